What follows belongs to an exercise in optimizing a design on an open flow for small area, a short achievable clock period and few clock cycles per item; a production flow would make more cautious choices. Function was checked by simulation only, so behaviour that the tests miss may differ from the original. Runs are listed by start time; runs that overlapped did not see each other's results, and the first one shown may already differ from the original design. Some runs may be left out. An edit can pass the tests and still lose a function that they never use.

==> flow/design.v <==
module fp32_mul (
    input  wire [31:0] a,
    input  wire [31:0] b,
    output reg  [31:0] y
);
    wire        sa = a[31];
    wire        sb = b[31];
    wire [7:0]  ea = a[30:23];
    wire [7:0]  eb = b[30:23];
    wire [22:0] fa = a[22:0];
    wire [22:0] fb = b[22:0];
    wire        sy = sa ^ sb;
    wire a_nan  = (ea == 8'hFF) && (fa != 0);
    wire b_nan  = (eb == 8'hFF) && (fb != 0);
    wire a_inf  = (ea == 8'hFF) && (fa == 0);
    wire b_inf  = (eb == 8'hFF) && (fb == 0);
    wire a_zero = (ea == 8'h00) && (fa == 0);
    wire b_zero = (eb == 8'h00) && (fb == 0);
    wire [23:0] ma = {(ea != 0), fa};
    wire [23:0] mb = {(eb != 0), fb};
    wire [9:0]  xa = (ea == 0) ? 10'd1 : {2'b00, ea};
    wire [9:0]  xb = (eb == 0) ? 10'd1 : {2'b00, eb};
    wire [47:0] prod = ma * mb;
    reg  [5:0]  lz;
    integer i;
    always @* begin
        lz = 6'd48;
        for (i = 0; i < 48; i = i + 1)
            if (prod[i]) lz = 6'd47 - i[5:0];
    end
    reg  [47:0]        pn;        
    reg  signed [11:0] e;         
    reg  [5:0]         sh;        
    reg  [47:0]        q;
    reg                sticky;
    reg  [7:0]         ef;
    reg  [30:0]        mag;
    reg                rnd;
    reg                inc;
    reg  [47:0]        lost;
    always @* begin
        pn     = prod << lz;
        e      = $signed({2'b00, xa}) + $signed({2'b00, xb}) - 12'sd126 - $signed({6'd0, lz});
        sh     = 6'd0;
        lost   = 48'd0;
        q      = pn;
        sticky = 1'b0;
        if (e <= 0) begin
            if (e < -12'sd46) sh = 6'd48;
            else              sh = 6'd1 - e[5:0];
            q    = pn >> sh;
            lost = pn & ~({48{1'b1}} << sh);
            ef   = 8'd0;
        end else begin
            ef   = e[7:0];
        end
        sticky = (|q[22:0]) | (|lost);
        rnd    = q[23];
        inc    = rnd & (sticky | q[24]);
        mag    = {ef, q[46:24]} + {30'd0, inc};
        if (a_nan || b_nan || (a_inf && b_zero) || (a_zero && b_inf))
            y = 32'h7FC00000;
        else if (a_inf || b_inf)
            y = {sy, 8'hFF, 23'd0};
        else if (a_zero || b_zero)
            y = {sy, 31'd0};
        else if (e >= 12'sd255)
            y = {sy, 8'hFF, 23'd0};
        else
            y = {sy, mag};
    end
endmodule
module fp32_add (
    input  wire [31:0] a,
    input  wire [31:0] b,
    output reg  [31:0] y
);
    wire a_nan = (a[30:23] == 8'hFF) && (a[22:0] != 0);
    wire b_nan = (b[30:23] == 8'hFF) && (b[22:0] != 0);
    wire a_inf = (a[30:23] == 8'hFF) && (a[22:0] == 0);
    wire b_inf = (b[30:23] == 8'hFF) && (b[22:0] == 0);
    wire        swap = (b[30:0] > a[30:0]);
    wire [31:0] p = swap ? b : a;
    wire [31:0] s = swap ? a : b;
    wire [7:0]  ep = (p[30:23] == 0) ? 8'd1 : p[30:23];
    wire [7:0]  es = (s[30:23] == 0) ? 8'd1 : s[30:23];
    wire [23:0] mp = {(p[30:23] != 0), p[22:0]};
    wire [23:0] ms = {(s[30:23] != 0), s[22:0]};
    wire [7:0]  d  = ep - es;
    wire        sub = p[31] ^ s[31];
    reg  [26:0] al;
    reg  [26:0] lost;
    reg  [27:0] sum;
    reg  [4:0]  lz;
    reg  [4:0]  sh;
    reg  [26:0] nrm;
    reg  [8:0]  e;
    reg  [7:0]  ef;
    reg         inc;
    reg  [30:0] mag;
    integer i;
    always @* begin
        sh = 5'd0;
        if (d >= 8'd27) begin
            al   = {26'd0, 1'b1};
            lost = 27'd0;
            if (ms == 0) al = 27'd0;
        end else begin
            al   = {ms, 3'b000} >> d;
            lost = {ms, 3'b000} & ~({27{1'b1}} << d);
            al[0] = al[0] | (|lost);
        end
        sum = sub ? ({1'b0, mp, 3'b000} - {1'b0, al}) : ({1'b0, mp, 3'b000} + {1'b0, al});
        lz = 5'd27;
        for (i = 0; i < 27; i = i + 1)
            if (sum[i]) lz = 5'd26 - i[4:0];
        if (sum[27]) begin
            nrm = sum[27:1] | {26'd0, sum[0]};
            e   = {1'b0, ep} + 9'd1;
        end else begin
            if ({4'd0, lz} <= ({1'b0, ep} - 9'd1)) sh = lz;
            else                                   sh = ep[4:0] - 5'd1;
            nrm = sum[26:0] << sh;
            e   = {1'b0, ep} - {4'd0, sh};
        end
        ef  = nrm[26] ? e[7:0] : 8'd0;
        inc = nrm[2] & ((|nrm[1:0]) | nrm[3]);
        mag = {ef, nrm[25:3]} + {30'd0, inc};
        if (a_nan || b_nan || (a_inf && b_inf && (a[31] != b[31])))
            y = 32'h7FC00000;
        else if (a_inf)
            y = a;
        else if (b_inf)
            y = b;
        else if (sum == 28'd0)
            y = {p[31] & s[31], 31'd0};
        else if (e >= 9'd255)
            y = {p[31], 8'hFF, 23'd0};
        else
            y = {p[31], mag};
    end
endmodule
module ladder4_core (
    input  wire        clk,
    input  wire        rst,         
    input  wire        in_valid,
    output wire        in_ready,
    input  wire [31:0] in_x,
    input  wire [31:0] b0,
    input  wire [31:0] b1,
    input  wire [31:0] a1,
    input  wire [31:0] rg,
    input  wire [31:0] wta,
    input  wire [31:0] wtb,
    input  wire [31:0] wtc,
    input  wire [31:0] wtd,
    input  wire [31:0] wte,
    output reg         out_valid,
    output reg  [31:0] out_y
);
    localparam [31:0] K_ONE     = 32'h3F800000;
    localparam [31:0] K_FOUR    = 32'h40800000;
    localparam [31:0] COMP_GAIN = 32'h3F000000;    
    localparam [1:0] P_IDLE  = 2'd0,
                     P_SACC  = 2'd1,
                     P_STAGE = 2'd2,
                     P_MIX   = 2'd3;
    reg  [1:0]  phase;
    reg  [2:0]  sub;        
    reg  [2:0]  idx;        
    reg  [31:0] pi_r [1:4];
    reg  [31:0] po_r [1:4];
    reg  [31:0] fbr;
    reg  [31:0] x_r;
    reg  [31:0] k4;
    reg  [31:0] t;
    reg  [31:0] p;
    reg  [31:0] acc;
    reg  [31:0] tap [0:4];    
    reg  [31:0] mul_a, mul_b, add_a, add_b;
    wire [31:0] mul_y, add_y;
    fp32_mul u_mul (.a(mul_a), .b(mul_b), .y(mul_y));
    fp32_add u_add (.a(add_a), .b(add_b), .y(add_y));
    wire [31:0] fb_clip = (add_y[30:0] > K_ONE[30:0]) ? {add_y[31], K_ONE[30:0]} : add_y;
    reg [31:0] wt;
    always @* begin
        case (idx)
            3'd0:    wt = wta;
            3'd1:    wt = wtb;
            3'd2:    wt = wtc;
            3'd3:    wt = wtd;
            default: wt = wte;
        endcase
    end
    always @* begin
        mul_a = 32'd0; mul_b = 32'd0;
        add_a = 32'd0; add_b = 32'd0;
        case (phase)
            P_SACC: case (sub)
                3'd0: begin mul_a = K_FOUR; mul_b = rg;        end   
                3'd1: begin mul_a = k4;     mul_b = COMP_GAIN; end   
                3'd2: begin add_a = K_ONE;  add_b = t;         end   
                3'd3: begin mul_a = t;      mul_b = x_r;       end   
                3'd4: begin mul_a = k4;     mul_b = fbr;       end   
                default: begin add_a = t;   add_b = {~p[31], p[30:0]}; end   
            endcase
            P_STAGE: case (sub)
                3'd0: begin mul_a = b0;     mul_b = tap[idx - 3'd1]; end
                3'd1: begin mul_a = b1;     mul_b = pi_r[idx];       end
                3'd2: begin add_a = p;      add_b = t;               end
                3'd3: begin mul_a = a1;     mul_b = po_r[idx];       end
                default: begin add_a = t;   add_b = p;               end
            endcase
            P_MIX: begin
                mul_a = tap[idx]; mul_b = wt;
                add_a = acc;      add_b = p;
            end
            default: ;
        endcase
    end
    assign in_ready = (phase == P_IDLE);
    integer k;
    always @(posedge clk) begin
        if (rst) begin
            phase     <= P_IDLE;
            sub       <= 3'd0;
            idx       <= 3'd0;
            out_valid <= 1'b0;
            out_y     <= 32'd0;
            fbr       <= 32'd0;
            for (k = 1; k <= 4; k = k + 1) begin
                pi_r[k] <= 32'd0;
                po_r[k] <= 32'd0;
            end
        end else begin
            out_valid <= 1'b0;
            case (phase)
                P_IDLE: if (in_valid) begin
                    x_r   <= in_x;
                    phase <= P_SACC;
                    sub   <= 3'd0;
                end
                P_SACC: begin
                    case (sub)
                        3'd0: k4 <= mul_y;
                        3'd1: t  <= mul_y;
                        3'd2: t  <= add_y;
                        3'd3: t  <= mul_y;
                        3'd4: p  <= mul_y;
                        default: tap[0] <= fb_clip;
                    endcase
                    if (sub == 3'd5) begin
                        phase <= P_STAGE;
                        sub   <= 3'd0;
                        idx   <= 3'd1;
                    end else begin
                        sub <= sub + 3'd1;
                    end
                end
                P_STAGE: begin
                    case (sub)
                        3'd0: p <= mul_y;
                        3'd1: t <= mul_y;
                        3'd2: t <= add_y;
                        3'd3: p <= mul_y;
                        default: begin
                            tap[idx]  <= add_y;
                            pi_r[idx] <= tap[idx - 3'd1];
                            po_r[idx] <= add_y;
                        end
                    endcase
                    if (sub == 3'd4) begin
                        sub <= 3'd0;
                        if (idx == 3'd4) begin
                            phase <= P_MIX;
                            idx   <= 3'd0;
                        end else begin
                            idx <= idx + 3'd1;
                        end
                    end else begin
                        sub <= sub + 3'd1;
                    end
                end
                P_MIX: begin
                    if (idx == 3'd0) begin
                        acc <= mul_y;
                        idx <= 3'd1;
                    end else if (sub == 3'd0) begin
                        p   <= mul_y;
                        sub <= 3'd1;
                    end else begin
                        acc <= add_y;
                        sub <= 3'd0;
                        if (idx == 3'd4) begin
                            fbr       <= tap[4];
                            out_y     <= add_y;
                            out_valid <= 1'b1;
                            phase     <= P_IDLE;
                            idx       <= 3'd0;
                        end else begin
                            idx <= idx + 3'd1;
                        end
                    end
                end
            endcase
        end
    end
endmodule
==> flow/run.sh <==
#!/bin/bash
# synth_recipe.tcl (not shown) runs the flow's synth.tcl, then flattens the netlist and writes it again
# the make line also repeats each setting of config.mk as NAME=value (left out here)
make -C /OpenROAD-flow-scripts/flow DESIGN_CONFIG=/design/flow/config.mk WORK_HOME=/design/flow/orfs CLKGATE_MAP_FILE= SYNTH_SCRIPT=/design/flow/synth_recipe.tcl finish
==> flow/config.mk <==
export PLATFORM = sky130hd
export DESIGN_NAME = ladder4_core
export DESIGN_NICKNAME = ladder4_core
export VERILOG_FILES = /design/flow/design.v
export SDC_FILE = /design/flow/constraint.sdc
export NUM_CORES = 4
export LEC_CHECK = 0
export CAP_MARGIN = 20
export CORE_MARGIN = 2
export CORE_UTILIZATION = 40
export SLEW_MARGIN = 20
==> flow/constraint.sdc <==
create_clock -name core_clock -period 30.0 [get_ports {clk}]
set_input_delay 6.0000 -clock core_clock [delete_from_list [all_inputs] [get_ports {clk}]]
set_output_delay 6.0000 -clock core_clock [all_outputs]
set_load 0.01 [all_outputs]
==> run summary, run 1 <==
CTS H-Tree Depth 3; category of the most critical setup path input port to register; launching element type of the critical path input port; nets@finish 10,200; total setup buffers inserted after CTS 0; main area contributors after synthesis edfxtp_1 (30%), fa_1 (12%), nand2_1 (5.4%), mux4_2 (5.3%), ha_1 (4.8%); endpoint of the most critical register-to-register path tap[2][18]; overall global routing resource usage 33.9%; worst reg2reg startpoint phase[1]; IO buf count 356; clk buf depth 3; count of unique library cells instantiated by Yosys 129; data arrival time of the critical path 24.82 ns; Routed Antenna Nets 0; outcome complete, no violations; post-synthesis to final-layout area growth 12.0%; Synth Instances 8,991; Final Wtd Congestion 1.06; dominant cell type by area after synthesis edfxtp_1; worst reg-to-reg setup slack 5.76 ns; CP max stage cell a222oi_1; DRC violation count after routing 0; R2R cell count 88; CTS tree done; vias in the first global route 75,900; die boundary height 462 um; Post-Syn Area per Cell 9.33 sq um; global-route wire length before repair 533,000 um; Setup Total Neg Slack 0 ns; setup slack after placement 5.36 ns; number of failing hold endpoints at the final stage 0; final slew viol count 0; area fraction of the dominant cell type after synthesis 29.8%; class of the tightest hold or removal check register to register; count of endpoints failing setup in the final report 0; setup repair after global routing missed its margin false; max-slew headroom at the worst pin 12.0%; vias post-DR 78,800; Via-to-Cell Ratio 6.59; total clock sinks 908; worst clock skew on the final layout 0.0501 ns; clock edge transition at the registers on the reported setup and hold paths 0.07 ns; longest individual stage delay on the worst path 1.11 ns; number of cells traversed by the worst hold path 2; Worst Path Required 30.45 ns; top cells by count, synth nand2_1 (1,208), nor2_1 (844), edfxtp_1 (832); count of warnings emitted by yosys 3; most common cell in the synthesized netlist nand2_1; die width 462 um; final global-route overflow total 0; hold worst-path end fbr[24]; post-CTS resize count 0; Worst setup EP type register; root buffer selected by CTS clkbuf_16; register bit count reported by yosys 908; number of clock buffers inserted by TritonCTS 89; crit share post-route 81.2%; Final HPWL DP 274,000 um; ports placed on the boundary 357; hold-fix buffer count after cts 0; min Tclk post-route 24.37 ns; critical-path maximum fanout 41; sequential share of the synthesized area 31.6%; start point of the worst hold path fbr[24]; achievable frequency 0.0410 GHz; clock insertion delay at the later pin of the skew report 0.73 ns; number of enable flip-flop cells after synthesis 832; Cell Area, Synth 83,900 sq um; final setup margin 5.63 ns; maximum capacitance violations 0; Detailed Routing Iterations Pass 1 12; async set or reset register ratio after synthesis 0%; number of antenna violations at the first check in global routing 7; number of core rows 168; pin slew with the least headroom to its limit 1.32 ns; die area 213,000 sq um; Post-Syn Nets 10,100; pin count of the biggest net entering global routing 85; aggregate routed wire length 373,000 um; most used flip-flop cell after synthesis edfxtp_1; routed wirelength normalized by instance count 31.1 um; Initial DRC Count 11,200; area of the placeable core 209,000 sq um; share of layout cells above drive strength 1 9.97%; starting density of the core 40.1%
[sequential cells by signal, summed over array words and instances, names as in the netlist, 32 cells and up, named ones only]
register  flops
fbr          32
t            32
out_y        32
k4           32
pi_r        256
po_r        256
x_r          32
p            32
acc          32
tap         160
[through the flow]
step	instance area, sq um	hold slack [ns]	utilization [%]	cells
after floorplan	83900	0.433	-	8991
after global placement	90800	0.440	43.5	11800
after detailed placement	90900	0.447	43.5	11800
after CTS	93900	0.456	44.9	12000
after global routing	93900	0.476	45.0	12000
final	94000	0.453	45.0	12000
[worst max-delay path: cells and delay by family]
kind	cells	cell delay, ns
AOI/OAI and AO/OA	20	6.36
xor gates and xnor gates	3	0.72
adders and majority gates	10	4.64
buffers and inverters	10	2.04
muxes	1	0.29
and+or+nand+nor	15	4.69
[worst max path at each step]
stage	startpoint	to
final	a1[16]	acc[22]
after global routing	phase[1]	tap[2][1]
after CTS	a1[4]	t[19]
after detailed placement	a1[4]	t[19]
after global placement	a1[19]	t[2]
after floorplan	a1[19]	acc[26]
[layout make-up]
| type | instances | area [sq um] |
|---|---|---|
| Tap cell | 2805 | 3510 |
| Sequential cell | 908 | 26500 |
| Inverter | 601 | 2260 |
| Timing Repair Buffer | 627 | 5620 |
| Antenna cell | 4 | 10.0 |
| Multi-Input combinational cell | 6856 | 53000 |
| Clock inverter | 51 | 657 |
| Fill cell | 20100 | 115000 |
| Clock buffer | 114 | 2400 |
[logic make-up after synthesis]
logic type	count (synthesis)	synth area share (%)
flops	908	31.6
xor+xnor	148	1.55
mux	431	8.22
compound gates	2323	19.2
buf+inv	1227	5.84
simple gates	3147	17.2
fa+ha+maj	807	16.4
[cells in the final DEF (no fill, tap or decap), types with 96 or more instances in the layout]
cell,n
and2_1,96
nand2_1,1205
clkdlybuf4s50_1,355
a211oi_1,128
mux4_2,199
nor3_1,249
xnor2_1,100
a21oi_1,506
buf_4,266
fa_1,487
edfxtp_1,832
ha_1,309
o22ai_1,104
o21ai_0,364
a22oi_1,178
nor2_1,838
inv_1,586
nand3_1,196
mux2i_1,162
[metal layers]
metal | GRT usage [%] | part of all wire (%) | vias up | wire length [um]
met5 | 0 | 0.011 | - | 42
met4 | 21.9 | 7.6 | 6 | 28300
met2 | 50.1 | 43 | 5308 | 159000
met3 | 8.02 | 11 | 1011 | 42000
li1 | - | - | 33300 | -
met1 | 44.5 | 38 | 39200 | 143000
Testbench counts, summed over its fixed seeds: cycles 73,760, items 2,048.
Power of run 1 is not shown: default switching activity piles up to over one toggle a cycle in this logic, so the estimate is an artifact.
==> run 2: changes to the inputs <==
==> flow/design.v (replaced) <==
module fp32_mul (
    input  wire [31:0] a,
    input  wire [31:0] b,
    output reg  [31:0] y
);
    wire        sy = a[31] ^ b[31];
    wire [7:0]  ea = a[30:23];
    wire [7:0]  eb = b[30:23];
    wire        a_enz = |ea;
    wire        b_enz = |eb;
    wire        a_fnz = |a[22:0];
    wire        b_fnz = |b[22:0];
    wire        a_max = &ea;
    wire        b_max = &eb;
    wire        a_nan = a_max & a_fnz;
    wire        b_nan = b_max & b_fnz;
    wire        a_inf = a_max & ~a_fnz;
    wire        b_inf = b_max & ~b_fnz;
    wire        a_zero = ~a_enz & ~a_fnz;
    wire        b_zero = ~b_enz & ~b_fnz;
    wire [23:0] ma = {a_enz, a[22:0]};
    wire [23:0] mb = {b_enz, b[22:0]};
    wire [47:0] prod;
    mul24 u_m (.a(ma), .b(mb), .p(prod));
    wire signed [10:0] s = $signed({3'b000, ea[7:1], ea[0] | ~a_enz})
                         + $signed({3'b000, eb[7:1], eb[0] | ~b_enz}) - 11'sd127;
    reg [4:0] lz;
    integer i;
    always @* begin
        lz = 5'd24;
        for (i = 23; i <= 47; i = i + 1)
            if (prod[i]) lz = 5'd23 - (i[4:0] - 5'd24);
    end
    wire        neg  = s[10];
    wire        lim  = ~neg && (s < $signed({6'd0, lz}));
    wire [4:0]  lsh  = neg ? 5'd0 : (lim ? s[4:0] : lz);
    wire [10:0] rs   = -s;
    wire [4:0]  rsh  = (rs > 11'd26) ? 5'd26 : rs[4:0];
    wire [47:0] ql   = prod << lsh;
    wire [24:0] qr   = prod[47:23] >> rsh;
    wire [24:0] rmsk = ~({25{1'b1}} << rsh);
    wire        st_r = (|prod[22:0]) | (|(prod[47:23] & rmsk));
    wire        st_l = |ql[22:0];
    wire [24:0] q    = neg ? qr : ql[47:23];
    wire        st   = neg ? st_r : st_l;
    wire [9:0]  base = neg ? 10'd0 : (s[9:0] - {5'd0, lsh});
    wire [9:0]  ef   = base + {9'd0, q[24]};
    wire        inc  = q[0] & (st | q[1]);
    wire [32:0] mag  = {ef, q[23:1]} + {32'd0, inc};
    always @* begin
        if (a_nan | b_nan | (a_inf & b_zero) | (a_zero & b_inf))
            y = 32'h7FC00000;
        else if (a_inf | b_inf)
            y = {sy, 8'hFF, 23'd0};
        else if (a_zero | b_zero)
            y = {sy, 31'd0};
        else if (mag[32:23] >= 10'd255)
            y = {sy, 8'hFF, 23'd0};
        else
            y = {sy, mag[30:0]};
    end
endmodule
module mul24 (input wire [23:0] a, input wire [23:0] b, output wire [47:0] p);
    wire [25:0] bx = {2'b00, b};
    wire [24:-1] ax;
    assign ax = {1'b0, a, 1'b0};
    wire one0 = bx[0] ^ 1'b0;
    wire two0 = (bx[1] & ~bx[0] & ~1'b0) | (~bx[1] & bx[0] & 1'b0);
    wire neg0 = bx[1];
    wire [24:0] pp0;
    assign pp0[0] = ((one0 & ax[0]) | (two0 & ax[-1])) ^ neg0;
    assign pp0[1] = ((one0 & ax[1]) | (two0 & ax[0])) ^ neg0;
    assign pp0[2] = ((one0 & ax[2]) | (two0 & ax[1])) ^ neg0;
    assign pp0[3] = ((one0 & ax[3]) | (two0 & ax[2])) ^ neg0;
    assign pp0[4] = ((one0 & ax[4]) | (two0 & ax[3])) ^ neg0;
    assign pp0[5] = ((one0 & ax[5]) | (two0 & ax[4])) ^ neg0;
    assign pp0[6] = ((one0 & ax[6]) | (two0 & ax[5])) ^ neg0;
    assign pp0[7] = ((one0 & ax[7]) | (two0 & ax[6])) ^ neg0;
    assign pp0[8] = ((one0 & ax[8]) | (two0 & ax[7])) ^ neg0;
    assign pp0[9] = ((one0 & ax[9]) | (two0 & ax[8])) ^ neg0;
    assign pp0[10] = ((one0 & ax[10]) | (two0 & ax[9])) ^ neg0;
    assign pp0[11] = ((one0 & ax[11]) | (two0 & ax[10])) ^ neg0;
    assign pp0[12] = ((one0 & ax[12]) | (two0 & ax[11])) ^ neg0;
    assign pp0[13] = ((one0 & ax[13]) | (two0 & ax[12])) ^ neg0;
    assign pp0[14] = ((one0 & ax[14]) | (two0 & ax[13])) ^ neg0;
    assign pp0[15] = ((one0 & ax[15]) | (two0 & ax[14])) ^ neg0;
    assign pp0[16] = ((one0 & ax[16]) | (two0 & ax[15])) ^ neg0;
    assign pp0[17] = ((one0 & ax[17]) | (two0 & ax[16])) ^ neg0;
    assign pp0[18] = ((one0 & ax[18]) | (two0 & ax[17])) ^ neg0;
    assign pp0[19] = ((one0 & ax[19]) | (two0 & ax[18])) ^ neg0;
    assign pp0[20] = ((one0 & ax[20]) | (two0 & ax[19])) ^ neg0;
    assign pp0[21] = ((one0 & ax[21]) | (two0 & ax[20])) ^ neg0;
    assign pp0[22] = ((one0 & ax[22]) | (two0 & ax[21])) ^ neg0;
    assign pp0[23] = ((one0 & ax[23]) | (two0 & ax[22])) ^ neg0;
    assign pp0[24] = ((one0 & ax[24]) | (two0 & ax[23])) ^ neg0;
    wire one1 = bx[2] ^ bx[1];
    wire two1 = (bx[3] & ~bx[2] & ~bx[1]) | (~bx[3] & bx[2] & bx[1]);
    wire neg1 = bx[3];
    wire [24:0] pp1;
    assign pp1[0] = ((one1 & ax[0]) | (two1 & ax[-1])) ^ neg1;
    assign pp1[1] = ((one1 & ax[1]) | (two1 & ax[0])) ^ neg1;
    assign pp1[2] = ((one1 & ax[2]) | (two1 & ax[1])) ^ neg1;
    assign pp1[3] = ((one1 & ax[3]) | (two1 & ax[2])) ^ neg1;
    assign pp1[4] = ((one1 & ax[4]) | (two1 & ax[3])) ^ neg1;
    assign pp1[5] = ((one1 & ax[5]) | (two1 & ax[4])) ^ neg1;
    assign pp1[6] = ((one1 & ax[6]) | (two1 & ax[5])) ^ neg1;
    assign pp1[7] = ((one1 & ax[7]) | (two1 & ax[6])) ^ neg1;
    assign pp1[8] = ((one1 & ax[8]) | (two1 & ax[7])) ^ neg1;
    assign pp1[9] = ((one1 & ax[9]) | (two1 & ax[8])) ^ neg1;
    assign pp1[10] = ((one1 & ax[10]) | (two1 & ax[9])) ^ neg1;
    assign pp1[11] = ((one1 & ax[11]) | (two1 & ax[10])) ^ neg1;
    assign pp1[12] = ((one1 & ax[12]) | (two1 & ax[11])) ^ neg1;
    assign pp1[13] = ((one1 & ax[13]) | (two1 & ax[12])) ^ neg1;
    assign pp1[14] = ((one1 & ax[14]) | (two1 & ax[13])) ^ neg1;
    assign pp1[15] = ((one1 & ax[15]) | (two1 & ax[14])) ^ neg1;
    assign pp1[16] = ((one1 & ax[16]) | (two1 & ax[15])) ^ neg1;
    assign pp1[17] = ((one1 & ax[17]) | (two1 & ax[16])) ^ neg1;
    assign pp1[18] = ((one1 & ax[18]) | (two1 & ax[17])) ^ neg1;
    assign pp1[19] = ((one1 & ax[19]) | (two1 & ax[18])) ^ neg1;
    assign pp1[20] = ((one1 & ax[20]) | (two1 & ax[19])) ^ neg1;
    assign pp1[21] = ((one1 & ax[21]) | (two1 & ax[20])) ^ neg1;
    assign pp1[22] = ((one1 & ax[22]) | (two1 & ax[21])) ^ neg1;
    assign pp1[23] = ((one1 & ax[23]) | (two1 & ax[22])) ^ neg1;
    assign pp1[24] = ((one1 & ax[24]) | (two1 & ax[23])) ^ neg1;
    wire one2 = bx[4] ^ bx[3];
    wire two2 = (bx[5] & ~bx[4] & ~bx[3]) | (~bx[5] & bx[4] & bx[3]);
    wire neg2 = bx[5];
    wire [24:0] pp2;
    assign pp2[0] = ((one2 & ax[0]) | (two2 & ax[-1])) ^ neg2;
    assign pp2[1] = ((one2 & ax[1]) | (two2 & ax[0])) ^ neg2;
    assign pp2[2] = ((one2 & ax[2]) | (two2 & ax[1])) ^ neg2;
    assign pp2[3] = ((one2 & ax[3]) | (two2 & ax[2])) ^ neg2;
    assign pp2[4] = ((one2 & ax[4]) | (two2 & ax[3])) ^ neg2;
    assign pp2[5] = ((one2 & ax[5]) | (two2 & ax[4])) ^ neg2;
    assign pp2[6] = ((one2 & ax[6]) | (two2 & ax[5])) ^ neg2;
    assign pp2[7] = ((one2 & ax[7]) | (two2 & ax[6])) ^ neg2;
    assign pp2[8] = ((one2 & ax[8]) | (two2 & ax[7])) ^ neg2;
    assign pp2[9] = ((one2 & ax[9]) | (two2 & ax[8])) ^ neg2;
    assign pp2[10] = ((one2 & ax[10]) | (two2 & ax[9])) ^ neg2;
    assign pp2[11] = ((one2 & ax[11]) | (two2 & ax[10])) ^ neg2;
    assign pp2[12] = ((one2 & ax[12]) | (two2 & ax[11])) ^ neg2;
    assign pp2[13] = ((one2 & ax[13]) | (two2 & ax[12])) ^ neg2;
    assign pp2[14] = ((one2 & ax[14]) | (two2 & ax[13])) ^ neg2;
    assign pp2[15] = ((one2 & ax[15]) | (two2 & ax[14])) ^ neg2;
    assign pp2[16] = ((one2 & ax[16]) | (two2 & ax[15])) ^ neg2;
    assign pp2[17] = ((one2 & ax[17]) | (two2 & ax[16])) ^ neg2;
    assign pp2[18] = ((one2 & ax[18]) | (two2 & ax[17])) ^ neg2;
    assign pp2[19] = ((one2 & ax[19]) | (two2 & ax[18])) ^ neg2;
    assign pp2[20] = ((one2 & ax[20]) | (two2 & ax[19])) ^ neg2;
    assign pp2[21] = ((one2 & ax[21]) | (two2 & ax[20])) ^ neg2;
    assign pp2[22] = ((one2 & ax[22]) | (two2 & ax[21])) ^ neg2;
    assign pp2[23] = ((one2 & ax[23]) | (two2 & ax[22])) ^ neg2;
    assign pp2[24] = ((one2 & ax[24]) | (two2 & ax[23])) ^ neg2;
    wire one3 = bx[6] ^ bx[5];
    wire two3 = (bx[7] & ~bx[6] & ~bx[5]) | (~bx[7] & bx[6] & bx[5]);
    wire neg3 = bx[7];
    wire [24:0] pp3;
    assign pp3[0] = ((one3 & ax[0]) | (two3 & ax[-1])) ^ neg3;
    assign pp3[1] = ((one3 & ax[1]) | (two3 & ax[0])) ^ neg3;
    assign pp3[2] = ((one3 & ax[2]) | (two3 & ax[1])) ^ neg3;
    assign pp3[3] = ((one3 & ax[3]) | (two3 & ax[2])) ^ neg3;
    assign pp3[4] = ((one3 & ax[4]) | (two3 & ax[3])) ^ neg3;
    assign pp3[5] = ((one3 & ax[5]) | (two3 & ax[4])) ^ neg3;
    assign pp3[6] = ((one3 & ax[6]) | (two3 & ax[5])) ^ neg3;
    assign pp3[7] = ((one3 & ax[7]) | (two3 & ax[6])) ^ neg3;
    assign pp3[8] = ((one3 & ax[8]) | (two3 & ax[7])) ^ neg3;
    assign pp3[9] = ((one3 & ax[9]) | (two3 & ax[8])) ^ neg3;
    assign pp3[10] = ((one3 & ax[10]) | (two3 & ax[9])) ^ neg3;
    assign pp3[11] = ((one3 & ax[11]) | (two3 & ax[10])) ^ neg3;
    assign pp3[12] = ((one3 & ax[12]) | (two3 & ax[11])) ^ neg3;
    assign pp3[13] = ((one3 & ax[13]) | (two3 & ax[12])) ^ neg3;
    assign pp3[14] = ((one3 & ax[14]) | (two3 & ax[13])) ^ neg3;
    assign pp3[15] = ((one3 & ax[15]) | (two3 & ax[14])) ^ neg3;
    assign pp3[16] = ((one3 & ax[16]) | (two3 & ax[15])) ^ neg3;
    assign pp3[17] = ((one3 & ax[17]) | (two3 & ax[16])) ^ neg3;
    assign pp3[18] = ((one3 & ax[18]) | (two3 & ax[17])) ^ neg3;
    assign pp3[19] = ((one3 & ax[19]) | (two3 & ax[18])) ^ neg3;
    assign pp3[20] = ((one3 & ax[20]) | (two3 & ax[19])) ^ neg3;
    assign pp3[21] = ((one3 & ax[21]) | (two3 & ax[20])) ^ neg3;
    assign pp3[22] = ((one3 & ax[22]) | (two3 & ax[21])) ^ neg3;
    assign pp3[23] = ((one3 & ax[23]) | (two3 & ax[22])) ^ neg3;
    assign pp3[24] = ((one3 & ax[24]) | (two3 & ax[23])) ^ neg3;
    wire one4 = bx[8] ^ bx[7];
    wire two4 = (bx[9] & ~bx[8] & ~bx[7]) | (~bx[9] & bx[8] & bx[7]);
    wire neg4 = bx[9];
    wire [24:0] pp4;
    assign pp4[0] = ((one4 & ax[0]) | (two4 & ax[-1])) ^ neg4;
    assign pp4[1] = ((one4 & ax[1]) | (two4 & ax[0])) ^ neg4;
    assign pp4[2] = ((one4 & ax[2]) | (two4 & ax[1])) ^ neg4;
    assign pp4[3] = ((one4 & ax[3]) | (two4 & ax[2])) ^ neg4;
    assign pp4[4] = ((one4 & ax[4]) | (two4 & ax[3])) ^ neg4;
    assign pp4[5] = ((one4 & ax[5]) | (two4 & ax[4])) ^ neg4;
    assign pp4[6] = ((one4 & ax[6]) | (two4 & ax[5])) ^ neg4;
    assign pp4[7] = ((one4 & ax[7]) | (two4 & ax[6])) ^ neg4;
    assign pp4[8] = ((one4 & ax[8]) | (two4 & ax[7])) ^ neg4;
    assign pp4[9] = ((one4 & ax[9]) | (two4 & ax[8])) ^ neg4;
    assign pp4[10] = ((one4 & ax[10]) | (two4 & ax[9])) ^ neg4;
    assign pp4[11] = ((one4 & ax[11]) | (two4 & ax[10])) ^ neg4;
    assign pp4[12] = ((one4 & ax[12]) | (two4 & ax[11])) ^ neg4;
    assign pp4[13] = ((one4 & ax[13]) | (two4 & ax[12])) ^ neg4;
    assign pp4[14] = ((one4 & ax[14]) | (two4 & ax[13])) ^ neg4;
    assign pp4[15] = ((one4 & ax[15]) | (two4 & ax[14])) ^ neg4;
    assign pp4[16] = ((one4 & ax[16]) | (two4 & ax[15])) ^ neg4;
    assign pp4[17] = ((one4 & ax[17]) | (two4 & ax[16])) ^ neg4;
    assign pp4[18] = ((one4 & ax[18]) | (two4 & ax[17])) ^ neg4;
    assign pp4[19] = ((one4 & ax[19]) | (two4 & ax[18])) ^ neg4;
    assign pp4[20] = ((one4 & ax[20]) | (two4 & ax[19])) ^ neg4;
    assign pp4[21] = ((one4 & ax[21]) | (two4 & ax[20])) ^ neg4;
    assign pp4[22] = ((one4 & ax[22]) | (two4 & ax[21])) ^ neg4;
    assign pp4[23] = ((one4 & ax[23]) | (two4 & ax[22])) ^ neg4;
    assign pp4[24] = ((one4 & ax[24]) | (two4 & ax[23])) ^ neg4;
    wire one5 = bx[10] ^ bx[9];
    wire two5 = (bx[11] & ~bx[10] & ~bx[9]) | (~bx[11] & bx[10] & bx[9]);
    wire neg5 = bx[11];
    wire [24:0] pp5;
    assign pp5[0] = ((one5 & ax[0]) | (two5 & ax[-1])) ^ neg5;
    assign pp5[1] = ((one5 & ax[1]) | (two5 & ax[0])) ^ neg5;
    assign pp5[2] = ((one5 & ax[2]) | (two5 & ax[1])) ^ neg5;
    assign pp5[3] = ((one5 & ax[3]) | (two5 & ax[2])) ^ neg5;
    assign pp5[4] = ((one5 & ax[4]) | (two5 & ax[3])) ^ neg5;
    assign pp5[5] = ((one5 & ax[5]) | (two5 & ax[4])) ^ neg5;
    assign pp5[6] = ((one5 & ax[6]) | (two5 & ax[5])) ^ neg5;
    assign pp5[7] = ((one5 & ax[7]) | (two5 & ax[6])) ^ neg5;
    assign pp5[8] = ((one5 & ax[8]) | (two5 & ax[7])) ^ neg5;
    assign pp5[9] = ((one5 & ax[9]) | (two5 & ax[8])) ^ neg5;
    assign pp5[10] = ((one5 & ax[10]) | (two5 & ax[9])) ^ neg5;
    assign pp5[11] = ((one5 & ax[11]) | (two5 & ax[10])) ^ neg5;
    assign pp5[12] = ((one5 & ax[12]) | (two5 & ax[11])) ^ neg5;
    assign pp5[13] = ((one5 & ax[13]) | (two5 & ax[12])) ^ neg5;
    assign pp5[14] = ((one5 & ax[14]) | (two5 & ax[13])) ^ neg5;
    assign pp5[15] = ((one5 & ax[15]) | (two5 & ax[14])) ^ neg5;
    assign pp5[16] = ((one5 & ax[16]) | (two5 & ax[15])) ^ neg5;
    assign pp5[17] = ((one5 & ax[17]) | (two5 & ax[16])) ^ neg5;
    assign pp5[18] = ((one5 & ax[18]) | (two5 & ax[17])) ^ neg5;
    assign pp5[19] = ((one5 & ax[19]) | (two5 & ax[18])) ^ neg5;
    assign pp5[20] = ((one5 & ax[20]) | (two5 & ax[19])) ^ neg5;
    assign pp5[21] = ((one5 & ax[21]) | (two5 & ax[20])) ^ neg5;
    assign pp5[22] = ((one5 & ax[22]) | (two5 & ax[21])) ^ neg5;
    assign pp5[23] = ((one5 & ax[23]) | (two5 & ax[22])) ^ neg5;
    assign pp5[24] = ((one5 & ax[24]) | (two5 & ax[23])) ^ neg5;
    wire one6 = bx[12] ^ bx[11];
    wire two6 = (bx[13] & ~bx[12] & ~bx[11]) | (~bx[13] & bx[12] & bx[11]);
    wire neg6 = bx[13];
    wire [24:0] pp6;
    assign pp6[0] = ((one6 & ax[0]) | (two6 & ax[-1])) ^ neg6;
    assign pp6[1] = ((one6 & ax[1]) | (two6 & ax[0])) ^ neg6;
    assign pp6[2] = ((one6 & ax[2]) | (two6 & ax[1])) ^ neg6;
    assign pp6[3] = ((one6 & ax[3]) | (two6 & ax[2])) ^ neg6;
    assign pp6[4] = ((one6 & ax[4]) | (two6 & ax[3])) ^ neg6;
    assign pp6[5] = ((one6 & ax[5]) | (two6 & ax[4])) ^ neg6;
    assign pp6[6] = ((one6 & ax[6]) | (two6 & ax[5])) ^ neg6;
    assign pp6[7] = ((one6 & ax[7]) | (two6 & ax[6])) ^ neg6;
    assign pp6[8] = ((one6 & ax[8]) | (two6 & ax[7])) ^ neg6;
    assign pp6[9] = ((one6 & ax[9]) | (two6 & ax[8])) ^ neg6;
    assign pp6[10] = ((one6 & ax[10]) | (two6 & ax[9])) ^ neg6;
    assign pp6[11] = ((one6 & ax[11]) | (two6 & ax[10])) ^ neg6;
    assign pp6[12] = ((one6 & ax[12]) | (two6 & ax[11])) ^ neg6;
    assign pp6[13] = ((one6 & ax[13]) | (two6 & ax[12])) ^ neg6;
    assign pp6[14] = ((one6 & ax[14]) | (two6 & ax[13])) ^ neg6;
    assign pp6[15] = ((one6 & ax[15]) | (two6 & ax[14])) ^ neg6;
    assign pp6[16] = ((one6 & ax[16]) | (two6 & ax[15])) ^ neg6;
    assign pp6[17] = ((one6 & ax[17]) | (two6 & ax[16])) ^ neg6;
    assign pp6[18] = ((one6 & ax[18]) | (two6 & ax[17])) ^ neg6;
    assign pp6[19] = ((one6 & ax[19]) | (two6 & ax[18])) ^ neg6;
    assign pp6[20] = ((one6 & ax[20]) | (two6 & ax[19])) ^ neg6;
    assign pp6[21] = ((one6 & ax[21]) | (two6 & ax[20])) ^ neg6;
    assign pp6[22] = ((one6 & ax[22]) | (two6 & ax[21])) ^ neg6;
    assign pp6[23] = ((one6 & ax[23]) | (two6 & ax[22])) ^ neg6;
    assign pp6[24] = ((one6 & ax[24]) | (two6 & ax[23])) ^ neg6;
    wire one7 = bx[14] ^ bx[13];
    wire two7 = (bx[15] & ~bx[14] & ~bx[13]) | (~bx[15] & bx[14] & bx[13]);
    wire neg7 = bx[15];
    wire [24:0] pp7;
    assign pp7[0] = ((one7 & ax[0]) | (two7 & ax[-1])) ^ neg7;
    assign pp7[1] = ((one7 & ax[1]) | (two7 & ax[0])) ^ neg7;
    assign pp7[2] = ((one7 & ax[2]) | (two7 & ax[1])) ^ neg7;
    assign pp7[3] = ((one7 & ax[3]) | (two7 & ax[2])) ^ neg7;
    assign pp7[4] = ((one7 & ax[4]) | (two7 & ax[3])) ^ neg7;
    assign pp7[5] = ((one7 & ax[5]) | (two7 & ax[4])) ^ neg7;
    assign pp7[6] = ((one7 & ax[6]) | (two7 & ax[5])) ^ neg7;
    assign pp7[7] = ((one7 & ax[7]) | (two7 & ax[6])) ^ neg7;
    assign pp7[8] = ((one7 & ax[8]) | (two7 & ax[7])) ^ neg7;
    assign pp7[9] = ((one7 & ax[9]) | (two7 & ax[8])) ^ neg7;
    assign pp7[10] = ((one7 & ax[10]) | (two7 & ax[9])) ^ neg7;
    assign pp7[11] = ((one7 & ax[11]) | (two7 & ax[10])) ^ neg7;
    assign pp7[12] = ((one7 & ax[12]) | (two7 & ax[11])) ^ neg7;
    assign pp7[13] = ((one7 & ax[13]) | (two7 & ax[12])) ^ neg7;
    assign pp7[14] = ((one7 & ax[14]) | (two7 & ax[13])) ^ neg7;
    assign pp7[15] = ((one7 & ax[15]) | (two7 & ax[14])) ^ neg7;
    assign pp7[16] = ((one7 & ax[16]) | (two7 & ax[15])) ^ neg7;
    assign pp7[17] = ((one7 & ax[17]) | (two7 & ax[16])) ^ neg7;
    assign pp7[18] = ((one7 & ax[18]) | (two7 & ax[17])) ^ neg7;
    assign pp7[19] = ((one7 & ax[19]) | (two7 & ax[18])) ^ neg7;
    assign pp7[20] = ((one7 & ax[20]) | (two7 & ax[19])) ^ neg7;
    assign pp7[21] = ((one7 & ax[21]) | (two7 & ax[20])) ^ neg7;
    assign pp7[22] = ((one7 & ax[22]) | (two7 & ax[21])) ^ neg7;
    assign pp7[23] = ((one7 & ax[23]) | (two7 & ax[22])) ^ neg7;
    assign pp7[24] = ((one7 & ax[24]) | (two7 & ax[23])) ^ neg7;
    wire one8 = bx[16] ^ bx[15];
    wire two8 = (bx[17] & ~bx[16] & ~bx[15]) | (~bx[17] & bx[16] & bx[15]);
    wire neg8 = bx[17];
    wire [24:0] pp8;
    assign pp8[0] = ((one8 & ax[0]) | (two8 & ax[-1])) ^ neg8;
    assign pp8[1] = ((one8 & ax[1]) | (two8 & ax[0])) ^ neg8;
    assign pp8[2] = ((one8 & ax[2]) | (two8 & ax[1])) ^ neg8;
    assign pp8[3] = ((one8 & ax[3]) | (two8 & ax[2])) ^ neg8;
    assign pp8[4] = ((one8 & ax[4]) | (two8 & ax[3])) ^ neg8;
    assign pp8[5] = ((one8 & ax[5]) | (two8 & ax[4])) ^ neg8;
    assign pp8[6] = ((one8 & ax[6]) | (two8 & ax[5])) ^ neg8;
    assign pp8[7] = ((one8 & ax[7]) | (two8 & ax[6])) ^ neg8;
    assign pp8[8] = ((one8 & ax[8]) | (two8 & ax[7])) ^ neg8;
    assign pp8[9] = ((one8 & ax[9]) | (two8 & ax[8])) ^ neg8;
    assign pp8[10] = ((one8 & ax[10]) | (two8 & ax[9])) ^ neg8;
    assign pp8[11] = ((one8 & ax[11]) | (two8 & ax[10])) ^ neg8;
    assign pp8[12] = ((one8 & ax[12]) | (two8 & ax[11])) ^ neg8;
    assign pp8[13] = ((one8 & ax[13]) | (two8 & ax[12])) ^ neg8;
    assign pp8[14] = ((one8 & ax[14]) | (two8 & ax[13])) ^ neg8;
    assign pp8[15] = ((one8 & ax[15]) | (two8 & ax[14])) ^ neg8;
    assign pp8[16] = ((one8 & ax[16]) | (two8 & ax[15])) ^ neg8;
    assign pp8[17] = ((one8 & ax[17]) | (two8 & ax[16])) ^ neg8;
    assign pp8[18] = ((one8 & ax[18]) | (two8 & ax[17])) ^ neg8;
    assign pp8[19] = ((one8 & ax[19]) | (two8 & ax[18])) ^ neg8;
    assign pp8[20] = ((one8 & ax[20]) | (two8 & ax[19])) ^ neg8;
    assign pp8[21] = ((one8 & ax[21]) | (two8 & ax[20])) ^ neg8;
    assign pp8[22] = ((one8 & ax[22]) | (two8 & ax[21])) ^ neg8;
    assign pp8[23] = ((one8 & ax[23]) | (two8 & ax[22])) ^ neg8;
    assign pp8[24] = ((one8 & ax[24]) | (two8 & ax[23])) ^ neg8;
    wire one9 = bx[18] ^ bx[17];
    wire two9 = (bx[19] & ~bx[18] & ~bx[17]) | (~bx[19] & bx[18] & bx[17]);
    wire neg9 = bx[19];
    wire [24:0] pp9;
    assign pp9[0] = ((one9 & ax[0]) | (two9 & ax[-1])) ^ neg9;
    assign pp9[1] = ((one9 & ax[1]) | (two9 & ax[0])) ^ neg9;
    assign pp9[2] = ((one9 & ax[2]) | (two9 & ax[1])) ^ neg9;
    assign pp9[3] = ((one9 & ax[3]) | (two9 & ax[2])) ^ neg9;
    assign pp9[4] = ((one9 & ax[4]) | (two9 & ax[3])) ^ neg9;
    assign pp9[5] = ((one9 & ax[5]) | (two9 & ax[4])) ^ neg9;
    assign pp9[6] = ((one9 & ax[6]) | (two9 & ax[5])) ^ neg9;
    assign pp9[7] = ((one9 & ax[7]) | (two9 & ax[6])) ^ neg9;
    assign pp9[8] = ((one9 & ax[8]) | (two9 & ax[7])) ^ neg9;
    assign pp9[9] = ((one9 & ax[9]) | (two9 & ax[8])) ^ neg9;
    assign pp9[10] = ((one9 & ax[10]) | (two9 & ax[9])) ^ neg9;
    assign pp9[11] = ((one9 & ax[11]) | (two9 & ax[10])) ^ neg9;
    assign pp9[12] = ((one9 & ax[12]) | (two9 & ax[11])) ^ neg9;
    assign pp9[13] = ((one9 & ax[13]) | (two9 & ax[12])) ^ neg9;
    assign pp9[14] = ((one9 & ax[14]) | (two9 & ax[13])) ^ neg9;
    assign pp9[15] = ((one9 & ax[15]) | (two9 & ax[14])) ^ neg9;
    assign pp9[16] = ((one9 & ax[16]) | (two9 & ax[15])) ^ neg9;
    assign pp9[17] = ((one9 & ax[17]) | (two9 & ax[16])) ^ neg9;
    assign pp9[18] = ((one9 & ax[18]) | (two9 & ax[17])) ^ neg9;
    assign pp9[19] = ((one9 & ax[19]) | (two9 & ax[18])) ^ neg9;
    assign pp9[20] = ((one9 & ax[20]) | (two9 & ax[19])) ^ neg9;
    assign pp9[21] = ((one9 & ax[21]) | (two9 & ax[20])) ^ neg9;
    assign pp9[22] = ((one9 & ax[22]) | (two9 & ax[21])) ^ neg9;
    assign pp9[23] = ((one9 & ax[23]) | (two9 & ax[22])) ^ neg9;
    assign pp9[24] = ((one9 & ax[24]) | (two9 & ax[23])) ^ neg9;
    wire one10 = bx[20] ^ bx[19];
    wire two10 = (bx[21] & ~bx[20] & ~bx[19]) | (~bx[21] & bx[20] & bx[19]);
    wire neg10 = bx[21];
    wire [24:0] pp10;
    assign pp10[0] = ((one10 & ax[0]) | (two10 & ax[-1])) ^ neg10;
    assign pp10[1] = ((one10 & ax[1]) | (two10 & ax[0])) ^ neg10;
    assign pp10[2] = ((one10 & ax[2]) | (two10 & ax[1])) ^ neg10;
    assign pp10[3] = ((one10 & ax[3]) | (two10 & ax[2])) ^ neg10;
    assign pp10[4] = ((one10 & ax[4]) | (two10 & ax[3])) ^ neg10;
    assign pp10[5] = ((one10 & ax[5]) | (two10 & ax[4])) ^ neg10;
    assign pp10[6] = ((one10 & ax[6]) | (two10 & ax[5])) ^ neg10;
    assign pp10[7] = ((one10 & ax[7]) | (two10 & ax[6])) ^ neg10;
    assign pp10[8] = ((one10 & ax[8]) | (two10 & ax[7])) ^ neg10;
    assign pp10[9] = ((one10 & ax[9]) | (two10 & ax[8])) ^ neg10;
    assign pp10[10] = ((one10 & ax[10]) | (two10 & ax[9])) ^ neg10;
    assign pp10[11] = ((one10 & ax[11]) | (two10 & ax[10])) ^ neg10;
    assign pp10[12] = ((one10 & ax[12]) | (two10 & ax[11])) ^ neg10;
    assign pp10[13] = ((one10 & ax[13]) | (two10 & ax[12])) ^ neg10;
    assign pp10[14] = ((one10 & ax[14]) | (two10 & ax[13])) ^ neg10;
    assign pp10[15] = ((one10 & ax[15]) | (two10 & ax[14])) ^ neg10;
    assign pp10[16] = ((one10 & ax[16]) | (two10 & ax[15])) ^ neg10;
    assign pp10[17] = ((one10 & ax[17]) | (two10 & ax[16])) ^ neg10;
    assign pp10[18] = ((one10 & ax[18]) | (two10 & ax[17])) ^ neg10;
    assign pp10[19] = ((one10 & ax[19]) | (two10 & ax[18])) ^ neg10;
    assign pp10[20] = ((one10 & ax[20]) | (two10 & ax[19])) ^ neg10;
    assign pp10[21] = ((one10 & ax[21]) | (two10 & ax[20])) ^ neg10;
    assign pp10[22] = ((one10 & ax[22]) | (two10 & ax[21])) ^ neg10;
    assign pp10[23] = ((one10 & ax[23]) | (two10 & ax[22])) ^ neg10;
    assign pp10[24] = ((one10 & ax[24]) | (two10 & ax[23])) ^ neg10;
    wire one11 = bx[22] ^ bx[21];
    wire two11 = (bx[23] & ~bx[22] & ~bx[21]) | (~bx[23] & bx[22] & bx[21]);
    wire neg11 = bx[23];
    wire [24:0] pp11;
    assign pp11[0] = ((one11 & ax[0]) | (two11 & ax[-1])) ^ neg11;
    assign pp11[1] = ((one11 & ax[1]) | (two11 & ax[0])) ^ neg11;
    assign pp11[2] = ((one11 & ax[2]) | (two11 & ax[1])) ^ neg11;
    assign pp11[3] = ((one11 & ax[3]) | (two11 & ax[2])) ^ neg11;
    assign pp11[4] = ((one11 & ax[4]) | (two11 & ax[3])) ^ neg11;
    assign pp11[5] = ((one11 & ax[5]) | (two11 & ax[4])) ^ neg11;
    assign pp11[6] = ((one11 & ax[6]) | (two11 & ax[5])) ^ neg11;
    assign pp11[7] = ((one11 & ax[7]) | (two11 & ax[6])) ^ neg11;
    assign pp11[8] = ((one11 & ax[8]) | (two11 & ax[7])) ^ neg11;
    assign pp11[9] = ((one11 & ax[9]) | (two11 & ax[8])) ^ neg11;
    assign pp11[10] = ((one11 & ax[10]) | (two11 & ax[9])) ^ neg11;
    assign pp11[11] = ((one11 & ax[11]) | (two11 & ax[10])) ^ neg11;
    assign pp11[12] = ((one11 & ax[12]) | (two11 & ax[11])) ^ neg11;
    assign pp11[13] = ((one11 & ax[13]) | (two11 & ax[12])) ^ neg11;
    assign pp11[14] = ((one11 & ax[14]) | (two11 & ax[13])) ^ neg11;
    assign pp11[15] = ((one11 & ax[15]) | (two11 & ax[14])) ^ neg11;
    assign pp11[16] = ((one11 & ax[16]) | (two11 & ax[15])) ^ neg11;
    assign pp11[17] = ((one11 & ax[17]) | (two11 & ax[16])) ^ neg11;
    assign pp11[18] = ((one11 & ax[18]) | (two11 & ax[17])) ^ neg11;
    assign pp11[19] = ((one11 & ax[19]) | (two11 & ax[18])) ^ neg11;
    assign pp11[20] = ((one11 & ax[20]) | (two11 & ax[19])) ^ neg11;
    assign pp11[21] = ((one11 & ax[21]) | (two11 & ax[20])) ^ neg11;
    assign pp11[22] = ((one11 & ax[22]) | (two11 & ax[21])) ^ neg11;
    assign pp11[23] = ((one11 & ax[23]) | (two11 & ax[22])) ^ neg11;
    assign pp11[24] = ((one11 & ax[24]) | (two11 & ax[23])) ^ neg11;
    wire one12 = bx[24] ^ bx[23];
    wire two12 = (bx[25] & ~bx[24] & ~bx[23]) | (~bx[25] & bx[24] & bx[23]);
    wire neg12 = bx[25];
    wire [24:0] pp12;
    assign pp12[0] = ((one12 & ax[0]) | (two12 & ax[-1])) ^ neg12;
    assign pp12[1] = ((one12 & ax[1]) | (two12 & ax[0])) ^ neg12;
    assign pp12[2] = ((one12 & ax[2]) | (two12 & ax[1])) ^ neg12;
    assign pp12[3] = ((one12 & ax[3]) | (two12 & ax[2])) ^ neg12;
    assign pp12[4] = ((one12 & ax[4]) | (two12 & ax[3])) ^ neg12;
    assign pp12[5] = ((one12 & ax[5]) | (two12 & ax[4])) ^ neg12;
    assign pp12[6] = ((one12 & ax[6]) | (two12 & ax[5])) ^ neg12;
    assign pp12[7] = ((one12 & ax[7]) | (two12 & ax[6])) ^ neg12;
    assign pp12[8] = ((one12 & ax[8]) | (two12 & ax[7])) ^ neg12;
    assign pp12[9] = ((one12 & ax[9]) | (two12 & ax[8])) ^ neg12;
    assign pp12[10] = ((one12 & ax[10]) | (two12 & ax[9])) ^ neg12;
    assign pp12[11] = ((one12 & ax[11]) | (two12 & ax[10])) ^ neg12;
    assign pp12[12] = ((one12 & ax[12]) | (two12 & ax[11])) ^ neg12;
    assign pp12[13] = ((one12 & ax[13]) | (two12 & ax[12])) ^ neg12;
    assign pp12[14] = ((one12 & ax[14]) | (two12 & ax[13])) ^ neg12;
    assign pp12[15] = ((one12 & ax[15]) | (two12 & ax[14])) ^ neg12;
    assign pp12[16] = ((one12 & ax[16]) | (two12 & ax[15])) ^ neg12;
    assign pp12[17] = ((one12 & ax[17]) | (two12 & ax[16])) ^ neg12;
    assign pp12[18] = ((one12 & ax[18]) | (two12 & ax[17])) ^ neg12;
    assign pp12[19] = ((one12 & ax[19]) | (two12 & ax[18])) ^ neg12;
    assign pp12[20] = ((one12 & ax[20]) | (two12 & ax[19])) ^ neg12;
    assign pp12[21] = ((one12 & ax[21]) | (two12 & ax[20])) ^ neg12;
    assign pp12[22] = ((one12 & ax[22]) | (two12 & ax[21])) ^ neg12;
    assign pp12[23] = ((one12 & ax[23]) | (two12 & ax[22])) ^ neg12;
    assign pp12[24] = ((one12 & ax[24]) | (two12 & ax[23])) ^ neg12;
    wire t1 = pp0[24] ^ pp1[22];
    wire t2 = pp0[24] & pp1[22];
    wire t3 = ~neg0 ^ pp1[23] ^ pp2[21];
    wire t4 = (~neg0 & pp1[23]) | (~neg0 & pp2[21]) | (pp1[23] & pp2[21]);
    wire t5 = pp1[24] ^ pp2[22];
    wire t6 = pp1[24] & pp2[22];
    wire t7 = pp0[16] ^ pp1[14];
    wire t8 = pp0[16] & pp1[14];
    wire t9 = pp0[17] ^ pp1[15];
    wire t10 = pp0[17] & pp1[15];
    wire t11 = pp0[18] ^ pp1[16] ^ pp2[14];
    wire t12 = (pp0[18] & pp1[16]) | (pp0[18] & pp2[14]) | (pp1[16] & pp2[14]);
    wire t13 = pp3[12] ^ pp4[10];
    wire t14 = pp3[12] & pp4[10];
    wire t15 = pp0[19] ^ pp1[17] ^ pp2[15];
    wire t16 = (pp0[19] & pp1[17]) | (pp0[19] & pp2[15]) | (pp1[17] & pp2[15]);
    wire t17 = pp3[13] ^ pp4[11];
    wire t18 = pp3[13] & pp4[11];
    wire t19 = pp0[20] ^ pp1[18] ^ pp2[16];
    wire t20 = (pp0[20] & pp1[18]) | (pp0[20] & pp2[16]) | (pp1[18] & pp2[16]);
    wire t21 = pp3[14] ^ pp4[12] ^ pp5[10];
    wire t22 = (pp3[14] & pp4[12]) | (pp3[14] & pp5[10]) | (pp4[12] & pp5[10]);
    wire t23 = pp6[8] ^ pp7[6];
    wire t24 = pp6[8] & pp7[6];
    wire t25 = pp0[21] ^ pp1[19] ^ pp2[17];
    wire t26 = (pp0[21] & pp1[19]) | (pp0[21] & pp2[17]) | (pp1[19] & pp2[17]);
    wire t27 = pp3[15] ^ pp4[13] ^ pp5[11];
    wire t28 = (pp3[15] & pp4[13]) | (pp3[15] & pp5[11]) | (pp4[13] & pp5[11]);
    wire t29 = pp6[9] ^ pp7[7];
    wire t30 = pp6[9] & pp7[7];
    wire t31 = pp0[22] ^ pp1[20] ^ pp2[18];
    wire t32 = (pp0[22] & pp1[20]) | (pp0[22] & pp2[18]) | (pp1[20] & pp2[18]);
    wire t33 = pp3[16] ^ pp4[14] ^ pp5[12];
    wire t34 = (pp3[16] & pp4[14]) | (pp3[16] & pp5[12]) | (pp4[14] & pp5[12]);
    wire t35 = pp6[10] ^ pp7[8] ^ pp8[6];
    wire t36 = (pp6[10] & pp7[8]) | (pp6[10] & pp8[6]) | (pp7[8] & pp8[6]);
    wire t37 = pp9[4] ^ pp10[2];
    wire t38 = pp9[4] & pp10[2];
    wire t39 = pp0[23] ^ pp1[21] ^ pp2[19];
    wire t40 = (pp0[23] & pp1[21]) | (pp0[23] & pp2[19]) | (pp1[21] & pp2[19]);
    wire t41 = pp3[17] ^ pp4[15] ^ pp5[13];
    wire t42 = (pp3[17] & pp4[15]) | (pp3[17] & pp5[13]) | (pp4[15] & pp5[13]);
    wire t43 = pp6[11] ^ pp7[9] ^ pp8[7];
    wire t44 = (pp6[11] & pp7[9]) | (pp6[11] & pp8[7]) | (pp7[9] & pp8[7]);
    wire t45 = pp9[5] ^ pp10[3];
    wire t46 = pp9[5] & pp10[3];
    wire t47 = t1 ^ pp2[20] ^ pp3[18];
    wire t48 = (t1 & pp2[20]) | (t1 & pp3[18]) | (pp2[20] & pp3[18]);
    wire t49 = pp4[16] ^ pp5[14] ^ pp6[12];
    wire t50 = (pp4[16] & pp5[14]) | (pp4[16] & pp6[12]) | (pp5[14] & pp6[12]);
    wire t51 = pp7[10] ^ pp8[8] ^ pp9[6];
    wire t52 = (pp7[10] & pp8[8]) | (pp7[10] & pp9[6]) | (pp8[8] & pp9[6]);
    wire t53 = pp10[4] ^ pp11[2] ^ pp12[0];
    wire t54 = (pp10[4] & pp11[2]) | (pp10[4] & pp12[0]) | (pp11[2] & pp12[0]);
    wire t55 = t2 ^ t3 ^ pp3[19];
    wire t56 = (t2 & t3) | (t2 & pp3[19]) | (t3 & pp3[19]);
    wire t57 = pp4[17] ^ pp5[15] ^ pp6[13];
    wire t58 = (pp4[17] & pp5[15]) | (pp4[17] & pp6[13]) | (pp5[15] & pp6[13]);
    wire t59 = pp7[11] ^ pp8[9] ^ pp9[7];
    wire t60 = (pp7[11] & pp8[9]) | (pp7[11] & pp9[7]) | (pp8[9] & pp9[7]);
    wire t61 = pp10[5] ^ pp11[3] ^ pp12[1];
    wire t62 = (pp10[5] & pp11[3]) | (pp10[5] & pp12[1]) | (pp11[3] & pp12[1]);
    wire t63 = t4 ^ t5 ^ pp3[20];
    wire t64 = (t4 & t5) | (t4 & pp3[20]) | (t5 & pp3[20]);
    wire t65 = pp4[18] ^ pp5[16] ^ pp6[14];
    wire t66 = (pp4[18] & pp5[16]) | (pp4[18] & pp6[14]) | (pp5[16] & pp6[14]);
    wire t67 = pp7[12] ^ pp8[10] ^ pp9[8];
    wire t68 = (pp7[12] & pp8[10]) | (pp7[12] & pp9[8]) | (pp8[10] & pp9[8]);
    wire t69 = pp10[6] ^ pp11[4] ^ pp12[2];
    wire t70 = (pp10[6] & pp11[4]) | (pp10[6] & pp12[2]) | (pp11[4] & pp12[2]);
    wire t71 = t6 ^ ~neg1 ^ pp2[23];
    wire t72 = (t6 & ~neg1) | (t6 & pp2[23]) | (~neg1 & pp2[23]);
    wire t73 = pp3[21] ^ pp4[19] ^ pp5[17];
    wire t74 = (pp3[21] & pp4[19]) | (pp3[21] & pp5[17]) | (pp4[19] & pp5[17]);
    wire t75 = pp6[15] ^ pp7[13] ^ pp8[11];
    wire t76 = (pp6[15] & pp7[13]) | (pp6[15] & pp8[11]) | (pp7[13] & pp8[11]);
    wire t77 = pp9[9] ^ pp10[7] ^ pp11[5];
    wire t78 = (pp9[9] & pp10[7]) | (pp9[9] & pp11[5]) | (pp10[7] & pp11[5]);
    wire t79 = pp2[24] ^ pp3[22] ^ pp4[20];
    wire t80 = (pp2[24] & pp3[22]) | (pp2[24] & pp4[20]) | (pp3[22] & pp4[20]);
    wire t81 = pp5[18] ^ pp6[16] ^ pp7[14];
    wire t82 = (pp5[18] & pp6[16]) | (pp5[18] & pp7[14]) | (pp6[16] & pp7[14]);
    wire t83 = pp8[12] ^ pp9[10] ^ pp10[8];
    wire t84 = (pp8[12] & pp9[10]) | (pp8[12] & pp10[8]) | (pp9[10] & pp10[8]);
    wire t85 = pp11[6] ^ pp12[4];
    wire t86 = pp11[6] & pp12[4];
    wire t87 = ~neg2 ^ pp3[23] ^ pp4[21];
    wire t88 = (~neg2 & pp3[23]) | (~neg2 & pp4[21]) | (pp3[23] & pp4[21]);
    wire t89 = pp5[19] ^ pp6[17] ^ pp7[15];
    wire t90 = (pp5[19] & pp6[17]) | (pp5[19] & pp7[15]) | (pp6[17] & pp7[15]);
    wire t91 = pp8[13] ^ pp9[11] ^ pp10[9];
    wire t92 = (pp8[13] & pp9[11]) | (pp8[13] & pp10[9]) | (pp9[11] & pp10[9]);
    wire t93 = pp3[24] ^ pp4[22] ^ pp5[20];
    wire t94 = (pp3[24] & pp4[22]) | (pp3[24] & pp5[20]) | (pp4[22] & pp5[20]);
    wire t95 = pp6[18] ^ pp7[16] ^ pp8[14];
    wire t96 = (pp6[18] & pp7[16]) | (pp6[18] & pp8[14]) | (pp7[16] & pp8[14]);
    wire t97 = pp9[12] ^ pp10[10];
    wire t98 = pp9[12] & pp10[10];
    wire t99 = ~neg3 ^ pp4[23] ^ pp5[21];
    wire t100 = (~neg3 & pp4[23]) | (~neg3 & pp5[21]) | (pp4[23] & pp5[21]);
    wire t101 = pp6[19] ^ pp7[17] ^ pp8[15];
    wire t102 = (pp6[19] & pp7[17]) | (pp6[19] & pp8[15]) | (pp7[17] & pp8[15]);
    wire t103 = pp4[24] ^ pp5[22] ^ pp6[20];
    wire t104 = (pp4[24] & pp5[22]) | (pp4[24] & pp6[20]) | (pp5[22] & pp6[20]);
    wire t105 = pp7[18] ^ pp8[16];
    wire t106 = pp7[18] & pp8[16];
    wire t107 = ~neg4 ^ pp5[23] ^ pp6[21];
    wire t108 = (~neg4 & pp5[23]) | (~neg4 & pp6[21]) | (pp5[23] & pp6[21]);
    wire t109 = pp5[24] ^ pp6[22];
    wire t110 = pp5[24] & pp6[22];
    wire t111 = pp0[10] ^ pp1[8];
    wire t112 = pp0[10] & pp1[8];
    wire t113 = pp0[11] ^ pp1[9];
    wire t114 = pp0[11] & pp1[9];
    wire t115 = pp0[12] ^ pp1[10] ^ pp2[8];
    wire t116 = (pp0[12] & pp1[10]) | (pp0[12] & pp2[8]) | (pp1[10] & pp2[8]);
    wire t117 = pp3[6] ^ pp4[4];
    wire t118 = pp3[6] & pp4[4];
    wire t119 = pp0[13] ^ pp1[11] ^ pp2[9];
    wire t120 = (pp0[13] & pp1[11]) | (pp0[13] & pp2[9]) | (pp1[11] & pp2[9]);
    wire t121 = pp3[7] ^ pp4[5];
    wire t122 = pp3[7] & pp4[5];
    wire t123 = pp0[14] ^ pp1[12] ^ pp2[10];
    wire t124 = (pp0[14] & pp1[12]) | (pp0[14] & pp2[10]) | (pp1[12] & pp2[10]);
    wire t125 = pp3[8] ^ pp4[6] ^ pp5[4];
    wire t126 = (pp3[8] & pp4[6]) | (pp3[8] & pp5[4]) | (pp4[6] & pp5[4]);
    wire t127 = pp6[2] ^ pp7[0];
    wire t128 = pp6[2] & pp7[0];
    wire t129 = pp0[15] ^ pp1[13] ^ pp2[11];
    wire t130 = (pp0[15] & pp1[13]) | (pp0[15] & pp2[11]) | (pp1[13] & pp2[11]);
    wire t131 = pp3[9] ^ pp4[7] ^ pp5[5];
    wire t132 = (pp3[9] & pp4[7]) | (pp3[9] & pp5[5]) | (pp4[7] & pp5[5]);
    wire t133 = pp6[3] ^ pp7[1];
    wire t134 = pp6[3] & pp7[1];
    wire t135 = t7 ^ pp2[12] ^ pp3[10];
    wire t136 = (t7 & pp2[12]) | (t7 & pp3[10]) | (pp2[12] & pp3[10]);
    wire t137 = pp4[8] ^ pp5[6] ^ pp6[4];
    wire t138 = (pp4[8] & pp5[6]) | (pp4[8] & pp6[4]) | (pp5[6] & pp6[4]);
    wire t139 = pp7[2] ^ pp8[0] ^ neg8;
    wire t140 = (pp7[2] & pp8[0]) | (pp7[2] & neg8) | (pp8[0] & neg8);
    wire t141 = t8 ^ t9 ^ pp2[13];
    wire t142 = (t8 & t9) | (t8 & pp2[13]) | (t9 & pp2[13]);
    wire t143 = pp3[11] ^ pp4[9] ^ pp5[7];
    wire t144 = (pp3[11] & pp4[9]) | (pp3[11] & pp5[7]) | (pp4[9] & pp5[7]);
    wire t145 = pp6[5] ^ pp7[3] ^ pp8[1];
    wire t146 = (pp6[5] & pp7[3]) | (pp6[5] & pp8[1]) | (pp7[3] & pp8[1]);
    wire t147 = t10 ^ t11 ^ t13;
    wire t148 = (t10 & t11) | (t10 & t13) | (t11 & t13);
    wire t149 = pp5[8] ^ pp6[6] ^ pp7[4];
    wire t150 = (pp5[8] & pp6[6]) | (pp5[8] & pp7[4]) | (pp6[6] & pp7[4]);
    wire t151 = pp8[2] ^ pp9[0] ^ neg9;
    wire t152 = (pp8[2] & pp9[0]) | (pp8[2] & neg9) | (pp9[0] & neg9);
    wire t153 = t12 ^ t14 ^ t15;
    wire t154 = (t12 & t14) | (t12 & t15) | (t14 & t15);
    wire t155 = t17 ^ pp5[9] ^ pp6[7];
    wire t156 = (t17 & pp5[9]) | (t17 & pp6[7]) | (pp5[9] & pp6[7]);
    wire t157 = pp7[5] ^ pp8[3] ^ pp9[1];
    wire t158 = (pp7[5] & pp8[3]) | (pp7[5] & pp9[1]) | (pp8[3] & pp9[1]);
    wire t159 = t16 ^ t18 ^ t19;
    wire t160 = (t16 & t18) | (t16 & t19) | (t18 & t19);
    wire t161 = t21 ^ t23 ^ pp8[4];
    wire t162 = (t21 & t23) | (t21 & pp8[4]) | (t23 & pp8[4]);
    wire t163 = pp9[2] ^ pp10[0] ^ neg10;
    wire t164 = (pp9[2] & pp10[0]) | (pp9[2] & neg10) | (pp10[0] & neg10);
    wire t165 = t20 ^ t22 ^ t24;
    wire t166 = (t20 & t22) | (t20 & t24) | (t22 & t24);
    wire t167 = t25 ^ t27 ^ t29;
    wire t168 = (t25 & t27) | (t25 & t29) | (t27 & t29);
    wire t169 = pp8[5] ^ pp9[3] ^ pp10[1];
    wire t170 = (pp8[5] & pp9[3]) | (pp8[5] & pp10[1]) | (pp9[3] & pp10[1]);
    wire t171 = t26 ^ t28 ^ t30;
    wire t172 = (t26 & t28) | (t26 & t30) | (t28 & t30);
    wire t173 = t31 ^ t33 ^ t35;
    wire t174 = (t31 & t33) | (t31 & t35) | (t33 & t35);
    wire t175 = t37 ^ pp11[0] ^ neg11;
    wire t176 = (t37 & pp11[0]) | (t37 & neg11) | (pp11[0] & neg11);
    wire t177 = t32 ^ t34 ^ t36;
    wire t178 = (t32 & t34) | (t32 & t36) | (t34 & t36);
    wire t179 = t38 ^ t39 ^ t41;
    wire t180 = (t38 & t39) | (t38 & t41) | (t39 & t41);
    wire t181 = t43 ^ t45 ^ pp11[1];
    wire t182 = (t43 & t45) | (t43 & pp11[1]) | (t45 & pp11[1]);
    wire t183 = t40 ^ t42 ^ t44;
    wire t184 = (t40 & t42) | (t40 & t44) | (t42 & t44);
    wire t185 = t46 ^ t47 ^ t49;
    wire t186 = (t46 & t47) | (t46 & t49) | (t47 & t49);
    wire t187 = t51 ^ t53 ^ neg12;
    wire t188 = (t51 & t53) | (t51 & neg12) | (t53 & neg12);
    wire t189 = t48 ^ t50 ^ t52;
    wire t190 = (t48 & t50) | (t48 & t52) | (t50 & t52);
    wire t191 = t54 ^ t55 ^ t57;
    wire t192 = (t54 & t55) | (t54 & t57) | (t55 & t57);
    wire t193 = t59 ^ t61 ^ 1'b1;
    wire t194 = (t59 & t61) | (t59 & 1'b1) | (t61 & 1'b1);
    wire t195 = t56 ^ t58 ^ t60;
    wire t196 = (t56 & t58) | (t56 & t60) | (t58 & t60);
    wire t197 = t62 ^ t63 ^ t65;
    wire t198 = (t62 & t63) | (t62 & t65) | (t63 & t65);
    wire t199 = t67 ^ t69 ^ 1'b1;
    wire t200 = (t67 & t69) | (t67 & 1'b1) | (t69 & 1'b1);
    wire t201 = t64 ^ t66 ^ t68;
    wire t202 = (t64 & t66) | (t64 & t68) | (t66 & t68);
    wire t203 = t70 ^ t71 ^ t73;
    wire t204 = (t70 & t71) | (t70 & t73) | (t71 & t73);
    wire t205 = t75 ^ t77 ^ pp12[3];
    wire t206 = (t75 & t77) | (t75 & pp12[3]) | (t77 & pp12[3]);
    wire t207 = t72 ^ t74 ^ t76;
    wire t208 = (t72 & t74) | (t72 & t76) | (t74 & t76);
    wire t209 = t78 ^ t79 ^ t81;
    wire t210 = (t78 & t79) | (t78 & t81) | (t79 & t81);
    wire t211 = t83 ^ t85 ^ 1'b1;
    wire t212 = (t83 & t85) | (t83 & 1'b1) | (t85 & 1'b1);
    wire t213 = t80 ^ t82 ^ t84;
    wire t214 = (t80 & t82) | (t80 & t84) | (t82 & t84);
    wire t215 = t86 ^ t87 ^ t89;
    wire t216 = (t86 & t87) | (t86 & t89) | (t87 & t89);
    wire t217 = t91 ^ pp11[7] ^ pp12[5];
    wire t218 = (t91 & pp11[7]) | (t91 & pp12[5]) | (pp11[7] & pp12[5]);
    wire t219 = t88 ^ t90 ^ t92;
    wire t220 = (t88 & t90) | (t88 & t92) | (t90 & t92);
    wire t221 = t93 ^ t95 ^ t97;
    wire t222 = (t93 & t95) | (t93 & t97) | (t95 & t97);
    wire t223 = pp11[8] ^ pp12[6] ^ 1'b1;
    wire t224 = (pp11[8] & pp12[6]) | (pp11[8] & 1'b1) | (pp12[6] & 1'b1);
    wire t225 = t94 ^ t96 ^ t98;
    wire t226 = (t94 & t96) | (t94 & t98) | (t96 & t98);
    wire t227 = t99 ^ t101 ^ pp9[13];
    wire t228 = (t99 & t101) | (t99 & pp9[13]) | (t101 & pp9[13]);
    wire t229 = pp10[11] ^ pp11[9] ^ pp12[7];
    wire t230 = (pp10[11] & pp11[9]) | (pp10[11] & pp12[7]) | (pp11[9] & pp12[7]);
    wire t231 = t100 ^ t102 ^ t103;
    wire t232 = (t100 & t102) | (t100 & t103) | (t102 & t103);
    wire t233 = t105 ^ pp9[14] ^ pp10[12];
    wire t234 = (t105 & pp9[14]) | (t105 & pp10[12]) | (pp9[14] & pp10[12]);
    wire t235 = pp11[10] ^ pp12[8] ^ 1'b1;
    wire t236 = (pp11[10] & pp12[8]) | (pp11[10] & 1'b1) | (pp12[8] & 1'b1);
    wire t237 = t104 ^ t106 ^ t107;
    wire t238 = (t104 & t106) | (t104 & t107) | (t106 & t107);
    wire t239 = pp7[19] ^ pp8[17] ^ pp9[15];
    wire t240 = (pp7[19] & pp8[17]) | (pp7[19] & pp9[15]) | (pp8[17] & pp9[15]);
    wire t241 = pp10[13] ^ pp11[11] ^ pp12[9];
    wire t242 = (pp10[13] & pp11[11]) | (pp10[13] & pp12[9]) | (pp11[11] & pp12[9]);
    wire t243 = t108 ^ t109 ^ pp7[20];
    wire t244 = (t108 & t109) | (t108 & pp7[20]) | (t109 & pp7[20]);
    wire t245 = pp8[18] ^ pp9[16] ^ pp10[14];
    wire t246 = (pp8[18] & pp9[16]) | (pp8[18] & pp10[14]) | (pp9[16] & pp10[14]);
    wire t247 = pp11[12] ^ pp12[10] ^ 1'b1;
    wire t248 = (pp11[12] & pp12[10]) | (pp11[12] & 1'b1) | (pp12[10] & 1'b1);
    wire t249 = t110 ^ ~neg5 ^ pp6[23];
    wire t250 = (t110 & ~neg5) | (t110 & pp6[23]) | (~neg5 & pp6[23]);
    wire t251 = pp7[21] ^ pp8[19] ^ pp9[17];
    wire t252 = (pp7[21] & pp8[19]) | (pp7[21] & pp9[17]) | (pp8[19] & pp9[17]);
    wire t253 = pp10[15] ^ pp11[13] ^ pp12[11];
    wire t254 = (pp10[15] & pp11[13]) | (pp10[15] & pp12[11]) | (pp11[13] & pp12[11]);
    wire t255 = pp6[24] ^ pp7[22] ^ pp8[20];
    wire t256 = (pp6[24] & pp7[22]) | (pp6[24] & pp8[20]) | (pp7[22] & pp8[20]);
    wire t257 = pp9[18] ^ pp10[16] ^ pp11[14];
    wire t258 = (pp9[18] & pp10[16]) | (pp9[18] & pp11[14]) | (pp10[16] & pp11[14]);
    wire t259 = pp12[12] ^ 1'b1;
    wire t260 = pp12[12] & 1'b1;
    wire t261 = ~neg6 ^ pp7[23] ^ pp8[21];
    wire t262 = (~neg6 & pp7[23]) | (~neg6 & pp8[21]) | (pp7[23] & pp8[21]);
    wire t263 = pp9[19] ^ pp10[17] ^ pp11[15];
    wire t264 = (pp9[19] & pp10[17]) | (pp9[19] & pp11[15]) | (pp10[17] & pp11[15]);
    wire t265 = pp7[24] ^ pp8[22] ^ pp9[20];
    wire t266 = (pp7[24] & pp8[22]) | (pp7[24] & pp9[20]) | (pp8[22] & pp9[20]);
    wire t267 = pp10[18] ^ pp11[16];
    wire t268 = pp10[18] & pp11[16];
    wire t269 = ~neg7 ^ pp8[23] ^ pp9[21];
    wire t270 = (~neg7 & pp8[23]) | (~neg7 & pp9[21]) | (pp8[23] & pp9[21]);
    wire t271 = pp8[24] ^ pp9[22];
    wire t272 = pp8[24] & pp9[22];
    wire t273 = pp0[6] ^ pp1[4];
    wire t274 = pp0[6] & pp1[4];
    wire t275 = pp0[7] ^ pp1[5];
    wire t276 = pp0[7] & pp1[5];
    wire t277 = pp0[8] ^ pp1[6] ^ pp2[4];
    wire t278 = (pp0[8] & pp1[6]) | (pp0[8] & pp2[4]) | (pp1[6] & pp2[4]);
    wire t279 = pp3[2] ^ pp4[0];
    wire t280 = pp3[2] & pp4[0];
    wire t281 = pp0[9] ^ pp1[7] ^ pp2[5];
    wire t282 = (pp0[9] & pp1[7]) | (pp0[9] & pp2[5]) | (pp1[7] & pp2[5]);
    wire t283 = pp3[3] ^ pp4[1];
    wire t284 = pp3[3] & pp4[1];
    wire t285 = t111 ^ pp2[6] ^ pp3[4];
    wire t286 = (t111 & pp2[6]) | (t111 & pp3[4]) | (pp2[6] & pp3[4]);
    wire t287 = pp4[2] ^ pp5[0] ^ neg5;
    wire t288 = (pp4[2] & pp5[0]) | (pp4[2] & neg5) | (pp5[0] & neg5);
    wire t289 = t112 ^ t113 ^ pp2[7];
    wire t290 = (t112 & t113) | (t112 & pp2[7]) | (t113 & pp2[7]);
    wire t291 = pp3[5] ^ pp4[3] ^ pp5[1];
    wire t292 = (pp3[5] & pp4[3]) | (pp3[5] & pp5[1]) | (pp4[3] & pp5[1]);
    wire t293 = t114 ^ t115 ^ t117;
    wire t294 = (t114 & t115) | (t114 & t117) | (t115 & t117);
    wire t295 = pp5[2] ^ pp6[0] ^ neg6;
    wire t296 = (pp5[2] & pp6[0]) | (pp5[2] & neg6) | (pp6[0] & neg6);
    wire t297 = t116 ^ t118 ^ t119;
    wire t298 = (t116 & t118) | (t116 & t119) | (t118 & t119);
    wire t299 = t121 ^ pp5[3] ^ pp6[1];
    wire t300 = (t121 & pp5[3]) | (t121 & pp6[1]) | (pp5[3] & pp6[1]);
    wire t301 = t120 ^ t122 ^ t123;
    wire t302 = (t120 & t122) | (t120 & t123) | (t122 & t123);
    wire t303 = t125 ^ t127 ^ neg7;
    wire t304 = (t125 & t127) | (t125 & neg7) | (t127 & neg7);
    wire t305 = t124 ^ t126 ^ t128;
    wire t306 = (t124 & t126) | (t124 & t128) | (t126 & t128);
    wire t307 = t129 ^ t131 ^ t133;
    wire t308 = (t129 & t131) | (t129 & t133) | (t131 & t133);
    wire t309 = t130 ^ t132 ^ t134;
    wire t310 = (t130 & t132) | (t130 & t134) | (t132 & t134);
    wire t311 = t135 ^ t137 ^ t139;
    wire t312 = (t135 & t137) | (t135 & t139) | (t137 & t139);
    wire t313 = t136 ^ t138 ^ t140;
    wire t314 = (t136 & t138) | (t136 & t140) | (t138 & t140);
    wire t315 = t141 ^ t143 ^ t145;
    wire t316 = (t141 & t143) | (t141 & t145) | (t143 & t145);
    wire t317 = t142 ^ t144 ^ t146;
    wire t318 = (t142 & t144) | (t142 & t146) | (t144 & t146);
    wire t319 = t147 ^ t149 ^ t151;
    wire t320 = (t147 & t149) | (t147 & t151) | (t149 & t151);
    wire t321 = t148 ^ t150 ^ t152;
    wire t322 = (t148 & t150) | (t148 & t152) | (t150 & t152);
    wire t323 = t153 ^ t155 ^ t157;
    wire t324 = (t153 & t155) | (t153 & t157) | (t155 & t157);
    wire t325 = t154 ^ t156 ^ t158;
    wire t326 = (t154 & t156) | (t154 & t158) | (t156 & t158);
    wire t327 = t159 ^ t161 ^ t163;
    wire t328 = (t159 & t161) | (t159 & t163) | (t161 & t163);
    wire t329 = t160 ^ t162 ^ t164;
    wire t330 = (t160 & t162) | (t160 & t164) | (t162 & t164);
    wire t331 = t165 ^ t167 ^ t169;
    wire t332 = (t165 & t167) | (t165 & t169) | (t167 & t169);
    wire t333 = t166 ^ t168 ^ t170;
    wire t334 = (t166 & t168) | (t166 & t170) | (t168 & t170);
    wire t335 = t171 ^ t173 ^ t175;
    wire t336 = (t171 & t173) | (t171 & t175) | (t173 & t175);
    wire t337 = t172 ^ t174 ^ t176;
    wire t338 = (t172 & t174) | (t172 & t176) | (t174 & t176);
    wire t339 = t177 ^ t179 ^ t181;
    wire t340 = (t177 & t179) | (t177 & t181) | (t179 & t181);
    wire t341 = t178 ^ t180 ^ t182;
    wire t342 = (t178 & t180) | (t178 & t182) | (t180 & t182);
    wire t343 = t183 ^ t185 ^ t187;
    wire t344 = (t183 & t185) | (t183 & t187) | (t185 & t187);
    wire t345 = t184 ^ t186 ^ t188;
    wire t346 = (t184 & t186) | (t184 & t188) | (t186 & t188);
    wire t347 = t189 ^ t191 ^ t193;
    wire t348 = (t189 & t191) | (t189 & t193) | (t191 & t193);
    wire t349 = t190 ^ t192 ^ t194;
    wire t350 = (t190 & t192) | (t190 & t194) | (t192 & t194);
    wire t351 = t195 ^ t197 ^ t199;
    wire t352 = (t195 & t197) | (t195 & t199) | (t197 & t199);
    wire t353 = t196 ^ t198 ^ t200;
    wire t354 = (t196 & t198) | (t196 & t200) | (t198 & t200);
    wire t355 = t201 ^ t203 ^ t205;
    wire t356 = (t201 & t203) | (t201 & t205) | (t203 & t205);
    wire t357 = t202 ^ t204 ^ t206;
    wire t358 = (t202 & t204) | (t202 & t206) | (t204 & t206);
    wire t359 = t207 ^ t209 ^ t211;
    wire t360 = (t207 & t209) | (t207 & t211) | (t209 & t211);
    wire t361 = t208 ^ t210 ^ t212;
    wire t362 = (t208 & t210) | (t208 & t212) | (t210 & t212);
    wire t363 = t213 ^ t215 ^ t217;
    wire t364 = (t213 & t215) | (t213 & t217) | (t215 & t217);
    wire t365 = t214 ^ t216 ^ t218;
    wire t366 = (t214 & t216) | (t214 & t218) | (t216 & t218);
    wire t367 = t219 ^ t221 ^ t223;
    wire t368 = (t219 & t221) | (t219 & t223) | (t221 & t223);
    wire t369 = t220 ^ t222 ^ t224;
    wire t370 = (t220 & t222) | (t220 & t224) | (t222 & t224);
    wire t371 = t225 ^ t227 ^ t229;
    wire t372 = (t225 & t227) | (t225 & t229) | (t227 & t229);
    wire t373 = t226 ^ t228 ^ t230;
    wire t374 = (t226 & t228) | (t226 & t230) | (t228 & t230);
    wire t375 = t231 ^ t233 ^ t235;
    wire t376 = (t231 & t233) | (t231 & t235) | (t233 & t235);
    wire t377 = t232 ^ t234 ^ t236;
    wire t378 = (t232 & t234) | (t232 & t236) | (t234 & t236);
    wire t379 = t237 ^ t239 ^ t241;
    wire t380 = (t237 & t239) | (t237 & t241) | (t239 & t241);
    wire t381 = t238 ^ t240 ^ t242;
    wire t382 = (t238 & t240) | (t238 & t242) | (t240 & t242);
    wire t383 = t243 ^ t245 ^ t247;
    wire t384 = (t243 & t245) | (t243 & t247) | (t245 & t247);
    wire t385 = t244 ^ t246 ^ t248;
    wire t386 = (t244 & t246) | (t244 & t248) | (t246 & t248);
    wire t387 = t249 ^ t251 ^ t253;
    wire t388 = (t249 & t251) | (t249 & t253) | (t251 & t253);
    wire t389 = t250 ^ t252 ^ t254;
    wire t390 = (t250 & t252) | (t250 & t254) | (t252 & t254);
    wire t391 = t255 ^ t257 ^ t259;
    wire t392 = (t255 & t257) | (t255 & t259) | (t257 & t259);
    wire t393 = t256 ^ t258 ^ t260;
    wire t394 = (t256 & t258) | (t256 & t260) | (t258 & t260);
    wire t395 = t261 ^ t263 ^ pp12[13];
    wire t396 = (t261 & t263) | (t261 & pp12[13]) | (t263 & pp12[13]);
    wire t397 = t262 ^ t264 ^ t265;
    wire t398 = (t262 & t264) | (t262 & t265) | (t264 & t265);
    wire t399 = t267 ^ pp12[14] ^ 1'b1;
    wire t400 = (t267 & pp12[14]) | (t267 & 1'b1) | (pp12[14] & 1'b1);
    wire t401 = t266 ^ t268 ^ t269;
    wire t402 = (t266 & t268) | (t266 & t269) | (t268 & t269);
    wire t403 = pp10[19] ^ pp11[17] ^ pp12[15];
    wire t404 = (pp10[19] & pp11[17]) | (pp10[19] & pp12[15]) | (pp11[17] & pp12[15]);
    wire t405 = t270 ^ t271 ^ pp10[20];
    wire t406 = (t270 & t271) | (t270 & pp10[20]) | (t271 & pp10[20]);
    wire t407 = pp11[18] ^ pp12[16] ^ 1'b1;
    wire t408 = (pp11[18] & pp12[16]) | (pp11[18] & 1'b1) | (pp12[16] & 1'b1);
    wire t409 = t272 ^ ~neg8 ^ pp9[23];
    wire t410 = (t272 & ~neg8) | (t272 & pp9[23]) | (~neg8 & pp9[23]);
    wire t411 = pp10[21] ^ pp11[19] ^ pp12[17];
    wire t412 = (pp10[21] & pp11[19]) | (pp10[21] & pp12[17]) | (pp11[19] & pp12[17]);
    wire t413 = pp9[24] ^ pp10[22] ^ pp11[20];
    wire t414 = (pp9[24] & pp10[22]) | (pp9[24] & pp11[20]) | (pp10[22] & pp11[20]);
    wire t415 = pp12[18] ^ 1'b1;
    wire t416 = pp12[18] & 1'b1;
    wire t417 = ~neg9 ^ pp10[23] ^ pp11[21];
    wire t418 = (~neg9 & pp10[23]) | (~neg9 & pp11[21]) | (pp10[23] & pp11[21]);
    wire t419 = pp10[24] ^ pp11[22];
    wire t420 = pp10[24] & pp11[22];
    wire t421 = pp0[4] ^ pp1[2];
    wire t422 = pp0[4] & pp1[2];
    wire t423 = pp0[5] ^ pp1[3];
    wire t424 = pp0[5] & pp1[3];
    wire t425 = t273 ^ pp2[2] ^ pp3[0];
    wire t426 = (t273 & pp2[2]) | (t273 & pp3[0]) | (pp2[2] & pp3[0]);
    wire t427 = t274 ^ t275 ^ pp2[3];
    wire t428 = (t274 & t275) | (t274 & pp2[3]) | (t275 & pp2[3]);
    wire t429 = t276 ^ t277 ^ t279;
    wire t430 = (t276 & t277) | (t276 & t279) | (t277 & t279);
    wire t431 = t278 ^ t280 ^ t281;
    wire t432 = (t278 & t280) | (t278 & t281) | (t280 & t281);
    wire t433 = t282 ^ t284 ^ t285;
    wire t434 = (t282 & t284) | (t282 & t285) | (t284 & t285);
    wire t435 = t286 ^ t288 ^ t289;
    wire t436 = (t286 & t288) | (t286 & t289) | (t288 & t289);
    wire t437 = t290 ^ t292 ^ t293;
    wire t438 = (t290 & t292) | (t290 & t293) | (t292 & t293);
    wire t439 = t294 ^ t296 ^ t297;
    wire t440 = (t294 & t296) | (t294 & t297) | (t296 & t297);
    wire t441 = t298 ^ t300 ^ t301;
    wire t442 = (t298 & t300) | (t298 & t301) | (t300 & t301);
    wire t443 = t302 ^ t304 ^ t305;
    wire t444 = (t302 & t304) | (t302 & t305) | (t304 & t305);
    wire t445 = t306 ^ t308 ^ t309;
    wire t446 = (t306 & t308) | (t306 & t309) | (t308 & t309);
    wire t447 = t310 ^ t312 ^ t313;
    wire t448 = (t310 & t312) | (t310 & t313) | (t312 & t313);
    wire t449 = t314 ^ t316 ^ t317;
    wire t450 = (t314 & t316) | (t314 & t317) | (t316 & t317);
    wire t451 = t318 ^ t320 ^ t321;
    wire t452 = (t318 & t320) | (t318 & t321) | (t320 & t321);
    wire t453 = t322 ^ t324 ^ t325;
    wire t454 = (t322 & t324) | (t322 & t325) | (t324 & t325);
    wire t455 = t326 ^ t328 ^ t329;
    wire t456 = (t326 & t328) | (t326 & t329) | (t328 & t329);
    wire t457 = t330 ^ t332 ^ t333;
    wire t458 = (t330 & t332) | (t330 & t333) | (t332 & t333);
    wire t459 = t334 ^ t336 ^ t337;
    wire t460 = (t334 & t336) | (t334 & t337) | (t336 & t337);
    wire t461 = t338 ^ t340 ^ t341;
    wire t462 = (t338 & t340) | (t338 & t341) | (t340 & t341);
    wire t463 = t342 ^ t344 ^ t345;
    wire t464 = (t342 & t344) | (t342 & t345) | (t344 & t345);
    wire t465 = t346 ^ t348 ^ t349;
    wire t466 = (t346 & t348) | (t346 & t349) | (t348 & t349);
    wire t467 = t350 ^ t352 ^ t353;
    wire t468 = (t350 & t352) | (t350 & t353) | (t352 & t353);
    wire t469 = t354 ^ t356 ^ t357;
    wire t470 = (t354 & t356) | (t354 & t357) | (t356 & t357);
    wire t471 = t358 ^ t360 ^ t361;
    wire t472 = (t358 & t360) | (t358 & t361) | (t360 & t361);
    wire t473 = t362 ^ t364 ^ t365;
    wire t474 = (t362 & t364) | (t362 & t365) | (t364 & t365);
    wire t475 = t366 ^ t368 ^ t369;
    wire t476 = (t366 & t368) | (t366 & t369) | (t368 & t369);
    wire t477 = t370 ^ t372 ^ t373;
    wire t478 = (t370 & t372) | (t370 & t373) | (t372 & t373);
    wire t479 = t374 ^ t376 ^ t377;
    wire t480 = (t374 & t376) | (t374 & t377) | (t376 & t377);
    wire t481 = t378 ^ t380 ^ t381;
    wire t482 = (t378 & t380) | (t378 & t381) | (t380 & t381);
    wire t483 = t382 ^ t384 ^ t385;
    wire t484 = (t382 & t384) | (t382 & t385) | (t384 & t385);
    wire t485 = t386 ^ t388 ^ t389;
    wire t486 = (t386 & t388) | (t386 & t389) | (t388 & t389);
    wire t487 = t390 ^ t392 ^ t393;
    wire t488 = (t390 & t392) | (t390 & t393) | (t392 & t393);
    wire t489 = t394 ^ t396 ^ t397;
    wire t490 = (t394 & t396) | (t394 & t397) | (t396 & t397);
    wire t491 = t398 ^ t400 ^ t401;
    wire t492 = (t398 & t400) | (t398 & t401) | (t400 & t401);
    wire t493 = t402 ^ t404 ^ t405;
    wire t494 = (t402 & t404) | (t402 & t405) | (t404 & t405);
    wire t495 = t406 ^ t408 ^ t409;
    wire t496 = (t406 & t408) | (t406 & t409) | (t408 & t409);
    wire t497 = t410 ^ t412 ^ t413;
    wire t498 = (t410 & t412) | (t410 & t413) | (t412 & t413);
    wire t499 = t414 ^ t416 ^ t417;
    wire t500 = (t414 & t416) | (t414 & t417) | (t416 & t417);
    wire t501 = t418 ^ t419 ^ pp12[20];
    wire t502 = (t418 & t419) | (t418 & pp12[20]) | (t419 & pp12[20]);
    wire t503 = t420 ^ ~neg10 ^ pp11[23];
    wire t504 = (t420 & ~neg10) | (t420 & pp11[23]) | (~neg10 & pp11[23]);
    wire t505 = pp11[24] ^ pp12[22];
    wire t506 = pp11[24] & pp12[22];
    wire t507 = pp0[2] ^ pp1[0];
    wire t508 = pp0[2] & pp1[0];
    wire t509 = pp0[3] ^ pp1[1];
    wire t510 = pp0[3] & pp1[1];
    wire t511 = t421 ^ pp2[0] ^ neg2;
    wire t512 = (t421 & pp2[0]) | (t421 & neg2) | (pp2[0] & neg2);
    wire t513 = t422 ^ t423 ^ pp2[1];
    wire t514 = (t422 & t423) | (t422 & pp2[1]) | (t423 & pp2[1]);
    wire t515 = t424 ^ t425 ^ neg3;
    wire t516 = (t424 & t425) | (t424 & neg3) | (t425 & neg3);
    wire t517 = t426 ^ t427 ^ pp3[1];
    wire t518 = (t426 & t427) | (t426 & pp3[1]) | (t427 & pp3[1]);
    wire t519 = t428 ^ t429 ^ neg4;
    wire t520 = (t428 & t429) | (t428 & neg4) | (t429 & neg4);
    wire t521 = t430 ^ t431 ^ t283;
    wire t522 = (t430 & t431) | (t430 & t283) | (t431 & t283);
    wire t523 = t432 ^ t433 ^ t287;
    wire t524 = (t432 & t433) | (t432 & t287) | (t433 & t287);
    wire t525 = t434 ^ t435 ^ t291;
    wire t526 = (t434 & t435) | (t434 & t291) | (t435 & t291);
    wire t527 = t436 ^ t437 ^ t295;
    wire t528 = (t436 & t437) | (t436 & t295) | (t437 & t295);
    wire t529 = t438 ^ t439 ^ t299;
    wire t530 = (t438 & t439) | (t438 & t299) | (t439 & t299);
    wire t531 = t440 ^ t441 ^ t303;
    wire t532 = (t440 & t441) | (t440 & t303) | (t441 & t303);
    wire t533 = t442 ^ t443 ^ t307;
    wire t534 = (t442 & t443) | (t442 & t307) | (t443 & t307);
    wire t535 = t444 ^ t445 ^ t311;
    wire t536 = (t444 & t445) | (t444 & t311) | (t445 & t311);
    wire t537 = t446 ^ t447 ^ t315;
    wire t538 = (t446 & t447) | (t446 & t315) | (t447 & t315);
    wire t539 = t448 ^ t449 ^ t319;
    wire t540 = (t448 & t449) | (t448 & t319) | (t449 & t319);
    wire t541 = t450 ^ t451 ^ t323;
    wire t542 = (t450 & t451) | (t450 & t323) | (t451 & t323);
    wire t543 = t452 ^ t453 ^ t327;
    wire t544 = (t452 & t453) | (t452 & t327) | (t453 & t327);
    wire t545 = t454 ^ t455 ^ t331;
    wire t546 = (t454 & t455) | (t454 & t331) | (t455 & t331);
    wire t547 = t456 ^ t457 ^ t335;
    wire t548 = (t456 & t457) | (t456 & t335) | (t457 & t335);
    wire t549 = t458 ^ t459 ^ t339;
    wire t550 = (t458 & t459) | (t458 & t339) | (t459 & t339);
    wire t551 = t460 ^ t461 ^ t343;
    wire t552 = (t460 & t461) | (t460 & t343) | (t461 & t343);
    wire t553 = t462 ^ t463 ^ t347;
    wire t554 = (t462 & t463) | (t462 & t347) | (t463 & t347);
    wire t555 = t464 ^ t465 ^ t351;
    wire t556 = (t464 & t465) | (t464 & t351) | (t465 & t351);
    wire t557 = t466 ^ t467 ^ t355;
    wire t558 = (t466 & t467) | (t466 & t355) | (t467 & t355);
    wire t559 = t468 ^ t469 ^ t359;
    wire t560 = (t468 & t469) | (t468 & t359) | (t469 & t359);
    wire t561 = t470 ^ t471 ^ t363;
    wire t562 = (t470 & t471) | (t470 & t363) | (t471 & t363);
    wire t563 = t472 ^ t473 ^ t367;
    wire t564 = (t472 & t473) | (t472 & t367) | (t473 & t367);
    wire t565 = t474 ^ t475 ^ t371;
    wire t566 = (t474 & t475) | (t474 & t371) | (t475 & t371);
    wire t567 = t476 ^ t477 ^ t375;
    wire t568 = (t476 & t477) | (t476 & t375) | (t477 & t375);
    wire t569 = t478 ^ t479 ^ t379;
    wire t570 = (t478 & t479) | (t478 & t379) | (t479 & t379);
    wire t571 = t480 ^ t481 ^ t383;
    wire t572 = (t480 & t481) | (t480 & t383) | (t481 & t383);
    wire t573 = t482 ^ t483 ^ t387;
    wire t574 = (t482 & t483) | (t482 & t387) | (t483 & t387);
    wire t575 = t484 ^ t485 ^ t391;
    wire t576 = (t484 & t485) | (t484 & t391) | (t485 & t391);
    wire t577 = t486 ^ t487 ^ t395;
    wire t578 = (t486 & t487) | (t486 & t395) | (t487 & t395);
    wire t579 = t488 ^ t489 ^ t399;
    wire t580 = (t488 & t489) | (t488 & t399) | (t489 & t399);
    wire t581 = t490 ^ t491 ^ t403;
    wire t582 = (t490 & t491) | (t490 & t403) | (t491 & t403);
    wire t583 = t492 ^ t493 ^ t407;
    wire t584 = (t492 & t493) | (t492 & t407) | (t493 & t407);
    wire t585 = t494 ^ t495 ^ t411;
    wire t586 = (t494 & t495) | (t494 & t411) | (t495 & t411);
    wire t587 = t496 ^ t497 ^ t415;
    wire t588 = (t496 & t497) | (t496 & t415) | (t497 & t415);
    wire t589 = t498 ^ t499 ^ pp12[19];
    wire t590 = (t498 & t499) | (t498 & pp12[19]) | (t499 & pp12[19]);
    wire t591 = t500 ^ t501 ^ 1'b1;
    wire t592 = (t500 & t501) | (t500 & 1'b1) | (t501 & 1'b1);
    wire t593 = t502 ^ t503 ^ pp12[21];
    wire t594 = (t502 & t503) | (t502 & pp12[21]) | (t503 & pp12[21]);
    wire t595 = t504 ^ t505 ^ 1'b1;
    wire t596 = (t504 & t505) | (t504 & 1'b1) | (t505 & 1'b1);
    wire t597 = t506 ^ ~neg11 ^ pp12[23];
    wire t598 = (t506 & ~neg11) | (t506 & pp12[23]) | (~neg11 & pp12[23]);
    wire [47:0] r0 = {t596, t594, t592, t590, t588, t586, t584, t582, t580, t578, t576, t574, t572, t570, t568, t566, t564, t562, t560, t558, t556, t554, t552, t550, t548, t546, t544, t542, t540, t538, t536, t534, t532, t530, t528, t526, t524, t522, t520, t518, t516, t514, t512, t510, t508, t507, pp0[1], pp0[0]};
    wire [47:0] r1 = {t597, t595, t593, t591, t589, t587, t585, t583, t581, t579, t577, t575, t573, t571, t569, t567, t565, t563, t561, t559, t557, t555, t553, t551, t549, t547, t545, t543, t541, t539, t537, t535, t533, t531, t529, t527, t525, t523, t521, t519, t517, t515, t513, t511, t509, neg1, 1'b0, neg0};
    assign p = r0 + r1;
endmodule
module fp32_add (
    input  wire [31:0] a,
    input  wire [31:0] b,
    output reg  [31:0] y
);
    wire a_nan = (a[30:23] == 8'hFF) && (a[22:0] != 0);
    wire b_nan = (b[30:23] == 8'hFF) && (b[22:0] != 0);
    wire a_inf = (a[30:23] == 8'hFF) && (a[22:0] == 0);
    wire b_inf = (b[30:23] == 8'hFF) && (b[22:0] == 0);
    wire        swap = (b[30:0] > a[30:0]);
    wire [31:0] p = swap ? b : a;
    wire [31:0] s = swap ? a : b;
    wire [7:0]  ep = (p[30:23] == 0) ? 8'd1 : p[30:23];
    wire [7:0]  es = (s[30:23] == 0) ? 8'd1 : s[30:23];
    wire [23:0] mp = {(p[30:23] != 0), p[22:0]};
    wire [23:0] ms = {(s[30:23] != 0), s[22:0]};
    wire [7:0]  d  = ep - es;
    wire        sub = p[31] ^ s[31];
    reg  [26:0] al;
    reg  [26:0] lost;
    reg  [27:0] sum;
    reg  [4:0]  lz;
    reg  [4:0]  sh;
    reg  [26:0] nrm;
    reg  [8:0]  e;
    reg  [7:0]  ef;
    reg         inc;
    reg  [30:0] mag;
    integer i;
    always @* begin
        sh = 5'd0;
        if (d >= 8'd27) begin
            al   = {26'd0, 1'b1};
            lost = 27'd0;
            if (ms == 0) al = 27'd0;
        end else begin
            al   = {ms, 3'b000} >> d;
            lost = {ms, 3'b000} & ~({27{1'b1}} << d);
            al[0] = al[0] | (|lost);
        end
        sum = sub ? ({1'b0, mp, 3'b000} - {1'b0, al}) : ({1'b0, mp, 3'b000} + {1'b0, al});
        lz = 5'd27;
        for (i = 0; i < 27; i = i + 1)
            if (sum[i]) lz = 5'd26 - i[4:0];
        if (sum[27]) begin
            nrm = sum[27:1] | {26'd0, sum[0]};
            e   = {1'b0, ep} + 9'd1;
        end else begin
            if ({4'd0, lz} <= ({1'b0, ep} - 9'd1)) sh = lz;
            else                                   sh = ep[4:0] - 5'd1;
            nrm = sum[26:0] << sh;
            e   = {1'b0, ep} - {4'd0, sh};
        end
        ef  = nrm[26] ? e[7:0] : 8'd0;
        inc = nrm[2] & ((|nrm[1:0]) | nrm[3]);
        mag = {ef, nrm[25:3]} + {30'd0, inc};
        if (a_nan || b_nan || (a_inf && b_inf && (a[31] != b[31])))
            y = 32'h7FC00000;
        else if (a_inf)
            y = a;
        else if (b_inf)
            y = b;
        else if (sum == 28'd0)
            y = {p[31] & s[31], 31'd0};
        else if (e >= 9'd255)
            y = {p[31], 8'hFF, 23'd0};
        else
            y = {p[31], mag};
    end
endmodule
module ladder4_core (
    input  wire        clk,
    input  wire        rst,         
    input  wire        in_valid,
    output wire        in_ready,
    input  wire [31:0] in_x,
    input  wire [31:0] b0,
    input  wire [31:0] b1,
    input  wire [31:0] a1,
    input  wire [31:0] rg,
    input  wire [31:0] wta,
    input  wire [31:0] wtb,
    input  wire [31:0] wtc,
    input  wire [31:0] wtd,
    input  wire [31:0] wte,
    output reg         out_valid,
    output wire [31:0] out_y
);
    localparam [31:0] K_ONE = 32'h3F800000;
    reg  [31:0] s1, o1, o2, o3, o4;
    reg  [31:0] xr, cr, p, h, s, drv;
    reg         xf;                      
    reg         run;                     
    reg  [4:0]  c;
    reg  [1:0]  st;                      
    reg         stv;                     
    assign in_ready = ~xf;
    assign out_y    = s;
    function [31:0] dbl(input [31:0] v);
        dbl = (v[30:23] != 8'd0) ? v + 32'h00800000 : {v[31], v[29:0], 1'b0};
    endfunction
    function [31:0] half(input [31:0] v);    
        half = (v[30:24] != 7'd0) ? v - 32'h00800000 : {v[31], 1'b0, v[30:1]};
    endfunction
    wire [31:0] k4 = dbl(dbl(rg));
    reg  [31:0] ma;
    wire [31:0] my;
    fp32_mul u_mul (.a(ma), .b(cr), .y(my));
    reg  [31:0] aa, ab;
    wire [31:0] ay;
    fp32_add u_add (.a(aa), .b(ab), .y(ay));
    wire [31:0] ay_clip = (ay[30:0] > K_ONE[30:0]) ? {ay[31], K_ONE[30:0]} : ay;
    always @* begin
        case (c)
            5'd0, 5'd12, 5'd17:  ma = o4;
            5'd1, 5'd13:         ma = s1;
            5'd3, 5'd4, 5'd14:   ma = o1;
            5'd6, 5'd7, 5'd15:   ma = o2;
            5'd9, 5'd10, 5'd16:  ma = o3;
            5'd18:               ma = xr;
            default:             ma = s;      
        endcase
        if (stv) ma = xr;
    end
    wire h_we = stv ? (st == 2'd3) :
                (run && (c == 5'd1 || c == 5'd4 || c == 5'd7 || c == 5'd10 ||
                         c == 5'd13 || (c == 5'd18 && xf)));
    always @* begin
        aa = s;
        ab = p;
        case (c)
            5'd0:  begin aa = K_ONE; ab = half(cr); end
            5'd1:  begin aa = h;     ab = {~p[31], p[30:0]}; end
            5'd3, 5'd6, 5'd9, 5'd12, 5'd15: aa = h;
            default: ;
        endcase
        if (stv) begin aa = K_ONE; ab = half(cr); end
    end
    reg [31:0] cr_n;
    always @* begin
        case (c)
            5'd0, 5'd3, 5'd6, 5'd9:   cr_n = b1;
            5'd1, 5'd4, 5'd7, 5'd10:  cr_n = b0;
            5'd2, 5'd5, 5'd8, 5'd11:  cr_n = a1;
            5'd12: cr_n = wta;
            5'd13: cr_n = wtb;
            5'd14: cr_n = wtc;
            5'd15: cr_n = wtd;
            5'd16: cr_n = wte;
            5'd17: cr_n = drv;
            default: cr_n = k4;      
        endcase
        if (!run) cr_n = k4;
        if (stv && st == 2'd1) cr_n = drv;
        if (stv && st == 2'd2) cr_n = drv;
    end
    always @(posedge clk) begin
        p  <= my;
        s  <= (run && c == 5'd1) ? ay_clip : ay;
        cr <= cr_n;
        if (h_we) h <= my;
        if ((run && c == 5'd0) || (stv && st == 2'd1)) drv <= ay;
        if (in_valid && !xf) xr <= in_x;
    end
    always @(posedge clk) begin
        if (rst) begin
            s1 <= 32'd0; o1 <= 32'd0; o2 <= 32'd0; o3 <= 32'd0; o4 <= 32'd0;
            xf <= 1'b0;
            run <= 1'b0;
            c <= 5'd0;
            st <= 2'd0;
            stv <= 1'b0;
            out_valid <= 1'b0;
        end else begin
            out_valid <= run && (c == 5'd18);
            if (run) begin
                case (c)
                    5'd1:  s1 <= ay_clip;
                    5'd4:  o1 <= ay;
                    5'd7:  o2 <= ay;
                    5'd10: o3 <= ay;
                    5'd13: o4 <= ay;
                    default: ;
                endcase
            end
            if (in_valid && !xf)
                xf <= 1'b1;
            else if ((run && c == 5'd18) || (stv && st == 2'd3))
                xf <= 1'b0;
            if (stv) begin
                st <= st + 2'd1;
                if (st == 2'd3) begin
                    stv <= 1'b0;
                    run <= 1'b1;
                    c   <= 5'd0;
                end
            end else if (run) begin
                if (c == 5'd18) begin
                    c <= 5'd0;
                    if (!xf) run <= 1'b0;
                end else begin
                    c <= c + 5'd1;
                end
            end else if (xf) begin
                stv <= 1'b1;
                st  <= 2'd0;
            end
        end
    end
endmodule
==> run summary, run 2 <==
outcome complete, no violations; area fraction of the dominant cell type after synthesis 8.66%; clk buf depth 3; root buffer selected by CTS clkbuf_16; count of endpoints failing setup in the final report 0; crit share post-route 84.6%; number of failing hold endpoints at the final stage 0; most common cell in the synthesized netlist nand2_1; maximum capacitance violations 0; number of enable flip-flop cells after synthesis 96; CTS tree done; commonest cells after routing, fill and taps aside nand2_1 (1,174), a21oi_1 (984), nor2_1 (818); number of placed instances, taps included 10,700; Worst setup EP type register; share of layout cells above drive strength 1 6.86%; final global-route overflow total 0; most used flip-flop cell after synthesis dfxtp_1; critical-path maximum fanout 73; dominant cell type by area after synthesis dfxtp_1; top cells by count, synth nand2_1 (1,174), a21oi_1 (985), nor2_1 (830); starting density of the core 40.2%; final setup margin 4.63 ns; worst clock skew on the final layout 0.0464 ns; achievable frequency 0.0394 GHz; total setup buffers inserted after CTS 0; register bit count reported by yosys 363; Detailed Routing Iterations Pass 1 13; async set or reset register ratio after synthesis 0%; sequential share of the synthesized area 13.3%; ports placed on the boundary 357; Initial DRC Count 10,600; nets@finish 9,537; Final Wtd Congestion 1.03; cell with the most instances on the worst path a21oi_1; CTS H-Tree Depth 2; vias in the first global route 66,400; longest individual stage delay on the worst path 0.95 ns; count of warnings emitted by yosys 3; most common cell after layout, fill and taps aside nand2_1; number of clock buffers inserted by TritonCTS 40; count of unique library cells instantiated by Yosys 140; Routed Antenna Nets 0; DRC violation count after routing 0; Post-Syn Area per Cell 6.90 sq um; pin slew with the least headroom to its limit 1.25 ns; area of the placeable core 154,000 sq um; pin count of the biggest net entering global routing 102; post-synthesis to final-layout area growth 9.95%; aggregate routed wire length 315,000 um; main area contributors after synthesis dfxtp_1 (8.7%), fa_1 (8.0%), a21oi_1 (8.0%), nand2_1 (7.1%), nor2_1 (5.0%); clock insertion delay at the later pin of the skew report 0.60 ns; setup slack after placement 5.29 ns; Post-Syn Nets 9,753; Cell Area, Synth 61,800 sq um; die width 397 um; die area 158,000 sq um; launching element type of the critical path register; Final Instance Count excl. Fillers 10,800; global-route wire length before repair 456,000 um; Synth Instances 8,950; total clock sinks 363; vias post-DR 72,800; die boundary height 397 um; setup repair after global routing missed its margin false; Final HPWL DP 237,000 um; CP max stage cell o21ai_1; Worst Path Required 30.52 ns; routed wirelength normalized by instance count 29.1 um; final slew viol count 0; post-CTS resize count 0; class of the tightest hold or removal check register to register; hold-fix buffer count after cts 0; IO buf count 356; max-slew headroom at the worst pin 15.6%; Via-to-Cell Ratio 6.73; Setup Total Neg Slack 0 ns; number of antenna violations at the first check in global routing 16; number of core rows 144; min Tclk post-route 25.37 ns; Final Util 44.2%; overall global routing resource usage 38.1%; category of the most critical setup path register to register; clock edge transition at the registers on the reported setup and hold paths 0.06 ns; data arrival time of the critical path 25.89 ns
==> run 2: cell types whose count changed after synthesis, moves of 191 or more <==
cell / change
dfxtp_1: +191
mux4_2: -197
fa_1: -240
a21oi_1: +477
clkbuf_1: +242
edfxtp_1: -736
==> run 2: cell type report <==
cell class / count / area [sq um]
timing repair buffer: 596 / 5360
clock inverter: 21 / 254
antenna: 9 / 22.5
tap: 2044 / 2560
sequential: 363 / 8290
clock buffer: 53 / 1080
multi-input combinational: 7288 / 48700
inverter: 445 / 1670
fill: 15900 / 85800
==> run 2: final timing paths <==
| path | cells after the start | to | slack (ns) | start |
|---|---|---|---|---|
| setup / recovery | 81 | s1[18] | 4.63 | c[4] |
| hold / removal | 2 | o4[10] | 0.46 | o4[10] |
| setup reg to reg | 81 | s1[18] | 4.63 | c[4] |
| hold reg to reg | 2 | o4[10] | 0.46 | o4[10] |
==> run 2: worst max-delay path, delay by kind of cell, from the launching register on <==
kind,cells,cell delay [ns]
xor+xnor,2,0.45
buf+inv,10,3.18
fa+ha+maj,8,2.61
compound gates,32,9.66
simple gates,29,8.41
flops,1,0.85
==> run 2: logic make-up after synthesis <==
group / count (synthesis) / synth area share (%)
AOI/OAI and AO/OA: 3214 / 34.4
xor gates and xnor gates: 243 / 3.55
adders and majority gates: 621 / 15.0
buffers and inverters: 1299 / 8.38
DFF: 363 / 13.3
muxes: 170 / 2.89
and+or+nand+nor: 3040 / 22.5
==> run 2: metrics by stage <==
step	cell area (sq um)	hold WS [ns]
5_1_grt	67900	0.470
6_report	67900	0.457
3_3_place_gp	66500	0.442
4_1_cts	67900	0.455
3_5_place_dp	66500	0.446
2_1_floorplan	61800	0.430
==> run 2: metal layers <==
layer	global-route usage, %	up-vias	wire length (um)
li1	-	32300	-
met5	0.272	-	156
met3	8.15	893	33600
met1	50.2	35000	126000
met2	57.6	4601	135000
met4	21.0	13	20500
Testbench counts for the RTL of run 2, summed over its fixed seeds: cycles 39,136, items 2,048.
Power of run 2 is left out for the same reason.
==> run 3: changes to the inputs <==
--- a/flow/design.v
+++ b/flow/design.v
@@ -446,3 +446,3 @@
     wire t3 = ~neg0 ^ pp1[23] ^ pp2[21];
-    wire t4 = (~neg0 & pp1[23]) | (~neg0 & pp2[21]) | (pp1[23] & pp2[21]);
+    wire t4 = (~neg0 & (pp1[23] | pp2[21])) | (pp1[23] & pp2[21]);
     wire t5 = pp1[24] ^ pp2[22];
@@ -454,3 +454,3 @@
     wire t11 = pp0[18] ^ pp1[16] ^ pp2[14];
-    wire t12 = (pp0[18] & pp1[16]) | (pp0[18] & pp2[14]) | (pp1[16] & pp2[14]);
+    wire t12 = (pp0[18] & (pp1[16] | pp2[14])) | (pp1[16] & pp2[14]);
     wire t13 = pp3[12] ^ pp4[10];
@@ -458,3 +458,3 @@
     wire t15 = pp0[19] ^ pp1[17] ^ pp2[15];
-    wire t16 = (pp0[19] & pp1[17]) | (pp0[19] & pp2[15]) | (pp1[17] & pp2[15]);
+    wire t16 = (pp0[19] & (pp1[17] | pp2[15])) | (pp1[17] & pp2[15]);
     wire t17 = pp3[13] ^ pp4[11];
@@ -462,5 +462,5 @@
     wire t19 = pp0[20] ^ pp1[18] ^ pp2[16];
-    wire t20 = (pp0[20] & pp1[18]) | (pp0[20] & pp2[16]) | (pp1[18] & pp2[16]);
+    wire t20 = (pp0[20] & (pp1[18] | pp2[16])) | (pp1[18] & pp2[16]);
     wire t21 = pp3[14] ^ pp4[12] ^ pp5[10];
-    wire t22 = (pp3[14] & pp4[12]) | (pp3[14] & pp5[10]) | (pp4[12] & pp5[10]);
+    wire t22 = (pp3[14] & (pp4[12] | pp5[10])) | (pp4[12] & pp5[10]);
     wire t23 = pp6[8] ^ pp7[6];
@@ -468,5 +468,5 @@
     wire t25 = pp0[21] ^ pp1[19] ^ pp2[17];
-    wire t26 = (pp0[21] & pp1[19]) | (pp0[21] & pp2[17]) | (pp1[19] & pp2[17]);
+    wire t26 = (pp0[21] & (pp1[19] | pp2[17])) | (pp1[19] & pp2[17]);
     wire t27 = pp3[15] ^ pp4[13] ^ pp5[11];
-    wire t28 = (pp3[15] & pp4[13]) | (pp3[15] & pp5[11]) | (pp4[13] & pp5[11]);
+    wire t28 = (pp3[15] & (pp4[13] | pp5[11])) | (pp4[13] & pp5[11]);
     wire t29 = pp6[9] ^ pp7[7];
@@ -474,7 +474,7 @@
     wire t31 = pp0[22] ^ pp1[20] ^ pp2[18];
-    wire t32 = (pp0[22] & pp1[20]) | (pp0[22] & pp2[18]) | (pp1[20] & pp2[18]);
+    wire t32 = (pp0[22] & (pp1[20] | pp2[18])) | (pp1[20] & pp2[18]);
     wire t33 = pp3[16] ^ pp4[14] ^ pp5[12];
-    wire t34 = (pp3[16] & pp4[14]) | (pp3[16] & pp5[12]) | (pp4[14] & pp5[12]);
+    wire t34 = (pp3[16] & (pp4[14] | pp5[12])) | (pp4[14] & pp5[12]);
     wire t35 = pp6[10] ^ pp7[8] ^ pp8[6];
-    wire t36 = (pp6[10] & pp7[8]) | (pp6[10] & pp8[6]) | (pp7[8] & pp8[6]);
+    wire t36 = (pp6[10] & (pp7[8] | pp8[6])) | (pp7[8] & pp8[6]);
     wire t37 = pp9[4] ^ pp10[2];
@@ -482,7 +482,7 @@
     wire t39 = pp0[23] ^ pp1[21] ^ pp2[19];
-    wire t40 = (pp0[23] & pp1[21]) | (pp0[23] & pp2[19]) | (pp1[21] & pp2[19]);
+    wire t40 = (pp0[23] & (pp1[21] | pp2[19])) | (pp1[21] & pp2[19]);
     wire t41 = pp3[17] ^ pp4[15] ^ pp5[13];
-    wire t42 = (pp3[17] & pp4[15]) | (pp3[17] & pp5[13]) | (pp4[15] & pp5[13]);
+    wire t42 = (pp3[17] & (pp4[15] | pp5[13])) | (pp4[15] & pp5[13]);
     wire t43 = pp6[11] ^ pp7[9] ^ pp8[7];
-    wire t44 = (pp6[11] & pp7[9]) | (pp6[11] & pp8[7]) | (pp7[9] & pp8[7]);
+    wire t44 = (pp6[11] & (pp7[9] | pp8[7])) | (pp7[9] & pp8[7]);
     wire t45 = pp9[5] ^ pp10[3];
@@ -490,39 +490,39 @@
     wire t47 = t1 ^ pp2[20] ^ pp3[18];
-    wire t48 = (t1 & pp2[20]) | (t1 & pp3[18]) | (pp2[20] & pp3[18]);
+    wire t48 = (t1 & (pp2[20] | pp3[18])) | (pp2[20] & pp3[18]);
     wire t49 = pp4[16] ^ pp5[14] ^ pp6[12];
-    wire t50 = (pp4[16] & pp5[14]) | (pp4[16] & pp6[12]) | (pp5[14] & pp6[12]);
+    wire t50 = (pp4[16] & (pp5[14] | pp6[12])) | (pp5[14] & pp6[12]);
     wire t51 = pp7[10] ^ pp8[8] ^ pp9[6];
-    wire t52 = (pp7[10] & pp8[8]) | (pp7[10] & pp9[6]) | (pp8[8] & pp9[6]);
+    wire t52 = (pp7[10] & (pp8[8] | pp9[6])) | (pp8[8] & pp9[6]);
     wire t53 = pp10[4] ^ pp11[2] ^ pp12[0];
-    wire t54 = (pp10[4] & pp11[2]) | (pp10[4] & pp12[0]) | (pp11[2] & pp12[0]);
+    wire t54 = (pp10[4] & (pp11[2] | pp12[0])) | (pp11[2] & pp12[0]);
     wire t55 = t2 ^ t3 ^ pp3[19];
-    wire t56 = (t2 & t3) | (t2 & pp3[19]) | (t3 & pp3[19]);
+    wire t56 = (t2 & (t3 | pp3[19])) | (t3 & pp3[19]);
     wire t57 = pp4[17] ^ pp5[15] ^ pp6[13];
-    wire t58 = (pp4[17] & pp5[15]) | (pp4[17] & pp6[13]) | (pp5[15] & pp6[13]);
+    wire t58 = (pp4[17] & (pp5[15] | pp6[13])) | (pp5[15] & pp6[13]);
     wire t59 = pp7[11] ^ pp8[9] ^ pp9[7];
-    wire t60 = (pp7[11] & pp8[9]) | (pp7[11] & pp9[7]) | (pp8[9] & pp9[7]);
+    wire t60 = (pp7[11] & (pp8[9] | pp9[7])) | (pp8[9] & pp9[7]);
     wire t61 = pp10[5] ^ pp11[3] ^ pp12[1];
-    wire t62 = (pp10[5] & pp11[3]) | (pp10[5] & pp12[1]) | (pp11[3] & pp12[1]);
+    wire t62 = (pp10[5] & (pp11[3] | pp12[1])) | (pp11[3] & pp12[1]);
     wire t63 = t4 ^ t5 ^ pp3[20];
-    wire t64 = (t4 & t5) | (t4 & pp3[20]) | (t5 & pp3[20]);
+    wire t64 = (t4 & (t5 | pp3[20])) | (t5 & pp3[20]);
     wire t65 = pp4[18] ^ pp5[16] ^ pp6[14];
-    wire t66 = (pp4[18] & pp5[16]) | (pp4[18] & pp6[14]) | (pp5[16] & pp6[14]);
+    wire t66 = (pp4[18] & (pp5[16] | pp6[14])) | (pp5[16] & pp6[14]);
     wire t67 = pp7[12] ^ pp8[10] ^ pp9[8];
-    wire t68 = (pp7[12] & pp8[10]) | (pp7[12] & pp9[8]) | (pp8[10] & pp9[8]);
+    wire t68 = (pp7[12] & (pp8[10] | pp9[8])) | (pp8[10] & pp9[8]);
     wire t69 = pp10[6] ^ pp11[4] ^ pp12[2];
-    wire t70 = (pp10[6] & pp11[4]) | (pp10[6] & pp12[2]) | (pp11[4] & pp12[2]);
+    wire t70 = (pp10[6] & (pp11[4] | pp12[2])) | (pp11[4] & pp12[2]);
     wire t71 = t6 ^ ~neg1 ^ pp2[23];
-    wire t72 = (t6 & ~neg1) | (t6 & pp2[23]) | (~neg1 & pp2[23]);
+    wire t72 = (t6 & (~neg1 | pp2[23])) | (~neg1 & pp2[23]);
     wire t73 = pp3[21] ^ pp4[19] ^ pp5[17];
-    wire t74 = (pp3[21] & pp4[19]) | (pp3[21] & pp5[17]) | (pp4[19] & pp5[17]);
+    wire t74 = (pp3[21] & (pp4[19] | pp5[17])) | (pp4[19] & pp5[17]);
     wire t75 = pp6[15] ^ pp7[13] ^ pp8[11];
-    wire t76 = (pp6[15] & pp7[13]) | (pp6[15] & pp8[11]) | (pp7[13] & pp8[11]);
+    wire t76 = (pp6[15] & (pp7[13] | pp8[11])) | (pp7[13] & pp8[11]);
     wire t77 = pp9[9] ^ pp10[7] ^ pp11[5];
-    wire t78 = (pp9[9] & pp10[7]) | (pp9[9] & pp11[5]) | (pp10[7] & pp11[5]);
+    wire t78 = (pp9[9] & (pp10[7] | pp11[5])) | (pp10[7] & pp11[5]);
     wire t79 = pp2[24] ^ pp3[22] ^ pp4[20];
-    wire t80 = (pp2[24] & pp3[22]) | (pp2[24] & pp4[20]) | (pp3[22] & pp4[20]);
+    wire t80 = (pp2[24] & (pp3[22] | pp4[20])) | (pp3[22] & pp4[20]);
     wire t81 = pp5[18] ^ pp6[16] ^ pp7[14];
-    wire t82 = (pp5[18] & pp6[16]) | (pp5[18] & pp7[14]) | (pp6[16] & pp7[14]);
+    wire t82 = (pp5[18] & (pp6[16] | pp7[14])) | (pp6[16] & pp7[14]);
     wire t83 = pp8[12] ^ pp9[10] ^ pp10[8];
-    wire t84 = (pp8[12] & pp9[10]) | (pp8[12] & pp10[8]) | (pp9[10] & pp10[8]);
+    wire t84 = (pp8[12] & (pp9[10] | pp10[8])) | (pp9[10] & pp10[8]);
     wire t85 = pp11[6] ^ pp12[4];
@@ -530,11 +530,11 @@
     wire t87 = ~neg2 ^ pp3[23] ^ pp4[21];
-    wire t88 = (~neg2 & pp3[23]) | (~neg2 & pp4[21]) | (pp3[23] & pp4[21]);
+    wire t88 = (~neg2 & (pp3[23] | pp4[21])) | (pp3[23] & pp4[21]);
     wire t89 = pp5[19] ^ pp6[17] ^ pp7[15];
-    wire t90 = (pp5[19] & pp6[17]) | (pp5[19] & pp7[15]) | (pp6[17] & pp7[15]);
+    wire t90 = (pp5[19] & (pp6[17] | pp7[15])) | (pp6[17] & pp7[15]);
     wire t91 = pp8[13] ^ pp9[11] ^ pp10[9];
-    wire t92 = (pp8[13] & pp9[11]) | (pp8[13] & pp10[9]) | (pp9[11] & pp10[9]);
+    wire t92 = (pp8[13] & (pp9[11] | pp10[9])) | (pp9[11] & pp10[9]);
     wire t93 = pp3[24] ^ pp4[22] ^ pp5[20];
-    wire t94 = (pp3[24] & pp4[22]) | (pp3[24] & pp5[20]) | (pp4[22] & pp5[20]);
+    wire t94 = (pp3[24] & (pp4[22] | pp5[20])) | (pp4[22] & pp5[20]);
     wire t95 = pp6[18] ^ pp7[16] ^ pp8[14];
-    wire t96 = (pp6[18] & pp7[16]) | (pp6[18] & pp8[14]) | (pp7[16] & pp8[14]);
+    wire t96 = (pp6[18] & (pp7[16] | pp8[14])) | (pp7[16] & pp8[14]);
     wire t97 = pp9[12] ^ pp10[10];
@@ -542,7 +542,7 @@
     wire t99 = ~neg3 ^ pp4[23] ^ pp5[21];
-    wire t100 = (~neg3 & pp4[23]) | (~neg3 & pp5[21]) | (pp4[23] & pp5[21]);
+    wire t100 = (~neg3 & (pp4[23] | pp5[21])) | (pp4[23] & pp5[21]);
     wire t101 = pp6[19] ^ pp7[17] ^ pp8[15];
-    wire t102 = (pp6[19] & pp7[17]) | (pp6[19] & pp8[15]) | (pp7[17] & pp8[15]);
+    wire t102 = (pp6[19] & (pp7[17] | pp8[15])) | (pp7[17] & pp8[15]);
     wire t103 = pp4[24] ^ pp5[22] ^ pp6[20];
-    wire t104 = (pp4[24] & pp5[22]) | (pp4[24] & pp6[20]) | (pp5[22] & pp6[20]);
+    wire t104 = (pp4[24] & (pp5[22] | pp6[20])) | (pp5[22] & pp6[20]);
     wire t105 = pp7[18] ^ pp8[16];
@@ -550,3 +550,3 @@
     wire t107 = ~neg4 ^ pp5[23] ^ pp6[21];
-    wire t108 = (~neg4 & pp5[23]) | (~neg4 & pp6[21]) | (pp5[23] & pp6[21]);
+    wire t108 = (~neg4 & (pp5[23] | pp6[21])) | (pp5[23] & pp6[21]);
     wire t109 = pp5[24] ^ pp6[22];
@@ -558,3 +558,3 @@
     wire t115 = pp0[12] ^ pp1[10] ^ pp2[8];
-    wire t116 = (pp0[12] & pp1[10]) | (pp0[12] & pp2[8]) | (pp1[10] & pp2[8]);
+    wire t116 = (pp0[12] & (pp1[10] | pp2[8])) | (pp1[10] & pp2[8]);
     wire t117 = pp3[6] ^ pp4[4];
@@ -562,3 +562,3 @@
     wire t119 = pp0[13] ^ pp1[11] ^ pp2[9];
-    wire t120 = (pp0[13] & pp1[11]) | (pp0[13] & pp2[9]) | (pp1[11] & pp2[9]);
+    wire t120 = (pp0[13] & (pp1[11] | pp2[9])) | (pp1[11] & pp2[9]);
     wire t121 = pp3[7] ^ pp4[5];
@@ -566,5 +566,5 @@
     wire t123 = pp0[14] ^ pp1[12] ^ pp2[10];
-    wire t124 = (pp0[14] & pp1[12]) | (pp0[14] & pp2[10]) | (pp1[12] & pp2[10]);
+    wire t124 = (pp0[14] & (pp1[12] | pp2[10])) | (pp1[12] & pp2[10]);
     wire t125 = pp3[8] ^ pp4[6] ^ pp5[4];
-    wire t126 = (pp3[8] & pp4[6]) | (pp3[8] & pp5[4]) | (pp4[6] & pp5[4]);
+    wire t126 = (pp3[8] & (pp4[6] | pp5[4])) | (pp4[6] & pp5[4]);
     wire t127 = pp6[2] ^ pp7[0];
@@ -572,5 +572,5 @@
     wire t129 = pp0[15] ^ pp1[13] ^ pp2[11];
-    wire t130 = (pp0[15] & pp1[13]) | (pp0[15] & pp2[11]) | (pp1[13] & pp2[11]);
+    wire t130 = (pp0[15] & (pp1[13] | pp2[11])) | (pp1[13] & pp2[11]);
     wire t131 = pp3[9] ^ pp4[7] ^ pp5[5];
-    wire t132 = (pp3[9] & pp4[7]) | (pp3[9] & pp5[5]) | (pp4[7] & pp5[5]);
+    wire t132 = (pp3[9] & (pp4[7] | pp5[5])) | (pp4[7] & pp5[5]);
     wire t133 = pp6[3] ^ pp7[1];
@@ -578,125 +578,125 @@
     wire t135 = t7 ^ pp2[12] ^ pp3[10];
-    wire t136 = (t7 & pp2[12]) | (t7 & pp3[10]) | (pp2[12] & pp3[10]);
+    wire t136 = (t7 & (pp2[12] | pp3[10])) | (pp2[12] & pp3[10]);
     wire t137 = pp4[8] ^ pp5[6] ^ pp6[4];
-    wire t138 = (pp4[8] & pp5[6]) | (pp4[8] & pp6[4]) | (pp5[6] & pp6[4]);
+    wire t138 = (pp4[8] & (pp5[6] | pp6[4])) | (pp5[6] & pp6[4]);
     wire t139 = pp7[2] ^ pp8[0] ^ neg8;
-    wire t140 = (pp7[2] & pp8[0]) | (pp7[2] & neg8) | (pp8[0] & neg8);
+    wire t140 = (pp7[2] & (pp8[0] | neg8)) | (pp8[0] & neg8);
     wire t141 = t8 ^ t9 ^ pp2[13];
-    wire t142 = (t8 & t9) | (t8 & pp2[13]) | (t9 & pp2[13]);
+    wire t142 = (t8 & (t9 | pp2[13])) | (t9 & pp2[13]);
     wire t143 = pp3[11] ^ pp4[9] ^ pp5[7];
-    wire t144 = (pp3[11] & pp4[9]) | (pp3[11] & pp5[7]) | (pp4[9] & pp5[7]);
+    wire t144 = (pp3[11] & (pp4[9] | pp5[7])) | (pp4[9] & pp5[7]);
     wire t145 = pp6[5] ^ pp7[3] ^ pp8[1];
-    wire t146 = (pp6[5] & pp7[3]) | (pp6[5] & pp8[1]) | (pp7[3] & pp8[1]);
+    wire t146 = (pp6[5] & (pp7[3] | pp8[1])) | (pp7[3] & pp8[1]);
     wire t147 = t10 ^ t11 ^ t13;
-    wire t148 = (t10 & t11) | (t10 & t13) | (t11 & t13);
+    wire t148 = (t10 & (t11 | t13)) | (t11 & t13);
     wire t149 = pp5[8] ^ pp6[6] ^ pp7[4];
-    wire t150 = (pp5[8] & pp6[6]) | (pp5[8] & pp7[4]) | (pp6[6] & pp7[4]);
+    wire t150 = (pp5[8] & (pp6[6] | pp7[4])) | (pp6[6] & pp7[4]);
     wire t151 = pp8[2] ^ pp9[0] ^ neg9;
-    wire t152 = (pp8[2] & pp9[0]) | (pp8[2] & neg9) | (pp9[0] & neg9);
+    wire t152 = (pp8[2] & (pp9[0] | neg9)) | (pp9[0] & neg9);
     wire t153 = t12 ^ t14 ^ t15;
-    wire t154 = (t12 & t14) | (t12 & t15) | (t14 & t15);
+    wire t154 = (t12 & (t14 | t15)) | (t14 & t15);
     wire t155 = t17 ^ pp5[9] ^ pp6[7];
-    wire t156 = (t17 & pp5[9]) | (t17 & pp6[7]) | (pp5[9] & pp6[7]);
+    wire t156 = (t17 & (pp5[9] | pp6[7])) | (pp5[9] & pp6[7]);
     wire t157 = pp7[5] ^ pp8[3] ^ pp9[1];
-    wire t158 = (pp7[5] & pp8[3]) | (pp7[5] & pp9[1]) | (pp8[3] & pp9[1]);
+    wire t158 = (pp7[5] & (pp8[3] | pp9[1])) | (pp8[3] & pp9[1]);
     wire t159 = t16 ^ t18 ^ t19;
-    wire t160 = (t16 & t18) | (t16 & t19) | (t18 & t19);
+    wire t160 = (t16 & (t18 | t19)) | (t18 & t19);
     wire t161 = t21 ^ t23 ^ pp8[4];
-    wire t162 = (t21 & t23) | (t21 & pp8[4]) | (t23 & pp8[4]);
+    wire t162 = (t21 & (t23 | pp8[4])) | (t23 & pp8[4]);
     wire t163 = pp9[2] ^ pp10[0] ^ neg10;
-    wire t164 = (pp9[2] & pp10[0]) | (pp9[2] & neg10) | (pp10[0] & neg10);
+    wire t164 = (pp9[2] & (pp10[0] | neg10)) | (pp10[0] & neg10);
     wire t165 = t20 ^ t22 ^ t24;
-    wire t166 = (t20 & t22) | (t20 & t24) | (t22 & t24);
+    wire t166 = (t20 & (t22 | t24)) | (t22 & t24);
     wire t167 = t25 ^ t27 ^ t29;
-    wire t168 = (t25 & t27) | (t25 & t29) | (t27 & t29);
+    wire t168 = (t25 & (t27 | t29)) | (t27 & t29);
     wire t169 = pp8[5] ^ pp9[3] ^ pp10[1];
-    wire t170 = (pp8[5] & pp9[3]) | (pp8[5] & pp10[1]) | (pp9[3] & pp10[1]);
+    wire t170 = (pp8[5] & (pp9[3] | pp10[1])) | (pp9[3] & pp10[1]);
     wire t171 = t26 ^ t28 ^ t30;
-    wire t172 = (t26 & t28) | (t26 & t30) | (t28 & t30);
+    wire t172 = (t26 & (t28 | t30)) | (t28 & t30);
     wire t173 = t31 ^ t33 ^ t35;
-    wire t174 = (t31 & t33) | (t31 & t35) | (t33 & t35);
+    wire t174 = (t31 & (t33 | t35)) | (t33 & t35);
     wire t175 = t37 ^ pp11[0] ^ neg11;
-    wire t176 = (t37 & pp11[0]) | (t37 & neg11) | (pp11[0] & neg11);
+    wire t176 = (t37 & (pp11[0] | neg11)) | (pp11[0] & neg11);
     wire t177 = t32 ^ t34 ^ t36;
-    wire t178 = (t32 & t34) | (t32 & t36) | (t34 & t36);
+    wire t178 = (t32 & (t34 | t36)) | (t34 & t36);
     wire t179 = t38 ^ t39 ^ t41;
-    wire t180 = (t38 & t39) | (t38 & t41) | (t39 & t41);
+    wire t180 = (t38 & (t39 | t41)) | (t39 & t41);
     wire t181 = t43 ^ t45 ^ pp11[1];
-    wire t182 = (t43 & t45) | (t43 & pp11[1]) | (t45 & pp11[1]);
+    wire t182 = (t43 & (t45 | pp11[1])) | (t45 & pp11[1]);
     wire t183 = t40 ^ t42 ^ t44;
-    wire t184 = (t40 & t42) | (t40 & t44) | (t42 & t44);
+    wire t184 = (t40 & (t42 | t44)) | (t42 & t44);
     wire t185 = t46 ^ t47 ^ t49;
-    wire t186 = (t46 & t47) | (t46 & t49) | (t47 & t49);
+    wire t186 = (t46 & (t47 | t49)) | (t47 & t49);
     wire t187 = t51 ^ t53 ^ neg12;
-    wire t188 = (t51 & t53) | (t51 & neg12) | (t53 & neg12);
+    wire t188 = (t51 & (t53 | neg12)) | (t53 & neg12);
     wire t189 = t48 ^ t50 ^ t52;
-    wire t190 = (t48 & t50) | (t48 & t52) | (t50 & t52);
+    wire t190 = (t48 & (t50 | t52)) | (t50 & t52);
     wire t191 = t54 ^ t55 ^ t57;
-    wire t192 = (t54 & t55) | (t54 & t57) | (t55 & t57);
+    wire t192 = (t54 & (t55 | t57)) | (t55 & t57);
     wire t193 = t59 ^ t61 ^ 1'b1;
-    wire t194 = (t59 & t61) | (t59 & 1'b1) | (t61 & 1'b1);
+    wire t194 = (t59 & (t61 | 1'b1)) | (t61 & 1'b1);
     wire t195 = t56 ^ t58 ^ t60;
-    wire t196 = (t56 & t58) | (t56 & t60) | (t58 & t60);
+    wire t196 = (t56 & (t58 | t60)) | (t58 & t60);
     wire t197 = t62 ^ t63 ^ t65;
-    wire t198 = (t62 & t63) | (t62 & t65) | (t63 & t65);
+    wire t198 = (t62 & (t63 | t65)) | (t63 & t65);
     wire t199 = t67 ^ t69 ^ 1'b1;
-    wire t200 = (t67 & t69) | (t67 & 1'b1) | (t69 & 1'b1);
+    wire t200 = (t67 & (t69 | 1'b1)) | (t69 & 1'b1);
     wire t201 = t64 ^ t66 ^ t68;
-    wire t202 = (t64 & t66) | (t64 & t68) | (t66 & t68);
+    wire t202 = (t64 & (t66 | t68)) | (t66 & t68);
     wire t203 = t70 ^ t71 ^ t73;
-    wire t204 = (t70 & t71) | (t70 & t73) | (t71 & t73);
+    wire t204 = (t70 & (t71 | t73)) | (t71 & t73);
     wire t205 = t75 ^ t77 ^ pp12[3];
-    wire t206 = (t75 & t77) | (t75 & pp12[3]) | (t77 & pp12[3]);
+    wire t206 = (t75 & (t77 | pp12[3])) | (t77 & pp12[3]);
     wire t207 = t72 ^ t74 ^ t76;
-    wire t208 = (t72 & t74) | (t72 & t76) | (t74 & t76);
+    wire t208 = (t72 & (t74 | t76)) | (t74 & t76);
     wire t209 = t78 ^ t79 ^ t81;
-    wire t210 = (t78 & t79) | (t78 & t81) | (t79 & t81);
+    wire t210 = (t78 & (t79 | t81)) | (t79 & t81);
     wire t211 = t83 ^ t85 ^ 1'b1;
-    wire t212 = (t83 & t85) | (t83 & 1'b1) | (t85 & 1'b1);
+    wire t212 = (t83 & (t85 | 1'b1)) | (t85 & 1'b1);
     wire t213 = t80 ^ t82 ^ t84;
-    wire t214 = (t80 & t82) | (t80 & t84) | (t82 & t84);
+    wire t214 = (t80 & (t82 | t84)) | (t82 & t84);
     wire t215 = t86 ^ t87 ^ t89;
-    wire t216 = (t86 & t87) | (t86 & t89) | (t87 & t89);
+    wire t216 = (t86 & (t87 | t89)) | (t87 & t89);
     wire t217 = t91 ^ pp11[7] ^ pp12[5];
-    wire t218 = (t91 & pp11[7]) | (t91 & pp12[5]) | (pp11[7] & pp12[5]);
+    wire t218 = (t91 & (pp11[7] | pp12[5])) | (pp11[7] & pp12[5]);
     wire t219 = t88 ^ t90 ^ t92;
-    wire t220 = (t88 & t90) | (t88 & t92) | (t90 & t92);
+    wire t220 = (t88 & (t90 | t92)) | (t90 & t92);
     wire t221 = t93 ^ t95 ^ t97;
-    wire t222 = (t93 & t95) | (t93 & t97) | (t95 & t97);
+    wire t222 = (t93 & (t95 | t97)) | (t95 & t97);
     wire t223 = pp11[8] ^ pp12[6] ^ 1'b1;
-    wire t224 = (pp11[8] & pp12[6]) | (pp11[8] & 1'b1) | (pp12[6] & 1'b1);
+    wire t224 = (pp11[8] & (pp12[6] | 1'b1)) | (pp12[6] & 1'b1);
     wire t225 = t94 ^ t96 ^ t98;
-    wire t226 = (t94 & t96) | (t94 & t98) | (t96 & t98);
+    wire t226 = (t94 & (t96 | t98)) | (t96 & t98);
     wire t227 = t99 ^ t101 ^ pp9[13];
-    wire t228 = (t99 & t101) | (t99 & pp9[13]) | (t101 & pp9[13]);
+    wire t228 = (t99 & (t101 | pp9[13])) | (t101 & pp9[13]);
     wire t229 = pp10[11] ^ pp11[9] ^ pp12[7];
-    wire t230 = (pp10[11] & pp11[9]) | (pp10[11] & pp12[7]) | (pp11[9] & pp12[7]);
+    wire t230 = (pp10[11] & (pp11[9] | pp12[7])) | (pp11[9] & pp12[7]);
     wire t231 = t100 ^ t102 ^ t103;
-    wire t232 = (t100 & t102) | (t100 & t103) | (t102 & t103);
+    wire t232 = (t100 & (t102 | t103)) | (t102 & t103);
     wire t233 = t105 ^ pp9[14] ^ pp10[12];
-    wire t234 = (t105 & pp9[14]) | (t105 & pp10[12]) | (pp9[14] & pp10[12]);
+    wire t234 = (t105 & (pp9[14] | pp10[12])) | (pp9[14] & pp10[12]);
     wire t235 = pp11[10] ^ pp12[8] ^ 1'b1;
-    wire t236 = (pp11[10] & pp12[8]) | (pp11[10] & 1'b1) | (pp12[8] & 1'b1);
+    wire t236 = (pp11[10] & (pp12[8] | 1'b1)) | (pp12[8] & 1'b1);
     wire t237 = t104 ^ t106 ^ t107;
-    wire t238 = (t104 & t106) | (t104 & t107) | (t106 & t107);
+    wire t238 = (t104 & (t106 | t107)) | (t106 & t107);
     wire t239 = pp7[19] ^ pp8[17] ^ pp9[15];
-    wire t240 = (pp7[19] & pp8[17]) | (pp7[19] & pp9[15]) | (pp8[17] & pp9[15]);
+    wire t240 = (pp7[19] & (pp8[17] | pp9[15])) | (pp8[17] & pp9[15]);
     wire t241 = pp10[13] ^ pp11[11] ^ pp12[9];
-    wire t242 = (pp10[13] & pp11[11]) | (pp10[13] & pp12[9]) | (pp11[11] & pp12[9]);
+    wire t242 = (pp10[13] & (pp11[11] | pp12[9])) | (pp11[11] & pp12[9]);
     wire t243 = t108 ^ t109 ^ pp7[20];
-    wire t244 = (t108 & t109) | (t108 & pp7[20]) | (t109 & pp7[20]);
+    wire t244 = (t108 & (t109 | pp7[20])) | (t109 & pp7[20]);
     wire t245 = pp8[18] ^ pp9[16] ^ pp10[14];
-    wire t246 = (pp8[18] & pp9[16]) | (pp8[18] & pp10[14]) | (pp9[16] & pp10[14]);
+    wire t246 = (pp8[18] & (pp9[16] | pp10[14])) | (pp9[16] & pp10[14]);
     wire t247 = pp11[12] ^ pp12[10] ^ 1'b1;
-    wire t248 = (pp11[12] & pp12[10]) | (pp11[12] & 1'b1) | (pp12[10] & 1'b1);
+    wire t248 = (pp11[12] & (pp12[10] | 1'b1)) | (pp12[10] & 1'b1);
     wire t249 = t110 ^ ~neg5 ^ pp6[23];
-    wire t250 = (t110 & ~neg5) | (t110 & pp6[23]) | (~neg5 & pp6[23]);
+    wire t250 = (t110 & (~neg5 | pp6[23])) | (~neg5 & pp6[23]);
     wire t251 = pp7[21] ^ pp8[19] ^ pp9[17];
-    wire t252 = (pp7[21] & pp8[19]) | (pp7[21] & pp9[17]) | (pp8[19] & pp9[17]);
+    wire t252 = (pp7[21] & (pp8[19] | pp9[17])) | (pp8[19] & pp9[17]);
     wire t253 = pp10[15] ^ pp11[13] ^ pp12[11];
-    wire t254 = (pp10[15] & pp11[13]) | (pp10[15] & pp12[11]) | (pp11[13] & pp12[11]);
+    wire t254 = (pp10[15] & (pp11[13] | pp12[11])) | (pp11[13] & pp12[11]);
     wire t255 = pp6[24] ^ pp7[22] ^ pp8[20];
-    wire t256 = (pp6[24] & pp7[22]) | (pp6[24] & pp8[20]) | (pp7[22] & pp8[20]);
+    wire t256 = (pp6[24] & (pp7[22] | pp8[20])) | (pp7[22] & pp8[20]);
     wire t257 = pp9[18] ^ pp10[16] ^ pp11[14];
-    wire t258 = (pp9[18] & pp10[16]) | (pp9[18] & pp11[14]) | (pp10[16] & pp11[14]);
+    wire t258 = (pp9[18] & (pp10[16] | pp11[14])) | (pp10[16] & pp11[14]);
     wire t259 = pp12[12] ^ 1'b1;
@@ -704,7 +704,7 @@
     wire t261 = ~neg6 ^ pp7[23] ^ pp8[21];
-    wire t262 = (~neg6 & pp7[23]) | (~neg6 & pp8[21]) | (pp7[23] & pp8[21]);
+    wire t262 = (~neg6 & (pp7[23] | pp8[21])) | (pp7[23] & pp8[21]);
     wire t263 = pp9[19] ^ pp10[17] ^ pp11[15];
-    wire t264 = (pp9[19] & pp10[17]) | (pp9[19] & pp11[15]) | (pp10[17] & pp11[15]);
+    wire t264 = (pp9[19] & (pp10[17] | pp11[15])) | (pp10[17] & pp11[15]);
     wire t265 = pp7[24] ^ pp8[22] ^ pp9[20];
-    wire t266 = (pp7[24] & pp8[22]) | (pp7[24] & pp9[20]) | (pp8[22] & pp9[20]);
+    wire t266 = (pp7[24] & (pp8[22] | pp9[20])) | (pp8[22] & pp9[20]);
     wire t267 = pp10[18] ^ pp11[16];
@@ -712,3 +712,3 @@
     wire t269 = ~neg7 ^ pp8[23] ^ pp9[21];
-    wire t270 = (~neg7 & pp8[23]) | (~neg7 & pp9[21]) | (pp8[23] & pp9[21]);
+    wire t270 = (~neg7 & (pp8[23] | pp9[21])) | (pp8[23] & pp9[21]);
     wire t271 = pp8[24] ^ pp9[22];
@@ -720,3 +720,3 @@
     wire t277 = pp0[8] ^ pp1[6] ^ pp2[4];
-    wire t278 = (pp0[8] & pp1[6]) | (pp0[8] & pp2[4]) | (pp1[6] & pp2[4]);
+    wire t278 = (pp0[8] & (pp1[6] | pp2[4])) | (pp1[6] & pp2[4]);
     wire t279 = pp3[2] ^ pp4[0];
@@ -724,3 +724,3 @@
     wire t281 = pp0[9] ^ pp1[7] ^ pp2[5];
-    wire t282 = (pp0[9] & pp1[7]) | (pp0[9] & pp2[5]) | (pp1[7] & pp2[5]);
+    wire t282 = (pp0[9] & (pp1[7] | pp2[5])) | (pp1[7] & pp2[5]);
     wire t283 = pp3[3] ^ pp4[1];
@@ -728,131 +728,131 @@
     wire t285 = t111 ^ pp2[6] ^ pp3[4];
-    wire t286 = (t111 & pp2[6]) | (t111 & pp3[4]) | (pp2[6] & pp3[4]);
+    wire t286 = (t111 & (pp2[6] | pp3[4])) | (pp2[6] & pp3[4]);
     wire t287 = pp4[2] ^ pp5[0] ^ neg5;
-    wire t288 = (pp4[2] & pp5[0]) | (pp4[2] & neg5) | (pp5[0] & neg5);
+    wire t288 = (pp4[2] & (pp5[0] | neg5)) | (pp5[0] & neg5);
     wire t289 = t112 ^ t113 ^ pp2[7];
-    wire t290 = (t112 & t113) | (t112 & pp2[7]) | (t113 & pp2[7]);
+    wire t290 = (t112 & (t113 | pp2[7])) | (t113 & pp2[7]);
     wire t291 = pp3[5] ^ pp4[3] ^ pp5[1];
-    wire t292 = (pp3[5] & pp4[3]) | (pp3[5] & pp5[1]) | (pp4[3] & pp5[1]);
+    wire t292 = (pp3[5] & (pp4[3] | pp5[1])) | (pp4[3] & pp5[1]);
     wire t293 = t114 ^ t115 ^ t117;
-    wire t294 = (t114 & t115) | (t114 & t117) | (t115 & t117);
+    wire t294 = (t114 & (t115 | t117)) | (t115 & t117);
     wire t295 = pp5[2] ^ pp6[0] ^ neg6;
-    wire t296 = (pp5[2] & pp6[0]) | (pp5[2] & neg6) | (pp6[0] & neg6);
+    wire t296 = (pp5[2] & (pp6[0] | neg6)) | (pp6[0] & neg6);
     wire t297 = t116 ^ t118 ^ t119;
-    wire t298 = (t116 & t118) | (t116 & t119) | (t118 & t119);
+    wire t298 = (t116 & (t118 | t119)) | (t118 & t119);
     wire t299 = t121 ^ pp5[3] ^ pp6[1];
-    wire t300 = (t121 & pp5[3]) | (t121 & pp6[1]) | (pp5[3] & pp6[1]);
+    wire t300 = (t121 & (pp5[3] | pp6[1])) | (pp5[3] & pp6[1]);
     wire t301 = t120 ^ t122 ^ t123;
-    wire t302 = (t120 & t122) | (t120 & t123) | (t122 & t123);
+    wire t302 = (t120 & (t122 | t123)) | (t122 & t123);
     wire t303 = t125 ^ t127 ^ neg7;
-    wire t304 = (t125 & t127) | (t125 & neg7) | (t127 & neg7);
+    wire t304 = (t125 & (t127 | neg7)) | (t127 & neg7);
     wire t305 = t124 ^ t126 ^ t128;
-    wire t306 = (t124 & t126) | (t124 & t128) | (t126 & t128);
+    wire t306 = (t124 & (t126 | t128)) | (t126 & t128);
     wire t307 = t129 ^ t131 ^ t133;
-    wire t308 = (t129 & t131) | (t129 & t133) | (t131 & t133);
+    wire t308 = (t129 & (t131 | t133)) | (t131 & t133);
     wire t309 = t130 ^ t132 ^ t134;
-    wire t310 = (t130 & t132) | (t130 & t134) | (t132 & t134);
+    wire t310 = (t130 & (t132 | t134)) | (t132 & t134);
     wire t311 = t135 ^ t137 ^ t139;
-    wire t312 = (t135 & t137) | (t135 & t139) | (t137 & t139);
+    wire t312 = (t135 & (t137 | t139)) | (t137 & t139);
     wire t313 = t136 ^ t138 ^ t140;
-    wire t314 = (t136 & t138) | (t136 & t140) | (t138 & t140);
+    wire t314 = (t136 & (t138 | t140)) | (t138 & t140);
     wire t315 = t141 ^ t143 ^ t145;
-    wire t316 = (t141 & t143) | (t141 & t145) | (t143 & t145);
+    wire t316 = (t141 & (t143 | t145)) | (t143 & t145);
     wire t317 = t142 ^ t144 ^ t146;
-    wire t318 = (t142 & t144) | (t142 & t146) | (t144 & t146);
+    wire t318 = (t142 & (t144 | t146)) | (t144 & t146);
     wire t319 = t147 ^ t149 ^ t151;
-    wire t320 = (t147 & t149) | (t147 & t151) | (t149 & t151);
+    wire t320 = (t147 & (t149 | t151)) | (t149 & t151);
     wire t321 = t148 ^ t150 ^ t152;
-    wire t322 = (t148 & t150) | (t148 & t152) | (t150 & t152);
+    wire t322 = (t148 & (t150 | t152)) | (t150 & t152);
     wire t323 = t153 ^ t155 ^ t157;
-    wire t324 = (t153 & t155) | (t153 & t157) | (t155 & t157);
+    wire t324 = (t153 & (t155 | t157)) | (t155 & t157);
     wire t325 = t154 ^ t156 ^ t158;
-    wire t326 = (t154 & t156) | (t154 & t158) | (t156 & t158);
+    wire t326 = (t154 & (t156 | t158)) | (t156 & t158);
     wire t327 = t159 ^ t161 ^ t163;
-    wire t328 = (t159 & t161) | (t159 & t163) | (t161 & t163);
+    wire t328 = (t159 & (t161 | t163)) | (t161 & t163);
     wire t329 = t160 ^ t162 ^ t164;
-    wire t330 = (t160 & t162) | (t160 & t164) | (t162 & t164);
+    wire t330 = (t160 & (t162 | t164)) | (t162 & t164);
     wire t331 = t165 ^ t167 ^ t169;
-    wire t332 = (t165 & t167) | (t165 & t169) | (t167 & t169);
+    wire t332 = (t165 & (t167 | t169)) | (t167 & t169);
     wire t333 = t166 ^ t168 ^ t170;
-    wire t334 = (t166 & t168) | (t166 & t170) | (t168 & t170);
+    wire t334 = (t166 & (t168 | t170)) | (t168 & t170);
     wire t335 = t171 ^ t173 ^ t175;
-    wire t336 = (t171 & t173) | (t171 & t175) | (t173 & t175);
+    wire t336 = (t171 & (t173 | t175)) | (t173 & t175);
     wire t337 = t172 ^ t174 ^ t176;
-    wire t338 = (t172 & t174) | (t172 & t176) | (t174 & t176);
+    wire t338 = (t172 & (t174 | t176)) | (t174 & t176);
     wire t339 = t177 ^ t179 ^ t181;
-    wire t340 = (t177 & t179) | (t177 & t181) | (t179 & t181);
+    wire t340 = (t177 & (t179 | t181)) | (t179 & t181);
     wire t341 = t178 ^ t180 ^ t182;
-    wire t342 = (t178 & t180) | (t178 & t182) | (t180 & t182);
+    wire t342 = (t178 & (t180 | t182)) | (t180 & t182);
     wire t343 = t183 ^ t185 ^ t187;
-    wire t344 = (t183 & t185) | (t183 & t187) | (t185 & t187);
+    wire t344 = (t183 & (t185 | t187)) | (t185 & t187);
     wire t345 = t184 ^ t186 ^ t188;
-    wire t346 = (t184 & t186) | (t184 & t188) | (t186 & t188);
+    wire t346 = (t184 & (t186 | t188)) | (t186 & t188);
     wire t347 = t189 ^ t191 ^ t193;
-    wire t348 = (t189 & t191) | (t189 & t193) | (t191 & t193);
+    wire t348 = (t189 & (t191 | t193)) | (t191 & t193);
     wire t349 = t190 ^ t192 ^ t194;
-    wire t350 = (t190 & t192) | (t190 & t194) | (t192 & t194);
+    wire t350 = (t190 & (t192 | t194)) | (t192 & t194);
     wire t351 = t195 ^ t197 ^ t199;
-    wire t352 = (t195 & t197) | (t195 & t199) | (t197 & t199);
+    wire t352 = (t195 & (t197 | t199)) | (t197 & t199);
     wire t353 = t196 ^ t198 ^ t200;
-    wire t354 = (t196 & t198) | (t196 & t200) | (t198 & t200);
+    wire t354 = (t196 & (t198 | t200)) | (t198 & t200);
     wire t355 = t201 ^ t203 ^ t205;
-    wire t356 = (t201 & t203) | (t201 & t205) | (t203 & t205);
+    wire t356 = (t201 & (t203 | t205)) | (t203 & t205);
     wire t357 = t202 ^ t204 ^ t206;
-    wire t358 = (t202 & t204) | (t202 & t206) | (t204 & t206);
+    wire t358 = (t202 & (t204 | t206)) | (t204 & t206);
     wire t359 = t207 ^ t209 ^ t211;
-    wire t360 = (t207 & t209) | (t207 & t211) | (t209 & t211);
+    wire t360 = (t207 & (t209 | t211)) | (t209 & t211);
     wire t361 = t208 ^ t210 ^ t212;
-    wire t362 = (t208 & t210) | (t208 & t212) | (t210 & t212);
+    wire t362 = (t208 & (t210 | t212)) | (t210 & t212);
     wire t363 = t213 ^ t215 ^ t217;
-    wire t364 = (t213 & t215) | (t213 & t217) | (t215 & t217);
+    wire t364 = (t213 & (t215 | t217)) | (t215 & t217);
     wire t365 = t214 ^ t216 ^ t218;
-    wire t366 = (t214 & t216) | (t214 & t218) | (t216 & t218);
+    wire t366 = (t214 & (t216 | t218)) | (t216 & t218);
     wire t367 = t219 ^ t221 ^ t223;
-    wire t368 = (t219 & t221) | (t219 & t223) | (t221 & t223);
+    wire t368 = (t219 & (t221 | t223)) | (t221 & t223);
     wire t369 = t220 ^ t222 ^ t224;
-    wire t370 = (t220 & t222) | (t220 & t224) | (t222 & t224);
+    wire t370 = (t220 & (t222 | t224)) | (t222 & t224);
     wire t371 = t225 ^ t227 ^ t229;
-    wire t372 = (t225 & t227) | (t225 & t229) | (t227 & t229);
+    wire t372 = (t225 & (t227 | t229)) | (t227 & t229);
     wire t373 = t226 ^ t228 ^ t230;
-    wire t374 = (t226 & t228) | (t226 & t230) | (t228 & t230);
+    wire t374 = (t226 & (t228 | t230)) | (t228 & t230);
     wire t375 = t231 ^ t233 ^ t235;
-    wire t376 = (t231 & t233) | (t231 & t235) | (t233 & t235);
+    wire t376 = (t231 & (t233 | t235)) | (t233 & t235);
     wire t377 = t232 ^ t234 ^ t236;
-    wire t378 = (t232 & t234) | (t232 & t236) | (t234 & t236);
+    wire t378 = (t232 & (t234 | t236)) | (t234 & t236);
     wire t379 = t237 ^ t239 ^ t241;
-    wire t380 = (t237 & t239) | (t237 & t241) | (t239 & t241);
+    wire t380 = (t237 & (t239 | t241)) | (t239 & t241);
     wire t381 = t238 ^ t240 ^ t242;
-    wire t382 = (t238 & t240) | (t238 & t242) | (t240 & t242);
+    wire t382 = (t238 & (t240 | t242)) | (t240 & t242);
     wire t383 = t243 ^ t245 ^ t247;
-    wire t384 = (t243 & t245) | (t243 & t247) | (t245 & t247);
+    wire t384 = (t243 & (t245 | t247)) | (t245 & t247);
     wire t385 = t244 ^ t246 ^ t248;
-    wire t386 = (t244 & t246) | (t244 & t248) | (t246 & t248);
+    wire t386 = (t244 & (t246 | t248)) | (t246 & t248);
     wire t387 = t249 ^ t251 ^ t253;
-    wire t388 = (t249 & t251) | (t249 & t253) | (t251 & t253);
+    wire t388 = (t249 & (t251 | t253)) | (t251 & t253);
     wire t389 = t250 ^ t252 ^ t254;
-    wire t390 = (t250 & t252) | (t250 & t254) | (t252 & t254);
+    wire t390 = (t250 & (t252 | t254)) | (t252 & t254);
     wire t391 = t255 ^ t257 ^ t259;
-    wire t392 = (t255 & t257) | (t255 & t259) | (t257 & t259);
+    wire t392 = (t255 & (t257 | t259)) | (t257 & t259);
     wire t393 = t256 ^ t258 ^ t260;
-    wire t394 = (t256 & t258) | (t256 & t260) | (t258 & t260);
+    wire t394 = (t256 & (t258 | t260)) | (t258 & t260);
     wire t395 = t261 ^ t263 ^ pp12[13];
-    wire t396 = (t261 & t263) | (t261 & pp12[13]) | (t263 & pp12[13]);
+    wire t396 = (t261 & (t263 | pp12[13])) | (t263 & pp12[13]);
     wire t397 = t262 ^ t264 ^ t265;
-    wire t398 = (t262 & t264) | (t262 & t265) | (t264 & t265);
+    wire t398 = (t262 & (t264 | t265)) | (t264 & t265);
     wire t399 = t267 ^ pp12[14] ^ 1'b1;
-    wire t400 = (t267 & pp12[14]) | (t267 & 1'b1) | (pp12[14] & 1'b1);
+    wire t400 = (t267 & (pp12[14] | 1'b1)) | (pp12[14] & 1'b1);
     wire t401 = t266 ^ t268 ^ t269;
-    wire t402 = (t266 & t268) | (t266 & t269) | (t268 & t269);
+    wire t402 = (t266 & (t268 | t269)) | (t268 & t269);
     wire t403 = pp10[19] ^ pp11[17] ^ pp12[15];
-    wire t404 = (pp10[19] & pp11[17]) | (pp10[19] & pp12[15]) | (pp11[17] & pp12[15]);
+    wire t404 = (pp10[19] & (pp11[17] | pp12[15])) | (pp11[17] & pp12[15]);
     wire t405 = t270 ^ t271 ^ pp10[20];
-    wire t406 = (t270 & t271) | (t270 & pp10[20]) | (t271 & pp10[20]);
+    wire t406 = (t270 & (t271 | pp10[20])) | (t271 & pp10[20]);
     wire t407 = pp11[18] ^ pp12[16] ^ 1'b1;
-    wire t408 = (pp11[18] & pp12[16]) | (pp11[18] & 1'b1) | (pp12[16] & 1'b1);
+    wire t408 = (pp11[18] & (pp12[16] | 1'b1)) | (pp12[16] & 1'b1);
     wire t409 = t272 ^ ~neg8 ^ pp9[23];
-    wire t410 = (t272 & ~neg8) | (t272 & pp9[23]) | (~neg8 & pp9[23]);
+    wire t410 = (t272 & (~neg8 | pp9[23])) | (~neg8 & pp9[23]);
     wire t411 = pp10[21] ^ pp11[19] ^ pp12[17];
-    wire t412 = (pp10[21] & pp11[19]) | (pp10[21] & pp12[17]) | (pp11[19] & pp12[17]);
+    wire t412 = (pp10[21] & (pp11[19] | pp12[17])) | (pp11[19] & pp12[17]);
     wire t413 = pp9[24] ^ pp10[22] ^ pp11[20];
-    wire t414 = (pp9[24] & pp10[22]) | (pp9[24] & pp11[20]) | (pp10[22] & pp11[20]);
+    wire t414 = (pp9[24] & (pp10[22] | pp11[20])) | (pp10[22] & pp11[20]);
     wire t415 = pp12[18] ^ 1'b1;
@@ -860,3 +860,3 @@
     wire t417 = ~neg9 ^ pp10[23] ^ pp11[21];
-    wire t418 = (~neg9 & pp10[23]) | (~neg9 & pp11[21]) | (pp10[23] & pp11[21]);
+    wire t418 = (~neg9 & (pp10[23] | pp11[21])) | (pp10[23] & pp11[21]);
     wire t419 = pp10[24] ^ pp11[22];
@@ -868,81 +868,81 @@
     wire t425 = t273 ^ pp2[2] ^ pp3[0];
-    wire t426 = (t273 & pp2[2]) | (t273 & pp3[0]) | (pp2[2] & pp3[0]);
+    wire t426 = (t273 & (pp2[2] | pp3[0])) | (pp2[2] & pp3[0]);
     wire t427 = t274 ^ t275 ^ pp2[3];
-    wire t428 = (t274 & t275) | (t274 & pp2[3]) | (t275 & pp2[3]);
+    wire t428 = (t274 & (t275 | pp2[3])) | (t275 & pp2[3]);
     wire t429 = t276 ^ t277 ^ t279;
-    wire t430 = (t276 & t277) | (t276 & t279) | (t277 & t279);
+    wire t430 = (t276 & (t277 | t279)) | (t277 & t279);
     wire t431 = t278 ^ t280 ^ t281;
-    wire t432 = (t278 & t280) | (t278 & t281) | (t280 & t281);
+    wire t432 = (t278 & (t280 | t281)) | (t280 & t281);
     wire t433 = t282 ^ t284 ^ t285;
-    wire t434 = (t282 & t284) | (t282 & t285) | (t284 & t285);
+    wire t434 = (t282 & (t284 | t285)) | (t284 & t285);
     wire t435 = t286 ^ t288 ^ t289;
-    wire t436 = (t286 & t288) | (t286 & t289) | (t288 & t289);
+    wire t436 = (t286 & (t288 | t289)) | (t288 & t289);
     wire t437 = t290 ^ t292 ^ t293;
-    wire t438 = (t290 & t292) | (t290 & t293) | (t292 & t293);
+    wire t438 = (t290 & (t292 | t293)) | (t292 & t293);
     wire t439 = t294 ^ t296 ^ t297;
-    wire t440 = (t294 & t296) | (t294 & t297) | (t296 & t297);
+    wire t440 = (t294 & (t296 | t297)) | (t296 & t297);
     wire t441 = t298 ^ t300 ^ t301;
-    wire t442 = (t298 & t300) | (t298 & t301) | (t300 & t301);
+    wire t442 = (t298 & (t300 | t301)) | (t300 & t301);
     wire t443 = t302 ^ t304 ^ t305;
-    wire t444 = (t302 & t304) | (t302 & t305) | (t304 & t305);
+    wire t444 = (t302 & (t304 | t305)) | (t304 & t305);
     wire t445 = t306 ^ t308 ^ t309;
-    wire t446 = (t306 & t308) | (t306 & t309) | (t308 & t309);
+    wire t446 = (t306 & (t308 | t309)) | (t308 & t309);
     wire t447 = t310 ^ t312 ^ t313;
-    wire t448 = (t310 & t312) | (t310 & t313) | (t312 & t313);
+    wire t448 = (t310 & (t312 | t313)) | (t312 & t313);
     wire t449 = t314 ^ t316 ^ t317;
-    wire t450 = (t314 & t316) | (t314 & t317) | (t316 & t317);
+    wire t450 = (t314 & (t316 | t317)) | (t316 & t317);
     wire t451 = t318 ^ t320 ^ t321;
-    wire t452 = (t318 & t320) | (t318 & t321) | (t320 & t321);
+    wire t452 = (t318 & (t320 | t321)) | (t320 & t321);
     wire t453 = t322 ^ t324 ^ t325;
-    wire t454 = (t322 & t324) | (t322 & t325) | (t324 & t325);
+    wire t454 = (t322 & (t324 | t325)) | (t324 & t325);
     wire t455 = t326 ^ t328 ^ t329;
-    wire t456 = (t326 & t328) | (t326 & t329) | (t328 & t329);
+    wire t456 = (t326 & (t328 | t329)) | (t328 & t329);
     wire t457 = t330 ^ t332 ^ t333;
-    wire t458 = (t330 & t332) | (t330 & t333) | (t332 & t333);
+    wire t458 = (t330 & (t332 | t333)) | (t332 & t333);
     wire t459 = t334 ^ t336 ^ t337;
-    wire t460 = (t334 & t336) | (t334 & t337) | (t336 & t337);
+    wire t460 = (t334 & (t336 | t337)) | (t336 & t337);
     wire t461 = t338 ^ t340 ^ t341;
-    wire t462 = (t338 & t340) | (t338 & t341) | (t340 & t341);
+    wire t462 = (t338 & (t340 | t341)) | (t340 & t341);
     wire t463 = t342 ^ t344 ^ t345;
-    wire t464 = (t342 & t344) | (t342 & t345) | (t344 & t345);
+    wire t464 = (t342 & (t344 | t345)) | (t344 & t345);
     wire t465 = t346 ^ t348 ^ t349;
-    wire t466 = (t346 & t348) | (t346 & t349) | (t348 & t349);
+    wire t466 = (t346 & (t348 | t349)) | (t348 & t349);
     wire t467 = t350 ^ t352 ^ t353;
-    wire t468 = (t350 & t352) | (t350 & t353) | (t352 & t353);
+    wire t468 = (t350 & (t352 | t353)) | (t352 & t353);
     wire t469 = t354 ^ t356 ^ t357;
-    wire t470 = (t354 & t356) | (t354 & t357) | (t356 & t357);
+    wire t470 = (t354 & (t356 | t357)) | (t356 & t357);
     wire t471 = t358 ^ t360 ^ t361;
-    wire t472 = (t358 & t360) | (t358 & t361) | (t360 & t361);
+    wire t472 = (t358 & (t360 | t361)) | (t360 & t361);
     wire t473 = t362 ^ t364 ^ t365;
-    wire t474 = (t362 & t364) | (t362 & t365) | (t364 & t365);
+    wire t474 = (t362 & (t364 | t365)) | (t364 & t365);
     wire t475 = t366 ^ t368 ^ t369;
-    wire t476 = (t366 & t368) | (t366 & t369) | (t368 & t369);
+    wire t476 = (t366 & (t368 | t369)) | (t368 & t369);
     wire t477 = t370 ^ t372 ^ t373;
-    wire t478 = (t370 & t372) | (t370 & t373) | (t372 & t373);
+    wire t478 = (t370 & (t372 | t373)) | (t372 & t373);
     wire t479 = t374 ^ t376 ^ t377;
-    wire t480 = (t374 & t376) | (t374 & t377) | (t376 & t377);
+    wire t480 = (t374 & (t376 | t377)) | (t376 & t377);
     wire t481 = t378 ^ t380 ^ t381;
-    wire t482 = (t378 & t380) | (t378 & t381) | (t380 & t381);
+    wire t482 = (t378 & (t380 | t381)) | (t380 & t381);
     wire t483 = t382 ^ t384 ^ t385;
-    wire t484 = (t382 & t384) | (t382 & t385) | (t384 & t385);
+    wire t484 = (t382 & (t384 | t385)) | (t384 & t385);
     wire t485 = t386 ^ t388 ^ t389;
-    wire t486 = (t386 & t388) | (t386 & t389) | (t388 & t389);
+    wire t486 = (t386 & (t388 | t389)) | (t388 & t389);
     wire t487 = t390 ^ t392 ^ t393;
-    wire t488 = (t390 & t392) | (t390 & t393) | (t392 & t393);
+    wire t488 = (t390 & (t392 | t393)) | (t392 & t393);
     wire t489 = t394 ^ t396 ^ t397;
-    wire t490 = (t394 & t396) | (t394 & t397) | (t396 & t397);
+    wire t490 = (t394 & (t396 | t397)) | (t396 & t397);
     wire t491 = t398 ^ t400 ^ t401;
-    wire t492 = (t398 & t400) | (t398 & t401) | (t400 & t401);
+    wire t492 = (t398 & (t400 | t401)) | (t400 & t401);
     wire t493 = t402 ^ t404 ^ t405;
-    wire t494 = (t402 & t404) | (t402 & t405) | (t404 & t405);
+    wire t494 = (t402 & (t404 | t405)) | (t404 & t405);
     wire t495 = t406 ^ t408 ^ t409;
-    wire t496 = (t406 & t408) | (t406 & t409) | (t408 & t409);
+    wire t496 = (t406 & (t408 | t409)) | (t408 & t409);
     wire t497 = t410 ^ t412 ^ t413;
-    wire t498 = (t410 & t412) | (t410 & t413) | (t412 & t413);
+    wire t498 = (t410 & (t412 | t413)) | (t412 & t413);
     wire t499 = t414 ^ t416 ^ t417;
-    wire t500 = (t414 & t416) | (t414 & t417) | (t416 & t417);
+    wire t500 = (t414 & (t416 | t417)) | (t416 & t417);
     wire t501 = t418 ^ t419 ^ pp12[20];
-    wire t502 = (t418 & t419) | (t418 & pp12[20]) | (t419 & pp12[20]);
+    wire t502 = (t418 & (t419 | pp12[20])) | (t419 & pp12[20]);
     wire t503 = t420 ^ ~neg10 ^ pp11[23];
-    wire t504 = (t420 & ~neg10) | (t420 & pp11[23]) | (~neg10 & pp11[23]);
+    wire t504 = (t420 & (~neg10 | pp11[23])) | (~neg10 & pp11[23]);
     wire t505 = pp11[24] ^ pp12[22];
@@ -954,89 +954,89 @@
     wire t511 = t421 ^ pp2[0] ^ neg2;
-    wire t512 = (t421 & pp2[0]) | (t421 & neg2) | (pp2[0] & neg2);
+    wire t512 = (t421 & (pp2[0] | neg2)) | (pp2[0] & neg2);
     wire t513 = t422 ^ t423 ^ pp2[1];
-    wire t514 = (t422 & t423) | (t422 & pp2[1]) | (t423 & pp2[1]);
+    wire t514 = (t422 & (t423 | pp2[1])) | (t423 & pp2[1]);
     wire t515 = t424 ^ t425 ^ neg3;
-    wire t516 = (t424 & t425) | (t424 & neg3) | (t425 & neg3);
+    wire t516 = (t424 & (t425 | neg3)) | (t425 & neg3);
     wire t517 = t426 ^ t427 ^ pp3[1];
-    wire t518 = (t426 & t427) | (t426 & pp3[1]) | (t427 & pp3[1]);
+    wire t518 = (t426 & (t427 | pp3[1])) | (t427 & pp3[1]);
     wire t519 = t428 ^ t429 ^ neg4;
-    wire t520 = (t428 & t429) | (t428 & neg4) | (t429 & neg4);
+    wire t520 = (t428 & (t429 | neg4)) | (t429 & neg4);
     wire t521 = t430 ^ t431 ^ t283;
-    wire t522 = (t430 & t431) | (t430 & t283) | (t431 & t283);
+    wire t522 = (t430 & (t431 | t283)) | (t431 & t283);
     wire t523 = t432 ^ t433 ^ t287;
-    wire t524 = (t432 & t433) | (t432 & t287) | (t433 & t287);
+    wire t524 = (t432 & (t433 | t287)) | (t433 & t287);
     wire t525 = t434 ^ t435 ^ t291;
-    wire t526 = (t434 & t435) | (t434 & t291) | (t435 & t291);
+    wire t526 = (t434 & (t435 | t291)) | (t435 & t291);
     wire t527 = t436 ^ t437 ^ t295;
-    wire t528 = (t436 & t437) | (t436 & t295) | (t437 & t295);
+    wire t528 = (t436 & (t437 | t295)) | (t437 & t295);
     wire t529 = t438 ^ t439 ^ t299;
-    wire t530 = (t438 & t439) | (t438 & t299) | (t439 & t299);
+    wire t530 = (t438 & (t439 | t299)) | (t439 & t299);
     wire t531 = t440 ^ t441 ^ t303;
-    wire t532 = (t440 & t441) | (t440 & t303) | (t441 & t303);
+    wire t532 = (t440 & (t441 | t303)) | (t441 & t303);
     wire t533 = t442 ^ t443 ^ t307;
-    wire t534 = (t442 & t443) | (t442 & t307) | (t443 & t307);
+    wire t534 = (t442 & (t443 | t307)) | (t443 & t307);
     wire t535 = t444 ^ t445 ^ t311;
-    wire t536 = (t444 & t445) | (t444 & t311) | (t445 & t311);
+    wire t536 = (t444 & (t445 | t311)) | (t445 & t311);
     wire t537 = t446 ^ t447 ^ t315;
-    wire t538 = (t446 & t447) | (t446 & t315) | (t447 & t315);
+    wire t538 = (t446 & (t447 | t315)) | (t447 & t315);
     wire t539 = t448 ^ t449 ^ t319;
-    wire t540 = (t448 & t449) | (t448 & t319) | (t449 & t319);
+    wire t540 = (t448 & (t449 | t319)) | (t449 & t319);
     wire t541 = t450 ^ t451 ^ t323;
-    wire t542 = (t450 & t451) | (t450 & t323) | (t451 & t323);
+    wire t542 = (t450 & (t451 | t323)) | (t451 & t323);
     wire t543 = t452 ^ t453 ^ t327;
-    wire t544 = (t452 & t453) | (t452 & t327) | (t453 & t327);
+    wire t544 = (t452 & (t453 | t327)) | (t453 & t327);
     wire t545 = t454 ^ t455 ^ t331;
-    wire t546 = (t454 & t455) | (t454 & t331) | (t455 & t331);
+    wire t546 = (t454 & (t455 | t331)) | (t455 & t331);
     wire t547 = t456 ^ t457 ^ t335;
-    wire t548 = (t456 & t457) | (t456 & t335) | (t457 & t335);
+    wire t548 = (t456 & (t457 | t335)) | (t457 & t335);
     wire t549 = t458 ^ t459 ^ t339;
-    wire t550 = (t458 & t459) | (t458 & t339) | (t459 & t339);
+    wire t550 = (t458 & (t459 | t339)) | (t459 & t339);
     wire t551 = t460 ^ t461 ^ t343;
-    wire t552 = (t460 & t461) | (t460 & t343) | (t461 & t343);
+    wire t552 = (t460 & (t461 | t343)) | (t461 & t343);
     wire t553 = t462 ^ t463 ^ t347;
-    wire t554 = (t462 & t463) | (t462 & t347) | (t463 & t347);
+    wire t554 = (t462 & (t463 | t347)) | (t463 & t347);
     wire t555 = t464 ^ t465 ^ t351;
-    wire t556 = (t464 & t465) | (t464 & t351) | (t465 & t351);
+    wire t556 = (t464 & (t465 | t351)) | (t465 & t351);
     wire t557 = t466 ^ t467 ^ t355;
-    wire t558 = (t466 & t467) | (t466 & t355) | (t467 & t355);
+    wire t558 = (t466 & (t467 | t355)) | (t467 & t355);
     wire t559 = t468 ^ t469 ^ t359;
-    wire t560 = (t468 & t469) | (t468 & t359) | (t469 & t359);
+    wire t560 = (t468 & (t469 | t359)) | (t469 & t359);
     wire t561 = t470 ^ t471 ^ t363;
-    wire t562 = (t470 & t471) | (t470 & t363) | (t471 & t363);
+    wire t562 = (t470 & (t471 | t363)) | (t471 & t363);
     wire t563 = t472 ^ t473 ^ t367;
-    wire t564 = (t472 & t473) | (t472 & t367) | (t473 & t367);
+    wire t564 = (t472 & (t473 | t367)) | (t473 & t367);
     wire t565 = t474 ^ t475 ^ t371;
-    wire t566 = (t474 & t475) | (t474 & t371) | (t475 & t371);
+    wire t566 = (t474 & (t475 | t371)) | (t475 & t371);
     wire t567 = t476 ^ t477 ^ t375;
-    wire t568 = (t476 & t477) | (t476 & t375) | (t477 & t375);
+    wire t568 = (t476 & (t477 | t375)) | (t477 & t375);
     wire t569 = t478 ^ t479 ^ t379;
-    wire t570 = (t478 & t479) | (t478 & t379) | (t479 & t379);
+    wire t570 = (t478 & (t479 | t379)) | (t479 & t379);
     wire t571 = t480 ^ t481 ^ t383;
-    wire t572 = (t480 & t481) | (t480 & t383) | (t481 & t383);
+    wire t572 = (t480 & (t481 | t383)) | (t481 & t383);
     wire t573 = t482 ^ t483 ^ t387;
-    wire t574 = (t482 & t483) | (t482 & t387) | (t483 & t387);
+    wire t574 = (t482 & (t483 | t387)) | (t483 & t387);
     wire t575 = t484 ^ t485 ^ t391;
-    wire t576 = (t484 & t485) | (t484 & t391) | (t485 & t391);
+    wire t576 = (t484 & (t485 | t391)) | (t485 & t391);
     wire t577 = t486 ^ t487 ^ t395;
-    wire t578 = (t486 & t487) | (t486 & t395) | (t487 & t395);
+    wire t578 = (t486 & (t487 | t395)) | (t487 & t395);
     wire t579 = t488 ^ t489 ^ t399;
-    wire t580 = (t488 & t489) | (t488 & t399) | (t489 & t399);
+    wire t580 = (t488 & (t489 | t399)) | (t489 & t399);
     wire t581 = t490 ^ t491 ^ t403;
-    wire t582 = (t490 & t491) | (t490 & t403) | (t491 & t403);
+    wire t582 = (t490 & (t491 | t403)) | (t491 & t403);
     wire t583 = t492 ^ t493 ^ t407;
-    wire t584 = (t492 & t493) | (t492 & t407) | (t493 & t407);
+    wire t584 = (t492 & (t493 | t407)) | (t493 & t407);
     wire t585 = t494 ^ t495 ^ t411;
-    wire t586 = (t494 & t495) | (t494 & t411) | (t495 & t411);
+    wire t586 = (t494 & (t495 | t411)) | (t495 & t411);
     wire t587 = t496 ^ t497 ^ t415;
-    wire t588 = (t496 & t497) | (t496 & t415) | (t497 & t415);
+    wire t588 = (t496 & (t497 | t415)) | (t497 & t415);
     wire t589 = t498 ^ t499 ^ pp12[19];
-    wire t590 = (t498 & t499) | (t498 & pp12[19]) | (t499 & pp12[19]);
+    wire t590 = (t498 & (t499 | pp12[19])) | (t499 & pp12[19]);
     wire t591 = t500 ^ t501 ^ 1'b1;
-    wire t592 = (t500 & t501) | (t500 & 1'b1) | (t501 & 1'b1);
+    wire t592 = (t500 & (t501 | 1'b1)) | (t501 & 1'b1);
     wire t593 = t502 ^ t503 ^ pp12[21];
-    wire t594 = (t502 & t503) | (t502 & pp12[21]) | (t503 & pp12[21]);
+    wire t594 = (t502 & (t503 | pp12[21])) | (t503 & pp12[21]);
     wire t595 = t504 ^ t505 ^ 1'b1;
-    wire t596 = (t504 & t505) | (t504 & 1'b1) | (t505 & 1'b1);
+    wire t596 = (t504 & (t505 | 1'b1)) | (t505 & 1'b1);
     wire t597 = t506 ^ ~neg11 ^ pp12[23];
-    wire t598 = (t506 & ~neg11) | (t506 & pp12[23]) | (~neg11 & pp12[23]);
+    wire t598 = (t506 & (~neg11 | pp12[23])) | (~neg11 & pp12[23]);
     wire [47:0] r0 = {t596, t594, t592, t590, t588, t586, t584, t582, t580, t578, t576, t574, t572, t570, t568, t566, t564, t562, t560, t558, t556, t554, t552, t550, t548, t546, t544, t542, t540, t538, t536, t534, t532, t530, t528, t526, t524, t522, t520, t518, t516, t514, t512, t510, t508, t507, pp0[1], pp0[0]};
@@ -1050,6 +1050,10 @@
 );
-    wire a_nan = (a[30:23] == 8'hFF) && (a[22:0] != 0);
-    wire b_nan = (b[30:23] == 8'hFF) && (b[22:0] != 0);
-    wire a_inf = (a[30:23] == 8'hFF) && (a[22:0] == 0);
-    wire b_inf = (b[30:23] == 8'hFF) && (b[22:0] == 0);
+    wire a_emax = &a[30:23];
+    wire b_emax = &b[30:23];
+    wire a_fnz  = |a[22:0];
+    wire b_fnz  = |b[22:0];
+    wire a_nan  = a_emax & a_fnz;
+    wire b_nan  = b_emax & b_fnz;
+    wire a_inf  = a_emax & ~a_fnz;
+    wire b_inf  = b_emax & ~b_fnz;
     wire        swap = (b[30:0] > a[30:0]);
@@ -1057,47 +1061,35 @@
     wire [31:0] s = swap ? a : b;
-    wire [7:0]  ep = (p[30:23] == 0) ? 8'd1 : p[30:23];
-    wire [7:0]  es = (s[30:23] == 0) ? 8'd1 : s[30:23];
-    wire [23:0] mp = {(p[30:23] != 0), p[22:0]};
-    wire [23:0] ms = {(s[30:23] != 0), s[22:0]};
-    wire [7:0]  d  = ep - es;
-    wire        sub = p[31] ^ s[31];
-    reg  [26:0] al;
-    reg  [26:0] lost;
-    reg  [27:0] sum;
+    wire        a_enz = |a[30:23];
+    wire        b_enz = |b[30:23];
+    wire [7:0]  xa = {a[30:24], a[23] | ~a_enz};
+    wire [7:0]  xb = {b[30:24], b[23] | ~b_enz};
+    wire [8:0]  dab = {1'b0, xa} - {1'b0, xb};
+    wire [8:0]  dba = {1'b0, xb} - {1'b0, xa};
+    wire [7:0]  d   = dab[8] ? dba[7:0] : dab[7:0];
+    wire [4:0]  dd  = (d > 8'd27) ? 5'd27 : d[4:0];
+    wire [7:0]  ep  = swap ? xb : xa;
+    wire [23:0] mp = {swap ? b_enz : a_enz, p[22:0]};
+    wire [23:0] ms = {swap ? a_enz : b_enz, s[22:0]};
+    wire        sub = a[31] ^ b[31];
+    wire [26:0] ms3  = {ms, 3'b000};
+    wire [26:0] al0  = ms3 >> dd;
+    wire [26:0] lmsk = ~({27{1'b1}} << dd);
+    wire        stk  = |(ms3 & lmsk);
+    wire [26:0] al   = {al0[26:1], al0[0] | stk};
+    wire [27:0] sum = sub ? ({1'b0, mp, 3'b000} - {1'b0, al}) : ({1'b0, mp, 3'b000} + {1'b0, al});
+    wire [27:0] mark = (ep > 8'd27) ? 28'd0 : (28'h8000000 >> ep);
+    wire [27:0] lzin = sum | mark;
     reg  [4:0]  lz;
-    reg  [4:0]  sh;
-    reg  [26:0] nrm;
-    reg  [8:0]  e;
-    reg  [7:0]  ef;
-    reg         inc;
-    reg  [30:0] mag;
     integer i;
     always @* begin
-        sh = 5'd0;
-        if (d >= 8'd27) begin
-            al   = {26'd0, 1'b1};
-            lost = 27'd0;
-            if (ms == 0) al = 27'd0;
-        end else begin
-            al   = {ms, 3'b000} >> d;
-            lost = {ms, 3'b000} & ~({27{1'b1}} << d);
-            al[0] = al[0] | (|lost);
-        end
-        sum = sub ? ({1'b0, mp, 3'b000} - {1'b0, al}) : ({1'b0, mp, 3'b000} + {1'b0, al});
         lz = 5'd27;
-        for (i = 0; i < 27; i = i + 1)
-            if (sum[i]) lz = 5'd26 - i[4:0];
-        if (sum[27]) begin
-            nrm = sum[27:1] | {26'd0, sum[0]};
-            e   = {1'b0, ep} + 9'd1;
-        end else begin
-            if ({4'd0, lz} <= ({1'b0, ep} - 9'd1)) sh = lz;
-            else                                   sh = ep[4:0] - 5'd1;
-            nrm = sum[26:0] << sh;
-            e   = {1'b0, ep} - {4'd0, sh};
-        end
-        ef  = nrm[26] ? e[7:0] : 8'd0;
-        inc = nrm[2] & ((|nrm[1:0]) | nrm[3]);
-        mag = {ef, nrm[25:3]} + {30'd0, inc};
-        if (a_nan || b_nan || (a_inf && b_inf && (a[31] != b[31])))
+        for (i = 0; i < 28; i = i + 1)
+            if (lzin[i]) lz = 5'd27 - i[4:0];
+    end
+    wire [27:0] nrm = sum << lz;
+    wire [8:0]  ef  = {1'b0, ep} - {4'd0, lz} + {8'd0, nrm[27]};
+    wire        inc = nrm[3] & ((|nrm[2:0]) | nrm[4]);
+    wire [31:0] mag = {ef, nrm[26:4]} + {31'd0, inc};
+    always @* begin
+        if (a_nan || b_nan || (a_inf && b_inf && sub))
             y = 32'h7FC00000;
@@ -1108,7 +1100,7 @@
         else if (sum == 28'd0)
-            y = {p[31] & s[31], 31'd0};
-        else if (e >= 9'd255)
+            y = {a[31] & b[31], 31'd0};
+        else if (mag[31:23] >= 9'd255)
             y = {p[31], 8'hFF, 23'd0};
         else
-            y = {p[31], mag};
+            y = {p[31], mag[30:0]};
     end
@@ -1137,6 +1129,3 @@
     reg         xf;                      
-    reg         run;                     
-    reg  [4:0]  c;
-    reg  [1:0]  st;                      
-    reg         stv;                     
+    reg  [4:0]  c;                       
     assign in_ready = ~xf;
@@ -1146,3 +1135,3 @@
     endfunction
-    function [31:0] half(input [31:0] v);    
+    function [31:0] half(input [31:0] v);
         half = (v[30:24] != 7'd0) ? v - 32'h00800000 : {v[31], 1'b0, v[30:1]};
@@ -1150,60 +1139,76 @@
     wire [31:0] k4 = dbl(dbl(rg));
-    reg  [31:0] ma;
+    wire accept  = in_valid & ~xf;
+    wire consume = (c == 5'd18) | (c == 5'd23);
+    reg  [4:0] cn;
+    always @* begin
+        if (c == 5'd31)       cn = xf ? 5'd20 : 5'd31;
+        else if (c == 5'd18)  cn = xf ? 5'd0 : 5'd31;
+        else if (c == 5'd23)  cn = 5'd0;
+        else                  cn = c + 5'd1;
+    end
+    reg        m_o4, m_s1, m_s, m_o1, m_o2, m_o3, m_x;    
+    reg        h_we, drv_we, s1_we, o1_we, o2_we, o3_we, o4_we, s_clip;
+    reg        a_one, a_h, a_s;                          
+    reg        b_half, b_negp;                           
+    reg        q_b1, q_b0, q_a1, q_wa, q_wb, q_wc, q_wd, q_we, q_drv;    
+    reg        ov_n;
+    always @(posedge clk) begin
+        m_o4  <= (cn == 5'd0) | (cn == 5'd12) | (cn == 5'd17);
+        m_s1  <= (cn == 5'd1) | (cn == 5'd13);
+        m_s   <= (cn == 5'd2) | (cn == 5'd5) | (cn == 5'd8) | (cn == 5'd11);
+        m_o1  <= (cn == 5'd3) | (cn == 5'd4) | (cn == 5'd14);
+        m_o2  <= (cn == 5'd6) | (cn == 5'd7) | (cn == 5'd15);
+        m_o3  <= (cn == 5'd9) | (cn == 5'd10) | (cn == 5'd16);
+        m_x   <= (cn == 5'd18) | (cn == 5'd23);
+        h_we  <= (cn == 5'd1) | (cn == 5'd4) | (cn == 5'd7) | (cn == 5'd10) |
+                 (cn == 5'd13) | (cn == 5'd18) | (cn == 5'd23);
+        drv_we <= (cn == 5'd0) | (cn == 5'd21);
+        s_clip <= (cn == 5'd1);
+        a_one <= (cn == 5'd0) | (cn == 5'd21);
+        a_h   <= (cn == 5'd1) | (cn == 5'd3) | (cn == 5'd6) | (cn == 5'd9) |
+                 (cn == 5'd12) | (cn == 5'd15);
+        a_s   <= ~((cn == 5'd0) | (cn == 5'd21) | (cn == 5'd1) | (cn == 5'd3) | (cn == 5'd6) |
+                   (cn == 5'd9) | (cn == 5'd12) | (cn == 5'd15));
+        b_half <= (cn == 5'd0) | (cn == 5'd21);
+        b_negp <= (cn == 5'd1);
+        q_b1  <= (cn == 5'd0) | (cn == 5'd3) | (cn == 5'd6) | (cn == 5'd9);
+        q_b0  <= (cn == 5'd1) | (cn == 5'd4) | (cn == 5'd7) | (cn == 5'd10);
+        q_a1  <= (cn == 5'd2) | (cn == 5'd5) | (cn == 5'd8) | (cn == 5'd11);
+        q_wa  <= (cn == 5'd12);
+        q_wb  <= (cn == 5'd13);
+        q_wc  <= (cn == 5'd14);
+        q_wd  <= (cn == 5'd15);
+        q_we  <= (cn == 5'd16);
+        q_drv <= (cn == 5'd17) | (cn == 5'd22);
+        if (rst) begin
+            s1_we <= 1'b0; o1_we <= 1'b0; o2_we <= 1'b0; o3_we <= 1'b0; o4_we <= 1'b0;
+            ov_n  <= 1'b0;
+        end else begin
+            s1_we <= (cn == 5'd1);
+            o1_we <= (cn == 5'd4);
+            o2_we <= (cn == 5'd7);
+            o3_we <= (cn == 5'd10);
+            o4_we <= (cn == 5'd13);
+            ov_n  <= (cn == 5'd18);
+        end
+    end
+    wire [31:0] ma = ({32{m_o4}} & o4) | ({32{m_s1}} & s1) | ({32{m_s}} & s) |
+                     ({32{m_o1}} & o1) | ({32{m_o2}} & o2) | ({32{m_o3}} & o3) |
+                     ({32{m_x}} & xr);
     wire [31:0] my;
     fp32_mul u_mul (.a(ma), .b(cr), .y(my));
-    reg  [31:0] aa, ab;
+    wire [31:0] aa = ({32{a_one}} & K_ONE) | ({32{a_h}} & h) | ({32{a_s}} & s);
+    wire [31:0] ab = b_half ? half(cr) : {p[31] ^ b_negp, p[30:0]};
     wire [31:0] ay;
     fp32_add u_add (.a(aa), .b(ab), .y(ay));
-    wire [31:0] ay_clip = (ay[30:0] > K_ONE[30:0]) ? {ay[31], K_ONE[30:0]} : ay;
-    always @* begin
-        case (c)
-            5'd0, 5'd12, 5'd17:  ma = o4;
-            5'd1, 5'd13:         ma = s1;
-            5'd3, 5'd4, 5'd14:   ma = o1;
-            5'd6, 5'd7, 5'd15:   ma = o2;
-            5'd9, 5'd10, 5'd16:  ma = o3;
-            5'd18:               ma = xr;
-            default:             ma = s;      
-        endcase
-        if (stv) ma = xr;
-    end
-    wire h_we = stv ? (st == 2'd3) :
-                (run && (c == 5'd1 || c == 5'd4 || c == 5'd7 || c == 5'd10 ||
-                         c == 5'd13 || (c == 5'd18 && xf)));
-    always @* begin
-        aa = s;
-        ab = p;
-        case (c)
-            5'd0:  begin aa = K_ONE; ab = half(cr); end
-            5'd1:  begin aa = h;     ab = {~p[31], p[30:0]}; end
-            5'd3, 5'd6, 5'd9, 5'd12, 5'd15: aa = h;
-            default: ;
-        endcase
-        if (stv) begin aa = K_ONE; ab = half(cr); end
-    end
-    reg [31:0] cr_n;
-    always @* begin
-        case (c)
-            5'd0, 5'd3, 5'd6, 5'd9:   cr_n = b1;
-            5'd1, 5'd4, 5'd7, 5'd10:  cr_n = b0;
-            5'd2, 5'd5, 5'd8, 5'd11:  cr_n = a1;
-            5'd12: cr_n = wta;
-            5'd13: cr_n = wtb;
-            5'd14: cr_n = wtc;
-            5'd15: cr_n = wtd;
-            5'd16: cr_n = wte;
-            5'd17: cr_n = drv;
-            default: cr_n = k4;      
-        endcase
-        if (!run) cr_n = k4;
-        if (stv && st == 2'd1) cr_n = drv;
-        if (stv && st == 2'd2) cr_n = drv;
-    end
+    wire [31:0] ay_clip = (s_clip && ay[30:0] > K_ONE[30:0]) ? {ay[31], K_ONE[30:0]} : ay;
+    wire [31:0] cr_n = q_b1 ? b1 : q_b0 ? b0 : q_a1 ? a1 : q_wa ? wta : q_wb ? wtb :
+                       q_wc ? wtc : q_wd ? wtd : q_we ? wte : q_drv ? drv : k4;
     always @(posedge clk) begin
         p  <= my;
-        s  <= (run && c == 5'd1) ? ay_clip : ay;
+        s  <= ay_clip;
         cr <= cr_n;
         if (h_we) h <= my;
-        if ((run && c == 5'd0) || (stv && st == 2'd1)) drv <= ay;
-        if (in_valid && !xf) xr <= in_x;
+        if (drv_we) drv <= ay;
+        if (accept) xr <= in_x;
     end
@@ -1213,41 +1218,14 @@
             xf <= 1'b0;
-            run <= 1'b0;
-            c <= 5'd0;
-            st <= 2'd0;
-            stv <= 1'b0;
+            c  <= 5'd31;
             out_valid <= 1'b0;
         end else begin
-            out_valid <= run && (c == 5'd18);
-            if (run) begin
-                case (c)
-                    5'd1:  s1 <= ay_clip;
-                    5'd4:  o1 <= ay;
-                    5'd7:  o2 <= ay;
-                    5'd10: o3 <= ay;
-                    5'd13: o4 <= ay;
-                    default: ;
-                endcase
-            end
-            if (in_valid && !xf)
-                xf <= 1'b1;
-            else if ((run && c == 5'd18) || (stv && st == 2'd3))
-                xf <= 1'b0;
-            if (stv) begin
-                st <= st + 2'd1;
-                if (st == 2'd3) begin
-                    stv <= 1'b0;
-                    run <= 1'b1;
-                    c   <= 5'd0;
-                end
-            end else if (run) begin
-                if (c == 5'd18) begin
-                    c <= 5'd0;
-                    if (!xf) run <= 1'b0;
-                end else begin
-                    c <= c + 5'd1;
-                end
-            end else if (xf) begin
-                stv <= 1'b1;
-                st  <= 2'd0;
-            end
+            out_valid <= ov_n;
+            if (s1_we) s1 <= ay_clip;
+            if (o1_we) o1 <= ay;
+            if (o2_we) o2 <= ay;
+            if (o3_we) o3 <= ay;
+            if (o4_we) o4 <= ay;
+            if (accept)       xf <= 1'b1;
+            else if (consume) xf <= 1'b0;
+            c <= cn;
         end
==> run summary, run 3 <==
cell with the most instances on the worst path fa_1; clock edge transition at the registers on the reported setup and hold paths 0.07 ns; worst clock skew on the final layout 0.0670 ns; achievable frequency 0.0532 GHz; Cell Area, Synth 61,000 sq um; count of warnings emitted by yosys 3; R2R cell count 54; hold-fix buffer count after cts 0; clk buf depth 3; min Tclk post-route 18.79 ns; die width 395 um; Setup Total Neg Slack 0 ns; count of unique library cells instantiated by Yosys 132; number of clock buffers inserted by TritonCTS 44; post-CTS resize count 0; endpoint of the most critical register-to-register path h[15]; number of failing hold endpoints at the final stage 0; maximum capacitance violations 0; CTS H-Tree Depth 2; Worst setup EP type register; Worst Path Required 30.30 ns; most used flip-flop cell after synthesis dfxtp_1; area fraction of the dominant cell type after synthesis 9.48%; Final Wtd Congestion 0.998; async set or reset register ratio after synthesis 0%; top cells by count, synth nor2_1 (1,060), nand2_1 (1,026), a21oi_1 (951); count of endpoints failing setup in the final report 0; start point of the worst hold path ov_n; Via-to-Cell Ratio 6.52; dominant cell type by area after synthesis dfxtp_1; commonest cells after routing, fill and taps aside nor2_1 (1,059), nand2_1 (1,025), a21oi_1 (951); nets@finish 9,408; outcome complete, no violations; number of placed instances, taps included 10,600; Routed Antenna Nets 0; area used by multi-input combinational logic 47,700 sq um; die area 156,000 sq um; worst reg-to-reg setup slack 11.21 ns; routed wirelength normalized by instance count 27.4 um; CP max stage cell or4b_1; clock insertion delay at the later pin of the skew report 0.62 ns; sequential share of the synthesized area 14.2%; worst reg2reg startpoint m_o4; IO buf count 356; number of enable flip-flop cells after synthesis 96; vias in the first global route 64,500; overall global routing resource usage 35.6%; most common cell in the synthesized netlist nor2_1; global-route wire length before repair 428,000 um; pin slew with the least headroom to its limit 1.26 ns; hold worst-path end out_valid; total clock sinks 385; final slew viol count 0; number of antenna violations at the first check in global routing 14; setup repair after global routing missed its margin false; launching element type of the critical path register; number of cells traversed by the worst hold path 1; starting density of the core 40.2%; pin count of the biggest net entering global routing 107; Layout fillers 15,800; total setup buffers inserted after CTS 0; class of the tightest hold or removal check register to register; vias post-DR 69,700; Detailed Routing Iterations Pass 1 8; register bit count reported by yosys 385; final global-route overflow total 0; crit share post-route 62.6%; Post-Syn Area per Cell 6.95 sq um; main area contributors after synthesis dfxtp_1 (9.5%), fa_1 (8.1%), a21oi_1 (7.8%), nor2_1 (6.5%), nand2_1 (6.3%); data arrival time of the critical path 19.09 ns; number of core rows 143; Initial DRC Count 9,331; die boundary height 395 um; most common cell after layout, fill and taps aside nor2_1; critical-path maximum fanout 54; CTS tree done; register area 8750 sq um; Final HPWL DP 219,000 um; post-synthesis to final-layout area growth 10.3%; worst hold-check slack 0.472 ns; area of the placeable core 152,000 sq um; DRC violation count after routing 0; max-slew headroom at the worst pin 16.3%; ports placed on the boundary 357; Post-Syn Nets 9,584; root buffer selected by CTS clkbuf_16; Final Util 44.4%; longest individual stage delay on the worst path 0.93 ns; category of the most critical setup path register to register; share of layout cells above drive strength 1 6.18%; Synth Instances 8,786; aggregate routed wire length 292,000 um; Final Instance Count excl. Fillers 10,700
## run 3: cell count changes after synthesis, sizes merged, moves of 115 or more
cell and change:
o21ai -149, maj3 +115, nand3 +184, nand2 -151
mux2i +165, o31ai -120, nor2 +225
## run 3: metrics by stage
step / worst slack [ns] / cell area, sq um
after floorplan: 15.00 / 61000
after global placement: 11.62 / 65800
after detailed placement: 11.42 / 65800
after CTS: 11.34 / 67300
after global routing: 10.21 / 67300
final: 11.21 / 67300
## run 3: critical path, delay by kind of cell, from the launching register on
kind	cells	cell delay, ns
simple gates	19	5.95
compound gates	14	4.91
fa+ha+maj	8	3.49
buf+inv	9	2.56
mux	4	1.19
flops	1	0.29
## run 3: metal layers
layer  GRT usage [%]  share of wire, %  vias to the layer above
met5               0             0.016                        -
met4            17.3               5.6                        8
met3            6.64                10                      845
met2            56.4                44                     4285
met1            46.4                40                    33300
li1                -                 -                    31200
## run 3: cell type report
| type | count | area share, % |
|---|---|---|
| flip-flops and latches | 385 | 13.0 |
| diodes | 7 | 0.0260 |
| repair buffers | 575 | 7.80 |
| clock buffers | 64 | 1.94 |
| well taps | 2030 | 3.77 |
| inverters | 413 | 2.30 |
| clock inverters | 17 | 0.230 |
| multi-input cells | 7191 | 70.9 |
## run 3: cell families (layout without fill, tap and decap cells)
family	Yosys count	in the layout	share of synthesized area [%]
AOI/OAI and AO/OA	2648	2648	27.7
DFF	385	385	14.2
xor gates and xnor gates	247	247	3.58
adders and majority gates	731	731	17.0
muxes	357	357	6.06
buffers and inverters	1210	1069	7.73
other	0	7	0
and+or+nand+nor	3208	3208	23.7
## run 3: worst max-delay path by stage
stage          start  slack, ns     to
6_report        m_o4      11.21  h[15]
2_1_floorplan   m_o4      15.00   h[4]
3_5_place_dp    m_o4      11.42  h[15]
3_3_place_gp    m_o4      11.62  h[15]
5_1_grt         m_o4      10.21  h[15]
4_1_cts         m_o4      11.34  h[15]
Testbench counts for the RTL of run 3, summed over its fixed seeds: cycles 39,136, items 2,048.
Power of run 3 is left out for the same reason.
==> run 4: changes to the inputs <==
--- a/flow/design.v
+++ b/flow/design.v
@@ -1,2 +1,3 @@
 module fp32_mul (
+    input  wire        clk,
     input  wire [31:0] a,
@@ -5,3 +6,2 @@
 );
-    wire        sy = a[31] ^ b[31];
     wire [7:0]  ea = a[30:23];
@@ -14,4 +14,2 @@
     wire        b_max = &eb;
-    wire        a_nan = a_max & a_fnz;
-    wire        b_nan = b_max & b_fnz;
     wire        a_inf = a_max & ~a_fnz;
@@ -20,2 +18,5 @@
     wire        b_zero = ~b_enz & ~b_fnz;
+    wire        f_nan  = (a_max & a_fnz) | (b_max & b_fnz) | (a_inf & b_zero) | (a_zero & b_inf);
+    wire        f_inf  = a_inf | b_inf;
+    wire        f_zero = a_zero | b_zero;
     wire [23:0] ma = {a_enz, a[22:0]};
@@ -24,38 +25,59 @@
     mul24 u_m (.a(ma), .b(mb), .p(prod));
+    function [4:0] lzc24(input [23:0] m);
+        integer i;
+        begin
+            lzc24 = 5'd24;
+            for (i = 0; i < 24; i = i + 1)
+                if (m[i]) lzc24 = 5'd23 - i[4:0];
+        end
+    endfunction
+    wire [5:0]  l1 = {1'b0, lzc24(ma)} + {1'b0, lzc24(mb)};
     wire signed [10:0] s = $signed({3'b000, ea[7:1], ea[0] | ~a_enz})
                          + $signed({3'b000, eb[7:1], eb[0] | ~b_enz}) - 11'sd127;
-    reg [4:0] lz;
-    integer i;
-    always @* begin
-        lz = 5'd24;
-        for (i = 23; i <= 47; i = i + 1)
-            if (prod[i]) lz = 5'd23 - (i[4:0] - 5'd24);
-    end
     wire        neg  = s[10];
-    wire        lim  = ~neg && (s < $signed({6'd0, lz}));
-    wire [4:0]  lsh  = neg ? 5'd0 : (lim ? s[4:0] : lz);
+    wire        fine_ok = ~neg && ($signed({5'd0, l1}) < s);
+    wire [4:0]  lc   = neg ? 5'd0 : (fine_ok ? l1[4:0] : s[4:0]);
     wire [10:0] rs   = -s;
     wire [4:0]  rsh  = (rs > 11'd26) ? 5'd26 : rs[4:0];
-    wire [47:0] ql   = prod << lsh;
-    wire [24:0] qr   = prod[47:23] >> rsh;
-    wire [24:0] rmsk = ~({25{1'b1}} << rsh);
-    wire        st_r = (|prod[22:0]) | (|(prod[47:23] & rmsk));
-    wire        st_l = |ql[22:0];
-    wire [24:0] q    = neg ? qr : ql[47:23];
-    wire        st   = neg ? st_r : st_l;
-    wire [9:0]  base = neg ? 10'd0 : (s[9:0] - {5'd0, lsh});
-    wire [9:0]  ef   = base + {9'd0, q[24]};
-    wire        inc  = q[0] & (st | q[1]);
-    wire [32:0] mag  = {ef, q[23:1]} + {32'd0, inc};
+    wire [9:0]  base = neg ? 10'd0 : (s[9:0] - {5'd0, lc});
+    reg  [47:0] r_prod;
+    reg  [4:0]  r_sh;
+    reg         r_neg, r_fine, r_nan, r_inf, r_zero, r_sy;
+    reg  [9:0]  r_base;
+    always @(posedge clk) begin
+        r_prod <= prod;
+        r_sh   <= neg ? rsh : lc;
+        r_neg  <= neg;
+        r_fine <= fine_ok;
+        r_base <= base;
+        r_nan  <= f_nan;
+        r_inf  <= f_inf;
+        r_zero <= f_zero;
+        r_sy   <= a[31] ^ b[31];
+    end
+    wire [47:0] ql    = r_prod << r_sh;
+    wire [21:0] lmsk  = {22{1'b1}} >> r_sh;
+    wire        stl   = |(r_prod[21:0] & lmsk);
+    wire        top0  = r_fine & ~ql[47];
+    wire [24:0] qlw   = top0 ? ql[46:22] : ql[47:23];
+    wire        stlw  = top0 ? stl : (stl | ql[22]);
+    wire [24:0] qr    = r_prod[47:23] >> r_sh;
+    wire [24:0] rmsk  = ~({25{1'b1}} << r_sh);
+    wire        str   = (|r_prod[22:0]) | (|(r_prod[47:23] & rmsk));
+    wire [24:0] q     = r_neg ? qr : qlw;
+    wire        st    = r_neg ? str : stlw;
+    wire [9:0]  ef    = (top0 ? r_base - 10'd1 : r_base) + {9'd0, q[24]};
+    wire        inc   = q[0] & (st | q[1]);
+    wire [32:0] mag   = {ef, q[23:1]} + {32'd0, inc};
     always @* begin
-        if (a_nan | b_nan | (a_inf & b_zero) | (a_zero & b_inf))
+        if (r_nan)
             y = 32'h7FC00000;
-        else if (a_inf | b_inf)
-            y = {sy, 8'hFF, 23'd0};
-        else if (a_zero | b_zero)
-            y = {sy, 31'd0};
+        else if (r_inf)
+            y = {r_sy, 8'hFF, 23'd0};
+        else if (r_zero)
+            y = {r_sy, 31'd0};
         else if (mag[32:23] >= 10'd255)
-            y = {sy, 8'hFF, 23'd0};
+            y = {r_sy, 8'hFF, 23'd0};
         else
-            y = {sy, mag[30:0]};
+            y = {r_sy, mag[30:0]};
     end
@@ -1046,2 +1068,3 @@
 module fp32_add (
+    input  wire        clk,
     input  wire [31:0] a,
@@ -1058,2 +1081,3 @@
     wire b_inf  = b_emax & ~b_fnz;
+    wire sub    = a[31] ^ b[31];
     wire        swap = (b[30:0] > a[30:0]);
@@ -1072,3 +1096,2 @@
     wire [23:0] ms = {swap ? a_enz : b_enz, s[22:0]};
-    wire        sub = a[31] ^ b[31];
     wire [26:0] ms3  = {ms, 3'b000};
@@ -1079,4 +1102,16 @@
     wire [27:0] sum = sub ? ({1'b0, mp, 3'b000} - {1'b0, al}) : ({1'b0, mp, 3'b000} + {1'b0, al});
-    wire [27:0] mark = (ep > 8'd27) ? 28'd0 : (28'h8000000 >> ep);
-    wire [27:0] lzin = sum | mark;
+    reg  [27:0] r_sum;
+    reg  [7:0]  r_ep;
+    reg         r_sp, r_zs, r_nan, r_inf, r_is;
+    always @(posedge clk) begin
+        r_sum <= sum;
+        r_ep  <= ep;
+        r_sp  <= p[31];
+        r_zs  <= a[31] & b[31];
+        r_nan <= a_nan | b_nan | (a_inf & b_inf & sub);
+        r_inf <= a_inf | b_inf;
+        r_is  <= a_inf ? a[31] : b[31];
+    end
+    wire [27:0] mark = (r_ep > 8'd27) ? 28'd0 : (28'h8000000 >> r_ep);
+    wire [27:0] lzin = r_sum | mark;
     reg  [4:0]  lz;
@@ -1088,4 +1123,4 @@
     end
-    wire [27:0] nrm = sum << lz;
-    wire [8:0]  ef  = {1'b0, ep} - {4'd0, lz} + {8'd0, nrm[27]};
+    wire [27:0] nrm = r_sum << lz;
+    wire [8:0]  ef  = {1'b0, r_ep} - {4'd0, lz} + {8'd0, nrm[27]};
     wire        inc = nrm[3] & ((|nrm[2:0]) | nrm[4]);
@@ -1093,14 +1128,12 @@
     always @* begin
-        if (a_nan || b_nan || (a_inf && b_inf && sub))
+        if (r_nan)
             y = 32'h7FC00000;
-        else if (a_inf)
-            y = a;
-        else if (b_inf)
-            y = b;
-        else if (sum == 28'd0)
-            y = {a[31] & b[31], 31'd0};
+        else if (r_inf)
+            y = {r_is, 8'hFF, 23'd0};
+        else if (r_sum == 28'd0)
+            y = {r_zs, 31'd0};
         else if (mag[31:23] >= 9'd255)
-            y = {p[31], 8'hFF, 23'd0};
+            y = {r_sp, 8'hFF, 23'd0};
         else
-            y = {p[31], mag[30:0]};
+            y = {r_sp, mag[30:0]};
     end
@@ -1127,7 +1160,10 @@
     reg  [31:0] s1, o1, o2, o3, o4;
-    reg  [31:0] xr, cr, p, h, s, drv;
+    reg  [31:0] xr, cr, p, h, q, m, acc, s, drv;
     reg         xf;                      
-    reg  [4:0]  c;                       
+    reg  [5:0]  c;                       
+    reg         dr;                      
+    reg         tp;                      
+    reg         nx;                      
     assign in_ready = ~xf;
-    assign out_y    = s;
+    assign out_y    = acc;
     function [31:0] dbl(input [31:0] v);
@@ -1139,55 +1175,60 @@
     wire [31:0] k4 = dbl(dbl(rg));
-    wire accept  = in_valid & ~xf;
-    wire consume = (c == 5'd18) | (c == 5'd23);
-    reg  [4:0] cn;
+    wire accept = in_valid & ~xf;
+    reg  [5:0] cn;
     always @* begin
-        if (c == 5'd31)       cn = xf ? 5'd20 : 5'd31;
-        else if (c == 5'd18)  cn = xf ? 5'd0 : 5'd31;
-        else if (c == 5'd23)  cn = 5'd0;
-        else                  cn = c + 5'd1;
+        if (c == 6'd63)       cn = xf ? 6'd32 : 6'd63;
+        else if (c == 6'd36)  cn = 6'd0;
+        else if (c == 6'd27)  cn = 6'd0;
+        else if (dr && c == 6'd7) cn = 6'd63;
+        else                  cn = c + 6'd1;
     end
-    reg        m_o4, m_s1, m_s, m_o1, m_o2, m_o3, m_x;    
-    reg        h_we, drv_we, s1_we, o1_we, o2_we, o3_we, o4_we, s_clip;
-    reg        a_one, a_h, a_s;                          
-    reg        b_half, b_negp;                           
-    reg        q_b1, q_b0, q_a1, q_wa, q_wb, q_wc, q_wd, q_we, q_drv;    
-    reg        ov_n;
+    wire run_n = (cn[5] == 1'b0);
+    wire dr_n  = (c == 6'd27) ? ~nx : (cn == 6'd63 ? 1'b0 : dr);
+    reg m_o4, m_s1, m_s, m_o1, m_o2, m_o3, m_x;        
+    reg h_we, q_we, m_we, am_we;                       
+    reg a_one, a_h, a_s, a_acc;                        
+    reg b_half, b_negp, b_p, b_q, b_m;                 
+    reg drv_we, s1_we, o1_we, o2_we, o3_we, o4_we, aa_we;    
+    reg k_b1, k_b0, k_a1, k_wa, k_wb, k_wc, k_wd, k_we, k_drv;    
     always @(posedge clk) begin
-        m_o4  <= (cn == 5'd0) | (cn == 5'd12) | (cn == 5'd17);
-        m_s1  <= (cn == 5'd1) | (cn == 5'd13);
-        m_s   <= (cn == 5'd2) | (cn == 5'd5) | (cn == 5'd8) | (cn == 5'd11);
-        m_o1  <= (cn == 5'd3) | (cn == 5'd4) | (cn == 5'd14);
-        m_o2  <= (cn == 5'd6) | (cn == 5'd7) | (cn == 5'd15);
-        m_o3  <= (cn == 5'd9) | (cn == 5'd10) | (cn == 5'd16);
-        m_x   <= (cn == 5'd18) | (cn == 5'd23);
-        h_we  <= (cn == 5'd1) | (cn == 5'd4) | (cn == 5'd7) | (cn == 5'd10) |
-                 (cn == 5'd13) | (cn == 5'd18) | (cn == 5'd23);
-        drv_we <= (cn == 5'd0) | (cn == 5'd21);
-        s_clip <= (cn == 5'd1);
-        a_one <= (cn == 5'd0) | (cn == 5'd21);
-        a_h   <= (cn == 5'd1) | (cn == 5'd3) | (cn == 5'd6) | (cn == 5'd9) |
-                 (cn == 5'd12) | (cn == 5'd15);
-        a_s   <= ~((cn == 5'd0) | (cn == 5'd21) | (cn == 5'd1) | (cn == 5'd3) | (cn == 5'd6) |
-                   (cn == 5'd9) | (cn == 5'd12) | (cn == 5'd15));
-        b_half <= (cn == 5'd0) | (cn == 5'd21);
-        b_negp <= (cn == 5'd1);
-        q_b1  <= (cn == 5'd0) | (cn == 5'd3) | (cn == 5'd6) | (cn == 5'd9);
-        q_b0  <= (cn == 5'd1) | (cn == 5'd4) | (cn == 5'd7) | (cn == 5'd10);
-        q_a1  <= (cn == 5'd2) | (cn == 5'd5) | (cn == 5'd8) | (cn == 5'd11);
-        q_wa  <= (cn == 5'd12);
-        q_wb  <= (cn == 5'd13);
-        q_wc  <= (cn == 5'd14);
-        q_wd  <= (cn == 5'd15);
-        q_we  <= (cn == 5'd16);
-        q_drv <= (cn == 5'd17) | (cn == 5'd22);
+        m_o4  <= run_n & ((cn == 6'd0) | (cn == 6'd3) | (cn == 6'd20));
+        m_s1  <= run_n & ((cn == 6'd1) | (cn == 6'd4) | (cn == 6'd6));
+        m_o1  <= run_n & ((cn == 6'd2) | (cn == 6'd7) | (cn == 6'd11));
+        m_o2  <= run_n & ((cn == 6'd8) | (cn == 6'd13) | (cn == 6'd17));
+        m_o3  <= run_n & ((cn == 6'd14) | (cn == 6'd19) | (cn == 6'd23));
+        m_s   <= run_n & ((cn == 6'd10) | (cn == 6'd16) | (cn == 6'd22));
+        m_x   <= (cn == 6'd26) | (cn == 6'd36);
+        h_we  <= (cn == 6'd2) | (cn == 6'd8) | (cn == 6'd14) | (cn == 6'd20) | (cn == 6'd27) |
+                 (cn == 6'd0 && c == 6'd36);
+        q_we  <= (cn == 6'd3) | (cn == 6'd9) | (cn == 6'd15) | (cn == 6'd21);
+        m_we  <= (cn == 6'd4) | (cn == 6'd12) | (cn == 6'd18) | (cn == 6'd24);
+        am_we <= (cn == 6'd7);
+        a_one <= (cn == 6'd0) | (cn == 6'd33);
+        a_h   <= (cn == 6'd2) | (cn == 6'd6) | (cn == 6'd12) | (cn == 6'd18) | (cn == 6'd24);
+        a_s   <= (cn == 6'd8) | (cn == 6'd14) | (cn == 6'd20) | (cn == 6'd26);
+        a_acc <= (cn == 6'd5) | (cn == 6'd13) | (cn == 6'd19) | (cn == 6'd25);
+        b_half <= (cn == 6'd0) | (cn == 6'd33);
+        b_negp <= (cn == 6'd2);
+        b_p   <= (cn == 6'd2) | (cn == 6'd6) | (cn == 6'd12) | (cn == 6'd18) | (cn == 6'd24);
+        b_q   <= (cn == 6'd8) | (cn == 6'd14) | (cn == 6'd20) | (cn == 6'd26);
+        b_m   <= (cn == 6'd5) | (cn == 6'd13) | (cn == 6'd19) | (cn == 6'd25);
+        drv_we <= (cn == 6'd1) | (cn == 6'd34);
+        aa_we <= (cn == 6'd6) | (cn == 6'd14) | (cn == 6'd20) | (cn == 6'd26);
+        k_b1  <= (cn == 6'd0) | (cn == 6'd6) | (cn == 6'd12) | (cn == 6'd18);
+        k_a1  <= (cn == 6'd1) | (cn == 6'd7) | (cn == 6'd13) | (cn == 6'd19);
+        k_b0  <= (cn == 6'd3) | (cn == 6'd9) | (cn == 6'd15) | (cn == 6'd21);
+        k_we  <= (cn == 6'd2);
+        k_wa  <= (cn == 6'd5);
+        k_wb  <= (cn == 6'd10);
+        k_wc  <= (cn == 6'd16);
+        k_wd  <= (cn == 6'd22);
+        k_drv <= (cn == 6'd25) | (cn == 6'd35);
         if (rst) begin
             s1_we <= 1'b0; o1_we <= 1'b0; o2_we <= 1'b0; o3_we <= 1'b0; o4_we <= 1'b0;
-            ov_n  <= 1'b0;
         end else begin
-            s1_we <= (cn == 5'd1);
-            o1_we <= (cn == 5'd4);
-            o2_we <= (cn == 5'd7);
-            o3_we <= (cn == 5'd10);
-            o4_we <= (cn == 5'd13);
-            ov_n  <= (cn == 5'd18);
+            s1_we <= (cn == 6'd3) & ~dr_n;
+            o1_we <= (cn == 6'd9);
+            o2_we <= (cn == 6'd15);
+            o3_we <= (cn == 6'd21);
+            o4_we <= (cn == 6'd27);
         end
@@ -1198,15 +1239,21 @@
     wire [31:0] my;
-    fp32_mul u_mul (.a(ma), .b(cr), .y(my));
-    wire [31:0] aa = ({32{a_one}} & K_ONE) | ({32{a_h}} & h) | ({32{a_s}} & s);
-    wire [31:0] ab = b_half ? half(cr) : {p[31] ^ b_negp, p[30:0]};
+    fp32_mul u_mul (.clk(clk), .a(ma), .b(cr), .y(my));
+    wire [31:0] aa = ({32{a_one}} & K_ONE) | ({32{a_h}} & h) | ({32{a_s}} & s) |
+                     ({32{a_acc}} & acc);
+    wire [31:0] ab = ({32{b_half}} & half(cr)) | ({32{b_p}} & {p[31] ^ b_negp, p[30:0]}) |
+                     ({32{b_q}} & q) | ({32{b_m}} & m);
     wire [31:0] ay;
-    fp32_add u_add (.a(aa), .b(ab), .y(ay));
-    wire [31:0] ay_clip = (s_clip && ay[30:0] > K_ONE[30:0]) ? {ay[31], K_ONE[30:0]} : ay;
-    wire [31:0] cr_n = q_b1 ? b1 : q_b0 ? b0 : q_a1 ? a1 : q_wa ? wta : q_wb ? wtb :
-                       q_wc ? wtc : q_wd ? wtd : q_we ? wte : q_drv ? drv : k4;
+    fp32_add u_add (.clk(clk), .a(aa), .b(ab), .y(ay));
+    wire [31:0] ay_clip = (ay[30:0] > K_ONE[30:0]) ? {ay[31], K_ONE[30:0]} : ay;
+    wire [31:0] cr_n = k_b1 ? b1 : k_b0 ? b0 : k_a1 ? a1 : k_wa ? wta : k_wb ? wtb :
+                       k_wc ? wtc : k_wd ? wtd : k_we ? wte : k_drv ? drv : k4;
     always @(posedge clk) begin
         p  <= my;
-        s  <= ay_clip;
+        s  <= ay;
         cr <= cr_n;
         if (h_we) h <= my;
+        if (q_we) q <= my;
+        if (m_we) m <= my;
+        if (am_we)      acc <= my;
+        else if (aa_we) acc <= ay;
         if (drv_we) drv <= ay;
@@ -1218,6 +1265,9 @@
             xf <= 1'b0;
-            c  <= 5'd31;
+            c  <= 6'd63;
+            dr <= 1'b0;
+            tp <= 1'b0;
+            nx <= 1'b0;
             out_valid <= 1'b0;
         end else begin
-            out_valid <= ov_n;
+            out_valid <= tp && (c == 6'd6);
             if (s1_we) s1 <= ay_clip;
@@ -1227,5 +1277,11 @@
             if (o4_we) o4 <= ay;
-            if (accept)       xf <= 1'b1;
-            else if (consume) xf <= 1'b0;
-            c <= cn;
+            if (accept)
+                xf <= 1'b1;
+            else if ((c == 6'd26 && !dr) || c == 6'd36)
+                xf <= 1'b0;
+            if (c == 6'd26) nx <= xf;
+            if (c == 6'd27)     tp <= 1'b1;
+            else if (c == 6'd7) tp <= 1'b0;
+            dr <= dr_n;
+            c  <= cn;
         end
==> run summary, run 4 <==
endpoint of the most critical register-to-register path u_add.r_sum[25]; largest reg by FF count u_mul.r_prod; commonest cells after routing, fill and taps aside nor2_1 (1,011), a21oi_1 (791), nand2_1 (648); Final Instance Count excl. Fillers 10,100; number of clock buffers inserted by TritonCTS 71; Initial DRC Count 8,989; most common cell after layout, fill and taps aside nor2_1; aggregate routed wire length 278,000 um; longest individual stage delay on the worst path 0.92 ns; final global-route overflow total 0; die area 159,000 sq um; Worst setup EP type register; post-CTS resize count 0; count of warnings emitted by yosys 3; Cell Area, Synth 62,400 sq um; clock insertion delay at the later pin of the skew report 0.69 ns; critical-path maximum fanout 10; Final HPWL DP 205,000 um; global-route wire length before repair 407,000 um; vias post-DR 64,800; DRC violation count after routing 0; max-slew headroom at the worst pin 21.1%; post-synthesis to final-layout area growth 11.0%; top cells by count, synth nor2_1 (1,018), a21oi_1 (791), nand2_1 (648); Largest register FFs 48; number of placed instances, taps included 9,921; launching element type of the critical path register; worst hold-check slack 0.457 ns; Detailed Routing Iterations Pass 1 13; Final Wtd Congestion 0.971; final slew viol count 0; hold worst-path end tp; nets@finish 8,756; number of antenna violations at the first check in global routing 24; Synth Instances 8,132; pin count of the biggest net entering global routing 100; ports placed on the boundary 357; hold-fix buffer count after cts 0; sequential share of the synthesized area 22.3%; overall global routing resource usage 33.8%; class of the tightest hold or removal check register to register; min Tclk post-route 11.92 ns; start point of the worst hold path tp; number of cells traversed by the worst hold path 2; Post-Syn Nets 8,938; clk buf depth 3; crit share post-route 39.7%; Worst Path Required 30.56 ns; vias in the first global route 60,100; maximum capacitance violations 0; IO buf count 356; pin slew with the least headroom to its limit 1.17 ns; share of layout cells above drive strength 1 7.21%; setup repair after global routing missed its margin false; R2R cell count 49; most used flip-flop cell after synthesis dfxtp_1; number of core rows 144; Setup Total Neg Slack 0 ns; worst reg-to-reg setup slack 18.08 ns; CP max stage cell o31ai_1; die width 399 um; count of unique library cells instantiated by Yosys 133; starting density of the core 40.4%; die boundary height 399 um; CTS tree done; total buffers and inverters traversed by the critical path 5; most common cell in the synthesized netlist nor2_1; register bit count reported by yosys 599; number of failing hold endpoints at the final stage 0; CTS H-Tree Depth 3; Routed Antenna Nets 0; main area contributors after synthesis dfxtp_1 (13%), edfxtp_1 (9.2%), fa_1 (8.0%), a21oi_1 (6.3%), nor2_1 (6.1%); total setup buffers inserted after CTS 0; clock edge transition at the registers on the reported setup and hold paths 0.06 ns; data arrival time of the critical path 12.48 ns; critical path's top delay family compound AO/OA/AOI/OAI gates; area fraction of the dominant cell type after synthesis 13.1%; outcome complete, no violations; count of endpoints failing setup in the final report 0; async set or reset register ratio after synthesis 0%; routed wirelength normalized by instance count 27.6 um; dominant cell type by area after synthesis dfxtp_1; area of the placeable core 154,000 sq um; total clock sinks 599; Post-Syn Area per Cell 7.67 sq um; worst reg2reg startpoint cr[26]; root buffer selected by CTS clkbuf_16; achievable frequency 0.0839 GHz; worst clock skew on the final layout 0.0675 ns; number of enable flip-flop cells after synthesis 192; Via-to-Cell Ratio 6.43; category of the most critical setup path register to register
==> run 4: logic make-up (layout without fill, tap and decap cells) <==
group                      count (synthesis)  after routing  share of synthesized area, %
AOI/OAI and AO/OA                       2610           2610                          27.0
and+or+nand+nor                         2435           2435                          17.5
buffers and inverters                   1276           1151                          8.05
DFF                                      599            599                          22.3
adders and majority gates                530            530                          13.4
muxes                                    456            456                          8.48
xor gates and xnor gates                 226            226                          3.20
other                                      0             15                             0
==> run 4: metal layers <==
layer  vias up  part of all wire, %  track usage, %
li1      29100                    -               -
met1     31300                   40            44.8
met2      3749                   45            53.3
met3       671                   10            6.39
met4        16                  5.0            15.2
met5         -                0.045           0.182
==> run 4: area by class of cell <==
| class | count | area (sq um) |
|---|---|---|
| clock buffer | 91 | 1910 |
| tap | 2044 | 2560 |
| multi-input combinational | 6257 | 43600 |
| fill | 15300 | 85200 |
| timing repair buffer | 529 | 4860 |
| antenna | 15 | 37.5 |
| inverter | 492 | 1850 |
| clock inverter | 39 | 414 |
| sequential | 599 | 14000 |
==> run 4: metrics by stage <==
step / setup WS [ns] / area [sq um] / utilization [%]
2_1_floorplan: 20.55 / 62400 / -
3_3_place_gp: 18.55 / 66900 / 43.3
3_5_place_dp: 18.44 / 66900 / 43.3
4_1_cts: 18.41 / 69200 / 44.8
5_1_grt: 17.33 / 69200 / 44.8
6_report: 18.08 / 69200 / 44.8
==> run 4: worst min-delay path, delay by kind of cell, from the launching register on <==
family	cells	cell delay, ns
DFF	1	0.31
and+or+nand+nor	1	0.05
AOI/OAI and AO/OA	1	0.05
==> run 4: worst max path at each step <==
| stage | cells after the start | slack, ns | startpoint | end |
|---|---|---|---|---|
| floorplan | 19 | 20.55 | rg[28] | cr[6] |
| global placement | 47 | 18.55 | cr[26] | u_add.r_sum[25] |
| detailed placement | 47 | 18.44 | cr[26] | u_add.r_sum[25] |
| CTS | 47 | 18.41 | cr[26] | u_add.r_sum[25] |
| global route | 47 | 17.33 | cr[26] | u_add.r_sum[25] |
| finish | 49 | 18.08 | cr[26] | u_add.r_sum[25] |
Testbench counts for the RTL of run 4, summed over its fixed seeds: cycles 57,824, items 2,048.
Power of run 4 is left out for the same reason.
==> run 5: changes to the inputs <==
==> flow/design.v: back to that of run 3 <==
--- a/flow/config.mk
+++ b/flow/config.mk
@@ -7,2 +7,3 @@
 export LEC_CHECK = 0
+export ABC_AREA = 1
 export CAP_MARGIN = 20
==> run summary, run 5 <==
post-synthesis to final-layout area growth 12.7%; clock edge transition at the registers on the reported setup and hold paths 0.06 ns; worst reg-to-reg setup slack 13.43 ns; main area contributors after synthesis nand2_1 (13%), dfxtp_1 (11%), fa_1 (9.9%), inv_1 (7.3%), nand3_1 (7.0%); Setup Total Neg Slack 0 ns; Final Instance Count excl. Fillers 9,602; total setup buffers inserted after CTS 0; root buffer selected by CTS clkbuf_16; async set or reset register ratio after synthesis 0%; vias in the first global route 52,600; most used flip-flop cell after synthesis dfxtp_1; number of core rows 130; top cells by count, synth nand2_1 (1,789), inv_1 (976), nand3_1 (703); total clock sinks 385; number of placed instances, taps included 9,511; final setup margin 13.43 ns; area of the placeable core 125,000 sq um; overall global routing resource usage 33.5%; global-route wire length before repair 330,000 um; final slew viol count 0; longest individual stage delay on the worst path 0.77 ns; clock insertion delay at the later pin of the skew report 0.59 ns; Final Wtd Congestion 1.00; post-CTS resize count 0; IO buf count 356; CTS H-Tree Depth 2; achievable frequency 0.0604 GHz; vias post-DR 56,200; die width 359 um; commonest cells after routing, fill and taps aside nand2_1 (1,789), inv_1 (974), nand3_1 (703); count of warnings emitted by yosys 3; Layout fillers 13,300; max-slew headroom at the worst pin 23.4%; class of the tightest hold or removal check register to register; final global-route overflow total 0; clk buf depth 3; crit share post-route 55.2%; pin slew with the least headroom to its limit 1.15 ns; Routed Antenna Nets 0; category of the most critical setup path register to register; Synth Instances 7,820; die boundary height 359 um; die area 129,000 sq um; routed wirelength normalized by instance count 23.2 um; register bit count reported by yosys 385; data arrival time of the critical path 16.91 ns; CP max stage cell a2111oi_1; DRC violation count after routing 0; starting density of the core 40.2%; CTS tree done; maximum capacitance violations 0; outcome complete, no violations; count of unique library cells instantiated by Yosys 77; cell with the most instances on the worst path inv_1; nets@finish 8,705; Worst setup EP type register; dominant cell type by area after synthesis nand2_1; area fraction of the dominant cell type after synthesis 13.3%; Final HPWL DP 172,000 um; hold-fix buffer count after cts 0; number of enable flip-flop cells after synthesis 96; aggregate routed wire length 223,000 um; setup repair after global routing missed its margin false; most common cell in the synthesized netlist nand2_1; share of layout cells above drive strength 1 5.10%; Post-Syn Area per Cell 6.44 sq um; number of antenna violations at the first check in global routing 20; ports placed on the boundary 357; Detailed Routing Iterations Pass 1 6; worst hold-check slack 0.421 ns; count of endpoints failing setup in the final report 0; Cell Area, Synth 50,300 sq um; number of failing hold endpoints at the final stage 0; Worst Path Required 30.34 ns; Initial DRC Count 6,638; Post-Syn Nets 8,618; pin count of the biggest net entering global routing 122; number of clock buffers inserted by TritonCTS 44; launching element type of the critical path register; min Tclk post-route 16.57 ns; setup slack after placement 13.82 ns; critical-path maximum fanout 54; most common cell after layout, fill and taps aside nand2_1; Via-to-Cell Ratio 5.85; worst clock skew on the final layout 0.0331 ns; sequential share of the synthesized area 17.2%
## run 5: changes by cell type after synthesis, sizes merged, moves of 115 or more
cell / before / now
a21oi: 796 / 437
a22oi: 119 / 4
clkbuf: 550 / 316
dfxtp: 407 / 289
inv: 489 / 1014
mux2i: 337 / 42
nand2: 651 / 1814
nand3: 194 / 713
nor2: 1027 / 596
xor2: 83 / 385
## run 5: layout make-up
class | instances | area, sq um | share of cell area (%)
multi-input combinational | 5961 | 36100 | 63.6
sequential | 385 | 8680 | 15.3
timing repair buffer | 480 | 4490 | 7.92
clock buffer | 58 | 1210 | 2.14
inverter | 1035 | 3890 | 6.85
clock inverter | 24 | 275 | 0.485
tap | 1650 | 2060 | 3.64
antenna | 9 | 22.5 | 0.0397
## run 5: cell families (layout without fill, tap and decap cells)
logic type,after synthesis,after routing,share of synthesized area [%]
adder cells (fa/ha/maj),478,478,15.6
AO/OA/AOI/OAI,1621,1621,18.5
buffers and inverters,1474,1597,11.5
XOR/XNOR,418,418,7.32
flip-flops,385,385,17.2
other,0,9,0
AND/OR/NAND/NOR,3402,3402,29.1
multiplexers,42,42,0.835
## run 5: worst paths after layout
check | startpoint | to | cells past startpoint
setup / recovery | q_a1 | h[4] | 69
setup reg to reg | q_a1 | h[4] | 69
hold / removal | ov_n | out_valid | 2
hold reg to reg | ov_n | out_valid | 2
## run 5: layer usage
layer / share of wire, % / vias to the layer above / global-route usage (%)
li1: - / 26000 / -
met1: 42 / 26600 / 45.3
met2: 44 / 3077 / 52.8
met3: 9.4 / 508 / 5.57
met4: 4.5 / 12 / 13.7
met5: 0.037 / - / 0
## run 5: metrics by stage
step | cell area (sq um) | utilization [%]
after floorplan | 50300 | -
after global placement | 55200 | 44.1
after global routing | 56700 | 45.3
after CTS | 56700 | 45.3
final | 56700 | 45.3
after detailed placement | 55200 | 44.1
## run 5: critical path: cells and delay by family (launching register included)
kind	cells	cell delay, ns
adder cells (fa/ha/maj)	10	3.96
flip-flops	1	0.32
XOR/XNOR	2	0.68
AO/OA/AOI/OAI	9	2.22
AND/OR/NAND/NOR	33	6.64
buffers and inverters	15	2.45
Testbench counts for the RTL of run 5, summed over its fixed seeds: cycles 39,136, items 2,048.
Power of run 5 is left out for the same reason.
==> run 6: changes to the inputs <==
==> flow/design.v: back to that of run 4 <==
==> run summary, run 6 <==
number of clock buffers inserted by TritonCTS 69; Post-Syn Area per Cell 6.96 sq um; Initial DRC Count 6,865; final global-route overflow total 0; launching element type of the critical path register; final setup margin 17.98 ns; IO buf count 356; Setup Total Neg Slack 0 ns; nets@finish 8,913; starting density of the core 40.4%; most common cell after layout, fill and taps aside nand2_1; Via-to-Cell Ratio 5.80; die width 377 um; Largest register FFs 48; Cell Area, Synth 55,700 sq um; most common cell in the synthesized netlist nand2_1; clock insertion delay at the later pin of the skew report 0.68 ns; total setup buffers inserted after CTS 0; Post-Syn Nets 8,811; longest individual stage delay on the worst path 0.68 ns; die area 142,000 sq um; most used flip-flop cell after synthesis dfxtp_1; largest reg by FF count u_mul.r_prod; area of the placeable core 138,000 sq um; adder-cell area share of the yosys netlist 14.2%; async set or reset register ratio after synthesis 0%; post-synthesis to final-layout area growth 13.2%; Routed Antenna Nets 0; synthesized-area fraction occupied by and/or/nand/nor cells 22.8%; M1 wire length 98,800 um; class of the tightest hold or removal check register to register; largest family of logic cells by synthesized area simple AND/OR/NAND/NOR gates; Detailed Routing Iterations Pass 1 9; CTS tree done; CP max stage cell inv_1; dominant cell type by area after synthesis dfxtp_1; share of layout cells above drive strength 1 4.66%; Final Wtd Congestion 1.04; count of endpoints failing setup in the final report 0; met3 wire length 24,500 um; vias in the first global route 54,400; setup repair after global routing missed its margin false; critical-path maximum fanout 33; global-route wire length before repair 355,000 um; min Tclk post-route 12.02 ns; number of enable flip-flop cells after synthesis 192; number of core rows 136; Final HPWL DP 187,000 um; clk buf depth 3; maximum capacitance violations 0; sequential share of the synthesized area 25.0%; Worst setup EP type register; data arrival time of the critical path 12.59 ns; die boundary height 377 um; Worst Path Required 30.57 ns; post-CTS resize count 0; achievable frequency 0.0832 GHz; count of warnings emitted by yosys 3; root buffer selected by CTS clkbuf_16; number of placed instances, taps included 9,829; main area contributors after synthesis dfxtp_1 (15%), nand2_1 (11%), edfxtp_1 (10%), fa_1 (8.9%), inv_1 (7.0%); worst clock skew on the final layout 0.0539 ns; vias post-DR 57,700; clock edge transition at the registers on the reported setup and hold paths 0.06 ns; setup slack after placement 18.41 ns; number of failing hold endpoints at the final stage 0; CTS H-Tree Depth 3; count of unique library cells instantiated by Yosys 76; XOR/XNOR share of the synthesized area 6.62%; pin slew with the least headroom to its limit 1.14 ns; final slew viol count 0; Synth Instances 8,005; outcome complete, no violations; category of the most critical setup path register to register; synthesized-area fraction occupied by ao, oa, aoi and oai cells 20.2%; total clock sinks 599; crit share post-route 40.1%; number of antenna violations at the first check in global routing 21; routed wirelength normalized by instance count 24.4 um; max-slew headroom at the worst pin 23.5%; top cells by count, synth nand2_1 (1,668), inv_1 (1,038), o21ai_0 (772); hold-fix buffer count after cts 0; overall global routing resource usage 33.3%; ports placed on the boundary 357; commonest cells after routing, fill and taps aside nand2_1 (1,667), inv_1 (1,037), o21ai_0 (772); DRC violation count after routing 0; pin count of the biggest net entering global routing 126; Final Instance Count excl. Fillers 9,960; top sig layer met5; share of cell area taken by muxes after synthesis 0.613%; cell with the most instances on the worst path inv_1; total length of routed met2 wires 107,000 um; register bit count reported by yosys 599; area fraction of the dominant cell type after synthesis 14.6%; aggregate routed wire length 243,000 um
[run 6: kinds of logic (layout without fill, tap and decap cells)]
kind of cell,count (synthesis),in the layout
adders and majority gates,483,483
xor gates and xnor gates,421,421
and+or+nand+nor,2996,2996
muxes,34,34
AOI/OAI and AO/OA,1954,1954
DFF,599,599
buffers and inverters,1518,1676
other,0,3
[run 6: layout make-up]
class | instances | area, sq um
clock inverters | 37 | 447
diodes | 3 | 7.51
inverters | 1067 | 4010
well taps | 1794 | 2240
flip-flops and latches | 599 | 13900
repair buffers | 482 | 4530
fillers | 14100 | 74800
clock buffers | 90 | 1920
multi-input cells | 5888 | 36000
[run 6: path summary, 6_finish.rpt]
path / startpoint / slack, ns / cells past startpoint / to
worst max-delay path: cr[27] / 17.98 / 61 / u_add.r_sum[24]
worst min register to register: s1[30] / 0.44 / 2 / s1[30]
worst max register to register: cr[27] / 17.98 / 61 / u_add.r_sum[24]
worst min-delay path: s1[30] / 0.44 / 2 / s1[30]
[run 6: through the flow]
stage | util, % | area [sq um] | hold WS, ns
after floorplan | - | 55700 | 0.419
after global placement | 44.0 | 60700 | 0.430
after detailed placement | 44.0 | 60700 | 0.430
after CTS | 45.7 | 63000 | 0.441
after global routing | 45.8 | 63100 | 0.484
final | 45.8 | 63100 | 0.438
[run 6: routing by layer]
| metal | global-route usage, % | vias up |
|---|---|---|
| met4 | 15.0 | 24 |
| li1 | - | 26800 |
| met2 | 52.3 | 3043 |
| met3 | 7.27 | 555 |
| met5 | 0 | - |
| met1 | 43.5 | 27300 |
[run 6: worst max-delay path, delay by kind of cell (launching register included)]
family          cells  cell delay [ns]
compound gates     21             3.89
simple gates       21             3.79
buf+inv            14             2.48
fa+ha+maj           3             0.94
xor+xnor            2             0.44
flops               1             0.37
Testbench counts for the RTL of run 6, summed over its fixed seeds: cycles 57,824, items 2,048.
Power of run 6 is left out for the same reason.
==> run 7: changes to the inputs <==
--- a/flow/design.v
+++ b/flow/design.v
@@ -1084,3 +1084,2 @@
     wire [31:0] p = swap ? b : a;
-    wire [31:0] s = swap ? a : b;
     wire        a_enz = |a[30:23];
@@ -1092,12 +1091,14 @@
     wire [7:0]  d   = dab[8] ? dba[7:0] : dab[7:0];
-    wire [4:0]  dd  = (d > 8'd27) ? 5'd27 : d[4:0];
+    wire        dbig = |d[7:5];
     wire [7:0]  ep  = swap ? xb : xa;
-    wire [23:0] mp = {swap ? b_enz : a_enz, p[22:0]};
-    wire [23:0] ms = {swap ? a_enz : b_enz, s[22:0]};
-    wire [26:0] ms3  = {ms, 3'b000};
-    wire [26:0] al0  = ms3 >> dd;
-    wire [26:0] lmsk = ~({27{1'b1}} << dd);
-    wire        stk  = |(ms3 & lmsk);
-    wire [26:0] al   = {al0[26:1], al0[0] | stk};
-    wire [27:0] sum = sub ? ({1'b0, mp, 3'b000} - {1'b0, al}) : ({1'b0, mp, 3'b000} + {1'b0, al});
+    wire [26:0] ma3  = {a_enz, a[22:0], 3'b000};
+    wire [26:0] mb3  = {b_enz, b[22:0], 3'b000};
+    wire [26:0] ala  = dbig ? 27'd0 : (ma3 >> d[4:0]);
+    wire [26:0] alb  = dbig ? 27'd0 : (mb3 >> d[4:0]);
+    wire [26:0] lmsk = dbig ? {27{1'b1}} : ~({27{1'b1}} << d[4:0]);
+    wire        stka = |(ma3 & lmsk);
+    wire        stkb = |(mb3 & lmsk);
+    wire [26:0] al   = swap ? {ala[26:1], ala[0] | stka} : {alb[26:1], alb[0] | stkb};
+    wire [26:0] mp3  = swap ? mb3 : ma3;
+    wire [27:0] sum = sub ? ({1'b0, mp3} - {1'b0, al}) : ({1'b0, mp3} + {1'b0, al});
     reg  [27:0] r_sum;
@@ -1160,3 +1161,3 @@
     reg  [31:0] s1, o1, o2, o3, o4;
-    reg  [31:0] xr, cr, p, h, q, m, acc, s, drv;
+    reg  [31:0] xr, cr, p, h, acc, s, drv;
     reg         xf;                      
@@ -1168,9 +1169,6 @@
     assign out_y    = acc;
-    function [31:0] dbl(input [31:0] v);
-        dbl = (v[30:23] != 8'd0) ? v + 32'h00800000 : {v[31], v[29:0], 1'b0};
-    endfunction
-    function [31:0] half(input [31:0] v);
-        half = (v[30:24] != 7'd0) ? v - 32'h00800000 : {v[31], 1'b0, v[30:1]};
-    endfunction
-    wire [31:0] k4 = dbl(dbl(rg));
+    wire        rg_n = |rg[30:23];
+    wire [31:0] t2 = rg_n ? {rg[31], rg[30:23] + 8'd1, rg[22:0]} : {rg[31], rg[29:0], 1'b0};
+    wire [31:0] k4 = rg_n ? {rg[31], rg[30:23] + 8'd2, rg[22:0]} :
+                     rg[22] ? {rg[31], 8'd2, rg[21:0], 1'b0} : {rg[31], rg[28:0], 2'b00};
     wire accept = in_valid & ~xf;
@@ -1186,15 +1184,14 @@
     wire dr_n  = (c == 6'd27) ? ~nx : (cn == 6'd63 ? 1'b0 : dr);
-    reg m_o4, m_s1, m_s, m_o1, m_o2, m_o3, m_x;        
-    reg h_we, q_we, m_we, am_we;                       
-    reg a_one, a_h, a_s, a_acc;                        
-    reg b_half, b_negp, b_p, b_q, b_m;                 
+    reg m_o1, m_o2, m_o3, m_o4, m_s1, m_x;             
+    reg h_we, am_we;                                   
+    reg a_one, a_h, a_s, a_acc, b_neg;                 
     reg drv_we, s1_we, o1_we, o2_we, o3_we, o4_we, aa_we;    
-    reg k_b1, k_b0, k_a1, k_wa, k_wb, k_wc, k_wd, k_we, k_drv;    
+    reg k_b1, k_b0, k_a1, k_wa, k_wb, k_wc, k_wd, k_we, k_drv, k_k4;    
+    reg d_t2;                                           
     always @(posedge clk) begin
-        m_o4  <= run_n & ((cn == 6'd0) | (cn == 6'd3) | (cn == 6'd20));
-        m_s1  <= run_n & ((cn == 6'd1) | (cn == 6'd4) | (cn == 6'd6));
-        m_o1  <= run_n & ((cn == 6'd2) | (cn == 6'd7) | (cn == 6'd11));
-        m_o2  <= run_n & ((cn == 6'd8) | (cn == 6'd13) | (cn == 6'd17));
-        m_o3  <= run_n & ((cn == 6'd14) | (cn == 6'd19) | (cn == 6'd23));
-        m_s   <= run_n & ((cn == 6'd10) | (cn == 6'd16) | (cn == 6'd22));
+        m_o4  <= run_n & ((cn == 6'd0) | (cn == 6'd3) | (cn == 6'd24));
+        m_s1  <= run_n & ((cn == 6'd1) | (cn == 6'd4) | (cn == 6'd8));
+        m_o1  <= run_n & ((cn == 6'd6) | (cn == 6'd7) | (cn == 6'd10) | (cn == 6'd11));
+        m_o2  <= run_n & ((cn == 6'd12) | (cn == 6'd13) | (cn == 6'd16) | (cn == 6'd17));
+        m_o3  <= run_n & ((cn == 6'd18) | (cn == 6'd19) | (cn == 6'd22) | (cn == 6'd23));
         m_x   <= (cn == 6'd26) | (cn == 6'd36);
@@ -1202,5 +1199,3 @@
                  (cn == 6'd0 && c == 6'd36);
-        q_we  <= (cn == 6'd3) | (cn == 6'd9) | (cn == 6'd15) | (cn == 6'd21);
-        m_we  <= (cn == 6'd4) | (cn == 6'd12) | (cn == 6'd18) | (cn == 6'd24);
-        am_we <= (cn == 6'd7);
+        am_we <= (cn == 6'd9);
         a_one <= (cn == 6'd0) | (cn == 6'd33);
@@ -1209,14 +1204,11 @@
         a_acc <= (cn == 6'd5) | (cn == 6'd13) | (cn == 6'd19) | (cn == 6'd25);
-        b_half <= (cn == 6'd0) | (cn == 6'd33);
-        b_negp <= (cn == 6'd2);
-        b_p   <= (cn == 6'd2) | (cn == 6'd6) | (cn == 6'd12) | (cn == 6'd18) | (cn == 6'd24);
-        b_q   <= (cn == 6'd8) | (cn == 6'd14) | (cn == 6'd20) | (cn == 6'd26);
-        b_m   <= (cn == 6'd5) | (cn == 6'd13) | (cn == 6'd19) | (cn == 6'd25);
+        b_neg <= (cn == 6'd2);
         drv_we <= (cn == 6'd1) | (cn == 6'd34);
+        d_t2  <= (cn == 6'd27) | (cn == 6'd32) | (cn == 6'd36);
         aa_we <= (cn == 6'd6) | (cn == 6'd14) | (cn == 6'd20) | (cn == 6'd26);
         k_b1  <= (cn == 6'd0) | (cn == 6'd6) | (cn == 6'd12) | (cn == 6'd18);
-        k_a1  <= (cn == 6'd1) | (cn == 6'd7) | (cn == 6'd13) | (cn == 6'd19);
         k_b0  <= (cn == 6'd3) | (cn == 6'd9) | (cn == 6'd15) | (cn == 6'd21);
+        k_a1  <= (cn == 6'd5) | (cn == 6'd11) | (cn == 6'd17) | (cn == 6'd23);
         k_we  <= (cn == 6'd2);
-        k_wa  <= (cn == 6'd5);
+        k_wa  <= (cn == 6'd7);
         k_wb  <= (cn == 6'd10);
@@ -1225,2 +1217,7 @@
         k_drv <= (cn == 6'd25) | (cn == 6'd35);
+        k_k4  <= ~((cn == 6'd0) | (cn == 6'd6) | (cn == 6'd12) | (cn == 6'd18) |
+                   (cn == 6'd3) | (cn == 6'd9) | (cn == 6'd15) | (cn == 6'd21) |
+                   (cn == 6'd5) | (cn == 6'd11) | (cn == 6'd17) | (cn == 6'd23) |
+                   (cn == 6'd2) | (cn == 6'd7) | (cn == 6'd10) | (cn == 6'd16) |
+                   (cn == 6'd22) | (cn == 6'd25) | (cn == 6'd35));
         if (rst) begin
@@ -1235,5 +1232,4 @@
     end
-    wire [31:0] ma = ({32{m_o4}} & o4) | ({32{m_s1}} & s1) | ({32{m_s}} & s) |
-                     ({32{m_o1}} & o1) | ({32{m_o2}} & o2) | ({32{m_o3}} & o3) |
-                     ({32{m_x}} & xr);
+    wire [31:0] ma = ({32{m_o4}} & o4) | ({32{m_s1}} & s1) | ({32{m_o1}} & o1) |
+                     ({32{m_o2}} & o2) | ({32{m_o3}} & o3) | ({32{m_x}} & xr);
     wire [31:0] my;
@@ -1242,4 +1238,3 @@
                      ({32{a_acc}} & acc);
-    wire [31:0] ab = ({32{b_half}} & half(cr)) | ({32{b_p}} & {p[31] ^ b_negp, p[30:0]}) |
-                     ({32{b_q}} & q) | ({32{b_m}} & m);
+    wire [31:0] ab = a_one ? drv : {p[31] ^ b_neg, p[30:0]};
     wire [31:0] ay;
@@ -1247,4 +1242,6 @@
     wire [31:0] ay_clip = (ay[30:0] > K_ONE[30:0]) ? {ay[31], K_ONE[30:0]} : ay;
-    wire [31:0] cr_n = k_b1 ? b1 : k_b0 ? b0 : k_a1 ? a1 : k_wa ? wta : k_wb ? wtb :
-                       k_wc ? wtc : k_wd ? wtd : k_we ? wte : k_drv ? drv : k4;
+    wire [31:0] cr_n = ({32{k_b1}} & b1) | ({32{k_b0}} & b0) | ({32{k_a1}} & a1) |
+                       ({32{k_wa}} & wta) | ({32{k_wb}} & wtb) | ({32{k_wc}} & wtc) |
+                       ({32{k_wd}} & wtd) | ({32{k_we}} & wte) | ({32{k_drv}} & drv) |
+                       ({32{k_k4}} & k4);
     always @(posedge clk) begin
@@ -1254,7 +1251,6 @@
         if (h_we) h <= my;
-        if (q_we) q <= my;
-        if (m_we) m <= my;
         if (am_we)      acc <= my;
         else if (aa_we) acc <= ay;
-        if (drv_we) drv <= ay;
+        if (drv_we)    drv <= ay;
+        else if (d_t2) drv <= t2;
         if (accept) xr <= in_x;
==> run summary, run 7 <==
Post-Syn Nets 8,484; final global-route overflow total 0; count of warnings emitted by yosys 3; crit share post-route 36.0%; Final Wtd Congestion 1.05; min Tclk post-route 10.81 ns; achievable frequency 0.0925 GHz; CTS H-Tree Depth 2; longest individual stage delay on the worst path 0.73 ns; die width 368 um; overall global routing resource usage 33.0%; Worst setup EP type register; vias post-DR 56,000; number of failing hold endpoints at the final stage 0; Cell Area, Synth 53,000 sq um; die boundary height 368 um; Final HPWL DP 179,000 um; aggregate routed wire length 231,000 um; worst clock skew on the final layout 0.116 ns; routed wirelength normalized by instance count 24.0 um; pin slew with the least headroom to its limit 1.12 ns; hold-fix buffer count after cts 0; register bit count reported by yosys 535; share of layout cells above drive strength 1 6.26%; dominant cell type by area after synthesis dfxtp_1; post-synthesis to final-layout area growth 13.6%; category of the most critical setup path register to register; count of unique library cells instantiated by Yosys 78; ports placed on the boundary 357; area fraction of the dominant cell type after synthesis 15.4%; async set or reset register ratio after synthesis 0%; number of enable flip-flop cells after synthesis 128; number of clock buffers inserted by TritonCTS 59; clock edge transition at the registers on the reported setup and hold paths 0.06 ns; data arrival time of the critical path 11.34 ns; final slew viol count 0; most used flip-flop cell after synthesis dfxtp_1; vias in the first global route 52,300; number of antenna violations at the first check in global routing 16; IO buf count 356; most common cell in the synthesized netlist nand2_1; maximum capacitance violations 0; area of the placeable core 131,000 sq um; final setup margin 19.19 ns; sequential share of the synthesized area 22.6%; launching element type of the critical path register; max-slew headroom at the worst pin 23.7%; starting density of the core 40.3%; clock insertion delay at the later pin of the skew report 0.73 ns; Worst Path Required 30.53 ns; CTS tree done; outcome complete, no violations; CP max stage cell nor2_2; main area contributors after synthesis dfxtp_1 (15%), nand2_1 (12%), fa_1 (9.4%), edfxtp_1 (7.3%), inv_1 (6.4%); Post-Syn Area per Cell 6.87 sq um; Detailed Routing Iterations Pass 1 6; Largest register FFs 48; top cells by count, synth nand2_1 (1,701), inv_1 (897), o21ai_0 (671); global-route wire length before repair 340,000 um; total clock sinks 535; class of the tightest hold or removal check register to register; count of endpoints failing setup in the final report 0; most common cell after layout, fill and taps aside nand2_1; die area 135,000 sq um; setup repair after global routing missed its margin false; largest reg by FF count u_mul.r_prod; clk buf depth 3; number of core rows 133; root buffer selected by CTS clkbuf_16; Setup Total Neg Slack 0 ns; total setup buffers inserted after CTS 0; Synth Instances 7,706; critical-path maximum fanout 34; setup slack after placement 19.37 ns; Routed Antenna Nets 0; pin count of the biggest net entering global routing 81; commonest cells after routing, fill and taps aside nand2_1 (1,700), inv_1 (896), o21ai_0 (670); Via-to-Cell Ratio 5.82; DRC violation count after routing 0; post-CTS resize count 0; Initial DRC Count 7,046; nets@finish 8,588
==> run 7: cell count changes after synthesis, moves of 22 or more <==
cell / delta
inv_1: -141
a21oi_1: -91
a211oi_1: -33
xnor2_1: +22
ha_1: -27
nand2_1: +33
o21ai_0: -101
a21oi_2: +22
edfxtp_1: -64
nand2_2: +36
nand3_1: -70
a221oi_1: +35
==> run 7: final cells by class <==
class	instances	area [sq um]
fill	13500	71300
multi-input combinational	5794	35800
sequential	535	12000
timing repair buffer	483	4510
inverter	937	3520
tap	1755	2200
clock buffer	86	1760
clock inverter	26	382
antenna	5	12.5
==> run 7: critical path, delay by kind of cell (launching register included) <==
family,cells,cell delay [ns]
AOI/OAI and AO/OA,8,2.17
xor gates and xnor gates,3,0.50
adders and majority gates,4,1.25
buffers and inverters,12,2.45
DFF,1,0.30
and+or+nand+nor,23,3.88
==> run 7: kinds of logic (layout without fill, tap and decap cells) <==
family / after synthesis / count (layout) / share of synthesized area [%]
adders and majority gates: 456 / 456 / 14.3
AOI/OAI and AO/OA: 1798 / 1798 / 20.2
xor gates and xnor gates: 437 / 437 / 7.23
buffers and inverters: 1377 / 1532 / 10.1
DFF: 535 / 535 / 22.6
other: 0 / 5 / 0
and+or+nand+nor: 3071 / 3071 / 24.9
muxes: 32 / 32 / 0.610
==> run 7: path summary, 6_finish.rpt <==
check | from | to | slack [ns] | cells past startpoint
worst max-delay path | a_one | u_add.r_sum[26] | 19.19 | 50
worst min-delay path | s1[30] | s1[30] | 0.45 | 2
worst max register to register | a_one | u_add.r_sum[26] | 19.19 | 50
worst min register to register | s1[30] | s1[30] | 0.45 | 2
==> run 7: metrics by stage <==
stage                     hold slack (ns)  cells  cell area [sq um]  util, %
after floorplan                     0.405   7706              53000        -
after global placement              0.430   9504              58000     44.1
after detailed placement            0.435   9504              58000     44.1
after CTS                           0.445   9616              60200     45.8
after global routing                0.475   9617              60200     45.8
final                               0.455   9621              60200     45.8
==> run 7: per-layer routing <==
layer / track usage (%) / part of all wire (%)
met1: 45.6 / 42
met2: 51.3 / 44
met3: 6.40 / 9.9
met4: 11.3 / 4.1
met5: 0 / 0.016
Testbench counts for the RTL of run 7, summed over its fixed seeds: cycles 57,824, items 2,048.
Power of run 7 is left out for the same reason.
==> run 8: changes to the inputs <==
--- a/flow/design.v
+++ b/flow/design.v
@@ -1071,3 +1071,4 @@
     input  wire [31:0] b,
-    output reg  [31:0] y
+    output reg  [31:0] y,
+    output wire        gt1       
 );
@@ -1090,4 +1091,2 @@
     wire [8:0]  dba = {1'b0, xb} - {1'b0, xa};
-    wire [7:0]  d   = dab[8] ? dba[7:0] : dab[7:0];
-    wire        dbig = |d[7:5];
     wire [7:0]  ep  = swap ? xb : xa;
@@ -1095,10 +1094,13 @@
     wire [26:0] mb3  = {b_enz, b[22:0], 3'b000};
-    wire [26:0] ala  = dbig ? 27'd0 : (ma3 >> d[4:0]);
-    wire [26:0] alb  = dbig ? 27'd0 : (mb3 >> d[4:0]);
-    wire [26:0] lmsk = dbig ? {27{1'b1}} : ~({27{1'b1}} << d[4:0]);
-    wire        stka = |(ma3 & lmsk);
-    wire        stkb = |(mb3 & lmsk);
+    wire        bga  = ~dba[8] & (|dba[7:5]);            
+    wire        bgb  = ~dab[8] & (|dab[7:5]);
+    wire [4:0]  sha  = dba[8] ? 5'd0 : dba[4:0];
+    wire [4:0]  shb  = dab[8] ? 5'd0 : dab[4:0];
+    wire [26:0] ala  = bga ? 27'd0 : (ma3 >> sha);
+    wire [26:0] alb  = bgb ? 27'd0 : (mb3 >> shb);
+    wire        stka = bga ? (|ma3) : |(ma3 & ~({27{1'b1}} << sha));
+    wire        stkb = bgb ? (|mb3) : |(mb3 & ~({27{1'b1}} << shb));
     wire [26:0] al   = swap ? {ala[26:1], ala[0] | stka} : {alb[26:1], alb[0] | stkb};
     wire [26:0] mp3  = swap ? mb3 : ma3;
-    wire [27:0] sum = sub ? ({1'b0, mp3} - {1'b0, al}) : ({1'b0, mp3} + {1'b0, al});
+    wire [27:0] sum = {1'b0, mp3} + ({1'b0, al} ^ {28{sub}}) + {27'd0, sub};
     reg  [27:0] r_sum;
@@ -1128,2 +1130,6 @@
     wire [31:0] mag = {ef, nrm[26:4]} + {31'd0, inc};
+    wire        zsum = (r_sum == 28'd0);
+    wire        fnz  = |nrm[26:4];
+    assign gt1 = r_nan | r_inf |
+                 (~zsum & (ef > 9'd127 | (ef == 9'd127 & (fnz | inc))));
     always @* begin
@@ -1133,3 +1139,3 @@
             y = {r_is, 8'hFF, 23'd0};
-        else if (r_sum == 28'd0)
+        else if (zsum)
             y = {r_zs, 31'd0};
@@ -1240,4 +1246,5 @@
     wire [31:0] ay;
-    fp32_add u_add (.clk(clk), .a(aa), .b(ab), .y(ay));
-    wire [31:0] ay_clip = (ay[30:0] > K_ONE[30:0]) ? {ay[31], K_ONE[30:0]} : ay;
+    wire        ay_gt1;
+    fp32_add u_add (.clk(clk), .a(aa), .b(ab), .y(ay), .gt1(ay_gt1));
+    wire [31:0] ay_clip = ay_gt1 ? {ay[31], K_ONE[30:0]} : ay;
     wire [31:0] cr_n = ({32{k_b1}} & b1) | ({32{k_b0}} & b0) | ({32{k_a1}} & a1) |
==> run summary, run 8 <==
number of core rows 133; data arrival time of the critical path 9.68 ns; count of warnings emitted by yosys 3; hold-fix buffer count after cts 0; synthesized-area fraction occupied by and/or/nand/nor cells 24.9%; async set or reset register ratio after synthesis 0%; DRC violation count after routing 0; root buffer selected by CTS clkbuf_16; Routed Antenna Nets 0; achievable frequency 0.110 GHz; worst hold-check slack 0.454 ns; Worst setup EP type register; CTS tree done; max-slew headroom at the worst pin 18.7%; top cells by count, synth nand2_1 (1,664), inv_1 (931), o21ai_0 (640); Initial DRC Count 8,240; clk buf depth 3; most used flip-flop cell after synthesis dfxtp_1; CTS H-Tree Depth 2; adder-cell area share of the yosys netlist 14.3%; nets@finish 8,610; count of unique library cells instantiated by Yosys 80; IO buf count 356; dominant cell type by area after synthesis dfxtp_1; number of enable flip-flop cells after synthesis 128; share of cell area taken by muxes after synthesis 0.532%; starting density of the core 40.3%; Worst Path Required 30.58 ns; most common cell in the synthesized netlist nand2_1; Final HPWL DP 195,000 um; aggregate routed wire length 249,000 um; die area 135,000 sq um; most common cell after layout, fill and taps aside nand2_1; clock edge transition at the registers on the reported setup and hold paths 0.06 ns; vias post-DR 57,100; maximum capacitance violations 0; pin slew with the least headroom to its limit 1.22 ns; Post-Syn Nets 8,492; overall global routing resource usage 35.4%; global-route wire length before repair 360,000 um; min Tclk post-route 9.11 ns; largest reg by FF count u_mul.r_prod; setup repair after global routing missed its margin false; top sig layer met5; register bit count reported by yosys 535; category of the most critical setup path register to register; number of clock buffers inserted by TritonCTS 56; commonest cells after routing, fill and taps aside nand2_1 (1,663), inv_1 (929), o21ai_0 (638); Via-to-Cell Ratio 5.92; ports placed on the boundary 357; met3 wire length 27,800 um; main area contributors after synthesis dfxtp_1 (15%), nand2_1 (12%), fa_1 (9.4%), edfxtp_1 (7.3%), xor2_1 (6.7%); area used by multi-input combinational logic 35,600 sq um; area fraction of the dominant cell type after synthesis 15.4%; outcome complete, no violations; Synth Instances 7,714; routed wirelength normalized by instance count 25.8 um; number of failing hold endpoints at the final stage 0; area of the placeable core 131,000 sq um; sequential share of the synthesized area 22.7%; synthesized-area fraction occupied by ao, oa, aoi and oai cells 19.6%; pin count of the biggest net entering global routing 74; Final Util 45.6%; total length of routed met2 wires 103,000 um; Cell Area, Synth 52,900 sq um; register area 12,000 sq um; vias in the first global route 52,400; crit share post-route 30.4%; post-CTS resize count 0; cell with the most instances on the worst path nand2_1; M1 wire length 108,000 um; die boundary height 368 um; Largest register FFs 48; total setup buffers inserted after CTS 0; Final Wtd Congestion 1.07; class of the tightest hold or removal check register to register; final slew viol count 0; final global-route overflow total 0; Post-Syn Area per Cell 6.86 sq um; critical-path maximum fanout 38; count of endpoints failing setup in the final report 0; XOR/XNOR share of the synthesized area 7.60%; Setup Total Neg Slack 0 ns; launching element type of the critical path register; total clock sinks 535; Layout fillers 13,700; Detailed Routing Iterations Pass 1 7; die width 368 um; share of layout cells above drive strength 1 5.68%; CP max stage cell nor4_2; worst clock skew on the final layout 0.0952 ns; clock insertion delay at the later pin of the skew report 0.72 ns; number of antenna violations at the first check in global routing 15; post-synthesis to final-layout area growth 13.2%; longest individual stage delay on the worst path 0.69 ns; largest family of logic cells by synthesized area simple AND/OR/NAND/NOR gates
-- run 8: metrics by stage --
| stage | area [sq um] | cells | worst slack (ns) |
|---|---|---|---|
| floorplan | 52900 | 7714 | 22.43 |
| global placement | 58000 | 9529 | 21.23 |
| detailed placement | 58000 | 9529 | 21.13 |
| CTS | 59900 | 9631 | 21.09 |
| global route | 59900 | 9633 | 19.80 |
| finish | 59900 | 9636 | 20.89 |
-- run 8: metal layers --
layer	up-vias	GRT usage, %
li1	26000	-
met1	27100	51.8
met2	3511	51.7
met3	484	7.59
met4	2	10.9
met5	-	0
-- run 8: cell families (layout without fill, tap and decap cells) --
logic type / after synthesis / count (layout)
AND/OR/NAND/NOR: 3088 / 3088
AO/OA/AOI/OAI: 1745 / 1745
buffers and inverters: 1404 / 1566
flip-flops: 535 / 535
XOR/XNOR: 459 / 459
adder cells (fa/ha/maj): 455 / 455
multiplexers: 28 / 28
other: 0 / 5
-- run 8: final cells by class --
class	count	share of cell area [%]
multi-input combinational	5775	59.3
sequential	535	20.0
timing repair buffer	491	7.63
inverter	973	6.10
tap	1755	3.66
clock buffer	75	2.65
clock inverter	27	0.576
antenna	5	0.0209
-- run 8: critical path: cells and delay by family, from the launching register on --
| kind | cells | cell delay, ns |
|---|---|---|
| simple gates | 12 | 2.58 |
| fa+ha+maj | 4 | 1.03 |
| flops | 1 | 0.34 |
| buf+inv | 7 | 1.91 |
| compound gates | 13 | 2.92 |
| xor+xnor | 1 | 0.14 |
-- run 8: path summary, 6_finish.rpt --
kind / from / to / slack, ns / cells after the start
setup / recovery: a_one / u_add.r_sum[26] / 20.89 / 37
hold / removal: s1[30] / s1[30] / 0.45 / 2
setup reg to reg: a_one / u_add.r_sum[26] / 20.89 / 37
hold reg to reg: s1[30] / s1[30] / 0.45 / 2
Testbench counts for the RTL of run 8, summed over its fixed seeds: cycles 57,824, items 2,048.
Power of run 8 is left out for the same reason.
==> run 9: changes to the inputs <==
==> flow/flow/run.sh (new file) <==
#!/bin/bash
set -euo pipefail
MARGIN=$(cat flow/margin.txt)
bash standard.sh SETUP_SLACK_MARGIN=$MARGIN finish > standard.log 2>&1
==> flow/flow/margin.txt (new file) <==
21
==> flow/standard.sh (new file) <==
#!/bin/bash
# synth_recipe.tcl (not shown) runs the flow's synth.tcl, then flattens the netlist and writes it again
# the make line also repeats each setting of config.mk as NAME=value (left out here)
make -C /OpenROAD-flow-scripts/flow DESIGN_CONFIG=/design/flow/config.mk WORK_HOME=/design/flow/orfs CLKGATE_MAP_FILE= SYNTH_SCRIPT=/design/flow/synth_recipe.tcl "${@:-finish}"
removed: flow/run.sh
==> run summary, run 9 <==
number of clock buffers inserted by TritonCTS 56; timing endpoint of the critical path u_mul.r_prod[46]; Routed Antenna Nets 0; area of the placeable core 131,000 sq um; most common cell after layout, fill and taps aside nand2_1; Synth Instances 7,714; number of enable flip-flop cells after synthesis 128; longest individual stage delay on the worst path 0.57 ns; vias in the first global route 52,400; Post-Syn Area per Cell 6.86 sq um; count of unique library cells instantiated by Yosys 80; DRC violation count after routing 0; worst reg-to-reg setup slack 21.56 ns; class of the tightest hold or removal check register to register; global-route wire length before repair 360,000 um; achievable frequency 0.118 GHz; global-route track usage on met1 51.8%; aggregate routed wire length 249,000 um; number of antenna violations at the first check in global routing 15; Worst Path Required 30.56 ns; most used flip-flop cell after synthesis dfxtp_1; async set or reset register ratio after synthesis 0%; startpoint of the most critical setup path cr[3]; root buffer selected by CTS clkbuf_16; Final Wtd Congestion 1.07; area fraction of the dominant cell type after synthesis 15.4%; final global-route overflow total 0; die area 135,000 sq um; R2R cell count 32; hold-fix buffer count after cts 0; overall global routing resource usage 35.4%; post-synthesis to final-layout area growth 13.6%; starting density of the core 40.3%; count of warnings emitted by yosys 3; commonest cells after routing, fill and taps aside nand2_1 (1,657), inv_1 (926), o21ai_0 (637); Initial DRC Count 8,362; min Tclk post-route 8.44 ns; Worst setup EP type register; fraction of met3 tracks used by global routing 7.59%; nets@finish 8,625; Largest register FFs 48; final slew viol count 0; critical-path maximum fanout 29; Via-to-Cell Ratio 5.92; ports placed on the boundary 357; IO buf count 356; Final Util 45.7%; clk buf depth 3; crit share post-route 28.1%; die boundary height 368 um; GR Layer Usage met2 51.7%; top cells by count, synth nand2_1 (1,664), inv_1 (931), o21ai_0 (640); dominant cell type by area after synthesis dfxtp_1; setup repair after global routing missed its margin false; sequential share of the synthesized area 22.7%; Final HPWL DP 195,000 um; Cell Area, Placed 58,000 sq um; number of core rows 133; most common cell in the synthesized netlist nand2_1; share of layout cells above drive strength 1 6.06%; final standard cell area without fillers 60,100 sq um; clock edge transition at the registers on the reported setup and hold paths 0.06 ns; CTS tree done; Cell Area, Synth 52,900 sq um; largest reg by FF count u_mul.r_prod; worst clock skew on the final layout 0.0982 ns; launching element type of the critical path register; pin slew with the least headroom to its limit 1.21 ns; routed wirelength normalized by instance count 25.8 um; endpoint of the most critical register-to-register path u_mul.r_prod[46]; clock insertion delay at the later pin of the skew report 0.73 ns; maximum capacitance violations 0; Setup Total Neg Slack 0 ns; CTS H-Tree Depth 2; count of endpoints failing setup in the final report 0; CP max stage cell nand2_1; vias post-DR 57,200; Post-Syn Nets 8,492; category of the most critical setup path register to register; total clock sinks 535; data arrival time of the critical path 9.00 ns; die width 368 um; Detailed Routing Iterations Pass 1 9; outcome complete, no violations; pin count of the biggest net entering global routing 74; register bit count reported by yosys 535; GRT Max-Usage Layer met1; worst reg2reg startpoint cr[3]; number of failing hold endpoints at the final stage 0; main area contributors after synthesis dfxtp_1 (15%), nand2_1 (12%), fa_1 (9.4%), edfxtp_1 (7.3%), xor2_1 (6.7%); max-slew headroom at the worst pin 18.9%; cell with the most instances on the worst path nand2_1
## run 9: cell counts after synthesis
No cell type changed its count.
## run 9: how the worst min path moves through the flow
stage / cells after the start / from / end / slack (ns)
floorplan: 2 / u_mul.r_sy / p[31] / 0.41
global placement: 1 / cr[31] / u_mul.r_sy / 0.43
detailed placement: 2 / s1[30] / s1[30] / 0.44
CTS: 2 / s1[30] / s1[30] / 0.45
global route: 2 / s1[30] / s1[30] / 0.46
finish: 2 / s1[30] / s1[30] / 0.45
## run 9: layer usage
metal | routed length (um) | vias to the layer above
met5 | 14 | -
met4 | 9450 | 2
met3 | 28100 | 498
met2 | 104000 | 3560
met1 | 108000 | 27100
li1 | - | 26000
## run 9: cell families (layout without fill, tap and decap cells)
group	count (synthesis)	count (layout)	synth area share, %
buf+inv	1404	1580	10.5
mux	28	28	0.532
fa+ha+maj	455	455	14.3
other cells	0	4	0
xor+xnor	459	459	7.60
simple gates	3088	3089	24.9
compound gates	1745	1745	19.6
flops	535	535	22.7
## run 9: layout make-up
type / instances / area, sq um
sequential: 535 / 12000
clock inverter: 27 / 345
timing repair buffer: 503 / 4660
antenna: 4 / 10.0
clock buffer: 75 / 1590
timing repair inverter: 2 / 10.0
fill: 13600 / 71400
tap: 1755 / 2200
inverter: 973 / 3670
multi-input combinational: 5776 / 35600
## run 9: per-stage QoR
step,hold slack (ns),instances,setup WS [ns]
after global routing,0.462,9648,20.99
after floorplan,0.408,7714,22.43
after CTS,0.448,9631,21.09
final,0.451,9650,21.56
after global placement,0.434,9529,21.23
after detailed placement,0.439,9529,21.13
## run 9: critical path: cells and delay by family (launching register included)
kind                       cells  cell delay (ns)
adders and majority gates      6             2.82
AOI/OAI and AO/OA              7             2.04
and+or+nand+nor               13             2.01
buffers and inverters          4             0.70
xor gates and xnor gates       2             0.35
DFF                            1             0.31
## run 9: repair_timing
action	CTS	global route
setup buffers	0	12
gates resized for setup	0	21
endpoints found under the setup margin	0	126
Power of run 9 is left out for the same reason.
==> run 10: changes to the inputs <==
==> flow/flow/margin.txt (replaced) <==
23
==> run summary, run 10 <==
outcome complete, no violations; starting density of the core 40.3%; final slew viol count 0; vias post-DR 59,300; most common cell in the synthesized netlist nand2_1; share of cell area taken by muxes after synthesis 0.532%; class of the tightest hold or removal check register to register; R2R cell count 35; launching element type of the critical path register; largest reg by FF count u_mul.r_prod; cell-by-cell trace of the critical path buf_2; number of clock buffers inserted by TritonCTS 57; dominant cell type by area after synthesis dfxtp_1; Final Util 51.9%; die boundary height 368 um; Final Wtd Congestion 0.997; vias in the first global route 55,100; number of core rows 133; most common cell after layout, fill and taps aside nand2_1; setup repair after global routing missed its margin true; number of antenna violations at the first check in global routing 9; data arrival time of the critical path 1.49 ns; number of failing hold endpoints at the final stage 0; hold-fix buffer count after cts 0; clk buf depth 3; synthesized-area fraction occupied by ao, oa, aoi and oai cells 19.6%; async set or reset register ratio after synthesis 0%; Layout fillers 12,900; overall global routing resource usage 36.1%; global-route wire length before repair 368,000 um; Initial DRC Count 8,177; worst clock skew on the final layout 0.113 ns; Routed Antenna Nets 0; adder-cell area share of the yosys netlist 14.3%; main area contributors after synthesis dfxtp_1 (15%), nand2_1 (12%), fa_1 (9.4%), edfxtp_1 (7.3%), xor2_1 (6.7%); number of enable flip-flop cells after synthesis 128; area fraction of the dominant cell type after synthesis 15.4%; ports placed on the boundary 357; die area 135,000 sq um; root buffer selected by CTS clkbuf_16; Setup Total Neg Slack 0 ns; XOR/XNOR share of the synthesized area 7.60%; DRC violation count after routing 0; max-slew headroom at the worst pin 21.1%; Worst Path Required 24.00 ns; Final HPWL DP 190,000 um; synthesized-area fraction occupied by and/or/nand/nor cells 24.9%; Via-to-Cell Ratio 5.94; sequential share of the synthesized area 22.7%; CTS H-Tree Depth 2; CP max stage cell edfxtp_1; worst reg-to-reg setup slack 22.86 ns; clock edge transition at the registers on the reported setup and hold paths 0.07 ns; total buffers and inverters traversed by the critical path 1; number of cells traversed by the worst hold path 2; category of the most critical setup path register to primary output; pin count of the biggest net entering global routing 97; commonest cells after routing, fill and taps aside nand2_1 (1,556), inv_1 (867), nor2_1 (576); register bit count reported by yosys 535; min Tclk post-route 7.49 ns; largest family of logic cells by synthesized area simple AND/OR/NAND/NOR gates; cell count along the critical path 1; count of unique library cells instantiated by Yosys 80; IO buf count 356; crit share post-route 25.0%; post-synthesis to final-layout area growth 28.9%; die width 368 um; routed wirelength normalized by instance count 25.9 um; maximum capacitance violations 0; most used flip-flop cell after synthesis dfxtp_1; top cells by count, synth nand2_1 (1,664), inv_1 (931), o21ai_0 (640); final global-route overflow total 0; Post-Syn Area per Cell 6.86 sq um; longest individual stage delay on the worst path 0.56 ns; Detailed Routing Iterations Pass 1 9; clock insertion delay at the later pin of the skew report 0.71 ns; share of layout cells above drive strength 1 18.1%; Post-Syn Nets 8,492; achievable frequency 0.134 GHz; total clock sinks 535; critical-path maximum fanout 2; Worst setup EP type primary output; Cell Area, Synth 52,900 sq um; aggregate routed wire length 259,000 um; CTS tree done; area of the placeable core 131,000 sq um; pin slew with the least headroom to its limit 1.18 ns; count of endpoints failing setup in the final report 0; Largest register FFs 48; critical path's top delay family flip-flops; count of warnings emitted by yosys 3; nets@finish 8,956; Synth Instances 7,714
[run 10: changes by cell type in the layout (fill, tap and decap cells not counted), sizes merged]
cell,previous run,this run
buf,148,470
bufbuf,0,15
bufinv,5,4
clkbuf,75,96
clkdlybuf4s15,0,5
clkdlybuf4s50,355,289
clkinv,39,34
clkinvlp,7,36
dlygate4sd2,0,9
dlymetal6s2s,0,11
inv,951,938
nand2,1696,1702
nor2,640,642
[run 10: worst min-delay path: cells and delay by family (launching register included)]
kind / cells / cell delay (ns)
buffers and inverters: 1 / 0.04
DFF: 1 / 0.30
and+or+nand+nor: 1 / 0.05
[run 10: worst paths after layout]
check                                 from                to
worst min-delay path            u_mul.r_sy             p[31]
worst max-delay path               acc[31]         out_y[31]
worst min register to register  u_mul.r_sy             p[31]
worst max register to register        m_o4  u_mul.r_prod[44]
[run 10: what timing repair did]
action,4_1_cts,5_1_grt
pin swaps,122,216
gates cloned,40,14
resized for setup,678,722
endpoints found under the setup margin,438,443
setup buffers,134,166
[run 10: per-layer routing]
layer  vias to the layer above  wire, um  global-route usage (%)  part of all wire (%)
met2                      3462    109000                    53.1                    42
met4                         4     14300                    15.8                   5.5
met5                         -        17                       0                0.0066
met1                     28400    109000                    50.7                    42
met3                       699     27100                    7.30                    10
li1                      26700         -                       -                     -
[run 10: layout make-up]
cell class                 instances  area [sq um]  area share [%]
timing repair buffer             811          8410            12.3
clock inverter                    23           308           0.451
inverter                         973          3840            5.64
timing repair inverter            16           104           0.152
tap                             1755          2200            3.22
sequential                       535         12000            17.7
antenna                            4          10.0          0.0147
clock buffer                      84          1730            2.54
multi-input combinational       5784         39600            58.0
[run 10: per-stage QoR]
stage | setup slack, ns | area [sq um] | std cells | hold WS [ns]
after global placement | 20.62 | 58100 | 9520 | 0.421
after global routing | 22.52 | 68200 | 9983 | 0.461
final | 22.51 | 68200 | 9985 | 0.443
after detailed placement | 20.49 | 58100 | 9520 | 0.429
after CTS | 22.52 | 63800 | 9801 | 0.436
after floorplan | 22.75 | 53100 | 7714 | 0.408
[run 10: kinds of logic after synthesis]
family | after synthesis
adder cells (fa/ha/maj) | 455
multiplexers | 28
AND/OR/NAND/NOR | 3088
XOR/XNOR | 459
buffers and inverters | 1404
AO/OA/AOI/OAI | 1745
flip-flops | 535
Power of run 10 is left out for the same reason.
==> run 11: changes to the inputs <==
--- a/flow/config.mk
+++ b/flow/config.mk
@@ -10,3 +10,4 @@
 export CORE_MARGIN = 2
-export CORE_UTILIZATION = 40
+export CORE_UTILIZATION = 55
+export PLACE_DENSITY = 0.75
 export SLEW_MARGIN = 20
==> run summary, run 11 <==
outcome complete, no violations; clock edge transition at the registers on the reported setup and hold paths 0.07 ns; final slew viol count 0; async set or reset register ratio after synthesis 0%; largest family of logic cells by synthesized area simple AND/OR/NAND/NOR gates; Largest register FFs 48; dominant cell type by area after synthesis dfxtp_1; synthesized-area fraction occupied by and/or/nand/nor cells 24.9%; area fraction of the dominant cell type after synthesis 15.4%; main area contributors after synthesis dfxtp_1 (15%), nand2_1 (12%), fa_1 (9.4%), edfxtp_1 (7.3%), xor2_1 (6.7%); worst hold-check slack 0.413 ns; global-route wire length before repair 367,000 um; cell with the most instances on the worst path fa_1; share of layout cells above drive strength 1 16.8%; vias post-DR 64,200; achievable frequency 0.133 GHz; number of clock buffers inserted by TritonCTS 55; Routed Antenna Nets 0; post-synthesis to final-layout area growth 26.6%; category of the most critical setup path register to register; XOR/XNOR share of the synthesized area 7.60%; pin count of the biggest net entering global routing 102; nets@finish 8,967; most common cell after layout, fill and taps aside nand2_1; Synth Instances 7,714; top cells by count, synth nand2_1 (1,664), inv_1 (931), o21ai_0 (640); setup repair after global routing missed its margin true; die width 314 um; Final Wtd Congestion 1.13; most common cell in the synthesized netlist nand2_1; Setup Total Neg Slack 0 ns; Via-to-Cell Ratio 6.74; overall global routing resource usage 49.5%; count of unique library cells instantiated by Yosys 80; synthesized-area fraction occupied by ao, oa, aoi and oai cells 19.6%; Initial DRC Count 12,200; register bit count reported by yosys 535; largest reg by FF count u_mul.r_prod; Post-Syn Nets 8,492; total clock sinks 535; number of antenna violations at the first check in global routing 16; pin slew with the least headroom to its limit 1.16 ns; area used by multi-input combinational logic 39,100 sq um; die boundary height 314 um; final standard cell area without fillers 67,000 sq um; clock insertion delay at the later pin of the skew report 0.68 ns; min Tclk post-route 7.51 ns; CTS tree done; aggregate routed wire length 270,000 um; Worst Path Required 30.50 ns; number of enable flip-flop cells after synthesis 128; number of failing hold endpoints at the final stage 0; vias in the first global route 57,000; hold-fix buffer count after cts 0; Worst setup EP type register; Final Util 70.4%; class of the tightest hold or removal check register to register; Post-Syn Area per Cell 6.86 sq um; adder-cell area share of the yosys netlist 14.3%; sequential share of the synthesized area 22.7%; Layout fillers 7,363; max-slew headroom at the worst pin 22.6%; Final HPWL DP 184,000 um; maximum capacitance violations 0; Cell Area, Placed 57,400 sq um; critical-path maximum fanout 12; DRC violation count after routing 0; crit share post-route 25.0%; Detailed Routing Iterations Pass 1 22; root buffer selected by CTS clkbuf_16; IO buf count 356; routed wirelength normalized by instance count 28.4 um; commonest cells after routing, fill and taps aside nand2_1 (1,578), inv_1 (875), nor2_1 (577); count of endpoints failing setup in the final report 0; most used flip-flop cell after synthesis dfxtp_1; final global-route overflow total 0; ports placed on the boundary 357; CTS H-Tree Depth 2; count of warnings emitted by yosys 3; clk buf depth 3; register area 12,000 sq um; data arrival time of the critical path 8.01 ns; die area 98,700 sq um; longest individual stage delay on the worst path 0.55 ns; CP max stage cell fa_1; area of the placeable core 95,200 sq um; share of cell area taken by muxes after synthesis 0.532%; starting density of the core 55.6%; launching element type of the critical path register; number of core rows 113; Cell Area, Synth 52,900 sq um; worst clock skew on the final layout 0.0879 ns
==> run 11: per-layer routing <==
| metal | part of all wire [%] | global-route usage [%] |
|---|---|---|
| met4 | 8.8 | 27.5 |
| met1 | 35 | 65.7 |
| met3 | 17 | 18.2 |
| met2 | 39 | 69.1 |
| met5 | 0.11 | 0.0484 |
==> run 11: kinds of logic after synthesis <==
kind of cell / Yosys count
AND/OR/NAND/NOR: 3088
AO/OA/AOI/OAI: 1745
buffers and inverters: 1404
flip-flops: 535
XOR/XNOR: 459
adder cells (fa/ha/maj): 455
multiplexers: 28
==> run 11: layout make-up <==
class	instances	share of cell area (%)
diodes	12	0.0448
clock buffers	74	2.33
clock inverters	30	0.635
inverters	973	5.68
multi-input cells	5785	58.3
flip-flops and latches	535	18.0
well taps	1265	2.36
repair buffers	824	12.5
repair inverters	15	0.142
==> run 11: critical path: cells and delay by family (launching register included) <==
kind / cells / cell delay [ns]
flops: 1 / 0.38
xor+xnor: 2 / 0.43
compound gates: 7 / 1.52
simple gates: 5 / 0.93
buf+inv: 11 / 1.13
fa+ha+maj: 6 / 2.90
==> run 11: repair_timing <==
item / in CTS / in global routing
setup buffers: 169 / 151
endpoints found under the setup margin: 428 / 449
cloned: 34 / 19
resized for setup: 632 / 594
pin swaps: 104 / 207
==> run 11: through the flow <==
| stage | setup WS (ns) | instances |
|---|---|---|
| after global routing | 22.35 | 9504 |
| after CTS | 22.59 | 9331 |
| after global placement | 20.94 | 9024 |
| after floorplan | 22.75 | 7714 |
| final | 22.49 | 9513 |
| after detailed placement | 20.90 | 9024 |
==> run 11: final timing paths <==
check                           depth (start not counted)  slack [ns]        from                to
worst max-delay path                                   31       22.49        m_o4  u_mul.r_prod[47]
worst min-delay path                                    2        0.41  u_mul.r_sy             p[31]
worst max register to register                         31       22.49        m_o4  u_mul.r_prod[47]
worst min register to register                          2        0.41  u_mul.r_sy             p[31]
Power of run 11 is left out for the same reason.
==> run 12: changes to the inputs <==
--- a/flow/design.v
+++ b/flow/design.v
@@ -4,2 +4,3 @@
     input  wire [31:0] b,
+    input  wire        b4,           
     output reg  [31:0] y
@@ -35,3 +36,4 @@
     wire signed [10:0] s = $signed({3'b000, ea[7:1], ea[0] | ~a_enz})
-                         + $signed({3'b000, eb[7:1], eb[0] | ~b_enz}) - 11'sd127;
+                         + $signed({3'b000, eb[7:1], eb[0] | ~b_enz})
+                         - (b4 ? 11'sd125 : 11'sd127);
     wire        neg  = s[10];
@@ -1170,2 +1172,3 @@
     reg  [5:0]  c;                       
+    reg         v_s1, v_o1, v_o2, v_o3, v_o4;    
     reg         dr;                      
@@ -1175,6 +1178,3 @@
     assign out_y    = acc;
-    wire        rg_n = |rg[30:23];
-    wire [31:0] t2 = rg_n ? {rg[31], rg[30:23] + 8'd1, rg[22:0]} : {rg[31], rg[29:0], 1'b0};
-    wire [31:0] k4 = rg_n ? {rg[31], rg[30:23] + 8'd2, rg[22:0]} :
-                     rg[22] ? {rg[31], 8'd2, rg[21:0], 1'b0} : {rg[31], rg[28:0], 2'b00};
+    wire [31:0] t2 = (|cr[30:23]) ? {cr[31], cr[30:23] + 8'd1, cr[22:0]} : {cr[31], cr[29:0], 1'b0};
     wire accept = in_valid & ~xf;
@@ -1183,3 +1183,3 @@
         if (c == 6'd63)       cn = xf ? 6'd32 : 6'd63;
-        else if (c == 6'd36)  cn = 6'd0;
+        else if (c == 6'd37)  cn = 6'd0;
         else if (c == 6'd27)  cn = 6'd0;
@@ -1190,3 +1190,3 @@
     wire dr_n  = (c == 6'd27) ? ~nx : (cn == 6'd63 ? 1'b0 : dr);
-    reg m_o1, m_o2, m_o3, m_o4, m_s1, m_x;             
+    reg m_o1, m_o2, m_o3, m_o4, m_s1, m_x, m_b4;       
     reg h_we, am_we;                                   
@@ -1194,3 +1194,3 @@
     reg drv_we, s1_we, o1_we, o2_we, o3_we, o4_we, aa_we;    
-    reg k_b1, k_b0, k_a1, k_wa, k_wb, k_wc, k_wd, k_we, k_drv, k_k4;    
+    reg k_b1, k_b0, k_a1, k_wa, k_wb, k_wc, k_wd, k_we, k_drv, k_rg;    
     reg d_t2;                                           
@@ -1202,7 +1202,8 @@
         m_o3  <= run_n & ((cn == 6'd18) | (cn == 6'd19) | (cn == 6'd22) | (cn == 6'd23));
-        m_x   <= (cn == 6'd26) | (cn == 6'd36);
+        m_x   <= (cn == 6'd26) | (cn == 6'd37);
+        m_b4  <= (cn == 6'd0);
         h_we  <= (cn == 6'd2) | (cn == 6'd8) | (cn == 6'd14) | (cn == 6'd20) | (cn == 6'd27) |
-                 (cn == 6'd0 && c == 6'd36);
+                 (cn == 6'd0 && c == 6'd37);
         am_we <= (cn == 6'd9);
-        a_one <= (cn == 6'd0) | (cn == 6'd33);
+        a_one <= (cn == 6'd1) | (cn == 6'd34);
         a_h   <= (cn == 6'd2) | (cn == 6'd6) | (cn == 6'd12) | (cn == 6'd18) | (cn == 6'd24);
@@ -1211,4 +1212,4 @@
         b_neg <= (cn == 6'd2);
-        drv_we <= (cn == 6'd1) | (cn == 6'd34);
-        d_t2  <= (cn == 6'd27) | (cn == 6'd32) | (cn == 6'd36);
+        drv_we <= (cn == 6'd2) | (cn == 6'd35);
+        d_t2  <= (cn == 6'd0) | (cn == 6'd33);
         aa_we <= (cn == 6'd6) | (cn == 6'd14) | (cn == 6'd20) | (cn == 6'd26);
@@ -1222,4 +1223,4 @@
         k_wd  <= (cn == 6'd22);
-        k_drv <= (cn == 6'd25) | (cn == 6'd35);
-        k_k4  <= ~((cn == 6'd0) | (cn == 6'd6) | (cn == 6'd12) | (cn == 6'd18) |
+        k_drv <= (cn == 6'd25) | (cn == 6'd36);
+        k_rg  <= ~((cn == 6'd0) | (cn == 6'd6) | (cn == 6'd12) | (cn == 6'd18) |
                    (cn == 6'd3) | (cn == 6'd9) | (cn == 6'd15) | (cn == 6'd21) |
@@ -1227,3 +1228,3 @@
                    (cn == 6'd2) | (cn == 6'd7) | (cn == 6'd10) | (cn == 6'd16) |
-                   (cn == 6'd22) | (cn == 6'd25) | (cn == 6'd35));
+                   (cn == 6'd22) | (cn == 6'd25) | (cn == 6'd36));
         if (rst) begin
@@ -1238,6 +1239,7 @@
     end
-    wire [31:0] ma = ({32{m_o4}} & o4) | ({32{m_s1}} & s1) | ({32{m_o1}} & o1) |
-                     ({32{m_o2}} & o2) | ({32{m_o3}} & o3) | ({32{m_x}} & xr);
+    wire [31:0] ma = ({32{m_o4 & v_o4}} & o4) | ({32{m_s1 & v_s1}} & s1) |
+                     ({32{m_o1 & v_o1}} & o1) | ({32{m_o2 & v_o2}} & o2) |
+                     ({32{m_o3 & v_o3}} & o3) | ({32{m_x}} & xr);
     wire [31:0] my;
-    fp32_mul u_mul (.clk(clk), .a(ma), .b(cr), .y(my));
+    fp32_mul u_mul (.clk(clk), .a(ma), .b(cr), .b4(m_b4), .y(my));
     wire [31:0] aa = ({32{a_one}} & K_ONE) | ({32{a_h}} & h) | ({32{a_s}} & s) |
@@ -1252,3 +1254,3 @@
                        ({32{k_wd}} & wtd) | ({32{k_we}} & wte) | ({32{k_drv}} & drv) |
-                       ({32{k_k4}} & k4);
+                       ({32{k_rg}} & rg);
     always @(posedge clk) begin
@@ -1262,3 +1264,8 @@
         else if (d_t2) drv <= t2;
-        if (accept) xr <= in_x;
+        if (!xf) xr <= in_x;
+        if (s1_we) s1 <= ay_clip;
+        if (o1_we) o1 <= ay;
+        if (o2_we) o2 <= ay;
+        if (o3_we) o3 <= ay;
+        if (o4_we) o4 <= ay;
     end
@@ -1266,3 +1273,3 @@
         if (rst) begin
-            s1 <= 32'd0; o1 <= 32'd0; o2 <= 32'd0; o3 <= 32'd0; o4 <= 32'd0;
+            v_s1 <= 1'b0; v_o1 <= 1'b0; v_o2 <= 1'b0; v_o3 <= 1'b0; v_o4 <= 1'b0;
             xf <= 1'b0;
@@ -1275,10 +1282,10 @@
             out_valid <= tp && (c == 6'd6);
-            if (s1_we) s1 <= ay_clip;
-            if (o1_we) o1 <= ay;
-            if (o2_we) o2 <= ay;
-            if (o3_we) o3 <= ay;
-            if (o4_we) o4 <= ay;
+            if (s1_we) v_s1 <= 1'b1;
+            if (o1_we) v_o1 <= 1'b1;
+            if (o2_we) v_o2 <= 1'b1;
+            if (o3_we) v_o3 <= 1'b1;
+            if (o4_we) v_o4 <= 1'b1;
             if (accept)
                 xf <= 1'b1;
-            else if ((c == 6'd26 && !dr) || c == 6'd36)
+            else if ((c == 6'd26 && !dr) || c == 6'd37)
                 xf <= 1'b0;
--- a/flow/config.mk
+++ b/flow/config.mk
@@ -10,4 +10,3 @@
 export CORE_MARGIN = 2
-export CORE_UTILIZATION = 55
-export PLACE_DENSITY = 0.75
+export CORE_UTILIZATION = 40
 export SLEW_MARGIN = 20
==> run summary, run 12 <==
number of cells traversed by the worst hold path 2; Final Util 52.4%; CTS tree done; worst reg-to-reg setup slack 22.69 ns; DRC violation count after routing 0; total buffers and inverters traversed by the critical path 1; Initial DRC Count 6,625; Final Wtd Congestion 1.04; global-route wire length before repair 352,000 um; pin count of the biggest net entering global routing 66; aggregate routed wire length 253,000 um; final global-route overflow total 0; number of antenna diodes 0; crit share post-route 24.8%; die area 133,000 sq um; number of failing hold endpoints at the final stage 0; root buffer selected by CTS clkbuf_16; launching element type of the critical path register; clk buf depth 3; IO buf count 356; total clock sinks 541; main area contributors after synthesis edfxtp_1 (17%), nand2_1 (11%), dfxtp_1 (9.7%), fa_1 (9.6%), xor2_1 (6.7%); endpoint of the most critical register-to-register path u_mul.r_prod[42]; top cells by count, synth nand2_1 (1,543), inv_1 (887), nor2_1 (546); commonest cells after routing, fill and taps aside nand2_1 (1,425), inv_1 (814), nor2_1 (482); starting density of the core 40.3%; worst reg2reg startpoint v_o4; area fraction of the dominant cell type after synthesis 16.6%; number of enable flip-flop cells after synthesis 288; class of the tightest hold or removal check register to register; overall global routing resource usage 35.9%; Post-Syn Area per Cell 7.30 sq um; hold-fix buffer count after cts 0; Layout fillers 12,300; Routed Antenna Nets 0; Worst setup EP type primary output; share of layout cells above drive strength 1 19.3%; critical path's top delay family flip-flops; category of the most critical setup path register to primary output; routed wirelength normalized by instance count 26.7 um; largest reg by FF count u_mul.r_prod; Synth Instances 7,127; count of warnings emitted by yosys 3; worst clock skew on the final layout 0.0775 ns; critical-path maximum fanout 2; max-slew headroom at the worst pin 13.5%; sequential share of the synthesized area 26.3%; most common cell after layout, fill and taps aside nand2_1; Final HPWL DP 186,000 um; Largest register FFs 48; count of unique library cells instantiated by Yosys 81; dominant cell type by area after synthesis edfxtp_1; setup repair after global routing missed its margin true; count of endpoints failing setup in the final report 0; CTS H-Tree Depth 2; data arrival time of the critical path 1.45 ns; number of antenna violations at the first check in global routing 15; register bit count reported by yosys 541; die width 365 um; Worst Path Required 24.00 ns; Setup Total Neg Slack 0 ns; Cell Area, Synth 52,100 sq um; start point of the worst hold path u_mul.r_sy; achievable frequency 0.134 GHz; area of the placeable core 129,000 sq um; CP max stage cell edfxtp_1; most used flip-flop cell after synthesis edfxtp_1; post-synthesis to final-layout area growth 30.1%; async set or reset register ratio after synthesis 0%; most common cell in the synthesized netlist nand2_1; clock edge transition at the registers on the reported setup and hold paths 0.07 ns; number of clock buffers inserted by TritonCTS 59; hold worst-path end p[31]; cell-by-cell trace of the critical path buf_6; outcome complete, no violations; pin slew with the least headroom to its limit 1.29 ns; final slew viol count 0; min Tclk post-route 7.45 ns; clock insertion delay at the later pin of the skew report 0.69 ns; R2R cell count 37; nets@finish 8,466; ports placed on the boundary 357; Detailed Routing Iterations Pass 1 6; die boundary height 365 um; maximum capacitance violations 0; Via-to-Cell Ratio 5.87; vias post-DR 55,700; vias in the first global route 51,800; Post-Syn Nets 7,906; number of core rows 132; longest individual stage delay on the worst path 0.56 ns
## run 12: cell type report
cell class | count | area (sq um) | area share, %
clock buffer | 86 | 1790 | 2.64
clock inverter | 25 | 279 | 0.412
inverter | 943 | 3820 | 5.65
multi-input combinational | 5289 | 37300 | 55.1
sequential | 541 | 13700 | 20.3
tap | 1742 | 2180 | 3.22
timing repair buffer | 845 | 8560 | 12.6
timing repair inverter | 8 | 57.6 | 0.0850
## run 12: stage by stage
stage	worst slack [ns]	area, sq um	instances	hold WS (ns)
2_1_floorplan	22.98	52100	7127	0.408
3_3_place_gp	20.78	57300	8988	0.423
3_5_place_dp	20.71	57300	8989	0.427
4_1_cts	22.55	62500	9273	0.438
5_1_grt	22.53	67700	9479	0.457
6_report	22.55	67700	9479	0.450
## run 12: timing repair
item	in CTS	in global routing
setup buffers	155	181
pin swaps	114	261
setup endpoints to repair	400	396
gates cloned	18	24
gates resized for setup	594	797
hold endpoints to repair	0	0
## run 12: tightest hold or removal path, delay by kind of cell (launching register included)
family | cells | cell delay [ns]
and+or+nand+nor | 1 | 0.05
buffers and inverters | 1 | 0.05
DFF | 1 | 0.30
## run 12: worst max-delay path by stage
stage	from	to	slack, ns	depth (start not counted)
after floorplan	v_s1	u_mul.r_prod[46]	22.98	36
after detailed placement	a_one	u_add.r_sum[26]	20.71	47
final	acc[31]	out_y[31]	22.55	1
after global routing	acc[13]	out_y[13]	22.53	1
after CTS	acc[31]	out_y[31]	22.55	1
after global placement	a_one	u_add.r_sum[26]	20.78	47
## run 12: per-layer routing
layer	share of wire, %	GRT usage [%]
met5	0.029	0
met4	6.0	17.0
met3	9.3	6.32
met2	45	57.7
met1	39	46.6
## run 12: cell families after synthesis
family | count (synthesis) | share of synthesized area [%]
other | 1 | 0.00720
XOR/XNOR | 440 | 7.40
multiplexers | 33 | 0.637
flip-flops | 541 | 26.3
AO/OA/AOI/OAI | 1489 | 17.5
buffers and inverters | 1312 | 9.92
AND/OR/NAND/NOR | 2855 | 23.7
adder cells (fa/ha/maj) | 456 | 14.6
Testbench counts for the RTL of run 12, summed over its fixed seeds: cycles 57,856, items 2,048.
Power of run 12 is left out for the same reason.
==> run 13: changes to the inputs <==
==> flow/flow/margin.txt (replaced) <==
22
==> run summary, run 13 <==
vias post-DR 53,600; DRC violation count after routing 0; register area 13,700 sq um; crit share post-route 26.1%; area of the placeable core 129,000 sq um; count of endpoints failing setup in the final report 0; total buffers and inverters traversed by the critical path 1; async set or reset register ratio after synthesis 0%; Cell Area, Synth 52,100 sq um; Synth Instances 7,127; Routed Antenna Nets 0; Detailed Routing Iterations Pass 1 9; count of warnings emitted by yosys 3; ports placed on the boundary 357; total clock sinks 541; Setup Total Neg Slack 0 ns; outcome complete, no violations; CTS H-Tree Depth 2; main area contributors after synthesis edfxtp_1 (17%), nand2_1 (11%), dfxtp_1 (9.7%), fa_1 (9.6%), xor2_1 (6.7%); number of failing hold endpoints at the final stage 0; worst clock skew on the final layout 0.0759 ns; Worst Path Required 24.00 ns; Worst setup EP type primary output; aggregate routed wire length 230,000 um; pin count of the biggest net entering global routing 66; pin slew with the least headroom to its limit 1.12 ns; GR Layer Usage met2 52.3%; Final HPWL DP 177,000 um; final global-route overflow total 0; count of unique library cells instantiated by Yosys 81; number of antenna violations at the first check in global routing 18; overall global routing resource usage 33.3%; nets@finish 8,149; global-route wire length before repair 330,000 um; Final Wtd Congestion 1.05; min Tclk post-route 7.84 ns; Post-Syn Area per Cell 7.30 sq um; routed wirelength normalized by instance count 25.1 um; most common cell in the synthesized netlist nand2_1; commonest cells after routing, fill and taps aside nand2_1 (1,525), inv_1 (866), nor2_1 (528); register bit count reported by yosys 541; clk buf depth 3; sequential share of the synthesized area 26.3%; largest reg by FF count u_mul.r_prod; final slew viol count 0; IO buf count 356; clock edge transition at the registers on the reported setup and hold paths 0.07 ns; area fraction of the dominant cell type after synthesis 16.6%; die area 133,000 sq um; data arrival time of the critical path 1.84 ns; Layout fillers 13,000; global-route track usage on met1 43.8%; clock insertion delay at the later pin of the skew report 0.71 ns; fraction of met3 tracks used by global routing 5.50%; longest individual stage delay on the worst path 0.62 ns; achievable frequency 0.128 GHz; number of enable flip-flop cells after synthesis 288; critical-path maximum fanout 2; starting density of the core 40.3%; share of layout cells above drive strength 1 8.41%; top cells by count, synth nand2_1 (1,543), inv_1 (887), nor2_1 (546); launching element type of the critical path register; number of core rows 132; most common cell after layout, fill and taps aside nand2_1; class of the tightest hold or removal check register to register; CP max stage cell clkdlybuf4s50_1; Largest register FFs 48; number of clock buffers inserted by TritonCTS 59; max-slew headroom at the worst pin 24.4%; vias in the first global route 50,100; setup repair after global routing missed its margin false; Post-Syn Nets 7,906; root buffer selected by CTS clkbuf_16; category of the most critical setup path register to primary output; Initial DRC Count 6,496; GRT Max-Usage Layer met2; die width 365 um; dominant cell type by area after synthesis edfxtp_1; area used by multi-input combinational logic 33,800 sq um; die boundary height 365 um; CTS tree done; cell-by-cell trace of the critical path clkdlybuf4s50_1; critical path's top delay family buffers and inverters; post-synthesis to final-layout area growth 16.3%; Via-to-Cell Ratio 5.84; most used flip-flop cell after synthesis edfxtp_1; maximum capacitance violations 0
run 13: cell counts after synthesis:
Identical to the previous run, type by type.
run 13: cells by family (layout without fill, tap and decap cells):
logic type	Yosys count	after routing	synth area share [%]
AND/OR/NAND/NOR	2855	2862	23.7
AO/OA/AOI/OAI	1489	1489	17.5
buffers and inverters	1312	1599	9.92
flip-flops	541	541	26.3
adder cells (fa/ha/maj)	456	456	14.6
XOR/XNOR	440	440	7.40
multiplexers	33	33	0.637
other	1	4	0.00720
run 13: cell type report:
cell class / count / share of cell area [%]
well taps: 1742 / 3.60
multi-input cells: 5281 / 55.9
clock inverters: 29 / 0.579
inverters: 943 / 6.01
repair inverters: 11 / 0.103
flip-flops and latches: 541 / 22.7
repair buffers: 533 / 8.30
diodes: 3 / 0.0124
clock buffers: 83 / 2.86
run 13: layer usage:
metal,routed length [um],up-vias
met2,102000,3073
met1,91400,25500
li1,-,24400
met4,13900,14
met5,84,-
met3,22500,588
run 13: metrics by stage:
stage	hold WS [ns]	std cells	util, %	setup slack, ns	area, sq um
2_1_floorplan	0.408	7127	-	22.57	52100
3_3_place_gp	0.423	8984	44.3	20.88	57200
3_5_place_dp	0.422	8985	44.3	20.88	57200
4_1_cts	0.468	9113	46.1	21.96	59600
5_1_grt	0.491	9163	46.8	21.98	60500
6_report	0.464	9166	46.8	22.16	60600
run 13: final timing paths:
| path | startpoint | endpoint | slack (ns) | depth (start not counted) |
|---|---|---|---|---|
| worst max-delay path | acc[22] | out_y[22] | 22.16 | 1 |
| worst min-delay path | tp | out_valid | 0.46 | 2 |
| worst max register to register | v_o3 | u_mul.r_prod[45] | 22.38 | 33 |
| worst min register to register | tp | out_valid | 0.46 | 2 |
run 13: timing repair:
item,in CTS,in global routing
pin swaps,2,14
hold buffers,0,0
setup buffers,10,35
gates resized for setup,53,146
gates cloned,6,14
setup endpoints to repair,221,288
Power of run 13 is left out for the same reason.
==> run 14: changes to the inputs <==
==> flow/flow/margin.txt (replaced) <==
22.5
==> run summary, run 14 <==
outcome complete, no violations; most common cell after layout, fill and taps aside nand2_1; vias in the first global route 50,600; area of the placeable core 129,000 sq um; final setup margin 22.51 ns; hold-fix buffer count after cts 0; count of warnings emitted by yosys 3; starting density of the core 40.3%; Initial DRC Count 6,508; aggregate routed wire length 233,000 um; post-synthesis to final-layout area growth 19.1%; Worst setup EP type primary output; clock edge transition at the registers on the reported setup and hold paths 0.06 ns; share of layout cells above drive strength 1 10.7%; worst reg2reg startpoint m_s1; pin slew with the least headroom to its limit 1.14 ns; total clock sinks 541; final slew viol count 0; setup repair after global routing missed its margin false; number of failing hold endpoints at the final stage 0; commonest cells after routing, fill and taps aside nand2_1 (1,513), inv_1 (854), nor2_1 (518); Via-to-Cell Ratio 5.86; die area 133,000 sq um; number of antenna violations at the first check in global routing 14; top cells by count, synth nand2_1 (1,543), inv_1 (887), nor2_1 (546); nets@finish 8,238; Worst Path Required 24.00 ns; Detailed Routing Iterations Pass 1 6; data arrival time of the critical path 1.49 ns; most common cell in the synthesized netlist nand2_1; Final HPWL DP 177,000 um; startpoint of the most critical setup path acc[7]; IO buf count 356; sequential share of the synthesized area 26.3%; number of enable flip-flop cells after synthesis 288; register bit count reported by yosys 541; final global-route overflow total 0; R2R cell count 31; Cell Area, Placed 57,200 sq um; routed wirelength normalized by instance count 25.2 um; cell-by-cell trace of the critical path clkdlybuf4s15_1; die boundary height 365 um; Post-Syn Nets 7,906; number of core rows 132; clock insertion delay at the later pin of the skew report 0.71 ns; root buffer selected by CTS clkbuf_16; CTS H-Tree Depth 2; cell count along the critical path 1; area fraction of the dominant cell type after synthesis 16.6%; max-slew headroom at the worst pin 24.2%; class of the tightest hold or removal check register to register; final standard cell area without fillers 62,000 sq um; longest individual stage delay on the worst path 0.55 ns; maximum capacitance violations 0; Cell Area, Synth 52,100 sq um; number of clock buffers inserted by TritonCTS 59; pin count of the biggest net entering global routing 66; ports placed on the boundary 357; Synth Instances 7,127; Post-Syn Area per Cell 7.30 sq um; most used flip-flop cell after synthesis edfxtp_1; async set or reset register ratio after synthesis 0%; worst clock skew on the final layout 0.0714 ns; largest reg by FF count u_mul.r_prod; die width 365 um; DRC violation count after routing 0; critical path's top delay family flip-flops; min Tclk post-route 7.49 ns; CP max stage cell edfxtp_1; Layout fillers 12,900; global-route wire length before repair 334,000 um; Setup Total Neg Slack 0 ns; Final Wtd Congestion 1.05; count of endpoints failing setup in the final report 0; category of the most critical setup path register to primary output; Routed Antenna Nets 0; dominant cell type by area after synthesis edfxtp_1; overall global routing resource usage 33.7%; vias post-DR 54,200; clk buf depth 3; timing endpoint of the critical path out_y[7]; endpoint of the most critical register-to-register path u_mul.r_prod[40]; area used by multi-input combinational logic 34,400 sq um; total buffers and inverters traversed by the critical path 1; CTS tree done; achievable frequency 0.133 GHz; crit share post-route 25.0%; launching element type of the critical path register; Largest register FFs 48; main area contributors after synthesis edfxtp_1 (17%), nand2_1 (11%), dfxtp_1 (9.7%), fa_1 (9.6%), xor2_1 (6.7%); setup slack after placement 20.88 ns; register area 13,700 sq um; critical-path maximum fanout 2; worst reg-to-reg setup slack 22.75 ns; count of unique library cells instantiated by Yosys 81
run 14: final cells by class:
class / instances / area share [%]
multi-input cells: 5284 / 55.5
flip-flops and latches: 541 / 22.1
clock buffers: 83 / 2.80
well taps: 1742 / 3.52
diodes: 4 / 0.0161
inverters: 943 / 5.92
repair buffers: 617 / 9.40
clock inverters: 29 / 0.565
repair inverters: 13 / 0.135
run 14: how the worst min path moves through the flow:
stage,startpoint,end,slack (ns),cells past startpoint
after floorplan,u_mul.r_sy,p[31],0.41,2
after detailed placement,u_mul.r_sy,p[31],0.42,2
after global routing,tp,out_valid,0.49,2
after global placement,u_mul.r_sy,p[31],0.42,2
final,tp,out_valid,0.46,2
after CTS,tp,out_valid,0.47,2
run 14: metal layers:
metal | up-vias | part of all wire, % | track usage, %
met4 | 8 | 6.6 | 19.1
met1 | 25800 | 39 | 43.8
li1 | 24600 | - | -
met3 | 651 | 10 | 5.83
met5 | - | 0.023 | 0
met2 | 3193 | 44 | 52.8
run 14: logic make-up (layout without fill, tap and decap cells):
group                    Yosys count  after routing  share of synthesized area (%)
multiplexers                      33             33                          0.637
AND/OR/NAND/NOR                 2855           2865                           23.7
AO/OA/AOI/OAI                   1489           1489                           17.5
other                              1              5                        0.00720
buffers and inverters           1312           1685                           9.92
XOR/XNOR                         440            440                           7.40
flip-flops                       541            541                           26.3
adder cells (fa/ha/maj)          456            456                           14.6
run 14: metrics by stage:
step	util (%)	cells	hold WS [ns]
floorplan	-	7127	0.408
finish	47.9	9256	0.465
global placement	44.3	8984	0.423
detailed placement	44.3	8985	0.422
CTS	46.7	9160	0.468
global route	47.9	9252	0.491
run 14: timing repair:
item	4_1_cts	5_1_grt
pin swaps	17	55
gates cloned	17	13
setup endpoints to repair	340	335
resized for setup	213	232
setup buffers	46	79
run 14: worst min-delay path: cells and delay by family, from the launching register on:
kind,cells,cell delay [ns]
DFF,1,0.31
and+or+nand+nor,2,0.11
Power of run 14 is left out for the same reason.
==> run 15: changes to the inputs <==
==> flow/flow/margin.txt (replaced) <==
21.5
==> run summary, run 15 <==
root buffer selected by CTS clkbuf_16; routed wirelength normalized by instance count 25.0 um; worst reg2reg startpoint v_s1; async set or reset register ratio after synthesis 0%; most common cell in the synthesized netlist nand2_1; worst reg-to-reg setup slack 21.89 ns; clock insertion delay at the later pin of the skew report 0.71 ns; Synth Instances 7,127; commonest cells after routing, fill and taps aside nand2_1 (1,530), inv_1 (871), nor2_1 (530); data arrival time of the critical path 8.68 ns; vias post-DR 53,300; hold-fix buffer count after cts 0; count of unique library cells instantiated by Yosys 81; achievable frequency 0.123 GHz; maximum capacitance violations 0; final global-route overflow total 0; area fraction of the dominant cell type after synthesis 16.6%; min Tclk post-route 8.11 ns; setup repair after global routing missed its margin false; main area contributors after synthesis edfxtp_1 (17%), nand2_1 (11%), dfxtp_1 (9.7%), fa_1 (9.6%), xor2_1 (6.7%); worst clock skew on the final layout 0.0711 ns; R2R cell count 29; share of layout cells above drive strength 1 7.43%; endpoint of the most critical register-to-register path u_mul.r_prod[45]; Post-Syn Area per Cell 7.30 sq um; overall global routing resource usage 33.2%; die boundary height 365 um; start point of the worst hold path tp; starting density of the core 40.3%; number of cells traversed by the worst hold path 2; count of warnings emitted by yosys 3; count of endpoints failing setup in the final report 0; dominant cell type by area after synthesis edfxtp_1; Largest register FFs 48; Post-Syn Nets 7,906; global-route wire length before repair 329,000 um; post-synthesis to final-layout area growth 15.1%; final slew viol count 0; number of failing hold endpoints at the final stage 0; Setup Total Neg Slack 0 ns; max-slew headroom at the worst pin 23.2%; longest individual stage delay on the worst path 0.80 ns; top cells by count, synth nand2_1 (1,543), inv_1 (887), nor2_1 (546); Routed Antenna Nets 0; pin count of the biggest net entering global routing 66; Cell Area, Synth 52,100 sq um; pin slew with the least headroom to its limit 1.14 ns; largest reg by FF count u_mul.r_prod; number of clock buffers inserted by TritonCTS 59; clk buf depth 3; clock edge transition at the registers on the reported setup and hold paths 0.06 ns; die width 365 um; CTS H-Tree Depth 2; IO buf count 356; hold worst-path end out_valid; Final Wtd Congestion 1.05; Worst setup EP type register; Final HPWL DP 177,000 um; most used flip-flop cell after synthesis edfxtp_1; ports placed on the boundary 357; nets@finish 8,119; CTS tree done; vias in the first global route 50,000; crit share post-route 27.0%; critical-path maximum fanout 23; CP max stage cell clkinvlp_2; Worst Path Required 30.56 ns; most common cell after layout, fill and taps aside nand2_1; outcome complete, no violations; number of enable flip-flop cells after synthesis 288; area of the placeable core 129,000 sq um; Detailed Routing Iterations Pass 1 6; number of antenna violations at the first check in global routing 17; number of core rows 132; category of the most critical setup path register to register; register bit count reported by yosys 541; sequential share of the synthesized area 26.3%; DRC violation count after routing 0; class of the tightest hold or removal check register to register; number of antenna diodes 0; Initial DRC Count 6,496; total clock sinks 541; die area 133,000 sq um; aggregate routed wire length 228,000 um; launching element type of the critical path register; Via-to-Cell Ratio 5.84; cell with the most instances on the worst path nand2_1
[run 15: cell type report]
cell class                 instances  area (sq um)
fill                           13100         69400
multi-input combinational       5280         33600
sequential                       541         13700
timing repair buffer             507          4760
inverter                         943          3610
tap                             1742          2180
clock buffer                      83          1730
clock inverter                    29           350
timing repair inverter             8          42.5
[run 15: logic make-up after synthesis]
logic type	after synthesis	share of synthesized area, %
buffers and inverters	1312	9.92
AND/OR/NAND/NOR	2855	23.7
adder cells (fa/ha/maj)	456	14.6
other	1	0.00720
multiplexers	33	0.637
flip-flops	541	26.3
XOR/XNOR	440	7.40
AO/OA/AOI/OAI	1489	17.5
[run 15: critical path, delay by kind of cell, from the launching register on]
| kind | cells | cell delay, ns |
|---|---|---|
| simple gates | 9 | 1.58 |
| buf+inv | 6 | 1.35 |
| fa+ha+maj | 6 | 2.77 |
| compound gates | 6 | 1.44 |
| flops | 1 | 0.42 |
| xor+xnor | 2 | 0.40 |
[run 15: routing by layer]
metal | GRT usage (%) | vias up | wire, um
li1 | - | 24300 | -
met3 | 5.55 | 616 | 22400
met4 | 17.7 | 14 | 14400
met1 | 43.6 | 25300 | 90700
met5 | 0 | - | 94
met2 | 52.1 | 3051 | 101000
[run 15: metrics by stage]
step / worst slack (ns) / instance area, sq um / hold slack, ns / util, % / cells
global placement: 20.88 / 57200 / 0.423 / 44.3 / 8984
CTS: 21.49 / 59400 / 0.468 / 45.9 / 9104
floorplan: 22.57 / 52100 / 0.408 / - / 7127
finish: 21.89 / 59900 / 0.464 / 46.4 / 9133
detailed placement: 20.88 / 57200 / 0.422 / 44.3 / 8985
global route: 21.47 / 59900 / 0.491 / 46.4 / 9133
[run 15: repair_timing]
action	in CTS	in global routing
gates cloned	2	12
setup endpoints to repair	60	284
pin swaps	0	8
resized for setup	11	90
setup buffers	5	16
[run 15: worst max path at each step]
stage	start	to	slack, ns	cells past startpoint
floorplan	m_x	u_mul.r_prod[46]	22.57	36
global placement	a_one	u_add.r_sum[26]	20.88	49
detailed placement	a_one	u_add.r_sum[26]	20.88	49
CTS	a_one	u_add.r_sum[26]	21.49	50
global route	a_one	u_add.r_sum[26]	21.47	40
finish	v_s1	u_mul.r_prod[45]	21.89	29
Power of run 15 is left out for the same reason.
==> run 16: changes to the inputs <==
--- a/flow/design.v
+++ b/flow/design.v
@@ -44,5 +44,6 @@
     wire [9:0]  base = neg ? 10'd0 : (s[9:0] - {5'd0, lc});
+    wire [5:0]  k    = neg ? (6'd24 + {1'b0, rsh}) : (6'd24 - {1'b0, lc});
     reg  [47:0] r_prod;
-    reg  [4:0]  r_sh;
-    reg         r_neg, r_fine, r_nan, r_inf, r_zero, r_sy;
+    reg  [5:0]  r_k;
+    reg         r_fine, r_nan, r_inf, r_zero, r_sy;
     reg  [9:0]  r_base;
@@ -50,4 +51,3 @@
         r_prod <= prod;
-        r_sh   <= neg ? rsh : lc;
-        r_neg  <= neg;
+        r_k    <= k;
         r_fine <= fine_ok;
@@ -59,13 +59,10 @@
     end
-    wire [47:0] ql    = r_prod << r_sh;
-    wire [21:0] lmsk  = {22{1'b1}} >> r_sh;
-    wire        stl   = |(r_prod[21:0] & lmsk);
-    wire        top0  = r_fine & ~ql[47];
-    wire [24:0] qlw   = top0 ? ql[46:22] : ql[47:23];
-    wire        stlw  = top0 ? stl : (stl | ql[22]);
-    wire [24:0] qr    = r_prod[47:23] >> r_sh;
-    wire [24:0] rmsk  = ~({25{1'b1}} << r_sh);
-    wire        str   = (|r_prod[22:0]) | (|(r_prod[47:23] & rmsk));
-    wire [24:0] q     = r_neg ? qr : qlw;
-    wire        st    = r_neg ? str : stlw;
+    wire [49:0] pe    = {r_prod, 2'b00};
+    wire [49:0] xs    = pe >> r_k;
+    wire [25:0] x     = xs[25:0];
+    wire [5:0]  km2   = (r_k > 6'd2) ? r_k - 6'd2 : 6'd0;
+    wire        stb   = |(r_prod & ~({48{1'b1}} << km2));    
+    wire        top0  = r_fine & ~x[25];
+    wire [24:0] q     = top0 ? x[24:0] : x[25:1];
+    wire        st    = top0 ? stb : (stb | x[0]);
     wire [9:0]  ef    = (top0 ? r_base - 10'd1 : r_base) + {9'd0, q[24]};
@@ -1094,14 +1091,10 @@
     wire [7:0]  ep  = swap ? xb : xa;
-    wire [26:0] ma3  = {a_enz, a[22:0], 3'b000};
-    wire [26:0] mb3  = {b_enz, b[22:0], 3'b000};
-    wire        bga  = ~dba[8] & (|dba[7:5]);            
-    wire        bgb  = ~dab[8] & (|dab[7:5]);
-    wire [4:0]  sha  = dba[8] ? 5'd0 : dba[4:0];
-    wire [4:0]  shb  = dab[8] ? 5'd0 : dab[4:0];
-    wire [26:0] ala  = bga ? 27'd0 : (ma3 >> sha);
-    wire [26:0] alb  = bgb ? 27'd0 : (mb3 >> shb);
-    wire        stka = bga ? (|ma3) : |(ma3 & ~({27{1'b1}} << sha));
-    wire        stkb = bgb ? (|mb3) : |(mb3 & ~({27{1'b1}} << shb));
-    wire [26:0] al   = swap ? {ala[26:1], ala[0] | stka} : {alb[26:1], alb[0] | stkb};
-    wire [26:0] mp3  = swap ? mb3 : ma3;
+    wire [7:0]  d    = dab[8] ? dba[7:0] : dab[7:0];
+    wire        dbig = |d[7:5];
+    wire [26:0] mp3  = swap ? {b_enz, b[22:0], 3'b000} : {a_enz, a[22:0], 3'b000};
+    wire [26:0] ms3  = swap ? {a_enz, a[22:0], 3'b000} : {b_enz, b[22:0], 3'b000};
+    wire [26:0] al0  = dbig ? 27'd0 : (ms3 >> d[4:0]);
+    wire [26:0] lmsk = dbig ? {27{1'b1}} : ~({27{1'b1}} << d[4:0]);
+    wire        stk  = |(ms3 & lmsk);
+    wire [26:0] al   = {al0[26:1], al0[0] | stk};
     wire [27:0] sum = {1'b0, mp3} + ({1'b0, al} ^ {28{sub}}) + {27'd0, sub};
@@ -1169,3 +1162,3 @@
     reg  [31:0] s1, o1, o2, o3, o4;
-    reg  [31:0] xr, cr, p, h, acc, s, drv;
+    reg  [31:0] xr, cr, p, h, acc, drv;
     reg         xf;                      
@@ -1192,3 +1185,3 @@
     reg h_we, am_we;                                   
-    reg a_one, a_h, a_s, a_acc, b_neg;                 
+    reg a_one, a_h, a_o1, a_o2, a_o3, a_o4, a_acc, b_neg;    
     reg drv_we, s1_we, o1_we, o2_we, o3_we, o4_we, aa_we;    
@@ -1209,3 +1202,6 @@
         a_h   <= (cn == 6'd2) | (cn == 6'd6) | (cn == 6'd12) | (cn == 6'd18) | (cn == 6'd24);
-        a_s   <= (cn == 6'd8) | (cn == 6'd14) | (cn == 6'd20) | (cn == 6'd26);
+        a_o1  <= (cn == 6'd8);
+        a_o2  <= (cn == 6'd14);
+        a_o3  <= (cn == 6'd20);
+        a_o4  <= (cn == 6'd26);
         a_acc <= (cn == 6'd5) | (cn == 6'd13) | (cn == 6'd19) | (cn == 6'd25);
@@ -1233,6 +1229,6 @@
             s1_we <= (cn == 6'd3) & ~dr_n;
-            o1_we <= (cn == 6'd9);
-            o2_we <= (cn == 6'd15);
-            o3_we <= (cn == 6'd21);
-            o4_we <= (cn == 6'd27);
+            o1_we <= ((cn == 6'd7) & ~dr_n) | (cn == 6'd9);
+            o2_we <= (cn == 6'd13) | (cn == 6'd15);
+            o3_we <= (cn == 6'd19) | (cn == 6'd21);
+            o4_we <= (cn == 6'd25) | (cn == 6'd27);
         end
@@ -1244,4 +1240,5 @@
     fp32_mul u_mul (.clk(clk), .a(ma), .b(cr), .b4(m_b4), .y(my));
-    wire [31:0] aa = ({32{a_one}} & K_ONE) | ({32{a_h}} & h) | ({32{a_s}} & s) |
-                     ({32{a_acc}} & acc);
+    wire [31:0] aa = ({32{a_one}} & K_ONE) | ({32{a_h}} & h) | ({32{a_acc}} & acc) |
+                     ({32{a_o1}} & o1) | ({32{a_o2}} & o2) | ({32{a_o3}} & o3) |
+                     ({32{a_o4}} & o4);
     wire [31:0] ab = a_one ? drv : {p[31] ^ b_neg, p[30:0]};
@@ -1257,3 +1254,2 @@
         p  <= my;
-        s  <= ay;
         cr <= cr_n;
==> flow/flow/margin.txt (replaced) <==
22
==> run summary, run 16 <==
achievable frequency 0.126 GHz; number of core rows 129; crit share post-route 26.5%; die area 128,000 sq um; CTS tree done; vias post-DR 51,500; Initial DRC Count 6,416; category of the most critical setup path register to primary output; nets@finish 7,903; setup repair after global routing missed its margin true; top cells by count, synth nand2_1 (1,500), inv_1 (905), o21ai_0 (511); global-route wire length before repair 315,000 um; count of endpoints failing setup in the final report 0; die boundary height 358 um; post-synthesis to final-layout area growth 16.9%; data arrival time of the critical path 1.94 ns; worst clock skew on the final layout 0.0761 ns; dominant cell type by area after synthesis edfxtp_1; Final Wtd Congestion 0.990; clock edge transition at the registers on the reported setup and hold paths 0.06 ns; pin count of the biggest net entering global routing 69; final standard cell area without fillers 58,600 sq um; most used flip-flop cell after synthesis edfxtp_1; number of antenna violations at the first check in global routing 12; Post-Syn Nets 7,640; overall global routing resource usage 33.0%; worst hold-check slack 0.440 ns; total clock sinks 512; clk buf depth 3; number of clock buffers inserted by TritonCTS 59; Via-to-Cell Ratio 5.85; number of enable flip-flop cells after synthesis 288; maximum capacitance violations 0; vias in the first global route 48,000; share of layout cells above drive strength 1 7.54%; hold-fix buffer count after cts 0; main area contributors after synthesis edfxtp_1 (17%), nand2_1 (11%), fa_1 (9.9%), dfxtp_1 (8.9%), xor2_1 (7.1%); Worst setup EP type primary output; number of failing hold endpoints at the final stage 0; sequential share of the synthesized area 26.2%; most common cell in the synthesized netlist nand2_1; most common cell after layout, fill and taps aside nand2_1; starting density of the core 40.4%; Final HPWL DP 168,000 um; clock insertion delay at the later pin of the skew report 0.70 ns; DRC violation count after routing 0; async set or reset register ratio after synthesis 0%; count of warnings emitted by yosys 3; largest reg by FF count u_mul.r_prod; aggregate routed wire length 220,000 um; die width 358 um; pin slew with the least headroom to its limit 1.19 ns; class of the tightest hold or removal check register to register; area fraction of the dominant cell type after synthesis 17.3%; Synth Instances 6,858; Detailed Routing Iterations Pass 1 8; area of the placeable core 124,000 sq um; min Tclk post-route 7.94 ns; final slew viol count 0; Routed Antenna Nets 0; Largest register FFs 48; ports placed on the boundary 357; root buffer selected by CTS clkbuf_16; outcome complete, no violations; Worst Path Required 24.00 ns; Cell Area, Synth 50,100 sq um; count of unique library cells instantiated by Yosys 76; IO buf count 356; Setup Total Neg Slack 0 ns; Cell Area, Placed 55,300 sq um; CTS H-Tree Depth 2; Post-Syn Area per Cell 7.31 sq um; max-slew headroom at the worst pin 20.6%; critical-path maximum fanout 18; register bit count reported by yosys 512; final global-route overflow total 0; launching element type of the critical path register; routed wirelength normalized by instance count 24.9 um; commonest cells after routing, fill and taps aside nand2_1 (1,488), inv_1 (888), o21ai_0 (489)
==> run 16: cell type report <==
cell class                      instances  area, sq um
Fill cell                           12500        65400
Multi-Input combinational cell       5068        32600
Sequential cell                       512        13100
Timing Repair Buffer                  534         5040
Inverter                              937         3620
Tap cell                             1637         2050
Clock buffer                           73         1630
Clock inverter                         39          425
Timing Repair inverter                  9         62.6
Antenna cell                            1         2.50
==> run 16: repair_timing <==
item                       4_1_cts  5_1_grt
setup buffers                   29       32
pin swaps                        8       20
setup endpoints to repair      268      272
gates resized for setup         58      113
gates cloned                     8        8
==> run 16: worst max-delay path: stages, from the launching register on <==
cell and delay (ns):
dfxtp_2 0.39, bufinv_16 0.29, clkdlybuf4s50_1 0.56
==> run 16: cells by family after synthesis <==
kind of cell | share of synthesized area, %
multiplexers | 0.779
buffers and inverters | 9.88
other | 0.00748
flip-flops | 26.2
AND/OR/NAND/NOR | 23.2
AO/OA/AOI/OAI | 16.8
adder cells (fa/ha/maj) | 15.2
XOR/XNOR | 7.88
==> run 16: final timing paths <==
check / to / slack [ns] / depth (start not counted) / from
max: in_ready / 22.06 / 2 / xf
min: p[31] / 0.44 / 2 / u_mul.r_sy
max reg2reg: u_add.r_sum[18] / 22.17 / 43 / a_one
min reg2reg: p[31] / 0.44 / 2 / u_mul.r_sy
==> run 16: stage by stage <==
stage                     setup slack (ns)  utilization [%]  cells
after floorplan                      22.42                -   6858
after global routing                 21.83             47.3   8809
final                                22.06             47.3   8810
after CTS                            21.92             46.7   8769
after detailed placement             20.19             44.6   8620
after global placement               20.41             44.6   8620
==> run 16: metal layers <==
metal  wire length, um  GRT usage [%]  vias up
li1                  -              -    23500
met1             89500           44.7    24500
met2             94700           50.7     3025
met3             25300           7.87      526
met4             10100           13.0       12
met5                69              0        -
Testbench counts for the RTL of run 16, summed over its fixed seeds: cycles 57,856, items 2,048.
Power of run 16 is left out for the same reason.
==> run 17: changes to the inputs <==
==> flow/flow/margin.txt (replaced) <==
22.5
--- a/flow/config.mk
+++ b/flow/config.mk
@@ -11,2 +11,4 @@
 export CORE_UTILIZATION = 40
+export CTS_BUF_LIST = sky130_fd_sc_hd__clkbuf_8 sky130_fd_sc_hd__clkbuf_4
+export CTS_CLUSTER_SIZE = 30
 export SLEW_MARGIN = 20
==> run summary, run 17 <==
outcome complete, no violations; die boundary height 358 um; routed wirelength normalized by instance count 24.9 um; Final HPWL DP 168,000 um; post-synthesis to final-layout area growth 20.5%; Detailed Routing Iterations Pass 1 6; CP max stage cell edfxtp_1; clock insertion delay at the later pin of the skew report 0.78 ns; Largest register FFs 48; setup repair after global routing missed its margin true; largest reg by FF count u_mul.r_prod; top cells by count, synth nand2_1 (1,500), inv_1 (905), o21ai_0 (511); CTS tree done; DRC violation count after routing 0; maximum capacitance violations 0; global-route wire length before repair 319,000 um; pin count of the biggest net entering global routing 93; most used flip-flop cell after synthesis edfxtp_1; class of the tightest hold or removal check register to register; number of failing hold endpoints at the final stage 0; overall global routing resource usage 33.3%; critical-path maximum fanout 2; number of antenna violations at the first check in global routing 18; clock edge transition at the registers on the reported setup and hold paths 0.06 ns; die width 358 um; area of the placeable core 124,000 sq um; main area contributors after synthesis edfxtp_1 (17%), nand2_1 (11%), fa_1 (9.9%), dfxtp_1 (8.9%), xor2_1 (7.1%); achievable frequency 0.133 GHz; starting density of the core 40.4%; count of unique library cells instantiated by Yosys 76; vias in the first global route 48,600; number of clock buffers inserted by TritonCTS 92; Worst Path Required 24.00 ns; register bit count reported by yosys 512; nets@finish 8,035; Worst setup EP type primary output; longest individual stage delay on the worst path 0.56 ns; Final Wtd Congestion 1.02; share of layout cells above drive strength 1 11.6%; hold-fix buffer count after cts 0; sequential share of the synthesized area 26.2%; number of core rows 129; clk buf depth 3; category of the most critical setup path register to primary output; final slew viol count 0; Post-Syn Area per Cell 7.31 sq um; commonest cells after routing, fill and taps aside nand2_1 (1,471), inv_1 (879), o21ai_0 (463); Setup Total Neg Slack 0 ns; max-slew headroom at the worst pin 16.6%; count of warnings emitted by yosys 3; data arrival time of the critical path 1.52 ns; critical path's top delay family flip-flops; area fraction of the dominant cell type after synthesis 17.3%; total buffers and inverters traversed by the critical path 1; dominant cell type by area after synthesis edfxtp_1; final global-route overflow total 0; IO buf count 356; launching element type of the critical path register; vias post-DR 52,300; root buffer selected by CTS clkbuf_8; Routed Antenna Nets 0; total clock sinks 512; Layout fillers 12,400; die area 128,000 sq um; min Tclk post-route 7.52 ns; Cell Area, Synth 50,100 sq um; Post-Syn Nets 7,640; worst clock skew on the final layout 0.0956 ns; CTS H-Tree Depth 3; most common cell after layout, fill and taps aside nand2_1; most common cell in the synthesized netlist nand2_1; count of endpoints failing setup in the final report 0; Via-to-Cell Ratio 5.82; Initial DRC Count 6,416; Synth Instances 6,858; async set or reset register ratio after synthesis 0%; aggregate routed wire length 224,000 um; cell-by-cell trace of the critical path buf_6; number of enable flip-flop cells after synthesis 288; crit share post-route 25.1%; pin slew with the least headroom to its limit 1.24 ns; ports placed on the boundary 357
-- run 17: logic make-up (layout without fill, tap and decap cells) --
family,Yosys count,count (layout),share of synthesized area [%]
adders and majority gates,460,460,15.2
xor gates and xnor gates,451,451,7.88
DFF,512,512,26.2
muxes,39,39,0.779
other,1,9,0.00748
and+or+nand+nor,2719,2724,23.2
AOI/OAI and AO/OA,1393,1393,16.8
buffers and inverters,1283,1753,9.88
-- run 17: metrics by stage --
step                      hold slack (ns)  setup slack [ns]  cell area, sq um  util [%]  instances
after global routing                0.454             22.40             60400      48.7       8973
after global placement              0.424             20.88             55400      44.7       8631
after CTS                           0.438             22.44             58600      47.3       8872
final                               0.446             22.48             60400      48.7       8978
after floorplan                     0.408             22.51             50100         -       6858
after detailed placement            0.435             20.72             55400      44.7       8631
-- run 17: path summary, 6_finish.rpt --
kind	startpoint	endpoint	slack (ns)	depth (start not counted)
max reg2reg	v_s1	u_mul.r_prod[46]	22.62	34
min reg2reg	u_mul.r_sy	p[31]	0.45	2
min	u_mul.r_sy	p[31]	0.45	2
max	acc[12]	out_y[12]	22.48	1
-- run 17: layout make-up --
class / instances / area [sq um] / share of cell area [%]
Antenna cell: 8 / 20.0 / 0.0332
Clock buffer: 140 / 1740 / 2.88
Clock inverter: 34 / 449 / 0.744
Inverter: 937 / 3610 / 5.98
Multi-Input combinational cell: 5068 / 33300 / 55.1
Sequential cell: 512 / 13100 / 21.8
Tap cell: 1637 / 2050 / 3.39
Timing Repair Buffer: 633 / 6020 / 9.97
Timing Repair inverter: 9 / 62.6 / 0.104
-- run 17: metal layers --
metal / vias up / track usage (%) / share of wire, %
met2: 3183 / 50.7 / 43
met1: 24800 / 45.1 / 40
met3: 516 / 7.67 / 11
met5: - / 0 / 0.027
met4: 10 / 14.7 / 5.4
li1: 23800 / - / -
-- run 17: repair_timing --
action | in CTS | in global routing
resized for setup | 279 | 261
pin swaps | 27 | 70
setup buffers | 57 | 80
setup endpoints to repair | 318 | 332
cloned | 10 | 17
-- run 17: worst reg2reg max path, delay by kind of cell, from the launching register on --
family                     cells  cell delay [ns]
AOI/OAI and AO/OA              7             1.12
DFF                            1             0.35
and+or+nand+nor               10             1.38
xor gates and xnor gates       2             0.34
buffers and inverters          8             0.90
adders and majority gates      7             3.19
Power of run 17 is left out for the same reason.
==> run 18: changes to the inputs <==
--- a/flow/design.v
+++ b/flow/design.v
@@ -1187,3 +1187,3 @@
     reg drv_we, s1_we, o1_we, o2_we, o3_we, o4_we, aa_we;    
-    reg k_b1, k_b0, k_a1, k_wa, k_wb, k_wc, k_wd, k_we, k_drv, k_rg;    
+    reg k_b1, k_b0, k_a1, k_wa, k_wb, k_wc, k_wd, k_we, k_rg;    
     reg d_t2;                                           
@@ -1219,3 +1219,2 @@
         k_wd  <= (cn == 6'd22);
-        k_drv <= (cn == 6'd25) | (cn == 6'd36);
         k_rg  <= ~((cn == 6'd0) | (cn == 6'd6) | (cn == 6'd12) | (cn == 6'd18) |
@@ -1224,3 +1223,3 @@
                    (cn == 6'd2) | (cn == 6'd7) | (cn == 6'd10) | (cn == 6'd16) |
-                   (cn == 6'd22) | (cn == 6'd25) | (cn == 6'd36));
+                   (cn == 6'd22));
         if (rst) begin
@@ -1238,4 +1237,5 @@
                      ({32{m_o3 & v_o3}} & o3) | ({32{m_x}} & xr);
+    wire [31:0] mb = m_x ? drv : cr;
     wire [31:0] my;
-    fp32_mul u_mul (.clk(clk), .a(ma), .b(cr), .b4(m_b4), .y(my));
+    fp32_mul u_mul (.clk(clk), .a(ma), .b(mb), .b4(m_b4), .y(my));
     wire [31:0] aa = ({32{a_one}} & K_ONE) | ({32{a_h}} & h) | ({32{a_acc}} & acc) |
@@ -1250,4 +1250,3 @@
                        ({32{k_wa}} & wta) | ({32{k_wb}} & wtb) | ({32{k_wc}} & wtc) |
-                       ({32{k_wd}} & wtd) | ({32{k_we}} & wte) | ({32{k_drv}} & drv) |
-                       ({32{k_rg}} & rg);
+                       ({32{k_wd}} & wtd) | ({32{k_we}} & wte) | ({32{k_rg}} & rg);
     always @(posedge clk) begin
--- a/flow/config.mk
+++ b/flow/config.mk
@@ -11,4 +11,2 @@
 export CORE_UTILIZATION = 40
-export CTS_BUF_LIST = sky130_fd_sc_hd__clkbuf_8 sky130_fd_sc_hd__clkbuf_4
-export CTS_CLUSTER_SIZE = 30
 export SLEW_MARGIN = 20
==> run summary, run 18 <==
outcome complete, no violations; register bit count reported by yosys 511; Final Wtd Congestion 1.02; Final HPWL DP 171,000 um; category of the most critical setup path register to register; vias post-DR 52,300; async set or reset register ratio after synthesis 0%; global-route wire length before repair 321,000 um; die width 358 um; number of core rows 129; register area 13,100 sq um; min Tclk post-route 7.50 ns; final global-route overflow total 0; overall global routing resource usage 33.7%; final standard cell area without fillers 61,000 sq um; pin slew with the least headroom to its limit 1.37 ns; total length of routed met2 wires 97,400 um; clock edge transition at the registers on the reported setup and hold paths 0.07 ns; final slew viol count 0; worst clock skew on the final layout 0.0869 ns; class of the tightest hold or removal check register to register; final setup margin 22.50 ns; Synth Instances 6,922; met3 wire length 26,400 um; number of failing hold endpoints at the final stage 0; area of the placeable core 124,000 sq um; Cell Area, Placed 55,400 sq um; worst hold-check slack 0.473 ns; top sig layer met5; max-slew headroom at the worst pin 7.90%; Setup Total Neg Slack 0 ns; root buffer selected by CTS clkbuf_16; dominant cell type by area after synthesis edfxtp_1; critical-path maximum fanout 23; cell with the most instances on the worst path nand2_1; clock insertion delay at the later pin of the skew report 0.69 ns; longest individual stage delay on the worst path 0.52 ns; CP max stage cell fa_1; CTS H-Tree Depth 2; most common cell after layout, fill and taps aside nand2_1; IO buf count 356; Layout fillers 12,300; ports placed on the boundary 357; Cell Area, Synth 50,100 sq um; launching element type of the critical path register; crit share post-route 25.0%; die boundary height 358 um; main area contributors after synthesis edfxtp_1 (17%), nand2_1 (11%), fa_1 (9.9%), dfxtp_1 (8.9%), xor2_1 (7.5%); area fraction of the dominant cell type after synthesis 17.3%; nets@finish 8,098; Post-Syn Nets 7,704; share of layout cells above drive strength 1 10.7%; aggregate routed wire length 225,000 um; Largest register FFs 48; count of unique library cells instantiated by Yosys 67; count of warnings emitted by yosys 3; Initial DRC Count 7,005; area used by multi-input combinational logic 33,300 sq um; Routed Antenna Nets 0; routed wirelength normalized by instance count 25.0 um; commonest cells after routing, fill and taps aside nand2_1 (1,473), inv_1 (932), o21ai_0 (476); number of antenna violations at the first check in global routing 14; vias in the first global route 48,400; DRC violation count after routing 0; top cells by count, synth nand2_1 (1,524), inv_1 (963), o21ai_0 (556); total clock sinks 511; Detailed Routing Iterations Pass 1 8; Worst setup EP type register; maximum capacitance violations 0; Via-to-Cell Ratio 5.81; post-synthesis to final-layout area growth 21.6%; achievable frequency 0.133 GHz; Post-Syn Area per Cell 7.24 sq um; most common cell in the synthesized netlist nand2_1; starting density of the core 40.4%; number of clock buffers inserted by TritonCTS 58; CTS tree done; Worst Path Required 30.54 ns; data arrival time of the critical path 8.05 ns; count of endpoints failing setup in the final report 0; die area 128,000 sq um; largest reg by FF count u_mul.r_prod; sequential share of the synthesized area 26.2%; setup slack after placement 20.37 ns; number of enable flip-flop cells after synthesis 288; hold-fix buffer count after cts 0; pin count of the biggest net entering global routing 70; M1 wire length 88,900 um; most used flip-flop cell after synthesis edfxtp_1; clk buf depth 3; setup repair after global routing missed its margin true
==> run 18: changes by cell type in the layout (fill, tap and decap cells not counted), sizes merged, moves of 21 or more <==
cell	previous run	this run
clkbuf	150	81
o21ai	533	599
inv	914	975
nand3	407	353
a22o	49	98
a221o	33	2
xor2	405	430
or2	54	30
o22ai	280	301
==> run 18: area by class of cell <==
cell class                 count  area share, %
antenna                        6         0.0246
clock buffer                  73           2.52
timing repair inverter         6         0.0636
inverter                    1000           6.40
multi-input combinational   5073           54.7
tap                         1637           3.36
sequential                   511           21.6
clock inverter                37          0.782
timing repair buffer         666           10.6
==> run 18: per-layer routing <==
layer | global-route usage [%] | up-vias
li1 | - | 23900
met1 | 45.0 | 24700
met2 | 51.6 | 3186
met3 | 7.47 | 499
met4 | 15.8 | 8
met5 | 0 | -
==> run 18: worst max-delay path: cells and delay by family, from the launching register on <==
family	cells	cell delay, ns
xor+xnor	2	0.55
fa+ha+maj	4	1.83
buf+inv	7	1.29
flops	1	0.47
compound gates	15	2.04
simple gates	12	1.14
==> run 18: what timing repair did <==
action,4_1_cts,5_1_grt
pin swaps,47,74
gates resized for setup,349,213
cloned,17,10
setup buffers,90,83
setup endpoints to repair,321,321
==> run 18: per-stage QoR <==
stage / util, % / std cells
after CTS: 48.0 / 8910
after detailed placement: 44.7 / 8693
after global routing: 49.2 / 9009
after floorplan: - / 6922
after global placement: 44.7 / 8692
final: 49.2 / 9009
==> run 18: kinds of logic (layout without fill, tap and decap cells) <==
| group | count (synthesis) | after routing | synth area share (%) |
|---|---|---|---|
| XOR/XNOR | 470 | 470 | 8.23 |
| AO/OA/AOI/OAI | 1477 | 1478 | 17.6 |
| multiplexers | 20 | 20 | 0.399 |
| buffers and inverters | 1344 | 1782 | 10.2 |
| other | 1 | 7 | 0.00748 |
| adder cells (fa/ha/maj) | 460 | 460 | 15.2 |
| AND/OR/NAND/NOR | 2639 | 2644 | 22.2 |
| flip-flops | 511 | 511 | 26.2 |
==> run 18: final timing paths <==
| path | slack [ns] | to | start | cells past startpoint |
|---|---|---|---|---|
| setup reg to reg | 22.50 | u_mul.r_prod[46] | m_x | 40 |
| hold reg to reg | 0.47 | out_valid | tp | 2 |
| hold / removal | 0.47 | out_valid | tp | 2 |
| setup / recovery | 22.50 | u_mul.r_prod[46] | m_x | 40 |
Testbench counts for the RTL of run 18, summed over its fixed seeds: cycles 57,856, items 2,048.
Power of run 18 is left out for the same reason.
==> run 19: changes to the inputs <==
--- a/flow/config.mk
+++ b/flow/config.mk
@@ -8,5 +8,7 @@
 export ABC_AREA = 1
-export CAP_MARGIN = 20
+export CAP_MARGIN = 10
 export CORE_MARGIN = 2
 export CORE_UTILIZATION = 40
-export SLEW_MARGIN = 20
+export CTS_BUF_LIST = sky130_fd_sc_hd__clkbuf_8 sky130_fd_sc_hd__clkbuf_4
+export CTS_CLUSTER_SIZE = 30
+export SLEW_MARGIN = 10
==> run summary, run 19 <==
outcome complete, no violations; die boundary height 358 um; pin slew with the least headroom to its limit 1.27 ns; worst clock skew on the final layout 0.0977 ns; CTS tree done; die area 128,000 sq um; die width 358 um; critical-path maximum fanout 5; ports placed on the boundary 357; GRT Max-Usage Layer met2; critical path's top delay family adder cells; Initial DRC Count 7,250; count of unique library cells instantiated by Yosys 67; crit share post-route 25.4%; Cell Area, Synth 50,100 sq um; commonest cells after routing, fill and taps aside nand2_1 (1,467), inv_1 (932), o21ai_0 (479); area of the placeable core 124,000 sq um; root buffer selected by CTS clkbuf_8; Worst Path Required 30.61 ns; number of core rows 129; Detailed Routing Iterations Pass 1 8; Synth Instances 6,922; number of antenna violations at the first check in global routing 17; pin count of the biggest net entering global routing 70; routed wirelength normalized by instance count 25.0 um; vias post-DR 53,100; Worst setup EP type register; setup repair after global routing missed its margin true; total clock sinks 511; post-synthesis to final-layout area growth 22.8%; Routed Antenna Nets 0; max-slew headroom at the worst pin 14.5%; Final HPWL DP 171,000 um; fraction of met3 tracks used by global routing 8.01%; DRC violation count after routing 0; Post-Syn Nets 7,704; IO buf count 356; top cells by count, synth nand2_1 (1,524), inv_1 (963), o21ai_0 (556); final slew viol count 0; sequential share of the synthesized area 26.2%; Setup Total Neg Slack 0 ns; longest individual stage delay on the worst path 0.58 ns; Largest register FFs 48; CP max stage cell fa_1; min Tclk post-route 7.63 ns; Via-to-Cell Ratio 5.82; category of the most critical setup path register to register; final global-route overflow total 0; number of failing hold endpoints at the final stage 0; clock insertion delay at the later pin of the skew report 0.77 ns; maximum capacitance violations 0; data arrival time of the critical path 8.25 ns; Final Wtd Congestion 1.02; most common cell after layout, fill and taps aside nand2_1; largest reg by FF count u_mul.r_prod; register bit count reported by yosys 511; Post-Syn Area per Cell 7.24 sq um; GR Layer Usage met2 51.5%; total buffers and inverters traversed by the critical path 11; most common cell in the synthesized netlist nand2_1; class of the tightest hold or removal check register to register; most used flip-flop cell after synthesis edfxtp_1; share of layout cells above drive strength 1 12.7%; achievable frequency 0.131 GHz; async set or reset register ratio after synthesis 0%; count of warnings emitted by yosys 3; CTS H-Tree Depth 3; number of enable flip-flop cells after synthesis 288; dominant cell type by area after synthesis edfxtp_1; overall global routing resource usage 33.7%; global-route track usage on met1 44.7%; global-route wire length before repair 321,000 um; worst reg-to-reg setup slack 22.37 ns; clock edge transition at the registers on the reported setup and hold paths 0.07 ns; number of clock buffers inserted by TritonCTS 92; aggregate routed wire length 228,000 um; clk buf depth 3; nets@finish 8,178; starting density of the core 40.4%; cell with the most instances on the worst path inv_2; main area contributors after synthesis edfxtp_1 (17%), nand2_1 (11%), fa_1 (9.9%), dfxtp_1 (8.9%), xor2_1 (7.5%); area fraction of the dominant cell type after synthesis 17.3%; vias in the first global route 48,700; count of endpoints failing setup in the final report 0; launching element type of the critical path register
[run 19: layout make-up]
cell class / instances / area, sq um
Antenna cell: 10 / 25.0
Clock buffer: 134 / 1660
Clock inverter: 34 / 404
Fill cell: 12300 / 62400
Inverter: 1000 / 3910
Multi-Input combinational cell: 5072 / 33500
Sequential cell: 511 / 13100
Tap cell: 1637 / 2050
Timing Repair Buffer: 712 / 6850
Timing Repair inverter: 7 / 47.5
[run 19: repair_timing]
action | in CTS | in global routing
hold buffers | 0 | 0
hold endpoints to repair | 0 | 0
pin swaps | 44 | 92
endpoints found under the setup margin | 321 | 324
gates cloned | 16 | 14
resized for setup | 373 | 297
setup buffers | 89 | 126
[run 19: final timing paths]
| check | from | endpoint | depth (start not counted) |
|---|---|---|---|
| min | tp | out_valid | 2 |
| max | v_o2 | u_mul.r_prod[47] | 38 |
| min reg2reg | tp | out_valid | 2 |
| max reg2reg | v_o2 | u_mul.r_prod[47] | 38 |
[run 19: stage by stage]
stage	worst slack, ns	instances	hold slack [ns]	instance area (sq um)	util [%]
floorplan	22.54	6922	0.408	50200	-
global placement	20.43	8692	0.448	55400	44.7
detailed placement	20.37	8693	0.454	55400	44.7
CTS	22.38	8966	0.473	59300	47.8
global route	21.98	9114	0.516	61600	49.7
finish	22.37	9117	0.472	61600	49.7
[run 19: kinds of logic after synthesis]
family | after synthesis | share of synthesized area (%)
compound gates | 1477 | 17.6
xor+xnor | 470 | 8.23
fa+ha+maj | 460 | 15.2
buf+inv | 1344 | 10.2
flops | 511 | 26.2
mux | 20 | 0.399
other cells | 1 | 0.00748
simple gates | 2639 | 22.2
[run 19: worst register-to-register path: cells and delay by family (launching register included)]
family / cells / cell delay, ns
AO/OA/AOI/OAI: 5 / 0.95
buffers and inverters: 11 / 1.09
XOR/XNOR: 2 / 0.41
flip-flops: 1 / 0.32
adder cells (fa/ha/maj): 7 / 3.17
AND/OR/NAND/NOR: 13 / 1.55
[run 19: routing by layer]
metal / wire, um / part of all wire [%]
met1: 89400 / 39
met2: 97800 / 43
met3: 27200 / 12
met4: 13000 / 5.7
met5: 57 / 0.025
Power of run 19 is left out for the same reason.
==> run 20: changes to the inputs <==
--- a/flow/design.v
+++ b/flow/design.v
@@ -1157,3 +1157,3 @@
     input  wire [31:0] wte,
-    output reg         out_valid,
+    output wire        out_valid,
     output wire [31:0] out_y
@@ -1162,3 +1162,5 @@
     reg  [31:0] s1, o1, o2, o3, o4;
-    reg  [31:0] xr, cr, p, h, acc, drv;
+    reg  [31:0] xr, cra, crb, p, h, acc, drv;
+    reg         rst_r;                   
+    reg         ov;
     reg         xf;                      
@@ -1169,6 +1171,7 @@
     reg         nx;                      
-    assign in_ready = ~xf;
+    assign in_ready  = ~xf & ~rst_r;
+    assign out_valid = ov & ~rst_r;
     assign out_y    = acc;
-    wire [31:0] t2 = (|cr[30:23]) ? {cr[31], cr[30:23] + 8'd1, cr[22:0]} : {cr[31], cr[29:0], 1'b0};
-    wire accept = in_valid & ~xf;
+    wire [31:0] t2 = (|crb[30:23]) ? {crb[31], crb[30:23] + 8'd1, crb[22:0]} : {crb[31], crb[29:0], 1'b0};
+    wire accept = in_valid & in_ready;
     reg  [5:0] cn;
@@ -1187,3 +1190,5 @@
     reg drv_we, s1_we, o1_we, o2_we, o3_we, o4_we, aa_we;    
-    reg k_b1, k_b0, k_a1, k_wa, k_wb, k_wc, k_wd, k_we, k_rg;    
+    reg ka_b1, ka_b0, ka_a1, ka_wa, ka_wb;              
+    reg kb_rg, kb_wc, kb_wd, kb_we, kb_drv;             
+    reg m_ba;                                           
     reg d_t2;                                           
@@ -1211,16 +1216,19 @@
         aa_we <= (cn == 6'd6) | (cn == 6'd14) | (cn == 6'd20) | (cn == 6'd26);
-        k_b1  <= (cn == 6'd0) | (cn == 6'd6) | (cn == 6'd12) | (cn == 6'd18);
-        k_b0  <= (cn == 6'd3) | (cn == 6'd9) | (cn == 6'd15) | (cn == 6'd21);
-        k_a1  <= (cn == 6'd5) | (cn == 6'd11) | (cn == 6'd17) | (cn == 6'd23);
-        k_we  <= (cn == 6'd2);
-        k_wa  <= (cn == 6'd7);
-        k_wb  <= (cn == 6'd10);
-        k_wc  <= (cn == 6'd16);
-        k_wd  <= (cn == 6'd22);
-        k_rg  <= ~((cn == 6'd0) | (cn == 6'd6) | (cn == 6'd12) | (cn == 6'd18) |
-                   (cn == 6'd3) | (cn == 6'd9) | (cn == 6'd15) | (cn == 6'd21) |
-                   (cn == 6'd5) | (cn == 6'd11) | (cn == 6'd17) | (cn == 6'd23) |
-                   (cn == 6'd2) | (cn == 6'd7) | (cn == 6'd10) | (cn == 6'd16) |
-                   (cn == 6'd22));
-        if (rst) begin
+        ka_b1 <= (cn == 6'd0) | (cn == 6'd6) | (cn == 6'd12) | (cn == 6'd18) |
+                 (cn >= 6'd24 && cn <= 6'd27) | cn[5];
+        ka_b0 <= (cn >= 6'd1 && cn <= 6'd3) | (cn == 6'd8) | (cn == 6'd9) |
+                 (cn >= 6'd13 && cn <= 6'd15) | (cn >= 6'd19 && cn <= 6'd21);
+        ka_a1 <= (cn == 6'd4) | (cn == 6'd5) | (cn == 6'd11) | (cn == 6'd16) | (cn == 6'd17) |
+                 (cn == 6'd22) | (cn == 6'd23);
+        ka_wa <= (cn == 6'd7);
+        ka_wb <= (cn == 6'd10);
+        kb_we <= (cn <= 6'd2);
+        kb_wc <= (cn >= 6'd3 && cn <= 6'd16);
+        kb_wd <= (cn >= 6'd17 && cn <= 6'd22);
+        kb_drv <= (cn >= 6'd23 && cn <= 6'd25) | (cn == 6'd36);
+        kb_rg <= (cn == 6'd26) | (cn == 6'd27) | (cn[5] & (cn != 6'd36));
+        m_ba  <= (cn == 6'd1) | (cn == 6'd4) | (cn == 6'd6) | (cn == 6'd7) | (cn == 6'd8) |
+                 (cn == 6'd10) | (cn == 6'd11) | (cn == 6'd12) | (cn == 6'd13) |
+                 (cn == 6'd16) | (cn == 6'd18) | (cn == 6'd19) | (cn == 6'd22) | (cn == 6'd24);
+        if (rst_r) begin
             s1_we <= 1'b0; o1_we <= 1'b0; o2_we <= 1'b0; o3_we <= 1'b0; o4_we <= 1'b0;
@@ -1237,4 +1245,4 @@
                      ({32{m_o3 & v_o3}} & o3) | ({32{m_x}} & xr);
-    wire [31:0] mb = m_x ? drv : cr;
     wire [31:0] my;
+    wire [31:0] mb = m_ba ? cra : crb;
     fp32_mul u_mul (.clk(clk), .a(ma), .b(mb), .b4(m_b4), .y(my));
@@ -1248,8 +1256,11 @@
     wire [31:0] ay_clip = ay_gt1 ? {ay[31], K_ONE[30:0]} : ay;
-    wire [31:0] cr_n = ({32{k_b1}} & b1) | ({32{k_b0}} & b0) | ({32{k_a1}} & a1) |
-                       ({32{k_wa}} & wta) | ({32{k_wb}} & wtb) | ({32{k_wc}} & wtc) |
-                       ({32{k_wd}} & wtd) | ({32{k_we}} & wte) | ({32{k_rg}} & rg);
+    wire [31:0] cra_n = ({32{ka_b1}} & b1) | ({32{ka_b0}} & b0) | ({32{ka_a1}} & a1) |
+                        ({32{ka_wa}} & wta) | ({32{ka_wb}} & wtb);
+    wire [31:0] crb_n = ({32{kb_rg}} & rg) | ({32{kb_wc}} & wtc) | ({32{kb_wd}} & wtd) |
+                        ({32{kb_we}} & wte) | ({32{kb_drv}} & drv);
     always @(posedge clk) begin
         p  <= my;
-        cr <= cr_n;
+        cra <= cra_n;
+        crb <= crb_n;
+        rst_r <= rst;
         if (h_we) h <= my;
@@ -1267,3 +1278,3 @@
     always @(posedge clk) begin
-        if (rst) begin
+        if (rst_r) begin
             v_s1 <= 1'b0; v_o1 <= 1'b0; v_o2 <= 1'b0; v_o3 <= 1'b0; v_o4 <= 1'b0;
@@ -1274,5 +1285,5 @@
             nx <= 1'b0;
-            out_valid <= 1'b0;
+            ov <= 1'b0;
         end else begin
-            out_valid <= tp && (c == 6'd6);
+            ov <= tp && (c == 6'd6);
             if (s1_we) v_s1 <= 1'b1;
--- a/flow/config.mk
+++ b/flow/config.mk
@@ -8,3 +8,3 @@
 export ABC_AREA = 1
-export CAP_MARGIN = 10
+export CAP_MARGIN = 20
 export CORE_MARGIN = 2
@@ -13,2 +13,2 @@
 export CTS_CLUSTER_SIZE = 30
-export SLEW_MARGIN = 10
+export SLEW_MARGIN = 20
==> run summary, run 20 <==
outcome complete, no violations; CTS H-Tree Depth 3; Final HPWL DP 174,000 um; largest family of logic cells by synthesized area simple AND/OR/NAND/NOR gates; sequential share of the synthesized area 26.9%; cell-by-cell trace of the critical path buf_6; Post-Syn Nets 7,839; synthesized-area fraction occupied by and/or/nand/nor cells 23.1%; register area 13,900 sq um; aggregate routed wire length 234,000 um; die area 132,000 sq um; most common cell in the synthesized netlist nand2_1; count of endpoints failing setup in the final report 0; max-slew headroom at the worst pin 18.8%; Layout fillers 12,500; die boundary height 363 um; total clock sinks 547; clk buf depth 3; pin slew with the least headroom to its limit 1.22 ns; startpoint of the most critical setup path acc[7]; Setup Total Neg Slack 0 ns; count of unique library cells instantiated by Yosys 75; Via-to-Cell Ratio 5.82; largest reg by FF count u_mul.r_prod; category of the most critical setup path register to primary output; most common cell after layout, fill and taps aside nand2_1; longest individual stage delay on the worst path 0.55 ns; nets@finish 8,288; data arrival time of the critical path 1.54 ns; CTS tree done; final slew viol count 0; dominant cell type by area after synthesis edfxtp_1; Routed Antenna Nets 0; Largest register FFs 48; Final Wtd Congestion 0.985; Worst Path Required 24.00 ns; synthesized-area fraction occupied by ao, oa, aoi and oai cells 16.5%; number of clock buffers inserted by TritonCTS 96; launching element type of the critical path register; area used by multi-input combinational logic 33,900 sq um; count of warnings emitted by yosys 3; area of the placeable core 128,000 sq um; GR Layer Usage met2 49.7%; register bit count reported by yosys 547; starting density of the core 40.3%; DRC violation count after routing 0; setup repair after global routing missed its margin true; Final Util 48.9%; number of core rows 131; XOR/XNOR share of the synthesized area 7.93%; total buffers and inverters traversed by the critical path 1; endpoint of the most critical register-to-register path u_mul.r_prod[46]; achievable frequency 0.133 GHz; Initial DRC Count 7,002; adder-cell area share of the yosys netlist 14.8%; vias in the first global route 49,600; overall global routing resource usage 33.4%; Cell Area, Synth 51,500 sq um; die width 363 um; worst hold-check slack 0.475 ns; top cells by count, synth nand2_1 (1,628), inv_1 (957), o21ai_0 (517); CP max stage cell edfxtp_1; pin count of the biggest net entering global routing 88; start point of the worst hold path v_o1; clock insertion delay at the later pin of the skew report 0.83 ns; worst reg-to-reg setup slack 22.68 ns; maximum capacitance violations 0; share of cell area taken by muxes after synthesis 0.897%; routed wirelength normalized by instance count 25.3 um; area fraction of the dominant cell type after synthesis 16.8%; async set or reset register ratio after synthesis 0%; global-route track usage on met1 44.0%; share of layout cells above drive strength 1 12.2%; Final Instance Count excl. Fillers 9,255; class of the tightest hold or removal check register to register; hold-fix buffer count after cts 0; final global-route overflow total 0; Detailed Routing Iterations Pass 1 6; timing endpoint of the critical path out_y[7]; R2R cell count 35; GRT Max-Usage Layer met2; Worst setup EP type primary output; number of placed instances, taps included 8,869; most used flip-flop cell after synthesis edfxtp_1; Synth Instances 7,057; worst reg2reg startpoint v_o4; fraction of met3 tracks used by global routing 10.3%; ports placed on the boundary 357; cell count along the critical path 1; IO buf count 356; post-synthesis to final-layout area growth 21.3%; critical-path maximum fanout 2; crit share post-route 25.1%; vias post-DR 53,900; number of enable flip-flop cells after synthesis 288; clock edge transition at the registers on the reported setup and hold paths 0.06 ns; root buffer selected by CTS clkbuf_8; critical path's top delay family flip-flops; commonest cells after routing, fill and taps aside nand2_1 (1,601), inv_1 (929), o21ai_0 (455); worst clock skew on the final layout 0.112 ns; global-route wire length before repair 327,000 um; Post-Syn Area per Cell 7.30 sq um; min Tclk post-route 7.54 ns; main area contributors after synthesis edfxtp_1 (17%), nand2_1 (12%), dfxtp_1 (10%), fa_1 (9.7%), xor2_1 (7.2%); number of failing hold endpoints at the final stage 0; number of antenna violations at the first check in global routing 13
## run 20: through the flow
| step | setup slack, ns | area (sq um) |
|---|---|---|
| floorplan | 22.55 | 51500 |
| CTS | 22.43 | 60200 |
| global placement | 21.06 | 57000 |
| finish | 22.46 | 62400 |
| global route | 22.40 | 62400 |
| detailed placement | 20.69 | 57000 |
## run 20: per-layer routing
metal	routed length, um	vias to the layer above
met3	30800	672
met1	91000	25200
met4	14200	6
met5	37	-
met2	97900	3560
li1	-	24400
## run 20: final cells by class
type,instances,share of cell area [%]
Multi-Input combinational cell,5184,54.3
Sequential cell,547,22.2
Timing Repair Buffer,684,10.6
Inverter,989,6.14
Tap cell,1662,3.33
Clock buffer,140,2.75
Clock inverter,42,0.593
Timing Repair inverter,4,0.0401
Antenna cell,3,0.0120
## run 20: worst min path at each step
stage / end / slack, ns / cells after the start
finish: v_o1 / 0.47 / 2
global route: ov / 0.51 / 2
CTS: v_o1 / 0.48 / 2
detailed placement: v_o4 / 0.46 / 2
global placement: v_o4 / 0.45 / 2
floorplan: p[31] / 0.41 / 2
## run 20: cells by family after synthesis
family,count (synthesis)
other,1
flip-flops,547
XOR/XNOR,466
AND/OR/NAND/NOR,2791
multiplexers,46
AO/OA/AOI/OAI,1413
adder cells (fa/ha/maj),460
buffers and inverters,1333
## run 20: tightest hold or removal path, cell delays in order (launching register included)
cell and delay (ns):
dfxtp_1 0.32, nor2_1 0.05, nor2_1 0.07
## run 20: repair_timing
item	4_1_cts	5_1_grt
resized for setup	314	289
pin swaps	34	85
setup buffers	69	96
cloned	10	25
setup endpoints to repair	314	323
Testbench counts for the RTL of run 20, summed over its fixed seeds: cycles 57,856, items 2,048.
Power of run 20 is left out for the same reason.
==> run 21: changes to the inputs <==
==> flow/flow/margin.txt (replaced) <==
23
==> run summary, run 21 <==
Initial DRC Count 6,968; vias in the first global route 51,000; number of antenna violations at the first check in global routing 17; outcome complete, no violations; Largest register FFs 48; vias post-DR 55,400; final slew viol count 0; post-synthesis to final-layout area growth 30.9%; overall global routing resource usage 34.5%; critical path's top delay family flip-flops; share of layout cells above drive strength 1 19.5%; launching element type of the critical path register; async set or reset register ratio after synthesis 0%; CTS H-Tree Depth 3; min Tclk post-route 7.57 ns; area of the placeable core 128,000 sq um; R2R cell count 35; setup slack after placement 20.87 ns; clock edge transition at the registers on the reported setup and hold paths 0.06 ns; area fraction of the dominant cell type after synthesis 16.8%; most common cell after layout, fill and taps aside nand2_1; die area 132,000 sq um; pin count of the biggest net entering global routing 88; largest reg by FF count u_mul.r_prod; die boundary height 363 um; start point of the worst hold path tp; number of cells traversed by the worst hold path 2; met3 wire length 31,200 um; DRC violation count after routing 0; number of core rows 131; hold-fix buffer count after cts 0; aggregate routed wire length 243,000 um; Synth Instances 7,057; most used flip-flop cell after synthesis edfxtp_1; category of the most critical setup path register to primary output; commonest cells after routing, fill and taps aside nand2_1 (1,538), inv_1 (879), o21ai_0 (414); number of placed instances, taps included 8,871; IO buf count 356; CP max stage cell edfxtp_1; Worst setup EP type primary output; count of unique library cells instantiated by Yosys 75; number of enable flip-flop cells after synthesis 288; endpoint of the most critical register-to-register path u_mul.r_prod[46]; worst clock skew on the final layout 0.101 ns; Post-Syn Area per Cell 7.30 sq um; cell-by-cell trace of the critical path buf_2; nets@finish 8,540; Routed Antenna Nets 0; worst reg2reg startpoint v_o2; setup repair after global routing missed its margin true; count of warnings emitted by yosys 3; Layout fillers 12,100; Via-to-Cell Ratio 5.82; routed wirelength normalized by instance count 25.6 um; achievable frequency 0.132 GHz; hold worst-path end ov; top sig layer met5; maximum capacitance violations 0; crit share post-route 25.2%; Detailed Routing Iterations Pass 1 8; longest individual stage delay on the worst path 0.55 ns; ports placed on the boundary 357; Post-Syn Nets 7,839; max-slew headroom at the worst pin 24.2%; main area contributors after synthesis edfxtp_1 (17%), nand2_1 (12%), dfxtp_1 (10%), fa_1 (9.7%), xor2_1 (7.2%); worst reg-to-reg setup slack 22.61 ns; starting density of the core 40.3%; sequential share of the synthesized area 26.9%; most common cell in the synthesized netlist nand2_1; class of the tightest hold or removal check register to register; pin slew with the least headroom to its limit 1.14 ns; global-route wire length before repair 337,000 um; Final HPWL DP 177,000 um; count of endpoints failing setup in the final report 0; total length of routed met2 wires 103,000 um; die width 363 um; number of failing hold endpoints at the final stage 0; M1 wire length 93,400 um; clk buf depth 3; data arrival time of the critical path 1.57 ns; root buffer selected by CTS clkbuf_8; Setup Total Neg Slack 0 ns; critical-path maximum fanout 2; top cells by count, synth nand2_1 (1,628), inv_1 (957), o21ai_0 (517); CTS tree done; total clock sinks 547; clock insertion delay at the later pin of the skew report 0.82 ns; total buffers and inverters traversed by the critical path 1; register bit count reported by yosys 547; Cell Area, Synth 51,500 sq um; Final Instance Count excl. Fillers 9,505; final setup margin 22.43 ns; number of clock buffers inserted by TritonCTS 96; Final Wtd Congestion 0.978; final global-route overflow total 0; Worst Path Required 24.00 ns; dominant cell type by area after synthesis edfxtp_1
-- run 21: cell counts after synthesis --
No cell type changed its count.
-- run 21: timing repair --
item / 4_1_cts / 5_1_grt
setup endpoints to repair: 386 / 364
pin swaps: 94 / 231
resized for setup: 535 / 759
setup buffers: 213 / 197
gates cloned: 21 / 20
-- run 21: logic make-up after synthesis --
family / share of synthesized area (%)
AO/OA/AOI/OAI: 16.5
XOR/XNOR: 7.93
adder cells (fa/ha/maj): 14.8
buffers and inverters: 9.91
flip-flops: 26.9
multiplexers: 0.897
other: 0.00728
AND/OR/NAND/NOR: 23.1
-- run 21: per-stage QoR --
step	hold WS (ns)	utilization [%]	cell area [sq um]
finish	0.462	52.8	67400
detailed placement	0.463	44.7	57100
global placement	0.450	44.7	57100
global route	0.482	52.8	67400
floorplan	0.408	-	51700
CTS	0.471	49.0	62500
-- run 21: how the worst max path moves through the flow --
stage	startpoint	cells past startpoint	endpoint	slack, ns
CTS	acc[10]	1	out_y[10]	22.40
global placement	a_one	43	u_add.r_sum[24]	21.31
global route	acc[0]	1	out_y[0]	22.41
floorplan	m_ba	38	u_mul.r_prod[44]	23.01
finish	acc[5]	1	out_y[5]	22.43
detailed placement	a_one	43	u_add.r_sum[24]	20.87
-- run 21: layout make-up --
cell class / instances / area (sq um) / area share [%]
diodes: 4 / 10.0 / 0.0148
clock buffers: 139 / 1710 / 2.54
clock inverters: 40 / 459 / 0.681
inverters: 989 / 4000 / 5.94
multi-input cells: 5186 / 36100 / 53.5
flip-flops and latches: 547 / 13900 / 20.6
well taps: 1662 / 2080 / 3.08
repair buffers: 929 / 9140 / 13.6
repair inverters: 9 / 65.1 / 0.0965
-- run 21: worst reg2reg max path, delay by kind of cell (launching register included) --
kind / cells / cell delay, ns
flip-flops: 1 / 0.34
AND/OR/NAND/NOR: 12 / 1.56
AO/OA/AOI/OAI: 6 / 0.98
XOR/XNOR: 2 / 0.28
buffers and inverters: 8 / 0.90
adder cells (fa/ha/maj): 7 / 3.22
-- run 21: metal layers --
layer / vias up / track usage [%]
li1: 24900 / -
met1: 26100 / 45.3
met2: 3611 / 52.1
met3: 719 / 9.61
met4: 14 / 16.4
met5: - / 0
Power of run 21 is left out for the same reason.
==> run 22: changes to the inputs <==
==> flow/design.v: back to that of run 16 <==
==> flow/flow/run.sh (replaced) <==
#!/bin/bash
set -euo pipefail
MARGIN=$(cat flow/margin.txt)
bash standard.sh SETUP_SLACK_MARGIN=$MARGIN "BUFFER_PORTS_ARGS=-buffer_cell sky130_fd_sc_hd__buf_1" finish > standard.log 2>&1
==> flow/flow/margin.txt (replaced) <==
22.5
==> run summary, run 22 <==
area of the placeable core 124,000 sq um; final standard cell area without fillers 57,800 sq um; number of failing hold endpoints at the final stage 0; async set or reset register ratio after synthesis 0%; total buffers and inverters traversed by the critical path 1; class of the tightest hold or removal check register to register; commonest cells after routing, fill and taps aside nand2_1 (1,478), inv_1 (886), o21ai_0 (469); CTS tree done; crit share post-route 25.1%; IO buf count 356; Detailed Routing Iterations Pass 1 9; top cells by count, synth nand2_1 (1,500), inv_1 (905), o21ai_0 (511); setup slack after placement 20.37 ns; most used flip-flop cell after synthesis edfxtp_1; maximum capacitance violations 0; GR Layer Usage met2 50.9%; CTS H-Tree Depth 3; GRT Max-Usage Layer met2; number of clock buffers inserted by TritonCTS 90; Largest register FFs 48; hold-fix buffer count after cts 0; pin slew with the least headroom to its limit 1.14 ns; Cell Area, Placed 53,100 sq um; die boundary height 358 um; ports placed on the boundary 357; worst reg-to-reg setup slack 22.68 ns; vias in the first global route 48,100; starting density of the core 40.4%; launching element type of the critical path register; number of core rows 129; area fraction of the dominant cell type after synthesis 17.3%; count of endpoints failing setup in the final report 0; pin count of the biggest net entering global routing 93; final slew viol count 0; Via-to-Cell Ratio 5.82; root buffer selected by CTS clkbuf_8; post-synthesis to final-layout area growth 15.3%; Final HPWL DP 169,000 um; setup repair after global routing missed its margin true; vias post-DR 52,000; dominant cell type by area after synthesis edfxtp_1; total clock sinks 512; outcome complete, no violations; max-slew headroom at the worst pin 23.2%; achievable frequency 0.133 GHz; main area contributors after synthesis edfxtp_1 (17%), nand2_1 (11%), fa_1 (9.9%), dfxtp_1 (8.9%), xor2_1 (7.1%); count of unique library cells instantiated by Yosys 76; register bit count reported by yosys 512; Post-Syn Nets 7,640; cell-by-cell trace of the critical path buf_6; fraction of met3 tracks used by global routing 6.56%; global-route wire length before repair 317,000 um; DRC violation count after routing 0; final setup margin 22.46 ns; Synth Instances 6,858; longest individual stage delay on the worst path 0.56 ns; CP max stage cell edfxtp_1; aggregate routed wire length 222,000 um; die area 128,000 sq um; most common cell after layout, fill and taps aside nand2_1; routed wirelength normalized by instance count 24.9 um; largest reg by FF count u_mul.r_prod; number of enable flip-flop cells after synthesis 288; category of the most critical setup path register to primary output; min Tclk post-route 7.54 ns; Setup Total Neg Slack 0 ns; critical path's top delay family flip-flops; clock insertion delay at the later pin of the skew report 0.78 ns; clock edge transition at the registers on the reported setup and hold paths 0.07 ns; worst clock skew on the final layout 0.0742 ns; sequential share of the synthesized area 26.2%; Worst setup EP type primary output; share of layout cells above drive strength 1 10.4%; Layout fillers 12,600; count of warnings emitted by yosys 3; global-route track usage on met1 45.8%; data arrival time of the critical path 1.54 ns; Worst Path Required 24.00 ns; worst hold-check slack 0.457 ns; Post-Syn Area per Cell 7.31 sq um; Cell Area, Synth 50,100 sq um; final global-route overflow total 0; die width 358 um; critical-path maximum fanout 2; clk buf depth 3; nets@finish 8,000; most common cell in the synthesized netlist nand2_1; Initial DRC Count 6,854; number of antenna violations at the first check in global routing 20; Final Wtd Congestion 1.00; overall global routing resource usage 33.2%; Routed Antenna Nets 0
## run 22: cell types whose count changed after synthesis, sizes merged, moves of 35 or more
| cell | change |
|---|---|
| a221oi | -38 |
| dfxtp | -35 |
| inv | -55 |
| nand2 | -129 |
| nand4 | +38 |
| o21ai | -35 |
## run 22: timing repair
item	in CTS	in global routing
pin swaps	27	57
gates cloned	10	10
setup endpoints to repair	287	320
setup buffers	58	58
hold endpoints to repair	0	0
resized for setup	159	202
## run 22: area by class of cell
class | instances | area (sq um) | share of cell area (%)
clock inverter | 33 | 480 | 0.832
sequential | 512 | 13100 | 22.8
inverter | 937 | 3590 | 6.21
antenna | 8 | 20.0 | 0.0347
timing repair inverter | 8 | 47.5 | 0.0823
tap | 1637 | 2050 | 3.55
multi-input combinational | 5069 | 33200 | 57.4
timing repair buffer | 600 | 3560 | 6.16
clock buffer | 136 | 1700 | 2.95
## run 22: worst paths after layout
kind,from,endpoint,depth (start not counted)
worst min-delay path,cr[31],u_mul.r_sy,1
worst min register to register,cr[31],u_mul.r_sy,1
worst max-delay path,acc[31],out_y[31],1
worst max register to register,cr[1],u_mul.r_prod[46],26
## run 22: logic make-up (layout without fill, tap and decap cells)
group	count (synthesis)	after routing	share of synthesized area, %
other	1	9	0.00748
adders and majority gates	460	460	15.2
muxes	39	39	0.779
buffers and inverters	1283	1714	9.88
xor gates and xnor gates	451	451	7.88
and+or+nand+nor	2719	2725	23.2
DFF	512	512	26.2
AOI/OAI and AO/OA	1393	1393	16.8
## run 22: metal layers
| layer | share of wire (%) | vias up |
|---|---|---|
| met5 | 0.037 | - |
| met4 | 4.6 | 12 |
| met3 | 11 | 484 |
| met2 | 43 | 3125 |
| met1 | 41 | 24700 |
| li1 | - | 23700 |
## run 22: metrics by stage
stage / instances / util (%)
2_1_floorplan: 6858 / -
3_3_place_gp: 8627 / 42.9
3_5_place_dp: 8627 / 42.9
4_1_cts: 8864 / 45.6
5_1_grt: 8936 / 46.6
6_report: 8940 / 46.6
Testbench counts for the RTL of run 22, summed over its fixed seeds: cycles 57,856, items 2,048.
Power of run 22 is left out for the same reason.
==> run 23: changes to the inputs <==
==> flow/flow/run.sh (replaced) <==
#!/bin/bash
set -euo pipefail
MARGIN=$(cat flow/margin.txt)
bash standard.sh SETUP_SLACK_MARGIN=$MARGIN "BUFFER_PORTS_ARGS=-buffer_cell sky130_fd_sc_hd__buf_2" finish > standard.log 2>&1
==> run summary, run 23 <==
outcome complete, no violations; R2R cell count 34; main area contributors after synthesis edfxtp_1 (17%), nand2_1 (11%), fa_1 (9.9%), dfxtp_1 (8.9%), xor2_1 (7.1%); Via-to-Cell Ratio 5.84; longest individual stage delay on the worst path 0.57 ns; clock edge transition at the registers on the reported setup and hold paths 0.06 ns; critical-path maximum fanout 2; count of unique library cells instantiated by Yosys 76; data arrival time of the critical path 1.57 ns; dominant cell type by area after synthesis edfxtp_1; Setup Total Neg Slack 0 ns; critical path's top delay family flip-flops; final global-route overflow total 0; sequential share of the synthesized area 26.2%; commonest cells after routing, fill and taps aside nand2_1 (1,472), inv_1 (881), o21ai_0 (459); Synth Instances 6,858; setup repair after global routing missed its margin true; achievable frequency 0.132 GHz; async set or reset register ratio after synthesis 0%; IO buf count 356; Initial DRC Count 6,657; overall global routing resource usage 33.5%; Detailed Routing Iterations Pass 1 7; number of cells traversed by the worst hold path 1; starting density of the core 40.4%; worst reg2reg startpoint v_s1; area of the placeable core 124,000 sq um; endpoint of the most critical register-to-register path u_mul.r_prod[46]; nets@finish 8,001; area fraction of the dominant cell type after synthesis 17.3%; aggregate routed wire length 225,000 um; total clock sinks 512; pin count of the biggest net entering global routing 93; Post-Syn Nets 7,640; total buffers and inverters traversed by the critical path 1; Final Util 46.9%; clk buf depth 3; cell-by-cell trace of the critical path buf_6; adder-cell area share of the yosys netlist 15.2%; die boundary height 358 um; Layout fillers 12,600; final slew viol count 0; CTS tree done; post-synthesis to final-layout area growth 16.1%; number of core rows 129; die area 128,000 sq um; number of antenna violations at the first check in global routing 17; min Tclk post-route 7.57 ns; most common cell in the synthesized netlist nand2_1; max-slew headroom at the worst pin 22.4%; Final Wtd Congestion 0.994; register bit count reported by yosys 512; die width 358 um; global-route wire length before repair 320,000 um; Worst setup EP type primary output; count of endpoints failing setup in the final report 0; synthesized-area fraction occupied by and/or/nand/nor cells 23.2%; largest family of logic cells by synthesized area simple AND/OR/NAND/NOR gates; most used flip-flop cell after synthesis edfxtp_1; crit share post-route 25.2%; XOR/XNOR share of the synthesized area 7.88%; number of clock buffers inserted by TritonCTS 92; clock insertion delay at the later pin of the skew report 0.81 ns; Largest register FFs 48; most common cell after layout, fill and taps aside nand2_1; share of layout cells above drive strength 1 15.4%; vias post-DR 52,200; start point of the worst hold path cr[31]; launching element type of the critical path register; DRC violation count after routing 0; largest reg by FF count u_mul.r_prod; root buffer selected by CTS clkbuf_8; hold-fix buffer count after cts 0; Worst Path Required 24.00 ns; CP max stage cell edfxtp_1; synthesized-area fraction occupied by ao, oa, aoi and oai cells 16.8%; number of enable flip-flop cells after synthesis 288; startpoint of the most critical setup path acc[31]; routed wirelength normalized by instance count 25.1 um; pin slew with the least headroom to its limit 1.16 ns; worst clock skew on the final layout 0.121 ns; class of the tightest hold or removal check register to register; Final HPWL DP 171,000 um; Cell Area, Synth 50,100 sq um; category of the most critical setup path register to primary output; ports placed on the boundary 357; CTS H-Tree Depth 3; number of failing hold endpoints at the final stage 0; vias in the first global route 48,600; top cells by count, synth nand2_1 (1,500), inv_1 (905), o21ai_0 (511); Routed Antenna Nets 0; Post-Syn Area per Cell 7.31 sq um; hold worst-path end u_mul.r_sy; maximum capacitance violations 0; count of warnings emitted by yosys 3; worst reg-to-reg setup slack 22.75 ns; share of cell area taken by muxes after synthesis 0.779%
==> run 23: cell type report <==
cell class	count	area (sq um)	share of cell area, %
inverter	937	3610	6.21
timing repair buffer	600	4000	6.88
timing repair inverter	9	55.1	0.0947
clock inverter	42	380	0.654
sequential	512	13200	22.6
multi-input combinational	5067	33300	57.3
tap	1637	2050	3.52
clock buffer	129	1600	2.75
antenna	7	17.5	0.0301
==> run 23: per-stage QoR <==
step	instances	setup slack, ns	area, sq um	hold WS [ns]
final	8940	22.43	58200	0.458
after global routing	8939	22.43	58200	0.470
after CTS	8848	22.41	56500	0.462
after detailed placement	8631	20.40	53600	0.453
after global placement	8631	20.60	53600	0.449
after floorplan	6858	22.51	50100	0.408
==> run 23: kinds of logic (layout without fill, tap and decap cells) <==
| logic type | after synthesis | after routing |
|---|---|---|
| simple gates | 2719 | 2723 |
| fa+ha+maj | 460 | 460 |
| mux | 39 | 39 |
| buf+inv | 1283 | 1717 |
| other cells | 1 | 8 |
| xor+xnor | 451 | 451 |
| flops | 512 | 512 |
| compound gates | 1393 | 1393 |
==> run 23: timing repair <==
item / CTS / global route
endpoints found under the setup margin: 289 / 305
pin swaps: 21 / 66
resized for setup: 135 / 263
gates cloned: 9 / 14
setup buffers: 37 / 71
==> run 23: how the worst max path moves through the flow <==
stage | depth (start not counted) | to | slack, ns
3_3_place_gp | 41 | u_add.r_sum[20] | 20.60
2_1_floorplan | 31 | u_mul.r_prod[46] | 22.51
5_1_grt | 47 | u_mul.r_base[7] | 22.43
3_5_place_dp | 41 | u_add.r_sum[20] | 20.40
6_report | 1 | out_y[31] | 22.43
4_1_cts | 34 | u_mul.r_prod[46] | 22.41
==> run 23: per-layer routing <==
| layer | vias to the layer above | routed length (um) | track usage [%] |
|---|---|---|---|
| li1 | 23700 | - | - |
| met1 | 24800 | 90700 | 46.2 |
| met2 | 3247 | 96400 | 51.4 |
| met3 | 461 | 26500 | 6.76 |
| met4 | 10 | 11200 | 13.2 |
| met5 | - | 66 | 0 |
Power of run 23 is left out for the same reason.
==> run 24: changes to the inputs <==
--- a/flow/design.v
+++ b/flow/design.v
@@ -1164,2 +1164,4 @@
     reg         xf;                      
+    reg         rdy;                     
+    reg  [31:0] yo;                      
     reg  [5:0]  c;                       
@@ -1169,4 +1171,4 @@
     reg         nx;                      
-    assign in_ready = ~xf;
-    assign out_y    = acc;
+    assign in_ready = rdy;
+    assign out_y    = yo;
     wire [31:0] t2 = (|cr[30:23]) ? {cr[31], cr[30:23] + 8'd1, cr[22:0]} : {cr[31], cr[29:0], 1'b0};
@@ -1254,2 +1256,3 @@
         p  <= my;
+        yo <= ay;
         cr <= cr_n;
@@ -1271,2 +1274,3 @@
             xf <= 1'b0;
+            rdy <= 1'b1;
             c  <= 6'd63;
@@ -1283,6 +1287,9 @@
             if (o4_we) v_o4 <= 1'b1;
-            if (accept)
-                xf <= 1'b1;
-            else if ((c == 6'd26 && !dr) || c == 6'd37)
-                xf <= 1'b0;
+            if (accept) begin
+                xf  <= 1'b1;
+                rdy <= 1'b0;
+            end else if ((c == 6'd26 && !dr) || c == 6'd37) begin
+                xf  <= 1'b0;
+                rdy <= 1'b1;
+            end
             if (c == 6'd26) nx <= xf;
==> flow/flow/run.sh (replaced) <==
#!/bin/bash
set -euo pipefail
MARGIN=$(cat flow/margin.txt)
bash standard.sh SETUP_SLACK_MARGIN=$MARGIN "BUFFER_PORTS_ARGS=-buffer_cell sky130_fd_sc_hd__buf_1" finish > standard.log 2>&1
==> run summary, run 24 <==
ports placed on the boundary 357; clk buf depth 3; achievable frequency 0.132 GHz; IO buf count 356; final slew viol count 0; top cells by count, synth nand2_1 (1,480), inv_1 (876), o21ai_0 (495); most common cell in the synthesized netlist nand2_1; most common cell after layout, fill and taps aside nand2_1; category of the most critical setup path input port to register; cell-by-cell trace of the critical path buf_1, nand2_1, nand4_1, a221oi_1, nand3_1, a221o_1; number of failing hold endpoints at the final stage 0; post-synthesis to final-layout area growth 15.4%; die area 130,000 sq um; Final Wtd Congestion 1.04; commonest cells after routing, fill and taps aside nand2_1 (1,444), inv_1 (847), nor2_1 (462); Detailed Routing Iterations Pass 1 6; Layout fillers 12,800; DRC violation count after routing 0; hold-fix buffer count after cts 0; Worst Path Required 30.70 ns; pin count of the biggest net entering global routing 89; CP max stage cell a221oi_1; overall global routing resource usage 33.6%; count of warnings emitted by yosys 3; count of unique library cells instantiated by Yosys 76; critical path's top delay family compound AO/OA/AOI/OAI gates; area fraction of the dominant cell type after synthesis 17.0%; Setup Total Neg Slack 0 ns; Post-Syn Area per Cell 7.39 sq um; number of core rows 130; vias post-DR 52,700; CTS H-Tree Depth 3; number of enable flip-flop cells after synthesis 288; share of layout cells above drive strength 1 10.8%; launching element type of the critical path input port; final global-route overflow total 0; longest individual stage delay on the worst path 0.99 ns; pin slew with the least headroom to its limit 1.18 ns; die boundary height 360 um; total buffers and inverters traversed by the critical path 1; root buffer selected by CTS clkbuf_8; Routed Antenna Nets 0; max-slew headroom at the worst pin 20.5%; die width 360 um; number of clock buffers inserted by TritonCTS 98; final standard cell area without fillers 58,600 sq um; most used flip-flop cell after synthesis edfxtp_1; Synth Instances 6,872; crit share post-route 25.3%; class of the tightest hold or removal check register to register; number of antenna violations at the first check in global routing 23; worst clock skew on the final layout 0.0983 ns; main area contributors after synthesis edfxtp_1 (17%), nand2_1 (11%), dfxtp_1 (10%), fa_1 (9.8%), xor2_1 (6.8%); clock edge transition at the registers on the reported setup and hold paths 0.07 ns; starting density of the core 40.4%; count of endpoints failing setup in the final report 0; Via-to-Cell Ratio 5.86; Cell Area, Placed 53,800 sq um; outcome complete, no violations; dominant cell type by area after synthesis edfxtp_1; Initial DRC Count 6,596; maximum capacitance violations 0; total clock sinks 545; vias in the first global route 49,500; Final HPWL DP 173,000 um; data arrival time of the critical path 8.29 ns; critical-path maximum fanout 1; register bit count reported by yosys 545; setup repair after global routing missed its margin false; sequential share of the synthesized area 27.2%; nets@finish 8,026; global-route wire length before repair 327,000 um; Largest register FFs 48; Cell Area, Synth 50,800 sq um; routed wirelength normalized by instance count 25.3 um; min Tclk post-route 7.59 ns; largest reg by FF count u_mul.r_prod; CTS tree done; aggregate routed wire length 228,000 um; clock insertion delay at the later pin of the skew report 0.84 ns; Worst setup EP type register; async set or reset register ratio after synthesis 0%; area of the placeable core 126,000 sq um; Post-Syn Nets 7,654
## run 24: cell types whose count changed after synthesis, moves of 16 or more
cell,delta
inv_1,-29
dfxtp_1,+33
nand2_1,-20
nor2_1,+27
o21ai_1,+16
o21ai_0,-16
## run 24: final timing paths
| path | startpoint | end | slack (ns) | cells past startpoint |
|---|---|---|---|---|
| hold / removal | tp | tp | 0.49 | 2 |
| setup / recovery | wta[3] | cr[3] | 22.41 | 6 |
| setup reg to reg | m_s1 | u_mul.r_prod[35] | 22.63 | 29 |
| hold reg to reg | tp | tp | 0.49 | 2 |
## run 24: cell type report
class	count	area, sq um	share of cell area (%)
antenna	13	32.5	0.0555
timing repair buffer	602	3470	5.92
clock buffer	148	1860	3.16
clock inverter	36	488	0.832
inverter	910	3550	6.05
timing repair inverter	14	88.8	0.151
tap	1650	2060	3.52
multi-input combinational	5073	33300	56.8
sequential	545	13800	23.5
## run 24: worst min-delay path: cells and delay by family, from the launching register on
family	cells	cell delay (ns)
compound gates	1	0.05
simple gates	1	0.07
flops	1	0.32
## run 24: layer usage
layer,track usage [%],share of wire [%]
met5,0,0.053
met1,42.3,38
met2,52.4,44
met4,19.0,6.5
met3,8.27,11
## run 24: what timing repair did
action	in CTS	in global routing
cloned	12	10
endpoints found under the setup margin	326	362
gates resized for setup	151	221
pin swaps	19	54
setup buffers	60	57
endpoints found under the hold margin	0	0
## run 24: per-stage QoR
stage | utilization (%) | hold WS [ns] | std cells | setup WS (ns)
floorplan | - | 0.408 | 6872 | 22.56
finish | 46.6 | 0.488 | 8991 | 22.41
global placement | 42.7 | 0.437 | 8654 | 20.72
global route | 46.6 | 0.497 | 8989 | 22.43
detailed placement | 42.7 | 0.452 | 8654 | 20.51
CTS | 45.4 | 0.476 | 8910 | 22.45
## run 24: logic make-up after synthesis
| logic type | Yosys count | synth area share [%] |
|---|---|---|
| other | 1 | 0.00738 |
| buffers and inverters | 1257 | 9.60 |
| adders and majority gates | 460 | 15.0 |
| xor gates and xnor gates | 435 | 7.51 |
| DFF | 545 | 27.2 |
| and+or+nand+nor | 2702 | 22.8 |
| muxes | 37 | 0.734 |
| AOI/OAI and AO/OA | 1435 | 17.2 |
Testbench counts for the RTL of run 24, summed over its fixed seeds: cycles 57,856, items 2,048.
Power of run 24 is left out for the same reason.
==> run 25: changes to the inputs <==
==> flow/flow/margin.txt (replaced) <==
22.8
==> run summary, run 25 <==
worst reg2reg startpoint v_o4; vias post-DR 53,000; clock insertion delay at the later pin of the skew report 0.81 ns; most common cell after layout, fill and taps aside nand2_1; critical-path maximum fanout 7; area fraction of the dominant cell type after synthesis 17.0%; register bit count reported by yosys 545; Layout fillers 12,700; async set or reset register ratio after synthesis 0%; number of failing hold endpoints at the final stage 0; CTS tree done; die width 360 um; Post-Syn Nets 7,654; endpoint of the most critical register-to-register path u_mul.r_prod[46]; Final Instance Count excl. Fillers 9,039; Synth Instances 6,872; IO buf count 356; achievable frequency 0.137 GHz; count of unique library cells instantiated by Yosys 76; count of warnings emitted by yosys 3; nets@finish 8,077; number of enable flip-flop cells after synthesis 288; post-synthesis to final-layout area growth 18.1%; CP max stage cell fa_2; Final HPWL DP 173,000 um; Final Wtd Congestion 0.994; Cell Area, Synth 50,800 sq um; area of the placeable core 126,000 sq um; register area 13,800 sq um; most common cell in the synthesized netlist nand2_1; data arrival time of the critical path 8.00 ns; Setup Total Neg Slack 0 ns; count of endpoints failing setup in the final report 0; Initial DRC Count 6,370; number of core rows 130; CTS H-Tree Depth 3; aggregate routed wire length 228,000 um; starting density of the core 40.4%; Final Util 47.7%; Routed Antenna Nets 0; crit share post-route 24.4%; area used by multi-input combinational logic 34,000 sq um; hold worst-path end tp; R2R cell count 34; longest individual stage delay on the worst path 0.60 ns; clk buf depth 3; final slew viol count 0; total clock sinks 545; pin count of the biggest net entering global routing 71; pin slew with the least headroom to its limit 1.38 ns; outcome complete, no violations; clock edge transition at the registers on the reported setup and hold paths 0.06 ns; top cells by count, synth nand2_1 (1,480), inv_1 (876), o21ai_0 (495); category of the most critical setup path register to register; overall global routing resource usage 33.3%; final standard cell area without fillers 60,000 sq um; max-slew headroom at the worst pin 7.57%; Largest register FFs 48; worst clock skew on the final layout 0.0775 ns; setup repair after global routing missed its margin true; commonest cells after routing, fill and taps aside nand2_1 (1,421), inv_1 (831), nor2_1 (457); DRC violation count after routing 0; main area contributors after synthesis edfxtp_1 (17%), nand2_1 (11%), dfxtp_1 (10%), fa_1 (9.8%), xor2_1 (6.8%); sequential share of the synthesized area 27.2%; number of placed instances, taps included 8,662; Worst setup EP type register; root buffer selected by CTS clkbuf_8; die boundary height 360 um; share of layout cells above drive strength 1 14.1%; vias in the first global route 49,500; final global-route overflow total 0; launching element type of the critical path register; Cell Area, Placed 53,800 sq um; global-route wire length before repair 325,000 um; most used flip-flop cell after synthesis edfxtp_1; Post-Syn Area per Cell 7.39 sq um; ports placed on the boundary 357; number of clock buffers inserted by TritonCTS 97; dominant cell type by area after synthesis edfxtp_1; min Tclk post-route 7.31 ns; maximum capacitance violations 0; number of antenna violations at the first check in global routing 23; largest reg by FF count u_mul.r_prod; Via-to-Cell Ratio 5.86; class of the tightest hold or removal check register to register; Worst Path Required 30.69 ns; Detailed Routing Iterations Pass 1 6; number of cells traversed by the worst hold path 2; worst reg-to-reg setup slack 22.69 ns; start point of the worst hold path tp; routed wirelength normalized by instance count 25.2 um; die area 130,000 sq um
## run 25: how the worst max path moves through the flow
stage               start               end  slack, ns  cells after the start
finish               v_o4  u_mul.r_prod[46]      22.69                     34
floorplan            v_o4  u_mul.r_prod[46]      22.81                     37
global placement     v_o2  u_mul.r_prod[46]      21.09                     34
CTS                 yo[9]          out_y[9]      22.65                      1
global route         v_o4  u_mul.r_prod[46]      22.42                     34
detailed placement   v_o2  u_mul.r_prod[46]      20.90                     34
## run 25: final cells by class
class | instances | area share (%)
multi-input cells | 5074 | 56.6
flip-flops and latches | 545 | 23.1
repair buffers | 657 | 7.04
inverters | 910 | 5.89
well taps | 1650 | 3.44
clock buffers | 151 | 3.08
clock inverters | 31 | 0.696
repair inverters | 10 | 0.104
diodes | 11 | 0.0459
## run 25: cells by family (layout without fill, tap and decap cells)
group / Yosys count / after routing / share of synthesized area [%]
flip-flops: 545 / 545 / 27.2
buffers and inverters: 1257 / 1759 / 9.60
adder cells (fa/ha/maj): 460 / 460 / 15.0
AND/OR/NAND/NOR: 2702 / 2706 / 22.8
multiplexers: 37 / 37 / 0.734
AO/OA/AOI/OAI: 1435 / 1435 / 17.2
XOR/XNOR: 435 / 435 / 7.51
other: 1 / 12 / 0.00738
## run 25: layer usage
metal,GRT usage [%],vias to the layer above,part of all wire (%)
met5,0,-,0.017
li1,-,23900,-
met4,17.9,6,6.5
met1,42.9,25300,39
met2,52.5,3198,44
met3,6.60,570,10
## run 25: through the flow
step	hold slack [ns]	setup WS [ns]
detailed placement	0.456	20.90
global route	0.492	22.42
CTS	0.466	22.65
finish	0.464	22.69
floorplan	0.408	22.81
global placement	0.446	21.09
## run 25: timing repair
action,in CTS,in global routing
hold buffers,0,0
pin swaps,30,149
cloned,12,9
setup endpoints to repair,388,399
setup buffers,55,108
resized for setup,285,398
hold endpoints to repair,0,0
## run 25: worst max-delay path: cells and delay by family (launching register included)
kind	cells	cell delay, ns
compound gates	8	1.15
xor+xnor	2	0.30
fa+ha+maj	7	2.98
buf+inv	10	1.19
flops	1	0.33
simple gates	7	1.25
Power of run 25 is left out for the same reason.
==> run 26: changes to the inputs <==
--- a/flow/design.v
+++ b/flow/design.v
@@ -1164,4 +1164,2 @@
     reg         xf;                      
-    reg         rdy;                     
-    reg  [31:0] yo;                      
     reg  [5:0]  c;                       
@@ -1171,4 +1169,4 @@
     reg         nx;                      
-    assign in_ready = rdy;
-    assign out_y    = yo;
+    assign in_ready = ~xf;
+    assign out_y    = acc;
     wire [31:0] t2 = (|cr[30:23]) ? {cr[31], cr[30:23] + 8'd1, cr[22:0]} : {cr[31], cr[29:0], 1'b0};
@@ -1256,3 +1254,2 @@
         p  <= my;
-        yo <= ay;
         cr <= cr_n;
@@ -1274,3 +1271,2 @@
             xf <= 1'b0;
-            rdy <= 1'b1;
             c  <= 6'd63;
@@ -1287,9 +1283,6 @@
             if (o4_we) v_o4 <= 1'b1;
-            if (accept) begin
-                xf  <= 1'b1;
-                rdy <= 1'b0;
-            end else if ((c == 6'd26 && !dr) || c == 6'd37) begin
-                xf  <= 1'b0;
-                rdy <= 1'b1;
-            end
+            if (accept)
+                xf <= 1'b1;
+            else if ((c == 6'd26 && !dr) || c == 6'd37)
+                xf <= 1'b0;
             if (c == 6'd26) nx <= xf;
==> flow/flow/margin.txt (replaced) <==
22.5
--- a/flow/config.mk
+++ b/flow/config.mk
@@ -10,3 +10,3 @@
 export CORE_MARGIN = 2
-export CORE_UTILIZATION = 40
+export CORE_UTILIZATION = 45
 export CTS_BUF_LIST = sky130_fd_sc_hd__clkbuf_8 sky130_fd_sc_hd__clkbuf_4
==> run summary, run 26 <==
outcome complete, no violations; synthesized-area fraction occupied by ao, oa, aoi and oai cells 16.8%; total buffers and inverters traversed by the critical path 1; Largest register FFs 48; pin count of the biggest net entering global routing 69; Initial DRC Count 6,990; setup repair after global routing missed its margin true; number of failing hold endpoints at the final stage 0; area of the placeable core 111,000 sq um; total clock sinks 512; maximum capacitance violations 0; class of the tightest hold or removal check register to register; starting density of the core 45.3%; CP max stage cell edfxtp_1; vias in the first global route 48,900; pin slew with the least headroom to its limit 1.13 ns; Final Instance Count excl. Fillers 8,807; Detailed Routing Iterations Pass 1 8; number of clock buffers inserted by TritonCTS 91; crit share post-route 24.9%; R2R cell count 31; share of cell area taken by muxes after synthesis 0.779%; die boundary height 338 um; IO buf count 356; largest family of logic cells by synthesized area simple AND/OR/NAND/NOR gates; Post-Syn Nets 7,640; register bit count reported by yosys 512; max-slew headroom at the worst pin 24.4%; count of warnings emitted by yosys 3; aggregate routed wire length 223,000 um; timing endpoint of the critical path out_y[12]; nets@finish 8,018; sequential share of the synthesized area 26.2%; final slew viol count 0; global-route wire length before repair 318,000 um; CTS tree done; dominant cell type by area after synthesis edfxtp_1; adder-cell area share of the yosys netlist 15.2%; worst hold-check slack 0.457 ns; min Tclk post-route 7.47 ns; DRC violation count after routing 0; total length of routed met2 wires 95,600 um; category of the most critical setup path register to primary output; Final HPWL DP 166,000 um; Worst setup EP type primary output; number of placed instances, taps included 8,465; async set or reset register ratio after synthesis 0%; worst clock skew on the final layout 0.0809 ns; clk buf depth 3; overall global routing resource usage 37.6%; ports placed on the boundary 357; worst reg2reg startpoint v_s1; critical-path maximum fanout 2; data arrival time of the critical path 1.47 ns; XOR/XNOR share of the synthesized area 7.88%; count of unique library cells instantiated by Yosys 76; critical path's top delay family flip-flops; longest individual stage delay on the worst path 0.53 ns; met3 wire length 26,800 um; endpoint of the most critical register-to-register path u_mul.r_prod[46]; die width 338 um; number of core rows 122; Synth Instances 6,858; startpoint of the most critical setup path acc[12]; routed wirelength normalized by instance count 25.3 um; Cell Area, Synth 50,100 sq um; worst reg-to-reg setup slack 22.70 ns; main area contributors after synthesis edfxtp_1 (17%), nand2_1 (11%), fa_1 (9.9%), dfxtp_1 (8.9%), xor2_1 (7.1%); top cells by count, synth nand2_1 (1,500), inv_1 (905), o21ai_0 (511); number of antenna violations at the first check in global routing 18; vias post-DR 52,500; clock edge transition at the registers on the reported setup and hold paths 0.07 ns; Worst Path Required 24.00 ns; number of enable flip-flop cells after synthesis 288; largest reg by FF count u_mul.r_prod; launching element type of the critical path register; share of layout cells above drive strength 1 11.1%; cell count along the critical path 1; synthesized-area fraction occupied by and/or/nand/nor cells 23.2%; top sig layer met5; achievable frequency 0.134 GHz; M1 wire length 88,400 um; Routed Antenna Nets 0; Setup Total Neg Slack 0 ns; CTS H-Tree Depth 3; post-synthesis to final-layout area growth 15.3%; Via-to-Cell Ratio 5.96; most common cell in the synthesized netlist nand2_1; area fraction of the dominant cell type after synthesis 17.3%; commonest cells after routing, fill and taps aside nand2_1 (1,475), inv_1 (878), o21ai_0 (464); most common cell after layout, fill and taps aside nand2_1; die area 114,000 sq um; clock insertion delay at the later pin of the skew report 0.77 ns; count of endpoints failing setup in the final report 0; Post-Syn Area per Cell 7.31 sq um; most used flip-flop cell after synthesis edfxtp_1; root buffer selected by CTS clkbuf_8; cell-by-cell trace of the critical path buf_1; Final Wtd Congestion 1.01; final global-route overflow total 0
-- run 26: layout make-up --
type	instances	area [sq um]
timing repair buffer	614	3670
clock inverter	26	330
inverter	937	3610
clock buffer	144	1740
timing repair inverter	12	73.8
multi-input combinational	5068	33300
tap	1488	1860
fill	11000	52700
sequential	512	13200
antenna	6	15.0
-- run 26: metrics by stage --
step / util, % / setup WS [ns] / cell area (sq um)
3_5_place_dp: 47.8 / 20.40 / 52900
3_3_place_gp: 47.8 / 20.64 / 52900
4_1_cts: 51.0 / 22.51 / 56300
2_1_floorplan: - / 22.51 / 50100
5_1_grt: 52.3 / 22.44 / 57800
6_report: 52.3 / 22.53 / 57800
-- run 26: repair_timing --
| item | in CTS | in global routing |
|---|---|---|
| resized for setup | 167 | 227 |
| setup buffers | 71 | 68 |
| hold buffers | 0 | 0 |
| endpoints found under the setup margin | 292 | 325 |
| gates cloned | 17 | 10 |
| pin swaps | 39 | 66 |
-- run 26: cells by family after synthesis --
group | count (synthesis)
muxes | 39
and+or+nand+nor | 2719
xor gates and xnor gates | 451
AOI/OAI and AO/OA | 1393
adders and majority gates | 460
DFF | 512
buffers and inverters | 1283
other | 1
-- run 26: metal layers --
metal  track usage (%)  vias to the layer above
li1                  -                    23700
met1              50.7                    24800
met3              9.14                      545
met5                 0                        -
met2              56.8                     3416
met4              17.6                       10
-- run 26: worst min-delay path by stage --
stage                          start     to  slack, ns  depth (start not counted)
after detailed placement  u_mul.r_sy  p[31]       0.44                          2
after floorplan           u_mul.r_sy  p[31]       0.41                          2
after CTS                 u_mul.r_sy  p[31]       0.45                          2
final                     u_mul.r_sy  p[31]       0.46                          2
after global routing      u_mul.r_sy  p[31]       0.47                          2
after global placement    u_mul.r_sy  p[31]       0.44                          2
Testbench counts for the RTL of run 26, summed over its fixed seeds: cycles 57,856, items 2,048.
Power of run 26 is left out for the same reason.
==> run 27: changes to the inputs <==
--- a/flow/config.mk
+++ b/flow/config.mk
@@ -10,3 +10,3 @@
 export CORE_MARGIN = 2
-export CORE_UTILIZATION = 45
+export CORE_UTILIZATION = 50
 export CTS_BUF_LIST = sky130_fd_sc_hd__clkbuf_8 sky130_fd_sc_hd__clkbuf_4
==> run summary, run 27 <==
final slew viol count 0; IO buf count 356; Setup Total Neg Slack 0 ns; overall global routing resource usage 42.3%; DRC violation count after routing 0; count of unique library cells instantiated by Yosys 76; ports placed on the boundary 357; vias post-DR 53,300; number of enable flip-flop cells after synthesis 288; CTS tree done; count of warnings emitted by yosys 3; global-route wire length before repair 322,000 um; data arrival time of the critical path 1.56 ns; number of clock buffers inserted by TritonCTS 91; achievable frequency 0.132 GHz; maximum capacitance violations 0; die width 321 um; Via-to-Cell Ratio 6.17; Worst Path Required 24.00 ns; clk buf depth 3; crit share post-route 25.2%; total buffers and inverters traversed by the critical path 1; worst clock skew on the final layout 0.116 ns; die area 103,000 sq um; main area contributors after synthesis edfxtp_1 (17%), nand2_1 (11%), fa_1 (9.9%), dfxtp_1 (8.9%), xor2_1 (7.1%); routed wirelength normalized by instance count 26.3 um; register area 13,200 sq um; critical-path maximum fanout 2; worst reg2reg startpoint v_o3; number of core rows 116; Routed Antenna Nets 0; critical path's top delay family flip-flops; top cells by count, synth nand2_1 (1,500), inv_1 (905), o21ai_0 (511); category of the most critical setup path register to primary output; Post-Syn Area per Cell 7.31 sq um; Largest register FFs 48; Synth Instances 6,858; most common cell in the synthesized netlist nand2_1; register bit count reported by yosys 512; Cell Area, Synth 50,100 sq um; Final Wtd Congestion 1.03; longest individual stage delay on the worst path 0.58 ns; aggregate routed wire length 227,000 um; nets@finish 8,030; start point of the worst hold path u_mul.r_sy; pin slew with the least headroom to its limit 1.32 ns; pin count of the biggest net entering global routing 93; area fraction of the dominant cell type after synthesis 17.3%; area used by multi-input combinational logic 33,400 sq um; root buffer selected by CTS clkbuf_8; endpoint of the most critical register-to-register path u_mul.r_prod[47]; area of the placeable core 99,700 sq um; vias in the first global route 48,900; number of failing hold endpoints at the final stage 0; clock insertion delay at the later pin of the skew report 0.78 ns; class of the tightest hold or removal check register to register; worst reg-to-reg setup slack 22.64 ns; hold-fix buffer count after cts 0; Detailed Routing Iterations Pass 1 8; hold worst-path end p[31]; most common cell after layout, fill and taps aside nand2_1; most used flip-flop cell after synthesis edfxtp_1; min Tclk post-route 7.56 ns; Worst setup EP type primary output; async set or reset register ratio after synthesis 0%; commonest cells after routing, fill and taps aside nand2_1 (1,467), inv_1 (879), o21ai_0 (478); max-slew headroom at the worst pin 11.4%; cell-by-cell trace of the critical path clkbuf_2; total clock sinks 512; CTS H-Tree Depth 3; largest reg by FF count u_mul.r_prod; Post-Syn Nets 7,640; Initial DRC Count 7,890; Layout fillers 9,648; clock edge transition at the registers on the reported setup and hold paths 0.07 ns; number of antenna violations at the first check in global routing 22; sequential share of the synthesized area 26.2%; launching element type of the critical path register; R2R cell count 31; post-synthesis to final-layout area growth 15.1%; final global-route overflow total 0; share of layout cells above drive strength 1 11.2%; count of endpoints failing setup in the final report 0; setup repair after global routing missed its margin true; outcome complete, no violations; starting density of the core 50.3%; Final HPWL DP 173,000 um; number of cells traversed by the worst hold path 2; die boundary height 321 um; CP max stage cell edfxtp_1; dominant cell type by area after synthesis edfxtp_1
run 27: cell counts after synthesis:
Identical to the previous run, type by type.
run 27: worst max-delay path by stage:
stage | endpoint | depth (start not counted) | startpoint
CTS | out_y[12] | 1 | acc[12]
global route | drv[12] | 60 | u_add.r_ep[6]
global placement | u_add.r_sum[20] | 41 | a_one
floorplan | u_mul.r_prod[46] | 31 | v_o4
detailed placement | u_add.r_sum[20] | 40 | a_one
finish | out_y[2] | 1 | acc[2]
run 27: stage by stage:
step | setup WS (ns) | cells | cell area, sq um | hold WS [ns] | util, %
4_1_cts | 22.46 | 8550 | 56100 | 0.465 | 56.2
5_1_grt | 22.39 | 8636 | 57700 | 0.496 | 57.8
2_1_floorplan | 22.51 | 6858 | 50100 | 0.408 | -
6_report | 22.44 | 8643 | 57700 | 0.464 | 57.8
3_5_place_dp | 19.83 | 8289 | 52700 | 0.449 | 52.9
3_3_place_gp | 20.02 | 8289 | 52700 | 0.447 | 52.9
run 27: repair_timing:
item / 4_1_cts / 5_1_grt
gates cloned: 12 / 14
pin swaps: 34 / 71
setup endpoints to repair: 291 / 302
setup buffers: 77 / 60
resized for setup: 152 / 240
run 27: final cells by class:
type / instances / share of cell area, %
Antenna cell: 18 / 0.0781
Timing Repair inverter: 11 / 0.117
Clock buffer: 133 / 2.85
Timing Repair Buffer: 626 / 6.55
Sequential cell: 512 / 22.8
Multi-Input combinational cell: 5069 / 57.8
Inverter: 937 / 6.24
Clock inverter: 39 / 0.694
Tap cell: 1298 / 2.82
run 27: logic make-up (layout without fill, tap and decap cells):
group | after synthesis | in the layout | synth area share [%]
other cells | 1 | 19 | 0.00748
xor+xnor | 451 | 451 | 7.88
fa+ha+maj | 460 | 460 | 15.2
compound gates | 1393 | 1393 | 16.8
buf+inv | 1283 | 1746 | 9.88
simple gates | 2719 | 2725 | 23.2
mux | 39 | 39 | 0.779
flops | 512 | 512 | 26.2
run 27: per-layer routing:
metal	vias up	wire length [um]	GRT usage, %
met5	-	27	0
met3	692	30300	11.6
li1	23700	-	-
met1	25100	87000	56.3
met4	4	16300	25.9
met2	3801	93600	60.9
Power of run 27 is left out for the same reason.
==> run 28: changes to the inputs <==
--- a/flow/config.mk
+++ b/flow/config.mk
@@ -10,5 +10,5 @@
 export CORE_MARGIN = 2
-export CORE_UTILIZATION = 50
-export CTS_BUF_LIST = sky130_fd_sc_hd__clkbuf_8 sky130_fd_sc_hd__clkbuf_4
-export CTS_CLUSTER_SIZE = 30
+export CORE_UTILIZATION = 45
+export CTS_BUF_LIST = sky130_fd_sc_hd__clkbuf_16 sky130_fd_sc_hd__clkbuf_8
+export CTS_CLUSTER_SIZE = 50
 export SLEW_MARGIN = 20
==> run summary, run 28 <==
nets@finish 7,988; launching element type of the critical path input port; largest reg by FF count u_mul.r_prod; Worst setup EP type register; count of warnings emitted by yosys 3; max-slew headroom at the worst pin 18.2%; global-route wire length before repair 316,000 um; number of enable flip-flop cells after synthesis 288; top cells by count, synth nand2_1 (1,500), inv_1 (905), o21ai_0 (511); sequential share of the synthesized area 26.2%; die area 114,000 sq um; commonest cells after routing, fill and taps aside nand2_1 (1,472), inv_1 (886), o21ai_0 (467); main area contributors after synthesis edfxtp_1 (17%), nand2_1 (11%), fa_1 (9.9%), dfxtp_1 (8.9%), xor2_1 (7.1%); worst hold-check slack 0.447 ns; vias in the first global route 48,600; final slew viol count 0; share of layout cells above drive strength 1 10.3%; critical-path maximum fanout 1; Final Wtd Congestion 1.01; count of endpoints failing setup in the final report 0; min Tclk post-route 7.50 ns; number of clock buffers inserted by TritonCTS 57; CTS tree done; Largest register FFs 48; most used flip-flop cell after synthesis edfxtp_1; category of the most critical setup path input port to register; area fraction of the dominant cell type after synthesis 17.3%; Cell Area, Synth 50,100 sq um; setup repair after global routing missed its margin true; achievable frequency 0.133 GHz; data arrival time of the critical path 8.05 ns; DRC violation count after routing 0; total clock sinks 512; register bit count reported by yosys 512; clk buf depth 3; Detailed Routing Iterations Pass 1 6; root buffer selected by CTS clkbuf_16; Via-to-Cell Ratio 6.00; most common cell in the synthesized netlist nand2_1; pin count of the biggest net entering global routing 69; most common cell after layout, fill and taps aside nand2_1; outcome complete, no violations; overall global routing resource usage 37.4%; vias post-DR 52,500; Synth Instances 6,858; count of unique library cells instantiated by Yosys 76; CTS H-Tree Depth 2; crit share post-route 25.0%; R2R cell count 29; Setup Total Neg Slack 0 ns; die boundary height 338 um; Initial DRC Count 7,200; final global-route overflow total 0; clock insertion delay at the later pin of the skew report 0.67 ns; clock edge transition at the registers on the reported setup and hold paths 0.07 ns; starting density of the core 45.3%; Routed Antenna Nets 0; async set or reset register ratio after synthesis 0%; IO buf count 356; class of the tightest hold or removal check register to register; Final HPWL DP 166,000 um; aggregate routed wire length 223,000 um; Post-Syn Area per Cell 7.31 sq um; Post-Syn Nets 7,640; maximum capacitance violations 0; hold-fix buffer count after cts 0; dominant cell type by area after synthesis edfxtp_1; Worst Path Required 30.56 ns; ports placed on the boundary 357; number of core rows 122; number of cells traversed by the worst hold path 2; routed wirelength normalized by instance count 25.4 um; Final Util 52.3%; worst clock skew on the final layout 0.0802 ns; pin slew with the least headroom to its limit 1.23 ns; number of antenna violations at the first check in global routing 23; die width 338 um; number of failing hold endpoints at the final stage 0; area of the placeable core 111,000 sq um; post-synthesis to final-layout area growth 15.3%
[run 28: layout make-up]
| type | count | area (sq um) |
|---|---|---|
| Timing Repair inverter | 12 | 73.8 |
| Timing Repair Buffer | 618 | 3720 |
| Clock inverter | 44 | 408 |
| Antenna cell | 10 | 25.0 |
| Fill cell | 11000 | 52800 |
| Clock buffer | 64 | 1530 |
| Sequential cell | 512 | 13200 |
| Tap cell | 1488 | 1860 |
| Multi-Input combinational cell | 5068 | 33400 |
| Inverter | 937 | 3620 |
[run 28: what timing repair did]
item,in CTS,in global routing
endpoints found under the setup margin,289,325
gates resized for setup,149,252
setup buffers,64,79
pin swaps,34,69
hold endpoints to repair,0,0
cloned,16,11
[run 28: logic make-up after synthesis]
group                      after synthesis  synth area share, %
adders and majority gates              460                 15.2
DFF                                    512                 26.2
muxes                                   39                0.779
buffers and inverters                 1283                 9.88
AOI/OAI and AO/OA                     1393                 16.8
xor gates and xnor gates               451                 7.88
and+or+nand+nor                       2719                 23.2
other                                    1              0.00748
[run 28: path summary, 6_finish.rpt]
kind | startpoint | to | slack (ns)
worst max-delay path | b0[17] | cr[17] | 22.50
worst min-delay path | u_mul.r_sy | p[31] | 0.45
worst max register to register | v_s1 | u_mul.r_prod[46] | 22.61
worst min register to register | u_mul.r_sy | p[31] | 0.45
[run 28: stage by stage]
stage               setup slack, ns  cells  area (sq um)
floorplan                     22.51   6858         50100
global placement              20.64   8465         52900
detailed placement            20.40   8465         52900
CTS                           22.50   8653         56000
global route                  22.38   8744         57700
finish                        22.50   8753         57800
[run 28: routing by layer]
layer / routed length (um) / global-route usage, %
met1: 87500 / 50.4
met2: 95300 / 56.8
met3: 27600 / 8.89
met4: 12100 / 17.1
met5: 117 / 0
[run 28: worst max-delay path: stages]
cell and delay [ns]:
buf_1 0.09, nand2_1 0.06, nand4_1 0.42, a221oi_1 0.92
nand3_1 0.23, a221o_1 0.32
Power of run 28 is left out for the same reason.
==> run 29: changes to the inputs <==
--- a/flow/design.v
+++ b/flow/design.v
@@ -1164,2 +1164,4 @@
     reg         xf;                      
+    reg         rdy;                     
+    reg  [31:0] yo;                      
     reg  [5:0]  c;                       
@@ -1169,4 +1171,4 @@
     reg         nx;                      
-    assign in_ready = ~xf;
-    assign out_y    = acc;
+    assign in_ready = rdy;
+    assign out_y    = yo;
     wire [31:0] t2 = (|cr[30:23]) ? {cr[31], cr[30:23] + 8'd1, cr[22:0]} : {cr[31], cr[29:0], 1'b0};
@@ -1254,2 +1256,3 @@
         p  <= my;
+        yo <= ay;
         cr <= cr_n;
@@ -1271,2 +1274,3 @@
             xf <= 1'b0;
+            rdy <= 1'b1;
             c  <= 6'd63;
@@ -1283,6 +1287,9 @@
             if (o4_we) v_o4 <= 1'b1;
-            if (accept)
-                xf <= 1'b1;
-            else if ((c == 6'd26 && !dr) || c == 6'd37)
-                xf <= 1'b0;
+            if (accept) begin
+                xf  <= 1'b1;
+                rdy <= 1'b0;
+            end else if ((c == 6'd26 && !dr) || c == 6'd37) begin
+                xf  <= 1'b0;
+                rdy <= 1'b1;
+            end
             if (c == 6'd26) nx <= xf;
==> run summary, run 29 <==
Worst Path Required 30.51 ns; fraction of met3 tracks used by global routing 7.88%; Final Wtd Congestion 1.02; most common cell in the synthesized netlist nand2_1; pin count of the biggest net entering global routing 91; class of the tightest hold or removal check register to register; worst clock skew on the final layout 0.0814 ns; hold-fix buffer count after cts 0; cell with the most instances on the worst path fa_2; pin slew with the least headroom to its limit 1.11 ns; final global-route overflow total 0; Synth Instances 6,872; setup repair after global routing missed its margin true; number of failing hold endpoints at the final stage 0; register bit count reported by yosys 545; number of antenna violations at the first check in global routing 10; Via-to-Cell Ratio 6.03; die boundary height 340 um; Worst setup EP type register; area of the placeable core 112,000 sq um; Post-Syn Area per Cell 7.39 sq um; Initial DRC Count 7,059; min Tclk post-route 7.45 ns; share of layout cells above drive strength 1 10.1%; ports placed on the boundary 357; longest individual stage delay on the worst path 0.57 ns; CP max stage cell fa_2; IO buf count 356; crit share post-route 24.8%; aggregate routed wire length 235,000 um; outcome complete, no violations; critical-path maximum fanout 7; dominant cell type by area after synthesis edfxtp_1; top cells by count, synth nand2_1 (1,480), inv_1 (876), o21ai_0 (495); largest reg by FF count u_mul.r_prod; Final Instance Count excl. Fillers 8,754; category of the most critical setup path register to register; max-slew headroom at the worst pin 25.6%; Largest register FFs 48; vias in the first global route 49,000; number of enable flip-flop cells after synthesis 288; CTS H-Tree Depth 2; DRC violation count after routing 0; nets@finish 7,974; Setup Total Neg Slack 0 ns; achievable frequency 0.134 GHz; global-route wire length before repair 333,000 um; Routed Antenna Nets 0; final slew viol count 0; overall global routing resource usage 38.8%; root buffer selected by CTS clkbuf_16; GRT Max-Usage Layer met2; number of clock buffers inserted by TritonCTS 60; area fraction of the dominant cell type after synthesis 17.0%; vias post-DR 52,800; launching element type of the critical path register; count of unique library cells instantiated by Yosys 76; async set or reset register ratio after synthesis 0%; starting density of the core 45.3%; count of warnings emitted by yosys 3; post-synthesis to final-layout area growth 14.8%; clock edge transition at the registers on the reported setup and hold paths 0.06 ns; die area 116,000 sq um; data arrival time of the critical path 7.95 ns; most common cell after layout, fill and taps aside nand2_1; global-route track usage on met1 50.9%; Detailed Routing Iterations Pass 1 9; Post-Syn Nets 7,654; Cell Area, Synth 50,800 sq um; maximum capacitance violations 0; number of placed instances, taps included 8,503; GR Layer Usage met2 58.9%; routed wirelength normalized by instance count 26.9 um; clock insertion delay at the later pin of the skew report 0.71 ns; most used flip-flop cell after synthesis edfxtp_1; sequential share of the synthesized area 27.2%; clk buf depth 3; die width 340 um; main area contributors after synthesis edfxtp_1 (17%), nand2_1 (11%), dfxtp_1 (10%), fa_1 (9.8%), xor2_1 (6.8%); total clock sinks 545; count of endpoints failing setup in the final report 0; CTS tree done; Final HPWL DP 180,000 um; number of core rows 123; commonest cells after routing, fill and taps aside nand2_1 (1,445), inv_1 (857), nor2_1 (458), o21ai_0 (458), xor2_1 (390)
-- run 29: cell types whose count changed in the layout (fill, tap and decap cells not counted), moves of 11 or more --
cell,change
dfxtp_1,+38
inv_1,-29
buf_4,-27
nand2_1,-27
nor2_1,+24
nand3_1,-20
o21ai_1,+16
xor2_1,-11
-- run 29: cells by family after synthesis --
family          count (synthesis)  share of synthesized area (%)
simple gates                 2702                           22.8
xor+xnor                      435                           7.51
compound gates               1435                           17.2
other cells                     1                        0.00738
buf+inv                      1257                           9.60
mux                            37                          0.734
flops                         545                           27.2
fa+ha+maj                     460                           15.0
-- run 29: final cells by class --
type,instances,area (sq um)
clock buffer,72,1670
sequential,545,13800
antenna,10,25.0
inverter,910,3520
timing repair inverter,8,50.0
tap,1500,1880
fill,11200,53900
clock inverter,42,327
timing repair buffer,592,3530
multi-input combinational,5075,33500
-- run 29: repair_timing --
item / 4_1_cts / 5_1_grt
setup buffers: 30 / 76
endpoints found under the setup margin: 322 / 363
gates cloned: 10 / 11
resized for setup: 146 / 264
hold endpoints to repair: 0 / 0
pin swaps: 14 / 80
-- run 29: layer usage --
metal | wire [um] | up-vias
li1 | - | 23700
met2 | 100000 | 3279
met3 | 25800 | 643
met5 | 0 | -
met4 | 19000 | 0
met1 | 90100 | 25100
-- run 29: final timing paths --
kind,start,end,slack [ns],depth (start not counted)
setup / recovery,v_o4,u_mul.r_prod[46],22.55,34
hold / removal,u_mul.r_sy,p[31],0.44,2
setup reg to reg,v_o4,u_mul.r_prod[46],22.55,34
hold reg to reg,u_mul.r_sy,p[31],0.44,2
-- run 29: worst max-delay path: cells and delay by family (launching register included) --
| kind | cells | cell delay (ns) |
|---|---|---|
| adders and majority gates | 7 | 3.16 |
| DFF | 1 | 0.34 |
| and+or+nand+nor | 8 | 1.23 |
| xor gates and xnor gates | 2 | 0.31 |
| AOI/OAI and AO/OA | 7 | 1.06 |
| buffers and inverters | 10 | 1.14 |
-- run 29: through the flow --
step,worst slack (ns),utilization [%],hold slack [ns],instance area (sq um)
finish,22.55,52.0,0.438,58300
global route,22.31,52.0,0.452,58300
CTS,22.43,50.4,0.434,56500
detailed placement,21.07,47.8,0.421,53600
global placement,21.10,47.7,0.423,53600
floorplan,22.56,-,0.408,50800
Testbench counts for the RTL of run 29, summed over its fixed seeds: cycles 57,856, items 2,048.
Power of run 29 is left out for the same reason.

==> separate check: timing with driven ports <==
The results above use ideal ports. As a check the final layouts listed here were re-extracted and re-timed, cells and wires unchanged.
Step 1: set_driving_cell puts a clkbuf_16 on clk and a buf_2 on each other input, an assumption about the parent block.
Step 2 adds t to the input delays and takes it off the output delays; t is the mean of the earliest and latest rising clock arrival at the registers after step 1. Input paths then give back, and output paths get back, about the clock's delay inside the block.
Three values: no drivers, after step 1, after step 2; two values: the first two.
run | t (ns) | setup slack, ns | worst slew at a driven data input, ns | cell pins on the clock port's net
run 1 | 0.788 | 5.626 / 5.679 / 4.890 | 0.08 | 1
run 2 | 0.661 | 4.628 / 4.628 / 4.628 | 0.21 | 1
run 3 | 0.641 | 11.214 / 11.214 / 11.214 | 0.13 | 1
run 4 | 0.728 | 18.083 / 18.083 / 18.083 | 0.20 | 1
run 5 | 0.627 | 13.434 / 13.434 / 13.434 | 0.11 | 1
run 6 | 0.722 | 17.982 / 17.982 / 17.982 | 0.08 | 1
run 7 | 0.744 | 19.194 / 19.194 / 19.194 | 0.11 | 1
run 8 | 0.746 | 20.890 / 20.890 / 20.890 | 0.15 | 1
run 9 | 0.752 | 21.560 / 21.560 / 21.029 | 0.15 | 1
run 10 | 0.740 | 22.511 / 22.423 / 22.270 | 0.11 | 1
run 11 | 0.716 | 22.490 / 22.466 / 22.112 | 0.11 | 1
run 12 | 0.736 | 22.548 / 22.464 / 22.239 | 0.13 | 1
run 13 | 0.743 | 22.158 / 22.084 / 21.661 | 0.11 | 1
run 14 | 0.742 | 22.507 / 22.434 / 21.875 | 0.12 | 1
run 15 | 0.743 | 21.886 / 21.886 / 21.694 | 0.11 | 1
run 16 | 0.739 | 22.061 / 21.985 / 21.648 | 0.08 | 1
run 17 | 0.810 | 22.479 / 22.402 / 21.790 | 0.20 | 1
run 18 | 0.730 | 22.499 / 22.429 / 21.806 | 0.14 | 1
run 19 | 0.794 | 22.368 / 22.368 / 21.778 | 0.14 | 1
run 20 | 0.854 | 22.456 / 22.375 / 21.898 | 0.10 | 1
run 21 | 0.842 | 22.429 / 22.355 / 22.071 | 0.09 | 1
run 22 | 0.808 | 22.460 / 22.391 / 22.276 | 0.17 | 1
run 23 | 0.823 | 22.432 / 22.356 / 21.956 | 0.19 | 1
run 24 | 0.872 | 22.412 / 22.452 / 21.594 | 0.19 | 1
run 25 | 0.850 | 22.686 / 22.625 / 22.026 | 0.16 | 1
run 26 | 0.804 | 22.526 / 22.453 / 21.805 | 0.08 | 1
run 27 | 0.799 | 22.437 / 22.362 / 21.806 | 0.14 | 1
run 28 | 0.706 | 22.501 / 22.504 / 21.848 | 0.08 | 1
run 29 | 0.740 | 22.550 / 22.546 / 21.883 | 0.14 | 1
After both steps setup and hold are still met in every run listed. The setup slack of run 24, which loses most, moves by +0.040 ns with the drivers and by -0.818 ns with both steps.
